This is an optimization exercise on Yosys and OpenROAD, whose aim is small area, a short achievable clock period and few clock cycles per item, not a production implementation. At most, simulation tests tie the RTL to the original design; equivalence was not proved. The runs stand in the order in which they began. Some may have run side by side, so a run need not build on the results above it, and the first need not be the original design. Some runs may be left out. An edit can pass the tests and still lose a function that they never use. The RTL of runs 6 to 8, 16 and 29 was laid out without a check of its function. Power figures rest on the tool's default switching activity, not on a simulated workload.

==> design/flow/design.v <==
module qvlc_enc (
    input  wire        clk,
    input  wire        rst,         
    input  wire        in_valid,
    output wire        in_ready,
    input  wire [15:0] in_coef,     
    input  wire [3:0]  in_qno,      
    input  wire [1:0]  in_cls,      
    input  wire        in_mode,     
    output wire        out_valid,
    input  wire        out_ready,
    output wire [15:0] out_val,     
    output wire [4:0]  out_len,     
    output wire        out_last,    
    output wire        out_err,     
    output wire [11:0] out_bits     
);
    localparam S_LOAD = 2'd0;
    localparam S_ENC  = 2'd1;
    localparam S_ERR  = 2'd2;
    reg  [1:0] state;
    reg  [5:0] in_idx;             
    reg  [3:0] qno;
    reg  [1:0] cls;
    reg        mode;
    reg        err;
    reg  [5:0] err_idx;
    reg  [7:0] amp_mem [1:63];
    reg        neg_mem [1:63];
    reg  [6:0] idx;                
    reg  [5:0] run;
    reg        half;               
    reg [11:0] total;
    function [3:0] shift_tab(input [3:0] q, input [1:0] z);
        reg [15:0] row;            
        begin
            case (q)
                4'd0,  4'd1:  row = {4'd4, 4'd4, 4'd3, 4'd3};
                4'd2,  4'd3:  row = {4'd4, 4'd3, 4'd3, 4'd2};
                4'd4,  4'd5:  row = {4'd3, 4'd3, 4'd2, 4'd2};
                4'd6,  4'd7:  row = {4'd3, 4'd2, 4'd2, 4'd1};
                4'd8,  4'd9:  row = {4'd2, 4'd2, 4'd1, 4'd1};
                4'd10, 4'd11: row = {4'd2, 4'd1, 4'd1, 4'd0};
                4'd12, 4'd13: row = {4'd1, 4'd1, 4'd0, 4'd0};
                4'd14:        row = {4'd1, 4'd0, 4'd0, 4'd0};
                default:      row = {4'd0, 4'd0, 4'd0, 4'd0};
            endcase
            shift_tab = row[z*4 +: 4];
        end
    endfunction
    wire        is_dc    = (in_idx == 6'd0);
    wire [3:0]  cur_qno  = is_dc ? in_qno  : qno;
    wire [1:0]  cur_cls  = is_dc ? in_cls  : cls;
    wire        cur_mode = is_dc ? in_mode : mode;
    wire [1:0]  zone     = cur_mode ? in_idx[1:0] : in_idx[5:4];
    wire [4:0]  sh       = {1'b0, shift_tab(cur_qno, zone)} + {4'd0, cur_cls == 2'd3};
    wire        x_neg    = in_coef[15];
    wire [16:0] x_mag    = x_neg ? (17'd0 - {in_coef[15], in_coef}) : {1'b0, in_coef};
    wire [16:0] q_mag    = x_mag >> sh;    
    wire        q_big    = (q_mag > 17'd255);
    wire in_fire = in_valid && in_ready;
    wire [7:0] c_amp = amp_mem[idx[5:0]];
    wire       c_neg = neg_mem[idx[5:0]];
    wire       c_zero = (c_amp == 8'd0);
    function in_table(input [5:0] r, input [7:0] a);
        in_table = (r == 6'd0 && a <= 8'd3) ||
                   (r == 6'd1 && a == 8'd1) ||
                   (r == 6'd2 && a == 8'd1);
    endfunction
    function [20:0] tok(input [5:0] r, input [7:0] a, input s);
        reg [15:0] v;
        reg [4:0]  l;
        begin
            if (r == 6'd0 && a == 8'd0) begin v = 16'h007C; l = 5'd7; end
            else if (r == 6'd0 && a == 8'd1) begin v = {14'd0, 1'b0, s};       l = 5'd3; end
            else if (r == 6'd0 && a == 8'd2) begin v = {12'd0, 3'b010, s};     l = 5'd4; end
            else if (r == 6'd0 && a == 8'd3) begin v = {11'd0, 4'b1000, s};    l = 5'd5; end
            else if (r == 6'd1 && a == 8'd1) begin v = {11'd0, 4'b0111, s};    l = 5'd5; end
            else if (r == 6'd2 && a == 8'd1) begin v = {10'd0, 5'b10100, s};   l = 5'd6; end
            else if (a == 8'd0)              begin v = {3'd0, 7'b1111110, r};  l = 5'd13; end
            else                             begin v = {7'b1111111, a, s};     l = 5'd16; end
            tok = {l, v};
        end
    endfunction
    wire        is_eob    = (idx == 7'd64);
    wire        need_split = !in_table(run, c_amp) && (run != 6'd0);
    wire [20:0] t_first   = tok(run - 6'd1, 8'd0, 1'b0);
    wire [20:0] t_whole   = tok(half ? 6'd0 : run, c_amp, c_neg);
    wire        emit_first = need_split && !half;
    wire [20:0] t_sel     = is_eob     ? {5'd4, 16'h0006} :
                            emit_first ? t_first : t_whole;
    assign in_ready  = (state == S_LOAD);
    assign out_valid = (state == S_ERR) || (state == S_ENC && (is_eob || !c_zero));
    assign out_err   = (state == S_ERR);
    assign out_last  = (state == S_ERR) || is_eob;
    assign out_val   = (state == S_ERR) ? {10'd0, err_idx} : t_sel[15:0];
    assign out_len   = (state == S_ERR) ? 5'd0 : t_sel[20:16];
    assign out_bits  = (state == S_ERR) ? 12'd0 : total + {7'd0, t_sel[20:16]};
    wire out_fire = out_valid && out_ready;
    always @(posedge clk) begin
        if (rst) begin
            state  <= S_LOAD;
            in_idx <= 6'd0;
            err    <= 1'b0;
            idx    <= 7'd1;
            run    <= 6'd0;
            half   <= 1'b0;
            total  <= 12'd0;
        end else begin
            case (state)
                S_LOAD: if (in_fire) begin
                    in_idx <= in_idx + 6'd1;
                    if (is_dc) begin
                        qno  <= in_qno;
                        cls  <= in_cls;
                        mode <= in_mode;
                        err  <= 1'b0;
                    end else if (q_big && !err) begin
                        err     <= 1'b1;
                        err_idx <= in_idx;
                    end
                    if (in_idx == 6'd63) begin
                        state <= (err || q_big) ? S_ERR : S_ENC;
                        idx   <= 7'd1;
                        run   <= 6'd0;
                        half  <= 1'b0;
                        total <= 12'd0;
                    end
                end
                S_ENC: begin
                    if (is_eob) begin
                        if (out_ready) state <= S_LOAD;
                    end else if (c_zero) begin
                        idx <= idx + 7'd1;
                        run <= run + 6'd1;
                    end else if (out_ready) begin
                        total <= total + {7'd0, t_sel[20:16]};
                        if (emit_first) begin
                            half <= 1'b1;
                        end else begin
                            half <= 1'b0;
                            run  <= 6'd0;
                            idx  <= idx + 7'd1;
                        end
                    end
                end
                S_ERR: if (out_ready) state <= S_LOAD;
                default: state <= S_LOAD;
            endcase
        end
    end
    always @(posedge clk) begin
        if (state == S_LOAD && in_fire && !is_dc) begin
            amp_mem[in_idx] <= q_mag[7:0];
            neg_mem[in_idx] <= x_neg && (q_mag != 17'd0);
        end
    end
endmodule
==> design/flow/run.sh <==
#!/bin/bash
# synth_recipe.tcl (not shown) runs the flow's synth.tcl, then flattens the netlist and writes it again
# the make line also repeats each setting of config.mk as NAME=value (left out here)
make -C /OpenROAD-flow-scripts/flow DESIGN_CONFIG=/design/flow/config.mk WORK_HOME=/design/flow/orfs CLKGATE_MAP_FILE= SYNTH_SCRIPT=/design/flow/synth_recipe.tcl finish
==> design/flow/config.mk <==
export PLATFORM = sky130hd
export DESIGN_NAME = qvlc_enc
export DESIGN_NICKNAME = qvlc_enc
export VERILOG_FILES = /design/flow/design.v
export SDC_FILE = /design/flow/constraint.sdc
export NUM_CORES = 4
export LEC_CHECK = 0
export CAP_MARGIN = 20
export CORE_MARGIN = 2
export CORE_UTILIZATION = 40
export SLEW_MARGIN = 20
==> design/flow/constraint.sdc <==
create_clock -name core_clock -period 9.0 [get_ports {clk}]
set_input_delay 1.8000 -clock core_clock [delete_from_list [all_inputs] [get_ports {clk}]]
set_output_delay 1.8000 -clock core_clock [all_outputs]
set_load 0.01 [all_outputs]
==> results of run 1 <==
routing by layer:
metal  GRT usage [%]  up-vias  part of all wire, %
met4            5.99        0                  2.9
met2            30.4      559                   47
li1                -     6889                    -
met3            4.12      128                  6.8
met5               0        -                    0
met1            27.1     8093                   44
placed cells by master, fill, tap and decap left out, types with 38 or more instances in the layout:
cell type,instances
a21oi_1,62
buf_4,44
clkbuf_16,68
clkdlybuf4s50_1,63
dfxtp_1,38
edfxtp_1,580
mux2i_1,125
mux4_2,88
nand2_1,81
nor2_1,133
o21ai_0,47
what timing repair did:
item / 4_1_cts / 5_1_grt
setup endpoints to repair: 0 / 6
gates resized for setup: 0 / 6
setup buffers: 0 / 2
worst max-delay path, stage by stage, from the launching register on:
cell	delay (ns)
dfxtp_4	0.53
buf_12	0.32
buf_4	0.24
mux4_2	0.51
mux2i_1	0.27
o211a_1	0.31
o22ai_1	0.20
and4bb_1	0.38
nand4_1	0.19
a22o_1	0.31
a211oi_1	0.41
nor3_2	0.11
ha_1	0.30
a21o_1	0.16
a21oi_1	0.22
o21bai_1	0.09
a21oi_1	0.33
nor2_1	0.15
nand3_1	0.19
nor2_1	0.10
xnor2_1	0.13
nor2_1	0.10
clkdlybuf4s50_1	0.56
area by class of cell:
cell class | count | area (µm²)
clock buffers | 84 | 1790
clock inverters | 33 | 325
fillers | 5786 | 36400
inverters | 32 | 120
multi-input cells | 946 | 8270
flip-flops and latches | 621 | 18200
well taps | 873 | 1090
repair buffers | 113 | 1070
cell usage after synthesis, types with 5 or more instances:
cell / number
edfxtp_1: 580
nor2_1: 138
mux2i_1: 126
mux4_2: 88
nand2_1: 81
a21oi_1: 62
o21ai_0: 48
clkbuf_1: 42
dfxtp_1: 41
nand3_1: 32
inv_1: 28
ha_1: 25
mux4_1: 20
buf_4: 18
nor3_1: 18
xor2_1: 18
buf_2: 17
nor2b_1: 17
o22ai_1: 17
or3_1: 17
a211oi_1: 16
buf_6: 16
xnor2_1: 16
a22oi_1: 14
mux2_2: 14
and2_1: 13
nand2b_1: 9
o31ai_1: 9
or2_2: 9
o211ai_1: 8
or4_1: 8
a21o_1: 7
a31oi_1: 6
nor4_1: 6
a211o_1: 5
and3_1: 5
buf_12: 5
nand3b_1: 5
nand4_1: 5
o21a_1: 5
o22a_1: 5
kinds of logic after synthesis:
| logic type | after synthesis |
|---|---|
| buf+inv | 134 |
| flops | 621 |
| compound gates | 257 |
| xor+xnor | 34 |
| mux | 248 |
| simple gates | 381 |
| fa+ha+maj | 26 |
where the power goes:
group	internal [mW]	switching, mW	leakage (nW)
clock network	1.58	1.10	1.03
registers	3.58	0.00465	5.55
logic	0.166	0.642	3.61
total	5.33	1.75	10.2
through the flow:
step | hold WS (ns) | total power, mW | cell area (µm²) | setup WS (ns) | utilization (%)
6_report | 0.458 | 7.08 | 30900 | 0.460 | 46.0
3_5_place_dp | 0.449 | 4.46 | 28700 | 0.744 | 42.7
2_1_floorplan | 0.432 | 4.08 | 27200 | 0.935 | -
4_1_cts | 0.460 | 7.12 | 30800 | 0.0677 | 45.8
5_1_grt | 0.475 | 7.30 | 30900 | -0.0132 | 46.0
3_3_place_gp | 0.445 | 4.43 | 28700 | 0.759 | 42.7
flip-flops by register name (all words and copies together) (netlist names), named ones only:
signal / count
in_idx: 6
amp_mem: 504
run: 6
err_idx: 6
cls: 2
half: 1
qno: 4
neg_mem: 63
total: 12
state: 2
idx: 7
err: 1
mode: 1
how the worst min path moves through the flow:
stage | start | end | depth (start not counted)
global route | total[4]$_SDFFE_PP0P_ | total[4]$_SDFFE_PP0P_ | 2
floorplan | in_idx[1]$_SDFFE_PP0P_ | err_idx[1]$_DFFE_PP_ | 0
finish | total[3]$_SDFFE_PP0P_ | total[3]$_SDFFE_PP0P_ | 2
global placement | total[3]$_SDFFE_PP0P_ | total[3]$_SDFFE_PP0P_ | 2
CTS | total[3]$_SDFFE_PP0P_ | total[3]$_SDFFE_PP0P_ | 2
detailed placement | total[3]$_SDFFE_PP0P_ | total[3]$_SDFFE_PP0P_ | 2
==> flow_results.org, run 1 <==
** Outcome
- The run finished with no timing, DRC or antenna violations.

** Global route
- Global routing used 19.4% of the available tracks.
- The initial antenna violation count came to 0.
- Entering global routing, the biggest net connects 64 pins.
- Total global routing overflow :: 0
- The first global-routing pass estimated 101 mm of wire.
- Number of global-route vias before repair :: 15,300

** Finish
- From synthesis to final layout, the design area changed by 13.6%.
- After the last flow step, the layout net total stands at 1,833.
- Non-filler cells, final :: 2,702
- In the final layout, the share of cells above drive strength 1 is 16.0%.
- Total inserted antenna cells :: 0

** Clocking
- CTS clk-pin slew, worst paths :: 0.06 ns
- For the worst-skew pair, the clock arrives at the later sink with an insertion delay of 0.60 ns.
- In this run, CTS created clock tree buffers numbering 66.
- The H-tree was split into 3 levels.
- The clock net in this run drives a total of 621 sinks.
- CTS root buffer :: clkbuf_16
- TritonCTS built the clock tree.
- Number of hold buffers added after cts :: 0
- Buffer levels on the longest clock path :: 3

** Logic synthesis
- In the synthesized netlist the dominant register cell turns out to be edfxtp_1.
- Cell taking the most area after synthesis :: edfxtp_1
- Sequential-to-total area share from yosys stat :: 67.0%
- Synthesis handed over a netlist of 1,701 instances.
- After synthesis the netlist holds a flip-flop and latch count of 621.
- Multiplexer area fraction after synthesis :: 14.4%
- After Yosys synthesis, full adders, half adders and majority gates account for 1.22% of the synthesized area.
- For this run, asynchronously set or reset flops after synthesis account for 0%.
- For this run, the number of Yosys warnings is 1.
- Area share of the largest cell type after synthesis :: 64.0%
- Combinational family with the most area after synthesis :: multiplexers
- Ranked by total cell area, the synthesized netlist is headed by edfxtp_1 (64%), mux4_2 (7.3%), mux2i_1 (4.6%).
- EDFF count, synth :: 580
- Simple-gate share of the synthesized area :: 6.88%
- After synthesis, the netlist uses 89 different library cells.
- Synth Cell Area :: 27,200 µm²
- Xor/xnor cell area share of the yosys netlist :: 1.09%
- Complex-gate fraction of the synthesized area :: 6.45%
- Dividing the synthesized area by the synthesized cell count gives 16.0 µm².

** Setup path
- The critical path is of the reg -> out type.
- The number of cells on the worst reg-to-reg path is 23.
- Worst setup path endpoint :: out_bits[11]
- In this run the critical register-to-register path is captured at neg_mem[12]$_DFFE_PP_.
- STA classifies the critical path endpoint as a primary output.
- Worst setup SP type :: register
- The worst register-to-register path begins at in_idx[0]$_SDFFE_PP0P_.
- Critical path peak fanout :: 33
- Data arrival time of the critical path :: 6.74 ns
- The worst register-to-register path has a setup slack of 1.90 ns.
- STA puts the critical path data required time at 7.20 ns.

** Routing
- In the routed layout, each cell is associated on average with a via count of 5.80.
- Antenna Nets Post-Route :: 0
- For this run, the detailed router's first-pass iteration total came to 7.
- Initial DRC Count :: 1,702
- DRC viols :: 0
- WL per Instance :: 25.3 µm
- The final layout contains routed wiring with a total length of 68.5 mm.
- DR vias :: 15,700

** Place
- In this run the tool buffered the top-level ports with 63 buffer cells.
- Sum of net half-perimeters after detailed placement :: 42.9 mm
- Gp weighted congestion :: 0.890
- Including well taps, the total number of placed cells is 2,582.

** STA
- Timing would allow up to 117 MHz.
- In this run the tightest slew margin relative to its limit is 24.2%.
- Largest clock skew in the final design :: 0.0222 ns
- Final-layout setup total negative slack :: 0 ns
- Setup violations remaining at the end of the flow were counted as 0.
- Crit path time final :: 8.54 ns
- The worst path uses 94.9% of the clock period.
- The number of failing hold endpoints at the final stage came to 0.
- The count of pins over their slew limit was 0.
- At the pin with the least slew margin, the transition time is 1.13 ns.

** Floorplan
- The die is 265 µm tall.
- The initial utilization of the core area, before any placement, comes to 40.5%.
- Core ar. :: 67,300 µm²
- I/O pin cnt :: 64
- Die area :: 70,100 µm²
- Chip Width :: 265 µm
- Standard-cell rows :: 95

** Power and ir drop
- Peak ir drop on the vdd network :: 362 µV
- Summed over all cells, the static leakage comes to 10.2 nW.
- Areal power density over the cells :: 229 nW/µm²

** Flow run
- Max-cap violations in this run came to 0.

** Worst hold path
- Hold/Removal Path Class :: reg -> reg
Testbench counts, summed over its fixed seeds: cycles 43,320, blocks 320.
==> run 2, diff against run 1 <==
==> design/flow/design.v (replaced) <==
module qvlc_enc (
    input  wire        clk,
    input  wire        rst,         
    input  wire        in_valid,
    output wire        in_ready,
    input  wire [15:0] in_coef,     
    input  wire [3:0]  in_qno,      
    input  wire [1:0]  in_cls,      
    input  wire        in_mode,     
    output wire        out_valid,
    input  wire        out_ready,
    output wire [15:0] out_val,     
    output wire [4:0]  out_len,     
    output wire        out_last,    
    output wire        out_err,     
    output wire [11:0] out_bits     
);
    localparam RL = 65;             
    reg  [RL*9-1:0] ring;           
    wire [8:0]      ring_in;        
    always @(posedge clk)
        ring <= {ring[(RL-1)*9-1:0], ring_in};
    wire [8:0] tap  = ring[62*9 +: 9];    
    wire [8:0] tap2 = ring[61*9 +: 9];    
    reg        rdy;                 
    reg  [6:0] wd;                  
    reg  [6:0] span;                
    reg  [5:0] wj;                  
    reg  [3:0] qno;
    reg  [1:0] cls;
    reg        mode;
    reg        werr;                
    reg  [5:0] widx;                
    reg        pv;                  
    reg        plast;               
    reg [15:0] pcoef;
    reg  [2:0] psh;
    reg        pend;
    reg        perr;
    reg  [5:0] pidx;
    wire in_fire = in_valid && rdy && !rst;
    function [2:0] shift_tab(input [3:0] q, input [1:0] z);
        reg [11:0] row;            
        begin
            case (q)
                4'd0,  4'd1:  row = {3'd4, 3'd4, 3'd3, 3'd3};
                4'd2,  4'd3:  row = {3'd4, 3'd3, 3'd3, 3'd2};
                4'd4,  4'd5:  row = {3'd3, 3'd3, 3'd2, 3'd2};
                4'd6,  4'd7:  row = {3'd3, 3'd2, 3'd2, 3'd1};
                4'd8,  4'd9:  row = {3'd2, 3'd2, 3'd1, 3'd1};
                4'd10, 4'd11: row = {3'd2, 3'd1, 3'd1, 3'd0};
                4'd12, 4'd13: row = {3'd1, 3'd1, 3'd0, 3'd0};
                4'd14:        row = {3'd1, 3'd0, 3'd0, 3'd0};
                default:      row = {3'd0, 3'd0, 3'd0, 3'd0};
            endcase
            shift_tab = row[z*3 +: 3];
        end
    endfunction
    wire [1:0] zone = mode ? wj[1:0] : wj[5:4];
    wire [2:0] sh   = shift_tab(qno, zone) + {2'd0, cls == 2'd3};
    wire        x_neg = pcoef[15];
    wire [15:0] x_mag = x_neg ? (16'd0 - pcoef) : pcoef;    
    wire [15:0] q_mag = x_mag >> psh;
    wire        q_big = (q_mag[15:8] != 8'd0);
    assign ring_in = pv ? {x_neg, q_mag[7:0]} : ring[(RL-1)*9 +: 9];
    reg        ract;                
    reg  [5:0] rj;                  
    reg  [5:0] run;
    reg  [6:0] rd;                  
    reg        ov;                  
    reg [15:0] oval;
    reg  [4:0] olen;
    reg        olast;
    reg        oerr;
    reg [11:0] obits;
    wire       aligned = (rd == 7'd2);
    wire       ospace  = !ov || out_ready;
    wire [7:0] amp   = tap[7:0];
    wire       sgn   = tap[8];
    wire [7:0] amp2  = tap2[7:0];
    wire       nz    = (amp != 8'd0);
    wire       nz2   = (amp2 != 8'd0);
    wire [5:0] j     = ract ? rj : 6'd1;
    wire [5:0] r     = ract ? run : 6'd0;
    wire       is_eob = ract && (rj == 6'd0);
    wire       split1 = !nz && (j != 6'd63) && nz2 && (amp2 != 8'd1 || r[5:1] != 5'd0);
    reg [15:0] t_val;
    reg  [4:0] t_len;
    always @(*) begin
        if (is_eob) begin
            t_val = 16'h0006; t_len = 5'd4;
        end else if (!nz) begin                        
            if (r == 6'd0) begin t_val = 16'h007C;           t_len = 5'd7;  end
            else           begin t_val = {10'h07E, r};       t_len = 5'd13; end
        end else if (amp == 8'd1 && r == 6'd1) begin
            t_val = {11'd0, 4'b0111, sgn};  t_len = 5'd5;
        end else if (amp == 8'd1 && r == 6'd2) begin
            t_val = {10'd0, 5'b10100, sgn}; t_len = 5'd6;
        end else if (amp == 8'd1) begin
            t_val = {14'd0, 1'b0, sgn};     t_len = 5'd3;
        end else if (amp == 8'd2) begin
            t_val = {12'd0, 3'b010, sgn};   t_len = 5'd4;
        end else if (amp == 8'd3) begin
            t_val = {11'd0, 4'b1000, sgn};  t_len = 5'd5;
        end else begin
            t_val = {7'b1111111, amp, sgn}; t_len = 5'd16;
        end
    end
    wire emit    = is_eob || nz || split1;
    wire start   = !ract && pend;                       
    wire do_err  = start && perr && ospace;
    wire can_go  = aligned && (ract || (pend && !perr));
    wire step    = can_go && (!emit || ospace);
    wire load    = (step && emit) || do_err;
    wire [6:0] span_n = span + {6'd0, in_fire} - {6'd0, step} - (do_err ? 7'd64 : 7'd0);
    wire [6:0] rd_m1  = (rd == 7'd0) ? 7'd64 : rd - 7'd1;
    wire [6:0] rd_m2  = (rd == 7'd0) ? 7'd63 : (rd == 7'd1) ? 7'd64 : rd - 7'd2;
    wire [6:0] wd_m1  = (wd == 7'd0) ? 7'd64 : wd - 7'd1;
    assign in_ready = rdy;
    always @(posedge clk) begin
        if (rst) begin
            rdy   <= 1'b1;
            wd    <= 7'd1;
            rd    <= 7'd2;
            span  <= 7'd0;
            wj    <= 6'd0;
            pv    <= 1'b0;
            plast <= 1'b0;
            pend  <= 1'b0;
            ract  <= 1'b0;
            ov    <= 1'b0;
            olast <= 1'b1;
        end else begin
            wd   <= in_fire ? wd : wd_m1;
            span <= span_n;
            rdy  <= (in_fire || wd == 7'd2) && (span_n < 7'd66);
            pv    <= in_fire && (wj != 6'd0);
            plast <= in_fire && (wj == 6'd63);
            if (in_fire) wj <= wj + 6'd1;
            if (pv && plast) pend <= 1'b1;
            else if (start && (do_err || step)) pend <= 1'b0;
            rd <= do_err ? rd_m2 : step ? rd : rd_m1;
            if (step) begin
                ract <= !is_eob;
                rj   <= j + 6'd1;
                run  <= nz ? 6'd0 : r + 6'd1;
            end
            if (load) ov <= 1'b1;
            else if (out_ready) ov <= 1'b0;
            if (load) olast <= do_err || is_eob;
        end
    end
    always @(posedge clk) begin
        if (in_fire && wj == 6'd0) begin
            qno  <= in_qno;
            cls  <= in_cls;
            mode <= in_mode;
            werr <= 1'b0;
        end else if (pv && q_big && !werr) begin
            werr <= 1'b1;
            widx <= wj - 6'd1;
        end
        pcoef <= in_coef;
        psh   <= sh;
        if (pv && plast) begin
            perr <= werr || q_big;
            pidx <= werr ? widx : 6'd63;
        end
        if (load) begin
            oerr  <= do_err;
            oval  <= do_err ? {10'd0, pidx} : t_val;
            olen  <= do_err ? 5'd0 : t_len;
            obits <= do_err ? 12'd0 : (olast ? 12'd0 : obits) + {7'd0, t_len};
        end
    end
    assign out_valid = ov;
    assign out_val   = oval;
    assign out_len   = olen;
    assign out_last  = olast;
    assign out_err   = oerr;
    assign out_bits  = obits;
endmodule
==> run 2 against run 1 <==
  * Still clean
  * Area after synthesis down 32%
  * First-iteration DRC count down 73%
  * Via count down 44%
  * Clock skew down 0.010 ns
  * Setup slack better by 4.4 ns
  * Critical path type is now in -> reg
  * Critical endpoint is now oval[0]$_DFFE_PP_
  * Highest routed layer unchanged
==> flow_results.org, run 2 <==
** Routing
- Initial DRC Count :: 463
- Antenna Nets Post-Route :: 0
- The final route contains 8,757 vias.
- The first detailed-routing pass took 5 iterations.
- Vias per std cell :: 4.36
- The final layout contains routed wiring with a total length of 25.2 mm.
- WL per Instance :: 12.5 µm
- DRC viols :: 0

** Floorplan
- For this configuration, the core starts out at a cell density of 40.7%.
- Core ar. :: 45,500 µm²
- 64 I/O pins were placed.
- The die is 219 µm wide.
- The die covers 48,000 µm².
- Die outline height :: 219 µm
- Standard-cell rows :: 78

** STA
- The count of pins over their slew limit was 0.
- Final worst path period share :: 45.8%
- Slew HR :: 39.1%
- Final setup fails :: 0
- For the final routed database, the setup TNS stands at 0 ns.
- Crit path time final :: 4.12 ns
- Setup repair after global routing left no endpoint under its margin.
- Clock skew on the completed layout was measured at 0.0121 ns.
- Tightest Pin Transition :: 0.908 ns
- The number of failing hold endpoints at the final stage is 0.
- Static timing analysis puts the maximum clock frequency at 243 MHz.
- Post-Route Hold Slack :: 0.315 ns

** Clocking
- In this run, CTS created clock tree buffers numbering 61.
- The tree is rooted in a clkbuf_16.
- Buffer levels on the longest clock path :: 3
- Post-CTS repair changed the size of 0 cells.
- Worst skew pair latency :: 0.58 ns
- Number of hold buffers added after cts :: 0
- TritonCTS built the clock tree.
- CTS clk-pin slew, worst paths :: 0.06 ns
- The tree built by TritonCTS fans out to 710 sinks.
- H-tree depth :: 2
- After clock tree synthesis, the setup repair step added 0 buffers.

** Global route
- The total overflow left after global routing is 0.
- The number of global-route vias before repair was 8,461.
- Global-route total usage across every layer :: 10.8%
- For met3 alone, demand over resource in global routing was 2.62%.
- Met2 layer usage reported by global route :: 15.4%
- Met1 usage :: 16.0%
- Entering global routing, the biggest net connects 30 pins.
- Most utilized layer in the global route result :: met1
- Wire length of the first global-routing pass :: 42.5 mm
- The initial antenna violation count is 0.

** Power and ir drop
- In this run the power density over the cells is 289 nW/µm².
- Clock network fraction of design power :: 41.3%
- Total power after layout :: 6.30 mW
- The analysis attributes to cell leakage a power of 8.54 nW.
- Peak ir drop on the vdd network :: 188 µV
- The share of total power dissipated in sequential elements is 54.0%.
- Gate power share :: 4.7%
- Net switching is 20.6% of the power.
- Net switching power :: 1.30 mW
- The internal portion of the total power is 5.00 mW.

** Logic synthesis
- Multiplexer area fraction after synthesis :: 1.81%
- EDFF count, synth :: 61
- For this run, the number of Yosys warnings is 1.
- The share of the Yosys chip area taken by registers is 80.2%.
- By area, the combinational part of the netlist is dominated by simple AND/OR/NAND/NOR gates.
- Netlist cell types :: 69
- After synthesis, the share of flip-flops with an asynchronous set or reset is 0%.
- The synthesized netlist devotes 2.27% of its cell area to XOR and XNOR gates.
- The synthesized netlist devotes 4.56% of its cell area to compound gates.
- Simple-gate share of the synthesized area :: 6.97%
- Number of instances in the synthesized netlist :: 1,266
- Area share of the largest cell type after synthesis :: 70.3%
- Top FF cell, synth :: dfxtp_1
- Counting instances in the post-synthesis netlist gives the leading cell types as dfxtp_1 (649), nor2_1 (71), edfxtp_1 (61), nand2_1 (51), a21oi_1 (37).
- Cell types occupying the most area after synthesis :: dfxtp_1 (70%), edfxtp_1 (9.9%), ha_1 (2.3%)
- Of all cell types, the one taking the most synthesized area is dfxtp_1.
- Post-synthesis average cell area :: 14.6 µm²
- Synth Cell Area :: 18,500 µm²
- Arithmetic-cell share of the synthesized area counting full adders, half adders and majority gates :: 2.52%
- Leading cell type by number of instances after synthesis :: dfxtp_1
- Counting flops and latches in the post-synthesis netlist gives 710.

** Finish
- After the last flow step, the layout net total stands at 1,423.
- The layout has 3,994 filler cells.
- Commonest non-fill, non-tap cell in the layout :: dfxtp_1
- The count of cells in the finished layout, fillers not included, comes to 2,010.
- In the final layout, the share of cells above drive strength 1 is 9.86%.
- Top Registers :: ring: 585 flops, pcoef: 16 flops, obits: 12 flops
- Register ranked first by flip-flop count :: ring
- In the layout the commonest cells are dfxtp_1 (649), nor2_1 (71), clkbuf_16 (63), clkdlybuf4s50_1 (63), edfxtp_1 (61).
- 0 antenna diodes ended up in the layout.
- Relative to the synthesized area, the layout overhead comes to 17.8%.
- Flip-flop count of the largest register, all copies and words added :: 585

** Setup path
- Worst setup SP type :: input port
- In this run the number of cells on the critical path is 6.
- Critical path peak fanout :: 25
- Among all stages on the critical path, the largest delay is contributed by inv_1.
- Destination of the worst register-to-register timing path :: rdy$_SDFF_PP1_
- At the worst endpoint, the arrival time is 4.45 ns.
- Delay of the slowest cell on the worst path :: 0.88 ns
- Cell depth of the worst flop-to-flop path :: 16
- The worst setup path is captured at a register.
- Traced cell by cell, the critical path runs through clkdlybuf4s50_1 -> nand2b_1 -> nand4b_1 -> inv_1 -> or2_2 -> o21ai_0.
- At the worst endpoint, the required time is 9.32 ns.
- Category of the most critical setup path :: in -> reg
- Origin of the critical flop-to-flop path :: ract$_SDFFE_PP0N_
- Setup slack on the worst reg-to-reg path comes out at 4.93 ns.
- Worst path bufs/invs :: 2
- Top Family by Delay on Critical Path :: buffers and inverters

** Outcome
- The run finished with no timing, DRC or antenna violations.

** Place
- Buffers placed on the I/O ports in this run total 63.
- Number of cells after detailed placement :: 1,897
- The congestion estimate from routability-driven global placement came to 0.856.
- Sum of net half-perimeters after detailed placement :: 15.7 mm

** Worst hold path
- The startpoint identified for the worst hold timing path is ring[288]$_DFF_P_.
- Hold/Removal Path Class :: reg -> reg
- Number of stages on the worst hold path :: 0
- The path with the worst hold slack has its endpoint at ring[297]$_DFF_P_.

** Flow run
- Max-cap violations :: 0
-- run 2: changes by cell type after synthesis, moves of 30 or more --
cell,change
mux4_2,-84
edfxtp_1,-519
nor2_1,-67
nand2_1,-30
mux2i_1,-111
dfxtp_1,+608
-- run 2: power groups by stage --
stage,Combinational (mW),Sequential [mW],Clock (mW)
floorplan,0.247,3.44,0
global placement,0.285,3.47,0
detailed placement,0.293,3.47,0
CTS,0.295,3.40,2.69
global route,0.333,3.42,2.83
finish,0.294,3.40,2.60
-- run 2: routing by layer --
metal	up-vias	wire length [µm]
met3	51	1280
met2	173	10200
met1	4124	13100
met4	0	592
met5	-	0
li1	4409	-
-- run 2: final cells by class --
type	instances	area [µm²]	share of cell area, %
Tap cell	600	751	3.45
Clock buffer	92	1850	8.47
Clock inverter	21	230	1.06
Multi-Input combinational cell	488	3360	15.4
Timing Repair Buffer	64	638	2.93
Sequential cell	710	14800	68.1
Inverter	35	131	0.603
-- run 2: cells by family (layout without fill, tap and decap cells) --
family / after synthesis / count (layout)
mux: 26 / 26
xor+xnor: 48 / 48
fa+ha+maj: 36 / 36
compound gates: 126 / 126
buf+inv: 68 / 212
simple gates: 252 / 252
flops: 710 / 710
-- run 2: how the worst max path moves through the flow --
stage	startpoint	to	slack, ns
after detailed placement	out_ready	oval[0]$_DFFE_PP_	4.29
final	out_ready	oval[0]$_DFFE_PP_	4.88
after CTS	ract$_SDFFE_PP0N_	rdy$_SDFF_PP1_	4.90
after global placement	out_ready	oval[0]$_DFFE_PP_	4.38
after global routing	ract$_SDFFE_PP0N_	rdy$_SDFF_PP1_	4.51
after floorplan	out_ready	rdy$_SDFF_PP1_	4.85
-- run 2: metrics by stage --
| step | util [%] | setup slack (ns) | cell area (µm²) |
|---|---|---|---|
| 2_1_floorplan | - | 4.85 | 18500 |
| 3_3_place_gp | 43.3 | 4.38 | 19700 |
| 3_5_place_dp | 43.3 | 4.29 | 19700 |
| 4_1_cts | 47.9 | 4.90 | 21800 |
| 5_1_grt | 47.9 | 4.51 | 21800 |
| 6_report | 47.9 | 4.88 | 21800 |
Testbench counts for the RTL of run 2, summed over its fixed seeds: cycles 21,008, blocks 320.
==> run 3, diff against run 2 <==
--- a/design/flow/config.mk
+++ b/design/flow/config.mk
@@ -9,3 +9,5 @@
 export CORE_MARGIN = 2
-export CORE_UTILIZATION = 40
+export CORE_UTILIZATION = 70
+export CTS_BUF_LIST = sky130_fd_sc_hd__clkbuf_4
+export SETUP_SLACK_MARGIN = 5
 export SLEW_MARGIN = 20
==> run 3 against run 2 <==
  * Critical path depth increased by 11
  * Register-to-register slack improved by 0.24 ns
  * Clock skew increased by 0.043 ns
  * Largest cell class unchanged
  * Combinational power about the same
  * Non-clock buffer count increased by 3
  * Global-route usage increased by 11 points
  * Setup slack improved by 0.29 ns
  * Total power decreased by 3.1%
  * Design area decreased by 1.4%
  * Still clean on timing, DRC and antenna
  * Area after synthesis unchanged
==> flow_results.org, run 3 <==
** STA
- The number of failing hold endpoints at the final stage came to 0.
- Summed over all failing endpoints, the final setup total negative slack is 0 ns.
- The worst pin sits at a relative slew slack of 27.8%.
- The worst path uses 42.6% of the clock period.
- Hold is met by 0.290 ns.
- Crit path time final :: 3.83 ns
- Setup violations remaining at the end of the flow were counted as 0.
- Largest clock skew in the final design :: 0.0550 ns
- The count of pins over their slew limit is 0.
- Fmax :: 261 MHz
- RSZ-0062 raised after global routing :: yes
- At the pin with the least slew margin, the transition time is 1.08 ns.

** Logic synthesis
- Synthesis instantiated 69 different standard cells from the library.
- Sorting the synthesized cells by area gives the leading types as dfxtp_1 (70%), edfxtp_1 (9.9%), ha_1 (2.3%).
- Yosys warnings :: 1
- Counting flops with an async set or reset pin after synthesis yields a share of 0%.
- Counting instances in the post-synthesis netlist gives the leading cell types as dfxtp_1 (649), nor2_1 (71), edfxtp_1 (61), nand2_1 (51), a21oi_1 (37).
- Leading cell type by number of instances after synthesis :: dfxtp_1
- dfxtp_1 takes more of the synthesized area than any other cell.
- Yosys mapped a number of flops with a built-in enable equal to 61.
- Post-synthesis average cell area :: 14.6 µm²
- Sequential-to-total area share from yosys stat :: 80.2%
- Synthesis inferred 710 register bits.
- Top FF cell, synth :: dfxtp_1
- Synth Cell Area :: 18,500 µm²
- After synthesis, the largest area contributor takes up 70.3% of total cell area.
- Synthesis produced a netlist whose cell count is 1,266.

** Finish
- Most frequent cells in the layout :: dfxtp_1 (647), clkbuf_4 (226), nor2_1 (71)
- Share of post-route cells with drive strength above 1 :: 18.9%
- Top Registers :: ring: 585 flops, pcoef: 16 flops, obits: 12 flops
- Fillers :: 1,371
- Commonest non-fill, non-tap cell in the layout :: dfxtp_1
- Synthesis-to-layout area growth :: 16.1%
- The net count of the finished layout is 1,522.
- The register with the most flip-flops in the layout has 585 of them.
- Register ranked first by flip-flop count :: ring

** Setup path
- Category of the most critical setup path :: reg -> reg
- The slowest stage of the critical path belongs to the cell edfxtp_1.
- Worst setup SP type :: register
- The critical path crosses 17 cells after its start point.
- At the worst endpoint, the required time is 9.67 ns.
- In this run the critical register-to-register path is launched from run[3]$_SDFFCE_PN0P_.
- Data arrival time of the critical path :: 4.51 ns
- The critical path contains buffers and inverters numbering 2 combined.
- Delay of the slowest cell on the worst path :: 0.50 ns
- Top Family by Delay on Critical Path :: compound AO/OA/AOI/OAI gates
- The endpoint identified for the worst register-to-register timing path is rdy$_SDFF_PP1_.
- Critical path peak fanout :: 9
- Walking the worst path, the cells encountered are o41ai_4 -> buf_4 -> a21boi_0 -> o22a_1 -> nor3_1 -> o21ba_4 -> ha_4 -> inv_1 -> ha_2 -> ha_4 -> fa_2 -> a21oi_2 -> nor2_1 -> nor2_1 -> xor2_1 -> nand4_1 -> a21oi_1.
- Minimum setup slack among reg-to-reg paths :: 5.17 ns
- STA classifies the critical path endpoint as a register.
- Cell depth of the worst flop-to-flop path :: 17
- Tracing the worst setup path back leads to its startpoint at run[3]$_SDFFCE_PN0P_.
- The most critical setup path has its endpoint at rdy$_SDFF_PP1_.

** Place
- Sum of net half-perimeters after detailed placement :: 16.2 mm
- Routability-driven placement finished with a final weighted congestion of 0.800.
- Number of buffers inserted by port buffering :: 63

** Clocking
- The H-tree was split into 4 levels.
- Number of hold buffers added after cts :: 0
- Clock latency on the worst-skew pair, taken at its later pin, is 0.78 ns.
- The clock passes through at most 3 buffers.
- CTS clk-pin slew, worst paths :: 0.07 ns
- Count of clock tree sinks :: 710
- Counting the buffers created by CTS gives 156.
- CTS root buffer :: clkbuf_4
- TritonCTS built the clock tree.

** Routing
- The first routing iteration left 534 violations.
- Across all layers, the routed design uses 9,514 vias.
- Signal routing reaches up to met4.
- Iteration count of the initial detailed-routing pass :: 5
- The routed design uses 14.4 mm of met2 wire.
- After detailed routing, the number of vias per cell comes to 4.99.
- Antenna Nets Post-Route :: 0
- Summed over all layers, the routed wires come to 29.3 mm.
- In the detailed route, the total length drawn on met3 is 1.93 mm.
- For this run, design rule violations remaining after detail routing come to 0.
- For this block, wires on met1 add up to 12.6 mm.
- WL per Instance :: 15.4 µm

** Floorplan
- Die area :: 27,700 µm²
- After floorplanning, the core was divided into 59 placement rows.
- Die outline height :: 167 µm
- In this run the standard cell core region covers 26,000 µm².
- Chip Width :: 167 µm
- During I/O placement, the number of pins put on the boundary was 64.
- Starting density of the core :: 71.2%

** Global route
- Entering global routing, the biggest net connects 30 pins.
- Wire length of the first global-routing pass :: 48.6 mm
- Number of global-route vias before repair :: 10,000
- The initial antenna violation count is 3.
- Across every metal layer, demand over resource in global routing totals 21.8%.
- Total global routing overflow :: 0

** Power and ir drop
- Summed over all cells, the static leakage comes to 8.70 nW.
- The design draws 6.10 mW.
- Areal power density over the cells :: 284 nW/µm²
- Across the VDD grid, the largest voltage drop is 221 µV.

** Outcome
- Outcome :: no timing/DRC/antenna violations

** Worst hold path
- The min-delay analysis places its worst path in the category reg -> reg.
- Number of stages on the worst hold path :: 0

** Flow run
- Max-cap violations :: 0
-- run 3: per-stage QoR --
step	instance area [µm²]	utilization, %	setup WS [ns]	std cells
final	21500	82.6	5.17	1908
after global routing	21500	82.6	4.95	1908
after CTS	21400	82.4	5.06	1902
after detailed placement	19400	74.7	4.35	1632
after global placement	19400	74.7	4.47	1632
after floorplan	18600	-	5.02	1266
-- run 3: worst min path at each step --
stage	slack (ns)	start	end
2_1_floorplan	0.31	ring[91]$_DFF_P_	ring[100]$_DFF_P_
3_3_place_gp	0.31	ring[62]$_DFF_P_	ring[71]$_DFF_P_
3_5_place_dp	0.31	ring[275]$_DFF_P_	ring[284]$_DFF_P_
4_1_cts	0.27	ring[372]$_DFF_P_	ring[381]$_DFF_P_
5_1_grt	0.28	ring[435]$_DFF_P_	ring[444]$_DFF_P_
6_report	0.29	ring[372]$_DFF_P_	ring[381]$_DFF_P_
-- run 3: where the power goes --
| group | switching (mW) | internal [mW] |
|---|---|---|
| combinational | 0.158 | 0.137 |
| clock | 1.19 | 1.21 |
| sequential | 0.0794 | 3.33 |
-- run 3: logic make-up (layout without fill, tap and decap cells) --
group / Yosys count / count (layout) / synth area share (%)
DFF: 710 / 710 / 80.2
and+or+nand+nor: 252 / 252 / 6.97
AOI/OAI and AO/OA: 126 / 126 / 4.56
buffers and inverters: 68 / 373 / 1.72
xor gates and xnor gates: 48 / 48 / 2.27
adders and majority gates: 36 / 36 / 2.52
muxes: 26 / 26 / 1.81
other: 0 / 2 / 0
-- run 3: repair_timing --
action | CTS | global route
gates cloned | 0 | 1
setup buffers | 0 | 3
pin swaps | 0 | 1
gates resized for setup | 2 | 3
endpoints found under the setup margin | 1 | 23
-- run 3: layout make-up --
class	count	area [µm²]	share of cell area [%]
Tap cell	335	419	1.95
Clock buffer	226	1700	7.90
Timing Repair inverter	1	5.00	0.0233
Timing Repair Buffer	67	661	3.08
Antenna cell	2	5.00	0.0233
Sequential cell	710	14800	69.1
Clock inverter	44	295	1.38
Inverter	35	135	0.630
Multi-Input combinational cell	488	3420	15.9
-- run 3: per-layer routing --
metal / global-route usage [%] / up-vias
li1: - / 4695
met1: 27.5 / 4488
met2: 35.0 / 283
met3: 7.72 / 48
met4: 8.32 / 0
met5: 0 / -
==> run 4, diff against run 3 <==
--- a/design/flow/config.mk
+++ b/design/flow/config.mk
@@ -9,4 +9,3 @@
 export CORE_MARGIN = 2
-export CORE_UTILIZATION = 70
-export CTS_BUF_LIST = sky130_fd_sc_hd__clkbuf_4
+export CORE_UTILIZATION = 40
 export SETUP_SLACK_MARGIN = 5
==> run 4 against run 3 <==
  * Non-clock buffer count is 4 higher
  * Maximum frequency is 1.2% lower
  * First-iteration DRC count is 33% lower
  * Area after synthesis stayed put
  * Clock power is 13% higher
  * Highest routed layer unchanged
==> flow_results.org, run 4 <==
** Outcome
- The flow ran to the end and the layout has no timing, DRC or antenna violations.

** Floorplan
- The total area inside the core boundary comes to 45,500 µm².
- The die is 219 µm wide.
- Standard-cell rows :: 78
- The die covers 48,000 µm².
- Starting density of the core :: 40.7%
- Die outline height :: 219 µm
- I/O pin cnt :: 64

** Logic synthesis
- Number of flip-flops and latches in the synthesized netlist :: 710
- Of all flip-flops after synthesis, the portion carrying an async set or reset was 0%.
- Number of instances in the synthesized netlist :: 1,266
- Top FF cell, synth :: dfxtp_1
- The commonest cells after synthesis are dfxtp_1 (649), nor2_1 (71), edfxtp_1 (61), nand2_1 (51), a21oi_1 (37).
- Area share of the largest cell type after synthesis :: 70.3%
- Yosys warnings :: 1
- EDFF count, synth :: 61
- The number of different library cells used by synthesis comes to 69.
- Post-synthesis average cell area :: 14.6 µm²
- Cell types occupying the most area after synthesis :: dfxtp_1 (70%), edfxtp_1 (9.9%), ha_1 (2.3%)
- The most common cell in the synthesized netlist is dfxtp_1.
- Summing every instance area after synthesis gives 18,500 µm².
- Sequential-to-total area share from yosys stat :: 80.2%
- dfxtp_1 takes more of the synthesized area than any other cell.

** Clocking
- CTS root buffer :: clkbuf_16
- Clock tree from TritonCTS :: done
- CTS clk-pin slew, worst paths :: 0.07 ns
- TritonCTS created 66 clock buffers.
- For this design, the CTS-stage hold fixing added 0 buffers.
- H-tree depth :: 3
- The longest clock path from root to sink contains 3 buffers.
- For this design, the sink count on the clock tree is 710.
- The later pin in the worst-skew pair is clocked with a latency of 0.56 ns.

** Place
- Once placement completed, the tool counted placed cells totaling 1,898.
- Dpl ws :: 4.40 ns
- Gp weighted congestion :: 0.841
- Sum of net half-perimeters after detailed placement :: 15.8 mm
- Number of buffers inserted by port buffering :: 63

** STA
- Slack of the critical path :: 5.12 ns
- Final setup fails :: 0
- Subtracting the final worst setup slack from the clock period gives 3.88 ns.
- Measured against its own limit, the worst slew margin works out to 37.8%.
- Largest clock skew in the final design :: 0.0178 ns
- The number of failing hold endpoints at the final stage is 0.
- Final worst path period share :: 43.1%
- RSZ-0062 raised after global routing :: no
- The count of pins over their slew limit came to 0.
- Final-layout setup total negative slack :: 0 ns
- Fmax :: 258 MHz
- Tightest Pin Transition :: 0.927 ns

** Finish
- Synthesis-to-layout area growth :: 19.1%
- The finished layout holds 2,024 standard cells, fillers aside.
- In the final design database the tool counted 1,436 nets.
- Top Registers :: ring: 585 flops, pcoef: 16 flops, obits: 12 flops
- The register with the most flip-flops in the layout has 585 of them.
- Fillers :: 3,968
- Most frequent cells in the layout :: dfxtp_1 (648), clkbuf_16 (72), nor2_1 (71)
- Share of post-route cells with drive strength above 1 :: 11.0%
- Register ranked first by flip-flop count :: ring
- Commonest non-fill, non-tap cell in the layout :: dfxtp_1

** Routing
- Iteration count of the initial detailed-routing pass :: 4
- In this run the remaining antenna-violating nets after routing total 0.
- DR vias :: 8,838
- In the routed design, unresolved DRC markers number 0.
- Initial DRC Count :: 356
- Using the TritonRoute via totals, the vias-per-cell ratio works out to 4.37.
- WL per Instance :: 12.8 µm
- After detailed routing, the total wire length is 25.8 mm.

** Setup path
- The most critical setup path has its startpoint at out_ready.
- Cell depth of the worst flop-to-flop path :: 13
- Category of the most critical setup path :: in -> reg
- Worst setup SP type :: input port
- Origin of the critical flop-to-flop path :: run[3]$_SDFFCE_PN0P_
- Setup slack on the worst reg-to-reg path comes out at 5.24 ns.
- Required arrival time at the worst endpoint :: 9.50 ns
- Critical path peak fanout :: 9
- For the worst setup path, the data arrival time is 4.37 ns.
- The endpoint identified for the worst register-to-register timing path is obits[6]$_SDFFCE_PP0P_.
- STA classifies the critical path endpoint as a register.

** Power and ir drop
- For this design the static power due to leakage is 8.63 nW.
- Areal power density over the cells :: 290 nW/µm²
- IR analysis of the VDD net gives a maximum drop of 174 µV.

** Global route
- Entering global routing, the biggest net connects 30 pins.
- The first global-routing pass estimated 43.0 mm of wire.
- The number of global-route vias before repair is 8,793.
- The initial antenna violation count came to 1.
- Global-route total usage across every layer :: 11.1%
- The total overflow left after global routing is 0.

** Flow run
- Max-cap violations in this run came to 0.

** Worst hold path
- The worst hold path belongs to the class reg -> reg.
- The worst hold path was traced through 0 stages.
- Worst Hold End :: ring[118]$_DFF_P_
- Launch instance of the worst min-delay path :: ring[109]$_DFF_P_
run 4: how the worst max path moves through the flow:
stage                                  to  depth (start not counted)
global route               rdy$_SDFF_PP1_                         16
finish                     rdy$_SDFF_PP1_                         14
detailed placement      oval[0]$_DFFE_PP_                          6
global placement    olen[0]$_SDFFCE_PP0P_                          4
floorplan                  rdy$_SDFF_PP1_                         14
CTS                     oval[2]$_DFFE_PP_                          7
run 4: metrics by stage:
stage | hold WS (ns) | total power, mW | cell area, µm² | util, %
6_report | 0.315 | 6.40 | 22000 | 48.4
5_1_grt | 0.319 | 6.67 | 22000 | 48.4
4_1_cts | 0.316 | 6.48 | 22000 | 48.3
3_5_place_dp | 0.312 | 3.77 | 19800 | 43.4
3_3_place_gp | 0.311 | 3.75 | 19700 | 43.4
2_1_floorplan | 0.310 | 3.69 | 18600 | -
run 4: layout make-up:
class	count	area (µm²)	area share [%]
antenna	1	2.50	0.0114
clock buffer	103	2070	9.39
clock inverter	15	116	0.528
inverter	35	135	0.613
multi-input combinational	488	3420	15.5
sequential	710	14800	67.3
tap	600	751	3.41
timing repair buffer	71	698	3.17
timing repair inverter	1	5.00	0.0227
run 4: cells by family after synthesis:
group,count (synthesis),synth area share [%]
compound gates,126,4.56
xor+xnor,48,2.27
fa+ha+maj,36,2.52
buf+inv,68,1.72
flops,710,80.2
mux,26,1.81
simple gates,252,6.97
run 4: timing repair:
action | 4_1_cts | 5_1_grt
cloned | 0 | 1
gates resized for setup | 3 | 2
setup buffers | 0 | 6
pin swaps | 0 | 4
setup endpoints to repair | 4 | 19
run 4: routing by layer:
| layer | GRT usage, % | up-vias | share of wire [%] |
|---|---|---|---|
| met5 | 0 | - | 0 |
| met4 | 5.36 | 0 | 2.9 |
| met3 | 2.66 | 60 | 4.3 |
| met2 | 16.2 | 154 | 42 |
| met1 | 15.5 | 4185 | 50 |
| li1 | - | 4439 | - |
run 4: critical path, stage by stage:
cell and delay, ns:
clkdlybuf4s50_1 0.40, nand2b_4 0.15, o21ba_4 0.24, ha_4 0.27
inv_1 0.03, ha_2 0.19, ha_4 0.17, fa_2 0.36
a21oi_2 0.14, nor2_1 0.05, nor2_1 0.11, xor2_1 0.21
nand4_1 0.12, a21oi_1 0.13
run 4: power by group:
group / internal (mW) / total (mW) / switching (mW)
logic: 0.138 / 0.294 / 0.157
clock network: 1.61 / 2.70 / 1.09
registers: 3.33 / 3.40 / 0.0731
==> run 5, diff against run 4 <==
--- a/design/flow/config.mk
+++ b/design/flow/config.mk
@@ -7,5 +7,6 @@
 export LEC_CHECK = 0
+export ABC_CLOCK_PERIOD_IN_PS = 3000
 export CAP_MARGIN = 20
 export CORE_MARGIN = 2
-export CORE_UTILIZATION = 40
+export CORE_UTILIZATION = 70
 export SETUP_SLACK_MARGIN = 5
==> run 5 against run 4 <==
  * Area after synthesis unchanged
  * Via count increased by 5.9%
  * Critical endpoint unchanged
  * Largest cell class unchanged
  * Still clean
  * Sequential share of layout area increased by 1.6 points
  * Clock power decreased by 5%
  * First-iteration DRC count increased by 110%
  * Die area decreased by 42%
  * Critical path depth unchanged
  * Highest routed layer unchanged
  * Hold slack got worse by 0.0046 ns
==> flow_results.org, run 5 <==
** Outcome
- The run finished with no timing, DRC or antenna violations.

** Power and ir drop
- Leakage power :: 8.54 nW
- In this run the power density over the cells is 293 nW/µm².
- VDD sags by at most 273 µV.

** Routing
- DR vias :: 9,358
- Dividing the detail-routed wire length by the instance count gives 18.9 µm.
- Initial DRC Count :: 753
- In this run the remaining antenna-violating nets after routing total 0.
- DRC viols :: 0
- Iteration count of the initial detailed-routing pass :: 5
- The routed design has 33.2 mm of wire.
- After detailed routing, the number of vias per cell comes to 5.34.

** Clocking
- The clock drives 710 sinks.
- TritonCTS built the clock tree.
- CTS clk-pin slew, worst paths :: 0.07 ns
- Number of hold buffers added after cts :: 0
- Worst skew pair latency :: 0.60 ns
- The H-tree generated during clock tree synthesis spans 2 levels.
- No sink is reached through more buffers than the 3 on the longest clock path.
- CTS root buffer :: clkbuf_16
- Number of buffers inserted during clock tree synthesis :: 59

** Place
- Prior to clock tree synthesis, the placed netlist has a worst setup slack of 4.35 ns.
- Gp weighted congestion :: 0.800
- Number of cells after detailed placement :: 1,632
- Sum of net half-perimeters after detailed placement :: 16.2 mm
- Number of buffers inserted by port buffering :: 63

** Logic synthesis
- In the synthesized netlist, the cells that appear most often are dfxtp_1 (649), nor2_1 (71), edfxtp_1 (61), nand2_1 (51), a21oi_1 (37).
- Synthesis inferred 710 register bits.
- Number of instances in the synthesized netlist :: 1,266
- Share of synthesized flip-flops with an asynchronous set or reset :: 0%
- Area share of the largest cell type after synthesis :: 70.3%
- Synthesis instantiated 69 different standard cells from the library.
- Leading cell type by number of instances after synthesis :: dfxtp_1
- Top FF cell, synth :: dfxtp_1
- The synthesized design spends more area on one cell type than any other, namely dfxtp_1.
- EDFF count, synth :: 61
- Synth Cell Area :: 18,500 µm²
- Post-synthesis average cell area :: 14.6 µm²
- For this run, the number of Yosys warnings is 1.
- Sequential-to-total area share from yosys stat :: 80.2%
- Cell types occupying the most area after synthesis :: dfxtp_1 (70%), edfxtp_1 (9.9%), ha_1 (2.3%)

** Finish
- The net count of the finished layout is 1,433.
- Synthesis-to-layout area growth :: 16.3%
- Share of post-route cells with drive strength above 1 :: 11.1%
- Total inserted antenna cells :: 0
- Most frequent cells in the layout :: dfxtp_1 (648), nor2_1 (71), clkdlybuf4s50_1 (63)
- The register with the most flip-flops in the layout has 585 of them.
- The library cell used most frequently in the layout, excluding fill and tap cells, is dfxtp_1.
- The register with the most flip-flops in the final layout is ring.
- The largest registers in the layout are ring: 585 flops, pcoef: 16 flops, obits: 12 flops.
- Non-filler cells, final :: 1,753

** Setup path
- Data arrival time of the critical path :: 4.42 ns
- Top Family by Delay on Critical Path :: adder cells
- Sort of element at the end of the critical path :: register
- Along the worst path, the maximum fanout reaches 9.
- Delay of the slowest cell on the worst path :: 0.40 ns
- Slowest cell on the critical path :: clkdlybuf4s50_1
- Worst path bufs/invs :: 2
- Required arrival time at the worst endpoint :: 9.50 ns
- The setup check on the worst reg-to-reg path leaves a slack of 5.13 ns.
- Category of the most critical setup path :: in -> reg
- Worst setup SP type :: input port
- Cells traversed along the worst timing path :: clkdlybuf4s50_1 -> nand2b_4 -> o21ba_4 -> ha_4 -> ha_1 -> inv_1 -> ha_4 -> fa_2 -> a21oi_2 -> nor2_1 -> nor2_1 -> xor2_1 -> nand4_1 -> a21oi_1

** Floorplan
- In this run the core area contains 59 standard-cell rows.
- The die covers 27,700 µm².
- Starting density of the core :: 71.2%
- The die is 167 µm tall.
- Chip Width :: 167 µm
- The total area inside the core boundary comes to 26,000 µm².
- I/O pin cnt :: 64

** STA
- Summed over all failing endpoints, the final setup total negative slack is 0 ns.
- Hold is met by 0.310 ns.
- Final setup fails :: 0
- The count of pins over their slew limit is 0.
- For this run, the top clock speed supported by timing is 255 MHz.
- RSZ-0062 raised after global routing :: yes
- Largest clock skew in the final design :: 0.0289 ns
- Crit path time final :: 3.92 ns
- Final count of hold timing violations :: 0
- At the pin with the least slew margin, the transition time is 0.807 ns.
- Dividing the final minimum period by the clock period gives 43.6%.
- In this run the tightest slew margin relative to its limit is 45.9%.
- Setup slack closes at 5.08 ns.

** Global route
- Initial antenna violation count :: 0
- Global routing finished with a remaining overflow of 0.
- Global routing consumed, over all layers together, 24.4% of the routing resources.
- Wire length of the first global-routing pass :: 53.3 mm
- Number of global-route vias before repair :: 9,769
- Maximum number of pins on one net before global-route repair :: 30

** Flow run
- Max-cap violations :: 0

** Worst hold path
- Hold/Removal Path Class :: reg -> reg
[run 5: metal layers]
layer  vias up  global-route usage (%)  share of wire (%)
met4         0                    9.30                3.4
met5         -                       0                  0
met2       369                    41.8                 50
met3        93                    3.94                5.8
li1       4422                       -                  -
met1      4474                    31.4                 41
[run 5: cells by family (layout without fill, tap and decap cells)]
family | count (synthesis) | after routing | share of synthesized area, %
AO/OA/AOI/OAI | 126 | 126 | 4.56
XOR/XNOR | 48 | 48 | 2.27
adder cells (fa/ha/maj) | 36 | 36 | 2.52
buffers and inverters | 68 | 220 | 1.72
flip-flops | 710 | 710 | 80.2
multiplexers | 26 | 26 | 1.81
AND/OR/NAND/NOR | 252 | 252 | 6.97
[run 5: final timing paths]
kind / from / endpoint / cells past startpoint
worst max-delay path: out_ready / rdy$_SDFF_PP1_ / 14
worst min-delay path: ring[71]$_DFF_P_ / ring[80]$_DFF_P_ / 0
worst max register to register: ract$_SDFFE_PP0N_ / rdy$_SDFF_PP1_ / 18
worst min register to register: ring[71]$_DFF_P_ / ring[80]$_DFF_P_ / 0
[run 5: what timing repair did]
action,4_1_cts,5_1_grt
gates resized for setup,3,2
setup buffers,0,11
hold endpoints to repair,0,0
gates cloned,0,1
endpoints found under the setup margin,43,19
pin swaps,0,2
[run 5: metrics by stage]
| step | area (µm²) | power (mW) | utilization, % |
|---|---|---|---|
| 6_report | 21500 | 6.29 | 82.8 |
| 5_1_grt | 21500 | 6.49 | 82.8 |
| 4_1_cts | 21400 | 6.33 | 82.4 |
| 3_5_place_dp | 19400 | 3.77 | 74.7 |
| 3_3_place_gp | 19400 | 3.75 | 74.7 |
| 2_1_floorplan | 18600 | 3.69 | - |
[run 5: worst reg2reg max path: stages, from the launching register on]
cell and delay, ns:
dfxtp_2 0.56, nor2b_1 0.28, inv_1 0.15, ha_1 0.28, nand3_1 0.13, o22a_1 0.18
nor3_2 0.08, o21ba_4 0.29, ha_4 0.16, ha_1 0.26, inv_1 0.06, ha_4 0.16
fa_2 0.39, a21oi_2 0.15, nor2_1 0.05, nor2_1 0.14, xor2_1 0.20, nand4_1 0.12
a21oi_1 0.13
[run 5: cell type report]
class	count	area, µm²
sequential	710	14800
tap	335	419
timing repair buffer	75	721
fill	1246	4480
clock inverter	31	317
timing repair inverter	1	5.00
inverter	35	135
multi-input combinational	488	3430
clock buffer	78	1660
[run 5: report_power, final]
group | internal (mW) | leakage (nW) | switching, mW | total [mW]
logic | 0.138 | 1.75 | 0.172 | 0.309
clock network | 1.42 | 0.982 | 1.15 | 2.57
registers | 3.33 | 5.80 | 0.0857 | 3.41
total | 4.89 | 8.54 | 1.40 | 6.29
==> run 6, diff against run 5 <==
--- a/design/flow/design.v
+++ b/design/flow/design.v
@@ -23,3 +23,2 @@
     wire [8:0] tap  = ring[62*9 +: 9];    
-    wire [8:0] tap2 = ring[61*9 +: 9];    
     reg        rdy;                 
@@ -34,2 +33,3 @@
     reg        pv;                  
+    reg        pdc;                 
     reg        plast;               
@@ -67,4 +67,9 @@
     reg  [5:0] rj;                  
+    reg        reob;                
+    reg        r63;                 
     reg  [5:0] run;
     reg  [6:0] rd;                  
+    reg        al;                  
+    reg        tz, ta1, ta2, ta3;   
+    reg        lz, la1;             
     reg        ov;                  
@@ -73,15 +78,15 @@
     reg        olast;
+    reg        ofirst;              
     reg        oerr;
     reg [11:0] obits;
-    wire       aligned = (rd == 7'd2);
-    wire       ospace  = !ov || out_ready;
+    wire       ospace = !ov || out_ready;
     wire [7:0] amp   = tap[7:0];
     wire       sgn   = tap[8];
-    wire [7:0] amp2  = tap2[7:0];
-    wire       nz    = (amp != 8'd0);
-    wire       nz2   = (amp2 != 8'd0);
-    wire [5:0] j     = ract ? rj : 6'd1;
     wire [5:0] r     = ract ? run : 6'd0;
-    wire       is_eob = ract && (rj == 6'd0);
-    wire       split1 = !nz && (j != 6'd63) && nz2 && (amp2 != 8'd1 || r[5:1] != 5'd0);
+    wire       r_0   = (r == 6'd0);
+    wire       r_1   = (r == 6'd1);
+    wire       r_2   = (r == 6'd2);
+    wire       is_eob = ract && reob;
+    wire       last_c = ract && r63;
+    wire       split1 = tz && !last_c && !lz && (!la1 || !(r_0 || r_1));
     reg [15:0] t_val;
@@ -91,14 +96,14 @@
             t_val = 16'h0006; t_len = 5'd4;
-        end else if (!nz) begin                        
-            if (r == 6'd0) begin t_val = 16'h007C;           t_len = 5'd7;  end
-            else           begin t_val = {10'h07E, r};       t_len = 5'd13; end
-        end else if (amp == 8'd1 && r == 6'd1) begin
+        end else if (tz) begin                         
+            if (r_0) begin t_val = 16'h007C;           t_len = 5'd7;  end
+            else     begin t_val = {10'h07E, r};       t_len = 5'd13; end
+        end else if (ta1 && r_1) begin
             t_val = {11'd0, 4'b0111, sgn};  t_len = 5'd5;
-        end else if (amp == 8'd1 && r == 6'd2) begin
+        end else if (ta1 && r_2) begin
             t_val = {10'd0, 5'b10100, sgn}; t_len = 5'd6;
-        end else if (amp == 8'd1) begin
+        end else if (ta1) begin
             t_val = {14'd0, 1'b0, sgn};     t_len = 5'd3;
-        end else if (amp == 8'd2) begin
+        end else if (ta2) begin
             t_val = {12'd0, 3'b010, sgn};   t_len = 5'd4;
-        end else if (amp == 8'd3) begin
+        end else if (ta3) begin
             t_val = {11'd0, 4'b1000, sgn};  t_len = 5'd5;
@@ -108,8 +113,13 @@
     end
-    wire emit    = is_eob || nz || split1;
+    wire emit    = is_eob || !tz || split1;
     wire start   = !ract && pend;                       
     wire do_err  = start && perr && ospace;
-    wire can_go  = aligned && (ract || (pend && !perr));
+    wire can_go  = al && (ract || (pend && !perr));
     wire step    = can_go && (!emit || ospace);
     wire load    = (step && emit) || do_err;
+    wire s_le64 = (span[6] == 1'b0) || (span[5:0] == 6'd0);
+    wire s_65   = (span == 7'd65);
+    wire s_66   = (span == 7'd66);
+    wire span_ok = do_err || s_le64 || (s_65 && !(in_fire && !step)) ||
+                   (s_66 && step && !in_fire);
     wire [6:0] span_n = span + {6'd0, in_fire} - {6'd0, step} - (do_err ? 7'd64 : 7'd0);
@@ -118,2 +128,3 @@
     wire [6:0] wd_m1  = (wd == 7'd0) ? 7'd64 : wd - 7'd1;
+    wire [5:0] j      = ract ? rj : 6'd1;
     assign in_ready = rdy;
@@ -121,13 +132,15 @@
         if (rst) begin
-            rdy   <= 1'b1;
-            wd    <= 7'd1;
-            rd    <= 7'd2;
-            span  <= 7'd0;
-            wj    <= 6'd0;
-            pv    <= 1'b0;
-            plast <= 1'b0;
-            pend  <= 1'b0;
-            ract  <= 1'b0;
-            ov    <= 1'b0;
-            olast <= 1'b1;
+            rdy    <= 1'b1;
+            wd     <= 7'd1;
+            rd     <= 7'd2;
+            al     <= 1'b1;
+            span   <= 7'd0;
+            wj     <= 6'd0;
+            pv     <= 1'b0;
+            pdc    <= 1'b0;
+            plast  <= 1'b0;
+            pend   <= 1'b0;
+            ract   <= 1'b0;
+            ov     <= 1'b0;
+            ofirst <= 1'b1;
         end else begin
@@ -135,4 +148,5 @@
             span <= span_n;
-            rdy  <= (in_fire || wd == 7'd2) && (span_n < 7'd66);
+            rdy  <= (in_fire || wd == 7'd2) && span_ok;
             pv    <= in_fire && (wj != 6'd0);
+            pdc   <= in_fire && (wj == 6'd0);
             plast <= in_fire && (wj == 6'd63);
@@ -142,2 +156,3 @@
             rd <= do_err ? rd_m2 : step ? rd : rd_m1;
+            al <= do_err ? (rd == 7'd4) : step ? al : (rd == 7'd3);
             if (step) begin
@@ -145,3 +160,5 @@
                 rj   <= j + 6'd1;
-                run  <= nz ? 6'd0 : r + 6'd1;
+                reob <= (j == 6'd63);
+                r63  <= (j == 6'd62);
+                run  <= tz ? r + 6'd1 : 6'd0;
             end
@@ -149,3 +166,3 @@
             else if (out_ready) ov <= 1'b0;
-            if (load) olast <= do_err || is_eob;
+            if (load) ofirst <= do_err || is_eob;
         end
@@ -157,2 +174,4 @@
             mode <= in_mode;
+        end
+        if (pdc) begin
             werr <= 1'b0;
@@ -168,7 +187,14 @@
         end
+        lz  <= (ring[60*9 +: 8] == 8'd0);
+        la1 <= (ring[60*9 +: 8] == 8'd1);
+        tz  <= lz;
+        ta1 <= la1;
+        ta2 <= (ring[61*9 +: 8] == 8'd2);
+        ta3 <= (ring[61*9 +: 8] == 8'd3);
         if (load) begin
             oerr  <= do_err;
+            olast <= do_err || is_eob;
             oval  <= do_err ? {10'd0, pidx} : t_val;
             olen  <= do_err ? 5'd0 : t_len;
-            obits <= do_err ? 12'd0 : (olast ? 12'd0 : obits) + {7'd0, t_len};
+            obits <= do_err ? 12'd0 : (ofirst ? 12'd0 : obits) + {7'd0, t_len};
         end
--- a/design/flow/config.mk
+++ b/design/flow/config.mk
@@ -7,3 +7,2 @@
 export LEC_CHECK = 0
-export ABC_CLOCK_PERIOD_IN_PS = 3000
 export CAP_MARGIN = 20
@@ -11,2 +10,4 @@
 export CORE_UTILIZATION = 70
+export CTS_CLUSTER_DIAMETER = 100
+export CTS_CLUSTER_SIZE = 30
 export SETUP_SLACK_MARGIN = 5
==> run 6 against run 5 <==
  * Combinational power shrank 3%
  * Die area is 2.8% higher
  * Still clean on timing, DRC and antenna
  * Largest power group unchanged
  * Flip-flop and latch count increased by 11
  * Design area shrank 3.5%
  * Register-to-register slack better by 0.15 ns
  * Clock skew increased by 0.0024 ns
  * Sequential share of layout area grew 3.7 points
  * Core utilization is 5.3 points lower
  * Critical path depth unchanged
  * Critical path type unchanged
  * Setup slack improved by 0.095 ns
==> flow_results.org, run 6 <==
** Flow run
- Max-cap violations in this run came to 0.

** Logic synthesis
- Number of flip-flops and latches in the synthesized netlist :: 721
- Averaged over all synthesized cells, the footprint is 14.3 µm².
- Ranked by total cell area, the synthesized netlist is headed by dfxtp_1 (69%), edfxtp_1 (10%), ha_1 (2.2%).
- Area share of the largest cell type after synthesis :: 69.2%
- Synthesis produced a netlist whose cell count is 1,327.
- Sequential-to-total area share from yosys stat :: 79.3%
- Leading cell type by number of instances after synthesis :: dfxtp_1
- The synthesized design spends more area on one cell type than any other, namely dfxtp_1.
- Counting flops with a built-in enable in the synthesized netlist gives 64.
- Yosys warnings :: 1
- Netlist cell types :: 72
- Synth Cell Area :: 19,000 µm²
- Of all flip-flops after synthesis, the portion carrying an async set or reset was 0%.
- After synthesis, the most frequently instantiated cells are dfxtp_1 (657), nor2_1 (68), edfxtp_1 (64), nand2_1 (48), inv_1 (44).
- Top FF cell, synth :: dfxtp_1

** Global route
- Wire length of the first global-routing pass :: 45.4 mm
- Global routing met3 resource utilization :: 2.60%
- Maximum number of pins on one net before global-route repair :: 37
- After global routing the overflow that remains totals 0.
- Global routing used 32.9% of the available met2 tracks.
- Met1 usage :: 28.2%
- Number of global-route vias before repair :: 9,032
- Global-route total usage across every layer :: 19.7%
- The global routing stage identified its most utilized layer as met2.
- Initial antenna violation count :: 2

** Finish
- 0 antenna diodes ended up in the layout.
- Final design area excluding fillers :: 20,800 µm²
- Top Registers :: ring: 585 flops, pcoef: 16 flops, obits: 12 flops
- The register with the most flip-flops in the final layout is ring.
- Leaving out fill and tap cells, the most frequent cell in the layout is dfxtp_1.
- Flip-flop count of the largest register, all copies and words added :: 585
- Excluding fillers, the count of instances in the completed layout stands at 1,733.
- Most frequent cells in the layout :: dfxtp_1 (657), nor2_1 (66), edfxtp_1 (64)
- Measured on the finished design, the core utilization comes to 77.4%.
- From synthesis to final layout, the design area changed by 9.15%.
- In the final layout, the share of cells above drive strength 1 is 5.39%.
- Counting the fill cells in the layout gives 1,576.
- For this run, the post-layout net count is 1,445.

** Setup path
- Data on the critical path is required at its endpoint by 9.52 ns.
- The worst setup path is of the in -> reg kind.
- Sort of element at the end of the critical path :: register
- Data arrival time of the critical path :: 4.34 ns
- Of all nets on the critical path, the largest fanout is 4.
- The worst setup path is launched from an input port.

** STA
- Final Max Slew Viols :: 0
- Final-layout setup total negative slack :: 0 ns
- Setup violations remaining at the end of the flow were counted as 0.
- Setup repair after global routing left no endpoint under its margin.
- Final worst path period share :: 42.5%
- Derived from the worst setup path, the maximum achievable clock frequency is 261 MHz.
- Slew HR :: 36.8%
- Largest clock skew in the final design :: 0.0313 ns
- Tightest Pin Transition :: 0.940 ns
- Post-Route Hold Slack :: 0.301 ns
- Once routing completed, OpenROAD measured the worst setup slack at 5.18 ns.
- Crit path time final :: 3.82 ns
- The number of failing hold endpoints at the final stage was 0.

** Routing
- Dividing the detail-routed via count by the number of cells gives 5.23.
- DRT Wirelength :: 27.5 mm
- DRC viols :: 0
- The first routing iteration left 639 violations.
- Antenna Nets Post-Route :: 0
- DR vias :: 9,067
- WL per Instance :: 15.9 µm
- Iteration count of the initial detailed-routing pass :: 5

** Floorplan
- During I/O placement, the number of pins put on the boundary was 64.
- Standard-cell rows :: 60
- Die outline height :: 169 µm
- The region available for standard cell placement spans 26,800 µm².
- Die area :: 28,500 µm²
- Starting density of the core :: 71.0%
- Chip Width :: 169 µm

** Outcome
- Outcome :: no timing/DRC/antenna violations

** Place
- Routability-driven placement finished with a final weighted congestion of 0.816.
- Sum of net half-perimeters after detailed placement :: 16.4 mm
- Dpl ws :: 3.70 ns
- Number of cells after detailed placement :: 1,690
- Cell area after placement :: 19,900 µm²
- Number of buffers inserted by port buffering :: 63

** Clocking
- Buffers inserted during clock tree synthesis total 28.
- TritonCTS built the clock tree.
- Number of hold buffers added after cts :: 0
- At the later pin of the worst-skew pair, clock insertion delay measures 0.58 ns.
- Count of clock tree sinks :: 721
- Counting along the longest clock path gives a buffer depth of 3.
- CTS root buffer :: clkbuf_16
- CTS clk-pin slew, worst paths :: 0.11 ns
- CTS built an H-tree with a depth of 1.

** Power and ir drop
- Cell internal power was estimated by the tool at 4.08 mW.
- In this run the power spent charging and discharging nets is 1.13 mW.
- Part of the total power dissipated in sequential elements :: 65.9%
- The clock network burns 28.3% of the power.
- Areal power density over the cells :: 251 nW/µm²
- Gate power share :: 5.8%
- IR analysis of the VDD net gives a maximum drop of 175 µV.
- Total power after layout :: 5.21 mW
- The analysis attributes to cell leakage a power of 8.09 nW.
- Net switching is 21.7% of the power.

** Worst hold path
- In this run the worst hold path is classified as reg -> reg.
[run 6: changes by cell type in the layout (fill, tap and decap cells not counted), sizes merged, moves of 6 or more]
cell / change
inv: +7
clkbuf: -41
and2: +8
dfxtp: +8
xnor2: +6
clkinv: -22
xor2: -7
and3: +6
buf: -8
[run 6: path summary, 6_finish.rpt]
path / start / to / slack [ns] / cells after the start
setup / recovery: out_ready / span[6]$_SDFF_PP0_ / 5.18 / 14
hold reg to reg: ring[64]$_DFF_P_ / ring[73]$_DFF_P_ / 0.30 / 0
hold / removal: ring[64]$_DFF_P_ / ring[73]$_DFF_P_ / 0.30 / 0
setup reg to reg: pcoef[3]$_DFF_P_ / widx[3]$_DFFE_PP_ / 5.28 / 7
[run 6: layer usage]
layer  vias to the layer above  share of wire [%]
met3                        41                4.6
met1                      4280                 47
met2                       230                 47
met4                         0                1.6
li1                       4516                  -
met5                         -                  0
[run 6: final cells by class]
| class | count | area, µm² | area share (%) |
|---|---|---|---|
| Inverter | 45 | 176 | 0.850 |
| Multi-Input combinational cell | 518 | 3620 | 17.5 |
| Clock inverter | 2 | 46.3 | 0.223 |
| Timing Repair inverter | 2 | 12.5 | 0.0603 |
| Clock buffer | 37 | 734 | 3.54 |
| Timing Repair Buffer | 67 | 661 | 3.18 |
| Sequential cell | 721 | 15100 | 72.6 |
| Tap cell | 341 | 427 | 2.06 |
[run 6: timing repair]
item	in CTS	in global routing
gates cloned	2	0
setup buffers	2	0
gates resized for setup	2	9
endpoints found under the setup margin	39	22
pin swaps	2	1
[run 6: critical path, stage by stage]
cell and delay [ns]:
clkdlybuf4s50_1 0.43, nand2b_4 0.17, o221ai_4 0.20, inv_2 0.08, ha_1 0.19, ha_1 0.22, inv_1 0.07, ha_1 0.23
a21oi_2 0.13, o21bai_1 0.09, a21oi_1 0.17, nor2_1 0.08, or3_1 0.35, a21oi_1 0.14
[run 6: kinds of logic after synthesis]
kind of cell | count (synthesis) | synth area share, %
AOI/OAI and AO/OA | 148 | 5.34
xor gates and xnor gates | 47 | 2.26
adders and majority gates | 35 | 2.38
buffers and inverters | 88 | 1.91
DFF | 721 | 79.3
muxes | 30 | 1.90
and+or+nand+nor | 258 | 6.93
[run 6: power by group through the flow]
stage	Sequential (mW)	Clock, mW	Combinational (mW)
6_report	3.43	1.47	0.301
5_1_grt	3.45	1.61	0.338
4_1_cts	3.43	1.51	0.298
3_5_place_dp	3.50	0	0.295
3_3_place_gp	3.50	0	0.286
2_1_floorplan	3.46	0	0.255
==> run 7, diff against run 6 <==
==> design/flow/flow/run.sh (new file) <==
#!/bin/bash
set -euo pipefail
bash standard.sh finish SETUP_SLACK_MARGIN=6.0 > standard_make.log 2>&1
==> design/flow/standard.sh (new file) <==
#!/bin/bash
# synth_recipe.tcl (not shown) runs the flow's synth.tcl, then flattens the netlist and writes it again
# the make line also repeats each setting of config.mk as NAME=value (left out here)
make -C /OpenROAD-flow-scripts/flow DESIGN_CONFIG=/design/flow/config.mk WORK_HOME=/design/flow/orfs CLKGATE_MAP_FILE= SYNTH_SCRIPT=/design/flow/synth_recipe.tcl "${@:-finish}"
removed: design/flow/run.sh
==> run 7 against run 6 <==
  * Setup slack improved by 0.51 ns
  * Still clean
  * Non-clock buffer count increased by 54
  * Die area unchanged
  * Design area increased by 4.0%
  * Routed wire length increased by 12%
  * Clock-buffer cell count decreased by 1
  * First-iteration DRC count increased by 25%
  * Sequential share of layout area decreased by 2.7 points
  * Via count increased by 3.9%
==> flow_results.org, run 7 <==
** Outcome
- Outcome :: no timing/DRC/antenna violations

** Setup path
- For the worst setup path, the data arrival time is 3.66 ns.
- At the worst endpoint, the required time is 9.34 ns.
- Walking the worst path, the cells encountered are or4_4 -> buf_6 -> o31ai_4 -> nor2_2 -> a21oi_2 -> or2_4 -> inv_2 -> ha_4 -> a21o_1 -> a21oi_2 -> o21bai_1 -> a21oi_2 -> buf_6 -> nor3_2 -> xnor2_1 -> nor3_1.
- The worst setup path is captured at a register.
- Most used cell along the critical path :: a21oi_2
- STA classifies the critical path startpoint as a register.
- The critical path is of the reg -> reg type.
- Top Family by Delay on Critical Path :: compound AO/OA/AOI/OAI gates
- Slowest cell on the critical path :: or4_4
- Worst path bufs/invs :: 3
- In this run the worst path has a maximum fanout of 5.
- The largest single stage delay on the critical path is 0.62 ns.

** Logic synthesis
- The synthesized design spends more area on one cell type than any other, namely dfxtp_1.
- Synth Cell Area :: 19,000 µm²
- Measured against the total synthesized area, the mux share comes to 1.90%.
- A synthesized cell averages 14.3 µm².
- Xor/xnor cell area share of the yosys netlist :: 2.26%
- Yosys instantiated no cell more often than dfxtp_1.
- The synthesized design contains 64 enable-type register cells.
- In this run, distinct cell masters in the synthesized netlist total 72.
- Cell types occupying the most area after synthesis :: dfxtp_1 (69%), edfxtp_1 (10%), ha_1 (2.2%)
- Sequential elements use 79.3% of the synthesized area.
- Number of instances in the synthesized netlist :: 1,327
- Combinational family with the most area after synthesis :: simple AND/OR/NAND/NOR gates
- Area share of the largest cell type after synthesis :: 69.2%
- Arithmetic-cell share of the synthesized area counting full adders, half adders and majority gates :: 2.38%
- Simple-gate share of the synthesized area :: 6.93%
- Complex-gate fraction of the synthesized area :: 5.34%
- Number of flip-flops and latches in the synthesized netlist :: 721
- By count the netlist is led by dfxtp_1 (657), nor2_1 (68), edfxtp_1 (64), nand2_1 (48), inv_1 (44).
- For this run, the number of Yosys warnings is 1.
- After synthesis, the share of flip-flops with an asynchronous set or reset is 0%.
- In the synthesized netlist the dominant register cell turns out to be dfxtp_1.

** Finish
- Once layout is complete, the cells apart from fillers number 1,787.
- Fillers :: 1,427
- # nets final :: 1,499
- Synthesis-to-layout area growth :: 13.5%
- Flip-flop count of the largest register, all copies and words added :: 585
- The post-route netlist has 16.6% of its cells at a drive strength greater than 1.
- Leaving out fill and tap cells, the most frequent cells in the layout are dfxtp_1 (649), edfxtp_1 (64), nor2_1 (60).
- The largest registers in the layout are ring: 585 flops, pcoef: 16 flops, obits: 12 flops.
- Multi-input gate area in the final layout :: 4080 µm²
- Post-route core utilization :: 80.6%
- Across the whole layout, storage elements account for 15,100 µm².
- Leaving out fill and tap cells, the most frequent cell in the layout is dfxtp_1.
- Ranked by flip-flop count, first place goes to ring.

** Power and ir drop
- The worst-case IR drop observed on VDD is 215 µV.
- The internal power of the cells totals 4.09 mW.
- Proportion of total power due to net switching :: 22.2%
- The analysis attributes to cell leakage a power of 8.42 nW.
- Clock network fraction of design power :: 28.2%
- Of the total power, registers draw 65.4%.
- Combinational cells account for 6.4% of the total power.
- The design draws 5.26 mW.
- Areal power density over the cells :: 244 nW/µm²
- Net switching power :: 1.17 mW

** STA
- The worst pin sits at a relative slew slack of 44.5%.
- RSZ-0062 raised after global routing :: yes
- At the pin with the least slew margin, the transition time is 0.832 ns.
- Final count of hold timing violations :: 0
- Post-Route Hold Slack :: 0.295 ns
- Final setup fails :: 0
- Fmax :: 301 MHz
- Final-layout setup total negative slack :: 0 ns
- The worst path uses 36.9% of the clock period.
- The worst path needs 3.32 ns of the cycle, external delays included.
- Final Max Slew Viols :: 0
- Clock skew on the completed layout was measured at 0.0310 ns.

** Floorplan
- The floorplan step set the die height to 169 µm.
- Core ar. :: 26,800 µm²
- The initial utilization of the core area, before any placement, comes to 71.0%.
- Standard-cell rows :: 60
- The die covers 28,500 µm².
- During I/O placement, the number of pins put on the boundary was 64.
- The die is 169 µm wide.

** Global route
- Global-route total usage across every layer :: 21.1%
- Entering global routing, the biggest net connects 32 pins.
- Total global routing overflow :: 0
- Number of global-route vias before repair :: 9,364
- Wire length of the first global-routing pass :: 47.9 mm
- Initial antenna violation count :: 1

** Clocking
- CTS built an H-tree with a depth of 1.
- Number of buffers inserted during clock tree synthesis :: 28
- CTS root buffer :: clkbuf_16
- The clock reaches the later pin of the worst-skew pair after 0.58 ns.
- Clock-pin slew was measured on the worst setup and hold paths at 0.12 ns.
- Count of clock tree sinks :: 721
- Buffer levels on the longest clock path :: 3
- Clock tree from TritonCTS :: done

** Routing
- WL per Instance :: 17.3 µm
- The final route contains 9,419 vias.
- DRT Wirelength :: 30.9 mm
- The detailed router finished its first iteration with 798 violations.
- The count of nets left with antenna violations once routing finished came out at 0.
- Vias per std cell :: 5.27
- In the routed design, unresolved DRC markers number 0.
- Iteration count of the initial detailed-routing pass :: 5

** Place
- Port buffering added 63 buffers.
- Sum of net half-perimeters after detailed placement :: 16.9 mm
- Routability-driven placement finished with a final weighted congestion of 0.818.
- Number of cells after detailed placement :: 1,692

** Flow run
- Max-cap violations :: 0

** Worst hold path
- The worst hold path belongs to the class reg -> reg.
-- run 7: cell types whose count changed in the layout (fill, tap and decap cells not counted), sizes merged --
cell,previous run,this run
buf,4,95
clkdlybuf4s50,63,23
clkinvlp,4,2
bufbuf,0,1
diode,0,1
dlymetal6s2s,0,1
inv,42,43
or4,7,8
-- run 7: final cells by class --
cell class | count | share of cell area, %
flip-flops and latches | 721 | 69.9
multi-input cells | 519 | 18.9
repair buffers | 121 | 4.78
clock buffers | 36 | 3.38
well taps | 341 | 1.98
inverters | 45 | 0.823
clock inverters | 2 | 0.214
repair inverters | 1 | 0.0348
diodes | 1 | 0.0116
-- run 7: routing by layer --
layer | share of wire [%] | vias to the layer above | track usage [%] | wire [µm]
li1 | - | 4635 | - | -
met1 | 45 | 4492 | 29.0 | 14000
met2 | 49 | 228 | 36.1 | 15000
met3 | 3.8 | 62 | 2.92 | 1170
met4 | 2.2 | 2 | 5.32 | 690
met5 | 0.042 | - | 0 | 13
-- run 7: timing repair --
item                                    CTS  global route
gates cloned                              2             1
endpoints found under the setup margin  127            65
setup buffers                            36            17
pin swaps                                38            21
hold buffers                              0             0
hold endpoints to repair                  0             0
gates resized for setup                 198            51
-- run 7: worst register-to-register path: cells and delay by family (launching register included) --
| family | cells | cell delay [ns] |
|---|---|---|
| xor+xnor | 1 | 0.17 |
| fa+ha+maj | 1 | 0.20 |
| simple gates | 5 | 0.97 |
| flops | 1 | 0.43 |
| compound gates | 6 | 0.96 |
| buf+inv | 3 | 0.33 |
-- run 7: worst paths after layout --
| check | startpoint | to | slack [ns] | cells after the start |
|---|---|---|---|---|
| setup / recovery | run[5]$_SDFFCE_PN0P_ | obits[11]$_SDFFCE_PP0P_ | 5.68 | 16 |
| hold / removal | ring[28]$_DFF_P_ | ring[37]$_DFF_P_ | 0.30 | 0 |
| setup reg to reg | run[5]$_SDFFCE_PN0P_ | obits[11]$_SDFFCE_PP0P_ | 5.68 | 16 |
| hold reg to reg | ring[28]$_DFF_P_ | ring[37]$_DFF_P_ | 0.30 | 0 |
-- run 7: power by group through the flow --
stage	clock network, mW	logic, mW	registers (mW)
after detailed placement	0	0.301	3.50
after CTS	1.51	0.314	3.44
after global routing	1.61	0.374	3.46
final	1.49	0.336	3.44
after floorplan	0	0.261	3.46
after global placement	0	0.292	3.50
-- run 7: stage by stage --
step           setup WS, ns  instance area [µm²]
3_5_place_dp           4.30                20100
6_report               5.68                21600
2_1_floorplan          5.18                19300
4_1_cts                5.70                21200
5_1_grt                5.51                21600
3_3_place_gp           4.38                20100
-- run 7: kinds of logic (layout without fill, tap and decap cells) --
group / Yosys count / count (layout)
xor gates and xnor gates: 47 / 47
other: 0 / 1
muxes: 30 / 30
AOI/OAI and AO/OA: 148 / 148
buffers and inverters: 88 / 205
adders and majority gates: 35 / 35
and+or+nand+nor: 258 / 259
DFF: 721 / 721
==> run 8, diff against run 7 <==
==> design/flow/flow/run.sh (replaced) <==
#!/bin/bash
set -euo pipefail
bash standard.sh finish SETUP_SLACK_MARGIN=5.5 > standard_make.log 2>&1
==> run 8 against run 7 <==
  * Via count down 2.2%
  * Critical path type is now in -> reg
  * Clock power about the same
  * Area after synthesis stayed put
  * Largest cell class unchanged
  * Non-clock buffer count is 36 lower
==> flow_results.org, run 8 <==
** Outcome
- The run finished with no timing, DRC or antenna violations.

** Power and ir drop
- Gate power share :: 5.8%
- The design draws 5.22 mW.
- For this design the static power due to leakage is 8.18 nW.
- Peak ir drop on the vdd network :: 245 µV
- Power spread over the standard cell area amounts to 248 nW/µm².
- Clock network fraction of design power :: 28.4%
- Net switching is 21.9% of the power.
- Registers are responsible for 65.8% of the overall power.
- Cell internal power dissipation :: 4.08 mW
- The analysis attributes to net switching a power of 1.15 mW.

** Logic synthesis
- By area the synthesized netlist is led by dfxtp_1 (69%), edfxtp_1 (10%), ha_1 (2.2%).
- The mapped netlist covers 19,000 µm².
- In the post-synthesis netlist, the cell with the most instances is dfxtp_1.
- Post-synthesis average cell area :: 14.3 µm²
- Of the synthesized area, sequential elements account for 79.3%.
- Cell taking the most area after synthesis :: dfxtp_1
- The share of synthesized area in the top cell type comes to 69.2%.
- Yosys warnings :: 1
- EDFF count, synth :: 64
- The synthesized netlist contains 72 unique library cells.
- Share of synthesized flip-flops with an asynchronous set or reset :: 0%
- Number of instances in the synthesized netlist :: 1,327
- Number of flip-flops and latches in the synthesized netlist :: 721
- Top FF cell, synth :: dfxtp_1
- In the synthesized netlist, the cells that appear most often are dfxtp_1 (657), nor2_1 (68), edfxtp_1 (64), nand2_1 (48), inv_1 (44).

** STA
- The worst pin sits at a relative slew slack of 41.5%.
- Final count of hold timing violations :: 0
- Counting I/O delays and the setup requirement, the final critical path takes 3.45 ns.
- Setup slack on the critical path of the routed design comes to 5.55 ns.
- Dividing the final minimum period by the clock period gives 38.3%.
- The clock arrives with 0.0238 ns of skew.
- For the pin with the worst max-slew slack, the measured transition is 0.877 ns.
- Setup violations remaining at the end of the flow were counted as 0.
- Final-layout setup total negative slack :: 0 ns
- The count of pins over their slew limit was 0.
- RSZ-0062 raised after global routing :: yes
- For this run, the top clock speed supported by timing is 290 MHz.

** Clocking
- Buffer levels on the longest clock path :: 3
- CTS clk-pin slew, worst paths :: 0.12 ns
- For the worst-skew pair, the clock arrives at the later sink with an insertion delay of 0.58 ns.
- The number of hold buffers added after CTS was 0.
- CTS root buffer :: clkbuf_16
- Number of buffers inserted during clock tree synthesis :: 28
- Count of clock tree sinks :: 721
- Clock tree from TritonCTS :: done
- H-tree depth :: 1

** Place
- After detailed placement, the total cell area comes to 20,000 µm².
- During placement, the flow inserted port buffers numbering 63.
- The congestion estimate from routability-driven global placement came to 0.818.
- Dpl ws :: 4.22 ns
- Detailed placement ended at an HPWL of 17.3 mm.

** Global route
- Global-route total usage across every layer :: 20.9%
- The first global-routing pass estimated 47.7 mm of wire.
- Initial antenna violation count :: 0
- Number of global-route vias before repair :: 9,260
- Entering global routing, the biggest net connects 37 pins.
- Total global routing overflow :: 0

** Floorplan
- Row generation in the floorplan step produced 60 rows.
- The floorplan step defined a die boundary enclosing 28,500 µm².
- Starting density of the core :: 71.0%
- Core ar. :: 26,800 µm²
- Chip Width :: 169 µm
- Die outline height :: 169 µm
- I/O pin cnt :: 64

** Finish
- Once layout is complete, the utilization of the core stands at 78.6%.
- Final design area excluding fillers :: 21,100 µm²
- At the end of the flow, the number of nets in the layout was 1,463.
- The layout has 1,512 filler cells.
- Register ranked first by flip-flop count :: ring
- Share of post-route cells with drive strength above 1 :: 8.52%
- The area growth from synthesis to layout is 10.8%.
- Top Registers :: ring: 585 flops, pcoef: 16 flops, obits: 12 flops
- The register with the most flip-flops in the layout has 585 of them.
- In the layout the commonest cells are dfxtp_1 (657), nor2_1 (64), edfxtp_1 (64).
- The library cell used most frequently in the layout, excluding fill and tap cells, is dfxtp_1.
- Total inserted antenna cells :: 0

** Setup path
- Number of cells on the critical path :: 14
- Cell depth of the worst flop-to-flop path :: 15
- Cells traversed along the worst timing path :: dlygate4sd2_1 -> nand2b_4 -> o221ai_4 -> inv_2 -> ha_4 -> ha_4 -> inv_2 -> ha_4 -> a21oi_2 -> o21bai_1 -> a21oi_1 -> nor2_1 -> or3_1 -> a21oi_1
- The endpoint identified for the worst register-to-register timing path is obits[8]$_SDFFCE_PP0P_.
- STA classifies the critical path startpoint as an input port.
- Sort of element at the end of the critical path :: register
- The most numerous cell type found on the critical path is ha_4.
- Category of the most critical setup path :: in -> reg
- At the worst endpoint, the required time is 9.52 ns.
- Worst setup path startpoint :: out_ready
- Worst path bufs/invs :: 3
- Slowest cell on the critical path :: or3_1
- The worst register-to-register path begins at run[3]$_SDFFCE_PN0P_.
- The critical path ends at span[6]$_SDFF_PP0_.
- In this run the worst path has a maximum fanout of 2.
- The largest single stage delay on the critical path is 0.34 ns.
- Top Family by Delay on Critical Path :: compound AO/OA/AOI/OAI gates
- Data arrival time of the critical path :: 3.97 ns
- For flop-to-flop paths, the worst setup slack is 5.57 ns.

** Routing
- In this run the remaining antenna-violating nets after routing total 0.
- After detailed routing, the number of remaining DRC violations is 0.
- After detailed routing, the average wire length per cell comes to 16.9 µm.
- DRT Wirelength :: 29.5 mm
- DR vias :: 9,215
- Before antenna repair, the detailed router went through 5 iterations.
- Dividing the detail-routed via count by the number of cells gives 5.27.
- Initial DRC Count :: 514

** Worst hold path
- The startpoint identified for the worst hold timing path is ring[83]$_DFF_P_.
- Number of stages on the worst hold path :: 0
- The tightest min-delay check is of the reg -> reg type.

** Flow run
- Max-cap violations :: 0
-- run 8: cell counts after synthesis --
Identical to the previous run, type by type.
-- run 8: power groups by stage --
stage                     combinational, mW  clock [mW]  sequential (mW)
after floorplan                       0.257           0             3.46
after global placement                0.291           0             3.50
after detailed placement              0.296           0             3.51
after CTS                             0.302        1.52             3.44
after global routing                  0.342        1.62             3.45
final                                 0.304        1.48             3.44
-- run 8: metal layers --
metal  up-vias  track usage, %  share of wire, %
li1       4557               -                 -
met1      4419            29.2                46
met2       196            35.9                49
met3        43            2.71               3.7
met4         0            3.82               1.8
met5         -               0                 0
-- run 8: cell type report --
cell class | count | area (µm²) | area share, %
Timing Repair inverter | 2 | 12.5 | 0.0594
Inverter | 45 | 176 | 0.837
Multi-Input combinational cell | 518 | 3810 | 18.1
Clock buffer | 34 | 723 | 3.43
Sequential cell | 721 | 15100 | 71.6
Clock inverter | 3 | 47.5 | 0.226
Timing Repair Buffer | 85 | 798 | 3.79
Tap cell | 341 | 427 | 2.03
-- run 8: stage by stage --
| step | instances | hold WS (ns) |
|---|---|---|
| detailed placement | 1690 | 0.312 |
| CTS | 1742 | 0.315 |
| global placement | 1690 | 0.310 |
| floorplan | 1327 | 0.310 |
| global route | 1749 | 0.314 |
| finish | 1749 | 0.312 |
-- run 8: repair_timing --
item | 4_1_cts | 5_1_grt
pin swaps | 12 | 10
cloned | 2 | 0
setup endpoints to repair | 79 | 16
resized for setup | 14 | 19
setup buffers | 13 | 7
hold endpoints to repair | 0 | 0
-- run 8: worst min path at each step --
stage                              endpoint  slack (ns)
after floorplan           ring[100]$_DFF_P_        0.31
after global placement    ring[566]$_DFF_P_        0.31
after detailed placement  ring[355]$_DFF_P_        0.31
after CTS                 ring[198]$_DFF_P_        0.31
after global routing       ring[92]$_DFF_P_        0.31
final                      ring[92]$_DFF_P_        0.31
-- run 8: kinds of logic (layout without fill, tap and decap cells) --
family | count (synthesis) | after routing | share of synthesized area [%]
fa+ha+maj | 35 | 35 | 2.38
compound gates | 148 | 148 | 5.34
flops | 721 | 721 | 79.3
mux | 30 | 30 | 1.90
xor+xnor | 47 | 47 | 2.26
buf+inv | 88 | 169 | 1.91
simple gates | 258 | 258 | 6.93
==> run 9, diff against run 8 <==
--- a/design/flow/design.v
+++ b/design/flow/design.v
@@ -27,4 +27,4 @@
     reg  [5:0] wj;                  
-    reg  [3:0] qno;
-    reg  [1:0] cls;
+    reg  [3:0] qe;                  
+    reg        c3;                  
     reg        mode;
@@ -41,26 +41,22 @@
     wire in_fire = in_valid && rdy && !rst;
-    function [2:0] shift_tab(input [3:0] q, input [1:0] z);
-        reg [11:0] row;            
-        begin
-            case (q)
-                4'd0,  4'd1:  row = {3'd4, 3'd4, 3'd3, 3'd3};
-                4'd2,  4'd3:  row = {3'd4, 3'd3, 3'd3, 3'd2};
-                4'd4,  4'd5:  row = {3'd3, 3'd3, 3'd2, 3'd2};
-                4'd6,  4'd7:  row = {3'd3, 3'd2, 3'd2, 3'd1};
-                4'd8,  4'd9:  row = {3'd2, 3'd2, 3'd1, 3'd1};
-                4'd10, 4'd11: row = {3'd2, 3'd1, 3'd1, 3'd0};
-                4'd12, 4'd13: row = {3'd1, 3'd1, 3'd0, 3'd0};
-                4'd14:        row = {3'd1, 3'd0, 3'd0, 3'd0};
-                default:      row = {3'd0, 3'd0, 3'd0, 3'd0};
-            endcase
-            shift_tab = row[z*3 +: 3];
-        end
-    endfunction
     wire [1:0] zone = mode ? wj[1:0] : wj[5:4];
-    wire [2:0] sh   = shift_tab(qno, zone) + {2'd0, cls == 2'd3};
+    wire [3:0] qs   = qe + {2'd0, zone};
+    wire [2:0] sh   = (qs[3:2] == 2'd0) ? {2'd0, c3} : qs[3:1] - 3'd1;
     wire        x_neg = pcoef[15];
-    wire [15:0] x_mag = x_neg ? (16'd0 - pcoef) : pcoef;    
-    wire [15:0] q_mag = x_mag >> psh;
-    wire        q_big = (q_mag[15:8] != 8'd0);
-    assign ring_in = pv ? {x_neg, q_mag[7:0]} : ring[(RL-1)*9 +: 9];
+    wire [14:0] u     = pcoef[14:0] ^ {15{x_neg}};
+    wire [14:0] v     = u >> psh;
+    reg         c;
+    always @(*) begin
+        case (psh)
+            3'd0:    c = x_neg;
+            3'd1:    c = x_neg & u[0];
+            3'd2:    c = x_neg & (&u[1:0]);
+            3'd3:    c = x_neg & (&u[2:0]);
+            3'd4:    c = x_neg & (&u[3:0]);
+            default: c = x_neg & (&u[4:0]);
+        endcase
+    end
+    wire [8:0]  q_lo  = {1'b0, v[7:0]} + {8'd0, c};
+    wire        q_big = (v[14:8] != 7'd0) || q_lo[8];
+    assign ring_in = pv ? {x_neg, q_lo[7:0]} : ring[(RL-1)*9 +: 9];
     reg        ract;                
@@ -171,4 +167,4 @@
         if (in_fire && wj == 6'd0) begin
-            qno  <= in_qno;
-            cls  <= in_cls;
+            qe   <= 4'd8 - {1'b0, in_qno[3:1]} - {3'd0, in_qno == 4'd15} + {2'd0, in_cls == 2'd3, 1'b0};
+            c3   <= (in_cls == 2'd3);
             mode <= in_mode;
==> design/flow/flow/run.sh (replaced) <==
#!/bin/bash
set -euo pipefail
bash standard.sh finish SETUP_SLACK_MARGIN=6.0 > standard_make.log 2>&1
==> run 9 against run 8 <==
  * Flip-flop and latch count is 11 lower
  * Clock power decreased by 3%
  * Core utilization up 1.3 points
  * Sequential power is 2% lower
  * Critical path depth grew 1
  * Register-to-register slack improved by 0.21 ns
  * Sequential share of layout area fell by 2.0 points
  * Setup slack better by 0.035 ns
  * Critical path type unchanged
  * Largest cell class unchanged
==> flow_results.org, run 9 <==
** STA
- Final count of hold timing violations :: 0
- Final worst path period share :: 37.9%
- Final Max Slew Viols :: 0
- Slew HR :: 37.5%
- At the pin with the least slew margin, the transition time is 0.924 ns.
- Based on the critical path, the design can be clocked at up to 293 MHz.
- Hold timing on the final database bottoms out at a slack of 0.329 ns.
- After layout, the minimum clock period comes to 3.41 ns.
- RSZ-0062 raised after global routing :: yes
- Largest clock skew in the final design :: 0.0382 ns
- Final setup fails :: 0
- Setup total negative slack on the finished layout was measured at 0 ns.

** Logic synthesis
- Number of instances in the synthesized netlist :: 1,313
- Cell taking the most area after synthesis :: dfxtp_1
- EDFF count, synth :: 63
- Yosys warnings :: 1
- In the post-synthesis netlist, the biggest area contributors are dfxtp_1 (68%), edfxtp_1 (10%), ha_1 (2.1%).
- The synthesized netlist devotes 5.43% of its cell area to compound gates.
- Combinational family with the most area after synthesis :: simple AND/OR/NAND/NOR gates
- Arithmetic-cell share of the synthesized area counting full adders, half adders and majority gates :: 2.47%
- The synthesized netlist devotes 6.63% of its cell area to simple gates.
- Counting flops with an async set or reset pin after synthesis yields a share of 0%.
- For this run, the register share of the synthesized area comes to 78.5%.
- Post-synthesis average cell area :: 14.4 µm²
- Number of flip-flops and latches in the synthesized netlist :: 710
- The netlist uses 74 different library cells.
- Synth Cell Area :: 18,900 µm²
- Xor/xnor cell area share of the yosys netlist :: 2.35%
- In the post-synthesis netlist, the cell with the most instances is dfxtp_1.
- Of the post-synthesis cell area, the part taken by muxes is 2.83%.
- Sorting the synthesized cells by how often they occur yields dfxtp_1 (647), nor2_1 (72), edfxtp_1 (63), nand2_1 (48), a21oi_1 (40).
- Of the post-synthesis cell area, the dominant cell type holds 68.5%.
- Among all flip-flop cells after synthesis, the most frequent one is dfxtp_1.

** Floorplan
- Chip Width :: 168 µm
- The floorplan step defined a core boundary enclosing 26,700 µm².
- Die outline height :: 168 µm
- The die covers 28,400 µm².
- Once the floorplan was initialized, standard cells occupied 70.8% of the core.
- I/O pin cnt :: 64
- The floorplan has 60 rows.

** Clocking
- Worst skew pair latency :: 0.60 ns
- CTS placed an instance of clkbuf_16 at the clock tree root.
- No sink is reached through more buffers than the 3 on the longest clock path.
- Number of buffers inserted during clock tree synthesis :: 27
- H-tree depth :: 1
- Clock tree from TritonCTS :: done
- Clock-pin slew was measured on the worst setup and hold paths at 0.10 ns.
- Number of hold buffers added after cts :: 0
- Counting every sink on the clock net gives 710.

** Setup path
- STA puts the critical path data required time at 9.53 ns.
- The worst register-to-register path begins at ract$_SDFFE_PP0N_.
- Cell depth of the worst flop-to-flop path :: 14
- The critical path is of the in -> reg type.
- Data on the critical path arrives at its endpoint at 3.94 ns.
- Critical path peak fanout :: 2
- Sort of element at the end of the critical path :: register
- Destination of the worst register-to-register timing path :: span[6]$_SDFF_PP0_
- The worst setup path is launched from an input port.
- In this run the register-to-register setup slack is 5.78 ns.

** Finish
- 0 antenna diodes ended up in the layout.
- Share of post-route cells with drive strength above 1 :: 15.4%
- Synthesis-to-layout area growth :: 12.8%
- Ranked by flip-flop count, first place goes to ring.
- The register with the most flip-flops in the layout has 585 of them.
- The library cells used most frequently in the layout, excluding fill and tap cells, are dfxtp_1 (642), nor2_1 (68), edfxtp_1 (63).
- Once layout is complete, the cells apart from fillers number 1,774.
- In the final layout, the registers with the most flip-flops are ring: 585 flops, pcoef: 16 flops, obits: 12 flops.
- # nets final :: 1,486
- Leaving out fill and tap cells, the most frequent cell in the layout is dfxtp_1.

** Global route
- Number of global-route vias before repair :: 9,154
- Entering global routing, the biggest net connects 33 pins.
- Global routing used 20.9% of the available tracks across all layers.
- The first global-routing pass estimated 47.3 mm of wire.
- Initial antenna violation count :: 3
- Total global routing overflow :: 0

** Worst hold path
- Worst Hold End :: ring[348]$_DFF_P_
- Number of stages on the worst hold path :: 0
- Hold/Removal Path Class :: reg -> reg
- The startpoint identified for the worst hold timing path is ring[339]$_DFF_P_.

** Power and ir drop
- Leakage power :: 8.38 nW
- Areal power density over the cells :: 243 nW/µm²
- Peak ir drop on the vdd network :: 228 µV

** Flow run
- Max-cap violations :: 0

** Routing
- DRT Wirelength :: 30.2 mm
- Iteration count of the initial detailed-routing pass :: 5
- For this run, design rule violations remaining after detail routing come to 0.
- Vias per std cell :: 5.29
- The detailed router finished its first iteration with 615 violations.
- The routed layout has 9,389 vias.
- Antenna Nets Post-Route :: 0
- WL per Instance :: 17.0 µm

** Place
- Once placement completed, the tool counted placed cells totaling 1,682.
- Sum of net half-perimeters after detailed placement :: 17.7 mm
- Number of buffers inserted by port buffering :: 63
- The congestion estimate from routability-driven global placement came to 0.862.

** Outcome
- Outcome :: no timing/DRC/antenna violations
-- run 9: changes by cell type after synthesis, sizes merged, moves of 6 or more --
cell,before,now
a211oi,11,5
dfxtp,657,647
mux2i,17,36
nor3,23,15
a31oi,2,13
-- run 9: area by class of cell --
type                    instances  area [µm²]
repair buffers                120         990
well taps                     341         427
fillers                      1504        5380
clock buffers                  36         709
multi-input cells             524        4170
inverters                      41         171
flip-flops and latches        710       14900
clock inverters                 2        31.3
-- run 9: where the power goes --
group / internal (mW) / switching, mW / total [mW]
Sequential: 3.31 / 0.0750 / 3.38
Combinational: 0.182 / 0.198 / 0.380
Clock: 0.565 / 0.867 / 1.43
-- run 9: cells by family after synthesis --
family / after synthesis
AND/OR/NAND/NOR: 248
flip-flops: 710
AO/OA/AOI/OAI: 146
XOR/XNOR: 50
buffers and inverters: 79
adder cells (fa/ha/maj): 35
multiplexers: 45
-- run 9: routing by layer --
layer	vias up	global-route usage (%)	wire length [µm]
met5	-	0	0
met4	0	5.32	727
met3	56	2.30	1170
met2	212	34.8	14500
met1	4530	30.0	13800
li1	4591	-	-
-- run 9: critical path, stage by stage --
cell      delay, ns
buf_6          0.10
nand2b_4       0.13
o221ai_2       0.17
a21o_4         0.15
inv_6          0.04
ha_4           0.15
ha_4           0.26
inv_2          0.04
ha_4           0.16
a21oi_4        0.15
o21bai_4       0.09
a21oi_2        0.13
nor2_1         0.07
or3_1          0.36
a21oi_2        0.14
-- run 9: repair_timing --
action,CTS,global route
setup endpoints to repair,141,47
gates resized for setup,194,33
setup buffers,38,15
gates cloned,1,0
pin swaps,29,23
-- run 9: stage by stage --
| step | total power, mW | utilization, % | area, µm² | worst slack, ns |
|---|---|---|---|---|
| after floorplan | 3.72 | - | 19200 | 5.19 |
| after global placement | 3.80 | 74.9 | 20000 | 4.27 |
| after detailed placement | 3.81 | 74.9 | 20000 | 4.19 |
| after CTS | 5.22 | 78.9 | 21100 | 5.62 |
| after global routing | 5.39 | 79.9 | 21300 | 5.49 |
| final | 5.19 | 79.9 | 21300 | 5.59 |
-- run 9: how the worst max path moves through the flow --
stage | from | to | slack (ns) | depth (start not counted)
detailed placement | out_ready | span[6]$_SDFF_PP0_ | 4.19 | 15
global placement | out_ready | span[6]$_SDFF_PP0_ | 4.27 | 15
finish | out_ready | span[6]$_SDFF_PP0_ | 5.59 | 15
global route | out_ready | span[6]$_SDFF_PP0_ | 5.49 | 15
CTS | out_ready | span[6]$_SDFF_PP0_ | 5.62 | 15
floorplan | out_ready | span[6]$_SDFF_PP0_ | 5.19 | 14
Testbench counts for the RTL of run 9, summed over its fixed seeds: cycles 21,008, blocks 320.
==> run 10, diff against run 9 <==
--- a/design/flow/design.v
+++ b/design/flow/design.v
@@ -17,3 +17,3 @@
 );
-    localparam RL = 65;             
+    localparam RL = 64;             
     reg  [RL*9-1:0] ring;           
@@ -22,5 +22,5 @@
         ring <= {ring[(RL-1)*9-1:0], ring_in};
-    wire [8:0] tap  = ring[62*9 +: 9];    
+    wire [8:0] tap  = ring[61*9 +: 9];    
     reg        rdy;                 
-    reg  [6:0] wd;                  
+    reg  [5:0] wd;                  
     reg  [6:0] span;                
@@ -34,3 +34,2 @@
     reg        pdc;                 
-    reg        plast;               
     reg [15:0] pcoef;
@@ -44,2 +43,14 @@
     wire [2:0] sh   = (qs[3:2] == 2'd0) ? {2'd0, c3} : qs[3:1] - 3'd1;
+    wire [14:0] ix  = in_coef[14:0];
+    reg         ibig;
+    always @(*) begin
+        case (sh)
+            3'd0:    ibig = in_coef[15] ? !((&ix[14:8])  && (|ix[7:0]))  : (|ix[14:8]);
+            3'd1:    ibig = in_coef[15] ? !((&ix[14:9])  && (|ix[8:0]))  : (|ix[14:9]);
+            3'd2:    ibig = in_coef[15] ? !((&ix[14:10]) && (|ix[9:0]))  : (|ix[14:10]);
+            3'd3:    ibig = in_coef[15] ? !((&ix[14:11]) && (|ix[10:0])) : (|ix[14:11]);
+            3'd4:    ibig = in_coef[15] ? !((&ix[14:12]) && (|ix[11:0])) : (|ix[14:12]);
+            default: ibig = in_coef[15] ? !((&ix[14:13]) && (|ix[12:0])) : (|ix[14:13]);
+        endcase
+    end
     wire        x_neg = pcoef[15];
@@ -58,14 +69,13 @@
     end
-    wire [8:0]  q_lo  = {1'b0, v[7:0]} + {8'd0, c};
-    wire        q_big = (v[14:8] != 7'd0) || q_lo[8];
-    assign ring_in = pv ? {x_neg, q_lo[7:0]} : ring[(RL-1)*9 +: 9];
+    wire [7:0]  q_lo  = v[7:0] + {7'd0, c};
+    wire        q_nz  = (q_lo != 8'd0);
+    assign ring_in = pv ? {pdc || (x_neg && q_nz), pdc ? 8'd0 : q_lo}
+                        : ring[(RL-1)*9 +: 9];
     reg        ract;                
-    reg  [5:0] rj;                  
-    reg        reob;                
-    reg        r63;                 
     reg  [5:0] run;
-    reg  [6:0] rd;                  
+    reg  [5:0] rd;                  
     reg        al;                  
     reg        tz, ta1, ta2, ta3;   
-    reg        lz, la1;             
+    reg        tm;                  
+    reg        lz, la1, lm;         
     reg        ov;                  
@@ -84,5 +94,4 @@
     wire       r_2   = (r == 6'd2);
-    wire       is_eob = ract && reob;
-    wire       last_c = ract && r63;
-    wire       split1 = tz && !last_c && !lz && (!la1 || !(r_0 || r_1));
+    wire       is_eob = tm;
+    wire       split1 = tz && !lz && (!la1 || !(r_0 || r_1));
     reg [15:0] t_val;
@@ -115,12 +124,8 @@
     wire load    = (step && emit) || do_err;
-    wire s_le64 = (span[6] == 1'b0) || (span[5:0] == 6'd0);
+    wire s_le63 = (span[6] == 1'b0);
+    wire s_64   = (span == 7'd64);
     wire s_65   = (span == 7'd65);
-    wire s_66   = (span == 7'd66);
-    wire span_ok = do_err || s_le64 || (s_65 && !(in_fire && !step)) ||
-                   (s_66 && step && !in_fire);
+    wire span_ok = do_err || s_le63 || (s_64 && !(in_fire && !step)) ||
+                   (s_65 && step && !in_fire);
     wire [6:0] span_n = span + {6'd0, in_fire} - {6'd0, step} - (do_err ? 7'd64 : 7'd0);
-    wire [6:0] rd_m1  = (rd == 7'd0) ? 7'd64 : rd - 7'd1;
-    wire [6:0] rd_m2  = (rd == 7'd0) ? 7'd63 : (rd == 7'd1) ? 7'd64 : rd - 7'd2;
-    wire [6:0] wd_m1  = (wd == 7'd0) ? 7'd64 : wd - 7'd1;
-    wire [5:0] j      = ract ? rj : 6'd1;
     assign in_ready = rdy;
@@ -129,4 +134,4 @@
             rdy    <= 1'b1;
-            wd     <= 7'd1;
-            rd     <= 7'd2;
+            wd     <= 6'd1;
+            rd     <= 6'd2;
             al     <= 1'b1;
@@ -136,3 +141,2 @@
             pdc    <= 1'b0;
-            plast  <= 1'b0;
             pend   <= 1'b0;
@@ -142,18 +146,14 @@
         end else begin
-            wd   <= in_fire ? wd : wd_m1;
+            wd   <= in_fire ? wd : wd - 6'd1;
             span <= span_n;
-            rdy  <= (in_fire || wd == 7'd2) && span_ok;
-            pv    <= in_fire && (wj != 6'd0);
-            pdc   <= in_fire && (wj == 6'd0);
-            plast <= in_fire && (wj == 6'd63);
+            rdy  <= (in_fire || wd == 6'd2) && span_ok;
+            pv   <= in_fire;
+            pdc  <= in_fire && (wj == 6'd0);
             if (in_fire) wj <= wj + 6'd1;
-            if (pv && plast) pend <= 1'b1;
+            if (in_fire && wj == 6'd63) pend <= 1'b1;
             else if (start && (do_err || step)) pend <= 1'b0;
-            rd <= do_err ? rd_m2 : step ? rd : rd_m1;
-            al <= do_err ? (rd == 7'd4) : step ? al : (rd == 7'd3);
+            rd <= step ? rd : rd - 6'd1;
+            al <= step ? al : (rd == 6'd3);
             if (step) begin
                 ract <= !is_eob;
-                rj   <= j + 6'd1;
-                reob <= (j == 6'd63);
-                r63  <= (j == 6'd62);
                 run  <= tz ? r + 6'd1 : 6'd0;
@@ -171,7 +171,7 @@
         end
-        if (pdc) begin
+        if (in_fire && wj == 6'd0) begin
             werr <= 1'b0;
-        end else if (pv && q_big && !werr) begin
+        end else if (in_fire && ibig && !werr) begin
             werr <= 1'b1;
-            widx <= wj - 6'd1;
+            widx <= wj;
         end
@@ -179,12 +179,14 @@
         psh   <= sh;
-        if (pv && plast) begin
-            perr <= werr || q_big;
+        if (in_fire && wj == 6'd63) begin
+            perr <= werr || ibig;
             pidx <= werr ? widx : 6'd63;
         end
-        lz  <= (ring[60*9 +: 8] == 8'd0);
-        la1 <= (ring[60*9 +: 8] == 8'd1);
+        lz  <= (ring[59*9 +: 8] == 8'd0);
+        la1 <= (ring[59*9 +: 8] == 8'd1);
+        lm  <= (ring[59*9 +: 9] == 9'h100);
         tz  <= lz;
         ta1 <= la1;
-        ta2 <= (ring[61*9 +: 8] == 8'd2);
-        ta3 <= (ring[61*9 +: 8] == 8'd3);
+        tm  <= lm;
+        ta2 <= (ring[60*9 +: 8] == 8'd2);
+        ta3 <= (ring[60*9 +: 8] == 8'd3);
         if (load) begin
==> run 10 against run 9 <==
  * First-iteration DRC count is 6.8% higher
  * Die area shrank 3.8%
  * Non-clock buffer count rose by 19
  * Critical path type unchanged
==> flow_results.org, run 10 <==
** Logic synthesis
- Simple-gate share of the synthesized area :: 7.39%
- Counting flops with a built-in enable in the synthesized netlist gives 55.
- Sequential-to-total area share from yosys stat :: 79.2%
- The synthesized netlist contains 79 unique library cells.
- Post-synthesis average cell area :: 14.5 µm²
- The mapped netlist covers 18,200 µm².
- Multiplexer area fraction after synthesis :: 2.24%
- Of the post-synthesis cell area, the dominant cell type holds 70.1%.
- Leading cell type by number of instances after synthesis :: dfxtp_1
- Share of synthesized flip-flops with an asynchronous set or reset :: 0%
- Yosys warnings :: 1
- Combinational family with the most area after synthesis :: simple AND/OR/NAND/NOR gates
- Number of instances in the synthesized netlist :: 1,253
- By area the synthesized netlist is led by dfxtp_1 (70%), edfxtp_1 (9.1%), ha_1 (2.2%).
- Of the total synthesized cell area, the portion taken by XOR and XNOR cells is 2.20%.
- The most used flip-flop cell after synthesis is dfxtp_1.
- Summing the areas of all compound-gate instances in the mapped netlist gives 4.33% of the synthesized area.
- By count the netlist is led by dfxtp_1 (637), nor2_1 (66), edfxtp_1 (55), inv_1 (49), nand2_1 (44).
- Counting flops and latches in the post-synthesis netlist gives 692.
- Arithmetic-cell share of the synthesized area counting full adders, half adders and majority gates :: 2.64%
- Cell taking the most area after synthesis :: dfxtp_1

** Floorplan
- Starting density of the core :: 70.6%
- From left edge to right edge, the die measures 165 µm.
- Standard-cell rows :: 59
- Die outline height :: 165 µm
- Die area :: 27,300 µm²
- I/O pin cnt :: 64
- Core ar. :: 25,800 µm²

** Clocking
- Clock tree from TritonCTS :: done
- After clock tree synthesis, the clock-pin slew on the worst setup and hold paths is 0.12 ns.
- Buffers inserted during clock tree synthesis total 27.
- Clock latency on the worst-skew pair, taken at its later pin, is 0.58 ns.
- CTS root buffer :: clkbuf_16
- H-tree depth :: 1
- Number of hold buffers added after cts :: 0
- Buffer levels on the longest clock path :: 3
- Count of clock tree sinks :: 692

** Power and ir drop
- Leakage power :: 8.24 nW
- Areal power density over the cells :: 244 nW/µm²
- IR analysis of the VDD net gives a maximum drop of 253 µV.

** Finish
- Flip-flop count of the largest register, all copies and words added :: 576
- For this run, the post-layout net count is 1,451.
- The register with the most flip-flops in the final layout is ring.
- Leaving out fill and tap cells, the most frequent cell in the layout is dfxtp_1.
- Fill cells in the final layout number 1,371.
- 0 antenna diodes ended up in the layout.
- Leaving out fill and tap cells, the most frequent cells in the layout are dfxtp_1 (627), buf_4 (66), nor2_1 (59).
- The largest registers in the layout are ring: 576 flops, pcoef: 16 flops, obits: 12 flops.
- Share of post-route cells with drive strength above 1 :: 19.2%
- From synthesis to final layout, the design area changed by 14.4%.
- Post-route core utilization :: 80.8%
- Final design area excluding fillers :: 20,800 µm²

** STA
- Largest clock skew in the final design :: 0.0417 ns
- Slew HR :: 59.4%
- Crit path time final :: 3.33 ns
- Setup slack closes at 5.67 ns.
- Post-Route Hold Slack :: 0.327 ns
- Final-layout setup total negative slack :: 0 ns
- RSZ-0062 raised after global routing :: yes
- Setup violations remaining at the end of the flow were counted as 0.
- Final Max Slew Viols :: 0
- Tightest Pin Transition :: 0.605 ns
- Fmax :: 301 MHz
- The final critical path takes up 37.0% of the cycle.
- The number of failing hold endpoints at the final stage came to 0.

** Setup path
- Cell depth of the worst flop-to-flop path :: 19
- For flop-to-flop paths, the worst setup slack is 5.76 ns.
- The number of buffers and inverters on the critical path is 3.
- Sort of element at the end of the critical path :: register
- Delay of the slowest cell on the worst path :: 0.34 ns
- Data arrival time of the critical path :: 3.85 ns
- At the worst endpoint, the required time is 9.52 ns.
- Top Family by Delay on Critical Path :: compound AO/OA/AOI/OAI gates
- The signal on the critical path passes through buf_6 -> nand2b_4 -> o221ai_4 -> inv_2 -> ha_4 -> inv_2 -> ha_4 -> ha_4 -> a21oi_2 -> o21bai_1 -> a21oi_1 -> nor2_1 -> or3_1 -> a21oi_1.
- The worst setup path is of the in -> reg kind.
- Origin of the critical flop-to-flop path :: run[0]$_SDFFCE_PN0P_
- The worst setup path is launched from an input port.
- Of all nets on the critical path, the largest fanout is 2.
- Destination of the worst register-to-register timing path :: span[6]$_SDFF_PP0_
- Most used cell along the critical path :: ha_4
- The slowest stage of the critical path is the or3_1 cell.

** Global route
- The number of global-route vias before repair is 8,887.
- Total global routing overflow :: 0
- Met1 usage :: 27.7%
- The first global-routing pass estimated 44.9 mm of wire.
- Initial antenna violation count :: 1
- Global routing met3 resource utilization :: 3.12%
- Entering global routing, the biggest net connects 32 pins.
- Global-route total usage across every layer :: 21.0%
- Most utilized layer in the global route result :: met2
- Met2 layer usage reported by global route :: 36.0%

** Flow run
- Max-cap violations :: 0

** Place
- Input and output buffers added on the ports amount to 63.
- After detailed placement, the total cell area comes to 19,300 µm².
- Detailed placement ended at an HPWL of 16.1 mm.
- Dpl ws :: 4.53 ns
- Gp weighted congestion :: 0.851

** Routing
- WL per Instance :: 16.9 µm
- In the routed layout, each cell is associated on average with a via count of 5.19.
- DR vias :: 8,975
- After detailed routing, the number of remaining DRC violations is 0.
- Iteration count of the initial detailed-routing pass :: 5
- The first routing iteration left 657 violations.
- Once detail routing completed, the nets flagged for antenna violations numbered 0.
- DRT Wirelength :: 29.2 mm

** Worst hold path
- Number of stages on the worst hold path :: 0
- The path with the worst hold slack has its endpoint at ring[98]$_DFF_P_.
- Launch instance of the worst min-delay path :: ring[89]$_DFF_P_
- Hold/Removal Path Class :: reg -> reg

** Outcome
- Outcome :: no timing/DRC/antenna violations
run 10: changes by cell type after synthesis, moves of 7 or more:
cell	delta
mux2i_1	-17
a21oi_1	-11
dfxtp_1	-10
inv_1	+10
a31oi_1	-9
edfxtp_1	-8
nor3_1	+8
o21ai_0	-8
nor3b_1	+7
o22ai_1	+7
run 10: worst max-delay path by stage:
stage / from / to / slack, ns / cells past startpoint
2_1_floorplan: out_ready / span[5]$_SDFF_PP0_ / 5.26 / 12
3_3_place_gp: out_ready / span[5]$_SDFF_PP0_ / 4.61 / 13
3_5_place_dp: out_ready / span[6]$_SDFF_PP0_ / 4.53 / 14
4_1_cts: out_ready / span[5]$_SDFF_PP0_ / 5.71 / 13
5_1_grt: out_ready / span[6]$_SDFF_PP0_ / 5.61 / 14
6_report: out_ready / span[6]$_SDFF_PP0_ / 5.67 / 14
run 10: power breakdown:
part	internal, mW	total, mW	switching [mW]
clock	0.563	1.43	0.863
sequential	3.29	3.36	0.0757
combinational	0.145	0.294	0.149
total	3.99	5.08	1.09
run 10: repair_timing:
action                                 CTS  global route
gates resized for setup                263            34
cloned                                   2             0
setup endpoints to repair              116            78
setup buffers                           55            19
pin swaps                               46            27
endpoints found under the hold margin    0             0
run 10: final cells by class:
type | instances | area (µm²) | area share [%]
flip-flops and latches | 692 | 14400 | 69.3
multi-input cells | 477 | 3910 | 18.8
repair buffers | 139 | 1090 | 5.25
clock buffers | 33 | 698 | 3.36
well taps | 335 | 419 | 2.01
inverters | 50 | 205 | 0.986
clock inverters | 2 | 50.0 | 0.241
repair inverters | 1 | 7.51 | 0.0361
run 10: cell families (layout without fill, tap and decap cells):
| logic type | count (synthesis) | count (layout) |
|---|---|---|
| DFF | 692 | 692 |
| buffers and inverters | 84 | 225 |
| and+or+nand+nor | 255 | 255 |
| xor gates and xnor gates | 44 | 44 |
| adders and majority gates | 36 | 36 |
| muxes | 27 | 27 |
| AOI/OAI and AO/OA | 115 | 115 |
run 10: per-layer routing:
metal  up-vias  share of wire [%]
met5         -                  0
met2       215                 49
met4         0                3.1
li1       4427                  -
met3        74                4.3
met1      4259                 44
run 10: stage by stage:
step | power, mW | instances
after floorplan | 3.59 | 1253
after CTS | 5.09 | 1710
after global placement | 3.65 | 1618
final | 5.08 | 1729
after detailed placement | 3.67 | 1618
after global routing | 5.25 | 1729
Testbench counts for the RTL of run 10, summed over its fixed seeds: cycles 21,000, blocks 320.
==> run 11, diff against run 10 <==
--- a/design/flow/design.v
+++ b/design/flow/design.v
@@ -34,7 +34,5 @@
     reg        pdc;                 
-    reg [15:0] pcoef;
-    reg  [2:0] psh;
+    reg  [7:0] pamp;                
+    reg        pneg;                
     reg        pend;
-    reg        perr;
-    reg  [5:0] pidx;
     wire in_fire = in_valid && rdy && !rst;
@@ -55,19 +53,18 @@
     end
-    wire        x_neg = pcoef[15];
-    wire [14:0] u     = pcoef[14:0] ^ {15{x_neg}};
-    wire [14:0] v     = u >> psh;
+    wire        x_neg = in_coef[15];
+    wire [7:0]  v     = (ix >> sh) ^ {8{x_neg}};
     reg         c;
     always @(*) begin
-        case (psh)
+        case (sh)
             3'd0:    c = x_neg;
-            3'd1:    c = x_neg & u[0];
-            3'd2:    c = x_neg & (&u[1:0]);
-            3'd3:    c = x_neg & (&u[2:0]);
-            3'd4:    c = x_neg & (&u[3:0]);
-            default: c = x_neg & (&u[4:0]);
+            3'd1:    c = x_neg & (ix[0]   == 1'd0);
+            3'd2:    c = x_neg & (ix[1:0] == 2'd0);
+            3'd3:    c = x_neg & (ix[2:0] == 3'd0);
+            3'd4:    c = x_neg & (ix[3:0] == 4'd0);
+            default: c = x_neg & (ix[4:0] == 5'd0);
         endcase
     end
-    wire [7:0]  q_lo  = v[7:0] + {7'd0, c};
-    wire        q_nz  = (q_lo != 8'd0);
-    assign ring_in = pv ? {pdc || (x_neg && q_nz), pdc ? 8'd0 : q_lo}
+    wire [7:0]  q_amp = v + {7'd0, c};
+    wire        p_nz  = (pamp != 8'd0);
+    assign ring_in = pv ? {pdc || (pneg && p_nz), pdc ? 8'd0 : pamp}
                         : ring[(RL-1)*9 +: 9];
@@ -86,3 +83,3 @@
     reg        oerr;
-    reg [11:0] obits;
+    reg  [9:0] obits;               
     wire       ospace = !ov || out_ready;
@@ -120,4 +117,4 @@
     wire start   = !ract && pend;                       
-    wire do_err  = start && perr && ospace;
-    wire can_go  = al && (ract || (pend && !perr));
+    wire do_err  = start && werr && ospace;
+    wire can_go  = al && (ract || (pend && !werr));
     wire step    = can_go && (!emit || ospace);
@@ -171,14 +168,10 @@
         end
-        if (in_fire && wj == 6'd0) begin
-            werr <= 1'b0;
-        end else if (in_fire && ibig && !werr) begin
+        if (in_fire && wj != 6'd0 && ibig && (!werr || wj == 6'd1)) begin
             werr <= 1'b1;
             widx <= wj;
+        end else if (in_fire && wj == 6'd1) begin
+            werr <= 1'b0;
         end
-        pcoef <= in_coef;
-        psh   <= sh;
-        if (in_fire && wj == 6'd63) begin
-            perr <= werr || ibig;
-            pidx <= werr ? widx : 6'd63;
-        end
+        pamp  <= q_amp;
+        pneg  <= x_neg;
         lz  <= (ring[59*9 +: 8] == 8'd0);
@@ -194,5 +187,5 @@
             olast <= do_err || is_eob;
-            oval  <= do_err ? {10'd0, pidx} : t_val;
+            oval  <= do_err ? {10'd0, widx} : t_val;
             olen  <= do_err ? 5'd0 : t_len;
-            obits <= do_err ? 12'd0 : (ofirst ? 12'd0 : obits) + {7'd0, t_len};
+            obits <= do_err ? 10'd0 : (ofirst ? 10'd0 : obits) + {5'd0, t_len};
         end
@@ -204,3 +197,3 @@
     assign out_err   = oerr;
-    assign out_bits  = obits;
+    assign out_bits  = {2'd0, obits};
 endmodule
==> run 11 against run 10 <==
  * Clock power about the same
  * Global-route usage increased by 5.8 points
  * Critical path depth increased by 2
  * Flip-flop and latch count decreased by 19
  * Total power increased by 0.27%
  * Clock-buffer cell count decreased by 1
  * Critical path type is now reg -> reg
  * Synthesized cell count decreased by 3.8%
  * Sequential share of layout area decreased by 0.72 points
  * Maximum frequency decreased by 12%
  * Largest cell class unchanged
  * Register-to-register slack got worse by 0.55 ns
  * Design area decreased by 2.4%
  * Routed wire length increased by 31%
==> flow_results.org, run 11 <==
** Setup path
- The worst register-to-register path begins at mode$_DFFE_PP_.
- Along the worst path, the maximum fanout reaches 4.
- The worst register-to-register path has a depth of 16.
- Required arrival time at the worst endpoint :: 9.50 ns
- Destination of the worst register-to-register timing path :: pamp[7]$_DFF_P_
- The setup check on the worst reg-to-reg path leaves a slack of 5.21 ns.
- The critical path is of the reg -> reg type.
- Data arrival time of the critical path :: 4.29 ns
- Following the worst setup path forward leads to its endpoint at pamp[7]$_DFF_P_.
- Sort of element at the end of the critical path :: register
- In this run the worst setup path begins at mode$_DFFE_PP_.
- Worst setup SP type :: register

** Floorplan
- Standard-cell rows :: 57
- I/O pin cnt :: 64
- Die outline height :: 161 µm
- Starting density of the core :: 71.2%
- In this run the standard cell core region covers 24,200 µm².
- Chip Width :: 161 µm
- The floorplan step defined a die boundary enclosing 25,900 µm².

** Power and ir drop
- The clock network burns 28.2% of the power.
- The analysis attributes to net switching a power of 1.17 mW.
- Part of the total power dissipated in sequential elements :: 64.7%
- Leakage power :: 8.18 nW
- For this design the ratio of total power to cell area is 251 nW/µm².
- Internal power comes to 3.92 mW.
- Combinational logic is responsible for 7.2% of the overall power.
- Net switching is 23.0% of the power.
- The worst-case IR drop observed on VDD is 215 µV.

** Finish
- The largest registers in the layout are ring: 576 flops, oval: 11 flops, obits: 10 flops.
- Fillers :: 1,113
- Register ranked first by flip-flop count :: ring
- The number of antenna diodes in the final layout is 0.
- After the last flow step, the layout net total stands at 1,429.
- Of the cells placed in the final design, the portion with a size suffix greater than 1 is 21.1%.
- Leaving out fill and tap cells, the most frequent cell in the layout is dfxtp_1.
- The register with the most flip-flops in the layout has 576 of them.
- The area growth from synthesis to layout is 17.7%.
- Most frequent cells in the layout :: dfxtp_1 (624), buf_4 (88), nor2_1 (50)

** Place
- Before CTS, the worst setup slack after placement is 4.15 ns.
- Once detailed placement completed, the half-perimeter wirelength came to 18.0 mm.
- Routability-driven placement finished with a final weighted congestion of 0.870.
- Buffers placed on the I/O ports in this run total 61.

** STA
- The number of failing hold endpoints at the final stage came to 0.
- Fmax :: 264 MHz
- Largest clock skew in the final design :: 0.0183 ns
- The worst pin sits at a relative slew slack of 47.9%.
- Dividing the final minimum period by the clock period gives 42.1%.
- In the final timing run, aggregate negative setup slack is 0 ns.
- Tightest Pin Transition :: 0.780 ns
- RSZ-0062 raised after global routing :: yes
- Slack of the critical path :: 5.21 ns
- The count of pins over their slew limit was 0.
- Final setup fails :: 0
- Crit path time final :: 3.79 ns

** Global route
- Global routing consumed, on the met3 layer, 4.37% of the routing resources.
- Initial antenna violation count :: 1
- Entering global routing, the biggest net connects 32 pins.
- Total global routing overflow :: 0
- Most utilized layer in the global route result :: met2
- The first global-routing pass estimated 52.8 mm of wire.
- Met1 usage :: 33.2%
- Global routing used 48.2% of the available met2 tracks.
- Global-route total usage across every layer :: 26.8%
- The number of global-route vias before repair came to 9,276.

** Routing
- WL per Instance :: 22.5 µm
- Summed over all layers, the routed wires come to 38.2 mm.
- In this run the remaining antenna-violating nets after routing total 0.
- DR vias :: 9,420
- After the first detailed-routing iteration, the DRC count stood at 1,101.
- Iteration count of the initial detailed-routing pass :: 7
- DRC viols :: 0
- Vias per std cell :: 5.55

** Logic synthesis
- Number of flip-flops and latches in the synthesized netlist :: 673
- The synthesized design contains 46 enable-type register cells.
- Number of instances in the synthesized netlist :: 1,205
- Share of synthesized flip-flops with an asynchronous set or reset :: 0%
- The synthesized netlist occupies a cell area of 17,300 µm².
- Summed over all instances, the cell type with the most area after synthesis is dfxtp_1.
- For this run, the number of Yosys warnings is 1.
- Among all flip-flop cells after synthesis, the most frequent one is dfxtp_1.
- Ranked by instance count, the synthesized netlist is headed by dfxtp_1 (627), nor2_1 (59), nand2_1 (53), a21oi_1 (47).
- Post-synthesis average cell area :: 14.3 µm²
- Cell types occupying the most area after synthesis :: dfxtp_1 (73%), edfxtp_1 (8.0%), ha_1 (2.1%)
- Area share of the largest cell type after synthesis :: 72.7%
- Sequential-to-total area share from yosys stat :: 80.8%
- Netlist cell types :: 73
- Leading cell type by number of instances after synthesis :: dfxtp_1

** Clocking
- Number of buffers inserted during clock tree synthesis :: 26
- Counting every sink on the clock net gives 673.
- Worst skew pair latency :: 0.57 ns
- In this run the number of H-tree levels came out at 1.
- The clock passes through at most 3 buffers.
- The tree is rooted in a clkbuf_16.
- Number of hold buffers added after cts :: 0
- CTS clk-pin slew, worst paths :: 0.11 ns
- TritonCTS built the clock tree.

** Outcome
- The flow ran to the end and the layout has no timing, DRC or antenna violations.

** Worst hold path
- The path class of the tightest hold or removal check is reg -> reg.

** Flow run
- Max-cap violations :: 0
run 11: cell types whose count changed after synthesis, sizes merged, moves of 6 or more:
cell | previous run | this run
a211oi | 7 | 17
a21oi | 29 | 49
dfxtp | 637 | 627
edfxtp | 55 | 46
mux2i | 14 | 5
mux4 | 9 | 0
nand2 | 44 | 54
nand2b | 20 | 6
nand3 | 13 | 6
nor2 | 66 | 59
nor3b | 10 | 1
o22ai | 8 | 2
run 11: worst min-delay path by stage:
stage / endpoint / cells past startpoint / startpoint
global route: ring[318]$_DFF_P_ / 0 / ring[309]$_DFF_P_
floorplan: ring[100]$_DFF_P_ / 0 / ring[91]$_DFF_P_
finish: ring[300]$_DFF_P_ / 0 / ring[291]$_DFF_P_
global placement: ring[288]$_DFF_P_ / 0 / ring[279]$_DFF_P_
CTS: ring[300]$_DFF_P_ / 0 / ring[291]$_DFF_P_
detailed placement: ring[353]$_DFF_P_ / 0 / ring[344]$_DFF_P_
run 11: kinds of logic after synthesis:
logic type,count (synthesis),share of synthesized area [%]
flops,673,80.8
simple gates,219,6.22
compound gates,142,5.55
buf+inv,83,2.03
xor+xnor,44,2.23
fa+ha+maj,35,2.68
mux,8,0.508
other cells,1,0.0217
run 11: repair_timing:
action,4_1_cts,5_1_grt
gates cloned,2,0
gates resized for setup,210,61
pin swaps,52,48
setup buffers,76,29
setup endpoints to repair,108,80
run 11: layer usage:
layer	up-vias	wire length [µm]
li1	4276	-
met5	-	0
met4	0	1870
met3	154	2390
met1	4540	14400
met2	450	19500
run 11: metrics by stage:
step	total power, mW	std cells	hold slack (ns)	utilization, %	area (µm²)
2_1_floorplan	3.51	1206	0.310	-	17600
6_report	5.10	1698	0.320	83.8	20300
3_5_place_dp	3.60	1558	0.312	75.9	18400
4_1_cts	5.03	1669	0.322	82.0	19900
3_3_place_gp	3.58	1558	0.310	75.9	18400
5_1_grt	5.24	1698	0.331	83.8	20300
run 11: layout make-up:
class / count / area, µm² / area share, %
inverters: 48 / 218 / 1.07
multi-input cells: 450 / 3620 / 17.8
repair inverters: 1 / 7.51 / 0.0370
repair buffers: 169 / 1410 / 6.95
clock inverters: 1 / 20.0 / 0.0986
flip-flops and latches: 673 / 13900 / 68.6
clock buffers: 32 / 694 / 3.42
well taps: 324 / 405 / 2.00
run 11: worst max-delay path, cell delays in order, from the launching register on:
cell and delay, ns:
edfxtp_1 0.46, mux2_4 0.35, ha_1 0.31, and4_4 0.20, a21oi_4 0.26, and2_4 0.21
mux2_4 0.34, nor4_4 0.23, nor2_2 0.07, o21ai_1 0.17, a21o_1 0.15, and3_4 0.20
ha_4 0.15, buf_4 0.11, nand2_2 0.07, and4bb_1 0.29, xnor2_1 0.13
run 11: power groups by stage:
stage	registers, mW	clock network [mW]	logic [mW]
after floorplan	3.31	0	0.200
after global placement	3.33	0	0.249
after detailed placement	3.34	0	0.255
after CTS	3.29	1.42	0.314
after global routing	3.31	1.54	0.387
final	3.29	1.44	0.365
Testbench counts for the RTL of run 11, summed over its fixed seeds: cycles 21,000, blocks 320.
==> run 12, diff against run 11 <==
--- a/design/flow/config.mk
+++ b/design/flow/config.mk
@@ -9,5 +9,6 @@
 export CORE_MARGIN = 2
-export CORE_UTILIZATION = 70
+export CORE_UTILIZATION = 80
 export CTS_CLUSTER_DIAMETER = 100
 export CTS_CLUSTER_SIZE = 30
+export PLACE_DENSITY = 0.85
 export SETUP_SLACK_MARGIN = 5
==> run 12 against run 11 <==
  * The run now fails in clock tree synthesis
  * Synthesized cell count did not move
  * Area after synthesis unchanged
==> flow_results.org, run 12 <==
** Outcome
- The flow did not finish.
- Failing step :: clock tree synthesis
- The tool reported: "[ERROR DPL-0033] detailed placement checks failed during check placement".

** Floorplan
- I/O pin cnt :: 64
- In this run the vertical extent of the chip is 151 µm.
- Starting density of the core :: 81.8%
- The die is 151 µm wide.
- Standard-cell rows :: 53

** Logic synthesis
- Synthesis produced 1,205 cells.
- Summing the areas of all and, or, nand and nor instances in the mapped netlist gives 6.22% of the synthesized area.
- In this run, synthesis produced a sequential element count of 673.
- Leading cell type by number of instances after synthesis :: dfxtp_1
- The share of the Yosys chip area taken by registers is 80.8%.
- Multiplexer area fraction after synthesis :: 0.508%
- Cell types with the highest counts after synthesis :: dfxtp_1 (627), nor2_1 (59), nand2_1 (53), a21oi_1 (47)
- Area share of the largest cell type after synthesis :: 72.7%
- Top FF cell, synth :: dfxtp_1
- Counting flops with a built-in enable in the synthesized netlist gives 46.
- Summed over all instances, the cell type with the most area after synthesis is dfxtp_1.
- In the post-synthesis netlist, the biggest area contributors are dfxtp_1 (73%), edfxtp_1 (8.0%), ha_1 (2.1%).
- After synthesis the cells add up to 17,300 µm².
- Netlist cell types :: 73
- Share of synthesized flip-flops with an asynchronous set or reset :: 0%
- For this run, the number of Yosys warnings is 1.
- A synthesized cell averages 14.3 µm².
- Arithmetic-cell share of the synthesized area counting full adders, half adders and majority gates :: 2.68%
- After synthesis, the largest family of logic cells by area is simple AND/OR/NAND/NOR gates.
- Summing the areas of all xor and xnor instances in the mapped netlist gives 2.23% of the synthesized area.
- The synthesized netlist devotes 5.55% of its cell area to compound gates.

** Clocking
- The tree is rooted in a clkbuf_16.
- CTS built an H-tree with a depth of 1.
- The clock net in this run drives a total of 673 sinks.
- The number of clock buffers added by TritonCTS is 26.
- Number of hold buffers added after cts :: 0
- Number of gates resized after cts :: 287
- Buffer levels on the longest clock path :: 3
- Setup Fix Bufs, Post-CTS :: 89

** Place
- Port buffering added 61 buffers.
- Sum of net half-perimeters after detailed placement :: 25.7 mm
- At the end of routability-driven placement, the weighted congestion stood at 0.853.
[run 12: logic make-up after synthesis]
group / Yosys count
compound gates: 142
xor+xnor: 44
other cells: 1
flops: 673
buf+inv: 83
mux: 8
simple gates: 219
fa+ha+maj: 35
[run 12: through the flow]
stage / util, % / instance area, µm² / instances / worst slack, ns / total power [mW]
floorplan: - / 17600 / 1206 / 5.03 / 3.51
global placement: 87.0 / 18400 / 1509 / 4.27 / 3.57
detailed placement: 87.0 / 18400 / 1509 / 3.94 / 3.63
[run 12: power by group through the flow]
stage	sequential (mW)	combinational (mW)	clock [mW]
3_3_place_gp	3.33	0.247	0
3_5_place_dp	3.35	0.277	0
2_1_floorplan	3.31	0.200	0
[run 12: how the worst max path moves through the flow]
stage                              end        from
detailed placement   widx[0]$_DFFE_PP_  in_coef[2]
global placement     widx[3]$_DFFE_PP_  in_coef[3]
floorplan           span[5]$_SDFF_PP0_   out_ready
==> run 13, diff against run 12 <==
--- a/design/flow/design.v
+++ b/design/flow/design.v
@@ -38,5 +38,15 @@
     wire in_fire = in_valid && rdy && !rst;
-    wire [1:0] zone = mode ? wj[1:0] : wj[5:4];
-    wire [3:0] qs   = qe + {2'd0, zone};
-    wire [2:0] sh   = (qs[3:2] == 2'd0) ? {2'd0, c3} : qs[3:1] - 3'd1;
+    function [2:0] shift_of(input [3:0] e, input c, input [1:0] z);
+        reg [3:0] qs;
+        begin
+            qs = e + {2'd0, z};
+            shift_of = (qs[3:2] == 2'd0) ? {2'd0, c} : qs[3:1] - 3'd1;
+        end
+    endfunction
+    reg  [2:0] sh;                  
+    wire [5:0] wj1   = wj + 6'd1;
+    wire [3:0] in_qe = 4'd8 - {1'b0, in_qno[3:1]} - {3'd0, in_qno == 4'd15} +
+                       {2'd0, in_cls == 2'd3, 1'b0};
+    wire [2:0] sh_n  = (wj == 6'd0) ? shift_of(in_qe, in_cls == 2'd3, {1'b0, in_mode})
+                                    : shift_of(qe, c3, mode ? wj1[1:0] : wj1[5:4]);
     wire [14:0] ix  = in_coef[14:0];
@@ -164,3 +174,3 @@
         if (in_fire && wj == 6'd0) begin
-            qe   <= 4'd8 - {1'b0, in_qno[3:1]} - {3'd0, in_qno == 4'd15} + {2'd0, in_cls == 2'd3, 1'b0};
+            qe   <= in_qe;
             c3   <= (in_cls == 2'd3);
@@ -174,2 +184,3 @@
         end
+        if (in_fire) sh <= sh_n;
         pamp  <= q_amp;
--- a/design/flow/config.mk
+++ b/design/flow/config.mk
@@ -9,6 +9,5 @@
 export CORE_MARGIN = 2
-export CORE_UTILIZATION = 80
+export CORE_UTILIZATION = 70
 export CTS_CLUSTER_DIAMETER = 100
 export CTS_CLUSTER_SIZE = 30
-export PLACE_DENSITY = 0.85
 export SETUP_SLACK_MARGIN = 5
==> run 13 against run 12 <==
  * The run now finishes clean
  * Area after synthesis grew 1.5%
  * Synthesized cell count is essentially flat
==> flow_results.org, run 13 <==
** STA
- Setup violations remaining at the end of the flow were counted as 0.
- Fmax :: 284 MHz
- Tightest Pin Transition :: 0.951 ns
- Slew HR :: 36.6%
- The clock arrives with 0.0186 ns of skew.
- The routed design could run at a clock period as short as 3.53 ns.
- The count of pins over their slew limit was 0.
- The number of failing hold endpoints at the final stage was 0.
- Of the available clock period, the critical path in the final layout requires 39.2%.
- Setup repair after global routing could not meet its margin everywhere.
- Slack of the critical path :: 5.47 ns
- Setup total negative slack on the finished layout was measured at 0 ns.

** Setup path
- Critical path peak fanout :: 4
- The most critical setup path has its endpoint at obits[6]$_SDFFCE_PP0P_.
- Data on the critical path is required at its endpoint by 9.46 ns.
- Sort of element at the end of the critical path :: register
- At the worst endpoint, the arrival time is 3.99 ns.
- Cell depth of the worst flop-to-flop path :: 14
- Worst setup path startpoint :: run[2]$_SDFFCE_PN0P_
- Destination of the worst register-to-register timing path :: obits[6]$_SDFFCE_PP0P_
- Category of the most critical setup path :: reg -> reg
- Worst setup SP type :: register
- Origin of the critical flop-to-flop path :: run[2]$_SDFFCE_PN0P_
- Minimum setup slack among reg-to-reg paths :: 5.47 ns

** Power and ir drop
- Part of the total power dissipated in sequential elements :: 66.4%
- Proportion of total power due to net switching :: 22.4%
- Dividing total power by cell area gives a power density of 248 nW/µm².
- Net switching power :: 1.13 mW
- For this design the static power due to leakage is 8.01 nW.
- Internal power comes to 3.90 mW.
- Peak ir drop on the vdd network :: 258 µV
- Clock network fraction of design power :: 28.4%
- Per report_power, the combinational group accounts for 5.2% of the total.

** Finish
- Leaving out fill and tap cells, the most frequent cell in the layout is dfxtp_1.
- Top Registers :: ring: 576 flops, oval: 11 flops, obits: 10 flops
- Flip-flop count of the largest register, all copies and words added :: 576
- Fillers :: 1,117
- For this run, the share of the core covered by cells in the final layout is 83.1%.
- Share of post-route cells with drive strength above 1 :: 21.1%
- In the layout the commonest cells are dfxtp_1 (624), nor2_1 (59), buf_4 (55).
- For this run, the post-layout net count is 1,400.
- Register ranked first by flip-flop count :: ring
- Synthesis-to-layout area growth :: 16.1%

** Floorplan
- The die covers 26,300 µm².
- Starting density of the core :: 71.6%
- Standard-cell rows :: 57
- I/O pin cnt :: 64
- Core ar. :: 24,500 µm²
- Die outline height :: 162 µm
- Chip Width :: 162 µm

** Routing
- For this run, design rule violations remaining after detail routing come to 0.
- WL per Instance :: 23.0 µm
- DRT Wirelength :: 38.3 mm
- Detailed routing inserted a total of 9,377 vias.
- Antenna Nets Post-Route :: 0
- In the routed layout, each cell is associated on average with a via count of 5.63.
- Initial DRC Count :: 860
- Before antenna repair, the detailed router went through 7 iterations.

** Place
- Routability-driven placement finished with a final weighted congestion of 0.896.
- Number of buffers inserted by port buffering :: 61
- Before CTS, the worst setup slack after placement is 4.40 ns.
- The wire-length estimate of the detail-placed layout is 17.6 mm.

** Global route
- Maximum number of pins on one net before global-route repair :: 32
- Global-route total usage across every layer :: 27.1%
- Total global routing overflow :: 0
- The first global-routing pass estimated 54.2 mm of wire.
- Initial antenna violation count :: 2
- Number of global-route vias before repair :: 9,489

** Clocking
- Worst skew pair latency :: 0.59 ns
- Number of hold buffers added after cts :: 0
- CTS clk-pin slew, worst paths :: 0.12 ns
- In this run the number of H-tree levels came out at 1.
- Count of clock tree sinks :: 676
- No sink is reached through more buffers than the 3 on the longest clock path.
- The tree is rooted in a clkbuf_16.
- TritonCTS built the clock tree.
- Number of buffers inserted during clock tree synthesis :: 26

** Flow run
- Across the run, the number of max-cap violations was 0.

** Logic synthesis
- Share of synthesized flip-flops with an asynchronous set or reset :: 0%
- Post-synthesis average cell area :: 14.5 µm²
- Sequential-to-total area share from yosys stat :: 80.1%
- Number of flip-flops and latches in the synthesized netlist :: 676
- Cell types with the highest counts after synthesis :: dfxtp_1 (627), nor2_1 (68), nand2_1 (57), edfxtp_1 (49), inv_1 (45)
- Yosys warnings :: 1
- Area share of the largest cell type after synthesis :: 71.7%
- Top FF cell, synth :: dfxtp_1
- Yosys mapped a number of flops with a built-in enable equal to 49.
- In the post-synthesis netlist, the cell with the most instances is dfxtp_1.
- The cell area that synthesis handed to floorplanning was 17,500 µm².
- The largest total area in the synthesized netlist belongs to dfxtp_1.
- Ranked by total cell area, the synthesized netlist is headed by dfxtp_1 (72%), edfxtp_1 (8.4%), ha_1 (2.5%).
- Netlist cell types :: 69
- After technology mapping, the gate count stands at 1,206.

** Outcome
- Outcome :: no timing/DRC/antenna violations

** Worst hold path
- The min-delay analysis places its worst path in the category reg -> reg.
==> run 13: layout make-up <==
class	count	area (µm²)	area share [%]
clock buffers	31	669	3.29
multi-input cells	454	3890	19.1
repair buffers	128	1100	5.42
clock inverters	3	37.5	0.185
diodes	1	2.50	0.0123
well taps	324	405	1.99
flip-flops and latches	676	14000	69.0
inverters	48	199	0.978
==> run 13: critical path, cell delays in order (launching register included) <==
cell and delay, ns:
edfxtp_1 0.52, o41ai_4 0.48, buf_4 0.23, buf_4 0.12, a21boi_1 0.08, nand2_1 0.16, a21oi_4 0.11, buf_12 0.16
fa_2 0.40, a21o_1 0.19, a21oi_2 0.21, nor2b_2 0.11, o21ai_2 0.18, mux2_2 0.36, nor2_2 0.09
==> run 13: repair_timing <==
action | in CTS | in global routing
pin swaps | 46 | 43
endpoints found under the setup margin | 129 | 47
setup buffers | 48 | 17
resized for setup | 306 | 79
cloned | 1 | 0
==> run 13: layer usage <==
metal / GRT usage (%) / vias to the layer above / routed length [µm]
li1: - / 4219 / -
met1: 33.8 / 4572 / 14300
met2: 48.6 / 442 / 19400
met3: 3.80 / 142 / 2550
met4: 9.29 / 2 / 2020
met5: 0 / - / 12
==> run 13: worst min-delay path by stage <==
stage,depth (start not counted),startpoint,endpoint,slack [ns]
6_report,0,ring[81]$_DFF_P_,ring[90]$_DFF_P_,0.32
5_1_grt,0,ring[56]$_DFF_P_,ring[65]$_DFF_P_,0.33
4_1_cts,0,ring[56]$_DFF_P_,ring[65]$_DFF_P_,0.33
3_5_place_dp,0,ring[134]$_DFF_P_,ring[143]$_DFF_P_,0.31
3_3_place_gp,0,ring[167]$_DFF_P_,ring[176]$_DFF_P_,0.31
2_1_floorplan,0,ring[91]$_DFF_P_,ring[100]$_DFF_P_,0.31
==> run 13: cells by family after synthesis <==
group	synth area share (%)
muxes	2.26
xor gates and xnor gates	1.95
AOI/OAI and AO/OA	4.77
other	0.0214
adders and majority gates	2.96
DFF	80.1
and+or+nand+nor	6.05
buffers and inverters	1.90
==> run 13: through the flow <==
step                cell area [µm²]  hold slack, ns  std cells  power, mW
floorplan                     17700           0.310       1207       3.49
global placement              18600           0.310       1564       3.56
detailed placement            18600           0.312       1564       3.58
CTS                           19900           0.325       1647       4.97
global route                  20300           0.327       1664       5.18
finish                        20300           0.320       1665       5.03
==> run 13: power groups by stage <==
stage / registers [mW] / clock network (mW) / logic (mW)
after detailed placement: 3.39 / 0 / 0.192
after CTS: 3.33 / 1.41 / 0.226
after global routing: 3.36 / 1.54 / 0.279
final: 3.34 / 1.43 / 0.260
after floorplan: 3.34 / 0 / 0.153
after global placement: 3.37 / 0 / 0.187
Testbench counts for the RTL of run 13, summed over its fixed seeds: cycles 21,000, blocks 320.
==> run 14, diff against run 13 <==
--- a/design/flow/config.mk
+++ b/design/flow/config.mk
@@ -10,4 +10,4 @@
 export CORE_UTILIZATION = 70
-export CTS_CLUSTER_DIAMETER = 100
-export CTS_CLUSTER_SIZE = 30
+export CTS_CLUSTER_DIAMETER = 80
+export CTS_CLUSTER_SIZE = 25
 export SETUP_SLACK_MARGIN = 5
==> run 14 against run 13 <==
  * Total power grew 3.5%
  * Synthesized cell count is the same
  * Hold slack lost 0.0069 ns
  * Die area is the same
  * Critical path depth shrank 1
  * Critical endpoint is now span[5]$_SDFF_PP0_
  * Non-clock buffer count grew 18
  * Largest cell class unchanged
  * Highest routed layer is now met4
  * Largest power group unchanged
==> flow_results.org, run 14 <==
** Setup path
- Slowest cell on the critical path :: dfxtp_1
- Most used cell along the critical path :: ha_4
- The worst setup path is launched from a register.
- The worst setup path is captured at a register.
- On the worst path, the slowest cell contributes a delay of 0.85 ns.
- In this run the worst path has a maximum fanout of 10.
- Data on the critical path arrives at its endpoint at 4.12 ns.
- Top Family by Delay on Critical Path :: flip-flops
- The critical path is of the reg -> reg type.
- Cells traversed along the worst timing path :: clkinvlp_4 -> o31a_1 -> or2_4 -> clkinv_4 -> ha_4 -> inv_4 -> ha_4 -> ha_4 -> fa_2 -> a21o_1 -> a21oi_2 -> xnor2_1 -> nor2_1
- The number of buffers and inverters on the critical path is 3.
- Required arrival time at the worst endpoint :: 9.48 ns

** Routing
- WL per Instance :: 24.8 µm
- In the routed layout, each cell is associated on average with a via count of 5.78.
- Iteration count of the initial detailed-routing pass :: 8
- After the first detailed-routing iteration, the DRC count stood at 980.
- The routed layout has 9,779 vias.
- After detailed routing, the total wire length is 42.0 mm.
- Antenna Nets Post-Route :: 0
- After detailed routing, the number of remaining DRC violations is 0.

** Logic synthesis
- Counting flops with an async set or reset pin after synthesis yields a share of 0%.
- Netlist cell types :: 69
- Synth Cell Area :: 17,500 µm²
- Summing the sequential cell areas from Yosys gives 80.1% of the chip area.
- Yosys warnings :: 1
- Summed over its instances, the top area cell type makes up 71.7% of the synthesized netlist area.
- The average instance in the mapped netlist occupies 14.5 µm².
- Number of instances in the synthesized netlist :: 1,206
- By area the synthesized netlist is led by dfxtp_1 (72%), edfxtp_1 (8.4%), ha_1 (2.5%).
- Cell types with the highest counts after synthesis :: dfxtp_1 (627), nor2_1 (68), nand2_1 (57), edfxtp_1 (49), inv_1 (45)
- In this run, synthesis produced a sequential element count of 676.
- EDFF count, synth :: 49
- In the synthesized netlist the dominant register cell turns out to be dfxtp_1.
- Leading cell type by number of instances after synthesis :: dfxtp_1
- Cell taking the most area after synthesis :: dfxtp_1

** Finish
- Register ranked first by flip-flop count :: ring
- The library cell used most frequently in the layout, excluding fill and tap cells, is dfxtp_1.
- Synthesis-to-layout area growth :: 18.0%
- At the end of the flow the core is filled with cells to 84.5%.
- The largest registers in the layout are ring: 576 flops, oval: 11 flops, obits: 10 flops.
- In the layout the commonest cells are dfxtp_1 (624), buf_4 (73), nor2_1 (59).
- Share of post-route cells with drive strength above 1 :: 23.0%
- Flip-flop count of the largest register, all copies and words added :: 576
- In the final design database the tool counted 1,423 nets.
- Fillers :: 1,032

** STA
- After layout, the worst path uses 40.4% of the clock period.
- Final setup fails :: 0
- Counting I/O delays and the setup requirement, the final critical path takes 3.63 ns.
- Slew HR :: 33.3%
- At the pin with the least slew margin, the transition time is 1.00 ns.
- The number of failing hold endpoints at the final stage was 0.
- Final Max Slew Viols :: 0
- Final-layout setup total negative slack :: 0 ns
- Largest clock skew in the final design :: 0.0479 ns
- Setup repair after global routing could not meet its margin everywhere.
- Based on the critical path, the design can be clocked at up to 275 MHz.

** Global route
- Number of global-route vias before repair :: 9,887
- Wire length of the first global-routing pass :: 57.0 mm
- Total global routing overflow :: 0
- Initial antenna violation count :: 2
- In the global route stage, overall resource usage came out at 28.6%.
- Maximum number of pins on one net before global-route repair :: 30

** Floorplan
- Die outline height :: 162 µm
- Die area :: 26,300 µm²
- Starting density of the core :: 71.6%
- Chip Width :: 162 µm
- After floorplanning, the core was divided into 57 placement rows.
- 64 I/O pins were placed.
- Core ar. :: 24,500 µm²

** Clocking
- Count of clock tree sinks :: 676
- No sink is reached through more buffers than the 3 on the longest clock path.
- CTS root buffer :: clkbuf_16
- Buffers inserted during clock tree synthesis total 31.
- H-tree depth :: 1
- For the worst-skew pair, the clock arrives at the later sink with an insertion delay of 0.61 ns.
- Clock tree from TritonCTS :: done
- After clock tree synthesis, the clock-pin slew on the worst setup and hold paths is 0.11 ns.

** Flow run
- Max-cap violations :: 0

** Place
- Sum of net half-perimeters after detailed placement :: 17.6 mm
- Gp weighted congestion :: 0.896
- Number of buffers inserted by port buffering :: 61

** Power and ir drop
- Leakage power :: 8.18 nW
- Areal power density over the cells :: 252 nW/µm²
- Peak ir drop on the vdd network :: 216 µV

** Outcome
- Outcome :: no timing/DRC/antenna violations

** Worst hold path
- The tightest min-delay check is of the reg -> reg type.
## run 14: layout make-up
cell class / count / area, µm² / share of cell area (%)
sequential: 676 / 14000 / 67.9
multi-input combinational: 454 / 3930 / 19.0
timing repair buffer: 146 / 1230 / 5.94
clock buffer: 39 / 816 / 3.95
tap: 324 / 405 / 1.96
inverter: 48 / 204 / 0.987
clock inverter: 2 / 50.0 / 0.242
antenna: 2 / 5.00 / 0.0242
## run 14: repair_timing
item	in CTS	in global routing
setup endpoints to repair	128	49
gates cloned	1	0
setup buffers	63	20
resized for setup	323	79
hold buffers	0	0
pin swaps	54	52
hold endpoints to repair	0	0
## run 14: per-stage QoR
| step | cells | total power, mW | hold WS [ns] | cell area, µm² | worst slack (ns) |
|---|---|---|---|---|---|
| 2_1_floorplan | 1207 | 3.49 | 0.310 | 17700 | 5.11 |
| 3_3_place_gp | 1564 | 3.56 | 0.310 | 18600 | 4.47 |
| 3_5_place_dp | 1564 | 3.58 | 0.312 | 18600 | 4.40 |
| 4_1_cts | 1669 | 5.13 | 0.315 | 20200 | 5.72 |
| 5_1_grt | 1689 | 5.36 | 0.317 | 20700 | 5.39 |
| 6_report | 1691 | 5.21 | 0.313 | 20700 | 5.37 |
## run 14: path summary, 6_finish.rpt
check	startpoint	endpoint	slack, ns	cells after the start
worst max-delay path	tz$_DFF_P_	span[5]$_SDFF_PP0_	5.37	13
worst min register to register	ring[228]$_DFF_P_	ring[237]$_DFF_P_	0.31	0
worst max register to register	tz$_DFF_P_	span[5]$_SDFF_PP0_	5.37	13
worst min-delay path	ring[228]$_DFF_P_	ring[237]$_DFF_P_	0.31	0
## run 14: routing by layer
metal / part of all wire [%] / global-route usage [%] / up-vias / routed length [µm]
met2: 51 / 51.5 / 594 / 21600
met5: 0 / 0 / - / 0
met1: 35 / 34.1 / 4691 / 14700
met4: 7.1 / 13.2 / 0 / 2980
met3: 6.4 / 3.96 / 229 / 2690
li1: - / - / 4265 / -
## run 14: logic make-up (layout without fill, tap and decap cells)
group                    Yosys count  count (layout)  share of synthesized area [%]
flip-flops                       676             676                           80.1
AND/OR/NAND/NOR                  222             222                           6.05
AO/OA/AOI/OAI                    126             126                           4.77
buffers and inverters             77             235                           1.90
adder cells (fa/ha/maj)           39              39                           2.96
XOR/XNOR                          39              39                           1.95
multiplexers                      26              26                           2.26
other                              1               4                         0.0214
## run 14: where the power goes
part	total, mW	switching (mW)	internal (mW)
clock	1.59	0.940	0.649
sequential	3.35	0.115	3.24
combinational	0.272	0.140	0.132
total	5.21	1.19	4.02
==> run 15, diff against run 14 <==
--- a/design/flow/design.v
+++ b/design/flow/design.v
@@ -25,3 +25,5 @@
     reg  [5:0] wd;                  
-    reg  [6:0] span;                
+    reg  [6:0] sd;
+    reg        fd, sd_st, sd_err;
+    wire [6:0] span = sd + {6'd0, fd} - {6'd0, sd_st} - {sd_err, 6'd0};
     reg  [5:0] wj;                  
@@ -82,2 +84,3 @@
     reg  [5:0] run;
+    reg        rz0, rz1, rz2;       
     reg  [5:0] rd;                  
@@ -98,5 +101,5 @@
     wire [5:0] r     = ract ? run : 6'd0;
-    wire       r_0   = (r == 6'd0);
-    wire       r_1   = (r == 6'd1);
-    wire       r_2   = (r == 6'd2);
+    wire       r_0   = !ract || rz0;
+    wire       r_1   = ract && rz1;
+    wire       r_2   = ract && rz2;
     wire       is_eob = tm;
@@ -136,3 +139,2 @@
                    (s_65 && step && !in_fire);
-    wire [6:0] span_n = span + {6'd0, in_fire} - {6'd0, step} - (do_err ? 7'd64 : 7'd0);
     assign in_ready = rdy;
@@ -144,3 +146,6 @@
             al     <= 1'b1;
-            span   <= 7'd0;
+            sd     <= 7'd0;
+            fd     <= 1'b0;
+            sd_st  <= 1'b0;
+            sd_err <= 1'b0;
             wj     <= 6'd0;
@@ -154,3 +159,6 @@
             wd   <= in_fire ? wd : wd - 6'd1;
-            span <= span_n;
+            sd     <= span;
+            fd     <= in_fire;
+            sd_st  <= step;
+            sd_err <= do_err;
             rdy  <= (in_fire || wd == 6'd2) && span_ok;
@@ -166,2 +174,5 @@
                 run  <= tz ? r + 6'd1 : 6'd0;
+                rz0  <= !tz;
+                rz1  <= tz && r_0;
+                rz2  <= tz && r_1;
             end
--- a/design/flow/config.mk
+++ b/design/flow/config.mk
@@ -10,4 +10,4 @@
 export CORE_UTILIZATION = 70
-export CTS_CLUSTER_DIAMETER = 80
-export CTS_CLUSTER_SIZE = 25
+export CTS_CLUSTER_DIAMETER = 100
+export CTS_CLUSTER_SIZE = 30
 export SETUP_SLACK_MARGIN = 5
==> run 15 against run 14 <==
  * Still clean on timing, DRC and antenna
  * Non-clock buffer count is 49 lower
  * Total power is 5.0% lower
  * Critical path type is now in -> reg
  * Core utilization down 5.3 points
  * Critical endpoint is now widx[2]$_DFFE_PP_
  * Design area fell by 4.6%
  * Synthesized cell count is 0.25% higher
==> flow_results.org, run 15 <==
** Outcome
- The run finished with no timing, DRC or antenna violations.

** Routing
- Vias per std cell :: 5.23
- The routed layout has 8,613 vias.
- The routed design has 29.6 mm of wire.
- Iteration count of the initial detailed-routing pass :: 5
- WL per Instance :: 18.0 µm
- After detailed routing, the number of remaining DRC violations is 0.
- Initial DRC Count :: 661
- Antenna Nets Post-Route :: 0

** Place
- Sum of net half-perimeters after detailed placement :: 17.1 mm
- Number of buffers inserted by port buffering :: 61
- At the end of routability-driven placement, the weighted congestion stood at 0.852.
- Number of cells after detailed placement :: 1,572

** Floorplan
- I/O pin cnt :: 64
- Once the floorplan was initialized, standard cells occupied 70.7% of the core.
- The floorplan has 58 rows.
- The floorplan step defined a die boundary enclosing 26,400 µm².
- Die outline height :: 163 µm
- In this run the horizontal extent of the chip is 163 µm.
- The region available for standard cell placement spans 24,900 µm².

** Global route
- Initial antenna violation count :: 2
- Global routing consumed, over all layers together, 22.4% of the routing resources.
- In the global route stage, met3 resource usage came out at 2.52%.
- Summed over all layers, the global routing overflow is 0.
- Most utilized layer in the global route result :: met2
- Entering global routing, the biggest net connects 36 pins.
- Wire length of the first global-routing pass :: 46.1 mm
- The number of global-route vias before repair is 8,643.
- Global routing used 39.2% of the available met2 tracks.
- Met1 usage :: 30.1%

** Finish
- The number of antenna diodes in the final layout is 0.
- In the final layout, the registers with the most flip-flops are ring: 576 flops, oval: 11 flops, obits: 10 flops.
- Commonest non-fill, non-tap cell in the layout :: dfxtp_1
- Share of post-route cells with drive strength above 1 :: 14.4%
- # nets final :: 1,364
- The count of cells in the finished layout, fillers not included, comes to 1,646.
- The register with the most flip-flops in the layout has 576 of them.
- Most frequent cells in the layout :: dfxtp_1 (623), nor2_1 (71), edfxtp_1 (52)
- Synthesis-to-layout area growth :: 12.1%
- Register ranked first by flip-flop count :: ring

** Setup path
- Sort of element at the end of the critical path :: register
- The worst setup path is launched from an input port.
- Traced cell by cell, the critical path runs through buf_8 -> or4_4 -> or3_1 -> maj3_2 -> a2111oi_4 -> nor3_2 -> a211oi_2 -> buf_4.
- In this run the critical register-to-register path is captured at sh[2]$_DFFE_PP_.
- Cell depth of the worst flop-to-flop path :: 10
- The largest individual stage delay along the critical path comes from the cell or4_4.
- Minimum setup slack among reg-to-reg paths :: 5.97 ns
- Number of cells on the critical path :: 8
- In this run the worst path has a maximum fanout of 6.
- Top Family by Delay on Critical Path :: simple AND/OR/NAND/NOR gates
- Worst setup path startpoint :: in_coef[5]
- Worst setup path endpoint :: widx[2]$_DFFE_PP_
- The critical path is of the in -> reg type.
- Delay of the slowest cell on the worst path :: 0.53 ns
- Required arrival time at the worst endpoint :: 9.28 ns
- At the worst endpoint, the arrival time is 3.82 ns.
- The critical path contains buffers and inverters numbering 2 combined.
- The worst register-to-register path begins at wj[0]$_SDFFE_PP0P_.

** Logic synthesis
- Number of flip-flops and latches in the synthesized netlist :: 681
- Cell taking the most area after synthesis :: dfxtp_1
- The most used flip-flop cell after synthesis is dfxtp_1.
- Counting flops with an async set or reset pin after synthesis yields a share of 0%.
- The number of different library cells used by synthesis comes to 59.
- After synthesis, the most frequently instantiated cells are dfxtp_1 (629), nor2_1 (74), edfxtp_1 (52), nand2_1 (48), inv_1 (47).
- Synthesis produced 1,209 cells.
- For this run, the number of Yosys warnings is 1.
- A synthesized cell averages 14.5 µm².
- Cell types occupying the most area after synthesis :: dfxtp_1 (72%), edfxtp_1 (8.9%), ha_1 (2.0%)
- Sequential cells were found to cover 80.5% of the synthesized design area.
- By instance count, the leading cell after synthesis is dfxtp_1.
- Summed over its instances, the top area cell type makes up 71.6% of the synthesized netlist area.
- EDFF count, synth :: 52
- Synth Cell Area :: 17,600 µm²

** STA
- After layout, the minimum clock period comes to 3.54 ns.
- Tightest Pin Transition :: 0.871 ns
- Final worst path period share :: 39.3%
- The count of pins over their slew limit came to 0.
- RSZ-0062 raised after global routing :: yes
- Fmax :: 282 MHz
- Across the routed clock network, the largest skew measured is 0.0538 ns.
- Slew HR :: 41.9%
- Final setup fails :: 0
- Final-layout setup total negative slack :: 0 ns
- The number of failing hold endpoints at the final stage was 0.

** Flow run
- Max-cap violations :: 0

** Power and ir drop
- Overall power consumption after layout is estimated at 4.95 mW.
- Summed over all nets, the switching power comes to 1.03 mW.
- Clock network fraction of design power :: 28.1%
- IR analysis of the VDD net gives a maximum drop of 222 µV.
- The internal power of the cells totals 3.92 mW.
- Of the total power, the share spent switching nets is 20.9%.
- Areal power density over the cells :: 251 nW/µm²
- The share of total power dissipated in combinational logic is 4.3%.
- Part of the total power dissipated in sequential elements :: 67.6%
- Leakage power :: 7.88 nW

** Clocking
- TritonCTS built the clock tree.
- Clock latency on the worst-skew pair, taken at its later pin, is 0.60 ns.
- Counting along the longest clock path gives a buffer depth of 3.
- For this design, the CTS-stage hold fixing added 0 buffers.
- Counting every sink on the clock net gives 681.
- In this run the number of H-tree levels came out at 1.
- CTS root buffer :: clkbuf_16
- CTS clk-pin slew, worst paths :: 0.11 ns
- Number of buffers inserted during clock tree synthesis :: 26

** Worst hold path
- The path class of the tightest hold or removal check is reg -> reg.
## run 15: worst min path at each step
stage / startpoint / end / cells past startpoint
2_1_floorplan: ring[91]$_DFF_P_ / ring[100]$_DFF_P_ / 0
3_3_place_gp: ring[369]$_DFF_P_ / ring[378]$_DFF_P_ / 0
3_5_place_dp: ring[406]$_DFF_P_ / ring[415]$_DFF_P_ / 0
4_1_cts: ring[28]$_DFF_P_ / ring[37]$_DFF_P_ / 0
5_1_grt: ring[83]$_DFF_P_ / ring[92]$_DFF_P_ / 0
6_report: ring[345]$_DFF_P_ / ring[354]$_DFF_P_ / 0
## run 15: metrics by stage
step                      cell area (µm²)  hold WS (ns)  utilization, %  setup WS [ns]
after floorplan                     17800         0.310               -           5.00
after global placement              18600         0.310            74.9           4.28
after detailed placement            18600         0.312            74.9           4.23
after CTS                           19500         0.312            78.5           5.32
after global routing                19700         0.310            79.2           5.41
final                               19700         0.286            79.2           5.46
## run 15: cells by family after synthesis
logic type | count (synthesis) | share of synthesized area (%)
AO/OA/AOI/OAI | 111 | 4.08
XOR/XNOR | 47 | 2.34
adder cells (fa/ha/maj) | 33 | 2.51
buffers and inverters | 78 | 1.84
flip-flops | 681 | 80.5
multiplexers | 21 | 2.12
other | 1 | 0.0213
AND/OR/NAND/NOR | 237 | 6.62
## run 15: area by class of cell
cell class	instances	area, µm²
Sequential cell	681	14200
Clock inverter	2	27.5
Tap cell	330	413
Inverter	47	193
Multi-Input combinational cell	452	3430
Fill cell	1365	5170
Timing Repair Buffer	97	797
Clock buffer	37	692
## run 15: power groups by stage
| stage | logic, mW | clock network [mW] | registers, mW |
|---|---|---|---|
| after floorplan | 0.157 | 0 | 3.37 |
| after global placement | 0.189 | 0 | 3.40 |
| after detailed placement | 0.195 | 0 | 3.41 |
| after CTS | 0.206 | 1.40 | 3.35 |
| after global routing | 0.236 | 1.51 | 3.37 |
| final | 0.212 | 1.39 | 3.35 |
## run 15: repair_timing
action                     in CTS  in global routing
resized for setup             233                 54
gates cloned                    0                  1
setup buffers                  26                  8
pin swaps                      20                 18
setup endpoints to repair     108                 62
## run 15: layer usage
metal / up-vias / share of wire [%]
li1: 4164 / -
met1: 4174 / 44
met2: 226 / 50
met3: 47 / 4.3
met4: 2 / 2.3
met5: - / 0.044
Testbench counts for the RTL of run 15, summed over its fixed seeds: cycles 21,000, blocks 320.
==> run 16, diff against run 15 <==
--- a/design/flow/design.v
+++ b/design/flow/design.v
@@ -189,8 +189,6 @@
         end
-        if (in_fire && wj != 6'd0 && ibig && (!werr || wj == 6'd1)) begin
-            werr <= 1'b1;
+        if (in_fire && (!werr || wj == 6'd1))
             widx <= wj;
-        end else if (in_fire && wj == 6'd1) begin
-            werr <= 1'b0;
-        end
+        if (in_fire && wj != 6'd0)
+            werr <= ibig || (werr && wj != 6'd1);
         if (in_fire) sh <= sh_n;
==> design/flow/flow/run.sh (replaced) <==
#!/bin/bash
set -euo pipefail
bash standard.sh finish SETUP_SLACK_MARGIN=6.5 > standard_make.log 2>&1
==> run 16 against run 15 <==
  * Clock skew is 0.016 ns lower
  * Total power increased by 2.6%
  * Core utilization is 3.9 points higher
  * Clock-buffer cell count shrank 6
  * Combinational power increased by 33%
  * Critical path depth grew 1
  * Die area grew 0.50%
  * Routed wire length grew 28%
  * Still clean
  * Highest routed layer unchanged
  * Sequential power is essentially flat
==> flow_results.org, run 16 <==
** Finish
- Most frequent cells in the layout :: dfxtp_1 (619), buf_4 (58), nor2_1 (54)
- At the end of the flow the core is filled with cells to 83.1%.
- The library cell used most frequently in the layout, excluding fill and tap cells, is dfxtp_1.
- Share of post-route cells with drive strength above 1 :: 22.5%
- Synthesis-to-layout area growth :: 17.3%
- Top Registers :: ring: 576 flops, oval: 11 flops, obits: 10 flops
- After filler insertion, the fill cell instance count of the layout stands at 1,150.
- Non-filler cells, final :: 1,680
- After the last flow step, the layout net total stands at 1,403.
- Counting flops per register, the top entry is ring.
- The register with the most flip-flops in the layout has 576 of them.

** Setup path
- Data arrival time of the critical path :: 3.45 ns
- STA classifies the critical path endpoint as a register.
- Slowest cell on the critical path :: fa_2
- Category of the most critical setup path :: in -> reg
- Critical path peak fanout :: 5
- Delay of the slowest cell on the worst path :: 0.57 ns
- STA classifies the critical path startpoint as an input port.
- Required arrival time at the worst endpoint :: 9.31 ns
- The critical path goes through buf_8 -> fa_2 -> inv_2 -> ha_4 -> buf_4 -> o31ai_2 -> a21oi_1 -> o21ai_1 -> o32ai_1.

** Clocking
- Number of buffers inserted during clock tree synthesis :: 26
- Buffer levels on the longest clock path :: 3
- H-tree depth :: 1
- CTS clk-pin slew, worst paths :: 0.11 ns
- The clock drives 681 sinks.
- Worst skew pair latency :: 0.60 ns
- CTS root buffer :: clkbuf_16
- TritonCTS built the clock tree.

** Routing
- For this run, design rule violations remaining after detail routing come to 0.
- After detailed routing, the average wire length per cell comes to 22.5 µm.
- Initial DRC Count :: 708
- After detailed routing, the total wire length is 37.9 mm.
- DR vias :: 9,388
- Vias per std cell :: 5.59
- The detail route stage leaves a number of antenna-violating nets equal to 0.
- The first detailed-routing pass took 5 iterations.

** Logic synthesis
- For this run, the number of Yosys warnings is 1.
- Top FF cell, synth :: dfxtp_1
- Number of flip-flops and latches in the synthesized netlist :: 681
- dfxtp_1 takes more of the synthesized area than any other cell.
- The share of the Yosys chip area taken by registers is 80.1%.
- Post-synthesis average cell area :: 14.6 µm²
- Leading cell type by number of instances after synthesis :: dfxtp_1
- Area share of the largest cell type after synthesis :: 71.1%
- Cell types occupying the most area after synthesis :: dfxtp_1 (71%), edfxtp_1 (9.0%), ha_1 (2.0%)
- Synth Cell Area :: 17,700 µm²
- For this run, asynchronously set or reset flops after synthesis account for 0%.
- Netlist cell types :: 67
- The synthesized design contains 53 enable-type register cells.
- In the synthesized netlist, the number of instances is 1,210.
- In the synthesized netlist, the cells that appear most often are dfxtp_1 (628), nor2_1 (61), edfxtp_1 (53), inv_1 (44), nand2_1 (44).

** STA
- Final worst path period share :: 34.9%
- Tightest Pin Transition :: 1.19 ns
- The clock arrives with 0.0374 ns of skew.
- Crit path time final :: 3.14 ns
- RSZ-0062 raised after global routing :: yes
- Final-layout setup total negative slack :: 0 ns
- Final setup fails :: 0
- Slew HR :: 20.7%
- The number of failing hold endpoints at the final stage is 0.
- For this run, the top clock speed supported by timing is 318 MHz.
- The count of pins over their slew limit is 0.
- Slack of the critical path :: 5.86 ns

** Power and ir drop
- Clock network fraction of design power :: 28.0%
- The analysis attributes to net switching a power of 1.13 mW.
- Proportion of total power due to net switching :: 22.2%
- Cell internal power dissipation :: 3.95 mW
- Total power after layout :: 5.08 mW
- IR analysis of the VDD net gives a maximum drop of 222 µV.
- Combinational logic is responsible for 5.6% of the overall power.
- Leakage power :: 8.24 nW
- Sequential cells account for 66.4% of the total power.
- Dividing total power by cell area gives a power density of 245 nW/µm².

** Floorplan
- Die outline height :: 163 µm
- Once the floorplan was initialized, standard cells occupied 70.8% of the core.
- Pin placement for this block handled 64 I/O pins.
- In this run the horizontal extent of the chip is 163 µm.
- In this run the standard cell core region covers 25,000 µm².
- Standard-cell rows :: 58
- Die area :: 26,500 µm²

** Global route
- Number of global-route vias before repair :: 9,237
- Total global routing overflow :: 0
- Initial antenna violation count :: 1
- Wire length of the first global-routing pass :: 50.9 mm
- Maximum number of pins on one net before global-route repair :: 40
- Global-route total usage across every layer :: 25.2%

** Place
- Number of cells after detailed placement :: 1,568
- Number of buffers inserted by port buffering :: 61
- At the end of routability-driven placement, the weighted congestion stood at 0.800.
- Summed over all nets, the half-perimeter wirelength after detailed placement is 17.0 mm.
- Dpl ws :: 4.51 ns

** Flow run
- Max-cap violations in this run came to 0.

** Worst hold path
- The worst hold path belongs to the class reg -> reg.

** Outcome
- The flow ran to the end and the layout has no timing, DRC or antenna violations.
-- run 16: changes by cell type after synthesis, sizes merged, moves of 4 or more --
cell and delta:
buf +4, and2 +4, nand2b -4, mux2i +6, nand3 +4, a21oi +6, nand2 -4, o21ai -6
a21o +4, nor2 -12
-- run 16: what timing repair did --
| action | CTS | global route |
|---|---|---|
| endpoints found under the setup margin | 140 | 109 |
| pin swaps | 43 | 51 |
| hold endpoints to repair | 0 | 0 |
| setup buffers | 51 | 23 |
| resized for setup | 351 | 74 |
| hold buffers | 0 | 0 |
| cloned | 3 | 1 |
-- run 16: final timing paths --
check	from	depth (start not counted)	endpoint	slack [ns]
worst max-delay path	in_qno[1]	9	sh[0]$_DFFE_PP_	5.86
worst min-delay path	ring[52]$_DFF_P_	0	ring[61]$_DFF_P_	0.31
worst max register to register	wj[0]$_SDFFE_PP0P_	11	sh[2]$_DFFE_PP_	6.16
worst min register to register	ring[52]$_DFF_P_	0	ring[61]$_DFF_P_	0.31
-- run 16: power by group through the flow --
| stage | Clock (mW) | Sequential [mW] | Combinational [mW] |
|---|---|---|---|
| finish | 1.42 | 3.37 | 0.282 |
| global route | 1.53 | 3.39 | 0.305 |
| CTS | 1.41 | 3.37 | 0.254 |
| detailed placement | 0 | 3.42 | 0.214 |
| global placement | 0 | 3.41 | 0.210 |
| floorplan | 0 | 3.38 | 0.181 |
-- run 16: cell families after synthesis --
family | count (synthesis) | synth area share (%)
flip-flops | 681 | 80.1
AND/OR/NAND/NOR | 227 | 6.44
AO/OA/AOI/OAI | 115 | 4.22
buffers and inverters | 80 | 1.92
XOR/XNOR | 48 | 2.46
adder cells (fa/ha/maj) | 32 | 2.43
multiplexers | 26 | 2.39
other | 1 | 0.0212
-- run 16: layout make-up --
cell class | count | area [µm²] | area share (%)
sequential | 681 | 14200 | 68.4
multi-input combinational | 451 | 3950 | 19.1
timing repair buffer | 138 | 1260 | 6.08
clock buffer | 31 | 669 | 3.23
tap | 330 | 413 | 1.99
inverter | 45 | 226 | 1.09
clock inverter | 2 | 27.5 | 0.133
timing repair inverter | 1 | 7.51 | 0.0362
antenna | 1 | 2.50 | 0.0121
-- run 16: per-stage QoR --
stage	hold slack (ns)	instance area, µm²
global route	0.326	20700
global placement	0.312	18900
floorplan	0.310	18100
finish	0.313	20700
CTS	0.313	20200
detailed placement	0.312	18900
-- run 16: routing by layer --
| layer | up-vias | routed length [µm] | GRT usage (%) |
|---|---|---|---|
| li1 | 4252 | - | - |
| met1 | 4593 | 14100 | 31.7 |
| met2 | 417 | 19800 | 45.4 |
| met3 | 124 | 2220 | 3.79 |
| met4 | 2 | 1650 | 7.36 |
| met5 | - | 13 | 0 |
-- run 16: worst max-delay path, delay by kind of cell --
kind | cells | cell delay (ns)
AO/OA/AOI/OAI | 4 | 0.59
adder cells (fa/ha/maj) | 2 | 0.76
buffers and inverters | 3 | 0.31
==> run 17, diff against run 16 <==
--- a/design/flow/design.v
+++ b/design/flow/design.v
@@ -87,5 +87,7 @@
     reg        al;                  
+    wire [8:0] look = ring[60*9 +: 9];
+    wire       lz   = (look[7:0] == 8'd0);
+    wire       la1  = (look[7:0] == 8'd1);
     reg        tz, ta1, ta2, ta3;   
     reg        tm;                  
-    reg        lz, la1, lm;         
     reg        ov;                  
@@ -196,10 +198,7 @@
         pneg  <= x_neg;
-        lz  <= (ring[59*9 +: 8] == 8'd0);
-        la1 <= (ring[59*9 +: 8] == 8'd1);
-        lm  <= (ring[59*9 +: 9] == 9'h100);
         tz  <= lz;
         ta1 <= la1;
-        tm  <= lm;
-        ta2 <= (ring[60*9 +: 8] == 8'd2);
-        ta3 <= (ring[60*9 +: 8] == 8'd3);
+        tm  <= lz && look[8];
+        ta2 <= (look[7:0] == 8'd2);
+        ta3 <= (look[7:0] == 8'd3);
         if (load) begin
==> run 17 against run 16 <==
  * Still clean on timing, DRC and antenna
  * Hold slack better by 0.011 ns
  * Register-to-register slack worse by 0.19 ns
  * Clock skew is 0.021 ns lower
  * Largest cell class unchanged
  * Largest power group unchanged
  * Highest routed layer unchanged
==> flow_results.org, run 17 <==
** Clocking
- CTS root buffer :: clkbuf_16
- Count of clock tree sinks :: 678
- TritonCTS built the clock tree.
- Buffer levels on the longest clock path :: 3
- Buffers inserted during clock tree synthesis total 26.
- CTS built an H-tree with a depth of 1.
- Number of hold buffers added after cts :: 0
- At the later pin of the worst-skew pair, clock insertion delay measures 0.58 ns.
- Clock-pin slew was measured on the worst setup and hold paths at 0.12 ns.

** Floorplan
- The core region is 25,000 µm².
- 64 I/O pins were placed.
- Standard-cell rows :: 58
- Chip Width :: 163 µm
- Die outline height :: 163 µm
- The die covers 26,400 µm².
- Once the floorplan was initialized, standard cells occupied 70.5% of the core.

** Power and ir drop
- Power spread over the standard cell area amounts to 244 nW/µm².
- Peak ir drop on the vdd network :: 217 µV
- Leakage power :: 8.17 nW

** Setup path
- Sort of element at the end of the critical path :: register
- At the worst endpoint, the required time is 9.32 ns.
- In this run the critical register-to-register path is launched from wj[2]$_SDFFE_PP0P_.
- Along the worst path, the maximum fanout reaches 3.
- Category of the most critical setup path :: in -> reg
- STA classifies the critical path startpoint as an input port.
- The worst register-to-register path has a setup slack of 5.97 ns.
- Data arrives at the worst endpoint at 3.56 ns.
- Destination of the worst register-to-register timing path :: sh[0]$_DFFE_PP_
- Cell depth of the worst flop-to-flop path :: 10

** Logic synthesis
- For this run, the leading register cell type out of synthesis is dfxtp_1.
- Post-synthesis average cell area :: 14.6 µm²
- The mapped netlist covers 17,600 µm².
- Share of synthesized flip-flops with an asynchronous set or reset :: 0%
- Yosys instantiated no cell more often than dfxtp_1.
- Number of instances in the synthesized netlist :: 1,203
- Cell taking the most area after synthesis :: dfxtp_1
- EDFF count, synth :: 53
- Yosys warnings :: 1
- Netlist cell types :: 73
- In this run the biggest area consumer among cell types represents 71.0% of the synthesized area.
- Cell types occupying the most area after synthesis :: dfxtp_1 (71%), edfxtp_1 (9.0%), ha_1 (2.0%)
- For this run, the register share of the synthesized area comes to 80.1%.
- Number of flip-flops and latches in the synthesized netlist :: 678
- Counting instances in the post-synthesis netlist gives the leading cell types as dfxtp_1 (625), nor2_1 (65), edfxtp_1 (53), inv_1 (46), nand2_1 (40).

** Finish
- Flip-flop count of the largest register, all copies and words added :: 576
- # nets final :: 1,403
- Non-filler cells, final :: 1,680
- Leaving out fill and tap cells, the most frequent cell in the layout is dfxtp_1.
- The filler cells instantiated in the layout total 1,162.
- Share of post-route cells with drive strength above 1 :: 23.3%
- Cells fill 82.9% of the core in the end.
- The register with the most flip-flops in the final layout is ring.
- Total inserted antenna cells :: 0
- Top Registers :: ring: 576 flops, oval: 11 flops, obits: 10 flops
- Most frequent cells in the layout :: dfxtp_1 (615), buf_4 (64), nor2_1 (57)
- Synthesis-to-layout area growth :: 17.5%

** STA
- Tightest Pin Transition :: 0.877 ns
- The worst path in the final design needs a cycle of 3.24 ns, including I/O delays and setup.
- The worst pin sits at a relative slew slack of 41.6%.
- Final count of hold timing violations :: 0
- In the finished design, the share of the clock period the worst path needs comes to 36.0%.
- Final Max Slew Viols :: 0
- The clock arrives with 0.0160 ns of skew.
- Final-layout setup total negative slack :: 0 ns
- RSZ-0062 raised after global routing :: yes
- Post-Route Hold Slack :: 0.324 ns
- Final setup fails :: 0
- Fmax :: 308 MHz

** Flow run
- Max-cap violations :: 0

** Worst hold path
- Hold/Removal Path Class :: reg -> reg
- Counting instances, the worst hold path has a depth of 0.
- The worst hold path terminates at ring[433]$_DFF_P_.
- The startpoint identified for the worst hold timing path is ring[424]$_DFF_P_.

** Global route
- Initial antenna violation count :: 1
- Entering global routing, the biggest net connects 32 pins.
- The first global-routing pass estimated 51.0 mm of wire.
- Global routing finished with a remaining overflow of 0.
- Number of global-route vias before repair :: 9,368
- In the global route stage, overall resource usage came out at 25.0%.

** Place
- Gp weighted congestion :: 0.845
- Sum of net half-perimeters after detailed placement :: 16.2 mm
- Number of buffers inserted by port buffering :: 61
- Number of cells after detailed placement :: 1,565

** Routing
- DR vias :: 9,309
- DRC viols :: 0
- Wires add up to 35.9 mm.
- After detailed routing, the average wire length per cell comes to 21.4 µm.
- The first detailed-routing pass took 5 iterations.
- After detailed routing, the number of vias per cell comes to 5.54.
- Antenna Nets Post-Route :: 0
- Initial DRC Count :: 815

** Outcome
- The flow ran to the end and the layout has no timing, DRC or antenna violations.
## run 17: report_power, final
group	leakage, nW	internal [mW]	switching [mW]	total [mW]
logic	2.22	0.155	0.162	0.317
clock network	0.341	0.539	0.868	1.41
registers	5.61	3.24	0.0884	3.33
total	8.17	3.93	1.12	5.05
## run 17: area by class of cell
class | count | area (µm²) | area share (%)
flip-flops and latches | 678 | 14100 | 68.2
multi-input cells | 451 | 4010 | 19.4
repair buffers | 141 | 1250 | 6.06
clock buffers | 31 | 669 | 3.23
well taps | 330 | 413 | 1.99
inverters | 46 | 198 | 0.955
clock inverters | 3 | 33.8 | 0.163
## run 17: metrics by stage
| step | worst slack (ns) | area [µm²] | power [mW] |
|---|---|---|---|
| final | 5.76 | 20700 | 5.05 |
| after detailed placement | 4.73 | 18700 | 3.59 |
| after CTS | 5.82 | 20100 | 5.00 |
| after floorplan | 5.33 | 18000 | 3.52 |
| after global placement | 4.81 | 18700 | 3.57 |
| after global routing | 5.69 | 20700 | 5.21 |
## run 17: worst max path at each step
stage                     startpoint              end  slack, ns  cells after the start
final                      in_cls[0]  sh[0]$_DFFE_PP_       5.76                     10
after CTS                  in_cls[0]  sh[0]$_DFFE_PP_       5.82                     10
after detailed placement   in_cls[1]  sh[2]$_DFFE_PP_       4.73                     11
after floorplan            in_cls[1]  sh[2]$_DFFE_PP_       5.33                     11
after global routing       in_cls[0]  sh[0]$_DFFE_PP_       5.69                     10
after global placement     in_qno[2]  sh[2]$_DFFE_PP_       4.81                      9
## run 17: worst max-delay path, cell delays in order
cell	delay, ns
buf_6	0.09
and2_4	0.15
inv_2	0.06
fa_2	0.41
inv_2	0.09
nand4_1	0.22
xor2_2	0.31
nand3_2	0.14
o221ai_2	0.18
o22ai_1	0.10
## run 17: metal layers
| layer | routed length, µm | track usage, % |
|---|---|---|
| met1 | 13700 | 32.2 |
| met2 | 18400 | 43.8 |
| met3 | 2340 | 3.95 |
| met4 | 1410 | 8.05 |
| met5 | 10 | 0 |
## run 17: cell families (layout without fill, tap and decap cells)
group / after synthesis / count (layout) / share of synthesized area, %
flip-flops: 678 / 678 / 80.1
AND/OR/NAND/NOR: 224 / 226 / 6.55
AO/OA/AOI/OAI: 117 / 117 / 4.48
buffers and inverters: 77 / 221 / 1.94
XOR/XNOR: 49 / 49 / 2.48
adder cells (fa/ha/maj): 33 / 33 / 2.50
multiplexers: 24 / 24 / 1.95
other: 1 / 2 / 0.0213
## run 17: timing repair
action | CTS | global route
gates cloned | 4 | 0
pin swaps | 38 | 45
setup buffers | 43 | 34
gates resized for setup | 350 | 69
hold endpoints to repair | 0 | 0
endpoints found under the setup margin | 149 | 86
Testbench counts for the RTL of run 17, summed over its fixed seeds: cycles 21,000, blocks 320.
==> run 18, diff against run 17 <==
--- a/design/flow/design.v
+++ b/design/flow/design.v
@@ -51,3 +51,16 @@
                        {2'd0, in_cls == 2'd3, 1'b0};
-    wire [2:0] sh_n  = (wj == 6'd0) ? shift_of(in_qe, in_cls == 2'd3, {1'b0, in_mode})
+    reg  [2:0] sh_1;
+    always @(*) begin
+        case (in_qno[3:1])
+            3'd0:    sh_1 = 3'd3;
+            3'd1:    sh_1 = in_mode ? 3'd3 : 3'd2;
+            3'd2:    sh_1 = 3'd2;
+            3'd3:    sh_1 = in_mode ? 3'd2 : 3'd1;
+            3'd4:    sh_1 = 3'd1;
+            3'd5:    sh_1 = in_mode ? 3'd1 : 3'd0;
+            default: sh_1 = 3'd0;
+        endcase
+        if (in_cls == 2'd3) sh_1 = sh_1 + 3'd1;
+    end
+    wire [2:0] sh_n  = (wj == 6'd0) ? sh_1
                                     : shift_of(qe, c3, mode ? wj1[1:0] : wj1[5:4]);
==> run 18 against run 17 <==
  * Design area decreased by 2.0%
  * Still clean on timing, DRC and antenna
  * Global-route usage decreased by 2.9 points
  * Largest power group unchanged
  * Register-to-register slack about the same
  * Critical path type unchanged
==> flow_results.org, run 18 <==
** Global route
- Maximum number of pins on one net before global-route repair :: 41
- In this run the most used layer during global routing was met2.
- Wire length of the first global-routing pass :: 46.1 mm
- Number of global-route vias before repair :: 8,869
- Met1 usage :: 29.9%
- Initial antenna violation count :: 0
- Global routing met3 resource utilization :: 3.57%
- Global routing consumed, on the met2 layer, 37.7% of the routing resources.
- Global routing finished with a remaining overflow of 0.
- Global-route total usage across every layer :: 22.1%

** Logic synthesis
- Netlist cell types :: 68
- Post-synthesis average cell area :: 14.6 µm²
- Area share of the largest cell type after synthesis :: 71.1%
- The synthesized design contains 678 register bits.
- Ranked by instance count, the synthesized netlist is headed by dfxtp_1 (625), nor2_1 (76), edfxtp_1 (53), nand2_1 (48), inv_1 (39).
- Top FF cell, synth :: dfxtp_1
- The biggest area contributor in the post-synthesis netlist is dfxtp_1.
- Leading cell type by number of instances after synthesis :: dfxtp_1
- Synth Cell Area :: 17,600 µm²
- Number of instances in the synthesized netlist :: 1,208
- Sorting the synthesized cells by area gives the leading types as dfxtp_1 (71%), edfxtp_1 (9.0%), ha_1 (2.2%).
- Yosys warnings :: 1
- EDFF count, synth :: 53
- Of all flip-flops after synthesis, the portion carrying an async set or reset was 0%.
- Sequential-to-total area share from yosys stat :: 80.2%

** Routing
- The first detailed-routing pass ran for 5 iterations.
- DRC viols :: 0
- DRT Wirelength :: 30.4 mm
- Vias per std cell :: 5.30
- Antenna Nets Post-Route :: 0
- Dividing the detail-routed wire length by the instance count gives 18.3 µm.
- The detailed router finished its first iteration with 632 violations.
- Summing over every cut layer, the via total after detailed routing is 8,827.

** Floorplan
- In this run the core area contains 58 standard-cell rows.
- Measured along the x axis, the die boundary spans 163 µm.
- Die area :: 26,400 µm²
- I/O pin cnt :: 64
- Once the floorplan was initialized, standard cells occupied 70.7% of the core.
- The region available for standard cell placement spans 24,900 µm².
- The die is 163 µm tall.

** Clocking
- CTS clk-pin slew, worst paths :: 0.11 ns
- CTS root buffer :: clkbuf_16
- CTS built an H-tree with a depth of 1.
- CTS saw 678 sinks.
- Clock tree from TritonCTS :: done
- Buffer levels on the longest clock path :: 3
- TritonCTS created 26 clock buffers.
- Worst skew pair latency :: 0.59 ns

** Power and ir drop
- Peak ir drop on the vdd network :: 227 µV
- Areal power density over the cells :: 247 nW/µm²
- Summed over all cells, the static leakage comes to 8.01 nW.

** Finish
- The register with the most flip-flops in the layout has 576 of them.
- Top Registers :: ring: 576 flops, oval: 11 flops, obits: 10 flops
- With fillers left out, the area of the finished cells amounts to 20,300 µm².
- 0 antenna diodes ended up in the layout.
- # nets final :: 1,392
- Share of post-route cells with drive strength above 1 :: 20.7%
- Synthesis-to-layout area growth :: 15.4%
- Most frequent cells in the layout :: dfxtp_1 (614), nor2_1 (68), buf_4 (57)
- The register with the most flip-flops in the final layout is ring.
- Leaving out fill and tap cells, the most frequent cell in the layout is dfxtp_1.

** Setup path
- In this design, the largest share of critical-path delay is due to simple AND/OR/NAND/NOR gates.
- Data arrival time of the critical path :: 3.71 ns
- Of all nets on the critical path, the largest fanout is 4.
- Category of the most critical setup path :: in -> reg
- Delay of the slowest cell on the worst path :: 0.38 ns
- Cells traversed along the worst timing path :: buf_8 -> or3_4 -> o41ai_2 -> o21ai_1 -> a21boi_1 -> ha_2 -> nand2_2 -> mux2_4 -> nor4_4 -> xor2_1
- The worst setup path is launched from an input port.
- Slowest cell on the critical path :: or3_4
- Worst path bufs/invs :: 1
- Worst setup path startpoint :: in_coef[0]
- Sort of element at the end of the critical path :: register
- The worst register-to-register path begins at sh[1]$_DFFE_PP_.
- At the worst endpoint, the required time is 9.52 ns.

** STA
- Setup slack on the critical path of the routed design comes to 5.82 ns.
- Setup repair after global routing could not meet its margin everywhere.
- The number of failing hold endpoints at the final stage was 0.
- Final-layout setup total negative slack :: 0 ns
- Crit path time final :: 3.18 ns
- Fmax :: 314 MHz
- Final setup fails :: 0
- Across the routed clock network, the largest skew measured is 0.0170 ns.
- In this run the tightest slew margin relative to its limit is 38.5%.
- The count of pins over their slew limit came to 0.
- Of the available clock period, the critical path in the final layout requires 35.4%.
- Post-Route Hold Slack :: 0.322 ns
- For the pin with the worst max-slew slack, the measured transition is 0.923 ns.

** Place
- Routability-driven placement finished with a final weighted congestion of 0.841.
- Once placement finished, the instance area stood at 18,700 µm².
- The HPWL after detailed placement is 15.5 mm.
- Dpl ws :: 4.76 ns
- Input and output buffers added on the ports amount to 61.

** Outcome
- The run finished with no timing, DRC or antenna violations.

** Worst hold path
- Hold/Removal Path Class :: reg -> reg
- The startpoint identified for the worst hold timing path is ring[221]$_DFF_P_.

** Flow run
- Max-cap violations :: 0
run 18: changes by cell type after synthesis, sizes merged, moves of 6 or more:
cell and delta:
and2 +6, inv -7, nand2 +8, nand2b +7
nor2 +10, nor2b -11, nor3 -10, o22ai +8
or3 +8
run 18: repair_timing:
| item | 4_1_cts | 5_1_grt |
|---|---|---|
| resized for setup | 295 | 63 |
| pin swaps | 40 | 47 |
| setup buffers | 52 | 11 |
| endpoints found under the setup margin | 137 | 91 |
| cloned | 1 | 1 |
| hold buffers | 0 | 0 |
run 18: final cells by class:
| class | count | area [µm²] |
|---|---|---|
| sequential | 678 | 14100 |
| fill | 1299 | 4590 |
| inverter | 39 | 161 |
| timing repair buffer | 126 | 1010 |
| multi-input combinational | 459 | 3860 |
| tap | 330 | 413 |
| clock buffer | 33 | 677 |
| clock inverter | 2 | 46.3 |
run 18: layer usage:
| metal | wire (µm) | part of all wire [%] | up-vias |
|---|---|---|---|
| li1 | - | - | 4231 |
| met1 | 12900 | 43 | 4267 |
| met2 | 15300 | 50 | 273 |
| met3 | 1570 | 5.2 | 56 |
| met4 | 591 | 1.9 | 0 |
| met5 | 0 | 0 | - |
run 18: final timing paths:
path,to,slack (ns),cells after the start
min,ring[230]$_DFF_P_,0.32,0
min reg2reg,ring[230]$_DFF_P_,0.32,0
max reg2reg,pamp[7]$_DFF_P_,5.97,10
max,pamp[7]$_DFF_P_,5.82,10
run 18: per-stage QoR:
stage | total power [mW] | utilization, % | std cells
finish | 5.01 | 81.5 | 1667
detailed placement | 3.62 | 75.1 | 1567
global route | 5.19 | 81.5 | 1667
global placement | 3.60 | 75.1 | 1567
floorplan | 3.54 | - | 1209
CTS | 5.01 | 80.1 | 1655
run 18: cells by family (layout without fill, tap and decap cells):
kind of cell / Yosys count / in the layout / synth area share (%)
xor gates and xnor gates: 45 / 45 / 2.24
other: 1 / 2 / 0.0213
DFF: 678 / 678 / 80.2
muxes: 25 / 25 / 1.83
and+or+nand+nor: 227 / 228 / 6.41
adders and majority gates: 35 / 35 / 2.66
buffers and inverters: 73 / 200 / 1.89
AOI/OAI and AO/OA: 124 / 124 / 4.77
run 18: worst reg2reg max path: cells and delay by family, from the launching register on:
family                   cells  cell delay [ns]
flip-flops                   1             0.97
AND/OR/NAND/NOR              5             0.94
AO/OA/AOI/OAI                2             0.35
multiplexers                 1             0.32
adder cells (fa/ha/maj)      1             0.25
XOR/XNOR                     1             0.15
run 18: where the power goes:
group	switching [mW]	internal [mW]	leakage [nW]	total, mW
combinational	0.119	0.117	2.05	0.237
sequential	0.0920	3.28	5.61	3.38
clock	0.854	0.543	0.347	1.40
total	1.07	3.94	8.01	5.01
Testbench counts for the RTL of run 18, summed over its fixed seeds: cycles 21,000, blocks 320.
==> run 19, diff against run 18 <==
--- a/design/flow/config.mk
+++ b/design/flow/config.mk
@@ -10,3 +10,4 @@
 export CORE_UTILIZATION = 70
-export CTS_CLUSTER_DIAMETER = 100
+export CTS_BUF_LIST = sky130_fd_sc_hd__clkbuf_8 sky130_fd_sc_hd__clkbuf_16
+export CTS_CLUSTER_DIAMETER = 60
 export CTS_CLUSTER_SIZE = 30
==> run 19 against run 18 <==
  * Maximum frequency is 0.12% lower
  * Critical endpoint unchanged
  * Sequential power hardly changed
  * Core utilization is 0.51 points higher
  * Largest cell class unchanged
  * Register-to-register slack better by 0.10 ns
  * Hold slack better by 0.0022 ns
  * Global-route usage is 1.1 points higher
  * Sequential share of layout area is 0.43 points lower
  * First-iteration DRC count is 29% higher
==> flow_results.org, run 19 <==
** Floorplan
- The die is 163 µm tall.
- I/O pin cnt :: 64
- From left edge to right edge, the die measures 163 µm.
- Row generation in the floorplan step produced 58 rows.
- Die area :: 26,400 µm²
- Core ar. :: 24,900 µm²
- For this configuration, the core starts out at a cell density of 70.7%.

** Global route
- Global routing finished with a remaining overflow of 0.
- The initial antenna violation count was 0.
- The first global-routing pass estimated 47.9 mm of wire.
- Maximum number of pins on one net before global-route repair :: 32
- Global-route total usage across every layer :: 23.2%
- The number of global-route vias before repair came to 8,993.

** Place
- Number of cells after detailed placement :: 1,567
- The placed instances occupy a cell area of 18,700 µm².
- Number of buffers inserted by port buffering :: 61
- At the end of routability-driven placement, the weighted congestion stood at 0.841.
- Sum of net half-perimeters after detailed placement :: 15.5 mm

** Logic synthesis
- The most used flip-flop cell after synthesis is dfxtp_1.
- Cell types occupying the most area after synthesis :: dfxtp_1 (71%), edfxtp_1 (9.0%), ha_1 (2.2%)
- The biggest area contributor in the post-synthesis netlist is dfxtp_1.
- Number of flip-flops and latches in the synthesized netlist :: 678
- Of all flip-flops after synthesis, the portion carrying an async set or reset was 0%.
- Area share of the largest cell type after synthesis :: 71.1%
- Cell types with the highest counts after synthesis :: dfxtp_1 (625), nor2_1 (76), edfxtp_1 (53), nand2_1 (48), inv_1 (39)
- A synthesized cell averages 14.6 µm².
- EDFF count, synth :: 53
- Leading cell type by number of instances after synthesis :: dfxtp_1
- In this run the cell area of the synthesized design comes to 17,600 µm².
- After Yosys synthesis, XOR and XNOR cells account for 2.24% of the synthesized area.
- Summing the areas of all compound-gate instances in the mapped netlist gives 4.77% of the synthesized area.
- Multiplexer area fraction after synthesis :: 1.83%
- After Yosys synthesis, and, or, nand and nor cells account for 6.41% of the synthesized area.
- Netlist cell types :: 68
- Combinational family with the most area after synthesis :: simple AND/OR/NAND/NOR gates
- The synthesized netlist devotes 2.66% of its cell area to adder and majority cells.
- Sequential-to-total area share from yosys stat :: 80.2%
- For this run, the number of Yosys warnings is 1.
- Synthesis produced a netlist whose cell count is 1,208.

** Setup path
- Origin of the critical flop-to-flop path :: sh[1]$_DFFE_PP_
- STA classifies the critical path startpoint as an input port.
- Sort of element at the end of the critical path :: register
- Data arrival time of the critical path :: 3.71 ns
- Category of the most critical setup path :: in -> reg
- Critical path peak fanout :: 4
- Worst setup path startpoint :: in_coef[2]
- Data on the critical path is required at its endpoint by 9.52 ns.

** STA
- Counting I/O delays and the setup requirement, the final critical path takes 3.19 ns.
- Slew HR :: 41.0%
- Based on the critical path, the design can be clocked at up to 314 MHz.
- The count of pins over their slew limit is 0.
- Setup violations remaining at the end of the flow were counted as 0.
- For the pin with the worst max-slew slack, the measured transition is 0.885 ns.
- Hold is met by 0.324 ns.
- Setup repair after global routing could not meet its margin everywhere.
- After layout, the worst path uses 35.4% of the clock period.
- Final count of hold timing violations :: 0
- On the final layout, the worst clock skew is 0.0245 ns.
- After routing, the total negative slack on setup checks comes to 0 ns.

** Worst hold path
- Hold/Removal Path Class :: reg -> reg
- In this run the most critical hold path is launched from ring[221]$_DFF_P_.

** Outcome
- Outcome :: no timing/DRC/antenna violations

** Clocking
- CTS built an H-tree with a depth of 1.
- Counting every sink on the clock net gives 678.
- After clock tree synthesis, the clock-pin slew on the worst setup and hold paths is 0.11 ns.
- Buffers inserted to repair hold after CTS numbered 0.
- TritonCTS built the clock tree.
- Buffer levels on the longest clock path :: 3
- Number of buffers inserted during clock tree synthesis :: 30
- CTS root buffer :: clkbuf_16
- Clock latency on the worst-skew pair, taken at its later pin, is 0.59 ns.

** Routing
- DR vias :: 8,882
- Dividing the detail-routed wire length by the instance count gives 19.0 µm.
- The first detailed-routing pass took 5 iterations.
- DRT Wirelength :: 31.7 mm
- Antenna Nets Post-Route :: 0
- DRC viols :: 0
- After detailed routing, the number of vias per cell comes to 5.31.
- Initial DRC Count :: 816

** Power and ir drop
- Cell internal power dissipation :: 4.05 mW
- Areal power density over the cells :: 255 nW/µm²
- The clock network burns 30.8% of the power.
- The analysis attributes to cell leakage a power of 8.12 nW.
- Registers are responsible for 64.9% of the overall power.
- Of the total power, the share spent switching nets is 22.1%.
- In this run the power spent charging and discharging nets is 1.15 mW.
- Combinational logic burns 4.4% of the power.
- The worst-case IR drop observed on VDD is 219 µV.

** Finish
- Final design area excluding fillers :: 20,400 µm²
- More flip-flops sit in one register than any other, and that register is ring.
- Leaving out fill and tap cells, the most frequent cell in the layout is dfxtp_1.
- The largest registers in the layout are ring: 576 flops, oval: 11 flops, obits: 10 flops.
- Synthesis-to-layout area growth :: 16.1%
- # nets final :: 1,391
- In the final layout, the share of cells above drive strength 1 is 20.4%.
- The repair_antennas step left the layout with diodes totalling 0.
- Most frequent cells in the layout :: dfxtp_1 (614), nor2_1 (68), edfxtp_1 (53)
- Fillers :: 1,220
- The count of cells in the finished layout, fillers not included, comes to 1,672.
- Flip-flop count of the largest register, all copies and words added :: 576

** Flow run
- Max-cap violations in this run came to 0.
run 19: cell counts after synthesis:
Identical to the previous run, type by type.
run 19: path summary, 6_finish.rpt:
path,endpoint,slack [ns],cells after the start
worst min register to register,ring[230]$_DFF_P_,0.32,0
worst max register to register,pamp[7]$_DFF_P_,6.07,10
worst max-delay path,pamp[7]$_DFF_P_,5.81,10
worst min-delay path,ring[230]$_DFF_P_,0.32,0
run 19: final cells by class:
class                           count  area (µm²)  area share [%]
Tap cell                          330         413            2.02
Sequential cell                   678       14100            69.2
Timing Repair Buffer              121         966            4.73
Clock buffer                       31         764            3.74
Inverter                           39         164           0.803
Multi-Input combinational cell    459        3800            18.6
Clock inverter                     14         178           0.870
run 19: routing by layer:
layer  track usage (%)  vias to the layer above  part of all wire [%]  routed length (µm)
li1                  -                     4227                     -                   -
met1              31.1                     4276                    42               13400
met2              39.8                      299                    50               15900
met3              3.16                       80                   4.9                1550
met4              7.28                        0                   2.7                 852
met5                 0                        -                     0                   0
run 19: worst max-delay path, stage by stage:
cell	delay [ns]
buf_8	0.10
or3_4	0.38
o41ai_2	0.19
o21ai_1	0.10
a21boi_1	0.18
ha_2	0.24
nand2_2	0.08
mux2_4	0.32
nor4_4	0.15
xor2_1	0.15
run 19: cells by family after synthesis:
logic type / after synthesis
buf+inv: 73
xor+xnor: 45
mux: 25
flops: 678
compound gates: 124
simple gates: 227
fa+ha+maj: 35
other cells: 1
run 19: power groups by stage:
stage          logic [mW]  registers, mW  clock network [mW]
5_1_grt             0.247           3.40                1.74
4_1_cts             0.211           3.38                1.62
6_report            0.226           3.38                1.60
3_3_place_gp        0.175           3.43                   0
3_5_place_dp        0.179           3.44                   0
2_1_floorplan       0.151           3.39                   0
run 19: timing repair:
action	4_1_cts	5_1_grt
gates resized for setup	285	54
setup buffers	48	10
cloned	2	0
pin swaps	36	35
endpoints found under the setup margin	140	85
run 19: stage by stage:
| step | setup WS (ns) | utilization [%] | total power, mW |
|---|---|---|---|
| 6_report | 5.81 | 82.0 | 5.21 |
| 5_1_grt | 5.74 | 82.0 | 5.39 |
| 4_1_cts | 5.76 | 80.8 | 5.21 |
| 3_5_place_dp | 4.76 | 75.1 | 3.62 |
| 3_3_place_gp | 4.80 | 75.1 | 3.60 |
| 2_1_floorplan | 5.45 | - | 3.54 |
==> run 20, diff against run 19 <==
--- a/design/flow/design.v
+++ b/design/flow/design.v
@@ -36,3 +36,4 @@
     reg        pdc;                 
-    reg  [7:0] pamp;                
+    reg  [7:0] pv8;                 
+    reg        pc;
     reg        pneg;                
@@ -91,3 +92,3 @@
     end
-    wire [7:0]  q_amp = v + {7'd0, c};
+    wire [7:0]  pamp  = pv8 + {7'd0, pc};
     wire        p_nz  = (pamp != 8'd0);
@@ -209,3 +210,4 @@
         if (in_fire) sh <= sh_n;
-        pamp  <= q_amp;
+        pv8   <= v;
+        pc    <= c;
         pneg  <= x_neg;
--- a/design/flow/config.mk
+++ b/design/flow/config.mk
@@ -9,5 +9,4 @@
 export CORE_MARGIN = 2
-export CORE_UTILIZATION = 70
-export CTS_BUF_LIST = sky130_fd_sc_hd__clkbuf_8 sky130_fd_sc_hd__clkbuf_16
-export CTS_CLUSTER_DIAMETER = 60
+export CORE_UTILIZATION = 60
+export CTS_CLUSTER_DIAMETER = 100
 export CTS_CLUSTER_SIZE = 30
==> run 20 against run 19 <==
  * Still clean on timing, DRC and antenna
  * Total power down 4.9%
  * Combinational power is 7% lower
  * First-iteration DRC count decreased by 35%
  * Area after synthesis fell by 0.63%
  * Critical path depth fell by 8
  * Critical endpoint is now out_val[14]
  * Highest routed layer unchanged
==> flow_results.org, run 20 <==
** Outcome
- Outcome :: no timing/DRC/antenna violations

** Logic synthesis
- Top FF cell, synth :: dfxtp_1
- Yosys warnings :: 1
- Number of flip-flops and latches in the synthesized netlist :: 679
- Synth Cell Area :: 17,500 µm²
- Share of synthesized flip-flops with an asynchronous set or reset :: 0%
- In this run, distinct cell masters in the synthesized netlist total 59.
- The commonest cells after synthesis are dfxtp_1 (626), nor2_1 (82), edfxtp_1 (53), inv_1 (39), nand2_1 (39).
- Cell types occupying the most area after synthesis :: dfxtp_1 (72%), edfxtp_1 (9.1%), ha_1 (2.2%)
- EDFF count, synth :: 53
- Cell taking the most area after synthesis :: dfxtp_1
- By instance count, the leading cell after synthesis is dfxtp_1.
- The top cell type by area accounts for 71.7% of the synthesized area.
- Summing the sequential cell areas from Yosys gives 80.8% of the chip area.
- A synthesized cell averages 14.6 µm².
- Synthesis handed over a netlist of 1,196 instances.

** Setup path
- The worst register-to-register path has a depth of 11.
- Critical path peak fanout :: 3
- Destination of the worst register-to-register timing path :: sh[2]$_DFFE_PP_
- STA puts the critical path data required time at 7.20 ns.
- Setup slack on the worst reg-to-reg path comes out at 6.24 ns.
- The critical path is of the reg -> out type.
- The worst register-to-register path begins at wj[1]$_SDFFE_PP0P_.
- Worst setup SP type :: register
- Data on the critical path arrives at its endpoint at 1.26 ns.
- Sort of element at the end of the critical path :: primary output

** Finish
- In the final layout, the share of cells above drive strength 1 is 20.9%.
- Across the whole layout, storage elements account for 14,200 µm².
- Relative to the synthesized area, the layout overhead comes to 16.1%.
- The register with the most flip-flops in the layout has 576 of them.
- Commonest non-fill, non-tap cell in the layout :: dfxtp_1
- Non-filler cells, final :: 1,709
- Summing all multi-input logic gate instances after layout gives 3800 µm².
- At the end of the flow, the number of nets in the layout was 1,382.
- Register ranked first by flip-flop count :: ring
- Fillers :: 1,996
- Post-route core utilization :: 70.7%
- Most frequent cells in the layout :: dfxtp_1 (613), nor2_1 (73), edfxtp_1 (53), buf_4 (53), buf_2 (36)
- In the final layout, the registers with the most flip-flops are ring: 576 flops, oval: 11 flops, obits: 10 flops.
- Total inserted antenna cells :: 0

** Flow run
- Max-cap violations in this run came to 0.

** Place
- Number of buffers inserted by port buffering :: 61
- The wire-length estimate of the detail-placed layout is 14.0 mm.
- Gp weighted congestion :: 0.780
- Number of cells after detailed placement :: 1,610

** Clocking
- TritonCTS built the clock tree.
- H-tree depth :: 1
- The clock passes through at most 3 buffers.
- Number of hold buffers added after cts :: 0
- In this run, CTS created clock tree buffers numbering 26.
- The clock reaches the later pin of the worst-skew pair after 0.58 ns.
- Count of clock tree sinks :: 679
- The tree is rooted in a clkbuf_16.
- Clock-pin slew was measured on the worst setup and hold paths at 0.12 ns.

** Global route
- Most utilized layer in the global route result :: met2
- The number of global-route vias before repair was 8,049.
- The first global-routing pass estimated 39.6 mm of wire.
- The initial antenna violation count came to 0.
- Global routing met3 resource utilization :: 2.24%
- Met2 layer usage reported by global route :: 24.2%
- Met1 usage :: 23.8%
- Maximum number of pins on one net before global-route repair :: 32
- Total global routing overflow :: 0
- Global-route total usage across every layer :: 15.8%

** STA
- Timing would allow up to 327 MHz.
- At the pin with the least slew margin, the transition time is 1.01 ns.
- Final setup fails :: 0
- In the final timing run, aggregate negative setup slack is 0 ns.
- Largest clock skew in the final design :: 0.0214 ns
- Crit path time final :: 3.06 ns
- The number of failing hold endpoints at the final stage came to 0.
- Setup repair after global routing could not meet its margin everywhere.
- Final worst path period share :: 34.0%
- In this run the tightest slew margin relative to its limit is 32.6%.
- Final Max Slew Viols :: 0

** Floorplan
- Core ar. :: 28,700 µm²
- Die outline height :: 175 µm
- Once the floorplan was initialized, standard cells occupied 60.9% of the core.
- Die area :: 30,500 µm²
- Standard-cell rows :: 62
- I/O pin cnt :: 64
- Chip Width :: 175 µm

** Power and ir drop
- Net switching power :: 0.995 mW
- The clock network burns 27.2% of the power.
- Areal power density over the cells :: 244 nW/µm²
- Net switching is 20.1% of the power.
- For this design the static power due to leakage is 7.99 nW.
- The share of total power dissipated in combinational logic is 4.2%.
- Cell internal power dissipation :: 3.95 mW
- Peak ir drop on the vdd network :: 166 µV
- Part of the total power dissipated in sequential elements :: 68.6%

** Routing
- WL per Instance :: 14.3 µm
- DR vias :: 8,265
- For this block, the routed nets add up to 24.4 mm of wire.
- The detailed router finished its first iteration with 531 violations.
- Vias per std cell :: 4.84
- Antenna Nets Post-Route :: 0
- The first detailed-routing pass ran for 5 iterations.
- DRC viols :: 0

** Worst hold path
- The worst hold path begins at ring[19]$_DFF_P_.
- Worst Hold End :: ring[28]$_DFF_P_
- Hold/Removal Path Class :: reg -> reg
- Number of stages on the worst hold path :: 0
-- run 20: cell families after synthesis --
kind of cell               share of synthesized area [%]
DFF                                                 80.8
adders and majority gates                           2.74
muxes                                               1.95
buffers and inverters                               1.70
xor gates and xnor gates                            2.36
AOI/OAI and AO/OA                                   3.77
and+or+nand+nor                                     6.66
other                                             0.0215
-- run 20: per-layer routing --
layer	routed length, µm	share of wire (%)	vias up
li1	-	-	4168
met1	12300	50	3906
met2	10700	44	148
met3	909	3.7	43
met4	536	2.2	0
met5	0	0	-
-- run 20: layout make-up --
cell class                 count  area share, %
multi-input combinational    447           18.7
clock buffer                  30           3.28
tap                          384           2.37
timing repair buffer         126           4.85
sequential                   679           69.8
inverter                      39          0.820
timing repair inverter         1         0.0432
clock inverter                 3          0.148
-- run 20: worst max path at each step --
stage / startpoint / slack (ns) / endpoint / cells past startpoint
after floorplan: in_coef[3] / 5.74 / werr$_DFFE_PP_ / 6
after global placement: in_coef[15] / 4.95 / werr$_DFFE_PP_ / 7
after detailed placement: in_coef[15] / 4.84 / werr$_DFFE_PP_ / 7
after CTS: oval[14]$_SDFFCE_PP0P_ / 5.92 / out_val[14] / 2
after global routing: oval[14]$_SDFFCE_PP0P_ / 5.87 / out_val[14] / 2
final: oval[14]$_SDFFCE_PP0P_ / 5.94 / out_val[14] / 2
-- run 20: power by group through the flow --
stage | sequential (mW) | clock, mW | combinational (mW)
5_1_grt | 3.42 | 1.49 | 0.233
6_report | 3.39 | 1.35 | 0.210
3_3_place_gp | 3.46 | 0 | 0.171
4_1_cts | 3.40 | 1.39 | 0.198
2_1_floorplan | 3.42 | 0 | 0.143
3_5_place_dp | 3.46 | 0 | 0.173
-- run 20: repair_timing --
action,CTS,global route
resized for setup,275,65
setup buffers,56,7
gates cloned,2,1
pin swaps,42,48
endpoints found under the setup margin,141,88
-- run 20: metrics by stage --
step	hold WS, ns	setup slack [ns]	cell area (µm²)	power [mW]
3_5_place_dp	0.312	4.84	18700	3.64
4_1_cts	0.323	5.92	20000	4.99
3_3_place_gp	0.310	4.95	18700	3.63
5_1_grt	0.330	5.87	20300	5.15
2_1_floorplan	0.310	5.74	17900	3.57
6_report	0.318	5.94	20300	4.95
-- run 20: critical path, stage by stage (launching register included) --
cell and delay, ns:
edfxtp_1 0.44, buf_6 0.14, buf_6 0.11
Testbench counts for the RTL of run 20, summed over its fixed seeds: cycles 21,000, blocks 320.
==> run 21, diff against run 20 <==
--- a/design/flow/config.mk
+++ b/design/flow/config.mk
@@ -9,4 +9,4 @@
 export CORE_MARGIN = 2
-export CORE_UTILIZATION = 60
-export CTS_CLUSTER_DIAMETER = 100
+export CORE_UTILIZATION = 50
+export CTS_CLUSTER_DIAMETER = 80
 export CTS_CLUSTER_SIZE = 30
==> run 21 against run 20 <==
  * Still clean
  * Cell count rose by 4.3%
  * Via count fell by 0.75%
  * Core utilization fell by 11 points
  * Sequential share of layout area fell by 0.49 points
  * Combinational power rose by 2%
  * Sequential power barely moved
  * Critical path depth did not move
  * Synthesized cell count did not move
  * Design area rose by 0.70%
  * Die area rose by 20%
  * Largest power group unchanged
==> flow_results.org, run 21 <==
** Logic synthesis
- EDFF count, synth :: 53
- Area share of the largest cell type after synthesis :: 71.7%
- After synthesis, the cell types taking the most area are dfxtp_1 (72%), edfxtp_1 (9.1%), ha_1 (2.2%).
- Leading cell type by number of instances after synthesis :: dfxtp_1
- Synth Cell Area :: 17,500 µm²
- Share of synthesized flip-flops with an asynchronous set or reset :: 0%
- The synthesized design contains 679 register bits.
- Number of instances in the synthesized netlist :: 1,196
- The synthesized netlist contains 59 unique library cells.
- Sequential-to-total area share from yosys stat :: 80.8%
- Post-synthesis average cell area :: 14.6 µm²
- Yosys warnings :: 1
- Cell types with the highest counts after synthesis :: dfxtp_1 (626), nor2_1 (82), edfxtp_1 (53), inv_1 (39), nand2_1 (39)
- The largest total area in the synthesized netlist belongs to dfxtp_1.
- Among all flip-flop cells after synthesis, the most frequent one is dfxtp_1.

** Clocking
- Number of hold buffers added after cts :: 0
- Clock tree from TritonCTS :: done
- At the later pin of the worst-skew pair, clock insertion delay measures 0.58 ns.
- Number of buffers inserted during clock tree synthesis :: 27
- The clock net in this run drives a total of 679 sinks.
- The clock passes through at most 3 buffers.
- CTS clk-pin slew, worst paths :: 0.11 ns
- In this run the number of H-tree levels came out at 1.
- CTS root buffer :: clkbuf_16

** Finish
- At the end of the flow, the number of nets in the layout was 1,382.
- Register ranked first by flip-flop count :: ring
- Flip-flop count of the largest register, all copies and words added :: 576
- The multi-input combinational cells in the finished layout cover a total of 3740 µm².
- Sequential Area :: 14,200 µm²
- The layout has 2,688 filler cells.
- The library cells used most frequently in the layout, excluding fill and tap cells, are dfxtp_1 (613), nor2_1 (76), buf_4 (54).
- Share of post-route cells with drive strength above 1 :: 20.6%
- The largest registers in the layout are ring: 576 flops, oval: 11 flops, obits: 10 flops.
- The repair_antennas step left the layout with diodes totalling 0.
- Synthesis-to-layout area growth :: 16.9%
- Commonest non-fill, non-tap cell in the layout :: dfxtp_1

** Routing
- In this run, the number of DRC markers left after iteration 0 of detailed routing was 380.
- For this run, design rule violations remaining after detail routing come to 0.
- Highest routing layer actually used :: met4
- Wire segments on met3 add up to 963 µm in the final route.
- The routed design uses 10.4 mm of met2 wire.
- Vias per std cell :: 4.60
- The first detailed-routing pass took 5 iterations.
- In this run the remaining antenna-violating nets after routing total 0.
- After detailed routing, the total wire length is 24.9 mm.
- The routed layout has 8,203 vias.
- WL per Instance :: 14.0 µm
- Metal1 wirelength :: 12.9 mm

** Setup path
- Critical path peak fanout :: 3
- Sort of element at the end of the critical path :: primary output
- Worst setup path endpoint :: out_val[10]
- Minimum setup slack among reg-to-reg paths :: 6.27 ns
- Destination of the worst register-to-register timing path :: sh[2]$_DFFE_PP_
- Data arrives at the worst endpoint at 1.28 ns.
- Most used cell along the critical path :: buf_6
- Delay of the slowest cell on the worst path :: 0.44 ns
- The setup path with the least slack is of type reg -> out.
- Required arrival time at the worst endpoint :: 7.20 ns
- Origin of the critical flop-to-flop path :: wj[0]$_SDFFE_PP0P_
- The slowest stage of the critical path is the edfxtp_1 cell.
- Walking the worst path, the cells encountered are buf_6 -> buf_6.
- Cell depth of the worst flop-to-flop path :: 11
- Worst setup path startpoint :: oval[11]$_SDFFCE_PP0P_
- STA classifies the critical path startpoint as a register.

** Place
- Gp weighted congestion :: 0.813
- The wire-length estimate of the detail-placed layout is 14.4 mm.
- In this run the tool buffered the top-level ports with 61 buffer cells.
- OpenSTA, run right after detailed placement, puts the worst setup slack at 4.84 ns.

** STA
- For the pin with the worst max-slew slack, the measured transition is 1.02 ns.
- The routed design could run at a clock period as short as 3.08 ns.
- Final worst path period share :: 34.2%
- RSZ-0062 raised after global routing :: yes
- Largest clock skew in the final design :: 0.0160 ns
- In this run the tightest slew margin relative to its limit is 32.2%.
- Final setup fails :: 0
- After layout, the worst setup slack is 5.92 ns.
- The number of failing hold endpoints at the final stage is 0.
- Final-layout setup total negative slack :: 0 ns
- The count of pins over their slew limit was 0.
- The tightest hold path in the finished design has a slack of 0.326 ns.
- Fmax :: 325 MHz

** Floorplan
- Die outline height :: 191 µm
- Standard-cell rows :: 68
- Die area :: 36,500 µm²
- Starting density of the core :: 50.7%
- I/O pin cnt :: 64
- Core ar. :: 34,500 µm²
- Chip Width :: 191 µm

** Global route
- Global routing consumed, over all layers together, 13.8% of the routing resources.
- Total global routing overflow :: 0
- Number of global-route vias before repair :: 8,023
- Initial antenna violation count :: 0
- Wire length of the first global-routing pass :: 40.9 mm
- Entering global routing, the biggest net connects 32 pins.

** Power and ir drop
- Peak ir drop on the vdd network :: 205 µV
- In this run the power density over the cells is 247 nW/µm².
- The analysis attributes to cell leakage a power of 8.02 nW.

** Worst hold path
- In this run the worst hold path is classified as reg -> reg.

** Flow run
- Max-cap violations :: 0

** Outcome
- Outcome :: no timing/DRC/antenna violations
## run 21: area by class of cell
| cell class | count | area share (%) |
|---|---|---|
| sequential | 679 | 69.3 |
| multi-input combinational | 447 | 18.3 |
| timing repair buffer | 125 | 4.91 |
| clock buffer | 32 | 3.61 |
| tap | 455 | 2.79 |
| inverter | 39 | 0.815 |
| clock inverter | 4 | 0.245 |
| timing repair inverter | 1 | 0.0429 |
## run 21: where the power goes
part           switching [mW]  total [mW]  internal (mW)
registers              0.0825        3.39           3.31
logic                  0.0992       0.214          0.115
clock network           0.841        1.44          0.595
## run 21: stage by stage
stage	cells	power [mW]	util (%)	instance area, µm²
finish	1782	5.04	59.3	20400
global route	1782	5.25	59.3	20400
CTS	1773	5.09	58.8	20300
detailed placement	1681	3.64	54.6	18800
global placement	1681	3.63	54.6	18800
floorplan	1197	3.57	-	17900
## run 21: cells by family (layout without fill, tap and decap cells)
kind of cell / Yosys count / in the layout / synth area share (%)
buffers and inverters: 72 / 201 / 1.70
AND/OR/NAND/NOR: 235 / 236 / 6.66
multiplexers: 24 / 24 / 1.95
adder cells (fa/ha/maj): 36 / 36 / 2.74
AO/OA/AOI/OAI: 102 / 102 / 3.77
other: 1 / 2 / 0.0215
XOR/XNOR: 47 / 47 / 2.36
flip-flops: 679 / 679 / 80.8
## run 21: what timing repair did
item / CTS / global route
gates resized for setup: 292 / 35
setup buffers: 54 / 8
cloned: 2 / 1
pin swaps: 56 / 27
endpoints found under the setup margin: 140 / 80
## run 21: critical path, delay by kind of cell (launching register included)
family / cells / cell delay, ns
buf+inv: 2 / 0.26
flops: 1 / 0.44
## run 21: worst min path at each step
stage / end / startpoint / slack, ns / cells after the start
2_1_floorplan: ring[100]$_DFF_P_ / ring[91]$_DFF_P_ / 0.31 / 0
3_3_place_gp: ring[144]$_DFF_P_ / ring[135]$_DFF_P_ / 0.31 / 0
3_5_place_dp: ring[458]$_DFF_P_ / ring[449]$_DFF_P_ / 0.31 / 0
4_1_cts: ring[381]$_DFF_P_ / ring[372]$_DFF_P_ / 0.32 / 0
5_1_grt: ring[72]$_DFF_P_ / ring[63]$_DFF_P_ / 0.34 / 0
6_report: ring[443]$_DFF_P_ / ring[434]$_DFF_P_ / 0.33 / 0
## run 21: metal layers
layer  vias to the layer above  track usage (%)
met5                         -                0
met3                        33             2.04
met4                         0             3.85
met2                       129             20.9
met1                      3882             20.6
li1                       4159                -
==> run 22, diff against run 21 <==
==> design/flow/flow/run.sh (replaced) <==
#!/bin/bash
set -euo pipefail
bash standard.sh finish SETUP_SLACK_MARGIN=6.8 > standard_make.log 2>&1
--- a/design/flow/config.mk
+++ b/design/flow/config.mk
@@ -9,4 +9,4 @@
 export CORE_MARGIN = 2
-export CORE_UTILIZATION = 50
-export CTS_CLUSTER_DIAMETER = 80
+export CORE_UTILIZATION = 60
+export CTS_CLUSTER_DIAMETER = 100
 export CTS_CLUSTER_SIZE = 30
==> run 22 against run 21 <==
  * Still clean
  * Hold slack improved by 0.0038 ns
  * Sequential share of layout area shrank 1.4 points
  * Clock skew grew 0.011 ns
  * Via count is 2.1% higher
  * Combinational power up 12%
  * Sequential power barely moved
  * Total power is 0.48% lower
  * Maximum frequency grew 0.90%
  * Cell count down 3.1%
  * Clock-buffer cell count decreased by 2
  * Synthesized cell count unchanged
  * Setup slack better by 0.027 ns
  * Critical path type unchanged
  * Critical endpoint unchanged
==> flow_results.org, run 22 <==
** Floorplan
- The die is 175 µm tall.
- The floorplan step defined a die boundary enclosing 30,500 µm².
- Starting density of the core :: 60.9%
- Core ar. :: 28,700 µm²
- Standard-cell rows :: 62
- Chip Width :: 175 µm
- I/O pin cnt :: 64

** Logic synthesis
- Yosys mapped a number of flops with a built-in enable equal to 53.
- Synth Cell Area :: 17,500 µm²
- In this run the biggest area consumer among cell types represents 71.7% of the synthesized area.
- Share of synthesized flip-flops with an asynchronous set or reset :: 0%
- In the synthesized netlist, the number of instances is 1,196.
- Counting instances in the post-synthesis netlist gives the leading cell types as dfxtp_1 (626), nor2_1 (82), edfxtp_1 (53), inv_1 (39), nand2_1 (39).
- Sequential-to-total area share from yosys stat :: 80.8%
- For this run, the number of Yosys warnings is 1.
- The number of different library cells used by synthesis comes to 59.
- The average instance in the mapped netlist occupies 14.6 µm².
- Counting flops and latches in the post-synthesis netlist gives 679.
- Leading cell type by number of instances after synthesis :: dfxtp_1
- For this run, the leading register cell type out of synthesis is dfxtp_1.
- The biggest area contributor in the post-synthesis netlist is dfxtp_1.
- In the post-synthesis netlist, the biggest area contributors are dfxtp_1 (72%), edfxtp_1 (9.1%), ha_1 (2.2%).

** Finish
- Post-route core utilization :: 72.7%
- The largest registers in the layout are ring: 576 flops, oval: 11 flops, obits: 10 flops.
- At the end of the flow, the number of nets in the layout was 1,400.
- Synthesis-to-layout area growth :: 19.4%
- Total inserted antenna cells :: 0
- ring holds more flip-flops than any other register.
- The register with the most flip-flops in the layout has 576 of them.
- Final design area excluding fillers :: 20,900 µm²
- In the layout the commonest cells are dfxtp_1 (612), nor2_1 (68), edfxtp_1 (53), buf_4 (53), buf_6 (37).
- Once layout is complete, the cells apart from fillers number 1,726.
- Share of post-route cells with drive strength above 1 :: 25.3%
- Commonest non-fill, non-tap cell in the layout :: dfxtp_1

** Routing
- Initial DRC Count :: 409
- The pre-antenna-repair detailed-routing pass consisted of 5 iterations.
- After detailed routing, the number of remaining DRC violations is 0.
- The routed design has 25.6 mm of wire.
- DR vias :: 8,376
- In this run the remaining antenna-violating nets after routing total 0.
- In the routed layout, each cell is associated on average with a via count of 4.85.
- WL per Instance :: 14.8 µm

** Global route
- Number of global-route vias before repair :: 8,520
- Across every metal layer, demand over resource in global routing totals 16.9%.
- Wire length of the first global-routing pass :: 42.3 mm
- Maximum number of pins on one net before global-route repair :: 32
- After global routing the overflow that remains totals 0.
- The initial antenna violation count is 0.

** Setup path
- On the critical path, the stage with the largest delay is an instance of edfxtp_1.
- For the worst setup path, the data arrival time is 1.25 ns.
- Delay of the slowest cell on the worst path :: 0.43 ns
- By startpoint and endpoint, the worst setup path is classified as reg -> out.
- The worst setup path is captured at a primary output.
- STA classifies the critical path startpoint as a register.
- Cell depth of the worst flop-to-flop path :: 11
- Cells traversed along the worst timing path :: buf_6 -> buf_6
- By instance count, the cell type seen most on the critical path is buf_6.
- In this run the worst path has a maximum fanout of 3.
- STA puts the critical path data required time at 7.20 ns.

** STA
- Setup violations remaining at the end of the flow were counted as 0.
- RSZ-0062 raised after global routing :: yes
- For the final database, setup skew stands at 0.0270 ns.
- Tightest Pin Transition :: 0.634 ns
- Crit path time final :: 3.05 ns
- The number of failing hold endpoints at the final stage was 0.
- Final-layout setup total negative slack :: 0 ns
- Final worst path period share :: 33.9%
- The count of pins over their slew limit is 0.
- Slew HR :: 57.8%
- For this run, the top clock speed supported by timing is 328 MHz.

** Clocking
- TritonCTS built the clock tree.
- Worst skew pair latency :: 0.57 ns
- H-tree depth :: 1
- In this run the deepest clock path goes through 3 buffers.
- Count of clock tree sinks :: 679
- CTS clk-pin slew, worst paths :: 0.11 ns
- CTS root buffer :: clkbuf_16
- Clock tree synthesis inserted a total of 27 buffers.

** Worst hold path
- Hold/Removal Path Class :: reg -> reg
- Counting instances, the worst hold path has a depth of 0.

** Place
- Gp weighted congestion :: 0.805
- Number of cells after detailed placement :: 1,610
- The placed instances occupy a cell area of 18,800 µm².
- Sum of net half-perimeters after detailed placement :: 14.3 mm
- Number of buffers inserted by port buffering :: 61

** Flow run
- Max-cap violations :: 0

** Power and ir drop
- Peak ir drop on the vdd network :: 181 µV
- Dividing total power by cell area gives a power density of 240 nW/µm².
- Total power after layout :: 5.01 mW
- For this design the static power due to leakage is 8.22 nW.

** Outcome
- The run finished with no timing, DRC or antenna violations.
==> run 22: cell count changes in the layout (fill, tap and decap cells not counted), moves of 5 or more <==
cell and change:
mux2i_2 +6, buf_6 +24, xnor2_1 -5, nor2_2 +5
and2_4 +7, dlygate4sd2_1 -7, and2_1 -7, nand2_2 +5
nand2_1 -7, mux2i_1 -6, nor2_1 -8, xnor2_2 +5
==> run 22: metrics by stage <==
stage / hold WS (ns) / setup WS (ns)
final: 0.329 / 5.95
after global routing: 0.336 / 5.91
after CTS: 0.329 / 5.92
after detailed placement: 0.312 / 4.78
after global placement: 0.311 / 4.91
after floorplan: 0.310 / 5.74
==> run 22: layer usage <==
metal | share of wire [%] | vias up | GRT usage (%)
li1 | - | 4206 | -
met1 | 49 | 3986 | 24.8
met2 | 44 | 136 | 26.1
met3 | 3.5 | 48 | 2.72
met4 | 2.7 | 0 | 5.07
met5 | 0 | - | 0
==> run 22: cell families (layout without fill, tap and decap cells) <==
group / after synthesis / in the layout / synth area share, %
AOI/OAI and AO/OA: 102 / 102 / 3.77
other: 1 / 2 / 0.0215
xor gates and xnor gates: 47 / 47 / 2.36
DFF: 679 / 679 / 80.8
buffers and inverters: 72 / 214 / 1.70
and+or+nand+nor: 235 / 238 / 6.66
muxes: 24 / 24 / 1.95
adders and majority gates: 36 / 36 / 2.74
==> run 22: area by class of cell <==
class,instances,area [µm²]
Timing Repair Buffer,140,1260
Inverter,39,166
Sequential cell,679,14200
Timing Repair inverter,2,27.5
Multi-Input combinational cell,449,4040
Clock inverter,3,55.1
Fill cell,1862,7830
Tap cell,384,480
Clock buffer,30,687
==> run 22: worst max-delay path: cells and delay by family (launching register included) <==
family,cells,cell delay [ns]
flops,1,0.43
buf+inv,2,0.26
==> run 22: power breakdown <==
part / switching [mW] / internal [mW]
logic: 0.111 / 0.129
clock network: 0.825 / 0.557
registers: 0.0849 / 3.31
total: 1.02 / 3.99
==> run 22: final timing paths <==
kind / slack, ns / start / to
worst max-delay path: 5.95 / oval[11]$_SDFFCE_PP0P_ / out_val[10]
worst min register to register: 0.33 / ring[323]$_DFF_P_ / ring[332]$_DFF_P_
worst min-delay path: 0.33 / ring[323]$_DFF_P_ / ring[332]$_DFF_P_
worst max register to register: 6.31 / wj[0]$_SDFFE_PP0P_ / sh[2]$_DFFE_PP_
==> run 22: what timing repair did <==
action	CTS	global route
pin swaps	78	41
hold buffers	0	0
setup endpoints to repair	168	134
setup buffers	61	16
endpoints found under the hold margin	0	0
gates resized for setup	398	62
gates cloned	6	0
==> run 23, diff against run 22 <==
==> design/flow/flow/run.sh (replaced) <==
#!/bin/bash
set -euo pipefail
bash standard.sh finish SETUP_SLACK_MARGIN=6.2 > standard_make.log 2>&1
==> run 23 against run 22 <==
  * Hold slack got worse by 0.0048 ns
  * Largest cell class unchanged
  * Clock skew down 0.012 ns
  * Register-to-register slack worse by 0.03 ns
  * Critical path depth unchanged
  * Maximum frequency up 0.16%
  * Sequential share of layout area increased by 3.9 points
  * Still clean
  * Flip-flop and latch count did not move
  * Area after synthesis unchanged
  * Design area down 5.6%
==> flow_results.org, run 23 <==
** Setup path
- Category of the most critical setup path :: reg -> out
- The largest single stage delay on the critical path is 0.42 ns.
- Slowest cell on the critical path :: edfxtp_1
- For the worst setup path, the data required time is 7.20 ns.
- Worst path bufs/invs :: 2
- STA classifies the critical path endpoint as a primary output.
- For the worst setup path, the data arrival time is 1.24 ns.
- Minimum setup slack among reg-to-reg paths :: 6.28 ns
- Worst setup SP type :: register
- Of all nets on the critical path, the largest fanout is 2.
- Top Family by Delay on Critical Path :: flip-flops
- The signal on the critical path passes through buf_4 -> buf_6.

** STA
- Largest clock skew in the final design :: 0.0148 ns
- The number of failing hold endpoints at the final stage was 0.
- Measured against its own limit, the worst slew margin works out to 45.8%.
- The worst path uses 33.8% of the clock period.
- Tightest Pin Transition :: 0.813 ns
- Final-layout setup total negative slack :: 0 ns
- Derived from the worst setup path, the maximum achievable clock frequency is 329 MHz.
- Setup violations remaining at the end of the flow were counted as 0.
- Crit path time final :: 3.04 ns
- Setup repair after global routing could not meet its margin everywhere.
- Final Max Slew Viols :: 0
- Slack of the critical path :: 5.96 ns

** Global route
- The initial antenna violation count was 0.
- Maximum number of pins on one net before global-route repair :: 32
- For this run, the total global-route usage over all layers was measured as 15.4%.
- Wire length of the first global-routing pass :: 38.7 mm
- Number of global-route vias before repair :: 7,863
- Total global routing overflow :: 0

** Logic synthesis
- Top FF cell, synth :: dfxtp_1
- The synthesized design contains 679 register bits.
- Sorting the synthesized cells by how often they occur yields dfxtp_1 (626), nor2_1 (82), edfxtp_1 (53), inv_1 (39), nand2_1 (39).
- Number of instances in the synthesized netlist :: 1,196
- Synth Cell Area :: 17,500 µm²
- Cell types occupying the most area after synthesis :: dfxtp_1 (72%), edfxtp_1 (9.1%), ha_1 (2.2%)
- After synthesis, the mean cell area works out to 14.6 µm².
- Cell taking the most area after synthesis :: dfxtp_1
- Area share of the largest cell type after synthesis :: 71.7%
- EDFF count, synth :: 53
- Netlist cell types :: 59
- Leading cell type by number of instances after synthesis :: dfxtp_1
- Yosys warnings :: 1
- Sequential-to-total area share from yosys stat :: 80.8%
- Share of synthesized flip-flops with an asynchronous set or reset :: 0%

** Finish
- Leaving out fill and tap cells, the most frequent cell in the layout is dfxtp_1.
- The register with the most flip-flops in the layout has 576 of them.
- Top Registers :: ring: 576 flops, oval: 11 flops, obits: 10 flops
- # nets final :: 1,352
- Fillers :: 2,058
- Synthesis-to-layout area growth :: 12.8%
- Share of post-route cells with drive strength above 1 :: 14.4%
- Multi-input gate area in the final layout :: 3430 µm²
- Most frequent cells in the layout :: dfxtp_1 (615), nor2_1 (79), edfxtp_1 (53)
- More flip-flops sit in one register than any other, and that register is ring.
- Total inserted antenna cells :: 0
- The sequential cells in the finished layout cover a total of 14,100 µm².

** Clocking
- Worst skew pair latency :: 0.57 ns
- Buffer levels on the longest clock path :: 3
- The tree is rooted in a clkbuf_16.
- Clock tree from TritonCTS :: done
- Number of buffers inserted during clock tree synthesis :: 26
- H-tree depth :: 1
- Clock tree synthesis found a total of 679 sinks.
- Clock-pin slew was measured on the worst setup and hold paths at 0.11 ns.

** Floorplan
- The initial utilization of the core area, before any placement, comes to 60.9%.
- The die is 175 µm tall.
- I/O pin cnt :: 64
- Standard-cell rows :: 62
- The floorplan step defined a die boundary enclosing 30,500 µm².
- Chip Width :: 175 µm
- The core region is 28,700 µm².

** Routing
- For this run, the detailed router's first-pass iteration total came to 4.
- WL per Instance :: 14.0 µm
- Dividing the detail-routed via count by the number of cells gives 4.78.
- DRT Wirelength :: 23.5 mm
- The detail route stage leaves a number of antenna-violating nets equal to 0.
- Initial DRC Count :: 350
- DRC viols :: 0
- For this block, the via count after detailed routing is 8,018.

** Flow run
- Max-cap violations :: 0

** Power and ir drop
- Areal power density over the cells :: 250 nW/µm²
- Summed over all cells, the static leakage comes to 7.85 nW.
- VDD sags by at most 156 µV.
- Total power for the finished layout comes to 4.92 mW.

** Worst hold path
- Hold/Removal Path Class :: reg -> reg

** Place
- Dpl ws :: 4.86 ns
- Gp weighted congestion :: 0.799
- Sum of net half-perimeters after detailed placement :: 14.1 mm
- Number of buffers inserted by port buffering :: 61

** Outcome
- The run finished with no timing, DRC or antenna violations.
==> run 23: cells by family (layout without fill, tap and decap cells) <==
group | Yosys count | count (layout) | share of synthesized area [%]
AOI/OAI and AO/OA | 102 | 102 | 3.77
muxes | 24 | 24 | 1.95
other | 1 | 2 | 0.0215
and+or+nand+nor | 235 | 236 | 6.66
DFF | 679 | 679 | 80.8
buffers and inverters | 72 | 169 | 1.70
adders and majority gates | 36 | 36 | 2.74
xor gates and xnor gates | 47 | 47 | 2.36
==> run 23: layout make-up <==
class	count	area share, %
Clock buffer	31	3.40
Clock inverter	2	0.165
Inverter	39	0.806
Multi-Input combinational cell	447	17.4
Sequential cell	679	71.8
Tap cell	384	2.44
Timing Repair Buffer	96	3.97
Timing Repair inverter	1	0.0317
==> run 23: what timing repair did <==
item	4_1_cts	5_1_grt
hold endpoints to repair	0	0
pin swaps	14	24
resized for setup	209	51
endpoints found under the setup margin	71	50
setup buffers	26	7
hold buffers	0	0
cloned	3	0
==> run 23: per-stage QoR <==
| stage | util, % | hold WS (ns) | instances | cell area (µm²) |
|---|---|---|---|---|
| floorplan | - | 0.310 | 1197 | 17700 |
| global placement | 64.7 | 0.310 | 1610 | 18600 |
| detailed placement | 64.7 | 0.312 | 1610 | 18600 |
| CTS | 68.0 | 0.330 | 1672 | 19500 |
| global route | 68.7 | 0.324 | 1679 | 19700 |
| finish | 68.7 | 0.325 | 1679 | 19700 |
==> run 23: worst paths after layout <==
path | startpoint | end | cells after the start
hold / removal | ring[18]$_DFF_P_ | ring[27]$_DFF_P_ | 0
setup reg to reg | wj[1]$_SDFFE_PP0P_ | sh[2]$_DFFE_PP_ | 11
setup / recovery | oval[11]$_SDFFCE_PP0P_ | out_val[12] | 2
hold reg to reg | ring[18]$_DFF_P_ | ring[27]$_DFF_P_ | 0
==> run 23: routing by layer <==
metal	global-route usage, %	vias to the layer above	part of all wire [%]	routed length (µm)
met4	3.92	0	1.7	395
met5	0	-	0	0
met2	23.5	112	43	10200
li1	-	4110	-	-
met1	23.4	3762	51	12100
met3	2.35	34	3.6	844
==> run 23: power by group <==
group / leakage, nW / internal, mW / total (mW) / switching, mW
logic: 1.89 / 0.0972 / 0.187 / 0.0896
clock network: 0.340 / 0.536 / 1.34 / 0.809
registers: 5.62 / 3.31 / 3.39 / 0.0846
==> run 24, diff against run 23 <==
==> design/flow/flow/run.sh (replaced) <==
#!/bin/bash
set -euo pipefail
bash standard.sh finish SETUP_SLACK_MARGIN=5.8 > standard_make.log 2>&1
==> run 24 against run 23 <==
  * Still clean
  * Hold slack got worse by 0.0033 ns
  * Total power barely moved
  * Synthesized cell count did not move
  * Combinational power fell by 11%
  * Critical path depth rose by 5
  * Die area did not move
  * Clock-buffer cell count rose by 1
  * Clock power barely moved
  * Via count fell by 1.6%
  * Non-clock buffer count fell by 29
==> flow_results.org, run 24 <==
** Finish
- The layout has 2,133 filler cells.
- ring holds more flip-flops than any other register.
- The final layout contains 1,322 nets.
- The register with the most flip-flops in the layout has 576 of them.
- Share of post-route cells with drive strength above 1 :: 6.09%
- Synthesis-to-layout area growth :: 10.1%
- Commonest non-fill, non-tap cell in the layout :: dfxtp_1
- Most frequent cells in the layout :: dfxtp_1 (621), nor2_1 (82), edfxtp_1 (53)
- Top Registers :: ring: 576 flops, oval: 11 flops, obits: 10 flops
- Total inserted antenna cells :: 0

** Global route
- Initial antenna violation count :: 0
- Number of global-route vias before repair :: 7,800
- Maximum number of pins on one net before global-route repair :: 39
- Global routing used 15.4% of the available tracks.
- The first global-routing pass estimated 38.6 mm of wire.
- For this run the aggregate overflow at the end of global routing stands at 0.

** Routing
- Summed over all layers, the routed wires come to 23.2 mm.
- Detailed routing placed a total of 9.58 mm of wire on met2.
- Iteration count of the initial detailed-routing pass :: 4
- Dividing the detail-routed via count by the number of cells gives 4.78.
- Met3 routed wirelength :: 799 µm
- The detailed router finished its first iteration with 371 violations.
- Highest routing layer actually used :: met4
- DRC viols :: 0
- Across all layers, the routed design uses 7,890 vias.
- WL per Instance :: 14.1 µm
- In the final routing, the length of wire on met1 measures 12.3 mm.
- In this run the remaining antenna-violating nets after routing total 0.

** Power and ir drop
- Part of the total power dissipated in sequential elements :: 69.0%
- Gate power share :: 3.4%
- Net switching is 19.9% of the power.
- Leakage power :: 7.61 nW
- Net switching power :: 0.977 mW
- Clock network fraction of design power :: 27.6%
- VDD sags by at most 208 µV.
- Dividing total power by cell area gives a power density of 256 nW/µm².
- Cell internal power dissipation :: 3.94 mW

** STA
- RSZ-0062 raised after global routing :: yes
- Final Max Slew Viols :: 0
- Final count of hold timing violations :: 0
- Dividing the final minimum period by the clock period gives 35.5%.
- For the final database, setup skew stands at 0.0279 ns.
- Fmax :: 313 MHz
- In the final timing run, aggregate negative setup slack is 0 ns.
- Slack of the critical path :: 5.80 ns
- Final setup fails :: 0
- Crit path time final :: 3.20 ns
- The worst pin sits at a relative slew slack of 35.9%.
- Tightest Pin Transition :: 0.955 ns

** Flow run
- Max-cap violations :: 0

** Logic synthesis
- The netlist uses 59 different library cells.
- For this run, the leading register cell type out of synthesis is dfxtp_1.
- The cell count after synthesis came out at 1,196.
- For this run, the number of Yosys warnings is 1.
- After synthesis, the mean cell area works out to 14.6 µm².
- By area the synthesized netlist is led by dfxtp_1 (72%), edfxtp_1 (9.1%), ha_1 (2.2%).
- The biggest area contributor in the post-synthesis netlist is dfxtp_1.
- Summing the sequential cell areas from Yosys gives 80.8% of the chip area.
- After Yosys synthesis, XOR and XNOR cells account for 2.36% of the synthesized area.
- Counting instances in the post-synthesis netlist gives the leading cell types as dfxtp_1 (626), nor2_1 (82), edfxtp_1 (53), inv_1 (39), nand2_1 (39).
- Leading cell type by number of instances after synthesis :: dfxtp_1
- Number of flip-flops and latches in the synthesized netlist :: 679
- Multiplexer area fraction after synthesis :: 1.95%
- After synthesis the cells add up to 17,500 µm².
- The synthesized netlist devotes 2.74% of its cell area to adder and majority cells.
- Summing the areas of all compound-gate instances in the mapped netlist gives 3.77% of the synthesized area.
- Combinational family with the most area after synthesis :: simple AND/OR/NAND/NOR gates
- EDFF count, synth :: 53
- Of all flip-flops after synthesis, the portion carrying an async set or reset was 0%.
- Summed over its instances, the top area cell type makes up 71.7% of the synthesized netlist area.
- The synthesized netlist devotes 6.66% of its cell area to simple gates.

** Place
- Sum of net half-perimeters after detailed placement :: 14.3 mm
- During placement, the flow inserted port buffers numbering 61.
- Gp weighted congestion :: 0.813
- Prior to clock tree synthesis, the placed netlist has a worst setup slack of 4.87 ns.

** Clocking
- Clock-pin slew was measured on the worst setup and hold paths at 0.10 ns.
- H-tree depth :: 1
- Number of buffers inserted during clock tree synthesis :: 26
- Clock tree from TritonCTS :: done
- No sink is reached through more buffers than the 3 on the longest clock path.
- CTS root buffer :: clkbuf_16
- Count of clock tree sinks :: 679
- Worst skew pair latency :: 0.57 ns

** Setup path
- Of all nets on the critical path, the largest fanout is 4.
- Category of the most critical setup path :: in -> reg
- For the worst setup path, the data required time is 9.28 ns.
- Worst setup SP type :: input port
- Sort of element at the end of the critical path :: register
- For the worst setup path, the data arrival time is 3.48 ns.
- The worst register-to-register path has a depth of 11.

** Outcome
- Outcome :: no timing/DRC/antenna violations

** Floorplan
- Once the floorplan was initialized, standard cells occupied 60.9% of the core.
- The floorplan has 62 rows.
- Die area :: 30,500 µm²
- Core ar. :: 28,700 µm²
- Die outline height :: 175 µm
- I/O pin cnt :: 64
- Chip Width :: 175 µm

** Worst hold path
- The min-delay analysis places its worst path in the category reg -> reg.
- Number of stages on the worst hold path :: 0
run 24: cell types whose count changed in the layout (fill, tap and decap cells not counted), sizes merged, moves of 2 or more:
cell | before | now
dlymetal6s2s | 6 | 3
dlygate4sd2 | 4 | 37
inv | 40 | 38
clkbuf | 36 | 33
clkinvlp | 0 | 2
buf | 71 | 6
clkdlybuf4s50 | 8 | 20
run 24: cell type report:
cell class                      instances  area (µm²)  share of cell area [%]
Tap cell                              384         480                    2.50
Sequential cell                       679       14100                    73.4
Timing Repair inverter                  1        7.51                  0.0390
Timing Repair Buffer                   67         616                    3.20
Clock inverter                          1        16.3                  0.0845
Inverter                               39         150                   0.780
Clock buffer                           32         694                    3.61
Multi-Input combinational cell        446        3150                    16.4
run 24: cells by family (layout without fill, tap and decap cells):
logic type,count (synthesis),in the layout
other,1,2
xor gates and xnor gates,47,47
DFF,679,679
AOI/OAI and AO/OA,102,102
adders and majority gates,36,36
buffers and inverters,72,140
and+or+nand+nor,235,235
muxes,24,24
run 24: per-layer routing:
layer	vias to the layer above	global-route usage [%]
li1	4024	-
met1	3720	23.6
met2	112	23.1
met3	34	2.20
met4	0	4.20
met5	-	0
run 24: timing repair:
| item | in CTS | in global routing |
|---|---|---|
| gates resized for setup | 47 | 21 |
| setup buffers | 4 | 1 |
| cloned | 1 | 0 |
| pin swaps | 0 | 6 |
| endpoints found under the setup margin | 61 | 24 |
| hold buffers | 0 | 0 |
run 24: path summary, 6_finish.rpt:
path	from	endpoint	slack [ns]
setup / recovery	in_coef[13]	werr$_DFFE_PP_	5.80
hold reg to reg	ring[499]$_DFF_P_	ring[508]$_DFF_P_	0.32
hold / removal	ring[499]$_DFF_P_	ring[508]$_DFF_P_	0.32
setup reg to reg	wj[0]$_SDFFE_PP0P_	sh[2]$_DFFE_PP_	6.00
run 24: worst max-delay path: stages:
cell and delay (ns):
clkdlybuf4s50_1 0.49, nor3_2 0.27, nor2_1 0.09, a21oi_1 0.19
o31ai_2 0.10, a2111oi_2 0.41, o41ai_2 0.13
run 24: power by group through the flow:
stage,Clock (mW),Combinational [mW],Sequential [mW]
after floorplan,0,0.130,3.42
after global placement,0,0.162,3.46
after detailed placement,0,0.165,3.46
after CTS,1.41,0.165,3.40
after global routing,1.51,0.185,3.43
final,1.36,0.167,3.39
run 24: through the flow:
step	hold WS [ns]	cells	instance area (µm²)	util, %	power [mW]
after detailed placement	0.312	1610	18500	64.4	3.63
after global placement	0.311	1610	18500	64.4	3.62
after floorplan	0.310	1197	17500	-	3.55
after global routing	0.332	1649	19200	67.1	5.13
after CTS	0.333	1648	19200	66.8	4.97
final	0.321	1649	19200	67.1	4.92
==> run 25, diff against run 24 <==
==> design/flow/flow/run.sh (replaced) <==
#!/bin/bash
set -euo pipefail
bash standard.sh finish SETUP_SLACK_MARGIN=6.0 > standard_make.log 2>&1
==> run 25 against run 24 <==
  * Flip-flop and latch count is the same
  * Setup slack gained 0.11 ns
  * Combinational power grew 5%
  * Critical path depth is the same
  * Synthesized cell count is the same
  * Maximum frequency grew 3.5%
  * Core utilization grew 0.35 points
  * Highest routed layer unchanged
==> flow_results.org, run 25 <==
** Global route
- The number of global-route vias before repair is 7,721.
- The first global-routing pass estimated 37.3 mm of wire.
- Initial antenna violation count :: 1
- For this run the aggregate overflow at the end of global routing stands at 0.
- Global-route total usage across every layer :: 14.7%
- Entering global routing, the biggest net connects 39 pins.

** Routing
- Antenna Nets Post-Route :: 0
- DR vias :: 7,944
- For this run, the detailed router's first-pass iteration total came to 4.
- In the routed design, unresolved DRC markers number 0.
- For this block, the initial DRC count from the detailed router was 354.
- Met3 routed wirelength :: 718 µm
- Wires add up to 22.6 mm.
- After detailed routing, the number of vias per cell comes to 4.77.
- Metal1 wirelength :: 12.2 mm
- WL per Instance :: 13.6 µm
- Highest routing layer actually used :: met4
- Detailed-routed wire length on met2 :: 9.15 mm

** Logic synthesis
- Cell types occupying the most area after synthesis :: dfxtp_1 (72%), edfxtp_1 (9.1%), ha_1 (2.2%)
- dfxtp_1 takes more of the synthesized area than any other cell.
- Synthesis handed over a netlist of 1,196 instances.
- Yosys warnings :: 1
- Top FF cell, synth :: dfxtp_1
- Netlist cell types :: 59
- In this run the mean area of a mapped cell was 14.6 µm².
- Leading cell type by number of instances after synthesis :: dfxtp_1
- Area share of the largest cell type after synthesis :: 71.7%
- Ranked by instance count, the synthesized netlist is headed by dfxtp_1 (626), nor2_1 (82), edfxtp_1 (53), inv_1 (39), nand2_1 (39).
- Sequential-to-total area share from yosys stat :: 80.8%
- Yosys mapped a number of flops with a built-in enable equal to 53.
- Counting flops with an async set or reset pin after synthesis yields a share of 0%.
- Synth Cell Area :: 17,500 µm²
- Number of flip-flops and latches in the synthesized netlist :: 679

** Finish
- Synthesis-to-layout area growth :: 10.7%
- Flip-flop count of the largest register, all copies and words added :: 576
- The largest registers in the layout are ring: 576 flops, oval: 11 flops, obits: 10 flops.
- Total inserted antenna cells :: 0
- Commonest non-fill, non-tap cell in the layout :: dfxtp_1
- The count of cells in the finished layout, fillers not included, comes to 1,667.
- Share of post-route cells with drive strength above 1 :: 11.5%
- # nets final :: 1,340
- Most frequent cells in the layout :: dfxtp_1 (617), nor2_1 (80), edfxtp_1 (53)
- Counting flops per register, the top entry is ring.

** Place
- Sum of net half-perimeters after detailed placement :: 13.8 mm
- Number of buffers inserted by port buffering :: 61
- Number of cells after detailed placement :: 1,610
- Routability-driven placement finished with a final weighted congestion of 0.798.

** Clocking
- Number of hold buffers added after cts :: 0
- CTS root buffer :: clkbuf_16
- The clock reaches the later pin of the worst-skew pair after 0.56 ns.
- Buffer levels on the longest clock path :: 3
- Clock tree from TritonCTS :: done
- Counting the buffers created by CTS gives 26.
- Count of clock tree sinks :: 679
- H-tree depth :: 1
- Clock-pin slew was measured on the worst setup and hold paths at 0.12 ns.

** Floorplan
- In this run the standard cell core region covers 28,700 µm².
- During I/O placement, the number of pins put on the boundary was 64.
- The floorplan has 62 rows.
- The floorplan step set the die height to 175 µm.
- Starting density of the core :: 60.9%
- In this run the horizontal extent of the chip is 175 µm.
- Die area :: 30,500 µm²

** STA
- For this run, the top clock speed supported by timing is 324 MHz.
- At the pin with the least slew margin, the transition time is 0.803 ns.
- The count of pins over their slew limit came to 0.
- Setup violations remaining at the end of the flow were counted as 0.
- Final-layout setup total negative slack :: 0 ns
- Largest clock skew in the final design :: 0.0250 ns
- Final count of hold timing violations :: 0
- Headroom to the max-slew limit came out at 46.5%.
- Crit path time final :: 3.09 ns
- RSZ-0062 raised after global routing :: yes
- Final worst path period share :: 34.3%

** Setup path
- Data arrival time of the critical path :: 3.43 ns
- For this run, the slowest stage of the critical path takes 0.55 ns.
- Critical path peak fanout :: 4
- Sort of element at the end of the critical path :: register
- Slowest cell on the critical path :: or4_4
- The worst register-to-register path ends at sh[2]$_DFFE_PP_.
- Walking the worst path, the cells encountered are buf_8 -> or4_4 -> nor3_4 -> nand3b_1 -> o31ai_2 -> a2111oi_2 -> o41ai_1.
- Category of the most critical setup path :: in -> reg
- Tracing the worst setup path back leads to its startpoint at in_coef[1].
- Origin of the critical flop-to-flop path :: wj[0]$_SDFFE_PP0P_
- In this run the register-to-register setup slack is 6.10 ns.
- Worst setup SP type :: input port
- STA puts the critical path data required time at 9.34 ns.
- The most critical setup path has its endpoint at werr$_DFFE_PP_.
- Cell depth of the worst flop-to-flop path :: 11

** Power and ir drop
- VDD sags by at most 179 µV.
- For this design the ratio of total power to cell area is 254 nW/µm².
- In this run the static leakage power is 7.72 nW.

** Worst hold path
- Hold/Removal Path Class :: reg -> reg

** Flow run
- Max-cap violations in this run came to 0.

** Outcome
- Outcome :: no timing/DRC/antenna violations
## run 25: cells by family after synthesis
group | after synthesis | share of synthesized area (%)
flops | 679 | 80.8
simple gates | 235 | 6.66
compound gates | 102 | 3.77
buf+inv | 72 | 1.70
xor+xnor | 47 | 2.36
fa+ha+maj | 36 | 2.74
mux | 24 | 1.95
other cells | 1 | 0.0215
## run 25: layout make-up
class	count	area (µm²)
repair inverters	1	7.51
fillers	2074	9350
flip-flops and latches	679	14100
repair buffers	85	646
multi-input cells	446	3210
inverters	39	150
clock buffers	32	694
clock inverters	1	16.3
well taps	384	480
## run 25: where the power goes
group	switching (mW)	total, mW	internal, mW
Sequential	0.0822	3.39	3.31
Clock	0.802	1.35	0.551
Combinational	0.0853	0.176	0.0911
Total	0.970	4.92	3.95
## run 25: how the worst min path moves through the flow
stage	startpoint	endpoint	slack, ns	depth (start not counted)
after floorplan	ring[91]$_DFF_P_	ring[100]$_DFF_P_	0.31	0
after global placement	ring[152]$_DFF_P_	ring[161]$_DFF_P_	0.31	0
after detailed placement	ring[2]$_DFF_P_	ring[11]$_DFF_P_	0.31	0
after CTS	ring[45]$_DFF_P_	ring[54]$_DFF_P_	0.32	0
after global routing	ring[45]$_DFF_P_	ring[54]$_DFF_P_	0.32	0
final	ring[28]$_DFF_P_	ring[37]$_DFF_P_	0.31	0
## run 25: routing by layer
layer,track usage [%],vias to the layer above
li1,-,4072
met1,22.9,3717
met2,21.7,117
met3,2.07,38
met4,4.03,0
met5,0,-
## run 25: stage by stage
stage / worst slack (ns) / power, mW / cell area [µm²] / hold WS, ns / utilization (%)
after global placement: 4.96 / 3.62 / 18500 / 0.310 / 64.5
after CTS: 5.88 / 4.97 / 19200 / 0.317 / 67.1
final: 5.91 / 4.92 / 19300 / 0.308 / 67.4
after floorplan: 5.74 / 3.55 / 17600 / 0.310 / -
after global routing: 5.85 / 5.12 / 19300 / 0.324 / 67.4
after detailed placement: 4.85 / 3.62 / 18500 / 0.312 / 64.5
## run 25: timing repair
action / in CTS / in global routing
setup endpoints to repair: 66 / 28
gates cloned: 1 / 0
pin swaps: 9 / 13
setup buffers: 16 / 7
hold endpoints to repair: 0 / 0
gates resized for setup: 161 / 51
## run 25: critical path, delay by kind of cell
kind / cells / cell delay, ns
AO/OA/AOI/OAI: 3 / 0.53
AND/OR/NAND/NOR: 3 / 0.99
buffers and inverters: 1 / 0.09
==> run 26, diff against run 25 <==
--- a/design/flow/config.mk
+++ b/design/flow/config.mk
@@ -10,4 +10,4 @@
 export CORE_UTILIZATION = 60
-export CTS_CLUSTER_DIAMETER = 100
-export CTS_CLUSTER_SIZE = 30
+export CTS_CLUSTER_DIAMETER = 70
+export CTS_CLUSTER_SIZE = 36
 export SETUP_SLACK_MARGIN = 5
==> run 26 against run 25 <==
  * Design area is 1.1% higher
  * Combinational power hardly changed
  * Setup slack better by 0.052 ns
  * Hold slack lost 0.00074 ns
  * Clock skew grew 0.0035 ns
  * Sequential share of layout area down 0.83 points
  * Flip-flop and latch count unchanged
  * Clock power increased by 13%
  * Critical path depth down 5
  * Synthesized cell count unchanged
  * Global-route usage hardly changed
  * Die area stayed put
  * Largest power group unchanged
==> flow_results.org, run 26 <==
** Finish
- In the final layout, the share of cells above drive strength 1 is 12.6%.
- Ranked by flip-flop count, first place goes to ring.
- Flip-flop count of the largest register, all copies and words added :: 576
- Fillers :: 2,060
- Synthesis-to-layout area growth :: 12.0%
- # nets final :: 1,341
- Total inserted antenna cells :: 0
- Most frequent cells in the layout :: dfxtp_1 (617), nor2_1 (80), edfxtp_1 (53)
- In the final layout, the registers with the most flip-flops are ring: 576 flops, oval: 11 flops, obits: 10 flops.
- Commonest non-fill, non-tap cell in the layout :: dfxtp_1

** Floorplan
- Standard-cell rows :: 62
- Die area :: 30,500 µm²
- After floorplanning, the core was sized to cover 28,700 µm².
- Chip Width :: 175 µm
- I/O pin cnt :: 64
- Die outline height :: 175 µm
- Starting density of the core :: 60.9%

** Global route
- The initial antenna violation count is 1.
- Total global routing overflow :: 0
- The number of global-route vias before repair is 7,709.
- Global-route total usage across every layer :: 14.7%
- The first global-routing pass estimated 37.3 mm of wire.
- Entering global routing, the biggest net connects 39 pins.

** Setup path
- Required arrival time at the worst endpoint :: 7.20 ns
- STA classifies the critical path endpoint as a primary output.
- Counting cells, the worst reg-to-reg path comes to 11.
- The endpoint identified for the worst register-to-register timing path is sh[2]$_DFFE_PP_.
- Cells traversed along the worst timing path :: buf_6 -> buf_6
- Among all stages on the critical path, the largest delay is contributed by edfxtp_1.
- Origin of the critical flop-to-flop path :: wj[0]$_SDFFE_PP0P_
- In this run the worst setup path begins at oval[14]$_SDFFCE_PP0P_.
- Minimum setup slack among reg-to-reg paths :: 6.11 ns
- Critical path peak fanout :: 2
- Most used cell along the critical path :: buf_6
- In this design, the stage delay of the slowest critical-path cell is 0.42 ns.
- The setup path with the least slack is of type reg -> out.
- Data arrival time of the critical path :: 1.24 ns
- STA classifies the critical path startpoint as a register.

** Clocking
- Buffer levels on the longest clock path :: 3
- CTS clk-pin slew, worst paths :: 0.12 ns
- Number of buffers inserted during clock tree synthesis :: 27
- Number of hold buffers added after cts :: 0
- The clock reaches the later pin of the worst-skew pair after 0.58 ns.
- Clock tree synthesis selected as its root buffer the cell clkbuf_16.
- TritonCTS built the clock tree.
- Count of clock tree sinks :: 679
- In this run the number of H-tree levels came out at 1.

** STA
- Tightest Pin Transition :: 0.802 ns
- The worst pin sits at a relative slew slack of 46.6%.
- Static timing analysis puts the maximum clock frequency at 329 MHz.
- Final Max Slew Viols :: 0
- Largest clock skew in the final design :: 0.0285 ns
- Final count of hold timing violations :: 0
- Crit path time final :: 3.04 ns
- Setup violations remaining at the end of the flow were counted as 0.
- Setup repair after global routing could not meet its margin everywhere.
- Final worst path period share :: 33.7%
- Summed over all failing endpoints, the final setup total negative slack is 0 ns.

** Worst hold path
- Number of stages on the worst hold path :: 0
- The path class of the tightest hold or removal check is reg -> reg.
- Worst Hold End :: ring[63]$_DFF_P_
- Launch instance of the worst min-delay path :: ring[54]$_DFF_P_

** Place
- Gp weighted congestion :: 0.798
- Number of buffers inserted by port buffering :: 61
- Detailed placement finished with a half-perimeter wire length of 13.8 mm.

** Power and ir drop
- In this run the power density over the cells is 260 nW/µm².
- Peak ir drop on the vdd network :: 185 µV
- The design draws 5.09 mW.
- For this design the static power due to leakage is 7.84 nW.

** Logic synthesis
- EDFF count, synth :: 53
- Cell taking the most area after synthesis :: dfxtp_1
- Netlist cell types :: 59
- Sequential cells were found to cover 80.8% of the synthesized design area.
- Share of synthesized flip-flops with an asynchronous set or reset :: 0%
- Cell types with the highest counts after synthesis :: dfxtp_1 (626), nor2_1 (82), edfxtp_1 (53), inv_1 (39), nand2_1 (39)
- Area share of the largest cell type after synthesis :: 71.7%
- Top FF cell, synth :: dfxtp_1
- Leading cell type by number of instances after synthesis :: dfxtp_1
- For this run, the number of Yosys warnings is 1.
- In this run, synthesis produced a sequential element count of 679.
- Cell types occupying the most area after synthesis :: dfxtp_1 (72%), edfxtp_1 (9.1%), ha_1 (2.2%)
- The average instance in the mapped netlist occupies 14.6 µm².
- The cell count after synthesis came out at 1,196.
- The cell area that synthesis handed to floorplanning was 17,500 µm².

** Routing
- For this run, the detailed router's first-pass iteration total came to 4.
- Antenna Nets Post-Route :: 0
- DRT Wirelength :: 22.6 mm
- DR vias :: 7,949
- WL per Instance :: 13.5 µm
- Vias per std cell :: 4.74
- DRC viols :: 0
- Initial DRC Count :: 390

** Flow run
- Across the run, the number of max-cap violations was 0.

** Outcome
- The run finished with no timing, DRC or antenna violations.
[run 26: cell counts after synthesis]
No cell type changed its count.
[run 26: power breakdown]
| part | internal (mW) | leakage [nW] | total, mW | switching (mW) |
|---|---|---|---|---|
| clock | 0.603 | 0.435 | 1.53 | 0.924 |
| sequential | 3.31 | 5.62 | 3.39 | 0.0818 |
| combinational | 0.0906 | 1.78 | 0.175 | 0.0848 |
| total | 4.00 | 7.84 | 5.09 | 1.09 |
[run 26: final cells by class]
| class | instances | area (µm²) | share of cell area [%] |
|---|---|---|---|
| Inverter | 39 | 150 | 0.767 |
| Sequential cell | 679 | 14100 | 72.3 |
| Clock buffer | 27 | 676 | 3.45 |
| Multi-Input combinational cell | 446 | 3210 | 16.4 |
| Timing Repair inverter | 1 | 7.51 | 0.0384 |
| Clock inverter | 15 | 243 | 1.24 |
| Tap cell | 384 | 480 | 2.45 |
| Timing Repair Buffer | 85 | 661 | 3.38 |
[run 26: what timing repair did]
action | 4_1_cts | 5_1_grt
pin swaps | 3 | 13
setup endpoints to repair | 65 | 32
gates resized for setup | 158 | 56
cloned | 1 | 0
setup buffers | 12 | 11
[run 26: kinds of logic after synthesis]
kind of cell	count (synthesis)	synth area share, %
AO/OA/AOI/OAI	102	3.77
adder cells (fa/ha/maj)	36	2.74
multiplexers	24	1.95
AND/OR/NAND/NOR	235	6.66
XOR/XNOR	47	2.36
buffers and inverters	72	1.70
other	1	0.0215
flip-flops	679	80.8
[run 26: worst max-delay path by stage]
stage	depth (start not counted)	end	slack (ns)
6_report	2	out_val[15]	5.96
5_1_grt	2	out_val[14]	5.90
4_1_cts	7	werr$_DFFE_PP_	5.78
3_5_place_dp	6	werr$_DFFE_PP_	4.85
3_3_place_gp	7	werr$_DFFE_PP_	4.96
2_1_floorplan	6	werr$_DFFE_PP_	5.74
[run 26: layer usage]
layer / vias to the layer above / part of all wire [%] / global-route usage (%)
li1: 4084 / - / -
met1: 3701 / 54 / 22.9
met2: 125 / 40 / 21.7
met3: 39 / 3.6 / 2.35
met4: 0 / 2.3 / 3.54
met5: - / 0 / 0
[run 26: stage by stage]
| step | setup slack [ns] | instances | utilization, % | instance area (µm²) | hold slack [ns] |
|---|---|---|---|---|---|
| finish | 5.96 | 1676 | 68.2 | 19600 | 0.307 |
| global placement | 4.96 | 1610 | 64.5 | 18500 | 0.310 |
| global route | 5.90 | 1676 | 68.2 | 19600 | 0.320 |
| CTS | 5.78 | 1665 | 67.6 | 19400 | 0.310 |
| floorplan | 5.74 | 1197 | - | 17600 | 0.310 |
| detailed placement | 4.85 | 1610 | 64.5 | 18500 | 0.312 |
[run 26: critical path: cells and delay by family (launching register included)]
family / cells / cell delay [ns]
flops: 1 / 0.42
buf+inv: 2 / 0.25
==> run 27, diff against run 26 <==
==> design/flow/flow/run.sh (replaced) <==
#!/bin/bash
set -euo pipefail
bash standard.sh finish SETUP_SLACK_MARGIN=6.0 "BUFFER_PORTS_ARGS=-buffer_cell sky130_fd_sc_hd__buf_1" > standard_make.log 2>&1
--- a/design/flow/config.mk
+++ b/design/flow/config.mk
@@ -10,4 +10,4 @@
 export CORE_UTILIZATION = 60
-export CTS_CLUSTER_DIAMETER = 70
-export CTS_CLUSTER_SIZE = 36
+export CTS_CLUSTER_DIAMETER = 100
+export CTS_CLUSTER_SIZE = 30
 export SETUP_SLACK_MARGIN = 5
==> run 27 against run 26 <==
  * Still clean
  * Flip-flop and latch count stayed put
  * Clock power is 12% lower
  * Core utilization is 2.1 points lower
  * Register-to-register slack better by 0.03 ns
  * Combinational power is 5% lower
  * Hold slack better by 0.019 ns
  * Clock-buffer cell count is 4 higher
  * Maximum frequency is 2.2% higher
  * Routed wire length is 1.5% lower
  * Setup slack better by 0.065 ns
  * Sequential share of layout area is 2.2 points higher
  * Clock skew is 0.012 ns lower
  * Critical path type is now in -> reg
  * Critical endpoint is now sh[1]$_DFFE_PP_
  * Highest routed layer unchanged
==> flow_results.org, run 27 <==
** Outcome
- The run finished with no timing, DRC or antenna violations.

** Routing
- Dividing the detail-routed wire length by the instance count gives 13.5 µm.
- Iteration count of the initial detailed-routing pass :: 4
- For this block, the initial DRC count from the detailed router was 477.
- Wire segments on met2 add up to 9.02 mm in the final route.
- Antenna Nets Post-Route :: 0
- The final layout contains routed wiring with a total length of 22.3 mm.
- After detailed routing, the wire length on met1 is 12.1 mm.
- The routed layout has 7,842 vias.
- Met3 routed wirelength :: 704 µm
- Using the TritonRoute via totals, the vias-per-cell ratio works out to 4.75.
- Highest routing layer actually used :: met4
- After detailed routing, the number of remaining DRC violations is 0.

** Setup path
- Broken down by cell family, the worst path's largest delay share belongs to compound AO/OA/AOI/OAI gates.
- In this run the critical register-to-register path is captured at sh[2]$_DFFE_PP_.
- Critical path peak fanout :: 5
- In this design, the stage delay of the slowest critical-path cell is 0.34 ns.
- The worst setup path is launched from an input port.
- In this run the register-to-register setup slack is 6.14 ns.
- Cell depth of the worst flop-to-flop path :: 11
- The worst setup path is of the in -> reg kind.
- For the worst setup path, the data arrival time is 3.28 ns.
- The number of buffers and inverters on the critical path is 2.
- Slowest cell on the critical path :: a2111oi_4
- In this run the critical register-to-register path is launched from wj[2]$_SDFFE_PP0P_.
- Required arrival time at the worst endpoint :: 9.31 ns
- Traced cell by cell, the critical path runs through buf_1 -> inv_1 -> ha_2 -> a2111oi_4 -> nor2_1 -> ha_1 -> a21oi_2 -> o22ai_1.
- Sort of element at the end of the critical path :: register

** STA
- For the final routed database, the setup TNS stands at 0 ns.
- Final setup fails :: 0
- Tightest Pin Transition :: 0.849 ns
- The number of failing hold endpoints at the final stage was 0.
- RSZ-0062 raised after global routing :: yes
- Final Max Slew Viols :: 0
- Final worst path period share :: 33.0%
- Largest clock skew in the final design :: 0.0161 ns
- The worst path meets setup with 6.03 ns of slack.
- Fmax :: 336 MHz
- Slew HR :: 43.4%
- Crit path time final :: 2.97 ns

** Clocking
- Buffer levels on the longest clock path :: 3
- Worst skew pair latency :: 0.57 ns
- Clock tree from TritonCTS :: done
- The clock net in this run drives a total of 679 sinks.
- H-tree depth :: 1
- The root buffer cell chosen for the clock tree is clkbuf_16.
- Hold repair after CTS inserted 0 buffers.
- Number of buffers inserted during clock tree synthesis :: 26
- CTS clk-pin slew, worst paths :: 0.11 ns

** Finish
- The largest registers in the layout are ring: 576 flops, oval: 11 flops, obits: 10 flops.
- The final layout contains 1,325 nets.
- The library cells used most frequently in the layout, excluding fill and tap cells, are dfxtp_1 (621), nor2_1 (81), buf_1 (55).
- Non-filler cells, final :: 1,652
- Leaving out fill and tap cells, the most frequent cell in the layout is dfxtp_1.
- Relative to the synthesized area, the layout overhead comes to 8.58%.
- The register with the most flip-flops in the layout has 576 of them.
- Counting flops per register, the top entry is ring.
- 0 antenna diodes ended up in the layout.
- Fillers :: 2,117
- The post-route netlist has 7.26% of its cells at a drive strength greater than 1.

** Logic synthesis
- Of all flip-flops after synthesis, the portion carrying an async set or reset was 0%.
- Cell taking the most area after synthesis :: dfxtp_1
- Area share of the largest cell type after synthesis :: 71.7%
- After synthesis the netlist holds a flip-flop and latch count of 679.
- After technology mapping, the gate count stands at 1,196.
- Summing the sequential cell areas from Yosys gives 80.8% of the chip area.
- Multiplexer area fraction after synthesis :: 1.95%
- By area the synthesized netlist is led by dfxtp_1 (72%), edfxtp_1 (9.1%), ha_1 (2.2%).
- Summing the areas of all xor and xnor instances in the mapped netlist gives 2.36% of the synthesized area.
- Top FF cell, synth :: dfxtp_1
- The synthesized netlist occupies a cell area of 17,500 µm².
- Complex-gate fraction of the synthesized area :: 3.77%
- Counting distinct cell types in the post-synthesis netlist gives 59.
- For this run, the number of Yosys warnings is 1.
- A synthesized cell averages 14.6 µm².
- The commonest cells after synthesis are dfxtp_1 (626), nor2_1 (82), edfxtp_1 (53), inv_1 (39), nand2_1 (39).
- Simple-gate share of the synthesized area :: 6.66%
- The synthesized design contains 53 enable-type register cells.
- The synthesized netlist devotes 2.74% of its cell area to adder and majority cells.
- Leading cell type by number of instances after synthesis :: dfxtp_1
- Combinational family with the most area after synthesis :: simple AND/OR/NAND/NOR gates

** Floorplan
- For this design the top-level I/O count stands at 64.
- Row generation in the floorplan step produced 62 rows.
- Core ar. :: 28,700 µm²
- Die area :: 30,500 µm²
- Die outline height :: 175 µm
- The die is 175 µm wide.
- Starting density of the core :: 60.9%

** Place
- Gp weighted congestion :: 0.789
- Dpl ws :: 5.13 ns
- Sum of net half-perimeters after detailed placement :: 13.6 mm
- Buffers placed on the I/O ports in this run total 61.
- Number of cells after detailed placement :: 1,610

** Worst hold path
- Hold/Removal Path Class :: reg -> reg
- Launch instance of the worst min-delay path :: ring[9]$_DFF_P_
- Number of stages on the worst hold path :: 0
- Worst Hold End :: ring[18]$_DFF_P_

** Flow run
- The tool flagged a number of max-cap violations equal to 0.

** Global route
- Across every metal layer, demand over resource in global routing totals 14.7%.
- Entering global routing, the biggest net connects 39 pins.
- The number of global-route vias before repair came to 7,500.
- Wire length of the first global-routing pass :: 37.2 mm
- Initial antenna violation count :: 0
- For this run the aggregate overflow at the end of global routing stands at 0.

** Power and ir drop
- In this run the static leakage power is 7.44 nW.
- For this design the ratio of total power to cell area is 258 nW/µm².
- Peak ir drop on the vdd network :: 182 µV
==> run 27: metal layers <==
metal,vias to the layer above,GRT usage (%)
li1,4043,-
met1,3659,23.0
met2,104,21.7
met3,36,2.05
met4,0,3.85
met5,-,0
==> run 27: metrics by stage <==
step                      power [mW]  hold WS [ns]  util, %  cell area (µm²)
final                           4.90         0.327     66.1            19000
after global routing            5.11         0.338     66.1            19000
after CTS                       4.95         0.330     65.7            18900
after detailed placement        3.62         0.312     63.1            18100
after global placement          3.61         0.311     63.1            18100
after floorplan                 3.55         0.310        -            17600
==> run 27: how the worst max path moves through the flow <==
stage | cells after the start | slack, ns | to | startpoint
final | 8 | 6.03 | sh[1]$_DFFE_PP_ | in_qno[1]
after global routing | 13 | 5.93 | obits[6]$_SDFFCE_PP0P_ | ract$_SDFFE_PP0P_
after CTS | 7 | 5.99 | werr$_DFFE_PP_ | in_coef[2]
after detailed placement | 7 | 5.13 | werr$_DFFE_PP_ | in_coef[15]
after global placement | 6 | 5.39 | werr$_DFFE_PP_ | in_coef[15]
after floorplan | 6 | 5.74 | werr$_DFFE_PP_ | in_coef[3]
==> run 27: cell type report <==
class / count / area (µm²) / share of cell area, %
repair buffers: 70 / 307 / 1.62
well taps: 384 / 480 / 2.53
inverters: 39 / 150 / 0.791
repair inverters: 1 / 5.00 / 0.0264
multi-input cells: 446 / 3200 / 16.9
clock buffers: 31 / 669 / 3.53
clock inverters: 2 / 32.5 / 0.171
flip-flops and latches: 679 / 14100 / 74.5
==> run 27: cells by family after synthesis <==
family / count (synthesis)
flops: 679
simple gates: 235
compound gates: 102
buf+inv: 72
xor+xnor: 47
fa+ha+maj: 36
mux: 24
other cells: 1
==> run 27: repair_timing <==
| item | 4_1_cts | 5_1_grt |
|---|---|---|
| pin swaps | 1 | 9 |
| gates cloned | 0 | 1 |
| gates resized for setup | 10 | 25 |
| setup buffers | 3 | 5 |
| setup endpoints to repair | 6 | 23 |
==> run 27: worst register-to-register path, stage by stage (launching register included) <==
cell and delay [ns]:
dfxtp_4 0.40, and3_1 0.19, nand3_1 0.13, xor2_1 0.19, o21ai_2 0.18, fa_2 0.47
inv_1 0.07, ha_2 0.20, or3b_2 0.44, mux2i_1 0.13, o21ai_0 0.10, a31oi_1 0.21
==> run 27: power breakdown <==
group          total [mW]  internal, mW  switching (mW)
logic               0.166        0.0837          0.0821
clock network        1.35         0.536           0.811
registers            3.39          3.31          0.0823
==> run 28, diff against run 27 <==
==> design/flow/flow/run.sh (replaced) <==
#!/bin/bash
set -euo pipefail
bash standard.sh finish SETUP_SLACK_MARGIN=6.3 "BUFFER_PORTS_ARGS=-buffer_cell sky130_fd_sc_hd__buf_1" > standard_make.log 2>&1
==> run 28 against run 27 <==
  * Still clean on timing, DRC and antenna
  * Flip-flop and latch count unchanged
  * Clock skew increased by 0.0015 ns
  * Die area unchanged
  * Routed wire length increased by 2.3%
  * Design area increased by 2.7%
  * Clock-buffer cell count unchanged
  * Register-to-register slack improved by 0.22 ns
  * Critical endpoint is now out_val[11]
  * Largest cell class unchanged
  * Largest power group unchanged
==> flow_results.org, run 28 <==
** Setup path
- Top Family by Delay on Critical Path :: flip-flops
- Traced cell by cell, the critical path runs through clkbuf_2.
- For the worst setup path, the data arrival time is 1.17 ns.
- Required arrival time at the worst endpoint :: 7.20 ns
- Cell depth of the worst flop-to-flop path :: 12
- Worst setup path startpoint :: oval[11]$_SDFFCE_PP0P_
- Critical path peak fanout :: 4
- In this run the number of cells on the critical path is 1.
- The worst setup path is of the reg -> out kind.
- Origin of the critical flop-to-flop path :: wj[1]$_SDFFE_PP0P_
- Sort of element at the end of the critical path :: primary output
- The worst register-to-register path ends at sh[2]$_DFFE_PP_.
- Worst path bufs/invs :: 1
- Worst setup path endpoint :: out_val[11]
- The largest individual stage delay along the critical path comes from the cell edfxtp_1.
- In this design, the stage delay of the slowest critical-path cell is 0.45 ns.
- Minimum setup slack among reg-to-reg paths :: 6.36 ns
- Worst setup SP type :: register

** Logic synthesis
- EDFF count, synth :: 53
- Area share of the largest cell type after synthesis :: 71.7%
- By area, the combinational part of the netlist is dominated by simple AND/OR/NAND/NOR gates.
- Simple-gate share of the synthesized area :: 6.66%
- Complex-gate fraction of the synthesized area :: 3.77%
- Multiplexer area fraction after synthesis :: 1.95%
- The biggest area contributor in the post-synthesis netlist is dfxtp_1.
- After technology mapping, the gate count stands at 1,196.
- For this run, the number of Yosys warnings is 1.
- Leading cell type by number of instances after synthesis :: dfxtp_1
- Cell types with the highest counts after synthesis :: dfxtp_1 (626), nor2_1 (82), edfxtp_1 (53), inv_1 (39), nand2_1 (39)
- Yosys mapped the design onto 59 distinct sky130hd cell types.
- Post-synthesis average cell area :: 14.6 µm²
- Number of flip-flops and latches in the synthesized netlist :: 679
- Cell types occupying the most area after synthesis :: dfxtp_1 (72%), edfxtp_1 (9.1%), ha_1 (2.2%)
- In this run the cell area of the synthesized design comes to 17,500 µm².
- In the synthesized netlist the dominant register cell turns out to be dfxtp_1.
- The share of the Yosys chip area taken by registers is 80.8%.
- Arithmetic-cell share of the synthesized area counting full adders, half adders and majority gates :: 2.74%
- Of the total synthesized cell area, the portion taken by XOR and XNOR cells is 2.36%.
- Share of synthesized flip-flops with an asynchronous set or reset :: 0%

** Clocking
- CTS clk-pin slew, worst paths :: 0.11 ns
- Counting every sink on the clock net gives 679.
- CTS root buffer :: clkbuf_16
- TritonCTS created 26 clock buffers.
- Number of hold buffers added after cts :: 0
- TritonCTS built the clock tree.
- No sink is reached through more buffers than the 3 on the longest clock path.
- Clock latency on the worst-skew pair, taken at its later pin, is 0.57 ns.
- In this run the number of H-tree levels came out at 1.

** Floorplan
- Standard-cell rows :: 62
- For this configuration, the core starts out at a cell density of 60.9%.
- Die outline height :: 175 µm
- I/O pin cnt :: 64
- Chip Width :: 175 µm
- The die covers 30,500 µm².
- The total area inside the core boundary comes to 28,700 µm².

** Routing
- Initial DRC Count :: 384
- DR vias :: 7,942
- In this run the remaining antenna-violating nets after routing total 0.
- Vias per std cell :: 4.75
- DRT Wirelength :: 22.8 mm
- Iteration count of the initial detailed-routing pass :: 4
- Dividing the detail-routed wire length by the instance count gives 13.6 µm.
- DRC viols :: 0

** STA
- Final Max Slew Viols :: 0
- Slack of the critical path :: 6.03 ns
- Final setup fails :: 0
- Setup repair after global routing could not meet its margin everywhere.
- Largest clock skew in the final design :: 0.0176 ns
- In the finished design, the share of the clock period the worst path needs comes to 33.0%.
- Tightest Pin Transition :: 0.805 ns
- Slew HR :: 46.3%
- Final count of hold timing violations :: 0
- Final-layout setup total negative slack :: 0 ns
- Static timing analysis puts the maximum clock frequency at 337 MHz.
- Counting I/O delays and the setup requirement, the final critical path takes 2.97 ns.

** Finish
- Cells fill 67.9% of the core in the end.
- After filler insertion, the fill cell instance count of the layout stands at 2,068.
- Leaving out fill and tap cells, the most frequent cell in the layout is dfxtp_1.
- Share of post-route cells with drive strength above 1 :: 14.0%
- The largest registers in the layout are ring: 576 flops, oval: 11 flops, obits: 10 flops.
- The number of antenna diodes in the final layout is 0.
- Multi-input gate area in the final layout :: 3470 µm²
- Synthesis-to-layout area growth :: 11.5%
- For this run, the post-layout net count is 1,344.
- In the final layout, flip-flops and latches occupy 14,200 µm².
- Flip-flop count of the largest register, all copies and words added :: 576
- In the layout the commonest cells are dfxtp_1 (614), nor2_1 (79), edfxtp_1 (53).
- ring holds more flip-flops than any other register.

** Global route
- Total global routing overflow :: 0
- Initial antenna violation count :: 0
- The number of global-route vias before repair was 7,611.
- Wire length of the first global-routing pass :: 37.6 mm
- Maximum number of pins on one net before global-route repair :: 39
- Global-route total usage across every layer :: 14.9%

** Place
- Number of buffers inserted by port buffering :: 61
- Gp weighted congestion :: 0.782
- Timing analysis after detailed placement gives a worst setup slack of 5.23 ns.
- Detailed placement ended at an HPWL of 13.8 mm.

** Outcome
- Outcome :: no timing/DRC/antenna violations

** Power and ir drop
- Areal power density over the cells :: 252 nW/µm²
- IR analysis of the VDD net gives a maximum drop of 179 µV.
- Leakage power :: 7.67 nW

** Worst hold path
- Hold/Removal Path Class :: reg -> reg

** Flow run
- The tool flagged a number of max-cap violations equal to 0.
[run 28: cell counts after synthesis]
Identical to the previous run, type by type.
[run 28: area by class of cell]
type,instances,area share [%]
flip-flops and latches,679,72.6
inverters,39,0.816
well taps,384,2.47
clock buffers,31,3.44
clock inverters,2,0.167
repair buffers,90,2.70
multi-input cells,446,17.8
[run 28: how the worst min path moves through the flow]
stage,slack [ns],depth (start not counted),to,from
floorplan,0.31,0,ring[100]$_DFF_P_,ring[91]$_DFF_P_
global placement,0.31,0,ring[72]$_DFF_P_,ring[63]$_DFF_P_
detailed placement,0.31,0,ring[485]$_DFF_P_,ring[476]$_DFF_P_
CTS,0.32,0,ring[508]$_DFF_P_,ring[499]$_DFF_P_
global route,0.33,0,ring[508]$_DFF_P_,ring[499]$_DFF_P_
finish,0.32,0,ring[54]$_DFF_P_,ring[45]$_DFF_P_
[run 28: where the power goes]
| part | switching, mW | internal [mW] | total (mW) |
|---|---|---|---|
| clock network | 0.810 | 0.536 | 1.35 |
| registers | 0.0843 | 3.31 | 3.39 |
| logic | 0.0883 | 0.0929 | 0.181 |
| total | 0.983 | 3.94 | 4.92 |
[run 28: cells by family after synthesis]
kind of cell / after synthesis
DFF: 679
and+or+nand+nor: 235
AOI/OAI and AO/OA: 102
buffers and inverters: 72
xor gates and xnor gates: 47
adders and majority gates: 36
muxes: 24
other: 1
[run 28: per-stage QoR]
stage | area, µm² | cells | hold WS [ns] | power (mW)
after floorplan | 17700 | 1197 | 0.310 | 3.56
after global placement | 18200 | 1610 | 0.310 | 3.61
after detailed placement | 18200 | 1610 | 0.312 | 3.62
after CTS | 19200 | 1657 | 0.323 | 4.97
after global routing | 19500 | 1671 | 0.326 | 5.13
final | 19500 | 1671 | 0.323 | 4.92
[run 28: timing repair]
action	CTS	global route
pin swaps	18	18
setup buffers	14	14
endpoints found under the setup margin	44	50
gates resized for setup	52	61
[run 28: per-layer routing]
layer	global-route usage, %	up-vias	share of wire [%]
met4	3.54	0	2.0
li1	-	4084	-
met1	22.8	3732	53
met5	0	-	0
met3	2.28	36	2.8
met2	22.3	90	42
==> run 29, diff against run 28 <==
--- a/design/flow/design.v
+++ b/design/flow/design.v
@@ -104,3 +104,5 @@
     wire       la1  = (look[7:0] == 8'd1);
-    reg        tz, ta1, ta2, ta3;   
+    reg        tz, ta1;             
+    wire       ta2  = (tap[7:0] == 8'd2);
+    wire       ta3  = (tap[7:0] == 8'd3);
     reg        tm;                  
@@ -216,4 +218,2 @@
         tm  <= lz && look[8];
-        ta2 <= (look[7:0] == 8'd2);
-        ta3 <= (look[7:0] == 8'd3);
         if (load) begin
==> design/flow/flow/run.sh (replaced) <==
#!/bin/bash
set -euo pipefail
bash standard.sh finish SETUP_SLACK_MARGIN=6.0 "BUFFER_PORTS_ARGS=-buffer_cell sky130_fd_sc_hd__buf_1" > standard_make.log 2>&1
==> run 29 against run 28 <==
  * Setup slack lost 0.39 ns
  * Largest cell class unchanged
  * Maximum frequency decreased by 12%
  * Clock-buffer cell count unchanged
  * Design area shrank 1.3%
  * Cell count fell by 0.18%
  * Combinational power decreased by 4%
  * Clock skew down 0.0034 ns
==> flow_results.org, run 29 <==
** Routing
- The detail route stage leaves a number of antenna-violating nets equal to 0.
- DRC viols :: 0
- After detailed routing, the average wire length per cell comes to 14.3 µm.
- Initial DRC Count :: 396
- After detailed routing, the number of vias per cell comes to 4.84.
- DRT Wirelength :: 23.9 mm
- The detailed router placed 8,075 vias in this run.
- Iteration count of the initial detailed-routing pass :: 5

** Logic synthesis
- For this run, the number of Yosys warnings is 1.
- Leading cell type by number of instances after synthesis :: dfxtp_1
- Number of instances in the synthesized netlist :: 1,189
- The synthesized design contains 53 enable-type register cells.
- Post-synthesis average cell area :: 14.7 µm²
- Cell types occupying the most area after synthesis :: dfxtp_1 (72%), edfxtp_1 (9.1%), ha_1 (2.2%)
- For this run, the leading register cell type out of synthesis is dfxtp_1.
- Netlist cell types :: 61
- Cell taking the most area after synthesis :: dfxtp_1
- The synthesized design devotes to its leading area cell type 71.6% of total area.
- Number of flip-flops and latches in the synthesized netlist :: 677
- Sequential-to-total area share from yosys stat :: 80.7%
- The mapped netlist covers 17,400 µm².
- Share of synthesized flip-flops with an asynchronous set or reset :: 0%
- Cell types with the highest counts after synthesis :: dfxtp_1 (624), nor2_1 (73), edfxtp_1 (53), nand2_1 (41), inv_1 (38)

** Finish
- The largest registers in the layout are ring: 576 flops, oval: 11 flops, obits: 10 flops.
- Share of post-route cells with drive strength above 1 :: 9.89%
- Synthesis-to-layout area growth :: 10.2%
- Flip-flop count of the largest register, all copies and words added :: 576
- The top cell types in the final layout, fill and taps aside, are dfxtp_1 (617), nor2_1 (72), edfxtp_1 (53), buf_1 (53), nand2_1 (39).
- 0 antenna diodes ended up in the layout.
- After the last flow step, the layout net total stands at 1,340.
- Register ranked first by flip-flop count :: ring
- Leaving out fill and tap cells, the most frequent cell in the layout is dfxtp_1.
- The count of cells in the finished layout, fillers not included, comes to 1,668.

** Floorplan
- The core region is 28,700 µm².
- For this configuration, the core starts out at a cell density of 60.8%.
- The die is 175 µm wide.
- Pin placement for this block handled 64 I/O pins.
- Die outline height :: 175 µm
- Die area :: 30,500 µm²
- Standard-cell rows :: 62

** Outcome
- Outcome :: no timing/DRC/antenna violations

** Clocking
- For the worst-skew pair, the clock arrives at the later sink with an insertion delay of 0.57 ns.
- For this design, the CTS-stage hold fixing added 0 buffers.
- The clock net in this run drives a total of 677 sinks.
- Clock tree synthesis selected as its root buffer the cell clkbuf_16.
- TritonCTS built the clock tree.
- H-tree depth :: 1
- Counting the buffers created by CTS gives 26.
- The clock passes through at most 3 buffers.
- Clock-pin slew was measured on the worst setup and hold paths at 0.10 ns.

** Setup path
- Slowest cell on the critical path :: or4_4
- Cells traversed along the worst timing path :: or4_4 -> nor3_4 -> buf_4 -> buf_6 -> buf_6 -> buf_6 -> buf_4 -> buf_6 -> buf_6 -> buf_6 -> buf_6 -> buf_6 -> buf_6 -> buf_6 -> buf_6 -> buf_6 -> buf_6 -> buf_6 -> buf_6 -> a21oi_2 -> a311oi_2 -> a21oi_1 -> o22a_1
- Critical path peak fanout :: 2
- Required arrival time at the worst endpoint :: 9.32 ns
- Most used cell along the critical path :: buf_6
- Data arrives at the worst endpoint at 3.68 ns.
- Category of the most critical setup path :: reg -> reg
- Delay of the slowest cell on the worst path :: 0.56 ns
- Sort of element at the end of the critical path :: register
- STA classifies the critical path startpoint as a register.

** Global route
- The first global-routing pass estimated 39.1 mm of wire.
- Global-route total usage across every layer :: 15.7%
- The number of global-route vias before repair is 7,733.
- The initial antenna violation count was 0.
- Total global routing overflow :: 0
- Maximum number of pins on one net before global-route repair :: 39

** Place
- Including well taps, the total number of placed cells is 1,604.
- Number of buffers inserted by port buffering :: 61
- Gp weighted congestion :: 0.836
- The HPWL after detailed placement is 14.5 mm.
- Timing analysis after detailed placement gives a worst setup slack of 5.25 ns.

** Worst hold path
- Hold/Removal Path Class :: reg -> reg

** Power and ir drop
- Summed over all cells, the static leakage comes to 7.52 nW.
- Power spread over the standard cell area amounts to 256 nW/µm².
- The worst-case IR drop observed on VDD is 154 µV.

** STA
- Slack of the critical path :: 5.64 ns
- Fmax :: 298 MHz
- The worst pin sits at a relative slew slack of 41.5%.
- The number of failing hold endpoints at the final stage was 0.
- Largest clock skew in the final design :: 0.0142 ns
- Crit path time final :: 3.36 ns
- After routing, the total negative slack on setup checks comes to 0 ns.
- RSZ-0062 raised after global routing :: yes
- Final setup fails :: 0
- Tightest Pin Transition :: 0.877 ns
- Final worst path period share :: 37.3%
- Final Max Slew Viols :: 0

** Flow run
- Across the run, the number of max-cap violations was 0.
[run 29: changes by cell type in the layout (fill, tap and decap cells not counted), moves of 4 or more]
cell and change:
buf_6 +10, buf_1 +24, nor2_1 -7, nand3_1 -4
ha_4 -5, nor2b_1 +4, nand2b_1 +5, nor3_2 -5
or3_1 -4, buf_4 -10, clkbuf_2 -20
[run 29: layout make-up]
class,count,area (µm²)
clock buffers,31,669
clock inverters,3,32.5
fillers,2065,9470
inverters,39,146
multi-input cells,442,3270
flip-flops and latches,677,14100
well taps,384,480
repair buffers,92,528
[run 29: stage by stage]
step / util [%] / power, mW / hold WS, ns / cell area (µm²)
4_1_cts: 66.5 / 4.96 / 0.326 / 19100
6_report: 67.0 / 4.92 / 0.327 / 19200
3_5_place_dp: 63.2 / 3.63 / 0.312 / 18100
5_1_grt: 67.0 / 5.12 / 0.335 / 19200
3_3_place_gp: 63.2 / 3.62 / 0.311 / 18100
2_1_floorplan: - / 3.56 / 0.310 / 17600
[run 29: routing by layer]
metal	up-vias	global-route usage, %	part of all wire, %
li1	4080	-	-
met1	3789	24.4	53
met2	168	22.9	41
met3	38	2.62	4.4
met4	0	4.20	1.8
met5	-	0	0
[run 29: power by group]
part           switching (mW)  internal [mW]
combinational          0.0880         0.0846
sequential             0.0842           3.31
clock                   0.816          0.537
total                   0.988           3.93
[run 29: worst max-delay path: cells and delay by family, from the launching register on]
kind / cells / cell delay, ns
DFF: 1 / 0.35
AOI/OAI and AO/OA: 4 / 0.56
buffers and inverters: 17 / 1.47
and+or+nand+nor: 2 / 0.74
[run 29: repair_timing]
item	in CTS	in global routing
gates resized for setup	25	30
pin swaps	14	18
endpoints found under the setup margin	9	22
setup buffers	25	5
[run 29: cell families (layout without fill, tap and decap cells)]
group,Yosys count,after routing,share of synthesized area [%]
flops,677,677,80.7
simple gates,224,224,6.38
compound gates,111,111,4.23
buf+inv,71,165,1.70
xor+xnor,46,46,2.31
fa+ha+maj,35,35,2.68
mux,24,24,1.96
other cells,1,2,0.0215
[run 29: final timing paths]
check / startpoint / end / slack, ns / cells past startpoint
setup / recovery: ring[553]$_DFF_P_ / oval[2]$_DFFE_PP_ / 5.64 / 23
hold / removal: ring[327]$_DFF_P_ / ring[336]$_DFF_P_ / 0.33 / 0
setup reg to reg: ring[553]$_DFF_P_ / oval[2]$_DFFE_PP_ / 5.64 / 23
hold reg to reg: ring[327]$_DFF_P_ / ring[336]$_DFF_P_ / 0.33 / 0
==> run 30, diff against run 29 <==
--- a/design/flow/design.v
+++ b/design/flow/design.v
@@ -104,5 +104,3 @@
     wire       la1  = (look[7:0] == 8'd1);
-    reg        tz, ta1;             
-    wire       ta2  = (tap[7:0] == 8'd2);
-    wire       ta3  = (tap[7:0] == 8'd3);
+    reg        tz, ta1, ta2, ta3;   
     reg        tm;                  
@@ -218,2 +216,4 @@
         tm  <= lz && look[8];
+        ta2 <= (look[7:0] == 8'd2);
+        ta3 <= (look[7:0] == 8'd3);
         if (load) begin
--- a/design/flow/config.mk
+++ b/design/flow/config.mk
@@ -9,3 +9,3 @@
 export CORE_MARGIN = 2
-export CORE_UTILIZATION = 60
+export CORE_UTILIZATION = 55
 export CTS_CLUSTER_DIAMETER = 100
==> run 30 against run 29 <==
  * Cell count grew 0.48%
  * Critical endpoint is now out_val[14]
  * Still clean
  * Hold slack hardly changed
  * Via count decreased by 2.3%
==> flow_results.org, run 30 <==
** Floorplan
- After floorplanning, the core was divided into 65 placement rows.
- Core ar. :: 31,400 µm²
- Die outline height :: 182 µm
- Measured along the x axis, the die boundary spans 182 µm.
- I/O pin cnt :: 64
- Die area :: 33,200 µm²
- Once the floorplan was initialized, standard cells occupied 55.7% of the core.

** STA
- Final setup fails :: 0
- The number of failing hold endpoints at the final stage came to 0.
- Hold is met by 0.327 ns.
- Final-layout setup total negative slack :: 0 ns
- At the pin with the least slew margin, the transition time is 0.847 ns.
- Final Max Slew Viols :: 0
- Of the available clock period, the critical path in the final layout requires 33.2%.
- Largest clock skew in the final design :: 0.0218 ns
- Setup repair after global routing could not meet its margin everywhere.
- Crit path time final :: 2.99 ns
- Based on the critical path, the design can be clocked at up to 335 MHz.
- Slew HR :: 43.5%

** Logic synthesis
- A synthesized cell averages 14.6 µm².
- Cell types with the highest counts after synthesis :: dfxtp_1 (626), nor2_1 (82), edfxtp_1 (53), inv_1 (39), nand2_1 (39)
- Number of instances in the synthesized netlist :: 1,196
- dfxtp_1 is the most common cell in the netlist.
- Cell taking the most area after synthesis :: dfxtp_1
- Area share of the largest cell type after synthesis :: 71.7%
- Synth Cell Area :: 17,500 µm²
- After synthesis the netlist holds a flip-flop and latch count of 679.
- Cell types occupying the most area after synthesis :: dfxtp_1 (72%), edfxtp_1 (9.1%), ha_1 (2.2%)
- Share of synthesized flip-flops with an asynchronous set or reset :: 0%
- Netlist cell types :: 59
- The synthesized design contains 53 enable-type register cells.
- For this run, the number of Yosys warnings is 1.
- For this run, the leading register cell type out of synthesis is dfxtp_1.
- Sequential-to-total area share from yosys stat :: 80.8%

** Finish
- Commonest non-fill, non-tap cell in the layout :: dfxtp_1
- Most frequent cells in the layout :: dfxtp_1 (618), nor2_1 (80), edfxtp_1 (53)
- 0 antenna diodes ended up in the layout.
- # nets final :: 1,330
- From synthesis to final layout, the design area changed by 9.33%.
- Fillers :: 2,462
- Share of post-route cells with drive strength above 1 :: 8.56%
- Top Registers :: ring: 576 flops, oval: 11 flops, obits: 10 flops
- Register ranked first by flip-flop count :: ring
- Flip-flop count of the largest register, all copies and words added :: 576

** Routing
- The detailed router used layers up to and including met4.
- Initial DRC Count :: 472
- Before antenna repair, the detailed router went through 4 iterations.
- Antenna Nets Post-Route :: 0
- Vias per std cell :: 4.71
- In the final routing, the length of wire on met1 measures 12.1 mm.
- Detailed-routed wire length on met2 :: 9.08 mm
- DR vias :: 7,891
- The routed design has 22.6 mm of wire.
- WL per Instance :: 13.5 µm
- DRC viols :: 0
- After detailed routing, the met3 layer carries 884 µm of wire.

** Setup path
- The startpoint identified for the worst register-to-register timing path is wj[0]$_SDFFE_PP0P_.
- Together, buffers and inverters on the worst path number 1.
- In this run the number of cells on the critical path is 1.
- At the worst endpoint, the required time is 7.20 ns.
- Sort of element at the end of the critical path :: primary output
- Cells traversed along the worst timing path :: clkbuf_2
- Delay of the slowest cell on the worst path :: 0.45 ns
- STA classifies the critical path startpoint as a register.
- Data on the critical path arrives at its endpoint at 1.19 ns.
- In this run the worst setup path begins at oval[14]$_SDFFCE_PP0P_.
- Category of the most critical setup path :: reg -> out
- Measured in cells, the most critical reg-to-reg path has a length of 11.
- Destination of the worst register-to-register timing path :: sh[2]$_DFFE_PP_
- Critical path peak fanout :: 3
- For this design, the slowest cell found on the critical path is edfxtp_1.
- The critical path ends at out_val[14].
- Broken down by cell family, the worst path's largest delay share belongs to flip-flops.
- Across all register-to-register paths, the minimum setup slack is 6.07 ns.

** Clocking
- Count of clock tree sinks :: 679
- CTS root buffer :: clkbuf_16
- Worst skew pair latency :: 0.58 ns
- Clock-pin slew was measured on the worst setup and hold paths at 0.11 ns.
- Buffer levels on the longest clock path :: 3
- Number of buffers inserted during clock tree synthesis :: 27
- CTS built an H-tree with a depth of 1.
- After clock tree synthesis, the flow added hold-fix buffers numbering 0.
- Clock tree from TritonCTS :: done

** Global route
- Maximum number of pins on one net before global-route repair :: 39
- Initial antenna violation count :: 0
- The total overflow left after global routing is 0.
- Across every metal layer, demand over resource in global routing totals 13.6%.
- Number of global-route vias before repair :: 7,369
- Wire length of the first global-routing pass :: 37.0 mm

** Outcome
- The flow ran to the end and the layout has no timing, DRC or antenna violations.

** Power and ir drop
- Peak ir drop on the vdd network :: 171 µV
- Total power after layout :: 4.97 mW
- Power spread over the standard cell area amounts to 260 nW/µm².
- The analysis attributes to cell leakage a power of 7.51 nW.

** Place
- Number of buffers inserted by port buffering :: 61
- At the end of routability-driven placement, the weighted congestion stood at 0.779.
- Detailed placement finished with a half-perimeter wire length of 13.7 mm.

** Flow run
- Max-cap violations :: 0

** Worst hold path
- The min-delay analysis places its worst path in the category reg -> reg.
-- run 30: how the worst min path moves through the flow --
stage                      startpoint  depth (start not counted)           endpoint  slack, ns
detailed placement  ring[113]$_DFF_P_                          0  ring[122]$_DFF_P_       0.31
finish              ring[315]$_DFF_P_                          0  ring[324]$_DFF_P_       0.33
CTS                 ring[315]$_DFF_P_                          0  ring[324]$_DFF_P_       0.33
global placement     ring[90]$_DFF_P_                          0   ring[99]$_DFF_P_       0.31
global route        ring[407]$_DFF_P_                          0  ring[416]$_DFF_P_       0.34
floorplan            ring[91]$_DFF_P_                          0  ring[100]$_DFF_P_       0.31
-- run 30: layer usage --
metal	up-vias	GRT usage [%]
li1	4058	-
met1	3656	21.0
met2	141	19.7
met3	36	2.26
met4	0	3.84
met5	-	0
-- run 30: power breakdown --
part	total [mW]	internal [mW]	switching, mW
combinational	0.167	0.0847	0.0822
clock	1.42	0.567	0.848
sequential	3.39	3.31	0.0832
-- run 30: what timing repair did --
item / 4_1_cts / 5_1_grt
gates resized for setup: 6 / 42
setup buffers: 3 / 10
endpoints found under the setup margin: 19 / 32
endpoints found under the hold margin: 0 / 0
pin swaps: 0 / 7
-- run 30: cells by family after synthesis --
| logic type | share of synthesized area, % |
|---|---|
| AOI/OAI and AO/OA | 3.77 |
| xor gates and xnor gates | 2.36 |
| adders and majority gates | 2.74 |
| buffers and inverters | 1.70 |
| DFF | 80.8 |
| muxes | 1.95 |
| other | 0.0215 |
| and+or+nand+nor | 6.66 |
-- run 30: area by class of cell --
cell class	count	area [µm²]	area share, %
Inverter	39	150	0.786
Timing Repair Buffer	75	352	1.84
Tap cell	402	503	2.63
Sequential cell	679	14100	74.0
Clock inverter	3	70.1	0.367
Multi-Input combinational cell	446	3200	16.7
Clock buffer	32	694	3.63
-- run 30: stage by stage --
step / utilization, % / setup slack [ns] / area, µm² / std cells
floorplan: - / 5.74 / 17600 / 1197
global placement: 57.8 / 5.36 / 18100 / 1628
detailed placement: 57.8 / 5.27 / 18100 / 1628
CTS: 60.3 / 5.92 / 18900 / 1666
global route: 60.9 / 5.87 / 19100 / 1676
finish: 60.9 / 6.01 / 19100 / 1676
Testbench counts for the RTL of run 30, summed over its fixed seeds: cycles 21,000, blocks 320.

## what the ideal ports hide
Ports are ideal in the flow. The routed layouts listed here were re-timed in OpenROAD.
Step 1 (the two cells are an assumption about what drives the block):
set clk [get_ports {clk}]
set_driving_cell -lib_cell sky130_fd_sc_hd__clkbuf_16 $clk
set_driving_cell -lib_cell sky130_fd_sc_hd__buf_2 [delete_from_list [all_inputs] $clk]
Step 2 also shifts input and output timing later by t, the mid clock arrival at the registers, as if the neighbouring blocks saw the same clock.
Three values: no drivers, after step 1, after step 2; two values: the first two.
| run | t, ns | slack for setup (ns) | worst slew at a driven data input, ns | pins driven straight from the clock port |
|---|---|---|---|---|
| run 1 | 0.653 | 0.460 / 0.401 / 1.053 | 0.05 | 1 |
| run 2 | 0.629 | 4.878 / 4.911 / 4.282 | 0.04 | 1 |
| run 3 | 0.797 | 5.167 / 5.167 / 4.411 | 0.04 | 1 |
| run 4 | 0.603 | 5.121 / 5.152 / 4.549 | 0.03 | 1 |
| run 5 | 0.631 | 5.080 / 5.107 / 4.477 | 0.04 | 1 |
| run 6 | 0.621 | 5.175 / 5.199 / 4.578 | 0.03 | 1 |
| run 7 | 0.622 | 5.681 / 5.681 / 5.088 | 0.04 | 1 |
| run 8 | 0.617 | 5.553 / 5.541 / 4.965 | 0.05 | 1 |
| run 9 | 0.632 | 5.589 / 5.582 / 4.950 | 0.07 | 1 |
| run 10 | 0.606 | 5.673 / 5.687 / 5.081 | 0.04 | 1 |
| run 11 | 0.606 | 5.210 / 5.210 / 4.624 | 0.06 | 1 |
| run 13 | 0.631 | 5.473 / 5.473 / 5.049 | 0.08 | 1 |
| run 14 | 0.639 | 5.367 / 5.367 / 4.953 | 0.07 | 1 |
| run 15 | 0.622 | 5.460 / 5.461 / 4.839 | 0.06 | 1 |
| run 16 | 0.624 | 5.860 / 5.825 / 5.229 | 0.08 | 1 |
| run 17 | 0.617 | 5.756 / 5.772 / 5.155 | 0.08 | 1 |
| run 18 | 0.627 | 5.817 / 5.827 / 5.200 | 0.05 | 1 |
| run 19 | 0.627 | 5.814 / 5.826 / 5.199 | 0.05 | 1 |
| run 20 | 0.615 | 5.941 / 5.892 / 5.368 | 0.05 | 1 |
| run 21 | 0.615 | 5.925 / 5.875 / 5.436 | 0.05 | 1 |
| run 22 | 0.601 | 5.952 / 5.904 / 5.506 | 0.05 | 1 |
| run 23 | 0.615 | 5.957 / 5.906 / 5.395 | 0.04 | 1 |
| run 24 | 0.603 | 5.802 / 5.810 / 5.224 | 0.03 | 1 |
| run 25 | 0.602 | 5.911 / 5.922 / 5.320 | 0.05 | 1 |
| run 26 | 0.615 | 5.963 / 5.914 / 5.388 | 0.05 | 1 |
| run 27 | 0.611 | 6.028 / 5.990 / 5.442 | 0.03 | 1 |
| run 28 | 0.607 | 6.029 / 5.981 / 5.527 | 0.06 | 1 |
| run 29 | 0.612 | 5.640 / 5.640 / 5.477 | 0.03 | 1 |
| run 30 | 0.623 | 6.014 / 5.964 / 5.442 | 0.03 | 1 |
After both steps every run listed still meets setup and hold. For run 3, which loses most, drivers alone change the setup slack by 0.000 ns; drivers and shift together by -0.756 ns.
